What follows belongs to an exercise in optimizing a design on an open flow for small area, a short achievable clock period and few clock cycles; a production flow would make more cautious choices. Where RTL was checked, it was by simulation tests only, not by an equivalence proof against the original. Order is by start time. A run may have started before the one above it ended, and the first run may already hold edits. The series may have gaps, and a smaller design here may also do less where the tests do not look. No functional check of the RTL was part of runs 11, 12, 25 and 26.

**config.mk**
```make
export PLATFORM = sky130hd
export DESIGN_NAME = hsv2rgb_stream
export DESIGN_NICKNAME = hsv2rgb_stream
export VERILOG_FILES = /design/flow/design.v
export SDC_FILE = /design/flow/constraint.sdc
export NUM_CORES = 4
export LEC_CHECK = 0
export CAP_MARGIN = 20
export CORE_MARGIN = 2
export CORE_UTILIZATION = 40
export SLEW_MARGIN = 20
```
**constraint.sdc**
```tcl
create_clock -name core_clock -period 17.0 [get_ports {clk}]
set_input_delay 3.4000 -clock core_clock [delete_from_list [all_inputs] [get_ports {clk}]]
set_output_delay 3.4000 -clock core_clock [all_outputs]
set_load 0.01 [all_outputs]
```
**design.v**
```verilog
module gr_hsv2rgb (
    input  wire [7:0]  h,
    input  wire [7:0]  s,
    input  wire [7:0]  v,
    output wire [31:0] rgba
);
    wire [2:0]  guard     = h[7:5];
    wire [7:0]  offset8   = {h[4:0], 3'b000};
    wire [15:0] third_p   = offset8 * 8'd85;
    wire [15:0] twoth_p   = offset8 * 8'd170;
    wire [7:0]  third     = third_p[15:8];
    wire [7:0]  twothirds = twoth_p[15:8];
    reg [7:0] r0, g0, b0;
    always @(*) begin
        case (guard)
            3'd0: begin r0 = 8'd255 - third;     g0 = third;              b0 = 8'd0;               end
            3'd1: begin r0 = 8'd171;             g0 = 8'd85 + third;      b0 = 8'd0;               end
            3'd2: begin r0 = 8'd171 - twothirds; g0 = 8'd170 + third;     b0 = 8'd0;               end
            3'd3: begin r0 = 8'd0;               g0 = 8'd255 - third;     b0 = third;              end
            3'd4: begin r0 = 8'd0;               g0 = 8'd171 - twothirds; b0 = 8'd85 + twothirds;  end
            3'd5: begin r0 = third;              g0 = 8'd0;               b0 = 8'd255 - third;     end
            3'd6: begin r0 = 8'd85 + third;      g0 = 8'd0;               b0 = 8'd171 - third;     end
            default: begin r0 = 8'd170 + third;  g0 = 8'd0;               b0 = 8'd85 - third;      end
        endcase
    end
    wire [7:0] r1, g1, b1;
    gr_sat_chan u_sat_r (.c(r0), .s(s), .y(r1));
    gr_sat_chan u_sat_g (.c(g0), .s(s), .y(g1));
    gr_sat_chan u_sat_b (.c(b0), .s(s), .y(b1));
    wire [7:0] r2, g2, b2;
    gr_val_chan u_val_r (.c(r1), .v(v), .y(r2));
    gr_val_chan u_val_g (.c(g1), .v(v), .y(g2));
    gr_val_chan u_val_b (.c(b1), .v(v), .y(b2));
    assign rgba = {r2, g2, b2, 8'hFF};
endmodule
module gr_sat_chan (
    input  wire [7:0] c,
    input  wire [7:0] s,
    output reg  [7:0] y
);
    wire [15:0] prod = c * s;
    wire [8:0]  sum  = {1'b0, prod[15:8]} + 9'd1 + {1'b0, 8'd255 - s};
    always @(*) begin
        if (s == 8'd255)
            y = c;
        else if (s == 8'd0)
            y = 8'd255;
        else
            y = sum[7:0];
    end
endmodule
module gr_val_chan (
    input  wire [7:0] c,
    input  wire [7:0] v,
    output reg  [7:0] y
);
    wire [15:0] prod = c * v;
    always @(*) begin
        if (v == 8'd255)
            y = c;
        else if (v == 8'd0)
            y = 8'd0;
        else
            y = prod[15:8] + 8'd1;
    end
endmodule
module hsv2rgb_stream (
    input  wire        clk,
    input  wire        rst,         
    input  wire        in_valid,
    output wire        in_ready,
    input  wire [23:0] in_hsv,      
    output reg         out_valid,
    input  wire        out_ready,
    output reg  [31:0] out_rgba     
);
    wire [31:0] rgba;
    gr_hsv2rgb u_ct (
        .h(in_hsv[23:16]), .s(in_hsv[15:8]), .v(in_hsv[7:0]), .rgba(rgba)
    );
    assign in_ready = !out_valid || out_ready;
    always @(posedge clk) begin
        if (rst) begin
            out_valid <= 1'b0;
        end else if (in_ready) begin
            out_valid <= in_valid;
            if (in_valid)
                out_rgba <= rgba;
        end
    end
endmodule
```
**run.sh**
```bash
#!/bin/bash
# synth_recipe.tcl (not shown) runs the flow's synth.tcl, then flattens the netlist and writes it again
# the make line also repeats each setting of config.mk as NAME=value (left out here)
make -C /OpenROAD-flow-scripts/flow DESIGN_CONFIG=/design/flow/config.mk WORK_HOME=/design/flow/orfs CLKGATE_MAP_FILE= SYNTH_SCRIPT=/design/flow/synth_recipe.tcl finish
```
==> impl_summary.txt, run 1 <==
----------------------------------------------------
[Global route]
  Maximum number of pins on one net before global-route repair ... 38
  Via count of the first global-routing pass ... 14500
  All-Layer GR Usage ... 22.4%
  Initial antenna violation count ... 0
  First-pass GRT wire length ... 74900 um
  GR Overflow Total ... 0

[Synth]
  Main area contributors after synthesis ... fa_1 (27%), ha_1 (19%), and2_1 (7.8%)
  Number of enable flip-flop cells after synthesis ... 24
  Cell type with the largest total area after synthesis ... fa_1
  Flops & latches, synth ... 25
  Count leader, synth ... inv_1
  Synth top area share ... 27.1%
  Synthesized instance count ... 1924
  Total standard cell area after synthesis ... 0.0160 sq mm
  Main synth FF type ... edfxtp_1
  Netlist cell types ... 94
  Yosys warnings ... 4
  Async set-reset flop share out of synthesis ... 0%
  Sequential area share after synthesis ... 4.63%
  Mean Syn Cell Area ... 8.31 sq um
  Most frequent cells after synthesis ... inv_1 (312), ha_1 (237), fa_1 (216)

[Worst setup path]
  Crit Path Max Fanout ... 16
  R2r worst-path depth ... 3
  Reg2reg end ... out_rgba[12]$_DFFE_PP_
  Reg-to-Reg Start ... out_valid$_SDFFE_PP0P_
  Arrival time reported for the critical path endpoint ... 16400 ps
  CP Class ... in -> reg
  Worst path bufs/invs ... 14
  Most prevalent standard cell on the critical path ... fa_1
  CP delay by family, top ... adder cells
  Data required time at the worst endpoint ... 16990 ps
  Worst R2R Setup Slack ... 15730 ps
  Highest cell delay on the worst timing path ... 580 ps
  Kind of end point of the critical path ... flop
  Worst path depth ... 56
  Nature of the critical path startpoint ... input pin
  Slowest stage cell, crit path ... fa_1

[Hold path]
  Worst hold stages ... 3
  Worst hold path startpoint ... out_valid$_SDFFE_PP0P_
  Worst hold path type ... reg -> reg
  End of the worst hold path ... out_valid$_SDFFE_PP0P_

[Die]
  Die Footprint ... 0.0416 sq mm
  Die span in x ... 204 um
  Placeable core area ... 0.0395 sq mm
  # rows ... 73
  Vert. Die Dim ... 204 um
  Initial Util ... 40.4%
  I/O Pins ... 62

[Timing]
  Final period demand of the worst path ... 16410 ps
  Max-slew violation count ... 0
  Fin crit share ... 96.5%
  Worst slew pin tran ... 1030 ps
  Final setup viols ... 0
  F_max ... 60.9 MHz
  Clock tree skew after final layout ... 2.25 ps
  Worst rel slew slack ... 31.0%
  Number of endpoints with negative hold slack in the final report ... 0

[Final layout]
  Number of nets in the final layout ... 2545
  Final Core Density ... 46.7%
  Share of final-layout standard cells stronger than drive strength 1 ... 12.4%
  Inserted Diodes ... 0
  Layout area overhead ... 15.6%

[Drt]
  Number of vias in the routed layout ... 13800
  Mean number of vias per cell ... 5.32
  Initial DRT Pass Iterations ... 5
  DRC ... 0
  Wire length per cell ... 17.7 um
  Antenna Violating Nets Remaining ... 0
  First DRT Iteration DRCs ... 775
  Routed WL ... 45700 um

[Clocking]
  H-tree depth ... 1
  CTS tree ... built
  Skew-Pair Late Insertion Delay ... 250 ps
  Num CTS Buffers ... 3
  Clock tree sinks ... 25
  CTS clock-pin slew for the worst setup and hold paths ... 60 ps
  Max Buffers Root-to-Sink ... 2
  Root Buffer Master ... clkbuf_16

[Placed design]
  Placer congestion estimate ... 0.936
  HPWL after detailed placement ... 35700 um
  Count of port buffers added during placement ... 53

[Run]
  Max-cap violation count ... 0

[Run status]
  Status ... complete, no violations

----------------------------------------------------
==> stage by stage <==
stage / instance area (sq um) / setup TNS, ps / worst slack, ps / hold WS [ps] / instances
global placement: 17900 / -474 / -217 / 612 / 2572
global route: 18500 / -94.9 / -56.4 / 700 / 2588
floorplan: 16000 / 0 / 509 / 625 / 1931
detailed placement: 17900 / -1040 / -340 / 632 / 2572
CTS: 18000 / 0 / 50.8 / 646 / 2576
finish: 18500 / 0 / 588 / 643 / 2588
==> kinds of logic after synthesis <==
group	after synthesis	share of synthesized area [%]
xor+xnor	113	6.29
other cells	1	0.0235
buf+inv	395	9.75
compound gates	292	12.5
simple gates	640	20.9
fa+ha+maj	453	45.6
flops	25	4.63
mux	5	0.344
==> final cells by class <==
class,instances,area (sq um)
sequential,25,741
multi-input combinational,1511,14100
fill,3882,21100
clock buffer,4,78.8
timing repair buffer,204,1690
tap,525,657
inverter,319,1200
==> tightest hold or removal path, delay by kind of cell (launching register included) <==
kind | cells | cell delay (ps)
flip-flops | 1 | 310
AND/OR/NAND/NOR | 3 | 290
==> sequential cells by signal, summed over array words and instances, names as in the netlist <==
| signal | flops |
|---|---|
| out_valid | 1 |
| out_rgba | 24 |
==> worst max-delay path by stage <==
| stage | slack, ps | from | endpoint |
|---|---|---|---|
| 4_1_cts | 50 | in_hsv[18] | out_rgba[22]$_DFFE_PP_ |
| 3_3_place_gp | -220 | in_hsv[18] | out_rgba[23]$_DFFE_PP_ |
| 2_1_floorplan | 510 | in_hsv[18] | out_rgba[15]$_DFFE_PP_ |
| 5_1_grt | -60 | in_hsv[20] | out_rgba[31]$_DFFE_PP_ |
| 6_report | 590 | in_hsv[20] | out_rgba[31]$_DFFE_PP_ |
| 3_5_place_dp | -340 | in_hsv[18] | out_rgba[22]$_DFFE_PP_ |
==> cell usage in the layout (no fill, tap or decap), types with 50 or more instances in the layout <==
cell             synthesis  final
inv_1                  312    312
ha_1                   237    229
fa_1                   216    213
and2_1                 199    199
nand2_1                174    174
buf_4                    9    146
nor2_1                 109    108
xnor2_1                 83     79
a21oi_1                 75     58
clkdlybuf4s50_1          0     50
==> repair_timing <==
action,4_1_cts,5_1_grt
gates resized for setup,2,84
setup buffers,0,12
pin swaps,0,22
endpoints found under the setup margin,2,20
hold buffers,0,0
==> metal layers <==
metal,vias up,wire length (um),GRT usage [%]
li1,6539,-,-
met3,81,2280,2.65
met5,-,0,0
met2,352,21800,38.3
met4,0,1170,5.66
met1,6806,20500,29.9
Testbench counts, summed over its fixed seeds: cycles 32,008.
Power of run 1 is not shown: default switching activity piles up to over one toggle a cycle in this logic, so the estimate is an artifact.
==> run 2, diff against run 1 <==
==> design.v (replaced) <==
module gr_hue (
    input  wire [7:0] h,
    output reg  [7:0] a0,
    output reg  [7:0] b0,
    output reg  [1:0] grp
);
    always @(*) begin
        case (h)
            8'd0: begin a0 = 8'd255; b0 = 8'd0; end
            8'd1: begin a0 = 8'd253; b0 = 8'd2; end
            8'd2: begin a0 = 8'd250; b0 = 8'd5; end
            8'd3: begin a0 = 8'd248; b0 = 8'd7; end
            8'd4: begin a0 = 8'd245; b0 = 8'd10; end
            8'd5: begin a0 = 8'd242; b0 = 8'd13; end
            8'd6: begin a0 = 8'd240; b0 = 8'd15; end
            8'd7: begin a0 = 8'd237; b0 = 8'd18; end
            8'd8: begin a0 = 8'd234; b0 = 8'd21; end
            8'd9: begin a0 = 8'd232; b0 = 8'd23; end
            8'd10: begin a0 = 8'd229; b0 = 8'd26; end
            8'd11: begin a0 = 8'd226; b0 = 8'd29; end
            8'd12: begin a0 = 8'd224; b0 = 8'd31; end
            8'd13: begin a0 = 8'd221; b0 = 8'd34; end
            8'd14: begin a0 = 8'd218; b0 = 8'd37; end
            8'd15: begin a0 = 8'd216; b0 = 8'd39; end
            8'd16: begin a0 = 8'd213; b0 = 8'd42; end
            8'd17: begin a0 = 8'd210; b0 = 8'd45; end
            8'd18: begin a0 = 8'd208; b0 = 8'd47; end
            8'd19: begin a0 = 8'd205; b0 = 8'd50; end
            8'd20: begin a0 = 8'd202; b0 = 8'd53; end
            8'd21: begin a0 = 8'd200; b0 = 8'd55; end
            8'd22: begin a0 = 8'd197; b0 = 8'd58; end
            8'd23: begin a0 = 8'd194; b0 = 8'd61; end
            8'd24: begin a0 = 8'd192; b0 = 8'd63; end
            8'd25: begin a0 = 8'd189; b0 = 8'd66; end
            8'd26: begin a0 = 8'd186; b0 = 8'd69; end
            8'd27: begin a0 = 8'd184; b0 = 8'd71; end
            8'd28: begin a0 = 8'd181; b0 = 8'd74; end
            8'd29: begin a0 = 8'd178; b0 = 8'd77; end
            8'd30: begin a0 = 8'd176; b0 = 8'd79; end
            8'd31: begin a0 = 8'd173; b0 = 8'd82; end
            8'd32: begin a0 = 8'd171; b0 = 8'd85; end
            8'd33: begin a0 = 8'd171; b0 = 8'd87; end
            8'd34: begin a0 = 8'd171; b0 = 8'd90; end
            8'd35: begin a0 = 8'd171; b0 = 8'd92; end
            8'd36: begin a0 = 8'd171; b0 = 8'd95; end
            8'd37: begin a0 = 8'd171; b0 = 8'd98; end
            8'd38: begin a0 = 8'd171; b0 = 8'd100; end
            8'd39: begin a0 = 8'd171; b0 = 8'd103; end
            8'd40: begin a0 = 8'd171; b0 = 8'd106; end
            8'd41: begin a0 = 8'd171; b0 = 8'd108; end
            8'd42: begin a0 = 8'd171; b0 = 8'd111; end
            8'd43: begin a0 = 8'd171; b0 = 8'd114; end
            8'd44: begin a0 = 8'd171; b0 = 8'd116; end
            8'd45: begin a0 = 8'd171; b0 = 8'd119; end
            8'd46: begin a0 = 8'd171; b0 = 8'd122; end
            8'd47: begin a0 = 8'd171; b0 = 8'd124; end
            8'd48: begin a0 = 8'd171; b0 = 8'd127; end
            8'd49: begin a0 = 8'd171; b0 = 8'd130; end
            8'd50: begin a0 = 8'd171; b0 = 8'd132; end
            8'd51: begin a0 = 8'd171; b0 = 8'd135; end
            8'd52: begin a0 = 8'd171; b0 = 8'd138; end
            8'd53: begin a0 = 8'd171; b0 = 8'd140; end
            8'd54: begin a0 = 8'd171; b0 = 8'd143; end
            8'd55: begin a0 = 8'd171; b0 = 8'd146; end
            8'd56: begin a0 = 8'd171; b0 = 8'd148; end
            8'd57: begin a0 = 8'd171; b0 = 8'd151; end
            8'd58: begin a0 = 8'd171; b0 = 8'd154; end
            8'd59: begin a0 = 8'd171; b0 = 8'd156; end
            8'd60: begin a0 = 8'd171; b0 = 8'd159; end
            8'd61: begin a0 = 8'd171; b0 = 8'd162; end
            8'd62: begin a0 = 8'd171; b0 = 8'd164; end
            8'd63: begin a0 = 8'd171; b0 = 8'd167; end
            8'd64: begin a0 = 8'd171; b0 = 8'd170; end
            8'd65: begin a0 = 8'd166; b0 = 8'd172; end
            8'd66: begin a0 = 8'd161; b0 = 8'd175; end
            8'd67: begin a0 = 8'd156; b0 = 8'd177; end
            8'd68: begin a0 = 8'd150; b0 = 8'd180; end
            8'd69: begin a0 = 8'd145; b0 = 8'd183; end
            8'd70: begin a0 = 8'd140; b0 = 8'd185; end
            8'd71: begin a0 = 8'd134; b0 = 8'd188; end
            8'd72: begin a0 = 8'd129; b0 = 8'd191; end
            8'd73: begin a0 = 8'd124; b0 = 8'd193; end
            8'd74: begin a0 = 8'd118; b0 = 8'd196; end
            8'd75: begin a0 = 8'd113; b0 = 8'd199; end
            8'd76: begin a0 = 8'd108; b0 = 8'd201; end
            8'd77: begin a0 = 8'd102; b0 = 8'd204; end
            8'd78: begin a0 = 8'd97; b0 = 8'd207; end
            8'd79: begin a0 = 8'd92; b0 = 8'd209; end
            8'd80: begin a0 = 8'd86; b0 = 8'd212; end
            8'd81: begin a0 = 8'd81; b0 = 8'd215; end
            8'd82: begin a0 = 8'd76; b0 = 8'd217; end
            8'd83: begin a0 = 8'd71; b0 = 8'd220; end
            8'd84: begin a0 = 8'd65; b0 = 8'd223; end
            8'd85: begin a0 = 8'd60; b0 = 8'd225; end
            8'd86: begin a0 = 8'd55; b0 = 8'd228; end
            8'd87: begin a0 = 8'd49; b0 = 8'd231; end
            8'd88: begin a0 = 8'd44; b0 = 8'd233; end
            8'd89: begin a0 = 8'd39; b0 = 8'd236; end
            8'd90: begin a0 = 8'd33; b0 = 8'd239; end
            8'd91: begin a0 = 8'd28; b0 = 8'd241; end
            8'd92: begin a0 = 8'd23; b0 = 8'd244; end
            8'd93: begin a0 = 8'd17; b0 = 8'd247; end
            8'd94: begin a0 = 8'd12; b0 = 8'd249; end
            8'd95: begin a0 = 8'd7; b0 = 8'd252; end
            8'd96: begin a0 = 8'd255; b0 = 8'd0; end
            8'd97: begin a0 = 8'd253; b0 = 8'd2; end
            8'd98: begin a0 = 8'd250; b0 = 8'd5; end
            8'd99: begin a0 = 8'd248; b0 = 8'd7; end
            8'd100: begin a0 = 8'd245; b0 = 8'd10; end
            8'd101: begin a0 = 8'd242; b0 = 8'd13; end
            8'd102: begin a0 = 8'd240; b0 = 8'd15; end
            8'd103: begin a0 = 8'd237; b0 = 8'd18; end
            8'd104: begin a0 = 8'd234; b0 = 8'd21; end
            8'd105: begin a0 = 8'd232; b0 = 8'd23; end
            8'd106: begin a0 = 8'd229; b0 = 8'd26; end
            8'd107: begin a0 = 8'd226; b0 = 8'd29; end
            8'd108: begin a0 = 8'd224; b0 = 8'd31; end
            8'd109: begin a0 = 8'd221; b0 = 8'd34; end
            8'd110: begin a0 = 8'd218; b0 = 8'd37; end
            8'd111: begin a0 = 8'd216; b0 = 8'd39; end
            8'd112: begin a0 = 8'd213; b0 = 8'd42; end
            8'd113: begin a0 = 8'd210; b0 = 8'd45; end
            8'd114: begin a0 = 8'd208; b0 = 8'd47; end
            8'd115: begin a0 = 8'd205; b0 = 8'd50; end
            8'd116: begin a0 = 8'd202; b0 = 8'd53; end
            8'd117: begin a0 = 8'd200; b0 = 8'd55; end
            8'd118: begin a0 = 8'd197; b0 = 8'd58; end
            8'd119: begin a0 = 8'd194; b0 = 8'd61; end
            8'd120: begin a0 = 8'd192; b0 = 8'd63; end
            8'd121: begin a0 = 8'd189; b0 = 8'd66; end
            8'd122: begin a0 = 8'd186; b0 = 8'd69; end
            8'd123: begin a0 = 8'd184; b0 = 8'd71; end
            8'd124: begin a0 = 8'd181; b0 = 8'd74; end
            8'd125: begin a0 = 8'd178; b0 = 8'd77; end
            8'd126: begin a0 = 8'd176; b0 = 8'd79; end
            8'd127: begin a0 = 8'd173; b0 = 8'd82; end
            8'd128: begin a0 = 8'd171; b0 = 8'd85; end
            8'd129: begin a0 = 8'd166; b0 = 8'd90; end
            8'd130: begin a0 = 8'd161; b0 = 8'd95; end
            8'd131: begin a0 = 8'd156; b0 = 8'd100; end
            8'd132: begin a0 = 8'd150; b0 = 8'd106; end
            8'd133: begin a0 = 8'd145; b0 = 8'd111; end
            8'd134: begin a0 = 8'd140; b0 = 8'd116; end
            8'd135: begin a0 = 8'd134; b0 = 8'd122; end
            8'd136: begin a0 = 8'd129; b0 = 8'd127; end
            8'd137: begin a0 = 8'd124; b0 = 8'd132; end
            8'd138: begin a0 = 8'd118; b0 = 8'd138; end
            8'd139: begin a0 = 8'd113; b0 = 8'd143; end
            8'd140: begin a0 = 8'd108; b0 = 8'd148; end
            8'd141: begin a0 = 8'd102; b0 = 8'd154; end
            8'd142: begin a0 = 8'd97; b0 = 8'd159; end
            8'd143: begin a0 = 8'd92; b0 = 8'd164; end
            8'd144: begin a0 = 8'd86; b0 = 8'd170; end
            8'd145: begin a0 = 8'd81; b0 = 8'd175; end
            8'd146: begin a0 = 8'd76; b0 = 8'd180; end
            8'd147: begin a0 = 8'd71; b0 = 8'd185; end
            8'd148: begin a0 = 8'd65; b0 = 8'd191; end
            8'd149: begin a0 = 8'd60; b0 = 8'd196; end
            8'd150: begin a0 = 8'd55; b0 = 8'd201; end
            8'd151: begin a0 = 8'd49; b0 = 8'd207; end
            8'd152: begin a0 = 8'd44; b0 = 8'd212; end
            8'd153: begin a0 = 8'd39; b0 = 8'd217; end
            8'd154: begin a0 = 8'd33; b0 = 8'd223; end
            8'd155: begin a0 = 8'd28; b0 = 8'd228; end
            8'd156: begin a0 = 8'd23; b0 = 8'd233; end
            8'd157: begin a0 = 8'd17; b0 = 8'd239; end
            8'd158: begin a0 = 8'd12; b0 = 8'd244; end
            8'd159: begin a0 = 8'd7; b0 = 8'd249; end
            8'd160: begin a0 = 8'd0; b0 = 8'd255; end
            8'd161: begin a0 = 8'd2; b0 = 8'd253; end
            8'd162: begin a0 = 8'd5; b0 = 8'd250; end
            8'd163: begin a0 = 8'd7; b0 = 8'd248; end
            8'd164: begin a0 = 8'd10; b0 = 8'd245; end
            8'd165: begin a0 = 8'd13; b0 = 8'd242; end
            8'd166: begin a0 = 8'd15; b0 = 8'd240; end
            8'd167: begin a0 = 8'd18; b0 = 8'd237; end
            8'd168: begin a0 = 8'd21; b0 = 8'd234; end
            8'd169: begin a0 = 8'd23; b0 = 8'd232; end
            8'd170: begin a0 = 8'd26; b0 = 8'd229; end
            8'd171: begin a0 = 8'd29; b0 = 8'd226; end
            8'd172: begin a0 = 8'd31; b0 = 8'd224; end
            8'd173: begin a0 = 8'd34; b0 = 8'd221; end
            8'd174: begin a0 = 8'd37; b0 = 8'd218; end
            8'd175: begin a0 = 8'd39; b0 = 8'd216; end
            8'd176: begin a0 = 8'd42; b0 = 8'd213; end
            8'd177: begin a0 = 8'd45; b0 = 8'd210; end
            8'd178: begin a0 = 8'd47; b0 = 8'd208; end
            8'd179: begin a0 = 8'd50; b0 = 8'd205; end
            8'd180: begin a0 = 8'd53; b0 = 8'd202; end
            8'd181: begin a0 = 8'd55; b0 = 8'd200; end
            8'd182: begin a0 = 8'd58; b0 = 8'd197; end
            8'd183: begin a0 = 8'd61; b0 = 8'd194; end
            8'd184: begin a0 = 8'd63; b0 = 8'd192; end
            8'd185: begin a0 = 8'd66; b0 = 8'd189; end
            8'd186: begin a0 = 8'd69; b0 = 8'd186; end
            8'd187: begin a0 = 8'd71; b0 = 8'd184; end
            8'd188: begin a0 = 8'd74; b0 = 8'd181; end
            8'd189: begin a0 = 8'd77; b0 = 8'd178; end
            8'd190: begin a0 = 8'd79; b0 = 8'd176; end
            8'd191: begin a0 = 8'd82; b0 = 8'd173; end
            8'd192: begin a0 = 8'd85; b0 = 8'd171; end
            8'd193: begin a0 = 8'd87; b0 = 8'd169; end
            8'd194: begin a0 = 8'd90; b0 = 8'd166; end
            8'd195: begin a0 = 8'd92; b0 = 8'd164; end
            8'd196: begin a0 = 8'd95; b0 = 8'd161; end
            8'd197: begin a0 = 8'd98; b0 = 8'd158; end
            8'd198: begin a0 = 8'd100; b0 = 8'd156; end
            8'd199: begin a0 = 8'd103; b0 = 8'd153; end
            8'd200: begin a0 = 8'd106; b0 = 8'd150; end
            8'd201: begin a0 = 8'd108; b0 = 8'd148; end
            8'd202: begin a0 = 8'd111; b0 = 8'd145; end
            8'd203: begin a0 = 8'd114; b0 = 8'd142; end
            8'd204: begin a0 = 8'd116; b0 = 8'd140; end
            8'd205: begin a0 = 8'd119; b0 = 8'd137; end
            8'd206: begin a0 = 8'd122; b0 = 8'd134; end
            8'd207: begin a0 = 8'd124; b0 = 8'd132; end
            8'd208: begin a0 = 8'd127; b0 = 8'd129; end
            8'd209: begin a0 = 8'd130; b0 = 8'd126; end
            8'd210: begin a0 = 8'd132; b0 = 8'd124; end
            8'd211: begin a0 = 8'd135; b0 = 8'd121; end
            8'd212: begin a0 = 8'd138; b0 = 8'd118; end
            8'd213: begin a0 = 8'd140; b0 = 8'd116; end
            8'd214: begin a0 = 8'd143; b0 = 8'd113; end
            8'd215: begin a0 = 8'd146; b0 = 8'd110; end
            8'd216: begin a0 = 8'd148; b0 = 8'd108; end
            8'd217: begin a0 = 8'd151; b0 = 8'd105; end
            8'd218: begin a0 = 8'd154; b0 = 8'd102; end
            8'd219: begin a0 = 8'd156; b0 = 8'd100; end
            8'd220: begin a0 = 8'd159; b0 = 8'd97; end
            8'd221: begin a0 = 8'd162; b0 = 8'd94; end
            8'd222: begin a0 = 8'd164; b0 = 8'd92; end
            8'd223: begin a0 = 8'd167; b0 = 8'd89; end
            8'd224: begin a0 = 8'd170; b0 = 8'd85; end
            8'd225: begin a0 = 8'd172; b0 = 8'd83; end
            8'd226: begin a0 = 8'd175; b0 = 8'd80; end
            8'd227: begin a0 = 8'd177; b0 = 8'd78; end
            8'd228: begin a0 = 8'd180; b0 = 8'd75; end
            8'd229: begin a0 = 8'd183; b0 = 8'd72; end
            8'd230: begin a0 = 8'd185; b0 = 8'd70; end
            8'd231: begin a0 = 8'd188; b0 = 8'd67; end
            8'd232: begin a0 = 8'd191; b0 = 8'd64; end
            8'd233: begin a0 = 8'd193; b0 = 8'd62; end
            8'd234: begin a0 = 8'd196; b0 = 8'd59; end
            8'd235: begin a0 = 8'd199; b0 = 8'd56; end
            8'd236: begin a0 = 8'd201; b0 = 8'd54; end
            8'd237: begin a0 = 8'd204; b0 = 8'd51; end
            8'd238: begin a0 = 8'd207; b0 = 8'd48; end
            8'd239: begin a0 = 8'd209; b0 = 8'd46; end
            8'd240: begin a0 = 8'd212; b0 = 8'd43; end
            8'd241: begin a0 = 8'd215; b0 = 8'd40; end
            8'd242: begin a0 = 8'd217; b0 = 8'd38; end
            8'd243: begin a0 = 8'd220; b0 = 8'd35; end
            8'd244: begin a0 = 8'd223; b0 = 8'd32; end
            8'd245: begin a0 = 8'd225; b0 = 8'd30; end
            8'd246: begin a0 = 8'd228; b0 = 8'd27; end
            8'd247: begin a0 = 8'd231; b0 = 8'd24; end
            8'd248: begin a0 = 8'd233; b0 = 8'd22; end
            8'd249: begin a0 = 8'd236; b0 = 8'd19; end
            8'd250: begin a0 = 8'd239; b0 = 8'd16; end
            8'd251: begin a0 = 8'd241; b0 = 8'd14; end
            8'd252: begin a0 = 8'd244; b0 = 8'd11; end
            8'd253: begin a0 = 8'd247; b0 = 8'd8; end
            8'd254: begin a0 = 8'd249; b0 = 8'd6; end
            8'd255: begin a0 = 8'd252; b0 = 8'd3; end
            default: begin a0 = 8'd0; b0 = 8'd0; end
        endcase
        grp = (h[7:5] <= 3'd2) ? 2'd0 : (h[7:5] <= 3'd4) ? 2'd1 : 2'd2;
    end
endmodule
module gr_sat (
    input  wire [7:0] a0,
    input  wire [7:0] b0,
    input  wire [1:0] grp,
    input  wire [7:0] s,
    output reg  [7:0] r1,
    output reg  [7:0] g1,
    output reg  [7:0] b1
);
    wire s0   = (s == 8'd0);
    wire s255 = (s == 8'd255);
    wire [7:0] am, bm;
    gr_sat_mul u_a (.c(a0), .s(s), .y(am));
    gr_sat_mul u_b (.c(b0), .s(s), .y(bm));
    wire [7:0] a1 = s0 ? 8'd255 : (s255 && a0 == 8'd0) ? 8'd0 : am;
    wire [7:0] c1 = s0 ? 8'd255 : (s255 && b0 == 8'd0) ? 8'd0 : bm;
    wire [7:0] z1 = s0 ? 8'd255 : s255 ? 8'd0 : 8'd0 - s;
    always @(*) begin
        case (grp)
            2'd0:    begin r1 = a1; g1 = c1; b1 = z1; end
            2'd1:    begin r1 = z1; g1 = a1; b1 = c1; end
            default: begin r1 = a1; g1 = z1; b1 = c1; end
        endcase
    end
endmodule
module gr_val (
    input  wire [7:0] c,
    input  wire [7:0] v,
    output wire [7:0] y
);
    wire [7:0] m;
    gr_val_mul u_m (.c(c), .v(v), .y(m));
    wire kill = (v == 8'd0) || (v == 8'd255 && c == 8'd0);
    assign y = kill ? 8'd0 : m;
endmodule
module gr_sat_mul (input wire [7:0] c, input wire [7:0] s, output wire [7:0] y);
    wire t_1 = (c[0] & s[6]) ^ (c[1] & s[5]);
    wire t_2 = (c[0] & s[6]) & (c[1] & s[5]);
    wire t_3 = (c[0] & s[7]) ^ (c[1] & s[6]) ^ (c[2] & s[5]);
    wire t_4 = ((c[0] & s[7]) & (c[1] & s[6])) | ((c[0] & s[7]) & (c[2] & s[5])) | ((c[1] & s[6]) & (c[2] & s[5]));
    wire t_5 = (c[3] & s[4]) ^ (c[4] & s[3]);
    wire t_6 = (c[3] & s[4]) & (c[4] & s[3]);
    wire t_7 = (c[1] & s[7]) ^ (c[2] & s[6]) ^ (c[3] & s[5]);
    wire t_8 = ((c[1] & s[7]) & (c[2] & s[6])) | ((c[1] & s[7]) & (c[3] & s[5])) | ((c[2] & s[6]) & (c[3] & s[5]));
    wire t_9 = (c[4] & s[4]) ^ (c[5] & s[3]) ^ (c[6] & s[2]);
    wire t_10 = ((c[4] & s[4]) & (c[5] & s[3])) | ((c[4] & s[4]) & (c[6] & s[2])) | ((c[5] & s[3]) & (c[6] & s[2]));
    wire t_11 = (c[7] & s[1]) ^ (~s[0]);
    wire t_12 = (c[7] & s[1]) & (~s[0]);
    wire t_13 = (c[2] & s[7]) ^ (c[3] & s[6]) ^ (c[4] & s[5]);
    wire t_14 = ((c[2] & s[7]) & (c[3] & s[6])) | ((c[2] & s[7]) & (c[4] & s[5])) | ((c[3] & s[6]) & (c[4] & s[5]));
    wire t_15 = (c[5] & s[4]) ^ (c[6] & s[3]) ^ (c[7] & s[2]);
    wire t_16 = ((c[5] & s[4]) & (c[6] & s[3])) | ((c[5] & s[4]) & (c[7] & s[2])) | ((c[6] & s[3]) & (c[7] & s[2]));
    wire t_17 = (c[3] & s[7]) ^ (c[4] & s[6]) ^ (c[5] & s[5]);
    wire t_18 = ((c[3] & s[7]) & (c[4] & s[6])) | ((c[3] & s[7]) & (c[5] & s[5])) | ((c[4] & s[6]) & (c[5] & s[5]));
    wire t_19 = (c[0] & s[4]) ^ (c[1] & s[3]);
    wire t_20 = (c[0] & s[4]) & (c[1] & s[3]);
    wire t_21 = (c[0] & s[5]) ^ (c[1] & s[4]) ^ (c[2] & s[3]);
    wire t_22 = ((c[0] & s[5]) & (c[1] & s[4])) | ((c[0] & s[5]) & (c[2] & s[3])) | ((c[1] & s[4]) & (c[2] & s[3]));
    wire t_23 = (c[3] & s[2]) ^ (c[4] & s[1]);
    wire t_24 = (c[3] & s[2]) & (c[4] & s[1]);
    wire t_25 = t_1 ^ (c[2] & s[4]) ^ (c[3] & s[3]);
    wire t_26 = (t_1 & (c[2] & s[4])) | (t_1 & (c[3] & s[3])) | ((c[2] & s[4]) & (c[3] & s[3]));
    wire t_27 = (c[4] & s[2]) ^ (c[5] & s[1]) ^ (c[6] & s[0]);
    wire t_28 = ((c[4] & s[2]) & (c[5] & s[1])) | ((c[4] & s[2]) & (c[6] & s[0])) | ((c[5] & s[1]) & (c[6] & s[0]));
    wire t_29 = t_3 ^ t_5 ^ (c[5] & s[2]);
    wire t_30 = (t_3 & t_5) | (t_3 & (c[5] & s[2])) | (t_5 & (c[5] & s[2]));
    wire t_31 = (c[6] & s[1]) ^ (c[7] & s[0]) ^ t_2;
    wire t_32 = ((c[6] & s[1]) & (c[7] & s[0])) | ((c[6] & s[1]) & t_2) | ((c[7] & s[0]) & t_2);
    wire t_33 = t_7 ^ t_9 ^ t_11;
    wire t_34 = (t_7 & t_9) | (t_7 & t_11) | (t_9 & t_11);
    wire t_35 = 1'b1 ^ t_4 ^ t_6;
    wire t_36 = (1'b1 & t_4) | (1'b1 & t_6) | (t_4 & t_6);
    wire t_37 = t_13 ^ t_15 ^ (~s[1]);
    wire t_38 = (t_13 & t_15) | (t_13 & (~s[1])) | (t_15 & (~s[1]));
    wire t_39 = t_8 ^ t_10 ^ t_12;
    wire t_40 = (t_8 & t_10) | (t_8 & t_12) | (t_10 & t_12);
    wire t_41 = t_17 ^ (c[6] & s[4]) ^ (c[7] & s[3]);
    wire t_42 = (t_17 & (c[6] & s[4])) | (t_17 & (c[7] & s[3])) | ((c[6] & s[4]) & (c[7] & s[3]));
    wire t_43 = (~s[2]) ^ t_14 ^ t_16;
    wire t_44 = ((~s[2]) & t_14) | ((~s[2]) & t_16) | (t_14 & t_16);
    wire t_45 = (c[4] & s[7]) ^ (c[5] & s[6]) ^ (c[6] & s[5]);
    wire t_46 = ((c[4] & s[7]) & (c[5] & s[6])) | ((c[4] & s[7]) & (c[6] & s[5])) | ((c[5] & s[6]) & (c[6] & s[5]));
    wire t_47 = (c[7] & s[4]) ^ (~s[3]) ^ t_18;
    wire t_48 = ((c[7] & s[4]) & (~s[3])) | ((c[7] & s[4]) & t_18) | ((~s[3]) & t_18);
    wire t_49 = (c[5] & s[7]) ^ (c[6] & s[6]) ^ (c[7] & s[5]);
    wire t_50 = ((c[5] & s[7]) & (c[6] & s[6])) | ((c[5] & s[7]) & (c[7] & s[5])) | ((c[6] & s[6]) & (c[7] & s[5]));
    wire t_51 = (c[0] & s[3]) ^ (c[1] & s[2]);
    wire t_52 = (c[0] & s[3]) & (c[1] & s[2]);
    wire t_53 = t_19 ^ (c[2] & s[2]) ^ (c[3] & s[1]);
    wire t_54 = (t_19 & (c[2] & s[2])) | (t_19 & (c[3] & s[1])) | ((c[2] & s[2]) & (c[3] & s[1]));
    wire t_55 = t_21 ^ t_23 ^ (c[5] & s[0]);
    wire t_56 = (t_21 & t_23) | (t_21 & (c[5] & s[0])) | (t_23 & (c[5] & s[0]));
    wire t_57 = t_25 ^ t_27 ^ t_22;
    wire t_58 = (t_25 & t_27) | (t_25 & t_22) | (t_27 & t_22);
    wire t_59 = t_29 ^ t_31 ^ t_26;
    wire t_60 = (t_29 & t_31) | (t_29 & t_26) | (t_31 & t_26);
    wire t_61 = t_33 ^ t_35 ^ t_30;
    wire t_62 = (t_33 & t_35) | (t_33 & t_30) | (t_35 & t_30);
    wire t_63 = t_37 ^ t_39 ^ t_34;
    wire t_64 = (t_37 & t_39) | (t_37 & t_34) | (t_39 & t_34);
    wire t_65 = t_41 ^ t_43 ^ t_38;
    wire t_66 = (t_41 & t_43) | (t_41 & t_38) | (t_43 & t_38);
    wire t_67 = t_45 ^ t_47 ^ t_42;
    wire t_68 = (t_45 & t_47) | (t_45 & t_42) | (t_47 & t_42);
    wire t_69 = t_49 ^ (~s[4]) ^ t_46;
    wire t_70 = (t_49 & (~s[4])) | (t_49 & t_46) | ((~s[4]) & t_46);
    wire t_71 = (c[6] & s[7]) ^ (c[7] & s[6]) ^ (~s[5]);
    wire t_72 = ((c[6] & s[7]) & (c[7] & s[6])) | ((c[6] & s[7]) & (~s[5])) | ((c[7] & s[6]) & (~s[5]));
    wire t_73 = (c[0] & s[2]) ^ (c[1] & s[1]);
    wire t_74 = (c[0] & s[2]) & (c[1] & s[1]);
    wire t_75 = t_51 ^ (c[2] & s[1]) ^ (c[3] & s[0]);
    wire t_76 = (t_51 & (c[2] & s[1])) | (t_51 & (c[3] & s[0])) | ((c[2] & s[1]) & (c[3] & s[0]));
    wire t_77 = t_53 ^ (c[4] & s[0]) ^ t_52;
    wire t_78 = (t_53 & (c[4] & s[0])) | (t_53 & t_52) | ((c[4] & s[0]) & t_52);
    wire t_79 = t_55 ^ t_20 ^ t_54;
    wire t_80 = (t_55 & t_20) | (t_55 & t_54) | (t_20 & t_54);
    wire t_81 = t_57 ^ t_24 ^ t_56;
    wire t_82 = (t_57 & t_24) | (t_57 & t_56) | (t_24 & t_56);
    wire t_83 = t_59 ^ t_28 ^ t_58;
    wire t_84 = (t_59 & t_28) | (t_59 & t_58) | (t_28 & t_58);
    wire t_85 = t_61 ^ t_32 ^ t_60;
    wire t_86 = (t_61 & t_32) | (t_61 & t_60) | (t_32 & t_60);
    wire t_87 = t_63 ^ t_36 ^ t_62;
    wire t_88 = (t_63 & t_36) | (t_63 & t_62) | (t_36 & t_62);
    wire t_89 = t_65 ^ t_40 ^ t_64;
    wire t_90 = (t_65 & t_40) | (t_65 & t_64) | (t_40 & t_64);
    wire t_91 = t_67 ^ t_44 ^ t_66;
    wire t_92 = (t_67 & t_44) | (t_67 & t_66) | (t_44 & t_66);
    wire t_93 = t_69 ^ t_48 ^ t_68;
    wire t_94 = (t_69 & t_48) | (t_69 & t_68) | (t_48 & t_68);
    wire t_95 = t_71 ^ t_50 ^ t_70;
    wire t_96 = (t_71 & t_50) | (t_71 & t_70) | (t_50 & t_70);
    wire t_97 = (c[7] & s[7]) ^ (~s[6]) ^ t_72;
    wire t_98 = ((c[7] & s[7]) & (~s[6])) | ((c[7] & s[7]) & t_72) | ((~s[6]) & t_72);
    wire [15:0] t_99 = {(~s[7]), t_97, t_95, t_93, t_91, t_89, t_87, t_85, t_83, t_81, t_79, t_77, t_75, t_73, (c[0] & s[1]), (c[0] & s[0])};
    wire [15:0] t_100 = {t_98, t_96, t_94, t_92, t_90, t_88, t_86, t_84, t_82, t_80, t_78, t_76, t_74, (c[2] & s[0]), (c[1] & s[0]), 1'b0};
    wire [15:0] t_101 = t_99 + t_100;
    assign y = {t_101[15], t_101[14], t_101[13], t_101[12], t_101[11], t_101[10], t_101[9], t_101[8]};
endmodule
module gr_val_mul (input wire [7:0] c, input wire [7:0] v, output wire [7:0] y);
    wire t_1 = (c[0] & v[6]) ^ (c[1] & v[5]);
    wire t_2 = (c[0] & v[6]) & (c[1] & v[5]);
    wire t_3 = (c[0] & v[7]) ^ (c[1] & v[6]) ^ (c[2] & v[5]);
    wire t_4 = ((c[0] & v[7]) & (c[1] & v[6])) | ((c[0] & v[7]) & (c[2] & v[5])) | ((c[1] & v[6]) & (c[2] & v[5]));
    wire t_5 = (c[3] & v[4]) ^ (c[4] & v[3]);
    wire t_6 = (c[3] & v[4]) & (c[4] & v[3]);
    wire t_7 = (c[1] & v[7]) ^ (c[2] & v[6]) ^ (c[3] & v[5]);
    wire t_8 = ((c[1] & v[7]) & (c[2] & v[6])) | ((c[1] & v[7]) & (c[3] & v[5])) | ((c[2] & v[6]) & (c[3] & v[5]));
    wire t_9 = (c[4] & v[4]) ^ (c[5] & v[3]) ^ (c[6] & v[2]);
    wire t_10 = ((c[4] & v[4]) & (c[5] & v[3])) | ((c[4] & v[4]) & (c[6] & v[2])) | ((c[5] & v[3]) & (c[6] & v[2]));
    wire t_11 = (c[2] & v[7]) ^ (c[3] & v[6]) ^ (c[4] & v[5]);
    wire t_12 = ((c[2] & v[7]) & (c[3] & v[6])) | ((c[2] & v[7]) & (c[4] & v[5])) | ((c[3] & v[6]) & (c[4] & v[5]));
    wire t_13 = (c[0] & v[4]) ^ (c[1] & v[3]);
    wire t_14 = (c[0] & v[4]) & (c[1] & v[3]);
    wire t_15 = (c[0] & v[5]) ^ (c[1] & v[4]) ^ (c[2] & v[3]);
    wire t_16 = ((c[0] & v[5]) & (c[1] & v[4])) | ((c[0] & v[5]) & (c[2] & v[3])) | ((c[1] & v[4]) & (c[2] & v[3]));
    wire t_17 = (c[3] & v[2]) ^ (c[4] & v[1]);
    wire t_18 = (c[3] & v[2]) & (c[4] & v[1]);
    wire t_19 = t_1 ^ (c[2] & v[4]) ^ (c[3] & v[3]);
    wire t_20 = (t_1 & (c[2] & v[4])) | (t_1 & (c[3] & v[3])) | ((c[2] & v[4]) & (c[3] & v[3]));
    wire t_21 = (c[4] & v[2]) ^ (c[5] & v[1]) ^ (c[6] & v[0]);
    wire t_22 = ((c[4] & v[2]) & (c[5] & v[1])) | ((c[4] & v[2]) & (c[6] & v[0])) | ((c[5] & v[1]) & (c[6] & v[0]));
    wire t_23 = t_3 ^ t_5 ^ (c[5] & v[2]);
    wire t_24 = (t_3 & t_5) | (t_3 & (c[5] & v[2])) | (t_5 & (c[5] & v[2]));
    wire t_25 = (c[6] & v[1]) ^ (c[7] & v[0]) ^ t_2;
    wire t_26 = ((c[6] & v[1]) & (c[7] & v[0])) | ((c[6] & v[1]) & t_2) | ((c[7] & v[0]) & t_2);
    wire t_27 = t_7 ^ t_9 ^ (c[7] & v[1]);
    wire t_28 = (t_7 & t_9) | (t_7 & (c[7] & v[1])) | (t_9 & (c[7] & v[1]));
    wire t_29 = 1'b1 ^ t_4 ^ t_6;
    wire t_30 = (1'b1 & t_4) | (1'b1 & t_6) | (t_4 & t_6);
    wire t_31 = t_11 ^ (c[5] & v[4]) ^ (c[6] & v[3]);
    wire t_32 = (t_11 & (c[5] & v[4])) | (t_11 & (c[6] & v[3])) | ((c[5] & v[4]) & (c[6] & v[3]));
    wire t_33 = (c[7] & v[2]) ^ t_8 ^ t_10;
    wire t_34 = ((c[7] & v[2]) & t_8) | ((c[7] & v[2]) & t_10) | (t_8 & t_10);
    wire t_35 = (c[3] & v[7]) ^ (c[4] & v[6]) ^ (c[5] & v[5]);
    wire t_36 = ((c[3] & v[7]) & (c[4] & v[6])) | ((c[3] & v[7]) & (c[5] & v[5])) | ((c[4] & v[6]) & (c[5] & v[5]));
    wire t_37 = (c[6] & v[4]) ^ (c[7] & v[3]) ^ t_12;
    wire t_38 = ((c[6] & v[4]) & (c[7] & v[3])) | ((c[6] & v[4]) & t_12) | ((c[7] & v[3]) & t_12);
    wire t_39 = (c[4] & v[7]) ^ (c[5] & v[6]) ^ (c[6] & v[5]);
    wire t_40 = ((c[4] & v[7]) & (c[5] & v[6])) | ((c[4] & v[7]) & (c[6] & v[5])) | ((c[5] & v[6]) & (c[6] & v[5]));
    wire t_41 = (c[0] & v[3]) ^ (c[1] & v[2]);
    wire t_42 = (c[0] & v[3]) & (c[1] & v[2]);
    wire t_43 = t_13 ^ (c[2] & v[2]) ^ (c[3] & v[1]);
    wire t_44 = (t_13 & (c[2] & v[2])) | (t_13 & (c[3] & v[1])) | ((c[2] & v[2]) & (c[3] & v[1]));
    wire t_45 = t_15 ^ t_17 ^ (c[5] & v[0]);
    wire t_46 = (t_15 & t_17) | (t_15 & (c[5] & v[0])) | (t_17 & (c[5] & v[0]));
    wire t_47 = t_19 ^ t_21 ^ t_16;
    wire t_48 = (t_19 & t_21) | (t_19 & t_16) | (t_21 & t_16);
    wire t_49 = t_23 ^ t_25 ^ t_20;
    wire t_50 = (t_23 & t_25) | (t_23 & t_20) | (t_25 & t_20);
    wire t_51 = t_27 ^ t_29 ^ t_24;
    wire t_52 = (t_27 & t_29) | (t_27 & t_24) | (t_29 & t_24);
    wire t_53 = t_31 ^ t_33 ^ t_28;
    wire t_54 = (t_31 & t_33) | (t_31 & t_28) | (t_33 & t_28);
    wire t_55 = t_35 ^ t_37 ^ t_32;
    wire t_56 = (t_35 & t_37) | (t_35 & t_32) | (t_37 & t_32);
    wire t_57 = t_39 ^ (c[7] & v[4]) ^ t_36;
    wire t_58 = (t_39 & (c[7] & v[4])) | (t_39 & t_36) | ((c[7] & v[4]) & t_36);
    wire t_59 = (c[5] & v[7]) ^ (c[6] & v[6]) ^ (c[7] & v[5]);
    wire t_60 = ((c[5] & v[7]) & (c[6] & v[6])) | ((c[5] & v[7]) & (c[7] & v[5])) | ((c[6] & v[6]) & (c[7] & v[5]));
    wire t_61 = (c[0] & v[2]) ^ (c[1] & v[1]);
    wire t_62 = (c[0] & v[2]) & (c[1] & v[1]);
    wire t_63 = t_41 ^ (c[2] & v[1]) ^ (c[3] & v[0]);
    wire t_64 = (t_41 & (c[2] & v[1])) | (t_41 & (c[3] & v[0])) | ((c[2] & v[1]) & (c[3] & v[0]));
    wire t_65 = t_43 ^ (c[4] & v[0]) ^ t_42;
    wire t_66 = (t_43 & (c[4] & v[0])) | (t_43 & t_42) | ((c[4] & v[0]) & t_42);
    wire t_67 = t_45 ^ t_14 ^ t_44;
    wire t_68 = (t_45 & t_14) | (t_45 & t_44) | (t_14 & t_44);
    wire t_69 = t_47 ^ t_18 ^ t_46;
    wire t_70 = (t_47 & t_18) | (t_47 & t_46) | (t_18 & t_46);
    wire t_71 = t_49 ^ t_22 ^ t_48;
    wire t_72 = (t_49 & t_22) | (t_49 & t_48) | (t_22 & t_48);
    wire t_73 = t_51 ^ t_26 ^ t_50;
    wire t_74 = (t_51 & t_26) | (t_51 & t_50) | (t_26 & t_50);
    wire t_75 = t_53 ^ t_30 ^ t_52;
    wire t_76 = (t_53 & t_30) | (t_53 & t_52) | (t_30 & t_52);
    wire t_77 = t_55 ^ t_34 ^ t_54;
    wire t_78 = (t_55 & t_34) | (t_55 & t_54) | (t_34 & t_54);
    wire t_79 = t_57 ^ t_38 ^ t_56;
    wire t_80 = (t_57 & t_38) | (t_57 & t_56) | (t_38 & t_56);
    wire t_81 = t_59 ^ t_40 ^ t_58;
    wire t_82 = (t_59 & t_40) | (t_59 & t_58) | (t_40 & t_58);
    wire t_83 = (c[6] & v[7]) ^ (c[7] & v[6]) ^ t_60;
    wire t_84 = ((c[6] & v[7]) & (c[7] & v[6])) | ((c[6] & v[7]) & t_60) | ((c[7] & v[6]) & t_60);
    wire [15:0] t_85 = {1'b0, (c[7] & v[7]), t_83, t_81, t_79, t_77, t_75, t_73, t_71, t_69, t_67, t_65, t_63, t_61, (c[0] & v[1]), (c[0] & v[0])};
    wire [15:0] t_86 = {1'b0, t_84, t_82, t_80, t_78, t_76, t_74, t_72, t_70, t_68, t_66, t_64, t_62, (c[2] & v[0]), (c[1] & v[0]), 1'b0};
    wire [15:0] t_87 = t_85 + t_86;
    assign y = {t_87[15], t_87[14], t_87[13], t_87[12], t_87[11], t_87[10], t_87[9], t_87[8]};
endmodule
module hsv2rgb_stream (
    input  wire        clk,
    input  wire        rst,         
    input  wire        in_valid,
    output wire        in_ready,
    input  wire [23:0] in_hsv,      
    output reg         out_valid,
    input  wire        out_ready,
    output wire [31:0] out_rgba     
);
    reg sk_valid;
    wire en = !sk_valid;
    assign in_ready = en;
    wire [7:0] a0, b0;
    wire [1:0] grp;
    gr_hue u_hue (.h(in_hsv[23:16]), .a0(a0), .b0(b0), .grp(grp));
    reg        v1;
    reg [7:0]  a0_q, b0_q, s_q, v1_q;
    reg [1:0]  grp_q;
    always @(posedge clk) begin
        if (rst)
            v1 <= 1'b0;
        else if (en)
            v1 <= in_valid;
        if (en) begin
            a0_q <= a0; b0_q <= b0; grp_q <= grp;
            s_q  <= in_hsv[15:8]; v1_q <= in_hsv[7:0];
        end
    end
    wire [7:0] r1, g1, b1;
    gr_sat u_sat (.a0(a0_q), .b0(b0_q), .grp(grp_q), .s(s_q), .r1(r1), .g1(g1), .b1(b1));
    reg        v2;
    reg [7:0]  r1_q, g1_q, b1_q, v2_q;
    always @(posedge clk) begin
        if (rst)
            v2 <= 1'b0;
        else if (en)
            v2 <= v1;
        if (en) begin
            r1_q <= r1; g1_q <= g1; b1_q <= b1; v2_q <= v1_q;
        end
    end
    wire [23:0] rgb;
    gr_val u_val_r (.c(r1_q), .v(v2_q), .y(rgb[23:16]));
    gr_val u_val_g (.c(g1_q), .v(v2_q), .y(rgb[15:8]));
    gr_val u_val_b (.c(b1_q), .v(v2_q), .y(rgb[7:0]));
    wire push     = v2 && en;                   
    wire out_free = !out_valid || out_ready;    
    reg  [23:0] sk_rgb, out_rgb;
    always @(posedge clk) begin
        if (rst) begin
            out_valid <= 1'b0;
            sk_valid  <= 1'b0;
        end else begin
            if (out_free)
                out_valid <= sk_valid || push;
            sk_valid <= sk_valid ? !out_free : (push && !out_free);
        end
        if (out_free)
            out_rgb <= sk_valid ? sk_rgb : rgb;
        if (!sk_valid)
            sk_rgb <= rgb;
    end
    assign out_rgba = {out_rgb, 8'hFF};
endmodule
==> impl_summary.txt, run 2 <==
----------------------------------------------------
[Run]
  Max-cap violation count ... 0

[Global route]
  Maximum number of pins on one net before global-route repair ... 68
  Initial antenna violation count ... 0
  First-pass GRT wire length ... 59700 um
  Via count of the first global-routing pass ... 11800
  All-Layer GR Usage ... 19.0%
  GR Overflow Total ... 0

[Worst setup path]
  CP delay by family, top ... buffers and inverters
  Kind of end point of the critical path ... flop
  CP Class ... in -> reg
  Nature of the critical path startpoint ... input pin
  Arrival time reported for the critical path endpoint ... 6300 ps
  Slowest stage cell, crit path ... clkdlybuf4s50_1
  Worst R2R Setup Slack ... 11180 ps
  Worst path bufs/invs ... 2
  Crit Path Max Fanout ... 12
  Highest cell delay on the worst timing path ... 710 ps
  Data required time at the worst endpoint ... 17170 ps
  Ordered list of cells on the worst path ... clkdlybuf4s50_1, inv_1, ha_1, nor2_1, a21oi_1, mux2i_1, mux2i_1, nor2_1, nor3_1, a311o_1, o21ai_0

[Placed design]
  HPWL after detailed placement ... 26100 um
  Area of placed instances ... 0.0161 sq mm
  Placer congestion estimate ... 0.900
  Count of port buffers added during placement ... 53

[Clocking]
  Num CTS Buffers ... 17
  Clock tree sinks ... 118
  # Post-CTS Setup Buffers ... 0
  H-tree depth ... 4
  CTS tree ... built
  Number of instances resized during post-cts repair ... 0
  Skew-Pair Late Insertion Delay ... 430 ps
  Max Buffers Root-to-Sink ... 2
  Hold buffer count at cts ... 0
  CTS clock-pin slew for the worst setup and hold paths ... 60 ps
  Root Buffer Master ... clkbuf_16

[Synth]
  Cell type with the largest total area after synthesis ... fa_1
  Netlist cell types ... 76
  Async set-reset flop share out of synthesis ... 0%
  Main synth FF type ... edfxtp_1
  Most frequent cells after synthesis ... inv_1 (233), nand2_1 (195), fa_1 (187)
  Synthesized instance count ... 1678
  Flops & latches, synth ... 118
  Total standard cell area after synthesis ... 0.0152 sq mm
  Main area contributors after synthesis ... fa_1 (25%), edfxtp_1 (18%), ha_1 (9.2%)
  Number of enable flip-flop cells after synthesis ... 90
  Mean Syn Cell Area ... 9.03 sq um
  Sequential area share after synthesis ... 21.5%
  Yosys warnings ... 3
  Count leader, synth ... inv_1
  Synth top area share ... 24.7%

[Drt]
  Mean number of vias per cell ... 5.28
  First DRT Iteration DRCs ... 779
  Number of vias in the routed layout ... 11600
  Routed WL ... 35400 um
  Wire length per cell ... 16.1 um
  Antenna Violating Nets Remaining ... 0
  DRC ... 0
  Initial DRT Pass Iterations ... 6

[Die]
  Die span in x ... 199 um
  # rows ... 71
  Initial Util ... 40.4%
  I/O Pins ... 62
  Vert. Die Dim ... 199 um
  Placeable core area ... 0.0375 sq mm
  Die Footprint ... 0.0395 sq mm

[Timing]
  Max-slew violation count ... 0
  Worst rel slew slack ... 28.9%
  F_max ... 163 MHz
  Summed negative setup slack over all endpoints ... 0 ps
  Setup repair after global routing missed its margin ... false
  Final setup viols ... 0
  Clock tree skew after final layout ... 11.4 ps
  Worst slew pin tran ... 1070 ps
  Number of endpoints with negative hold slack in the final report ... 0
  Final period demand of the worst path ... 6140 ps
  Fin crit share ... 36.1%

[Final layout]
  Leading cell type in the layout, fill and taps excluded ... inv_1
  Finished layout cell area ... 0.0166 sq mm
  Commonest cells after routing, fill and taps aside ... inv_1 (232), nand2_1 (195), fa_1 (187)
  Layout area overhead ... 9.73%
  Inserted Diodes ... 0
  Largest registers ... out_rgb (24), sk_rgb (24)
  Share of final-layout standard cells stronger than drive strength 1 ... 4.39%
  Number of nets in the final layout ... 2001

[Hold path]
  Worst hold path type ... reg -> reg

[Run status]
  Status ... complete, no violations

----------------------------------------------------
## run 2: cell types whose count changed in the layout (fill, tap and decap cells not counted), moves of 14 or more
cell       delta
a21oi_1      +20
a21oi_2      -16
buf_4       -131
clkbuf_16    +14
dfxtp_1      +27
edfxtp_1     +66
fa_1         -26
ha_1        -117
inv_1        -80
nand2_1      +21
nor2_1       -33
xnor2_1      -57
## run 2: cell families (layout without fill, tap and decap cells)
group,after synthesis,after routing,share of synthesized area [%]
flops,118,118,21.5
fa+ha+maj,299,299,33.9
xor+xnor,37,37,2.14
other cells,1,8,0.0247
mux,21,21,1.68
simple gates,574,574,18.9
compound gates,295,295,13.3
buf+inv,333,335,8.49
## run 2: cell type report
class,instances,area [sq um]
Clock buffer,18,429
Clock inverter,14,151
Fill cell,3704,20900
Inverter,235,882
Multi-Input combinational cell,1234,10600
Sequential cell,118,3260
Tap cell,511,639
Timing Repair Buffer,68,633
## run 2: metrics by stage
step / hold WS [ps] / instances / worst slack (ps) / utilization (%)
finish: 423 / 2198 / 10860 / 44.4
global route: 426 / 2198 / 10430 / 44.4
CTS: 425 / 2198 / 10900 / 44.4
detailed placement: 408 / 2166 / 10430 / 42.8
global placement: 404 / 2166 / 10480 / 42.8
floorplan: 400 / 1685 / 11680 / -
## run 2: path summary, 6_finish.rpt
kind / cells after the start / end / start
max reg2reg: 16 / g1_q[6]$_DFFE_PN_ / s_q[5]$_DFFE_PN_
min: 0 / v2_q[3]$_DFFE_PN_ / v1_q[3]$_DFFE_PN_
max: 11 / b0_q[2]$_DFFE_PN_ / in_hsv[17]
min reg2reg: 0 / v2_q[3]$_DFFE_PN_ / v1_q[3]$_DFFE_PN_
## run 2: per-layer routing
metal  routed length [um]  global-route usage [%]  part of all wire, %  vias to the layer above
met5                    0                       0                    0                        -
met4                  474                    4.42                  1.3                        0
met3                 1060                    2.85                  3.0                       43
met2                17400                    33.0                   49                      219
met1                16400                    25.0                   46                     5810
li1                     -                       -                    -                     5530
Testbench counts for the RTL of run 2, summed over its fixed seeds: cycles 32,024.
Power of run 2 is left out for the same reason.
==> run 3, diff against run 2 <==
--- a/design.v
+++ b/design.v
@@ -1,271 +1,66 @@
 module gr_hue (
     input  wire [7:0] h,
-    output reg  [7:0] a0,
-    output reg  [7:0] b0,
+    output wire [7:0] a0,
+    output wire [7:0] b0,
     output reg  [1:0] grp
 );
+    reg [6:0] t;
+    reg       e;
     always @(*) begin
-        case (h)
-            8'd0: begin a0 = 8'd255; b0 = 8'd0; end
-            8'd1: begin a0 = 8'd253; b0 = 8'd2; end
-            8'd2: begin a0 = 8'd250; b0 = 8'd5; end
-            8'd3: begin a0 = 8'd248; b0 = 8'd7; end
-            8'd4: begin a0 = 8'd245; b0 = 8'd10; end
-            8'd5: begin a0 = 8'd242; b0 = 8'd13; end
-            8'd6: begin a0 = 8'd240; b0 = 8'd15; end
-            8'd7: begin a0 = 8'd237; b0 = 8'd18; end
-            8'd8: begin a0 = 8'd234; b0 = 8'd21; end
-            8'd9: begin a0 = 8'd232; b0 = 8'd23; end
-            8'd10: begin a0 = 8'd229; b0 = 8'd26; end
-            8'd11: begin a0 = 8'd226; b0 = 8'd29; end
-            8'd12: begin a0 = 8'd224; b0 = 8'd31; end
-            8'd13: begin a0 = 8'd221; b0 = 8'd34; end
-            8'd14: begin a0 = 8'd218; b0 = 8'd37; end
-            8'd15: begin a0 = 8'd216; b0 = 8'd39; end
-            8'd16: begin a0 = 8'd213; b0 = 8'd42; end
-            8'd17: begin a0 = 8'd210; b0 = 8'd45; end
-            8'd18: begin a0 = 8'd208; b0 = 8'd47; end
-            8'd19: begin a0 = 8'd205; b0 = 8'd50; end
-            8'd20: begin a0 = 8'd202; b0 = 8'd53; end
-            8'd21: begin a0 = 8'd200; b0 = 8'd55; end
-            8'd22: begin a0 = 8'd197; b0 = 8'd58; end
-            8'd23: begin a0 = 8'd194; b0 = 8'd61; end
-            8'd24: begin a0 = 8'd192; b0 = 8'd63; end
-            8'd25: begin a0 = 8'd189; b0 = 8'd66; end
-            8'd26: begin a0 = 8'd186; b0 = 8'd69; end
-            8'd27: begin a0 = 8'd184; b0 = 8'd71; end
-            8'd28: begin a0 = 8'd181; b0 = 8'd74; end
-            8'd29: begin a0 = 8'd178; b0 = 8'd77; end
-            8'd30: begin a0 = 8'd176; b0 = 8'd79; end
-            8'd31: begin a0 = 8'd173; b0 = 8'd82; end
-            8'd32: begin a0 = 8'd171; b0 = 8'd85; end
-            8'd33: begin a0 = 8'd171; b0 = 8'd87; end
-            8'd34: begin a0 = 8'd171; b0 = 8'd90; end
-            8'd35: begin a0 = 8'd171; b0 = 8'd92; end
-            8'd36: begin a0 = 8'd171; b0 = 8'd95; end
-            8'd37: begin a0 = 8'd171; b0 = 8'd98; end
-            8'd38: begin a0 = 8'd171; b0 = 8'd100; end
-            8'd39: begin a0 = 8'd171; b0 = 8'd103; end
-            8'd40: begin a0 = 8'd171; b0 = 8'd106; end
-            8'd41: begin a0 = 8'd171; b0 = 8'd108; end
-            8'd42: begin a0 = 8'd171; b0 = 8'd111; end
-            8'd43: begin a0 = 8'd171; b0 = 8'd114; end
-            8'd44: begin a0 = 8'd171; b0 = 8'd116; end
-            8'd45: begin a0 = 8'd171; b0 = 8'd119; end
-            8'd46: begin a0 = 8'd171; b0 = 8'd122; end
-            8'd47: begin a0 = 8'd171; b0 = 8'd124; end
-            8'd48: begin a0 = 8'd171; b0 = 8'd127; end
-            8'd49: begin a0 = 8'd171; b0 = 8'd130; end
-            8'd50: begin a0 = 8'd171; b0 = 8'd132; end
-            8'd51: begin a0 = 8'd171; b0 = 8'd135; end
-            8'd52: begin a0 = 8'd171; b0 = 8'd138; end
-            8'd53: begin a0 = 8'd171; b0 = 8'd140; end
-            8'd54: begin a0 = 8'd171; b0 = 8'd143; end
-            8'd55: begin a0 = 8'd171; b0 = 8'd146; end
-            8'd56: begin a0 = 8'd171; b0 = 8'd148; end
-            8'd57: begin a0 = 8'd171; b0 = 8'd151; end
-            8'd58: begin a0 = 8'd171; b0 = 8'd154; end
-            8'd59: begin a0 = 8'd171; b0 = 8'd156; end
-            8'd60: begin a0 = 8'd171; b0 = 8'd159; end
-            8'd61: begin a0 = 8'd171; b0 = 8'd162; end
-            8'd62: begin a0 = 8'd171; b0 = 8'd164; end
-            8'd63: begin a0 = 8'd171; b0 = 8'd167; end
-            8'd64: begin a0 = 8'd171; b0 = 8'd170; end
-            8'd65: begin a0 = 8'd166; b0 = 8'd172; end
-            8'd66: begin a0 = 8'd161; b0 = 8'd175; end
-            8'd67: begin a0 = 8'd156; b0 = 8'd177; end
-            8'd68: begin a0 = 8'd150; b0 = 8'd180; end
-            8'd69: begin a0 = 8'd145; b0 = 8'd183; end
-            8'd70: begin a0 = 8'd140; b0 = 8'd185; end
-            8'd71: begin a0 = 8'd134; b0 = 8'd188; end
-            8'd72: begin a0 = 8'd129; b0 = 8'd191; end
-            8'd73: begin a0 = 8'd124; b0 = 8'd193; end
-            8'd74: begin a0 = 8'd118; b0 = 8'd196; end
-            8'd75: begin a0 = 8'd113; b0 = 8'd199; end
-            8'd76: begin a0 = 8'd108; b0 = 8'd201; end
-            8'd77: begin a0 = 8'd102; b0 = 8'd204; end
-            8'd78: begin a0 = 8'd97; b0 = 8'd207; end
-            8'd79: begin a0 = 8'd92; b0 = 8'd209; end
-            8'd80: begin a0 = 8'd86; b0 = 8'd212; end
-            8'd81: begin a0 = 8'd81; b0 = 8'd215; end
-            8'd82: begin a0 = 8'd76; b0 = 8'd217; end
-            8'd83: begin a0 = 8'd71; b0 = 8'd220; end
-            8'd84: begin a0 = 8'd65; b0 = 8'd223; end
-            8'd85: begin a0 = 8'd60; b0 = 8'd225; end
-            8'd86: begin a0 = 8'd55; b0 = 8'd228; end
-            8'd87: begin a0 = 8'd49; b0 = 8'd231; end
-            8'd88: begin a0 = 8'd44; b0 = 8'd233; end
-            8'd89: begin a0 = 8'd39; b0 = 8'd236; end
-            8'd90: begin a0 = 8'd33; b0 = 8'd239; end
-            8'd91: begin a0 = 8'd28; b0 = 8'd241; end
-            8'd92: begin a0 = 8'd23; b0 = 8'd244; end
-            8'd93: begin a0 = 8'd17; b0 = 8'd247; end
-            8'd94: begin a0 = 8'd12; b0 = 8'd249; end
-            8'd95: begin a0 = 8'd7; b0 = 8'd252; end
-            8'd96: begin a0 = 8'd255; b0 = 8'd0; end
-            8'd97: begin a0 = 8'd253; b0 = 8'd2; end
-            8'd98: begin a0 = 8'd250; b0 = 8'd5; end
-            8'd99: begin a0 = 8'd248; b0 = 8'd7; end
-            8'd100: begin a0 = 8'd245; b0 = 8'd10; end
-            8'd101: begin a0 = 8'd242; b0 = 8'd13; end
-            8'd102: begin a0 = 8'd240; b0 = 8'd15; end
-            8'd103: begin a0 = 8'd237; b0 = 8'd18; end
-            8'd104: begin a0 = 8'd234; b0 = 8'd21; end
-            8'd105: begin a0 = 8'd232; b0 = 8'd23; end
-            8'd106: begin a0 = 8'd229; b0 = 8'd26; end
-            8'd107: begin a0 = 8'd226; b0 = 8'd29; end
-            8'd108: begin a0 = 8'd224; b0 = 8'd31; end
-            8'd109: begin a0 = 8'd221; b0 = 8'd34; end
-            8'd110: begin a0 = 8'd218; b0 = 8'd37; end
-            8'd111: begin a0 = 8'd216; b0 = 8'd39; end
-            8'd112: begin a0 = 8'd213; b0 = 8'd42; end
-            8'd113: begin a0 = 8'd210; b0 = 8'd45; end
-            8'd114: begin a0 = 8'd208; b0 = 8'd47; end
-            8'd115: begin a0 = 8'd205; b0 = 8'd50; end
-            8'd116: begin a0 = 8'd202; b0 = 8'd53; end
-            8'd117: begin a0 = 8'd200; b0 = 8'd55; end
-            8'd118: begin a0 = 8'd197; b0 = 8'd58; end
-            8'd119: begin a0 = 8'd194; b0 = 8'd61; end
-            8'd120: begin a0 = 8'd192; b0 = 8'd63; end
-            8'd121: begin a0 = 8'd189; b0 = 8'd66; end
-            8'd122: begin a0 = 8'd186; b0 = 8'd69; end
-            8'd123: begin a0 = 8'd184; b0 = 8'd71; end
-            8'd124: begin a0 = 8'd181; b0 = 8'd74; end
-            8'd125: begin a0 = 8'd178; b0 = 8'd77; end
-            8'd126: begin a0 = 8'd176; b0 = 8'd79; end
-            8'd127: begin a0 = 8'd173; b0 = 8'd82; end
-            8'd128: begin a0 = 8'd171; b0 = 8'd85; end
-            8'd129: begin a0 = 8'd166; b0 = 8'd90; end
-            8'd130: begin a0 = 8'd161; b0 = 8'd95; end
-            8'd131: begin a0 = 8'd156; b0 = 8'd100; end
-            8'd132: begin a0 = 8'd150; b0 = 8'd106; end
-            8'd133: begin a0 = 8'd145; b0 = 8'd111; end
-            8'd134: begin a0 = 8'd140; b0 = 8'd116; end
-            8'd135: begin a0 = 8'd134; b0 = 8'd122; end
-            8'd136: begin a0 = 8'd129; b0 = 8'd127; end
-            8'd137: begin a0 = 8'd124; b0 = 8'd132; end
-            8'd138: begin a0 = 8'd118; b0 = 8'd138; end
-            8'd139: begin a0 = 8'd113; b0 = 8'd143; end
-            8'd140: begin a0 = 8'd108; b0 = 8'd148; end
-            8'd141: begin a0 = 8'd102; b0 = 8'd154; end
-            8'd142: begin a0 = 8'd97; b0 = 8'd159; end
-            8'd143: begin a0 = 8'd92; b0 = 8'd164; end
-            8'd144: begin a0 = 8'd86; b0 = 8'd170; end
-            8'd145: begin a0 = 8'd81; b0 = 8'd175; end
-            8'd146: begin a0 = 8'd76; b0 = 8'd180; end
-            8'd147: begin a0 = 8'd71; b0 = 8'd185; end
-            8'd148: begin a0 = 8'd65; b0 = 8'd191; end
-            8'd149: begin a0 = 8'd60; b0 = 8'd196; end
-            8'd150: begin a0 = 8'd55; b0 = 8'd201; end
-            8'd151: begin a0 = 8'd49; b0 = 8'd207; end
-            8'd152: begin a0 = 8'd44; b0 = 8'd212; end
-            8'd153: begin a0 = 8'd39; b0 = 8'd217; end
-            8'd154: begin a0 = 8'd33; b0 = 8'd223; end
-            8'd155: begin a0 = 8'd28; b0 = 8'd228; end
-            8'd156: begin a0 = 8'd23; b0 = 8'd233; end
-            8'd157: begin a0 = 8'd17; b0 = 8'd239; end
-            8'd158: begin a0 = 8'd12; b0 = 8'd244; end
-            8'd159: begin a0 = 8'd7; b0 = 8'd249; end
-            8'd160: begin a0 = 8'd0; b0 = 8'd255; end
-            8'd161: begin a0 = 8'd2; b0 = 8'd253; end
-            8'd162: begin a0 = 8'd5; b0 = 8'd250; end
-            8'd163: begin a0 = 8'd7; b0 = 8'd248; end
-            8'd164: begin a0 = 8'd10; b0 = 8'd245; end
-            8'd165: begin a0 = 8'd13; b0 = 8'd242; end
-            8'd166: begin a0 = 8'd15; b0 = 8'd240; end
-            8'd167: begin a0 = 8'd18; b0 = 8'd237; end
-            8'd168: begin a0 = 8'd21; b0 = 8'd234; end
-            8'd169: begin a0 = 8'd23; b0 = 8'd232; end
-            8'd170: begin a0 = 8'd26; b0 = 8'd229; end
-            8'd171: begin a0 = 8'd29; b0 = 8'd226; end
-            8'd172: begin a0 = 8'd31; b0 = 8'd224; end
-            8'd173: begin a0 = 8'd34; b0 = 8'd221; end
-            8'd174: begin a0 = 8'd37; b0 = 8'd218; end
-            8'd175: begin a0 = 8'd39; b0 = 8'd216; end
-            8'd176: begin a0 = 8'd42; b0 = 8'd213; end
-            8'd177: begin a0 = 8'd45; b0 = 8'd210; end
-            8'd178: begin a0 = 8'd47; b0 = 8'd208; end
-            8'd179: begin a0 = 8'd50; b0 = 8'd205; end
-            8'd180: begin a0 = 8'd53; b0 = 8'd202; end
-            8'd181: begin a0 = 8'd55; b0 = 8'd200; end
-            8'd182: begin a0 = 8'd58; b0 = 8'd197; end
-            8'd183: begin a0 = 8'd61; b0 = 8'd194; end
-            8'd184: begin a0 = 8'd63; b0 = 8'd192; end
-            8'd185: begin a0 = 8'd66; b0 = 8'd189; end
-            8'd186: begin a0 = 8'd69; b0 = 8'd186; end
-            8'd187: begin a0 = 8'd71; b0 = 8'd184; end
-            8'd188: begin a0 = 8'd74; b0 = 8'd181; end
-            8'd189: begin a0 = 8'd77; b0 = 8'd178; end
-            8'd190: begin a0 = 8'd79; b0 = 8'd176; end
-            8'd191: begin a0 = 8'd82; b0 = 8'd173; end
-            8'd192: begin a0 = 8'd85; b0 = 8'd171; end
-            8'd193: begin a0 = 8'd87; b0 = 8'd169; end
-            8'd194: begin a0 = 8'd90; b0 = 8'd166; end
-            8'd195: begin a0 = 8'd92; b0 = 8'd164; end
-            8'd196: begin a0 = 8'd95; b0 = 8'd161; end
-            8'd197: begin a0 = 8'd98; b0 = 8'd158; end
-            8'd198: begin a0 = 8'd100; b0 = 8'd156; end
-            8'd199: begin a0 = 8'd103; b0 = 8'd153; end
-            8'd200: begin a0 = 8'd106; b0 = 8'd150; end
-            8'd201: begin a0 = 8'd108; b0 = 8'd148; end
-            8'd202: begin a0 = 8'd111; b0 = 8'd145; end
-            8'd203: begin a0 = 8'd114; b0 = 8'd142; end
-            8'd204: begin a0 = 8'd116; b0 = 8'd140; end
-            8'd205: begin a0 = 8'd119; b0 = 8'd137; end
-            8'd206: begin a0 = 8'd122; b0 = 8'd134; end
-            8'd207: begin a0 = 8'd124; b0 = 8'd132; end
-            8'd208: begin a0 = 8'd127; b0 = 8'd129; end
-            8'd209: begin a0 = 8'd130; b0 = 8'd126; end
-            8'd210: begin a0 = 8'd132; b0 = 8'd124; end
-            8'd211: begin a0 = 8'd135; b0 = 8'd121; end
-            8'd212: begin a0 = 8'd138; b0 = 8'd118; end
-            8'd213: begin a0 = 8'd140; b0 = 8'd116; end
-            8'd214: begin a0 = 8'd143; b0 = 8'd113; end
-            8'd215: begin a0 = 8'd146; b0 = 8'd110; end
-            8'd216: begin a0 = 8'd148; b0 = 8'd108; end
-            8'd217: begin a0 = 8'd151; b0 = 8'd105; end
-            8'd218: begin a0 = 8'd154; b0 = 8'd102; end
-            8'd219: begin a0 = 8'd156; b0 = 8'd100; end
-            8'd220: begin a0 = 8'd159; b0 = 8'd97; end
-            8'd221: begin a0 = 8'd162; b0 = 8'd94; end
-            8'd222: begin a0 = 8'd164; b0 = 8'd92; end
-            8'd223: begin a0 = 8'd167; b0 = 8'd89; end
-            8'd224: begin a0 = 8'd170; b0 = 8'd85; end
-            8'd225: begin a0 = 8'd172; b0 = 8'd83; end
-            8'd226: begin a0 = 8'd175; b0 = 8'd80; end
-            8'd227: begin a0 = 8'd177; b0 = 8'd78; end
-            8'd228: begin a0 = 8'd180; b0 = 8'd75; end
-            8'd229: begin a0 = 8'd183; b0 = 8'd72; end
-            8'd230: begin a0 = 8'd185; b0 = 8'd70; end
-            8'd231: begin a0 = 8'd188; b0 = 8'd67; end
-            8'd232: begin a0 = 8'd191; b0 = 8'd64; end
-            8'd233: begin a0 = 8'd193; b0 = 8'd62; end
-            8'd234: begin a0 = 8'd196; b0 = 8'd59; end
-            8'd235: begin a0 = 8'd199; b0 = 8'd56; end
-            8'd236: begin a0 = 8'd201; b0 = 8'd54; end
-            8'd237: begin a0 = 8'd204; b0 = 8'd51; end
-            8'd238: begin a0 = 8'd207; b0 = 8'd48; end
-            8'd239: begin a0 = 8'd209; b0 = 8'd46; end
-            8'd240: begin a0 = 8'd212; b0 = 8'd43; end
-            8'd241: begin a0 = 8'd215; b0 = 8'd40; end
-            8'd242: begin a0 = 8'd217; b0 = 8'd38; end
-            8'd243: begin a0 = 8'd220; b0 = 8'd35; end
-            8'd244: begin a0 = 8'd223; b0 = 8'd32; end
-            8'd245: begin a0 = 8'd225; b0 = 8'd30; end
-            8'd246: begin a0 = 8'd228; b0 = 8'd27; end
-            8'd247: begin a0 = 8'd231; b0 = 8'd24; end
-            8'd248: begin a0 = 8'd233; b0 = 8'd22; end
-            8'd249: begin a0 = 8'd236; b0 = 8'd19; end
-            8'd250: begin a0 = 8'd239; b0 = 8'd16; end
-            8'd251: begin a0 = 8'd241; b0 = 8'd14; end
-            8'd252: begin a0 = 8'd244; b0 = 8'd11; end
-            8'd253: begin a0 = 8'd247; b0 = 8'd8; end
-            8'd254: begin a0 = 8'd249; b0 = 8'd6; end
-            8'd255: begin a0 = 8'd252; b0 = 8'd3; end
-            default: begin a0 = 8'd0; b0 = 8'd0; end
+        case (h[4:0])
+            5'd0: begin t = 7'd0; e = 1'b0; end
+            5'd1: begin t = 7'd2; e = 1'b1; end
+            5'd2: begin t = 7'd5; e = 1'b0; end
+            5'd3: begin t = 7'd7; e = 1'b1; end
+            5'd4: begin t = 7'd10; e = 1'b1; end
+            5'd5: begin t = 7'd13; e = 1'b0; end
+            5'd6: begin t = 7'd15; e = 1'b1; end
+            5'd7: begin t = 7'd18; e = 1'b1; end
+            5'd8: begin t = 7'd21; e = 1'b0; end
+            5'd9: begin t = 7'd23; e = 1'b1; end
+            5'd10: begin t = 7'd26; e = 1'b1; end
+            5'd11: begin t = 7'd29; e = 1'b0; end
+            5'd12: begin t = 7'd31; e = 1'b1; end
+            5'd13: begin t = 7'd34; e = 1'b1; end
+            5'd14: begin t = 7'd37; e = 1'b0; end
+            5'd15: begin t = 7'd39; e = 1'b1; end
+            5'd16: begin t = 7'd42; e = 1'b1; end
+            5'd17: begin t = 7'd45; e = 1'b0; end
+            5'd18: begin t = 7'd47; e = 1'b1; end
+            5'd19: begin t = 7'd50; e = 1'b0; end
+            5'd20: begin t = 7'd53; e = 1'b0; end
+            5'd21: begin t = 7'd55; e = 1'b1; end
+            5'd22: begin t = 7'd58; e = 1'b0; end
+            5'd23: begin t = 7'd61; e = 1'b0; end
+            5'd24: begin t = 7'd63; e = 1'b1; end
+            5'd25: begin t = 7'd66; e = 1'b0; end
+            5'd26: begin t = 7'd69; e = 1'b0; end
+            5'd27: begin t = 7'd71; e = 1'b1; end
+            5'd28: begin t = 7'd74; e = 1'b0; end
+            5'd29: begin t = 7'd77; e = 1'b0; end
+            5'd30: begin t = 7'd79; e = 1'b1; end
+            5'd31: begin t = 7'd82; e = 1'b0; end
+            default: begin t = 7'd0; e = 1'b0; end
         endcase
-        grp = (h[7:5] <= 3'd2) ? 2'd0 : (h[7:5] <= 3'd4) ? 2'd1 : 2'd2;
     end
+    wire [7:0] third     = {1'b0, t};
+    wire [7:0] twothirds = {t, e};
+    reg [7:0] ka, kb, ua, ub;
+    reg       na, nb;
+    always @(*) begin
+        case (h[7:5])
+            3'd0: begin ka = 8'd0;   ua = third;     na = 1'b1;  kb = 8'd0;   ub = third;     nb = 1'b0; grp = 2'd0; end
+            3'd1: begin ka = 8'd171; ua = 8'd0;      na = 1'b0;  kb = 8'd85;  ub = third;     nb = 1'b0; grp = 2'd0; end
+            3'd2: begin ka = 8'd172; ua = twothirds; na = 1'b1;  kb = 8'd170; ub = third;     nb = 1'b0; grp = 2'd0; end
+            3'd3: begin ka = 8'd0;   ua = third;     na = 1'b1;  kb = 8'd0;   ub = third;     nb = 1'b0; grp = 2'd1; end
+            3'd4: begin ka = 8'd172; ua = twothirds; na = 1'b1;  kb = 8'd85;  ub = twothirds; nb = 1'b0; grp = 2'd1; end
+            3'd5: begin ka = 8'd0;   ua = third;     na = 1'b0;  kb = 8'd0;   ub = third;     nb = 1'b1; grp = 2'd2; end
+            3'd6: begin ka = 8'd85;  ua = third;     na = 1'b0;  kb = 8'd172; ub = third;     nb = 1'b1; grp = 2'd2; end
+            default: begin ka = 8'd170; ua = third;  na = 1'b0;  kb = 8'd86;  ub = third;     nb = 1'b1; grp = 2'd2; end
+        endcase
+    end
+    assign a0 = ka + (ua ^ {8{na}});
+    assign b0 = kb + (ub ^ {8{nb}});
 endmodule
 module gr_sat (
     input  wire [7:0] a0,
==> impl_summary.txt, run 3 <==
----------------------------------------------------
[Clocking]
  Hold buffer count at cts ... 0
  H-tree depth ... 4
  Max Buffers Root-to-Sink ... 2
  Num CTS Buffers ... 17
  Clock tree sinks ... 118
  CTS tree ... built
  Skew-Pair Late Insertion Delay ... 450 ps
  # Post-CTS Setup Buffers ... 0
  Root Buffer Master ... clkbuf_16
  Number of instances resized during post-cts repair ... 0
  CTS clock-pin slew for the worst setup and hold paths ... 60 ps

[Placed design]
  Count of port buffers added during placement ... 53
  Placer congestion estimate ... 0.876
  HPWL after detailed placement ... 24500 um

[Worst setup path]
  Arrival time reported for the critical path endpoint ... 7370 ps
  CP Class ... in -> reg
  Data required time at the worst endpoint ... 17180 ps
  Kind of end point of the critical path ... flop
  Crit Path Max Fanout ... 6
  Worst R2R Setup Slack ... 11380 ps
  Nature of the critical path startpoint ... input pin

[Die]
  Initial Util ... 40.9%
  # rows ... 69
  Die Footprint ... 0.0381 sq mm
  Die span in x ... 195 um
  Vert. Die Dim ... 195 um
  Placeable core area ... 0.0357 sq mm
  I/O Pins ... 62

[Synth]
  Synthesized instance count ... 1565
  Mean Syn Cell Area ... 9.33 sq um
  Main area contributors after synthesis ... fa_1 (26%), edfxtp_1 (19%), ha_1 (11%)
  Count leader, synth ... inv_1
  Total standard cell area after synthesis ... 0.0146 sq mm
  Most frequent cells after synthesis ... inv_1 (247), and2_1 (191), fa_1 (189)
  Cell type with the largest total area after synthesis ... fa_1
  Netlist cell types ... 67
  Flops & latches, synth ... 118
  Async set-reset flop share out of synthesis ... 0%
  Synth top area share ... 25.9%
  Yosys warnings ... 3
  Main synth FF type ... edfxtp_1
  Sequential area share after synthesis ... 22.3%
  Number of enable flip-flop cells after synthesis ... 90

[Global route]
  Initial antenna violation count ... 0
  First-pass GRT wire length ... 56400 um
  All-Layer GR Usage ... 18.4%
  Via count of the first global-routing pass ... 11300
  GR Overflow Total ... 0
  Maximum number of pins on one net before global-route repair ... 61

[Drt]
  Antenna Violating Nets Remaining ... 0
  Mean number of vias per cell ... 5.20
  Routed WL ... 32900 um
  DRC ... 0
  Number of vias in the routed layout ... 10700
  First DRT Iteration DRCs ... 520
  Wire length per cell ... 16.0 um
  Initial DRT Pass Iterations ... 5

[Timing]
  Clock tree skew after final layout ... 14.0 ps
  Setup repair after global routing missed its margin ... false
  F_max ... 139 MHz
  Max-slew violation count ... 0
  Fin crit share ... 42.3%
  Final period demand of the worst path ... 7190 ps
  Worst rel slew slack ... 32.6%
  Worst slew pin tran ... 1010 ps
  Summed negative setup slack over all endpoints ... 0 ps
  Final setup viols ... 0
  Number of endpoints with negative hold slack in the final report ... 0

[Run]
  Max-cap violation count ... 0

[Final layout]
  Inserted Diodes ... 0
  Largest registers ... out_rgb (24), sk_rgb (24)
  Commonest cells after routing, fill and taps aside ... inv_1 (246), and2_1 (191), fa_1 (189)
  Number of nets in the final layout ... 1920
  Leading cell type in the layout, fill and taps excluded ... inv_1
  Share of final-layout standard cells stronger than drive strength 1 ... 3.64%
  Layout area overhead ... 10.8%

[Run status]
  Status ... complete, no violations

[Hold path]
  Worst hold path type ... reg -> reg

----------------------------------------------------
## run 3: cell types whose count changed in the layout (fill, tap and decap cells not counted), moves of 12 or more
cell     change
ha_1        +12
inv_1       +14
nand2_1     -31
nor2_1      -21
o21ai_1     -21
xnor2_1     +14
## run 3: layer usage
layer | vias to the layer above | routed length [um] | global-route usage (%)
li1 | 5115 | - | -
met2 | 221 | 16400 | 32.7
met3 | 49 | 1310 | 3.28
met1 | 5285 | 14600 | 23.1
met4 | 0 | 531 | 4.86
met5 | - | 0 | 0
## run 3: area by class of cell
class | count | area (sq um)
Inverter | 248 | 931
Fill cell | 3475 | 19600
Tap cell | 461 | 577
Sequential cell | 118 | 3260
Clock inverter | 15 | 240
Timing Repair Buffer | 68 | 643
Clock buffer | 17 | 425
Multi-Input combinational cell | 1126 | 10100
## run 3: logic make-up after synthesis
kind of cell | Yosys count | share of synthesized area, %
AO/OA/AOI/OAI | 239 | 10.9
XOR/XNOR | 48 | 2.88
adder cells (fa/ha/maj) | 313 | 36.5
buffers and inverters | 328 | 8.65
flip-flops | 118 | 22.3
multiplexers | 14 | 1.05
other | 1 | 0.0257
AND/OR/NAND/NOR | 504 | 17.6
## run 3: stage by stage
| step | setup slack [ps] | hold slack [ps] | instance area [sq um] | cells | utilization (%) |
|---|---|---|---|---|---|
| after global placement | 9420 | 406 | 15500 | 2021 | 43.4 |
| after detailed placement | 9360 | 405 | 15500 | 2021 | 43.4 |
| after CTS | 9800 | 419 | 16200 | 2053 | 45.3 |
| after floorplan | 10360 | 400 | 14600 | 1572 | - |
| final | 9810 | 414 | 16200 | 2053 | 45.3 |
| after global routing | 9510 | 425 | 16200 | 2053 | 45.3 |
## run 3: critical path: stages
cell and delay (ps):
clkdlybuf4s50_1 550, inv_1 130, ha_1 330, nor2_1 60
a21o_1 190, mux4_2 550, nand2b_1 260, o221ai_1 220
o31ai_1 100, and2_1 190, ha_1 300, a21o_1 180
a21oi_1 210, o21bai_1 90, a21oi_1 230, o21bai_1 90
a21oi_1 180, xnor2_1 90
## run 3: final timing paths
path                           from               endpoint  cells after the start
hold reg to reg   v1_q[6]$_DFFE_PN_      v2_q[6]$_DFFE_PN_                      0
setup / recovery         in_hsv[17]      a0_q[7]$_DFFE_PN_                     18
hold / removal    v1_q[6]$_DFFE_PN_      v2_q[6]$_DFFE_PN_                      0
setup reg to reg  v2_q[7]$_DFFE_PN_  out_rgb[14]$_DFFE_PN_                     17
Testbench counts for the RTL of run 3, summed over its fixed seeds: cycles 32,024.
Power of run 3 is left out for the same reason.
==> run 4, diff against run 3 <==
==> flow/run.sh (new file) <==
#!/bin/bash
# The standard layout, with repair_timing aiming for 10 ns of setup slack
# (at the design's clock period and constraints) instead of 0.
set -euo pipefail
bash standard.sh SETUP_SLACK_MARGIN=10 finish > standard_flow.log 2>&1
==> standard.sh (new file) <==
#!/bin/bash
# synth_recipe.tcl (not shown) runs the flow's synth.tcl, then flattens the netlist and writes it again
# the make line also repeats each setting of config.mk as NAME=value (left out here)
make -C /OpenROAD-flow-scripts/flow DESIGN_CONFIG=/design/flow/config.mk WORK_HOME=/design/flow/orfs CLKGATE_MAP_FILE= SYNTH_SCRIPT=/design/flow/synth_recipe.tcl "${@:-finish}"
removed: run.sh
==> impl_summary.txt, run 4 <==
----------------------------------------------------
[Die]
  Die span in x ... 195 um
  Vert. Die Dim ... 195 um
  Placeable core area ... 0.0357 sq mm
  Die Footprint ... 0.0381 sq mm
  # rows ... 69
  Initial Util ... 40.9%
  I/O Pins ... 62

[Global route]
  Initial antenna violation count ... 0
  Maximum number of pins on one net before global-route repair ... 61
  All-Layer GR Usage ... 18.4%
  GR Overflow Total ... 0
  Via count of the first global-routing pass ... 11300
  First-pass GRT wire length ... 56500 um

[Synth]
  Async set-reset flop share out of synthesis ... 0%
  Synth top area share ... 25.9%
  Mean Syn Cell Area ... 9.33 sq um
  Sequential area share after synthesis ... 22.3%
  Netlist cell types ... 67
  Count leader, synth ... inv_1
  Yosys warnings ... 3
  Synthesized instance count ... 1565
  Number of enable flip-flop cells after synthesis ... 90
  Most frequent cells after synthesis ... inv_1 (247), and2_1 (191), fa_1 (189)
  Total standard cell area after synthesis ... 0.0146 sq mm
  Flops & latches, synth ... 118
  Main area contributors after synthesis ... fa_1 (26%), edfxtp_1 (19%), ha_1 (11%)
  Cell type with the largest total area after synthesis ... fa_1
  Main synth FF type ... edfxtp_1

[Placed design]
  Placer congestion estimate ... 0.876
  HPWL after detailed placement ... 24500 um
  Count of port buffers added during placement ... 53

[Timing]
  Worst rel slew slack ... 32.9%
  Summed negative setup slack over all endpoints ... 0 ps
  Fin crit share ... 39.9%
  Worst slew pin tran ... 1000 ps
  Final setup viols ... 0
  Final period demand of the worst path ... 6790 ps
  Setup repair after global routing missed its margin ... true
  Clock tree skew after final layout ... 13.9 ps
  F_max ... 147 MHz
  Number of endpoints with negative hold slack in the final report ... 0
  Max-slew violation count ... 0

[Final layout]
  Number of nets in the final layout ... 1921
  Commonest cells after routing, fill and taps aside ... inv_1 (246), and2_1 (191), fa_1 (189)
  Share of final-layout standard cells stronger than drive strength 1 ... 3.95%
  Leading cell type in the layout, fill and taps excluded ... inv_1
  Layout area overhead ... 11.0%
  Largest registers ... out_rgb (24), sk_rgb (24)
  Inserted Diodes ... 0

[Drt]
  Initial DRT Pass Iterations ... 5
  Mean number of vias per cell ... 5.19
  Antenna Violating Nets Remaining ... 0
  DRC ... 0
  First DRT Iteration DRCs ... 500
  Wire length per cell ... 16.1 um
  Number of vias in the routed layout ... 10700
  Routed WL ... 33000 um

[Worst setup path]
  Crit Path Max Fanout ... 9
  Arrival time reported for the critical path endpoint ... 6970 ps
  Kind of end point of the critical path ... flop
  CP Class ... in -> reg
  Nature of the critical path startpoint ... input pin
  Data required time at the worst endpoint ... 17180 ps

[Clocking]
  CTS tree ... built
  Clock tree sinks ... 118
  Hold buffer count at cts ... 0
  Skew-Pair Late Insertion Delay ... 450 ps
  CTS clock-pin slew for the worst setup and hold paths ... 60 ps
  Root Buffer Master ... clkbuf_16
  H-tree depth ... 4
  Max Buffers Root-to-Sink ... 2
  Num CTS Buffers ... 17

[Hold path]
  Worst hold path type ... reg -> reg

[Run status]
  Status ... complete, no violations

[Run]
  Max-cap violation count ... 0

----------------------------------------------------
## run 4: kinds of logic after synthesis
kind of cell / count (synthesis) / synth area share [%]
compound gates: 239 / 10.9
mux: 14 / 1.05
other cells: 1 / 0.0257
buf+inv: 328 / 8.65
fa+ha+maj: 313 / 36.5
xor+xnor: 48 / 2.88
flops: 118 / 22.3
simple gates: 504 / 17.6
## run 4: final cells by class
| cell class | count | area, sq um |
|---|---|---|
| repair buffers | 69 | 654 |
| inverters | 248 | 931 |
| well taps | 461 | 577 |
| multi-input cells | 1126 | 10100 |
| clock buffers | 17 | 425 |
| fillers | 3476 | 19500 |
| flip-flops and latches | 118 | 3260 |
| clock inverters | 15 | 240 |
## run 4: path summary, 6_finish.rpt
check | start | end | slack (ps) | depth (start not counted)
setup / recovery | in_hsv[19] | a0_q[7]$_DFFE_PN_ | 10210 | 15
hold / removal | v1_q[6]$_DFFE_PN_ | v2_q[6]$_DFFE_PN_ | 410 | 0
setup reg to reg | v2_q[7]$_DFFE_PN_ | out_rgb[14]$_DFFE_PN_ | 11360 | 17
hold reg to reg | v1_q[6]$_DFFE_PN_ | v2_q[6]$_DFFE_PN_ | 410 | 0
## run 4: worst max-delay path: stages
cell and delay [ps]:
clkdlybuf4s50_1 660, clkinv_1 330, mux4_2 550, nand2b_2 250, o221ai_1 200, o31ai_1 100, and2_1 190, ha_1 300
a21o_1 190, a21oi_2 160, o21bai_1 90, a21oi_2 180, o21bai_1 80, a21oi_1 190, xnor2_1 100
## run 4: metrics by stage
stage | area, sq um | util, % | hold WS [ps] | setup slack, ps | std cells
after floorplan | 14600 | - | 400 | 10360 | 1572
after global placement | 15500 | 43.4 | 406 | 9420 | 2021
after detailed placement | 15500 | 43.4 | 405 | 9360 | 2021
after CTS | 16200 | 45.3 | 419 | 10010 | 2054
after global routing | 16200 | 45.4 | 425 | 9960 | 2054
final | 16200 | 45.4 | 414 | 10210 | 2054
## run 4: per-layer routing
layer / global-route usage [%] / up-vias / routed length [um]
met4: 4.86 / 0 / 526
li1: - / 5116 / -
met2: 32.8 / 211 / 16500
met5: 0 / - / 0
met3: 3.28 / 47 / 1330
met1: 23.1 / 5294 / 14700
## run 4: repair_timing
action / in CTS / in global routing
setup buffers: 1 / 0
resized for setup: 4 / 3
endpoints found under the setup margin: 1 / 4
Power of run 4 is left out for the same reason.
==> run 5, diff against run 4 <==
==> design.v: back to that of run 2 <==
==> flow/run.sh (replaced) <==
#!/bin/bash
# The standard layout, with repair_timing aiming for 12.5 ns of setup slack
# (at the design's clock period and constraints) instead of 0.
set -euo pipefail
bash standard.sh SETUP_SLACK_MARGIN=12.5 finish > standard_flow.log 2>&1
==> impl_summary.txt, run 5 <==
----------------------------------------------------
[Final layout]
  Number of nets in the final layout ... 2207
  Commonest cells after routing, fill and taps aside ... inv_1 (208), fa_1 (181), and2_1 (172)
  Inserted Diodes ... 0
  Leading cell type in the layout, fill and taps excluded ... inv_1
  Layout area overhead ... 35.7%
  Finished Layout Cells ... 2404
  Share of final-layout standard cells stronger than drive strength 1 ... 28.4%
  Finished layout cell area ... 0.0206 sq mm
  Largest registers ... out_rgb (24), sk_rgb (24)

[Synth]
  Synthesized instance count ... 1678
  Total standard cell area after synthesis ... 0.0152 sq mm
  Flops & latches, synth ... 118
  Count leader, synth ... inv_1
  Async set-reset flop share out of synthesis ... 0%
  Number of enable flip-flop cells after synthesis ... 90
  Most frequent cells after synthesis ... inv_1 (233), nand2_1 (195), fa_1 (187)
  Main area contributors after synthesis ... fa_1 (25%), edfxtp_1 (18%), ha_1 (9.2%)
  Netlist cell types ... 76
  Sequential area share after synthesis ... 21.5%
  Mean Syn Cell Area ... 9.03 sq um
  Synth top area share ... 24.7%
  Main synth FF type ... edfxtp_1
  Yosys warnings ... 3
  Cell type with the largest total area after synthesis ... fa_1

[Timing]
  Final period demand of the worst path ... 4930 ps
  Post-route worst setup slack ... 12070 ps
  Worst rel slew slack ... 33.2%
  Setup repair after global routing missed its margin ... true
  Worst slew pin tran ... 998 ps
  F_max ... 203 MHz
  Clock tree skew after final layout ... 12.9 ps
  Fin crit share ... 29.0%
  Max-slew violation count ... 0
  Final setup viols ... 0
  Summed negative setup slack over all endpoints ... 0 ps
  Number of endpoints with negative hold slack in the final report ... 0

[Global route]
  Via count of the first global-routing pass ... 12900
  Initial antenna violation count ... 0
  Busiest grt layer ... met2
  GR Overflow Total ... 0
  First-pass GRT wire length ... 67500 um
  Fraction of met1 tracks used by global routing ... 27.7%
  Met2 track utilization from global routing ... 37.8%
  Maximum number of pins on one net before global-route repair ... 63
  Global Route met3 Usage ... 3.98%
  All-Layer GR Usage ... 21.9%

[Clocking]
  Skew-Pair Late Insertion Delay ... 450 ps
  Hold buffer count at cts ... 0
  Max Buffers Root-to-Sink ... 2
  Num CTS Buffers ... 17
  CTS tree ... built
  CTS clock-pin slew for the worst setup and hold paths ... 50 ps
  Clock tree sinks ... 118
  Root Buffer Master ... clkbuf_16
  H-tree depth ... 4

[Die]
  # rows ... 71
  Placeable core area ... 0.0375 sq mm
  Die span in x ... 199 um
  I/O Pins ... 62
  Initial Util ... 40.4%
  Vert. Die Dim ... 199 um
  Die Footprint ... 0.0395 sq mm

[Placed design]
  Area of placed instances ... 0.0163 sq mm
  Worst slack after detailed placement ... 10620 ps
  Post-Place Cells ... 2166
  HPWL after detailed placement ... 26500 um
  Count of port buffers added during placement ... 53
  Placer congestion estimate ... 0.849

[Drt]
  DRC ... 0
  Wire length per cell ... 18.7 um
  Routed WL ... 44900 um
  Initial DRT Pass Iterations ... 8
  First DRT Iteration DRCs ... 840
  Mean number of vias per cell ... 5.46
  Antenna Violating Nets Remaining ... 0
  Number of vias in the routed layout ... 13100

[Worst setup path]
  Ordered list of cells on the worst path ... buf_12, clkinv_8, buf_4, buf_4, ha_4, mux2i_2, o21ai_0, a221oi_2, a21oi_1, a21oi_1, a21o_1
  Nature of the critical path startpoint ... input pin
  Data required time at the worst endpoint ... 17310 ps
  Crit Path Max Fanout ... 6
  Slowest stage cell, crit path ... a221oi_2
  Worst path bufs/invs ... 4
  Arrival time reported for the critical path endpoint ... 5240 ps
  Kind of end point of the critical path ... flop
  Highest cell delay on the worst timing path ... 320 ps
  CP startpoint ... in_hsv[16]
  CP delay by family, top ... compound AO/OA/AOI/OAI gates
  Reg-to-Reg Start ... s_q[7]$_DFFE_PN_
  CP Class ... in -> reg

[Run status]
  Status ... complete, no violations

[Run]
  Max-cap violation count ... 0

[Hold path]
  Worst hold path startpoint ... v1_q[6]$_DFFE_PN_
  Worst hold path type ... reg -> reg

----------------------------------------------------
-- run 5: logic make-up after synthesis --
logic type	share of synthesized area (%)
mux	1.68
fa+ha+maj	33.9
simple gates	18.9
flops	21.5
other cells	0.0247
buf+inv	8.49
xor+xnor	2.14
compound gates	13.3
-- run 5: final timing paths --
path / end / slack [ps] / cells past startpoint
max: a0_q[2]$_DFFE_PN_ / 12070 / 11
min: v2_q[6]$_DFFE_PN_ / 420 / 0
min reg2reg: v2_q[6]$_DFFE_PN_ / 420 / 0
max reg2reg: g1_q[7]$_DFFE_PN_ / 12140 / 18
-- run 5: final cells by class --
cell class | count | area (sq um)
clock inverter | 8 | 47.5
sequential | 118 | 3270
multi-input combinational | 1234 | 12300
fill | 3214 | 16900
inverter | 235 | 920
clock buffer | 24 | 493
timing repair inverter | 2 | 12.5
tap | 511 | 639
timing repair buffer | 272 | 2890
-- run 5: worst reg2reg max path, cell delays in order, from the launching register on --
cell      delay [ps]
edfxtp_1         410
buf_6            160
buf_6            110
and2_4           150
fa_2             470
fa_1             540
inv_2             40
fa_1             490
inv_2             40
fa_1             500
ha_4             320
nand2_4           60
a211o_4          350
a31oi_4          200
a31oi_4          140
buf_6            150
nand4_1           70
a31oi_1          110
a221o_1          300
-- run 5: metal layers --
metal	wire, um	part of all wire [%]	up-vias
li1	-	-	5963
met1	18500	41	6597
met2	22300	50	458
met3	2550	5.7	117
met4	1510	3.4	0
met5	0	0	-
-- run 5: timing repair --
item,4_1_cts,5_1_grt
resized for setup,281,210
pin swaps,124,111
setup buffers,132,57
gates cloned,12,5
endpoints found under the setup margin,98,83
-- run 5: metrics by stage --
| stage | utilization, % | hold WS, ps |
|---|---|---|
| 5_1_grt | 54.9 | 424 |
| 3_3_place_gp | 43.6 | 406 |
| 6_report | 54.9 | 416 |
| 2_1_floorplan | - | 400 |
| 4_1_cts | 51.1 | 415 |
| 3_5_place_dp | 43.6 | 405 |
Testbench counts for the RTL of run 5, summed over its fixed seeds: cycles 32,024.
Power of run 5 is left out for the same reason.
==> run 6, diff against run 5 <==
==> flow/run.sh (replaced) <==
#!/bin/bash
# The standard layout, with repair_timing aiming for 12 ns of setup slack
# (at the design's clock period and constraints) instead of 0.
set -euo pipefail
bash standard.sh SETUP_SLACK_MARGIN=12 finish > standard_flow.log 2>&1
==> impl_summary.txt, run 6 <==
----------------------------------------------------
[Drt]
  Antenna Violating Nets Remaining ... 0
  Mean number of vias per cell ... 5.34
  Wire length per cell ... 17.1 um
  Number of vias in the routed layout ... 12500
  Routed WL ... 39800 um
  Initial DRT Pass Iterations ... 7
  First DRT Iteration DRCs ... 934
  DRC ... 0

[Die]
  Vert. Die Dim ... 199 um
  Initial Util ... 40.4%
  Placeable core area ... 0.0375 sq mm
  I/O Pins ... 62
  Die span in x ... 199 um
  Die Footprint ... 0.0395 sq mm
  # rows ... 71

[Clocking]
  Max Buffers Root-to-Sink ... 2
  H-tree depth ... 4
  Hold buffer count at cts ... 0
  CTS clock-pin slew for the worst setup and hold paths ... 60 ps
  Root Buffer Master ... clkbuf_16
  Clock tree sinks ... 118
  Skew-Pair Late Insertion Delay ... 440 ps
  CTS tree ... built
  Num CTS Buffers ... 17

[Timing]
  F_max ... 199 MHz
  Worst slew pin tran ... 920 ps
  Fin crit share ... 29.6%
  Final period demand of the worst path ... 5030 ps
  Final Hold Slack ... 422 ps
  Max-slew violation count ... 0
  Number of endpoints with negative hold slack in the final report ... 0
  Setup repair after global routing missed its margin ... true
  Final setup viols ... 0
  Worst rel slew slack ... 38.4%
  Clock tree skew after final layout ... 17.5 ps
  Summed negative setup slack over all endpoints ... 0 ps

[Final layout]
  Layout area overhead ... 23.5%
  Largest registers ... out_rgb (24), sk_rgb (24)
  Commonest cells after routing, fill and taps aside ... inv_1 (224), nand2_1 (187), fa_1 (186)
  Leading cell type in the layout, fill and taps excluded ... inv_1
  Number of nets in the final layout ... 2136
  Share of final-layout standard cells stronger than drive strength 1 ... 17.8%
  Finished Layout Cells ... 2333
  Final Core Density ... 49.9%
  Inserted Diodes ... 0
  Layout fillers ... 3493

[Worst setup path]
  Highest cell delay on the worst timing path ... 540 ps
  Arrival time reported for the critical path endpoint ... 5220 ps
  Nature of the critical path startpoint ... flop
  Reg-to-Reg Start ... s_q[6]$_DFFE_PN_
  Reg2reg end ... g1_q[6]$_DFFE_PN_
  Most prevalent standard cell on the critical path ... fa_1
  Ordered list of cells on the worst path ... buf_6, and2_4, fa_1, fa_1, inv_2, fa_1, inv_1, fa_1, ha_4, nand2_4, a211oi_4, a2111oi_4, o31ai_4, a21oi_2, xnor2_2, nor2b_2, o41a_1
  Crit Path Max Fanout ... 5
  CP Class ... reg -> reg
  Data required time at the worst endpoint ... 17190 ps
  R2r worst-path depth ... 17
  Worst path depth ... 17
  Slowest stage cell, crit path ... fa_1
  Worst path bufs/invs ... 3
  CP delay by family, top ... adder cells
  Worst R2R Setup Slack ... 11970 ps
  Kind of end point of the critical path ... flop

[Run status]
  Status ... complete, no violations

[Hold path]
  Worst hold path type ... reg -> reg
  Worst hold stages ... 0
  End of the worst hold path ... v2_q[2]$_DFFE_PN_
  Worst hold path startpoint ... v1_q[2]$_DFFE_PN_

[Synth]
  Total standard cell area after synthesis ... 0.0152 sq mm
  Synth top area share ... 24.7%
  Most frequent cells after synthesis ... inv_1 (233), nand2_1 (195), fa_1 (187)
  Number of enable flip-flop cells after synthesis ... 90
  Synthesized instance count ... 1678
  Sequential area share after synthesis ... 21.5%
  Count leader, synth ... inv_1
  Async set-reset flop share out of synthesis ... 0%
  Cell type with the largest total area after synthesis ... fa_1
  Flops & latches, synth ... 118
  Yosys warnings ... 3
  Netlist cell types ... 76
  Mean Syn Cell Area ... 9.03 sq um
  Main area contributors after synthesis ... fa_1 (25%), edfxtp_1 (18%), ha_1 (9.2%)
  Main synth FF type ... edfxtp_1

[Global route]
  GR Overflow Total ... 0
  Initial antenna violation count ... 0
  First-pass GRT wire length ... 64000 um
  Maximum number of pins on one net before global-route repair ... 67
  Via count of the first global-routing pass ... 12600
  All-Layer GR Usage ... 20.6%

[Placed design]
  Count of port buffers added during placement ... 53
  Post-Place Cells ... 2167
  Placer congestion estimate ... 0.912
  HPWL after detailed placement ... 26500 um

[Run]
  Max-cap violation count ... 0

----------------------------------------------------
==> run 6: final cells by class <==
| cell class | count | area (sq um) | share of cell area, % |
|---|---|---|---|
| clock buffer | 23 | 489 | 2.61 |
| clock inverter | 9 | 66.3 | 0.354 |
| inverter | 235 | 897 | 4.79 |
| multi-input combinational | 1234 | 11400 | 60.9 |
| sequential | 118 | 3260 | 17.4 |
| tap | 511 | 639 | 3.41 |
| timing repair buffer | 202 | 1970 | 10.5 |
| timing repair inverter | 1 | 5.00 | 0.0267 |
==> run 6: worst max path at each step <==
stage,start,to
floorplan,in_hsv[16],b0_q[4]$_DFFE_PN_
global placement,in_hsv[17],b0_q[4]$_DFFE_PN_
detailed placement,in_hsv[17],b0_q[4]$_DFFE_PN_
CTS,in_hsv[18],b0_q[4]$_DFFE_PN_
global route,s_q[6]$_DFFE_PN_,g1_q[6]$_DFFE_PN_
finish,s_q[6]$_DFFE_PN_,g1_q[6]$_DFFE_PN_
==> run 6: per-stage QoR <==
stage,setup WS [ps],area [sq um]
after global placement,10650,16100
final,11970,18700
after global routing,11820,18700
after floorplan,11830,15300
after CTS,11960,17700
after detailed placement,10530,16100
==> run 6: what timing repair did <==
| action | in CTS | in global routing |
|---|---|---|
| pin swaps | 39 | 69 |
| setup buffers | 67 | 57 |
| setup endpoints to repair | 47 | 35 |
| cloned | 6 | 4 |
| resized for setup | 86 | 109 |
==> run 6: cells by family (layout without fill, tap and decap cells) <==
kind of cell,after synthesis,count (layout),synth area share [%]
simple gates,574,574,18.9
buf+inv,333,470,8.49
mux,21,21,1.68
compound gates,295,295,13.3
xor+xnor,37,37,2.14
fa+ha+maj,299,299,33.9
flops,118,118,21.5
other cells,1,8,0.0247
==> run 6: metal layers <==
metal	part of all wire (%)	routed length, um	GRT usage, %
met4	2.3	902	6.77
met2	50	19800	35.5
met5	0	0	0
met1	43	17000	26.1
met3	5.4	2160	3.87
Power of run 6 is left out for the same reason.
==> run 7, diff against run 6 <==
==> flow/run.sh (replaced) <==
#!/bin/bash
# The standard layout, with the port buffers made of buf_2 cells and repair_timing
# aiming for 11.8 ns of setup slack (at the design's clock period and constraints).
set -euo pipefail
bash standard.sh "BUFFER_PORTS_ARGS=-buffer_cell sky130_fd_sc_hd__buf_2" SETUP_SLACK_MARGIN=11.8 finish > standard_flow.log 2>&1
--- a/config.mk
+++ b/config.mk
@@ -5,7 +5,9 @@
 export SDC_FILE = /design/flow/constraint.sdc
 export NUM_CORES = 4
 export LEC_CHECK = 0
-export CAP_MARGIN = 20
+export CAP_MARGIN = 5
 export CORE_MARGIN = 2
-export CORE_UTILIZATION = 40
-export SLEW_MARGIN = 20
+export CORE_UTILIZATION = 65
+export CTS_BUF_LIST = sky130_fd_sc_hd__clkbuf_4 sky130_fd_sc_hd__clkbuf_8
+export PLACE_DENSITY = 0.75
+export SLEW_MARGIN = 5
==> impl_summary.txt, run 7 <==
----------------------------------------------------
[Run status]
  Status ... complete, no violations

[Synth]
  Netlist cell types ... 76
  Async set-reset flop share out of synthesis ... 0%
  Most frequent cells after synthesis ... inv_1 (233), nand2_1 (195), fa_1 (187)
  Yosys warnings ... 3
  Mean Syn Cell Area ... 9.03 sq um
  Number of enable flip-flop cells after synthesis ... 90
  Count leader, synth ... inv_1
  Cell type with the largest total area after synthesis ... fa_1
  Main area contributors after synthesis ... fa_1 (25%), edfxtp_1 (18%), ha_1 (9.2%)
  Main synth FF type ... edfxtp_1
  Sequential area share after synthesis ... 21.5%
  Synth top area share ... 24.7%
  Flops & latches, synth ... 118
  Total standard cell area after synthesis ... 0.0152 sq mm
  Synthesized instance count ... 1678

[Drt]
  Routed WL ... 36300 um
  First DRT Iteration DRCs ... 939
  WL met2 ... 18200 um
  DRC ... 0
  Mean number of vias per cell ... 5.94
  Topmost layer with routed signal wires ... met4
  Amount of wire on met3 after detailed routing ... 1990 um
  Antenna Violating Nets Remaining ... 0
  Number of vias in the routed layout ... 12200
  Initial DRT Pass Iterations ... 6
  Wire length per cell ... 17.6 um
  Wire length the detailed router placed on met1 ... 15000 um

[Global route]
  Via count of the first global-routing pass ... 12100
  All-Layer GR Usage ... 30.2%
  First-pass GRT wire length ... 58900 um
  Initial antenna violation count ... 0
  Maximum number of pins on one net before global-route repair ... 68
  GR Overflow Total ... 0

[Final layout]
  Layout area overhead ... 11.8%
  Leading cell type in the layout, fill and taps excluded ... inv_1
  Number of nets in the final layout ... 2060
  Final Core Density ... 74.4%
  Layout fillers ... 1701
  Commonest cells after routing, fill and taps aside ... inv_1 (227), nand2_1 (190), fa_1 (186)
  Area of the multi-input gates ... 0.0110 sq mm
  Inserted Diodes ... 0
  Share of final-layout standard cells stronger than drive strength 1 ... 14.5%
  Largest registers ... out_rgb (24), sk_rgb (24)
  Area taken by flip-flops and latches ... 0.00326 sq mm

[Worst setup path]
  Crit Path Max Fanout ... 6
  Arrival time reported for the critical path endpoint ... 5370 ps
  Worst path bufs/invs ... 3
  R2r worst-path depth ... 17
  Slowest stage cell, crit path ... fa_1
  Nature of the critical path startpoint ... flop
  Ordered list of cells on the worst path ... and2_4, fa_1, fa_1, inv_2, fa_1, inv_1, fa_1, ha_4, nand2_4, a211oi_4, a2111oi_4, buf_4, o31ai_4, a21oi_2, xnor2_2, nor2b_1, o41a_1
  Highest cell delay on the worst timing path ... 570 ps
  Kind of end point of the critical path ... flop
  CP Class ... reg -> reg
  Worst R2R Setup Slack ... 11810 ps
  Worst path depth ... 17
  Data required time at the worst endpoint ... 17180 ps
  Most prevalent standard cell on the critical path ... fa_1
  Reg2reg end ... g1_q[6]$_DFFE_PN_
  Reg-to-Reg Start ... b0_q[7]$_DFFE_PN_
  CP delay by family, top ... adder cells

[Timing]
  F_max ... 193 MHz
  Fin crit share ... 30.5%
  Final setup viols ... 0
  Summed negative setup slack over all endpoints ... 0 ps
  Setup repair after global routing missed its margin ... true
  Number of endpoints with negative hold slack in the final report ... 0
  Max-slew violation count ... 0
  Worst slew pin tran ... 888 ps
  Worst rel slew slack ... 40.5%
  Clock tree skew after final layout ... 17.9 ps
  Final period demand of the worst path ... 5190 ps
  Post-route worst setup slack ... 11810 ps

[Clocking]
  H-tree depth ... 4
  CTS tree ... built
  CTS clock-pin slew for the worst setup and hold paths ... 70 ps
  Clock tree sinks ... 118
  Max Buffers Root-to-Sink ... 2
  Skew-Pair Late Insertion Delay ... 460 ps
  Root Buffer Master ... clkbuf_8
  Num CTS Buffers ... 17

[Placed design]
  Count of port buffers added during placement ... 53
  HPWL after detailed placement ... 24600 um
  Worst slack after detailed placement ... 10770 ps
  Placer congestion estimate ... 0.963

[Die]
  Initial Util ... 66.5%
  I/O Pins ... 62
  Die Footprint ... 0.0246 sq mm
  Vert. Die Dim ... 157 um
  # rows ... 55
  Die span in x ... 157 um
  Placeable core area ... 0.0228 sq mm

[Hold path]
  Worst hold path startpoint ... v1_q[6]$_DFFE_PN_
  Worst hold stages ... 0
  End of the worst hold path ... v2_q[6]$_DFFE_PN_
  Worst hold path type ... reg -> reg

[Run]
  Max-cap violation count ... 0

----------------------------------------------------
-- run 7: layer usage --
| metal | up-vias | track usage, % |
|---|---|---|
| met1 | 6018 | 38.8 |
| met3 | 115 | 4.60 |
| met5 | - | 0 |
| li1 | 5652 | - |
| met4 | 0 | 10.2 |
| met2 | 438 | 52.4 |
-- run 7: worst max path at each step --
stage | from | end | slack (ps)
4_1_cts | in_hsv[17] | b0_q[4]$_DFFE_PN_ | 11790
3_5_place_dp | in_hsv[21] | b0_q[4]$_DFFE_PN_ | 10770
6_report | b0_q[7]$_DFFE_PN_ | g1_q[6]$_DFFE_PN_ | 11810
2_1_floorplan | in_hsv[17] | b0_q[4]$_DFFE_PN_ | 11790
3_3_place_gp | in_hsv[21] | b0_q[4]$_DFFE_PN_ | 10870
5_1_grt | b0_q[7]$_DFFE_PN_ | g1_q[6]$_DFFE_PN_ | 11740
-- run 7: cell families after synthesis --
| kind of cell | synth area share (%) |
|---|---|
| DFF | 21.5 |
| buffers and inverters | 8.49 |
| muxes | 1.68 |
| other | 0.0247 |
| and+or+nand+nor | 18.9 |
| xor gates and xnor gates | 2.14 |
| AOI/OAI and AO/OA | 13.3 |
| adders and majority gates | 33.9 |
-- run 7: final cells by class --
type                    count  area share (%)
multi-input cells        1234            65.1
clock inverters            14            1.14
well taps                 313            2.31
repair buffers            126            5.47
flip-flops and latches    118            19.3
repair inverters            1          0.0295
clock buffers              18            1.43
inverters                 235            5.27
-- run 7: stage by stage --
step	hold WS [ps]	cell area (sq um)	std cells
finish	425	16900	2059
floorplan	400	15200	1685
CTS	426	16400	2036
global placement	402	15500	1965
global route	426	16900	2059
detailed placement	406	15500	1965
-- run 7: repair_timing --
action | in CTS | in global routing
hold buffers | 0 | 0
cloned | 1 | 2
endpoints found under the setup margin | 26 | 32
resized for setup | 30 | 73
setup buffers | 38 | 21
pin swaps | 13 | 37
Power of run 7 is left out for the same reason.
==> run 8, diff against run 7 <==
==> flow/run.sh (replaced) <==
#!/bin/bash
# The standard layout, with the port buffers made of buf_2 cells.
set -euo pipefail
bash standard.sh "BUFFER_PORTS_ARGS=-buffer_cell sky130_fd_sc_hd__buf_2" finish > standard_flow.log 2>&1
==> impl_summary.txt, run 8 <==
----------------------------------------------------
[Run status]
  Status ... complete, no violations

[Final layout]
  Finished Layout Cells ... 1999
  Number of nets in the final layout ... 2000
  Share of final-layout standard cells stronger than drive strength 1 ... 7.47%
  Layout fillers ... 1857
  Area of the multi-input gates ... 0.0106 sq mm
  Largest registers ... out_rgb (24), sk_rgb (24)
  Area taken by flip-flops and latches ... 0.00326 sq mm
  Commonest cells after routing, fill and taps aside ... inv_1 (232), nand2_1 (195), fa_1 (187)
  Inserted Diodes ... 0
  Leading cell type in the layout, fill and taps excluded ... inv_1
  Layout area overhead ... 5.43%

[Clocking]
  Clock tree sinks ... 118
  Number of instances resized during post-cts repair ... 0
  CTS tree ... built
  Max Buffers Root-to-Sink ... 2
  CTS clock-pin slew for the worst setup and hold paths ... 70 ps
  Root Buffer Master ... clkbuf_8
  Num CTS Buffers ... 17
  # Post-CTS Setup Buffers ... 0
  Skew-Pair Late Insertion Delay ... 470 ps
  Hold buffer count at cts ... 0
  H-tree depth ... 4

[Die]
  Die Footprint ... 0.0246 sq mm
  Die span in x ... 157 um
  Placeable core area ... 0.0228 sq mm
  Vert. Die Dim ... 157 um
  I/O Pins ... 62
  # rows ... 55
  Initial Util ... 66.5%

[Synth]
  Main synth FF type ... edfxtp_1
  Yosys warnings ... 3
  Synth top area share ... 24.7%
  Count leader, synth ... inv_1
  Flops & latches, synth ... 118
  Cell type with the largest total area after synthesis ... fa_1
  Sequential area share after synthesis ... 21.5%
  Number of enable flip-flop cells after synthesis ... 90
  Total standard cell area after synthesis ... 0.0152 sq mm
  Async set-reset flop share out of synthesis ... 0%
  Most frequent cells after synthesis ... inv_1 (233), nand2_1 (195), fa_1 (187)
  Synthesized instance count ... 1678
  Main area contributors after synthesis ... fa_1 (25%), edfxtp_1 (18%), ha_1 (9.2%)
  Netlist cell types ... 76
  Mean Syn Cell Area ... 9.03 sq um

[Placed design]
  Count of port buffers added during placement ... 53
  Placer congestion estimate ... 0.891
  Post-Place Cells ... 1967
  HPWL after detailed placement ... 25000 um

[Global route]
  Maximum number of pins on one net before global-route repair ... 68
  GR Overflow Total ... 0
  All-Layer GR Usage ... 29.8%
  Via count of the first global-routing pass ... 11800
  First-pass GRT wire length ... 57900 um
  Initial antenna violation count ... 0

[Hold path]
  Worst hold path type ... reg -> reg
  Worst hold stages ... 0
  Worst hold path startpoint ... v1_q[3]$_DFFE_PN_

[Worst setup path]
  R2r worst-path depth ... 17
  Arrival time reported for the critical path endpoint ... 5980 ps
  CP delay by family, top ... buffers and inverters
  Worst R2R Setup Slack ... 11290 ps
  Reg2reg end ... g1_q[6]$_DFFE_PN_
  Highest cell delay on the worst timing path ... 620 ps
  Crit Path Max Fanout ... 50
  Most prevalent standard cell on the critical path ... nor2_1
  Critical path destination ... b0_q[4]$_DFFE_PN_
  Worst path bufs/invs ... 2
  Kind of end point of the critical path ... flop
  CP Class ... in -> reg
  CP startpoint ... in_hsv[21]
  Slowest stage cell, crit path ... buf_2
  Worst path depth ... 6
  Nature of the critical path startpoint ... input pin
  Reg-to-Reg Start ... s_q[4]$_DFFE_PN_
  Data required time at the worst endpoint ... 17200 ps
  Ordered list of cells on the worst path ... buf_2, inv_1, nor2_1, nor2_1, a221o_1, mux4_2

[Drt]
  Mean number of vias per cell ... 5.87
  Wire length per cell ... 17.1 um
  Number of vias in the routed layout ... 11700
  DRC ... 0
  Antenna Violating Nets Remaining ... 0
  First DRT Iteration DRCs ... 849
  Initial DRT Pass Iterations ... 5
  Routed WL ... 34200 um

[Timing]
  Final setup viols ... 0
  Worst slew pin tran ... 956 ps
  F_max ... 173 MHz
  Summed negative setup slack over all endpoints ... 0 ps
  Number of endpoints with negative hold slack in the final report ... 0
  Final period demand of the worst path ... 5780 ps
  Fin crit share ... 34.0%
  Max-slew violation count ... 0
  Clock tree skew after final layout ... 19.2 ps
  Setup repair after global routing missed its margin ... false
  Worst rel slew slack ... 36.3%

[Run]
  Max-cap violation count ... 0

----------------------------------------------------
==> run 8: routing by layer <==
metal | routed length (um) | vias up | share of wire [%] | GRT usage (%)
met5 | 0 | - | 0 | 0
met4 | 704 | 0 | 2.1 | 9.39
met3 | 1670 | 66 | 4.9 | 3.60
met2 | 17300 | 351 | 51 | 52.4
met1 | 14500 | 5789 | 42 | 38.4
li1 | - | 5531 | - | -
==> run 8: cell families (layout without fill, tap and decap cells) <==
group / after synthesis / count (layout) / synth area share [%]
other: 1 / 8 / 0.0247
AOI/OAI and AO/OA: 295 / 295 / 13.3
xor gates and xnor gates: 37 / 37 / 2.14
DFF: 118 / 118 / 21.5
adders and majority gates: 299 / 299 / 33.9
buffers and inverters: 333 / 334 / 8.49
muxes: 21 / 21 / 1.68
and+or+nand+nor: 574 / 574 / 18.9
==> run 8: how the worst min path moves through the flow <==
stage / end / slack, ps
3_3_place_gp: v2_q[1]$_DFFE_PN_ / 400
5_1_grt: v2_q[3]$_DFFE_PN_ / 430
2_1_floorplan: v2_q[0]$_DFFE_PN_ / 400
6_report: v2_q[3]$_DFFE_PN_ / 430
4_1_cts: v2_q[3]$_DFFE_PN_ / 420
3_5_place_dp: v2_q[0]$_DFFE_PN_ / 400
==> run 8: worst reg2reg max path, stage by stage, from the launching register on <==
cell and delay (ps):
edfxtp_1 890, nand2_1 180, fa_1 560, inv_1 50, fa_1 510, inv_1 70
fa_1 540, inv_1 60, fa_1 470, ha_1 340, nand2_1 90, o21ai_0 360
a2111oi_4 130, o31ai_2 390, a21oi_2 110, xnor2_1 160, nor2b_1 140, o41a_1 400
==> run 8: final cells by class <==
class                   count  share of cell area [%]
flip-flops and latches    118                    20.4
well taps                 313                    2.45
clock buffers              18                    1.51
inverters                 235                    5.52
repair buffers             67                    2.32
multi-input cells        1234                    66.5
clock inverters            14                    1.24
==> run 8: per-stage QoR <==
| stage | hold WS, ps | utilization, % | setup slack, ps | cell area (sq um) |
|---|---|---|---|---|
| floorplan | 400 | - | 11680 | 15200 |
| global placement | 401 | 68.2 | 10830 | 15500 |
| detailed placement | 405 | 68.2 | 10780 | 15500 |
| CTS | 423 | 70.2 | 11270 | 16000 |
| global route | 427 | 70.2 | 10980 | 16000 |
| finish | 425 | 70.2 | 11220 | 16000 |
Power of run 8 is left out for the same reason.
==> run 9, diff against run 8 <==
==> flow/run.sh (replaced) <==
#!/bin/bash
# The standard layout, with the port buffers made of buf_2 cells and repair_timing
# aiming for 11.5 ns of setup slack (at the design's clock period and constraints).
set -euo pipefail
bash standard.sh "BUFFER_PORTS_ARGS=-buffer_cell sky130_fd_sc_hd__buf_2" SETUP_SLACK_MARGIN=11.5 finish > standard_flow.log 2>&1
==> impl_summary.txt, run 9 <==
----------------------------------------------------
[Global route]
  All-Layer GR Usage ... 29.9%
  Via count of the first global-routing pass ... 11800
  First-pass GRT wire length ... 58200 um
  Maximum number of pins on one net before global-route repair ... 68
  Initial antenna violation count ... 0
  GR Overflow Total ... 0

[Run]
  Max-cap violation count ... 0

[Worst setup path]
  CP delay by family, top ... simple AND/OR/NAND/NOR gates
  Ordered list of cells on the worst path ... clkbuf_4, nor3_1, a22oi_1, o221a_2, nor2_1, a21oi_1, mux4_2
  Reg2reg end ... g1_q[6]$_DFFE_PN_
  Nature of the critical path startpoint ... input pin
  Reg-to-Reg Start ... b0_q[3]$_DFFE_PN_
  Kind of end point of the critical path ... flop
  Worst R2R Setup Slack ... 11680 ps
  CP Class ... in -> reg
  Worst path bufs/invs ... 1
  Arrival time reported for the critical path endpoint ... 5580 ps
  Crit Path Max Fanout ... 54
  Highest cell delay on the worst timing path ... 750 ps
  R2r worst-path depth ... 16
  Slowest stage cell, crit path ... nor3_1
  Data required time at the worst endpoint ... 17200 ps

[Clocking]
  Max Buffers Root-to-Sink ... 2
  Root Buffer Master ... clkbuf_8
  Skew-Pair Late Insertion Delay ... 470 ps
  Clock tree sinks ... 118
  CTS clock-pin slew for the worst setup and hold paths ... 70 ps
  Num CTS Buffers ... 17
  H-tree depth ... 4
  CTS tree ... built
  Hold buffer count at cts ... 0

[Die]
  Initial Util ... 66.5%
  I/O Pins ... 62
  Die span in x ... 157 um
  # rows ... 55
  Die Footprint ... 0.0246 sq mm
  Vert. Die Dim ... 157 um
  Placeable core area ... 0.0228 sq mm

[Drt]
  Antenna Violating Nets Remaining ... 0
  Wire length per cell ... 17.2 um
  First DRT Iteration DRCs ... 949
  Initial DRT Pass Iterations ... 5
  DRC ... 0
  Number of vias in the routed layout ... 11800
  Mean number of vias per cell ... 5.88
  Routed WL ... 34600 um

[Timing]
  F_max ... 186 MHz
  Number of endpoints with negative hold slack in the final report ... 0
  Fin crit share ... 31.7%
  Clock tree skew after final layout ... 21.1 ps
  Max-slew violation count ... 0
  Worst rel slew slack ... 40.8%
  Worst slew pin tran ... 889 ps
  Setup repair after global routing missed its margin ... false
  Post-route worst setup slack ... 11620 ps
  Final period demand of the worst path ... 5380 ps
  Final setup viols ... 0
  Summed negative setup slack over all endpoints ... 0 ps

[Synth]
  Cell type with the largest total area after synthesis ... fa_1
  Synth top area share ... 24.7%
  Flops & latches, synth ... 118
  Number of enable flip-flop cells after synthesis ... 90
  Total standard cell area after synthesis ... 0.0152 sq mm
  Async set-reset flop share out of synthesis ... 0%
  Count leader, synth ... inv_1
  Mean Syn Cell Area ... 9.03 sq um
  Sequential area share after synthesis ... 21.5%
  Netlist cell types ... 76
  Most frequent cells after synthesis ... inv_1 (233), nand2_1 (195), fa_1 (187)
  Main area contributors after synthesis ... fa_1 (25%), edfxtp_1 (18%), ha_1 (9.2%)
  Yosys warnings ... 3
  Synthesized instance count ... 1678
  Main synth FF type ... edfxtp_1

[Hold path]
  Worst hold path startpoint ... v1_q[3]$_DFFE_PN_
  End of the worst hold path ... v2_q[3]$_DFFE_PN_
  Worst hold path type ... reg -> reg
  Worst hold stages ... 0

[Final layout]
  Layout area overhead ... 6.68%
  Leading cell type in the layout, fill and taps excluded ... inv_1
  Commonest cells after routing, fill and taps aside ... inv_1 (231), nand2_1 (195), fa_1 (187)
  Largest registers ... out_rgb (24), sk_rgb (24)
  Inserted Diodes ... 0
  Number of nets in the final layout ... 2014
  Share of final-layout standard cells stronger than drive strength 1 ... 8.94%

[Run status]
  Status ... complete, no violations

[Placed design]
  Worst slack after detailed placement ... 10780 ps
  Placer congestion estimate ... 0.891
  HPWL after detailed placement ... 25000 um
  Count of port buffers added during placement ... 53

----------------------------------------------------
run 9: cell count changes in the layout (fill, tap and decap cells not counted), sizes merged:
| cell | before | now |
|---|---|---|
| clkinvlp | 1 | 3 |
| inv | 240 | 239 |
| buf | 67 | 78 |
| clkbuf | 18 | 20 |
run 9: layout make-up:
| class | count | area [sq um] |
|---|---|---|
| repair inverters | 1 | 5.00 |
| well taps | 313 | 392 |
| inverters | 235 | 886 |
| fillers | 1833 | 6610 |
| clock inverters | 14 | 198 |
| clock buffers | 18 | 241 |
| repair buffers | 80 | 478 |
| multi-input cells | 1234 | 10700 |
| flip-flops and latches | 118 | 3260 |
run 9: cell families after synthesis:
group / synth area share, %
other: 0.0247
adders and majority gates: 33.9
DFF: 21.5
and+or+nand+nor: 18.9
AOI/OAI and AO/OA: 13.3
buffers and inverters: 8.49
xor gates and xnor gates: 2.14
muxes: 1.68
run 9: how the worst max path moves through the flow:
stage / startpoint / end / slack [ps] / depth (start not counted)
3_5_place_dp: in_hsv[21] / b0_q[4]$_DFFE_PN_ / 10780 / 6
5_1_grt: s_q[7]$_DFFE_PN_ / g1_q[6]$_DFFE_PN_ / 11510 / 17
2_1_floorplan: in_hsv[17] / b0_q[4]$_DFFE_PN_ / 11680 / 9
3_3_place_gp: in_hsv[21] / b0_q[4]$_DFFE_PN_ / 10830 / 6
4_1_cts: in_hsv[17] / a0_q[1]$_DFFE_PN_ / 11500 / 10
6_report: in_hsv[20] / b0_q[4]$_DFFE_PN_ / 11620 / 7
run 9: repair_timing:
| action | 4_1_cts | 5_1_grt |
|---|---|---|
| setup endpoints to repair | 6 | 16 |
| pin swaps | 0 | 1 |
| setup buffers | 5 | 8 |
| gates cloned | 1 | 0 |
| endpoints found under the hold margin | 0 | 0 |
| gates resized for setup | 3 | 17 |
run 9: layer usage:
metal	GRT usage, %	vias to the layer above	wire (um)
met5	0	-	0
met4	10.0	0	572
met3	3.68	57	1760
met2	52.3	407	17600
met1	38.7	5818	14600
li1	-	5554	-
run 9: through the flow:
stage	hold WS (ps)	utilization [%]	area, sq um	cells
after floorplan	400	-	15200	1685
after global placement	401	68.2	15500	1967
after detailed placement	405	68.2	15500	1967
after CTS	423	70.4	16000	2005
after global routing	427	71.0	16200	2013
final	427	71.0	16200	2013
Power of run 9 is left out for the same reason.
==> run 10, diff against run 9 <==
--- a/design.v
+++ b/design.v
@@ -281,9 +281,12 @@
     wire [7:0] am, bm;
     gr_sat_mul u_a (.c(a0), .s(s), .y(am));
     gr_sat_mul u_b (.c(b0), .s(s), .y(bm));
-    wire [7:0] a1 = s0 ? 8'd255 : (s255 && a0 == 8'd0) ? 8'd0 : am;
-    wire [7:0] c1 = s0 ? 8'd255 : (s255 && b0 == 8'd0) ? 8'd0 : bm;
-    wire [7:0] z1 = s0 ? 8'd255 : s255 ? 8'd0 : 8'd0 - s;
+    wire       ka = s255 && a0 == 8'd0;
+    wire       kb = s255 && b0 == 8'd0;
+    wire [7:0] ns = 8'd0 - s;
+    wire [7:0] a1 = {am[7:1] | {7{s0}}, (am[0] & !ka) | s0};
+    wire [7:0] c1 = {bm[7:1] | {7{s0}}, (bm[0] & !kb) | s0};
+    wire [7:0] z1 = {ns[7:1] | {7{s0}}, (ns[0] & !s255) | s0};
     always @(*) begin
         case (grp)
             2'd0:    begin r1 = a1; g1 = c1; b1 = z1; end
@@ -300,7 +303,7 @@
     wire [7:0] m;
     gr_val_mul u_m (.c(c), .v(v), .y(m));
     wire kill = (v == 8'd0) || (v == 8'd255 && c == 8'd0);
-    assign y = kill ? 8'd0 : m;
+    assign y = {m[7:1], m[0] & !kill};
 endmodule
 module gr_sat_mul (input wire [7:0] c, input wire [7:0] s, output wire [7:0] y);
     wire t_1 = (c[0] & s[6]) ^ (c[1] & s[5]);
==> flow/run.sh (replaced) <==
#!/bin/bash
# The standard layout, with: port buffers made of buf_2 cells; clock tree from
# clkbuf_4/clkbuf_8 with larger sink clusters and no dummy loads; repair_timing
# aiming for 11.5 ns of setup slack (at the design's clock period and constraints).
set -euo pipefail
bash standard.sh \
  "BUFFER_PORTS_ARGS=-buffer_cell sky130_fd_sc_hd__buf_2" \
  "CTS_ARGS=-sink_clustering_enable -repair_clock_nets -buf_list {sky130_fd_sc_hd__clkbuf_4 sky130_fd_sc_hd__clkbuf_8} -sink_clustering_size 30 -sink_clustering_max_diameter 80 -dont_use_dummy_load" \
  SETUP_SLACK_MARGIN=11.5 finish > standard_flow.log 2>&1
==> impl_summary.txt, run 10 <==
----------------------------------------------------
[Drt]
  Routed WL ... 34600 um
  First DRT Iteration DRCs ... 822
  Mean number of vias per cell ... 5.86
  Antenna Violating Nets Remaining ... 0
  DRC ... 0
  Initial DRT Pass Iterations ... 5
  Wire length per cell ... 17.2 um
  Number of vias in the routed layout ... 11800

[Placed design]
  Placer congestion estimate ... 0.903
  Count of port buffers added during placement ... 53
  HPWL after detailed placement ... 25000 um

[Die]
  Die Footprint ... 0.0250 sq mm
  Vert. Die Dim ... 158 um
  Placeable core area ... 0.0234 sq mm
  Die span in x ... 158 um
  # rows ... 56
  I/O Pins ... 62
  Initial Util ... 65.9%

[Synth]
  Main synth FF type ... edfxtp_1
  Mean Syn Cell Area ... 9.08 sq um
  Synthesized instance count ... 1699
  Count leader, synth ... inv_1
  Netlist cell types ... 89
  Total standard cell area after synthesis ... 0.0154 sq mm
  Main area contributors after synthesis ... fa_1 (24%), edfxtp_1 (18%), ha_1 (9.1%)
  Sequential area share after synthesis ... 21.1%
  Most frequent cells after synthesis ... inv_1 (237), nand2_1 (209), and2_1 (194)
  Yosys warnings ... 3
  Synth top area share ... 24.3%
  Async set-reset flop share out of synthesis ... 0%
  Number of enable flip-flop cells after synthesis ... 90
  Flops & latches, synth ... 118
  Cell type with the largest total area after synthesis ... fa_1

[Worst setup path]
  Crit Path Max Fanout ... 7
  Slowest stage cell, crit path ... mux4_2
  Highest cell delay on the worst timing path ... 450 ps
  Nature of the critical path startpoint ... input pin
  Data required time at the worst endpoint ... 17190 ps
  Kind of end point of the critical path ... flop
  Arrival time reported for the critical path endpoint ... 5510 ps
  Ordered list of cells on the worst path ... buf_2, inv_1, ha_2, or2_1, nand3_1, o21ai_0, a21oi_2, nor2_1, a21o_1, mux4_2
  CP Class ... in -> reg

[Clocking]
  H-tree depth ... 4
  Max Buffers Root-to-Sink ... 2
  Root Buffer Master ... clkbuf_8
  CTS tree ... built
  Hold buffer count at cts ... 0
  CTS clock-pin slew for the worst setup and hold paths ... 80 ps
  Num CTS Buffers ... 17
  Clock tree sinks ... 118
  Skew-Pair Late Insertion Delay ... 460 ps

[Global route]
  Via count of the first global-routing pass ... 11700
  GR Overflow Total ... 0
  First-pass GRT wire length ... 56800 um
  Initial antenna violation count ... 0
  All-Layer GR Usage ... 28.7%
  Maximum number of pins on one net before global-route repair ... 66

[Timing]
  Final period demand of the worst path ... 5330 ps
  F_max ... 188 MHz
  Worst rel slew slack ... 43.4%
  Final setup viols ... 0
  Max-slew violation count ... 0
  Clock tree skew after final layout ... 34.1 ps
  Fin crit share ... 31.3%
  Number of endpoints with negative hold slack in the final report ... 0
  Worst slew pin tran ... 849 ps
  Setup repair after global routing missed its margin ... true
  Summed negative setup slack over all endpoints ... 0 ps

[Final layout]
  Share of final-layout standard cells stronger than drive strength 1 ... 7.80%
  Number of nets in the final layout ... 2022
  Commonest cells after routing, fill and taps aside ... inv_1 (234), nand2_1 (209), and2_1 (194)
  Final Core Density ... 68.6%
  Largest registers ... out_rgb (24), sk_rgb (24)
  Leading cell type in the layout, fill and taps excluded ... inv_1
  Layout area overhead ... 3.99%
  Inserted Diodes ... 0

[Hold path]
  Worst hold path type ... reg -> reg

[Run]
  Max-cap violation count ... 0

[Run status]
  Status ... complete, no violations

----------------------------------------------------
==> run 10: changes by cell type in the layout (fill, tap and decap cells not counted), sizes merged, moves of 6 or more <==
cell / delta
a21oi: -8
o21ai: +7
nor3b: +7
nand2: +15
mux2i: +9
and2: +9
nor3: -7
xnor2: -6
nor2: -14
buf: -10
a22o: -14
==> run 10: per-stage QoR <==
stage | hold WS [ps] | instance area (sq um) | worst slack [ps] | instances
2_1_floorplan | 400 | 15500 | 11640 | 1706
3_3_place_gp | 403 | 15700 | 10950 | 1986
3_5_place_dp | 406 | 15700 | 10920 | 1986
4_1_cts | 393 | 15900 | 11520 | 2003
5_1_grt | 395 | 16000 | 11470 | 2012
6_report | 397 | 16000 | 11670 | 2012
==> run 10: layer usage <==
metal | GRT usage [%] | routed length [um] | vias to the layer above | part of all wire, %
li1 | - | - | 5574 | -
met1 | 37.2 | 14600 | 5807 | 42
met3 | 4.54 | 1880 | 60 | 5.4
met2 | 49.6 | 17300 | 340 | 50
met5 | 0 | 0 | - | 0
met4 | 9.27 | 857 | 0 | 2.5
==> run 10: final timing paths <==
check,start,endpoint,slack (ps),cells past startpoint
setup / recovery,in_hsv[16],b0_q[1]$_DFFE_PN_,11670,10
hold / removal,v1_q[6]$_DFFE_PN_,v2_q[6]$_DFFE_PN_,400,0
setup reg to reg,s_q[7]$_DFFE_PN_,g1_q[4]$_DFFE_PN_,11740,15
hold reg to reg,v1_q[6]$_DFFE_PN_,v2_q[6]$_DFFE_PN_,400,0
==> run 10: layout make-up <==
cell class / count / area (sq um)
clock buffer: 17 / 234
fill: 1921 / 7350
inverter: 238 / 897
multi-input combinational: 1249 / 10800
sequential: 118 / 3260
tap: 319 / 399
timing repair buffer: 70 / 424
timing repair inverter: 1 / 5.00
==> run 10: cell families after synthesis <==
kind of cell / after synthesis / synth area share [%]
buffers and inverters: 339 / 8.96
XOR/XNOR: 31 / 1.81
multiplexers: 34 / 2.87
AO/OA/AOI/OAI: 281 / 12.1
adder cells (fa/ha/maj): 299 / 33.3
AND/OR/NAND/NOR: 596 / 19.8
flip-flops: 118 / 21.1
other: 1 / 0.0243
==> run 10: worst max-delay path, delay by kind of cell <==
family / cells / cell delay [ps]
adder cells (fa/ha/maj): 1 / 340
AND/OR/NAND/NOR: 3 / 450
buffers and inverters: 2 / 280
multiplexers: 1 / 450
AO/OA/AOI/OAI: 3 / 580
==> run 10: repair_timing <==
action / in CTS / in global routing
pin swaps: 0 / 1
resized for setup: 1 / 6
setup buffers: 0 / 8
endpoints found under the setup margin: 5 / 31
gates cloned: 0 / 1
Testbench counts for the RTL of run 10, summed over its fixed seeds: cycles 32,024.
Power of run 10 is left out for the same reason.
==> run 11, diff against run 10 <==
--- a/design.v
+++ b/design.v
@@ -1,271 +1,66 @@
 module gr_hue (
     input  wire [7:0] h,
-    output reg  [7:0] a0,
-    output reg  [7:0] b0,
+    output wire [7:0] a0,
+    output wire [7:0] b0,
     output reg  [1:0] grp
 );
+    reg [6:0] t;
+    reg       e;
     always @(*) begin
-        case (h)
-            8'd0: begin a0 = 8'd255; b0 = 8'd0; end
-            8'd1: begin a0 = 8'd253; b0 = 8'd2; end
-            8'd2: begin a0 = 8'd250; b0 = 8'd5; end
-            8'd3: begin a0 = 8'd248; b0 = 8'd7; end
-            8'd4: begin a0 = 8'd245; b0 = 8'd10; end
-            8'd5: begin a0 = 8'd242; b0 = 8'd13; end
-            8'd6: begin a0 = 8'd240; b0 = 8'd15; end
-            8'd7: begin a0 = 8'd237; b0 = 8'd18; end
-            8'd8: begin a0 = 8'd234; b0 = 8'd21; end
-            8'd9: begin a0 = 8'd232; b0 = 8'd23; end
-            8'd10: begin a0 = 8'd229; b0 = 8'd26; end
-            8'd11: begin a0 = 8'd226; b0 = 8'd29; end
-            8'd12: begin a0 = 8'd224; b0 = 8'd31; end
-            8'd13: begin a0 = 8'd221; b0 = 8'd34; end
-            8'd14: begin a0 = 8'd218; b0 = 8'd37; end
-            8'd15: begin a0 = 8'd216; b0 = 8'd39; end
-            8'd16: begin a0 = 8'd213; b0 = 8'd42; end
-            8'd17: begin a0 = 8'd210; b0 = 8'd45; end
-            8'd18: begin a0 = 8'd208; b0 = 8'd47; end
-            8'd19: begin a0 = 8'd205; b0 = 8'd50; end
-            8'd20: begin a0 = 8'd202; b0 = 8'd53; end
-            8'd21: begin a0 = 8'd200; b0 = 8'd55; end
-            8'd22: begin a0 = 8'd197; b0 = 8'd58; end
-            8'd23: begin a0 = 8'd194; b0 = 8'd61; end
-            8'd24: begin a0 = 8'd192; b0 = 8'd63; end
-            8'd25: begin a0 = 8'd189; b0 = 8'd66; end
-            8'd26: begin a0 = 8'd186; b0 = 8'd69; end
-            8'd27: begin a0 = 8'd184; b0 = 8'd71; end
-            8'd28: begin a0 = 8'd181; b0 = 8'd74; end
-            8'd29: begin a0 = 8'd178; b0 = 8'd77; end
-            8'd30: begin a0 = 8'd176; b0 = 8'd79; end
-            8'd31: begin a0 = 8'd173; b0 = 8'd82; end
-            8'd32: begin a0 = 8'd171; b0 = 8'd85; end
-            8'd33: begin a0 = 8'd171; b0 = 8'd87; end
-            8'd34: begin a0 = 8'd171; b0 = 8'd90; end
-            8'd35: begin a0 = 8'd171; b0 = 8'd92; end
-            8'd36: begin a0 = 8'd171; b0 = 8'd95; end
-            8'd37: begin a0 = 8'd171; b0 = 8'd98; end
-            8'd38: begin a0 = 8'd171; b0 = 8'd100; end
-            8'd39: begin a0 = 8'd171; b0 = 8'd103; end
-            8'd40: begin a0 = 8'd171; b0 = 8'd106; end
-            8'd41: begin a0 = 8'd171; b0 = 8'd108; end
-            8'd42: begin a0 = 8'd171; b0 = 8'd111; end
-            8'd43: begin a0 = 8'd171; b0 = 8'd114; end
-            8'd44: begin a0 = 8'd171; b0 = 8'd116; end
-            8'd45: begin a0 = 8'd171; b0 = 8'd119; end
-            8'd46: begin a0 = 8'd171; b0 = 8'd122; end
-            8'd47: begin a0 = 8'd171; b0 = 8'd124; end
-            8'd48: begin a0 = 8'd171; b0 = 8'd127; end
-            8'd49: begin a0 = 8'd171; b0 = 8'd130; end
-            8'd50: begin a0 = 8'd171; b0 = 8'd132; end
-            8'd51: begin a0 = 8'd171; b0 = 8'd135; end
-            8'd52: begin a0 = 8'd171; b0 = 8'd138; end
-            8'd53: begin a0 = 8'd171; b0 = 8'd140; end
-            8'd54: begin a0 = 8'd171; b0 = 8'd143; end
-            8'd55: begin a0 = 8'd171; b0 = 8'd146; end
-            8'd56: begin a0 = 8'd171; b0 = 8'd148; end
-            8'd57: begin a0 = 8'd171; b0 = 8'd151; end
-            8'd58: begin a0 = 8'd171; b0 = 8'd154; end
-            8'd59: begin a0 = 8'd171; b0 = 8'd156; end
-            8'd60: begin a0 = 8'd171; b0 = 8'd159; end
-            8'd61: begin a0 = 8'd171; b0 = 8'd162; end
-            8'd62: begin a0 = 8'd171; b0 = 8'd164; end
-            8'd63: begin a0 = 8'd171; b0 = 8'd167; end
-            8'd64: begin a0 = 8'd171; b0 = 8'd170; end
-            8'd65: begin a0 = 8'd166; b0 = 8'd172; end
-            8'd66: begin a0 = 8'd161; b0 = 8'd175; end
-            8'd67: begin a0 = 8'd156; b0 = 8'd177; end
-            8'd68: begin a0 = 8'd150; b0 = 8'd180; end
-            8'd69: begin a0 = 8'd145; b0 = 8'd183; end
-            8'd70: begin a0 = 8'd140; b0 = 8'd185; end
-            8'd71: begin a0 = 8'd134; b0 = 8'd188; end
-            8'd72: begin a0 = 8'd129; b0 = 8'd191; end
-            8'd73: begin a0 = 8'd124; b0 = 8'd193; end
-            8'd74: begin a0 = 8'd118; b0 = 8'd196; end
-            8'd75: begin a0 = 8'd113; b0 = 8'd199; end
-            8'd76: begin a0 = 8'd108; b0 = 8'd201; end
-            8'd77: begin a0 = 8'd102; b0 = 8'd204; end
-            8'd78: begin a0 = 8'd97; b0 = 8'd207; end
-            8'd79: begin a0 = 8'd92; b0 = 8'd209; end
-            8'd80: begin a0 = 8'd86; b0 = 8'd212; end
-            8'd81: begin a0 = 8'd81; b0 = 8'd215; end
-            8'd82: begin a0 = 8'd76; b0 = 8'd217; end
-            8'd83: begin a0 = 8'd71; b0 = 8'd220; end
-            8'd84: begin a0 = 8'd65; b0 = 8'd223; end
-            8'd85: begin a0 = 8'd60; b0 = 8'd225; end
-            8'd86: begin a0 = 8'd55; b0 = 8'd228; end
-            8'd87: begin a0 = 8'd49; b0 = 8'd231; end
-            8'd88: begin a0 = 8'd44; b0 = 8'd233; end
-            8'd89: begin a0 = 8'd39; b0 = 8'd236; end
-            8'd90: begin a0 = 8'd33; b0 = 8'd239; end
-            8'd91: begin a0 = 8'd28; b0 = 8'd241; end
-            8'd92: begin a0 = 8'd23; b0 = 8'd244; end
-            8'd93: begin a0 = 8'd17; b0 = 8'd247; end
-            8'd94: begin a0 = 8'd12; b0 = 8'd249; end
-            8'd95: begin a0 = 8'd7; b0 = 8'd252; end
-            8'd96: begin a0 = 8'd255; b0 = 8'd0; end
-            8'd97: begin a0 = 8'd253; b0 = 8'd2; end
-            8'd98: begin a0 = 8'd250; b0 = 8'd5; end
-            8'd99: begin a0 = 8'd248; b0 = 8'd7; end
-            8'd100: begin a0 = 8'd245; b0 = 8'd10; end
-            8'd101: begin a0 = 8'd242; b0 = 8'd13; end
-            8'd102: begin a0 = 8'd240; b0 = 8'd15; end
-            8'd103: begin a0 = 8'd237; b0 = 8'd18; end
-            8'd104: begin a0 = 8'd234; b0 = 8'd21; end
-            8'd105: begin a0 = 8'd232; b0 = 8'd23; end
-            8'd106: begin a0 = 8'd229; b0 = 8'd26; end
-            8'd107: begin a0 = 8'd226; b0 = 8'd29; end
-            8'd108: begin a0 = 8'd224; b0 = 8'd31; end
-            8'd109: begin a0 = 8'd221; b0 = 8'd34; end
-            8'd110: begin a0 = 8'd218; b0 = 8'd37; end
-            8'd111: begin a0 = 8'd216; b0 = 8'd39; end
-            8'd112: begin a0 = 8'd213; b0 = 8'd42; end
-            8'd113: begin a0 = 8'd210; b0 = 8'd45; end
-            8'd114: begin a0 = 8'd208; b0 = 8'd47; end
-            8'd115: begin a0 = 8'd205; b0 = 8'd50; end
-            8'd116: begin a0 = 8'd202; b0 = 8'd53; end
-            8'd117: begin a0 = 8'd200; b0 = 8'd55; end
-            8'd118: begin a0 = 8'd197; b0 = 8'd58; end
-            8'd119: begin a0 = 8'd194; b0 = 8'd61; end
-            8'd120: begin a0 = 8'd192; b0 = 8'd63; end
-            8'd121: begin a0 = 8'd189; b0 = 8'd66; end
-            8'd122: begin a0 = 8'd186; b0 = 8'd69; end
-            8'd123: begin a0 = 8'd184; b0 = 8'd71; end
-            8'd124: begin a0 = 8'd181; b0 = 8'd74; end
-            8'd125: begin a0 = 8'd178; b0 = 8'd77; end
-            8'd126: begin a0 = 8'd176; b0 = 8'd79; end
-            8'd127: begin a0 = 8'd173; b0 = 8'd82; end
-            8'd128: begin a0 = 8'd171; b0 = 8'd85; end
-            8'd129: begin a0 = 8'd166; b0 = 8'd90; end
-            8'd130: begin a0 = 8'd161; b0 = 8'd95; end
-            8'd131: begin a0 = 8'd156; b0 = 8'd100; end
-            8'd132: begin a0 = 8'd150; b0 = 8'd106; end
-            8'd133: begin a0 = 8'd145; b0 = 8'd111; end
-            8'd134: begin a0 = 8'd140; b0 = 8'd116; end
-            8'd135: begin a0 = 8'd134; b0 = 8'd122; end
-            8'd136: begin a0 = 8'd129; b0 = 8'd127; end
-            8'd137: begin a0 = 8'd124; b0 = 8'd132; end
-            8'd138: begin a0 = 8'd118; b0 = 8'd138; end
-            8'd139: begin a0 = 8'd113; b0 = 8'd143; end
-            8'd140: begin a0 = 8'd108; b0 = 8'd148; end
-            8'd141: begin a0 = 8'd102; b0 = 8'd154; end
-            8'd142: begin a0 = 8'd97; b0 = 8'd159; end
-            8'd143: begin a0 = 8'd92; b0 = 8'd164; end
-            8'd144: begin a0 = 8'd86; b0 = 8'd170; end
-            8'd145: begin a0 = 8'd81; b0 = 8'd175; end
-            8'd146: begin a0 = 8'd76; b0 = 8'd180; end
-            8'd147: begin a0 = 8'd71; b0 = 8'd185; end
-            8'd148: begin a0 = 8'd65; b0 = 8'd191; end
-            8'd149: begin a0 = 8'd60; b0 = 8'd196; end
-            8'd150: begin a0 = 8'd55; b0 = 8'd201; end
-            8'd151: begin a0 = 8'd49; b0 = 8'd207; end
-            8'd152: begin a0 = 8'd44; b0 = 8'd212; end
-            8'd153: begin a0 = 8'd39; b0 = 8'd217; end
-            8'd154: begin a0 = 8'd33; b0 = 8'd223; end
-            8'd155: begin a0 = 8'd28; b0 = 8'd228; end
-            8'd156: begin a0 = 8'd23; b0 = 8'd233; end
-            8'd157: begin a0 = 8'd17; b0 = 8'd239; end
-            8'd158: begin a0 = 8'd12; b0 = 8'd244; end
-            8'd159: begin a0 = 8'd7; b0 = 8'd249; end
-            8'd160: begin a0 = 8'd0; b0 = 8'd255; end
-            8'd161: begin a0 = 8'd2; b0 = 8'd253; end
-            8'd162: begin a0 = 8'd5; b0 = 8'd250; end
-            8'd163: begin a0 = 8'd7; b0 = 8'd248; end
-            8'd164: begin a0 = 8'd10; b0 = 8'd245; end
-            8'd165: begin a0 = 8'd13; b0 = 8'd242; end
-            8'd166: begin a0 = 8'd15; b0 = 8'd240; end
-            8'd167: begin a0 = 8'd18; b0 = 8'd237; end
-            8'd168: begin a0 = 8'd21; b0 = 8'd234; end
-            8'd169: begin a0 = 8'd23; b0 = 8'd232; end
-            8'd170: begin a0 = 8'd26; b0 = 8'd229; end
-            8'd171: begin a0 = 8'd29; b0 = 8'd226; end
-            8'd172: begin a0 = 8'd31; b0 = 8'd224; end
-            8'd173: begin a0 = 8'd34; b0 = 8'd221; end
-            8'd174: begin a0 = 8'd37; b0 = 8'd218; end
-            8'd175: begin a0 = 8'd39; b0 = 8'd216; end
-            8'd176: begin a0 = 8'd42; b0 = 8'd213; end
-            8'd177: begin a0 = 8'd45; b0 = 8'd210; end
-            8'd178: begin a0 = 8'd47; b0 = 8'd208; end
-            8'd179: begin a0 = 8'd50; b0 = 8'd205; end
-            8'd180: begin a0 = 8'd53; b0 = 8'd202; end
-            8'd181: begin a0 = 8'd55; b0 = 8'd200; end
-            8'd182: begin a0 = 8'd58; b0 = 8'd197; end
-            8'd183: begin a0 = 8'd61; b0 = 8'd194; end
-            8'd184: begin a0 = 8'd63; b0 = 8'd192; end
-            8'd185: begin a0 = 8'd66; b0 = 8'd189; end
-            8'd186: begin a0 = 8'd69; b0 = 8'd186; end
-            8'd187: begin a0 = 8'd71; b0 = 8'd184; end
-            8'd188: begin a0 = 8'd74; b0 = 8'd181; end
-            8'd189: begin a0 = 8'd77; b0 = 8'd178; end
-            8'd190: begin a0 = 8'd79; b0 = 8'd176; end
-            8'd191: begin a0 = 8'd82; b0 = 8'd173; end
-            8'd192: begin a0 = 8'd85; b0 = 8'd171; end
-            8'd193: begin a0 = 8'd87; b0 = 8'd169; end
-            8'd194: begin a0 = 8'd90; b0 = 8'd166; end
-            8'd195: begin a0 = 8'd92; b0 = 8'd164; end
-            8'd196: begin a0 = 8'd95; b0 = 8'd161; end
-            8'd197: begin a0 = 8'd98; b0 = 8'd158; end
-            8'd198: begin a0 = 8'd100; b0 = 8'd156; end
-            8'd199: begin a0 = 8'd103; b0 = 8'd153; end
-            8'd200: begin a0 = 8'd106; b0 = 8'd150; end
-            8'd201: begin a0 = 8'd108; b0 = 8'd148; end
-            8'd202: begin a0 = 8'd111; b0 = 8'd145; end
-            8'd203: begin a0 = 8'd114; b0 = 8'd142; end
-            8'd204: begin a0 = 8'd116; b0 = 8'd140; end
-            8'd205: begin a0 = 8'd119; b0 = 8'd137; end
-            8'd206: begin a0 = 8'd122; b0 = 8'd134; end
-            8'd207: begin a0 = 8'd124; b0 = 8'd132; end
-            8'd208: begin a0 = 8'd127; b0 = 8'd129; end
-            8'd209: begin a0 = 8'd130; b0 = 8'd126; end
-            8'd210: begin a0 = 8'd132; b0 = 8'd124; end
-            8'd211: begin a0 = 8'd135; b0 = 8'd121; end
-            8'd212: begin a0 = 8'd138; b0 = 8'd118; end
-            8'd213: begin a0 = 8'd140; b0 = 8'd116; end
-            8'd214: begin a0 = 8'd143; b0 = 8'd113; end
-            8'd215: begin a0 = 8'd146; b0 = 8'd110; end
-            8'd216: begin a0 = 8'd148; b0 = 8'd108; end
-            8'd217: begin a0 = 8'd151; b0 = 8'd105; end
-            8'd218: begin a0 = 8'd154; b0 = 8'd102; end
-            8'd219: begin a0 = 8'd156; b0 = 8'd100; end
-            8'd220: begin a0 = 8'd159; b0 = 8'd97; end
-            8'd221: begin a0 = 8'd162; b0 = 8'd94; end
-            8'd222: begin a0 = 8'd164; b0 = 8'd92; end
-            8'd223: begin a0 = 8'd167; b0 = 8'd89; end
-            8'd224: begin a0 = 8'd170; b0 = 8'd85; end
-            8'd225: begin a0 = 8'd172; b0 = 8'd83; end
-            8'd226: begin a0 = 8'd175; b0 = 8'd80; end
-            8'd227: begin a0 = 8'd177; b0 = 8'd78; end
-            8'd228: begin a0 = 8'd180; b0 = 8'd75; end
-            8'd229: begin a0 = 8'd183; b0 = 8'd72; end
-            8'd230: begin a0 = 8'd185; b0 = 8'd70; end
-            8'd231: begin a0 = 8'd188; b0 = 8'd67; end
-            8'd232: begin a0 = 8'd191; b0 = 8'd64; end
-            8'd233: begin a0 = 8'd193; b0 = 8'd62; end
-            8'd234: begin a0 = 8'd196; b0 = 8'd59; end
-            8'd235: begin a0 = 8'd199; b0 = 8'd56; end
-            8'd236: begin a0 = 8'd201; b0 = 8'd54; end
-            8'd237: begin a0 = 8'd204; b0 = 8'd51; end
-            8'd238: begin a0 = 8'd207; b0 = 8'd48; end
-            8'd239: begin a0 = 8'd209; b0 = 8'd46; end
-            8'd240: begin a0 = 8'd212; b0 = 8'd43; end
-            8'd241: begin a0 = 8'd215; b0 = 8'd40; end
-            8'd242: begin a0 = 8'd217; b0 = 8'd38; end
-            8'd243: begin a0 = 8'd220; b0 = 8'd35; end
-            8'd244: begin a0 = 8'd223; b0 = 8'd32; end
-            8'd245: begin a0 = 8'd225; b0 = 8'd30; end
-            8'd246: begin a0 = 8'd228; b0 = 8'd27; end
-            8'd247: begin a0 = 8'd231; b0 = 8'd24; end
-            8'd248: begin a0 = 8'd233; b0 = 8'd22; end
-            8'd249: begin a0 = 8'd236; b0 = 8'd19; end
-            8'd250: begin a0 = 8'd239; b0 = 8'd16; end
-            8'd251: begin a0 = 8'd241; b0 = 8'd14; end
-            8'd252: begin a0 = 8'd244; b0 = 8'd11; end
-            8'd253: begin a0 = 8'd247; b0 = 8'd8; end
-            8'd254: begin a0 = 8'd249; b0 = 8'd6; end
-            8'd255: begin a0 = 8'd252; b0 = 8'd3; end
-            default: begin a0 = 8'd0; b0 = 8'd0; end
+        case (h[4:0])
+            5'd0: begin t = 7'd0; e = 1'b0; end
+            5'd1: begin t = 7'd2; e = 1'b1; end
+            5'd2: begin t = 7'd5; e = 1'b0; end
+            5'd3: begin t = 7'd7; e = 1'b1; end
+            5'd4: begin t = 7'd10; e = 1'b1; end
+            5'd5: begin t = 7'd13; e = 1'b0; end
+            5'd6: begin t = 7'd15; e = 1'b1; end
+            5'd7: begin t = 7'd18; e = 1'b1; end
+            5'd8: begin t = 7'd21; e = 1'b0; end
+            5'd9: begin t = 7'd23; e = 1'b1; end
+            5'd10: begin t = 7'd26; e = 1'b1; end
+            5'd11: begin t = 7'd29; e = 1'b0; end
+            5'd12: begin t = 7'd31; e = 1'b1; end
+            5'd13: begin t = 7'd34; e = 1'b1; end
+            5'd14: begin t = 7'd37; e = 1'b0; end
+            5'd15: begin t = 7'd39; e = 1'b1; end
+            5'd16: begin t = 7'd42; e = 1'b1; end
+            5'd17: begin t = 7'd45; e = 1'b0; end
+            5'd18: begin t = 7'd47; e = 1'b1; end
+            5'd19: begin t = 7'd50; e = 1'b0; end
+            5'd20: begin t = 7'd53; e = 1'b0; end
+            5'd21: begin t = 7'd55; e = 1'b1; end
+            5'd22: begin t = 7'd58; e = 1'b0; end
+            5'd23: begin t = 7'd61; e = 1'b0; end
+            5'd24: begin t = 7'd63; e = 1'b1; end
+            5'd25: begin t = 7'd66; e = 1'b0; end
+            5'd26: begin t = 7'd69; e = 1'b0; end
+            5'd27: begin t = 7'd71; e = 1'b1; end
+            5'd28: begin t = 7'd74; e = 1'b0; end
+            5'd29: begin t = 7'd77; e = 1'b0; end
+            5'd30: begin t = 7'd79; e = 1'b1; end
+            5'd31: begin t = 7'd82; e = 1'b0; end
+            default: begin t = 7'd0; e = 1'b0; end
         endcase
-        grp = (h[7:5] <= 3'd2) ? 2'd0 : (h[7:5] <= 3'd4) ? 2'd1 : 2'd2;
     end
+    wire [7:0] third     = {1'b0, t};
+    wire [7:0] twothirds = {t, e};
+    reg [7:0] ka, kb, ua, ub;
+    reg       na, nb;
+    always @(*) begin
+        case (h[7:5])
+            3'd0: begin ka = 8'd0;   ua = third;     na = 1'b1;  kb = 8'd0;   ub = third;     nb = 1'b0; grp = 2'd0; end
+            3'd1: begin ka = 8'd171; ua = 8'd0;      na = 1'b0;  kb = 8'd85;  ub = third;     nb = 1'b0; grp = 2'd0; end
+            3'd2: begin ka = 8'd172; ua = twothirds; na = 1'b1;  kb = 8'd170; ub = third;     nb = 1'b0; grp = 2'd0; end
+            3'd3: begin ka = 8'd0;   ua = third;     na = 1'b1;  kb = 8'd0;   ub = third;     nb = 1'b0; grp = 2'd1; end
+            3'd4: begin ka = 8'd172; ua = twothirds; na = 1'b1;  kb = 8'd85;  ub = twothirds; nb = 1'b0; grp = 2'd1; end
+            3'd5: begin ka = 8'd0;   ua = third;     na = 1'b0;  kb = 8'd0;   ub = third;     nb = 1'b1; grp = 2'd2; end
+            3'd6: begin ka = 8'd85;  ua = third;     na = 1'b0;  kb = 8'd172; ub = third;     nb = 1'b1; grp = 2'd2; end
+            default: begin ka = 8'd170; ua = third;  na = 1'b0;  kb = 8'd86;  ub = third;     nb = 1'b1; grp = 2'd2; end
+        endcase
+    end
+    assign a0 = ka + (ua ^ {8{na}});
+    assign b0 = kb + (ub ^ {8{nb}});
 endmodule
 module gr_sat (
     input  wire [7:0] a0,
==> impl_summary.txt, run 11 <==
----------------------------------------------------
[Synth]
  Main synth FF type ... edfxtp_1
  Synthesized instance count ... 1600
  Async set-reset flop share out of synthesis ... 0%
  Total standard cell area after synthesis ... 0.0148 sq mm
  Yosys warnings ... 3
  Sequential area share after synthesis ... 22.1%
  Netlist cell types ... 72
  Main area contributors after synthesis ... fa_1 (26%), edfxtp_1 (18%), ha_1 (10%)
  Cell type with the largest total area after synthesis ... fa_1
  Mean Syn Cell Area ... 9.24 sq um
  Number of enable flip-flop cells after synthesis ... 90
  Most frequent cells after synthesis ... inv_1 (248), and2_1 (191), fa_1 (189)
  Synth top area share ... 25.6%
  Count leader, synth ... inv_1
  Flops & latches, synth ... 118

[Run status]
  Status ... complete, no violations

[Timing]
  Fin crit share ... 35.7%
  Final period demand of the worst path ... 6070 ps
  Worst slew pin tran ... 926 ps
  Summed negative setup slack over all endpoints ... 0 ps
  Final Hold Slack ... 423 ps
  Worst rel slew slack ... 38.2%
  Final setup viols ... 0
  Max-slew violation count ... 0
  F_max ... 165 MHz
  Setup repair after global routing missed its margin ... true
  Number of endpoints with negative hold slack in the final report ... 0
  Clock tree skew after final layout ... 43.0 ps

[Global route]
  Initial antenna violation count ... 0
  GR Overflow Total ... 0
  Maximum number of pins on one net before global-route repair ... 72
  Via count of the first global-routing pass ... 11400
  All-Layer GR Usage ... 29.5%
  First-pass GRT wire length ... 56200 um

[Hold path]
  Worst hold path startpoint ... v1_q[7]$_DFFE_PN_
  End of the worst hold path ... v2_q[7]$_DFFE_PN_
  Worst hold stages ... 0
  Worst hold path type ... reg -> reg

[Clocking]
  H-tree depth ... 4
  Num CTS Buffers ... 17
  Clock tree sinks ... 118
  CTS tree ... built
  CTS clock-pin slew for the worst setup and hold paths ... 70 ps
  Hold buffer count at cts ... 0
  Max Buffers Root-to-Sink ... 2
  Skew-Pair Late Insertion Delay ... 470 ps
  Root Buffer Master ... clkbuf_8

[Final layout]
  Layout area overhead ... 7.46%
  Inserted Diodes ... 0
  Number of nets in the final layout ... 1987
  Share of final-layout standard cells stronger than drive strength 1 ... 10.6%
  Final Core Density ... 70.6%
  Commonest cells after routing, fill and taps aside ... inv_1 (239), and2_1 (191), fa_1 (187)
  Finished Layout Cells ... 1929
  Leading cell type in the layout, fill and taps excluded ... inv_1
  Largest registers ... out_rgb (24), sk_rgb (24)

[Placed design]
  Count of port buffers added during placement ... 53
  Placer congestion estimate ... 0.931
  HPWL after detailed placement ... 25000 um
  Post-Place Cells ... 1876

[Worst setup path]
  Arrival time reported for the critical path endpoint ... 6260 ps
  Reg-to-Reg Start ... s_q[7]$_DFFE_PN_
  Nature of the critical path startpoint ... input pin
  CP Class ... in -> reg
  Worst path bufs/invs ... 4
  Highest cell delay on the worst timing path ... 580 ps
  Slowest stage cell, crit path ... mux4_2
  Worst R2R Setup Slack ... 11700 ps
  CP delay by family, top ... compound AO/OA/AOI/OAI gates
  R2r worst-path depth ... 15
  Reg2reg end ... b1_q[5]$_DFFE_PN_
  Crit Path Max Fanout ... 6
  Data required time at the worst endpoint ... 17200 ps
  Kind of end point of the critical path ... flop
  Ordered list of cells on the worst path ... buf_12, inv_12, ha_4, nor2_4, a21o_1, mux4_2, nand2_2, o311ai_2, o31ai_1, and2_1, ha_2, inv_2, fa_2, inv_2, a21oi_2, o21bai_1, a21o_1, a21oi_2, xnor2_1

[Die]
  Initial Util ... 65.7%
  Vert. Die Dim ... 155 um
  Die span in x ... 155 um
  # rows ... 55
  Placeable core area ... 0.0225 sq mm
  I/O Pins ... 62
  Die Footprint ... 0.0240 sq mm

[Drt]
  Mean number of vias per cell ... 5.79
  First DRT Iteration DRCs ... 664
  DRC ... 0
  Number of vias in the routed layout ... 11200
  Antenna Violating Nets Remaining ... 0
  Initial DRT Pass Iterations ... 6
  Routed WL ... 33700 um
  Wire length per cell ... 17.5 um

[Run]
  Max-cap violation count ... 0

----------------------------------------------------
-- run 11: cell types whose count changed after synthesis, moves of 8 or more --
cell,before,now
o21ai_0,62,54
mux2i_1,20,11
xnor2_1,16,34
a21o_1,8,20
inv_1,237,248
buf_2,10,1
nand2_1,209,182
o211ai_1,16,7
ha_1,112,124
-- run 11: final cells by class --
cell class                      instances  area [sq um]
Inverter                              249           960
Fill cell                            1804          6620
Multi-Input combinational cell       1161         10400
Timing Repair Buffer                   99           658
Sequential cell                       118          3260
Tap cell                              285           357
Clock buffer                           17           234
-- run 11: how the worst max path moves through the flow --
stage,from,end,slack [ps],cells after the start
6_report,in_hsv[17],a0_q[6]$_DFFE_PN_,10930,19
5_1_grt,in_hsv[17],a0_q[6]$_DFFE_PN_,10810,19
4_1_cts,in_hsv[17],a0_q[6]$_DFFE_PN_,11000,19
3_5_place_dp,in_hsv[17],a0_q[7]$_DFFE_PN_,10290,17
3_3_place_gp,in_hsv[16],a0_q[6]$_DFFE_PN_,10360,19
2_1_floorplan,in_hsv[16],a0_q[6]$_DFFE_PN_,10770,18
-- run 11: worst reg2reg max path: cells and delay by family, from the launching register on --
family,cells,cell delay (ps)
buffers and inverters,3,340
and+or+nand+nor,2,430
adders and majority gates,5,2330
xor gates and xnor gates,1,230
DFF,1,360
AOI/OAI and AO/OA,4,1300
-- run 11: timing repair --
action / in CTS / in global routing
setup endpoints to repair: 19 / 27
pin swaps: 21 / 18
setup buffers: 19 / 17
gates resized for setup: 22 / 15
-- run 11: logic make-up (layout without fill, tap and decap cells) --
group | Yosys count | count (layout) | synth area share [%]
simple gates | 534 | 534 | 18.4
buf+inv | 328 | 365 | 8.70
fa+ha+maj | 313 | 313 | 36.1
compound gates | 241 | 241 | 10.4
flops | 118 | 118 | 22.1
xor+xnor | 48 | 48 | 2.84
mux | 17 | 17 | 1.43
other cells | 1 | 8 | 0.0254
-- run 11: per-stage QoR --
stage          instance area [sq um]  setup WS, ps
6_report                       15900         10930
5_1_grt                        15900         10810
4_1_cts                        15700         11000
3_5_place_dp                   15300         10290
3_3_place_gp                   15300         10360
2_1_floorplan                  14900         10770
-- run 11: per-layer routing --
metal  track usage [%]  part of all wire, %  vias up
met5                 0                    0        -
met2              52.9                   51      324
li1                  -                    -     5262
met3              3.75                  4.9       62
met1              37.2                   41     5519
met4              9.52                  2.6        0
Power of run 11 is left out for the same reason.
==> run 12, diff against run 11 <==
==> design.v (replaced) <==
module gr_hue (
    input  wire [7:0] h,
    output reg  [7:0] a0,
    output reg  [7:0] b0,
    output reg  [1:0] grp
);
    always @(*) begin
        case (h)
            8'd0: begin a0 = 8'd255; b0 = 8'd0; end
            8'd1: begin a0 = 8'd253; b0 = 8'd2; end
            8'd2: begin a0 = 8'd250; b0 = 8'd5; end
            8'd3: begin a0 = 8'd248; b0 = 8'd7; end
            8'd4: begin a0 = 8'd245; b0 = 8'd10; end
            8'd5: begin a0 = 8'd242; b0 = 8'd13; end
            8'd6: begin a0 = 8'd240; b0 = 8'd15; end
            8'd7: begin a0 = 8'd237; b0 = 8'd18; end
            8'd8: begin a0 = 8'd234; b0 = 8'd21; end
            8'd9: begin a0 = 8'd232; b0 = 8'd23; end
            8'd10: begin a0 = 8'd229; b0 = 8'd26; end
            8'd11: begin a0 = 8'd226; b0 = 8'd29; end
            8'd12: begin a0 = 8'd224; b0 = 8'd31; end
            8'd13: begin a0 = 8'd221; b0 = 8'd34; end
            8'd14: begin a0 = 8'd218; b0 = 8'd37; end
            8'd15: begin a0 = 8'd216; b0 = 8'd39; end
            8'd16: begin a0 = 8'd213; b0 = 8'd42; end
            8'd17: begin a0 = 8'd210; b0 = 8'd45; end
            8'd18: begin a0 = 8'd208; b0 = 8'd47; end
            8'd19: begin a0 = 8'd205; b0 = 8'd50; end
            8'd20: begin a0 = 8'd202; b0 = 8'd53; end
            8'd21: begin a0 = 8'd200; b0 = 8'd55; end
            8'd22: begin a0 = 8'd197; b0 = 8'd58; end
            8'd23: begin a0 = 8'd194; b0 = 8'd61; end
            8'd24: begin a0 = 8'd192; b0 = 8'd63; end
            8'd25: begin a0 = 8'd189; b0 = 8'd66; end
            8'd26: begin a0 = 8'd186; b0 = 8'd69; end
            8'd27: begin a0 = 8'd184; b0 = 8'd71; end
            8'd28: begin a0 = 8'd181; b0 = 8'd74; end
            8'd29: begin a0 = 8'd178; b0 = 8'd77; end
            8'd30: begin a0 = 8'd176; b0 = 8'd79; end
            8'd31: begin a0 = 8'd173; b0 = 8'd82; end
            8'd32: begin a0 = 8'd171; b0 = 8'd85; end
            8'd33: begin a0 = 8'd171; b0 = 8'd87; end
            8'd34: begin a0 = 8'd171; b0 = 8'd90; end
            8'd35: begin a0 = 8'd171; b0 = 8'd92; end
            8'd36: begin a0 = 8'd171; b0 = 8'd95; end
            8'd37: begin a0 = 8'd171; b0 = 8'd98; end
            8'd38: begin a0 = 8'd171; b0 = 8'd100; end
            8'd39: begin a0 = 8'd171; b0 = 8'd103; end
            8'd40: begin a0 = 8'd171; b0 = 8'd106; end
            8'd41: begin a0 = 8'd171; b0 = 8'd108; end
            8'd42: begin a0 = 8'd171; b0 = 8'd111; end
            8'd43: begin a0 = 8'd171; b0 = 8'd114; end
            8'd44: begin a0 = 8'd171; b0 = 8'd116; end
            8'd45: begin a0 = 8'd171; b0 = 8'd119; end
            8'd46: begin a0 = 8'd171; b0 = 8'd122; end
            8'd47: begin a0 = 8'd171; b0 = 8'd124; end
            8'd48: begin a0 = 8'd171; b0 = 8'd127; end
            8'd49: begin a0 = 8'd171; b0 = 8'd130; end
            8'd50: begin a0 = 8'd171; b0 = 8'd132; end
            8'd51: begin a0 = 8'd171; b0 = 8'd135; end
            8'd52: begin a0 = 8'd171; b0 = 8'd138; end
            8'd53: begin a0 = 8'd171; b0 = 8'd140; end
            8'd54: begin a0 = 8'd171; b0 = 8'd143; end
            8'd55: begin a0 = 8'd171; b0 = 8'd146; end
            8'd56: begin a0 = 8'd171; b0 = 8'd148; end
            8'd57: begin a0 = 8'd171; b0 = 8'd151; end
            8'd58: begin a0 = 8'd171; b0 = 8'd154; end
            8'd59: begin a0 = 8'd171; b0 = 8'd156; end
            8'd60: begin a0 = 8'd171; b0 = 8'd159; end
            8'd61: begin a0 = 8'd171; b0 = 8'd162; end
            8'd62: begin a0 = 8'd171; b0 = 8'd164; end
            8'd63: begin a0 = 8'd171; b0 = 8'd167; end
            8'd64: begin a0 = 8'd171; b0 = 8'd170; end
            8'd65: begin a0 = 8'd166; b0 = 8'd172; end
            8'd66: begin a0 = 8'd161; b0 = 8'd175; end
            8'd67: begin a0 = 8'd156; b0 = 8'd177; end
            8'd68: begin a0 = 8'd150; b0 = 8'd180; end
            8'd69: begin a0 = 8'd145; b0 = 8'd183; end
            8'd70: begin a0 = 8'd140; b0 = 8'd185; end
            8'd71: begin a0 = 8'd134; b0 = 8'd188; end
            8'd72: begin a0 = 8'd129; b0 = 8'd191; end
            8'd73: begin a0 = 8'd124; b0 = 8'd193; end
            8'd74: begin a0 = 8'd118; b0 = 8'd196; end
            8'd75: begin a0 = 8'd113; b0 = 8'd199; end
            8'd76: begin a0 = 8'd108; b0 = 8'd201; end
            8'd77: begin a0 = 8'd102; b0 = 8'd204; end
            8'd78: begin a0 = 8'd97; b0 = 8'd207; end
            8'd79: begin a0 = 8'd92; b0 = 8'd209; end
            8'd80: begin a0 = 8'd86; b0 = 8'd212; end
            8'd81: begin a0 = 8'd81; b0 = 8'd215; end
            8'd82: begin a0 = 8'd76; b0 = 8'd217; end
            8'd83: begin a0 = 8'd71; b0 = 8'd220; end
            8'd84: begin a0 = 8'd65; b0 = 8'd223; end
            8'd85: begin a0 = 8'd60; b0 = 8'd225; end
            8'd86: begin a0 = 8'd55; b0 = 8'd228; end
            8'd87: begin a0 = 8'd49; b0 = 8'd231; end
            8'd88: begin a0 = 8'd44; b0 = 8'd233; end
            8'd89: begin a0 = 8'd39; b0 = 8'd236; end
            8'd90: begin a0 = 8'd33; b0 = 8'd239; end
            8'd91: begin a0 = 8'd28; b0 = 8'd241; end
            8'd92: begin a0 = 8'd23; b0 = 8'd244; end
            8'd93: begin a0 = 8'd17; b0 = 8'd247; end
            8'd94: begin a0 = 8'd12; b0 = 8'd249; end
            8'd95: begin a0 = 8'd7; b0 = 8'd252; end
            8'd96: begin a0 = 8'd255; b0 = 8'd0; end
            8'd97: begin a0 = 8'd253; b0 = 8'd2; end
            8'd98: begin a0 = 8'd250; b0 = 8'd5; end
            8'd99: begin a0 = 8'd248; b0 = 8'd7; end
            8'd100: begin a0 = 8'd245; b0 = 8'd10; end
            8'd101: begin a0 = 8'd242; b0 = 8'd13; end
            8'd102: begin a0 = 8'd240; b0 = 8'd15; end
            8'd103: begin a0 = 8'd237; b0 = 8'd18; end
            8'd104: begin a0 = 8'd234; b0 = 8'd21; end
            8'd105: begin a0 = 8'd232; b0 = 8'd23; end
            8'd106: begin a0 = 8'd229; b0 = 8'd26; end
            8'd107: begin a0 = 8'd226; b0 = 8'd29; end
            8'd108: begin a0 = 8'd224; b0 = 8'd31; end
            8'd109: begin a0 = 8'd221; b0 = 8'd34; end
            8'd110: begin a0 = 8'd218; b0 = 8'd37; end
            8'd111: begin a0 = 8'd216; b0 = 8'd39; end
            8'd112: begin a0 = 8'd213; b0 = 8'd42; end
            8'd113: begin a0 = 8'd210; b0 = 8'd45; end
            8'd114: begin a0 = 8'd208; b0 = 8'd47; end
            8'd115: begin a0 = 8'd205; b0 = 8'd50; end
            8'd116: begin a0 = 8'd202; b0 = 8'd53; end
            8'd117: begin a0 = 8'd200; b0 = 8'd55; end
            8'd118: begin a0 = 8'd197; b0 = 8'd58; end
            8'd119: begin a0 = 8'd194; b0 = 8'd61; end
            8'd120: begin a0 = 8'd192; b0 = 8'd63; end
            8'd121: begin a0 = 8'd189; b0 = 8'd66; end
            8'd122: begin a0 = 8'd186; b0 = 8'd69; end
            8'd123: begin a0 = 8'd184; b0 = 8'd71; end
            8'd124: begin a0 = 8'd181; b0 = 8'd74; end
            8'd125: begin a0 = 8'd178; b0 = 8'd77; end
            8'd126: begin a0 = 8'd176; b0 = 8'd79; end
            8'd127: begin a0 = 8'd173; b0 = 8'd82; end
            8'd128: begin a0 = 8'd171; b0 = 8'd85; end
            8'd129: begin a0 = 8'd166; b0 = 8'd90; end
            8'd130: begin a0 = 8'd161; b0 = 8'd95; end
            8'd131: begin a0 = 8'd156; b0 = 8'd100; end
            8'd132: begin a0 = 8'd150; b0 = 8'd106; end
            8'd133: begin a0 = 8'd145; b0 = 8'd111; end
            8'd134: begin a0 = 8'd140; b0 = 8'd116; end
            8'd135: begin a0 = 8'd134; b0 = 8'd122; end
            8'd136: begin a0 = 8'd129; b0 = 8'd127; end
            8'd137: begin a0 = 8'd124; b0 = 8'd132; end
            8'd138: begin a0 = 8'd118; b0 = 8'd138; end
            8'd139: begin a0 = 8'd113; b0 = 8'd143; end
            8'd140: begin a0 = 8'd108; b0 = 8'd148; end
            8'd141: begin a0 = 8'd102; b0 = 8'd154; end
            8'd142: begin a0 = 8'd97; b0 = 8'd159; end
            8'd143: begin a0 = 8'd92; b0 = 8'd164; end
            8'd144: begin a0 = 8'd86; b0 = 8'd170; end
            8'd145: begin a0 = 8'd81; b0 = 8'd175; end
            8'd146: begin a0 = 8'd76; b0 = 8'd180; end
            8'd147: begin a0 = 8'd71; b0 = 8'd185; end
            8'd148: begin a0 = 8'd65; b0 = 8'd191; end
            8'd149: begin a0 = 8'd60; b0 = 8'd196; end
            8'd150: begin a0 = 8'd55; b0 = 8'd201; end
            8'd151: begin a0 = 8'd49; b0 = 8'd207; end
            8'd152: begin a0 = 8'd44; b0 = 8'd212; end
            8'd153: begin a0 = 8'd39; b0 = 8'd217; end
            8'd154: begin a0 = 8'd33; b0 = 8'd223; end
            8'd155: begin a0 = 8'd28; b0 = 8'd228; end
            8'd156: begin a0 = 8'd23; b0 = 8'd233; end
            8'd157: begin a0 = 8'd17; b0 = 8'd239; end
            8'd158: begin a0 = 8'd12; b0 = 8'd244; end
            8'd159: begin a0 = 8'd7; b0 = 8'd249; end
            8'd160: begin a0 = 8'd0; b0 = 8'd255; end
            8'd161: begin a0 = 8'd2; b0 = 8'd253; end
            8'd162: begin a0 = 8'd5; b0 = 8'd250; end
            8'd163: begin a0 = 8'd7; b0 = 8'd248; end
            8'd164: begin a0 = 8'd10; b0 = 8'd245; end
            8'd165: begin a0 = 8'd13; b0 = 8'd242; end
            8'd166: begin a0 = 8'd15; b0 = 8'd240; end
            8'd167: begin a0 = 8'd18; b0 = 8'd237; end
            8'd168: begin a0 = 8'd21; b0 = 8'd234; end
            8'd169: begin a0 = 8'd23; b0 = 8'd232; end
            8'd170: begin a0 = 8'd26; b0 = 8'd229; end
            8'd171: begin a0 = 8'd29; b0 = 8'd226; end
            8'd172: begin a0 = 8'd31; b0 = 8'd224; end
            8'd173: begin a0 = 8'd34; b0 = 8'd221; end
            8'd174: begin a0 = 8'd37; b0 = 8'd218; end
            8'd175: begin a0 = 8'd39; b0 = 8'd216; end
            8'd176: begin a0 = 8'd42; b0 = 8'd213; end
            8'd177: begin a0 = 8'd45; b0 = 8'd210; end
            8'd178: begin a0 = 8'd47; b0 = 8'd208; end
            8'd179: begin a0 = 8'd50; b0 = 8'd205; end
            8'd180: begin a0 = 8'd53; b0 = 8'd202; end
            8'd181: begin a0 = 8'd55; b0 = 8'd200; end
            8'd182: begin a0 = 8'd58; b0 = 8'd197; end
            8'd183: begin a0 = 8'd61; b0 = 8'd194; end
            8'd184: begin a0 = 8'd63; b0 = 8'd192; end
            8'd185: begin a0 = 8'd66; b0 = 8'd189; end
            8'd186: begin a0 = 8'd69; b0 = 8'd186; end
            8'd187: begin a0 = 8'd71; b0 = 8'd184; end
            8'd188: begin a0 = 8'd74; b0 = 8'd181; end
            8'd189: begin a0 = 8'd77; b0 = 8'd178; end
            8'd190: begin a0 = 8'd79; b0 = 8'd176; end
            8'd191: begin a0 = 8'd82; b0 = 8'd173; end
            8'd192: begin a0 = 8'd85; b0 = 8'd171; end
            8'd193: begin a0 = 8'd87; b0 = 8'd169; end
            8'd194: begin a0 = 8'd90; b0 = 8'd166; end
            8'd195: begin a0 = 8'd92; b0 = 8'd164; end
            8'd196: begin a0 = 8'd95; b0 = 8'd161; end
            8'd197: begin a0 = 8'd98; b0 = 8'd158; end
            8'd198: begin a0 = 8'd100; b0 = 8'd156; end
            8'd199: begin a0 = 8'd103; b0 = 8'd153; end
            8'd200: begin a0 = 8'd106; b0 = 8'd150; end
            8'd201: begin a0 = 8'd108; b0 = 8'd148; end
            8'd202: begin a0 = 8'd111; b0 = 8'd145; end
            8'd203: begin a0 = 8'd114; b0 = 8'd142; end
            8'd204: begin a0 = 8'd116; b0 = 8'd140; end
            8'd205: begin a0 = 8'd119; b0 = 8'd137; end
            8'd206: begin a0 = 8'd122; b0 = 8'd134; end
            8'd207: begin a0 = 8'd124; b0 = 8'd132; end
            8'd208: begin a0 = 8'd127; b0 = 8'd129; end
            8'd209: begin a0 = 8'd130; b0 = 8'd126; end
            8'd210: begin a0 = 8'd132; b0 = 8'd124; end
            8'd211: begin a0 = 8'd135; b0 = 8'd121; end
            8'd212: begin a0 = 8'd138; b0 = 8'd118; end
            8'd213: begin a0 = 8'd140; b0 = 8'd116; end
            8'd214: begin a0 = 8'd143; b0 = 8'd113; end
            8'd215: begin a0 = 8'd146; b0 = 8'd110; end
            8'd216: begin a0 = 8'd148; b0 = 8'd108; end
            8'd217: begin a0 = 8'd151; b0 = 8'd105; end
            8'd218: begin a0 = 8'd154; b0 = 8'd102; end
            8'd219: begin a0 = 8'd156; b0 = 8'd100; end
            8'd220: begin a0 = 8'd159; b0 = 8'd97; end
            8'd221: begin a0 = 8'd162; b0 = 8'd94; end
            8'd222: begin a0 = 8'd164; b0 = 8'd92; end
            8'd223: begin a0 = 8'd167; b0 = 8'd89; end
            8'd224: begin a0 = 8'd170; b0 = 8'd85; end
            8'd225: begin a0 = 8'd172; b0 = 8'd83; end
            8'd226: begin a0 = 8'd175; b0 = 8'd80; end
            8'd227: begin a0 = 8'd177; b0 = 8'd78; end
            8'd228: begin a0 = 8'd180; b0 = 8'd75; end
            8'd229: begin a0 = 8'd183; b0 = 8'd72; end
            8'd230: begin a0 = 8'd185; b0 = 8'd70; end
            8'd231: begin a0 = 8'd188; b0 = 8'd67; end
            8'd232: begin a0 = 8'd191; b0 = 8'd64; end
            8'd233: begin a0 = 8'd193; b0 = 8'd62; end
            8'd234: begin a0 = 8'd196; b0 = 8'd59; end
            8'd235: begin a0 = 8'd199; b0 = 8'd56; end
            8'd236: begin a0 = 8'd201; b0 = 8'd54; end
            8'd237: begin a0 = 8'd204; b0 = 8'd51; end
            8'd238: begin a0 = 8'd207; b0 = 8'd48; end
            8'd239: begin a0 = 8'd209; b0 = 8'd46; end
            8'd240: begin a0 = 8'd212; b0 = 8'd43; end
            8'd241: begin a0 = 8'd215; b0 = 8'd40; end
            8'd242: begin a0 = 8'd217; b0 = 8'd38; end
            8'd243: begin a0 = 8'd220; b0 = 8'd35; end
            8'd244: begin a0 = 8'd223; b0 = 8'd32; end
            8'd245: begin a0 = 8'd225; b0 = 8'd30; end
            8'd246: begin a0 = 8'd228; b0 = 8'd27; end
            8'd247: begin a0 = 8'd231; b0 = 8'd24; end
            8'd248: begin a0 = 8'd233; b0 = 8'd22; end
            8'd249: begin a0 = 8'd236; b0 = 8'd19; end
            8'd250: begin a0 = 8'd239; b0 = 8'd16; end
            8'd251: begin a0 = 8'd241; b0 = 8'd14; end
            8'd252: begin a0 = 8'd244; b0 = 8'd11; end
            8'd253: begin a0 = 8'd247; b0 = 8'd8; end
            8'd254: begin a0 = 8'd249; b0 = 8'd6; end
            8'd255: begin a0 = 8'd252; b0 = 8'd3; end
            default: begin a0 = 8'd0; b0 = 8'd0; end
        endcase
        grp = (h[7:5] <= 3'd2) ? 2'd0 : (h[7:5] <= 3'd4) ? 2'd1 : 2'd2;
    end
endmodule
module gr_sat (
    input  wire [7:0] a0,
    input  wire [7:0] b0,
    input  wire [1:0] grp,
    input  wire [7:0] s,
    output reg  [7:0] r1,
    output reg  [7:0] g1,
    output reg  [7:0] b1
);
    wire s0   = (s == 8'd0);
    wire s255 = (s == 8'd255);
    wire [7:0] am, bm;
    gr_sat_mul u_a (.c(a0), .s(s), .y(am));
    gr_sat_mul u_b (.c(b0), .s(s), .y(bm));
    wire       ka = s255 && a0 == 8'd0;
    wire       kb = s255 && b0 == 8'd0;
    wire [7:0] ns = 8'd0 - s;
    wire [7:0] a1 = {am[7:1] | {7{s0}}, (am[0] & !ka) | s0};
    wire [7:0] c1 = {bm[7:1] | {7{s0}}, (bm[0] & !kb) | s0};
    wire [7:0] z1 = {ns[7:1] | {7{s0}}, (ns[0] & !s255) | s0};
    always @(*) begin
        case (grp)
            2'd0:    begin r1 = a1; g1 = c1; b1 = z1; end
            2'd1:    begin r1 = z1; g1 = a1; b1 = c1; end
            default: begin r1 = a1; g1 = z1; b1 = c1; end
        endcase
    end
endmodule
module gr_val (
    input  wire [7:0] c,
    input  wire [7:0] v,
    output wire [7:0] y
);
    wire [7:0] m;
    gr_val_mul u_m (.c(c), .v(v), .y(m));
    wire kill = (v == 8'd0) || (v == 8'd255 && c == 8'd0);
    assign y = {m[7:1], m[0] & !kill};
endmodule
module gr_sat_mul (input wire [7:0] c, input wire [7:0] s, output wire [7:0] y);
    wire t_1, t_2;
    gr_ha ut_1 (.a((c[0] & s[6])), .b((c[1] & s[5])), .s(t_1), .co(t_2));
    wire t_3, t_4;
    gr_fa ut_3 (.a((c[0] & s[7])), .b((c[1] & s[6])), .c((c[2] & s[5])), .s(t_3), .co(t_4));
    wire t_5, t_6;
    gr_ha ut_5 (.a((c[3] & s[4])), .b((c[4] & s[3])), .s(t_5), .co(t_6));
    wire t_7, t_8;
    gr_fa ut_7 (.a((c[1] & s[7])), .b((c[2] & s[6])), .c((c[3] & s[5])), .s(t_7), .co(t_8));
    wire t_9, t_10;
    gr_fa ut_9 (.a((c[4] & s[4])), .b((c[5] & s[3])), .c((c[6] & s[2])), .s(t_9), .co(t_10));
    wire t_11, t_12;
    gr_ha ut_11 (.a((c[7] & s[1])), .b((~s[0])), .s(t_11), .co(t_12));
    wire t_13, t_14;
    gr_fa ut_13 (.a((c[2] & s[7])), .b((c[3] & s[6])), .c((c[4] & s[5])), .s(t_13), .co(t_14));
    wire t_15, t_16;
    gr_fa ut_15 (.a((c[5] & s[4])), .b((c[6] & s[3])), .c((c[7] & s[2])), .s(t_15), .co(t_16));
    wire t_17, t_18;
    gr_fa ut_17 (.a((c[3] & s[7])), .b((c[4] & s[6])), .c((c[5] & s[5])), .s(t_17), .co(t_18));
    wire t_19, t_20;
    gr_ha ut_19 (.a((c[0] & s[4])), .b((c[1] & s[3])), .s(t_19), .co(t_20));
    wire t_21, t_22;
    gr_fa ut_21 (.a((c[0] & s[5])), .b((c[1] & s[4])), .c((c[2] & s[3])), .s(t_21), .co(t_22));
    wire t_23, t_24;
    gr_ha ut_23 (.a((c[3] & s[2])), .b((c[4] & s[1])), .s(t_23), .co(t_24));
    wire t_25, t_26;
    gr_fa ut_25 (.a(t_1), .b((c[2] & s[4])), .c((c[3] & s[3])), .s(t_25), .co(t_26));
    wire t_27, t_28;
    gr_fa ut_27 (.a((c[4] & s[2])), .b((c[5] & s[1])), .c((c[6] & s[0])), .s(t_27), .co(t_28));
    wire t_29, t_30;
    gr_fa ut_29 (.a(t_3), .b(t_5), .c((c[5] & s[2])), .s(t_29), .co(t_30));
    wire t_31, t_32;
    gr_fa ut_31 (.a((c[6] & s[1])), .b((c[7] & s[0])), .c(t_2), .s(t_31), .co(t_32));
    wire t_33, t_34;
    gr_fa ut_33 (.a(t_7), .b(t_9), .c(t_11), .s(t_33), .co(t_34));
    wire t_35, t_36;
    gr_fa ut_35 (.a(1'b1), .b(t_4), .c(t_6), .s(t_35), .co(t_36));
    wire t_37, t_38;
    gr_fa ut_37 (.a(t_13), .b(t_15), .c((~s[1])), .s(t_37), .co(t_38));
    wire t_39, t_40;
    gr_fa ut_39 (.a(t_8), .b(t_10), .c(t_12), .s(t_39), .co(t_40));
    wire t_41, t_42;
    gr_fa ut_41 (.a(t_17), .b((c[6] & s[4])), .c((c[7] & s[3])), .s(t_41), .co(t_42));
    wire t_43, t_44;
    gr_fa ut_43 (.a((~s[2])), .b(t_14), .c(t_16), .s(t_43), .co(t_44));
    wire t_45, t_46;
    gr_fa ut_45 (.a((c[4] & s[7])), .b((c[5] & s[6])), .c((c[6] & s[5])), .s(t_45), .co(t_46));
    wire t_47, t_48;
    gr_fa ut_47 (.a((c[7] & s[4])), .b((~s[3])), .c(t_18), .s(t_47), .co(t_48));
    wire t_49, t_50;
    gr_fa ut_49 (.a((c[5] & s[7])), .b((c[6] & s[6])), .c((c[7] & s[5])), .s(t_49), .co(t_50));
    wire t_51, t_52;
    gr_ha ut_51 (.a((c[0] & s[3])), .b((c[1] & s[2])), .s(t_51), .co(t_52));
    wire t_53, t_54;
    gr_fa ut_53 (.a(t_19), .b((c[2] & s[2])), .c((c[3] & s[1])), .s(t_53), .co(t_54));
    wire t_55, t_56;
    gr_fa ut_55 (.a(t_21), .b(t_23), .c((c[5] & s[0])), .s(t_55), .co(t_56));
    wire t_57, t_58;
    gr_fa ut_57 (.a(t_25), .b(t_27), .c(t_22), .s(t_57), .co(t_58));
    wire t_59, t_60;
    gr_fa ut_59 (.a(t_29), .b(t_31), .c(t_26), .s(t_59), .co(t_60));
    wire t_61, t_62;
    gr_fa ut_61 (.a(t_33), .b(t_35), .c(t_30), .s(t_61), .co(t_62));
    wire t_63, t_64;
    gr_fa ut_63 (.a(t_37), .b(t_39), .c(t_34), .s(t_63), .co(t_64));
    wire t_65, t_66;
    gr_fa ut_65 (.a(t_41), .b(t_43), .c(t_38), .s(t_65), .co(t_66));
    wire t_67, t_68;
    gr_fa ut_67 (.a(t_45), .b(t_47), .c(t_42), .s(t_67), .co(t_68));
    wire t_69, t_70;
    gr_fa ut_69 (.a(t_49), .b((~s[4])), .c(t_46), .s(t_69), .co(t_70));
    wire t_71, t_72;
    gr_fa ut_71 (.a((c[6] & s[7])), .b((c[7] & s[6])), .c((~s[5])), .s(t_71), .co(t_72));
    wire t_73, t_74;
    gr_ha ut_73 (.a((c[0] & s[2])), .b((c[1] & s[1])), .s(t_73), .co(t_74));
    wire t_75, t_76;
    gr_fa ut_75 (.a(t_51), .b((c[2] & s[1])), .c((c[3] & s[0])), .s(t_75), .co(t_76));
    wire t_77, t_78;
    gr_fa ut_77 (.a(t_53), .b((c[4] & s[0])), .c(t_52), .s(t_77), .co(t_78));
    wire t_79, t_80;
    gr_fa ut_79 (.a(t_55), .b(t_20), .c(t_54), .s(t_79), .co(t_80));
    wire t_81, t_82;
    gr_fa ut_81 (.a(t_57), .b(t_24), .c(t_56), .s(t_81), .co(t_82));
    wire t_83, t_84;
    gr_fa ut_83 (.a(t_59), .b(t_28), .c(t_58), .s(t_83), .co(t_84));
    wire t_85, t_86;
    gr_fa ut_85 (.a(t_61), .b(t_32), .c(t_60), .s(t_85), .co(t_86));
    wire t_87, t_88;
    gr_fa ut_87 (.a(t_63), .b(t_36), .c(t_62), .s(t_87), .co(t_88));
    wire t_89, t_90;
    gr_fa ut_89 (.a(t_65), .b(t_40), .c(t_64), .s(t_89), .co(t_90));
    wire t_91, t_92;
    gr_fa ut_91 (.a(t_67), .b(t_44), .c(t_66), .s(t_91), .co(t_92));
    wire t_93, t_94;
    gr_fa ut_93 (.a(t_69), .b(t_48), .c(t_68), .s(t_93), .co(t_94));
    wire t_95, t_96;
    gr_fa ut_95 (.a(t_71), .b(t_50), .c(t_70), .s(t_95), .co(t_96));
    wire t_97, t_98;
    gr_fa ut_97 (.a((c[7] & s[7])), .b((~s[6])), .c(t_72), .s(t_97), .co(t_98));
    wire [15:0] t_99 = {(~s[7]), t_97, t_95, t_93, t_91, t_89, t_87, t_85, t_83, t_81, t_79, t_77, t_75, t_73, (c[0] & s[1]), (c[0] & s[0])};
    wire [15:0] t_100 = {t_98, t_96, t_94, t_92, t_90, t_88, t_86, t_84, t_82, t_80, t_78, t_76, t_74, (c[2] & s[0]), (c[1] & s[0]), 1'b0};
    wire [15:0] t_101 = t_99 + t_100;
    assign y = {t_101[15], t_101[14], t_101[13], t_101[12], t_101[11], t_101[10], t_101[9], t_101[8]};
endmodule
module gr_val_mul (input wire [7:0] c, input wire [7:0] v, output wire [7:0] y);
    wire t_1, t_2;
    gr_ha ut_1 (.a((c[0] & v[6])), .b((c[1] & v[5])), .s(t_1), .co(t_2));
    wire t_3, t_4;
    gr_fa ut_3 (.a((c[0] & v[7])), .b((c[1] & v[6])), .c((c[2] & v[5])), .s(t_3), .co(t_4));
    wire t_5, t_6;
    gr_ha ut_5 (.a((c[3] & v[4])), .b((c[4] & v[3])), .s(t_5), .co(t_6));
    wire t_7, t_8;
    gr_fa ut_7 (.a((c[1] & v[7])), .b((c[2] & v[6])), .c((c[3] & v[5])), .s(t_7), .co(t_8));
    wire t_9, t_10;
    gr_fa ut_9 (.a((c[4] & v[4])), .b((c[5] & v[3])), .c((c[6] & v[2])), .s(t_9), .co(t_10));
    wire t_11, t_12;
    gr_fa ut_11 (.a((c[2] & v[7])), .b((c[3] & v[6])), .c((c[4] & v[5])), .s(t_11), .co(t_12));
    wire t_13, t_14;
    gr_ha ut_13 (.a((c[0] & v[4])), .b((c[1] & v[3])), .s(t_13), .co(t_14));
    wire t_15, t_16;
    gr_fa ut_15 (.a((c[0] & v[5])), .b((c[1] & v[4])), .c((c[2] & v[3])), .s(t_15), .co(t_16));
    wire t_17, t_18;
    gr_ha ut_17 (.a((c[3] & v[2])), .b((c[4] & v[1])), .s(t_17), .co(t_18));
    wire t_19, t_20;
    gr_fa ut_19 (.a(t_1), .b((c[2] & v[4])), .c((c[3] & v[3])), .s(t_19), .co(t_20));
    wire t_21, t_22;
    gr_fa ut_21 (.a((c[4] & v[2])), .b((c[5] & v[1])), .c((c[6] & v[0])), .s(t_21), .co(t_22));
    wire t_23, t_24;
    gr_fa ut_23 (.a(t_3), .b(t_5), .c((c[5] & v[2])), .s(t_23), .co(t_24));
    wire t_25, t_26;
    gr_fa ut_25 (.a((c[6] & v[1])), .b((c[7] & v[0])), .c(t_2), .s(t_25), .co(t_26));
    wire t_27, t_28;
    gr_fa ut_27 (.a(t_7), .b(t_9), .c((c[7] & v[1])), .s(t_27), .co(t_28));
    wire t_29, t_30;
    gr_fa ut_29 (.a(1'b1), .b(t_4), .c(t_6), .s(t_29), .co(t_30));
    wire t_31, t_32;
    gr_fa ut_31 (.a(t_11), .b((c[5] & v[4])), .c((c[6] & v[3])), .s(t_31), .co(t_32));
    wire t_33, t_34;
    gr_fa ut_33 (.a((c[7] & v[2])), .b(t_8), .c(t_10), .s(t_33), .co(t_34));
    wire t_35, t_36;
    gr_fa ut_35 (.a((c[3] & v[7])), .b((c[4] & v[6])), .c((c[5] & v[5])), .s(t_35), .co(t_36));
    wire t_37, t_38;
    gr_fa ut_37 (.a((c[6] & v[4])), .b((c[7] & v[3])), .c(t_12), .s(t_37), .co(t_38));
    wire t_39, t_40;
    gr_fa ut_39 (.a((c[4] & v[7])), .b((c[5] & v[6])), .c((c[6] & v[5])), .s(t_39), .co(t_40));
    wire t_41, t_42;
    gr_ha ut_41 (.a((c[0] & v[3])), .b((c[1] & v[2])), .s(t_41), .co(t_42));
    wire t_43, t_44;
    gr_fa ut_43 (.a(t_13), .b((c[2] & v[2])), .c((c[3] & v[1])), .s(t_43), .co(t_44));
    wire t_45, t_46;
    gr_fa ut_45 (.a(t_15), .b(t_17), .c((c[5] & v[0])), .s(t_45), .co(t_46));
    wire t_47, t_48;
    gr_fa ut_47 (.a(t_19), .b(t_21), .c(t_16), .s(t_47), .co(t_48));
    wire t_49, t_50;
    gr_fa ut_49 (.a(t_23), .b(t_25), .c(t_20), .s(t_49), .co(t_50));
    wire t_51, t_52;
    gr_fa ut_51 (.a(t_27), .b(t_29), .c(t_24), .s(t_51), .co(t_52));
    wire t_53, t_54;
    gr_fa ut_53 (.a(t_31), .b(t_33), .c(t_28), .s(t_53), .co(t_54));
    wire t_55, t_56;
    gr_fa ut_55 (.a(t_35), .b(t_37), .c(t_32), .s(t_55), .co(t_56));
    wire t_57, t_58;
    gr_fa ut_57 (.a(t_39), .b((c[7] & v[4])), .c(t_36), .s(t_57), .co(t_58));
    wire t_59, t_60;
    gr_fa ut_59 (.a((c[5] & v[7])), .b((c[6] & v[6])), .c((c[7] & v[5])), .s(t_59), .co(t_60));
    wire t_61, t_62;
    gr_ha ut_61 (.a((c[0] & v[2])), .b((c[1] & v[1])), .s(t_61), .co(t_62));
    wire t_63, t_64;
    gr_fa ut_63 (.a(t_41), .b((c[2] & v[1])), .c((c[3] & v[0])), .s(t_63), .co(t_64));
    wire t_65, t_66;
    gr_fa ut_65 (.a(t_43), .b((c[4] & v[0])), .c(t_42), .s(t_65), .co(t_66));
    wire t_67, t_68;
    gr_fa ut_67 (.a(t_45), .b(t_14), .c(t_44), .s(t_67), .co(t_68));
    wire t_69, t_70;
    gr_fa ut_69 (.a(t_47), .b(t_18), .c(t_46), .s(t_69), .co(t_70));
    wire t_71, t_72;
    gr_fa ut_71 (.a(t_49), .b(t_22), .c(t_48), .s(t_71), .co(t_72));
    wire t_73, t_74;
    gr_fa ut_73 (.a(t_51), .b(t_26), .c(t_50), .s(t_73), .co(t_74));
    wire t_75, t_76;
    gr_fa ut_75 (.a(t_53), .b(t_30), .c(t_52), .s(t_75), .co(t_76));
    wire t_77, t_78;
    gr_fa ut_77 (.a(t_55), .b(t_34), .c(t_54), .s(t_77), .co(t_78));
    wire t_79, t_80;
    gr_fa ut_79 (.a(t_57), .b(t_38), .c(t_56), .s(t_79), .co(t_80));
    wire t_81, t_82;
    gr_fa ut_81 (.a(t_59), .b(t_40), .c(t_58), .s(t_81), .co(t_82));
    wire t_83, t_84;
    gr_fa ut_83 (.a((c[6] & v[7])), .b((c[7] & v[6])), .c(t_60), .s(t_83), .co(t_84));
    wire [15:0] t_85 = {1'b0, (c[7] & v[7]), t_83, t_81, t_79, t_77, t_75, t_73, t_71, t_69, t_67, t_65, t_63, t_61, (c[0] & v[1]), (c[0] & v[0])};
    wire [15:0] t_86 = {1'b0, t_84, t_82, t_80, t_78, t_76, t_74, t_72, t_70, t_68, t_66, t_64, t_62, (c[2] & v[0]), (c[1] & v[0]), 1'b0};
    wire [15:0] t_87 = t_85 + t_86;
    assign y = {t_87[15], t_87[14], t_87[13], t_87[12], t_87[11], t_87[10], t_87[9], t_87[8]};
endmodule
module gr_fa (input wire a, input wire b, input wire c, output wire s, output wire co);
    assign s  = a ^ b ^ c;
    assign co = (a & b) | (a & c) | (b & c);
endmodule
module gr_ha (input wire a, input wire b, output wire s, output wire co);
    assign s  = a ^ b;
    assign co = a & b;
endmodule
module hsv2rgb_stream (
    input  wire        clk,
    input  wire        rst,         
    input  wire        in_valid,
    output wire        in_ready,
    input  wire [23:0] in_hsv,      
    output reg         out_valid,
    input  wire        out_ready,
    output wire [31:0] out_rgba     
);
    reg sk_valid;
    wire en = !sk_valid;
    assign in_ready = en;
    wire [7:0] a0, b0;
    wire [1:0] grp;
    gr_hue u_hue (.h(in_hsv[23:16]), .a0(a0), .b0(b0), .grp(grp));
    reg        v1;
    reg [7:0]  a0_q, b0_q, s_q, v1_q;
    reg [1:0]  grp_q;
    always @(posedge clk) begin
        if (rst)
            v1 <= 1'b0;
        else if (en)
            v1 <= in_valid;
        if (en) begin
            a0_q <= a0; b0_q <= b0; grp_q <= grp;
            s_q  <= in_hsv[15:8]; v1_q <= in_hsv[7:0];
        end
    end
    wire [7:0] r1, g1, b1;
    gr_sat u_sat (.a0(a0_q), .b0(b0_q), .grp(grp_q), .s(s_q), .r1(r1), .g1(g1), .b1(b1));
    reg        v2;
    reg [7:0]  r1_q, g1_q, b1_q, v2_q;
    always @(posedge clk) begin
        if (rst)
            v2 <= 1'b0;
        else if (en)
            v2 <= v1;
        if (en) begin
            r1_q <= r1; g1_q <= g1; b1_q <= b1; v2_q <= v1_q;
        end
    end
    wire [23:0] rgb;
    gr_val u_val_r (.c(r1_q), .v(v2_q), .y(rgb[23:16]));
    gr_val u_val_g (.c(g1_q), .v(v2_q), .y(rgb[15:8]));
    gr_val u_val_b (.c(b1_q), .v(v2_q), .y(rgb[7:0]));
    wire push     = v2 && en;                   
    wire out_free = !out_valid || out_ready;    
    reg  [23:0] sk_rgb, out_rgb;
    always @(posedge clk) begin
        if (rst) begin
            out_valid <= 1'b0;
            sk_valid  <= 1'b0;
        end else begin
            if (out_free)
                out_valid <= sk_valid || push;
            sk_valid <= sk_valid ? !out_free : (push && !out_free);
        end
        if (out_free)
            out_rgb <= sk_valid ? sk_rgb : rgb;
        if (!sk_valid)
            sk_rgb <= rgb;
    end
    assign out_rgba = {out_rgb, 8'hFF};
endmodule
--- a/config.mk
+++ b/config.mk
@@ -11,3 +11,4 @@
 export CTS_BUF_LIST = sky130_fd_sc_hd__clkbuf_4 sky130_fd_sc_hd__clkbuf_8
 export PLACE_DENSITY = 0.75
 export SLEW_MARGIN = 5
+export SYNTH_HIERARCHICAL = 1
==> impl_summary.txt, run 12 <==
----------------------------------------------------
[Synth]
  Synthesized instance count ... 1540
  Total standard cell area after synthesis ... 0.0159 sq mm
  Netlist cell types ... 109
  Sequential area share after synthesis ... 20.5%
  Async set-reset flop share out of synthesis ... 0%
  Mean Syn Cell Area ... 10.3 sq um
  Most frequent cells after synthesis ... and2_1 (293), fa_1 (192), ha_1 (107)
  Yosys warnings ... 9
  Main synth FF type ... edfxtp_1
  Flops & latches, synth ... 118
  Main area contributors after synthesis ... fa_1 (24%), edfxtp_1 (17%), and2_1 (12%)
  Number of enable flip-flop cells after synthesis ... 90
  Synth top area share ... 24.1%
  Count leader, synth ... and2_1
  Cell type with the largest total area after synthesis ... fa_1

[Timing]
  Worst rel slew slack ... 19.4%
  Number of endpoints with negative hold slack in the final report ... 0
  Final period demand of the worst path ... 5380 ps
  Worst slew pin tran ... 1210 ps
  Summed negative setup slack over all endpoints ... 0 ps
  Fin crit share ... 31.6%
  Post-route worst setup slack ... 11620 ps
  Max-slew violation count ... 0
  Clock tree skew after final layout ... 40.6 ps
  Final setup viols ... 0
  Setup repair after global routing missed its margin ... true
  F_max ... 186 MHz

[Clocking]
  Max Buffers Root-to-Sink ... 2
  CTS clock-pin slew for the worst setup and hold paths ... 70 ps
  Hold buffer count at cts ... 0
  Clock tree sinks ... 118
  Skew-Pair Late Insertion Delay ... 440 ps
  CTS tree ... built
  Num CTS Buffers ... 17
  H-tree depth ... 4
  Root Buffer Master ... clkbuf_8

[Final layout]
  Leading cell type in the layout, fill and taps excluded ... and2_1
  Finished layout cell area ... 0.0166 sq mm
  Commonest cells after routing, fill and taps aside ... and2_1 (293), fa_1 (192), ha_1 (107)
  Share of final-layout standard cells stronger than drive strength 1 ... 11.4%
  Largest registers ... out_rgb (24), sk_rgb (24)
  Layout area overhead ... 4.10%
  Layout fillers ... 1898
  Number of nets in the final layout ... 1905
  Inserted Diodes ... 0

[Placed design]
  Area of placed instances ... 0.0163 sq mm
  Worst slack after detailed placement ... 11180 ps
  Count of port buffers added during placement ... 53
  Placer congestion estimate ... 0.902
  HPWL after detailed placement ... 27200 um

[Global route]
  Initial antenna violation count ... 0
  All-Layer GR Usage ... 29.6%
  First-pass GRT wire length ... 61300 um
  Maximum number of pins on one net before global-route repair ... 68
  GR Overflow Total ... 0
  Via count of the first global-routing pass ... 12100

[Die]
  Die span in x ... 161 um
  Die Footprint ... 0.0258 sq mm
  Initial Util ... 65.9%
  I/O Pins ... 62
  Vert. Die Dim ... 161 um
  # rows ... 57
  Placeable core area ... 0.0242 sq mm

[Drt]
  Mean number of vias per cell ... 6.33
  Wire length per cell ... 19.6 um
  DRC ... 0
  Routed WL ... 37300 um
  Initial DRT Pass Iterations ... 5
  Number of vias in the routed layout ... 12000
  Antenna Violating Nets Remaining ... 0
  First DRT Iteration DRCs ... 835

[Worst setup path]
  Kind of end point of the critical path ... flop
  Arrival time reported for the critical path endpoint ... 5520 ps
  Data required time at the worst endpoint ... 17150 ps
  Ordered list of cells on the worst path ... buf_2, inv_1, ha_1, nor2b_2, or3_1, a31oi_2, a22oi_1, a32o_1
  Slowest stage cell, crit path ... or3_1
  Nature of the critical path startpoint ... input pin
  CP Class ... in -> reg
  CP delay by family, top ... simple AND/OR/NAND/NOR gates
  Worst path bufs/invs ... 2
  Highest cell delay on the worst timing path ... 460 ps
  Crit Path Max Fanout ... 12

[Run status]
  Status ... complete, no violations

[Hold path]
  Worst hold path type ... reg -> reg

[Run]
  Max-cap violation count ... 0

----------------------------------------------------
## run 12: changes by cell type after synthesis, moves of 12 or more
cell      change
ha_1         -17
or4_1        +13
and2_2       +12
xnor2_1      -17
o211ai_1     +12
nand2_1     -101
mux2_4       +16
and2_1      +102
inv_1       -205
clkbuf_1     -45
## run 12: kinds of logic after synthesis
group	synth area share (%)
xor+xnor	2.09
simple gates	22.2
compound gates	15.2
other cells	0.141
mux	3.72
fa+ha+maj	32.5
flops	20.5
buf+inv	3.64
## run 12: what timing repair did
item                                    4_1_cts  5_1_grt
pin swaps                                     0        0
gates resized for setup                       1        3
setup buffers                                 0        4
endpoints found under the setup margin        1       12
## run 12: path summary, 6_finish.rpt
path | start | end | slack [ps] | cells after the start
worst max-delay path | in_hsv[17] | b0_q[2]$_DFFE_PN_ | 11620 | 8
worst min-delay path | v1_q[2]$_DFFE_PN_ | v2_q[2]$_DFFE_PN_ | 400 | 0
worst max register to register | v2_q[6]$_DFFE_PN_ | out_rgb[23]$_DFFE_PN_ | 11670 | 12
worst min register to register | v1_q[2]$_DFFE_PN_ | v2_q[2]$_DFFE_PN_ | 400 | 0
## run 12: per-layer routing
layer | wire length, um | part of all wire, % | up-vias | track usage, %
met4 | 841 | 2.3 | 0 | 9.17
met1 | 16200 | 43 | 5989 | 39.5
met5 | 0 | 0 | - | 0
met2 | 18400 | 49 | 371 | 50.1
met3 | 1930 | 5.2 | 59 | 4.31
li1 | - | - | 5610 | -
## run 12: modules after synthesis, one instance, submodules excluded
| module | copies in the design | flops+latches | cells |
|---|---|---|---|
| gr_val | 3 | 0 | 9 |
| gr_fa | 192 | 0 | 1 |
| hsv2rgb_stream | 1 | 118 | 163 |
| gr_hue | 1 | 0 | 339 |
| gr_sat_mul | 2 | 0 | 138 |
| gr_ha | 32 | 0 | 1 |
| gr_sat | 1 | 0 | 112 |
| gr_val_mul | 3 | 0 | 133 |
## run 12: worst reg2reg max path, cell delays in order, from the launching register on
cell and delay [ps]:
edfxtp_1 970, and2_1 290, fa_1 450, fa_1 520, fa_1 520, fa_1 490, ha_1 360, a21oi_2 170
nor2_1 60, o41a_1 390, o2111a_1 280, a211o_1 310, mux2_2 280
## run 12: stage by stage
| step | hold WS (ps) | std cells | util, % |
|---|---|---|---|
| final | 401 | 1900 | 68.6 |
| after CTS | 400 | 1896 | 68.4 |
| after detailed placement | 405 | 1879 | 67.4 |
| after floorplan | 400 | 1547 | - |
| after global routing | 406 | 1900 | 68.6 |
| after global placement | 401 | 1879 | 67.4 |
## run 12: layout make-up
class	instances	area [sq um]	area share [%]
Tap cell	324	405	2.44
Inverter	47	176	1.06
Sequential cell	118	3270	19.7
Multi-Input combinational cell	1328	12100	73.1
Clock buffer	17	234	1.41
Timing Repair Buffer	66	380	2.29
Power of run 12 is left out for the same reason.
==> run 13, diff against run 12 <==
==> design.v: back to that of run 10 <==
==> flow/run.sh (replaced) <==
#!/bin/bash
# The standard layout, with: port buffers made of buf_2 cells; clock tree from
# clkbuf_4/clkbuf_8 with larger sink clusters and no dummy loads; repair_timing
# aiming for 11.7 ns of setup slack (at the design's clock period and constraints).
set -euo pipefail
bash standard.sh \
  "BUFFER_PORTS_ARGS=-buffer_cell sky130_fd_sc_hd__buf_2" \
  "CTS_ARGS=-sink_clustering_enable -repair_clock_nets -buf_list {sky130_fd_sc_hd__clkbuf_4 sky130_fd_sc_hd__clkbuf_8} -sink_clustering_size 30 -sink_clustering_max_diameter 80 -dont_use_dummy_load" \
  SETUP_SLACK_MARGIN=11.7 finish > standard_flow.log 2>&1
--- a/config.mk
+++ b/config.mk
@@ -11,4 +11,3 @@
 export CTS_BUF_LIST = sky130_fd_sc_hd__clkbuf_4 sky130_fd_sc_hd__clkbuf_8
 export PLACE_DENSITY = 0.75
 export SLEW_MARGIN = 5
-export SYNTH_HIERARCHICAL = 1
==> impl_summary.txt, run 13 <==
----------------------------------------------------
[Global route]
  Initial antenna violation count ... 0
  All-Layer GR Usage ... 29.3%
  Fraction of met1 tracks used by global routing ... 36.0%
  Via count of the first global-routing pass ... 12000
  First-pass GRT wire length ... 57400 um
  Met2 track utilization from global routing ... 50.9%
  Global Route met3 Usage ... 5.15%
  GR Overflow Total ... 0
  Busiest grt layer ... met2
  Maximum number of pins on one net before global-route repair ... 66

[Final layout]
  Layout fillers ... 1886
  Largest registers ... out_rgb (24), sk_rgb (24)
  Layout area overhead ... 6.16%
  Leading cell type in the layout, fill and taps excluded ... inv_1
  Number of nets in the final layout ... 2059
  Finished Layout Cells ... 2049
  Share of final-layout standard cells stronger than drive strength 1 ... 10.2%
  Inserted Diodes ... 0
  Commonest cells after routing, fill and taps aside ... inv_1 (234), nand2_1 (209), and2_1 (194)
  Finished layout cell area ... 0.0164 sq mm

[Synth]
  Cell type with the largest total area after synthesis ... fa_1
  Netlist cell types ... 89
  Synthesized instance count ... 1699
  Total standard cell area after synthesis ... 0.0154 sq mm
  Most frequent cells after synthesis ... inv_1 (237), nand2_1 (209), and2_1 (194)
  Number of enable flip-flop cells after synthesis ... 90
  Async set-reset flop share out of synthesis ... 0%
  Count leader, synth ... inv_1
  Flops & latches, synth ... 118
  Sequential area share after synthesis ... 21.1%
  Mean Syn Cell Area ... 9.08 sq um
  Yosys warnings ... 3
  Main synth FF type ... edfxtp_1
  Synth top area share ... 24.3%
  Main area contributors after synthesis ... fa_1 (24%), edfxtp_1 (18%), ha_1 (9.1%)

[Worst setup path]
  Crit Path Max Fanout ... 8
  Kind of end point of the critical path ... flop
  CP Class ... in -> reg
  Arrival time reported for the critical path endpoint ... 5400 ps
  Nature of the critical path startpoint ... input pin
  Data required time at the worst endpoint ... 17200 ps

[Clocking]
  CTS tree ... built
  Num CTS Buffers ... 17
  Root Buffer Master ... clkbuf_8
  Skew-Pair Late Insertion Delay ... 480 ps
  H-tree depth ... 4
  CTS clock-pin slew for the worst setup and hold paths ... 70 ps
  Max Buffers Root-to-Sink ... 2
  Clock tree sinks ... 118

[Timing]
  F_max ... 192 MHz
  Final setup viols ... 0
  Summed negative setup slack over all endpoints ... 0 ps
  Max-slew violation count ... 0
  Worst rel slew slack ... 42.8%
  Clock tree skew after final layout ... 39.5 ps
  Number of endpoints with negative hold slack in the final report ... 0
  Final period demand of the worst path ... 5200 ps
  Fin crit share ... 30.6%
  Setup repair after global routing missed its margin ... false
  Post-route worst setup slack ... 11800 ps
  Worst slew pin tran ... 859 ps

[Die]
  Placeable core area ... 0.0234 sq mm
  Initial Util ... 65.9%
  I/O Pins ... 62
  Vert. Die Dim ... 158 um
  # rows ... 56
  Die span in x ... 158 um
  Die Footprint ... 0.0250 sq mm

[Placed design]
  Count of port buffers added during placement ... 53
  Placer congestion estimate ... 0.916
  Post-Place Cells ... 1984
  Worst slack after detailed placement ... 10970 ps
  Area of placed instances ... 0.0157 sq mm
  HPWL after detailed placement ... 25100 um

[Run status]
  Status ... complete, no violations

[Drt]
  Initial DRT Pass Iterations ... 5
  Antenna Violating Nets Remaining ... 0
  Mean number of vias per cell ... 5.81
  DRC ... 0
  Wire length per cell ... 17.2 um
  Number of vias in the routed layout ... 11900
  First DRT Iteration DRCs ... 872
  Routed WL ... 35200 um

[Hold path]
  Worst hold path type ... reg -> reg

[Run]
  Max-cap violation count ... 0

----------------------------------------------------
## run 13: path summary, 6_finish.rpt
path | startpoint | end | slack, ps | cells past startpoint
setup / recovery | in_hsv[17] | b0_q[3]$_DFFE_PN_ | 11800 | 9
hold / removal | v1_q[6]$_DFFE_PN_ | v2_q[6]$_DFFE_PN_ | 410 | 0
setup reg to reg | b0_q[1]$_DFFE_PN_ | g1_q[4]$_DFFE_PN_ | 11880 | 15
hold reg to reg | v1_q[6]$_DFFE_PN_ | v2_q[6]$_DFFE_PN_ | 410 | 0
## run 13: worst max-delay path, cell delays in order
cell and delay, ps:
buf_4 150, clkinvlp_4 180, ha_4 300, or4_4 410
o21ai_1 100, a221o_2 150, or2b_1 150, o21ai_0 90
mux4_2 470
## run 13: final cells by class
| class | count | area (sq um) | area share (%) |
|---|---|---|---|
| well taps | 319 | 399 | 2.44 |
| multi-input cells | 1249 | 10900 | 66.3 |
| repair buffers | 107 | 712 | 4.35 |
| flip-flops and latches | 118 | 3260 | 19.9 |
| repair inverters | 1 | 5.00 | 0.0305 |
| clock buffers | 17 | 234 | 1.43 |
| inverters | 238 | 901 | 5.50 |
## run 13: cells by family (layout without fill, tap and decap cells)
group / Yosys count / after routing / share of synthesized area, %
simple gates: 596 / 596 / 19.8
buf+inv: 339 / 363 / 8.96
fa+ha+maj: 299 / 299 / 33.3
compound gates: 281 / 281 / 12.1
flops: 118 / 118 / 21.1
mux: 34 / 34 / 2.87
xor+xnor: 31 / 31 / 1.81
other cells: 1 / 8 / 0.0243
## run 13: repair_timing
action,4_1_cts,5_1_grt
pin swaps,1,2
gates cloned,1,0
gates resized for setup,7,10
hold buffers,0,0
setup buffers,11,36
setup endpoints to repair,28,25
## run 13: per-stage QoR
| step | util [%] | hold WS [ps] |
|---|---|---|
| after floorplan | - | 400 |
| after global placement | 67.1 | 401 |
| after detailed placement | 67.1 | 408 |
| after CTS | 68.6 | 398 |
| after global routing | 70.0 | 417 |
| final | 70.0 | 408 |
## run 13: metal layers
metal,wire [um],up-vias
met5,0,-
met4,1160,0
met3,1740,78
met2,17700,341
met1,14500,5847
li1,-,5641
Testbench counts for the RTL of run 13, summed over its fixed seeds: cycles 32,024.
Power of run 13 is left out for the same reason.
==> run 14, diff against run 13 <==
==> flow/run.sh (replaced) <==
#!/bin/bash
# The standard layout, with: port buffers made of buf_2 cells; clock tree from
# clkbuf_4/clkbuf_8 with larger sink clusters and no dummy loads; repair_timing
# aiming for 11.6 ns of setup slack (at the design's clock period and constraints).
set -euo pipefail
bash standard.sh \
  "BUFFER_PORTS_ARGS=-buffer_cell sky130_fd_sc_hd__buf_2" \
  "CTS_ARGS=-sink_clustering_enable -repair_clock_nets -buf_list {sky130_fd_sc_hd__clkbuf_4 sky130_fd_sc_hd__clkbuf_8} -sink_clustering_size 30 -sink_clustering_max_diameter 80 -dont_use_dummy_load" \
  SETUP_SLACK_MARGIN=11.6 finish > standard_flow.log 2>&1
--- a/config.mk
+++ b/config.mk
@@ -7,7 +7,7 @@
 export LEC_CHECK = 0
 export CAP_MARGIN = 5
 export CORE_MARGIN = 2
-export CORE_UTILIZATION = 65
+export CORE_UTILIZATION = 58
 export CTS_BUF_LIST = sky130_fd_sc_hd__clkbuf_4 sky130_fd_sc_hd__clkbuf_8
-export PLACE_DENSITY = 0.75
+export PLACE_DENSITY = 0.7
 export SLEW_MARGIN = 5
==> impl_summary.txt, run 14 <==
----------------------------------------------------
[Synth]
  Yosys warnings ... 3
  Flops & latches, synth ... 118
  Synthesized instance count ... 1699
  Netlist cell types ... 89
  Main area contributors after synthesis ... fa_1 (24%), edfxtp_1 (18%), ha_1 (9.1%)
  Async set-reset flop share out of synthesis ... 0%
  Total standard cell area after synthesis ... 0.0154 sq mm
  Synth top area share ... 24.3%
  Sequential area share after synthesis ... 21.1%
  Number of enable flip-flop cells after synthesis ... 90
  Mean Syn Cell Area ... 9.08 sq um
  Main synth FF type ... edfxtp_1
  Most frequent cells after synthesis ... inv_1 (237), nand2_1 (209), and2_1 (194)
  Cell type with the largest total area after synthesis ... fa_1
  Count leader, synth ... inv_1

[Die]
  # rows ... 59
  I/O Pins ... 62
  Die span in x ... 167 um
  Die Footprint ... 0.0279 sq mm
  Initial Util ... 59.2%
  Vert. Die Dim ... 167 um
  Placeable core area ... 0.0261 sq mm

[Clocking]
  CTS clock-pin slew for the worst setup and hold paths ... 60 ps
  Root Buffer Master ... clkbuf_8
  Clock tree sinks ... 118
  Max Buffers Root-to-Sink ... 2
  Skew-Pair Late Insertion Delay ... 450 ps
  CTS tree ... built
  Num CTS Buffers ... 17
  Hold buffer count at cts ... 0
  H-tree depth ... 4

[Placed design]
  Post-Place Cells ... 2004
  HPWL after detailed placement ... 25700 um
  Count of port buffers added during placement ... 53
  Worst slack after detailed placement ... 10980 ps
  Placer congestion estimate ... 0.911

[Global route]
  All-Layer GR Usage ... 25.8%
  Initial antenna violation count ... 0
  Maximum number of pins on one net before global-route repair ... 71
  First-pass GRT wire length ... 58700 um
  GR Overflow Total ... 0
  Via count of the first global-routing pass ... 11900

[Timing]
  Final period demand of the worst path ... 5320 ps
  Max-slew violation count ... 0
  Clock tree skew after final layout ... 31.4 ps
  Post-route worst setup slack ... 11680 ps
  Worst slew pin tran ... 946 ps
  Setup repair after global routing missed its margin ... false
  Summed negative setup slack over all endpoints ... 0 ps
  Final setup viols ... 0
  Number of endpoints with negative hold slack in the final report ... 0
  F_max ... 188 MHz
  Worst rel slew slack ... 37.0%
  Fin crit share ... 31.3%

[Drt]
  DRC ... 0
  Initial DRT Pass Iterations ... 7
  Routed WL ... 34900 um
  Antenna Violating Nets Remaining ... 0
  First DRT Iteration DRCs ... 714
  Mean number of vias per cell ... 5.77
  Wire length per cell ... 17.1 um
  Number of vias in the routed layout ... 11800

[Worst setup path]
  CP delay by family, top ... multiplexers
  Highest cell delay on the worst timing path ... 440 ps
  Crit Path Max Fanout ... 7
  Arrival time reported for the critical path endpoint ... 5600 ps
  Ordered list of cells on the worst path ... buf_2, inv_1, ha_2, and2_1, or3b_1, o21ai_2, mux2i_4, buf_4, mux4_2, mux2i_1
  Worst path bufs/invs ... 3
  Slowest stage cell, crit path ... mux4_2
  Worst R2R Setup Slack ... 11820 ps
  CP Class ... in -> reg
  Data required time at the worst endpoint ... 17280 ps
  Nature of the critical path startpoint ... input pin
  Kind of end point of the critical path ... flop

[Run]
  Max-cap violation count ... 0

[Final layout]
  Largest registers ... out_rgb (24), sk_rgb (24)
  Inserted Diodes ... 0
  Share of final-layout standard cells stronger than drive strength 1 ... 8.73%
  Finished Layout Cells ... 2042
  Number of nets in the final layout ... 2036
  Commonest cells after routing, fill and taps aside ... inv_1 (234), nand2_1 (209), and2_1 (194)
  Layout area overhead ... 4.83%
  Leading cell type in the layout, fill and taps excluded ... inv_1

[Run status]
  Status ... complete, no violations

[Hold path]
  Worst hold path type ... reg -> reg

----------------------------------------------------
==> run 14: metrics by stage <==
stage | utilization [%] | hold WS [ps] | instance area [sq um]
6_report | 62.1 | 411 | 16200
5_1_grt | 62.1 | 407 | 16200
2_1_floorplan | - | 400 | 15500
4_1_cts | 61.4 | 409 | 16000
3_3_place_gp | 60.4 | 403 | 15700
3_5_place_dp | 60.4 | 409 | 15700
==> run 14: worst register-to-register path, delay by kind of cell (launching register included) <==
family,cells,cell delay [ps]
flops,1,740
simple gates,3,490
buf+inv,3,430
compound gates,4,1180
fa+ha+maj,5,2210
==> run 14: area by class of cell <==
type | instances | area [sq um]
clock buffers | 17 | 234
fillers | 2244 | 9880
inverters | 238 | 897
multi-input cells | 1249 | 10800
flip-flops and latches | 118 | 3260
well taps | 335 | 419
repair buffers | 84 | 522
repair inverters | 1 | 5.00
==> run 14: path summary, 6_finish.rpt <==
kind,endpoint,startpoint,depth (start not counted)
worst min-delay path,v2_q[4]$_DFFE_PN_,v1_q[4]$_DFFE_PN_,0
worst max-delay path,b0_q[2]$_DFFE_PN_,in_hsv[16],10
worst min register to register,v2_q[4]$_DFFE_PN_,v1_q[4]$_DFFE_PN_,0
worst max register to register,g1_q[7]$_DFFE_PN_,s_q[0]$_DFFE_PN_,15
==> run 14: routing by layer <==
metal  GRT usage, %  wire length, um  vias up
li1               -                -     5596
met1           34.0            15100     5824
met2           44.8            17700      319
met3           3.97             1520       47
met4           6.56              566        0
met5              0                0        -
==> run 14: what timing repair did <==
| item | CTS | global route |
|---|---|---|
| setup buffers | 2 | 18 |
| pin swaps | 1 | 1 |
| gates cloned | 0 | 1 |
| resized for setup | 5 | 6 |
| setup endpoints to repair | 10 | 23 |
==> run 14: kinds of logic after synthesis <==
kind of cell,count (synthesis),share of synthesized area [%]
AOI/OAI and AO/OA,281,12.1
DFF,118,21.1
adders and majority gates,299,33.3
xor gates and xnor gates,31,1.81
and+or+nand+nor,596,19.8
buffers and inverters,339,8.96
other,1,0.0243
muxes,34,2.87
Power of run 14 is left out for the same reason.
==> run 15, diff against run 14 <==
==> flow/run.sh (replaced) <==
#!/bin/bash
# The standard layout, with: port buffers made of buf_2 cells; clock tree from
# clkbuf_4/clkbuf_8 with larger sink clusters and no dummy loads; repair_timing
# aiming for 11.6 ns of setup slack (at the design's clock period and constraints).
set -euo pipefail
bash standard.sh \
  "BUFFER_PORTS_ARGS=-buffer_cell sky130_fd_sc_hd__buf_2" \
  "CTS_ARGS=-sink_clustering_enable -repair_clock_nets -buf_list {sky130_fd_sc_hd__clkbuf_4 sky130_fd_sc_hd__clkbuf_8} -sink_clustering_size 50 -sink_clustering_max_diameter 150 -dont_use_dummy_load" \
  SETUP_SLACK_MARGIN=11.6 finish > standard_flow.log 2>&1
--- a/config.mk
+++ b/config.mk
@@ -7,7 +7,7 @@
 export LEC_CHECK = 0
 export CAP_MARGIN = 5
 export CORE_MARGIN = 2
-export CORE_UTILIZATION = 58
+export CORE_UTILIZATION = 65
 export CTS_BUF_LIST = sky130_fd_sc_hd__clkbuf_4 sky130_fd_sc_hd__clkbuf_8
-export PLACE_DENSITY = 0.7
+export PLACE_DENSITY = 0.75
 export SLEW_MARGIN = 5
==> impl_summary.txt, run 15 <==
----------------------------------------------------
[Worst setup path]
  R2r worst-path depth ... 15
  Arrival time reported for the critical path endpoint ... 5510 ps
  Slowest stage cell, crit path ... clkinvlp_4
  Data required time at the worst endpoint ... 17170 ps
  Crit Path Max Fanout ... 38
  Reg-to-Reg Start ... b0_q[1]$_DFFE_PN_
  Ordered list of cells on the worst path ... buf_2, clkinvlp_4, nand2_1, o21ai_1, a21oi_1, o21a_1, o22a_1, o22ai_1
  CP Class ... in -> reg
  Worst path bufs/invs ... 2
  CP delay by family, top ... buffers and inverters
  Nature of the critical path startpoint ... input pin
  Highest cell delay on the worst timing path ... 570 ps
  Reg2reg end ... g1_q[4]$_DFFE_PN_
  Kind of end point of the critical path ... flop
  Worst R2R Setup Slack ... 11820 ps

[Drt]
  Mean number of vias per cell ... 5.86
  Antenna Violating Nets Remaining ... 0
  Wire length per cell ... 17.2 um
  First DRT Iteration DRCs ... 934
  Number of vias in the routed layout ... 11900
  Initial DRT Pass Iterations ... 6
  DRC ... 0
  Routed WL ... 34900 um

[Final layout]
  Largest registers ... out_rgb (24), sk_rgb (24)
  Leading cell type in the layout, fill and taps excluded ... inv_1
  Area of the multi-input gates ... 0.0108 sq mm
  Number of nets in the final layout ... 2036
  Layout fillers ... 1908
  Final Core Density ... 69.1%
  Inserted Diodes ... 0
  Area taken by flip-flops and latches ... 0.00326 sq mm
  Layout area overhead ... 4.84%
  Share of final-layout standard cells stronger than drive strength 1 ... 8.67%
  Commonest cells after routing, fill and taps aside ... inv_1 (234), nand2_1 (209), and2_1 (194)

[Run]
  Max-cap violation count ... 0

[Synth]
  Synth top area share ... 24.3%
  Area share of fa/ha/maj cells after synthesis ... 33.3%
  Main area contributors after synthesis ... fa_1 (24%), edfxtp_1 (18%), ha_1 (9.1%)
  Yosys warnings ... 3
  Mean Syn Cell Area ... 9.08 sq um
  Total standard cell area after synthesis ... 0.0154 sq mm
  XOR/XNOR Fraction of Synth Area ... 1.81%
  Combinational family with the most area after synthesis ... adder cells
  Main synth FF type ... edfxtp_1
  Count leader, synth ... inv_1
  Proportion of synthesized area in mux cells ... 2.87%
  Async set-reset flop share out of synthesis ... 0%
  Cell type with the largest total area after synthesis ... fa_1
  Flops & latches, synth ... 118
  Sequential area share after synthesis ... 21.1%
  Area fraction in compound gates after synthesis ... 12.1%
  Netlist cell types ... 89
  Synthesized instance count ... 1699
  Most frequent cells after synthesis ... inv_1 (237), nand2_1 (209), and2_1 (194)
  Fraction of the mapped netlist area in simple logic gates ... 19.8%
  Number of enable flip-flop cells after synthesis ... 90

[Die]
  Initial Util ... 65.9%
  Placeable core area ... 0.0234 sq mm
  Vert. Die Dim ... 158 um
  Die span in x ... 158 um
  # rows ... 56
  Die Footprint ... 0.0250 sq mm
  I/O Pins ... 62

[Hold path]
  Worst hold path startpoint ... v1_q[6]$_DFFE_PN_
  End of the worst hold path ... v2_q[6]$_DFFE_PN_
  Worst hold path type ... reg -> reg
  Worst hold stages ... 0

[Placed design]
  Placer congestion estimate ... 0.903
  Worst slack after detailed placement ... 10920 ps
  HPWL after detailed placement ... 25000 um
  Count of port buffers added during placement ... 53

[Global route]
  First-pass GRT wire length ... 57400 um
  Via count of the first global-routing pass ... 11700
  All-Layer GR Usage ... 29.1%
  GR Overflow Total ... 0
  Maximum number of pins on one net before global-route repair ... 66
  Initial antenna violation count ... 0

[Clocking]
  Clock tree sinks ... 118
  CTS tree ... built
  Root Buffer Master ... clkbuf_8
  Hold buffer count at cts ... 0
  CTS clock-pin slew for the worst setup and hold paths ... 80 ps
  Num CTS Buffers ... 17
  Skew-Pair Late Insertion Delay ... 450 ps
  H-tree depth ... 4
  Max Buffers Root-to-Sink ... 2

[Timing]
  Clock tree skew after final layout ... 34.1 ps
  Final setup viols ... 0
  Setup repair after global routing missed its margin ... true
  Max-slew violation count ... 0
  Fin crit share ... 31.4%
  Worst rel slew slack ... 44.0%
  Worst slew pin tran ... 840 ps
  Summed negative setup slack over all endpoints ... 0 ps
  Final period demand of the worst path ... 5340 ps
  Number of endpoints with negative hold slack in the final report ... 0
  F_max ... 187 MHz
  Post-route worst setup slack ... 11660 ps

[Run status]
  Status ... complete, no violations

----------------------------------------------------
-- run 15: cell counts after synthesis --
Identical to the previous run, type by type.
-- run 15: timing repair --
action	in CTS	in global routing
cloned	0	1
setup buffers	4	18
pin swaps	1	1
gates resized for setup	4	8
endpoints found under the setup margin	12	29
-- run 15: worst max path at each step --
stage	from	end	cells past startpoint
after floorplan	in_hsv[17]	a0_q[5]$_DFFE_PN_	10
after global placement	in_hsv[19]	b0_q[3]$_DFFE_PN_	7
after detailed placement	in_hsv[19]	a0_q[3]$_DFFE_PN_	7
after CTS	in_hsv[18]	a0_q[3]$_DFFE_PN_	7
after global routing	b0_q[1]$_DFFE_PN_	g1_q[4]$_DFFE_PN_	15
final	in_hsv[21]	a0_q[6]$_DFFE_PN_	8
-- run 15: routing by layer --
layer | GRT usage (%) | part of all wire (%)
met1 | 37.7 | 42
met2 | 50.3 | 50
met3 | 4.16 | 5.7
met4 | 10.0 | 2.4
met5 | 0 | 0
-- run 15: final cells by class --
type | count | area share (%)
Sequential cell | 118 | 20.2
Multi-Input combinational cell | 1249 | 67.0
Timing Repair inverter | 1 | 0.0309
Inverter | 238 | 5.57
Clock buffer | 17 | 1.45
Timing Repair Buffer | 84 | 3.31
Tap cell | 319 | 2.47
-- run 15: cells by family (layout without fill, tap and decap cells) --
| logic type | count (synthesis) | in the layout |
|---|---|---|
| simple gates | 596 | 596 |
| buf+inv | 339 | 340 |
| fa+ha+maj | 299 | 299 |
| compound gates | 281 | 281 |
| flops | 118 | 118 |
| mux | 34 | 34 |
| xor+xnor | 31 | 31 |
| other cells | 1 | 8 |
-- run 15: stage by stage --
stage	hold slack (ps)	cell area, sq um	instances
6_report	398	16200	2026
5_1_grt	395	16200	2026
4_1_cts	393	16000	2007
3_5_place_dp	406	15700	1986
3_3_place_gp	403	15700	1986
2_1_floorplan	400	15500	1706
Power of run 15 is left out for the same reason.
==> run 16, diff against run 15 <==
==> flow/run.sh (replaced) <==
#!/bin/bash
# The standard layout, with: port buffers made of buf_2 cells; clock tree from
# clkbuf_4/clkbuf_8 with larger sink clusters and no dummy loads; repair_timing
# aiming for 11.6 ns of setup slack (at the design's clock period and constraints).
set -euo pipefail
bash standard.sh \
  "BUFFER_PORTS_ARGS=-buffer_cell sky130_fd_sc_hd__buf_2" \
  "CTS_ARGS=-sink_clustering_enable -repair_clock_nets -buf_list {sky130_fd_sc_hd__clkbuf_4 sky130_fd_sc_hd__clkbuf_8} -sink_clustering_size 30 -sink_clustering_max_diameter 80 -dont_use_dummy_load" \
  SETUP_SLACK_MARGIN=11.6 finish > standard_flow.log 2>&1
--- a/config.mk
+++ b/config.mk
@@ -7,7 +7,7 @@
 export LEC_CHECK = 0
 export CAP_MARGIN = 5
 export CORE_MARGIN = 2
-export CORE_UTILIZATION = 65
+export CORE_UTILIZATION = 70
 export CTS_BUF_LIST = sky130_fd_sc_hd__clkbuf_4 sky130_fd_sc_hd__clkbuf_8
-export PLACE_DENSITY = 0.75
+export PLACE_DENSITY = 0.8
 export SLEW_MARGIN = 5
==> impl_summary.txt, run 16 <==
----------------------------------------------------
[Final layout]
  Layout fillers ... 1648
  Layout area overhead ... 4.18%
  Number of nets in the final layout ... 2032
  Share of final-layout standard cells stronger than drive strength 1 ... 8.51%
  Leading cell type in the layout, fill and taps excluded ... inv_1
  Area taken by flip-flops and latches ... 0.00326 sq mm
  Commonest cells after routing, fill and taps aside ... inv_1 (233), nand2_1 (209), and2_1 (194)
  Largest registers ... out_rgb (24), sk_rgb (24)
  Inserted Diodes ... 0
  Area of the multi-input gates ... 0.0108 sq mm

[Timing]
  Clock tree skew after final layout ... 23.7 ps
  Summed negative setup slack over all endpoints ... 0 ps
  Number of endpoints with negative hold slack in the final report ... 0
  Post-route worst setup slack ... 11690 ps
  Worst slew pin tran ... 829 ps
  Max-slew violation count ... 0
  Worst rel slew slack ... 44.7%
  Final period demand of the worst path ... 5310 ps
  Fin crit share ... 31.2%
  Setup repair after global routing missed its margin ... true
  Final setup viols ... 0
  F_max ... 188 MHz

[Synth]
  Most frequent cells after synthesis ... inv_1 (237), nand2_1 (209), and2_1 (194)
  Netlist cell types ... 89
  Yosys warnings ... 3
  Flops & latches, synth ... 118
  Synthesized instance count ... 1699
  Count leader, synth ... inv_1
  Main synth FF type ... edfxtp_1
  Synth top area share ... 24.3%
  Cell type with the largest total area after synthesis ... fa_1
  Main area contributors after synthesis ... fa_1 (24%), edfxtp_1 (18%), ha_1 (9.1%)
  Total standard cell area after synthesis ... 0.0154 sq mm
  Number of enable flip-flop cells after synthesis ... 90
  Sequential area share after synthesis ... 21.1%
  Async set-reset flop share out of synthesis ... 0%
  Mean Syn Cell Area ... 9.08 sq um

[Drt]
  Mean number of vias per cell ... 6.05
  Antenna Violating Nets Remaining ... 0
  First DRT Iteration DRCs ... 784
  Routed WL ... 35200 um
  Initial DRT Pass Iterations ... 7
  Number of vias in the routed layout ... 12000
  Wire length per cell ... 17.8 um
  DRC ... 0

[Die]
  Die Footprint ... 0.0233 sq mm
  Die span in x ... 152 um
  Placeable core area ... 0.0218 sq mm
  Initial Util ... 70.9%
  # rows ... 54
  Vert. Die Dim ... 152 um
  I/O Pins ... 62

[Worst setup path]
  Kind of end point of the critical path ... flop
  CP delay by family, top ... compound AO/OA/AOI/OAI gates
  Worst path bufs/invs ... 2
  CP Class ... in -> reg
  Slowest stage cell, crit path ... mux4_2
  Ordered list of cells on the worst path ... buf_2, inv_2, ha_2, or2_1, nand3_1, o21ai_0, a21oi_2, nor2_1, a21o_1, mux4_2
  Nature of the critical path startpoint ... input pin
  Data required time at the worst endpoint ... 17170 ps
  Crit Path Max Fanout ... 8
  Highest cell delay on the worst timing path ... 440 ps
  Arrival time reported for the critical path endpoint ... 5480 ps

[Clocking]
  Root Buffer Master ... clkbuf_8
  CTS clock-pin slew for the worst setup and hold paths ... 60 ps
  CTS tree ... built
  Skew-Pair Late Insertion Delay ... 450 ps
  Clock tree sinks ... 118
  H-tree depth ... 4
  Hold buffer count at cts ... 0
  Num CTS Buffers ... 17
  Max Buffers Root-to-Sink ... 2

[Placed design]
  Count of port buffers added during placement ... 53
  HPWL after detailed placement ... 25700 um
  Placer congestion estimate ... 0.901
  Worst slack after detailed placement ... 10940 ps

[Hold path]
  Worst hold path type ... reg -> reg

[Global route]
  Initial antenna violation count ... 2
  Via count of the first global-routing pass ... 12200
  GR Overflow Total ... 0
  Maximum number of pins on one net before global-route repair ... 66
  All-Layer GR Usage ... 31.0%
  First-pass GRT wire length ... 58800 um

[Run]
  Max-cap violation count ... 0

[Run status]
  Status ... complete, no violations

----------------------------------------------------
-- run 16: logic make-up after synthesis --
family	after synthesis	share of synthesized area [%]
DFF	118	21.1
muxes	34	2.87
adders and majority gates	299	33.3
other	1	0.0243
xor gates and xnor gates	31	1.81
and+or+nand+nor	596	19.8
AOI/OAI and AO/OA	281	12.1
buffers and inverters	339	8.96
-- run 16: worst paths after layout --
path,from,to,slack (ps),cells past startpoint
min reg2reg,v1_q[5]$_DFFE_PN_,v2_q[5]$_DFFE_PN_,410,0
max,in_hsv[17],b0_q[1]$_DFFE_PN_,11690,10
max reg2reg,s_q[7]$_DFFE_PN_,b1_q[6]$_DFFE_PN_,11740,15
min,v1_q[5]$_DFFE_PN_,v2_q[5]$_DFFE_PN_,410,0
-- run 16: cell type report --
type	instances	share of cell area (%)
multi-input combinational	1249	67.4
timing repair inverter	1	0.0311
clock buffer	17	1.46
sequential	118	20.3
tap	280	2.18
timing repair buffer	80	3.07
inverter	238	5.58
-- run 16: metrics by stage --
| step | util (%) | hold slack (ps) | instance area [sq um] | instances |
|---|---|---|---|---|
| 6_report | 73.9 | 411 | 16100 | 1983 |
| 4_1_cts | 73.2 | 411 | 15900 | 1966 |
| 2_1_floorplan | - | 400 | 15500 | 1706 |
| 5_1_grt | 73.9 | 414 | 16100 | 1983 |
| 3_3_place_gp | 72.0 | 403 | 15700 | 1947 |
| 3_5_place_dp | 72.0 | 405 | 15700 | 1947 |
-- run 16: routing by layer --
layer	GRT usage [%]	up-vias	share of wire [%]
met3	4.58	103	6.0
li1	-	5596	-
met5	0	-	0.062
met4	11.1	4	3.5
met2	53.5	462	50
met1	40.4	5837	41
-- run 16: timing repair --
action | 4_1_cts | 5_1_grt
setup buffers | 2 | 16
gates resized for setup | 4 | 7
pin swaps | 0 | 1
endpoints found under the setup margin | 12 | 41
cloned | 0 | 1
Power of run 16 is left out for the same reason.
==> run 17, diff against run 16 <==
==> flow/run.sh (replaced) <==
#!/bin/bash
# The standard layout, with: port buffers made of buf_2 cells; clock tree from
# clkbuf_4/clkbuf_8 with larger sink clusters and no dummy loads; repair_timing
# aiming for 11.7 ns of setup slack (at the design's clock period and constraints).
set -euo pipefail
bash standard.sh \
  "BUFFER_PORTS_ARGS=-buffer_cell sky130_fd_sc_hd__buf_2" \
  "CTS_ARGS=-sink_clustering_enable -repair_clock_nets -buf_list {sky130_fd_sc_hd__clkbuf_4 sky130_fd_sc_hd__clkbuf_8} -sink_clustering_size 30 -sink_clustering_max_diameter 80 -dont_use_dummy_load" \
  SETUP_SLACK_MARGIN=11.7 finish > standard_flow.log 2>&1
--- a/config.mk
+++ b/config.mk
@@ -7,7 +7,8 @@
 export LEC_CHECK = 0
 export CAP_MARGIN = 5
 export CORE_MARGIN = 2
-export CORE_UTILIZATION = 70
+export CORE_UTILIZATION = 65
 export CTS_BUF_LIST = sky130_fd_sc_hd__clkbuf_4 sky130_fd_sc_hd__clkbuf_8
-export PLACE_DENSITY = 0.8
+export PLACE_DENSITY = 0.75
 export SLEW_MARGIN = 5
+export TNS_END_PERCENT = 0
==> impl_summary.txt, run 17 <==
----------------------------------------------------
[Clocking]
  CTS tree ... built
  Skew-Pair Late Insertion Delay ... 480 ps
  Clock tree sinks ... 118
  Num CTS Buffers ... 17
  Max Buffers Root-to-Sink ... 2
  H-tree depth ... 4
  CTS clock-pin slew for the worst setup and hold paths ... 70 ps
  Root Buffer Master ... clkbuf_8
  Hold buffer count at cts ... 0

[Die]
  I/O Pins ... 62
  # rows ... 56
  Initial Util ... 65.9%
  Placeable core area ... 0.0234 sq mm
  Die Footprint ... 0.0250 sq mm
  Die span in x ... 158 um
  Vert. Die Dim ... 158 um

[Synth]
  Netlist cell types ... 89
  Flops & latches, synth ... 118
  Proportion of synthesized area in mux cells ... 2.87%
  Fraction of the mapped netlist area in simple logic gates ... 19.8%
  Synthesized instance count ... 1699
  Combinational family with the most area after synthesis ... adder cells
  XOR/XNOR Fraction of Synth Area ... 1.81%
  Number of enable flip-flop cells after synthesis ... 90
  Main synth FF type ... edfxtp_1
  Cell type with the largest total area after synthesis ... fa_1
  Async set-reset flop share out of synthesis ... 0%
  Yosys warnings ... 3
  Sequential area share after synthesis ... 21.1%
  Count leader, synth ... inv_1
  Mean Syn Cell Area ... 9.08 sq um
  Area fraction in compound gates after synthesis ... 12.1%
  Area share of fa/ha/maj cells after synthesis ... 33.3%
  Main area contributors after synthesis ... fa_1 (24%), edfxtp_1 (18%), ha_1 (9.1%)
  Synth top area share ... 24.3%
  Most frequent cells after synthesis ... inv_1 (237), nand2_1 (209), and2_1 (194)
  Total standard cell area after synthesis ... 0.0154 sq mm

[Timing]
  Final setup viols ... 0
  F_max ... 191 MHz
  Summed negative setup slack over all endpoints ... 0 ps
  Number of endpoints with negative hold slack in the final report ... 0
  Fin crit share ... 30.7%
  Max-slew violation count ... 0
  Final Hold Slack ... 410 ps
  Setup repair after global routing missed its margin ... true
  Clock tree skew after final layout ... 50.1 ps
  Final period demand of the worst path ... 5230 ps
  Worst rel slew slack ... 47.0%
  Worst slew pin tran ... 796 ps

[Worst setup path]
  Crit Path Max Fanout ... 38
  Reg-to-Reg Start ... s_q[7]$_DFFE_PN_
  Ordered list of cells on the worst path ... buf_2, clkinvlp_4, or2b_1, o21ai_0, mux4_2
  Slowest stage cell, crit path ... clkinvlp_4
  CP Class ... in -> reg
  Arrival time reported for the critical path endpoint ... 5410 ps
  Critical path destination ... b0_q[3]$_DFFE_PN_
  Highest cell delay on the worst timing path ... 560 ps
  Worst R2R Setup Slack ... 11880 ps
  Reg2reg end ... g1_q[7]$_DFFE_PN_
  R2r worst-path depth ... 16
  Data required time at the worst endpoint ... 17190 ps
  Kind of end point of the critical path ... flop
  Nature of the critical path startpoint ... input pin
  CP startpoint ... in_hsv[21]

[Run]
  Max-cap violation count ... 0

[Drt]
  Mean number of vias per cell ... 5.82
  First DRT Iteration DRCs ... 865
  Number of vias in the routed layout ... 11900
  DRC ... 0
  Routed WL ... 35600 um
  Wire length per cell ... 17.4 um
  Initial DRT Pass Iterations ... 6
  Antenna Violating Nets Remaining ... 0

[Run status]
  Status ... complete, no violations

[Global route]
  Via count of the first global-routing pass ... 11800
  Initial antenna violation count ... 0
  Maximum number of pins on one net before global-route repair ... 66
  All-Layer GR Usage ... 29.6%
  GR Overflow Total ... 0
  First-pass GRT wire length ... 57800 um

[Final layout]
  Share of final-layout standard cells stronger than drive strength 1 ... 9.60%
  Layout area overhead ... 5.44%
  Leading cell type in the layout, fill and taps excluded ... inv_1
  Final Core Density ... 69.5%
  Inserted Diodes ... 0
  Number of nets in the final layout ... 2048
  Largest registers ... out_rgb (24), sk_rgb (24)
  Commonest cells after routing, fill and taps aside ... inv_1 (233), nand2_1 (209), and2_1 (194)

[Hold path]
  Worst hold path type ... reg -> reg
  Worst hold stages ... 0

[Placed design]
  Count of port buffers added during placement ... 53
  HPWL after detailed placement ... 25300 um
  Placer congestion estimate ... 0.891

----------------------------------------------------
## run 17: how the worst min path moves through the flow
stage                         to              start  slack (ps)
2_1_floorplan  v2_q[0]$_DFFE_PN_  v1_q[0]$_DFFE_PN_         400
3_3_place_gp   v2_q[4]$_DFFE_PN_  v1_q[4]$_DFFE_PN_         400
3_5_place_dp   v2_q[2]$_DFFE_PN_  v1_q[2]$_DFFE_PN_         400
4_1_cts        v2_q[1]$_DFFE_PN_  v1_q[1]$_DFFE_PN_         410
5_1_grt        v2_q[3]$_DFFE_PN_  v1_q[3]$_DFFE_PN_         420
6_report       v2_q[1]$_DFFE_PN_  v1_q[1]$_DFFE_PN_         410
## run 17: layer usage
metal  wire length [um]  track usage (%)  share of wire [%]
met5                  0                0                  0
met4                977             11.1                2.7
met3               1830             4.52                5.2
met2              18000             51.8                 51
met1              14700             37.1                 41
## run 17: final cells by class
type | count | area, sq um
Clock buffer | 17 | 234
Sequential cell | 118 | 3260
Tap cell | 319 | 399
Multi-Input combinational cell | 1249 | 10900
Timing Repair Buffer | 96 | 607
Timing Repair inverter | 1 | 5.00
Inverter | 238 | 900
Fill cell | 1933 | 7130
## run 17: kinds of logic after synthesis
| group | Yosys count |
|---|---|
| other | 1 |
| muxes | 34 |
| xor gates and xnor gates | 31 |
| adders and majority gates | 299 |
| buffers and inverters | 339 |
| AOI/OAI and AO/OA | 281 |
| and+or+nand+nor | 596 |
| DFF | 118 |
## run 17: timing repair
item | CTS | global route
resized for setup | 4 | 13
cloned | 0 | 1
setup endpoints to repair | 18 | 53
setup buffers | 5 | 30
pin swaps | 1 | 1
## run 17: critical path, delay by kind of cell
family	cells	cell delay (ps)
buffers and inverters	2	1100
AO/OA/AOI/OAI	1	100
AND/OR/NAND/NOR	1	320
multiplexers	1	460
## run 17: through the flow
stage               worst slack (ps)  cell area, sq um  cells
floorplan                      11650             15500   1706
global placement               11010             15700   1985
detailed placement             10950             15700   1985
CTS                            11630             16000   2007
global route                   11640             16300   2038
finish                         11770             16300   2038
Power of run 17 is left out for the same reason.
==> run 18, diff against run 17 <==
==> flow/run.sh (replaced) <==
#!/bin/bash
# The standard layout, with: port buffers made of buf_2 cells; clock tree from
# clkbuf_4/clkbuf_8 with larger sink clusters and no dummy loads; repair_timing
# aiming for 12.0 ns of setup slack (at the design's clock period and constraints).
set -euo pipefail
bash standard.sh \
  "BUFFER_PORTS_ARGS=-buffer_cell sky130_fd_sc_hd__buf_2" \
  "CTS_ARGS=-sink_clustering_enable -repair_clock_nets -buf_list {sky130_fd_sc_hd__clkbuf_4 sky130_fd_sc_hd__clkbuf_8} -sink_clustering_size 30 -sink_clustering_max_diameter 80 -dont_use_dummy_load" \
  SETUP_SLACK_MARGIN=12.0 finish > standard_flow.log 2>&1
==> impl_summary.txt, run 18 <==
----------------------------------------------------
[Synth]
  Synthesized instance count ... 1699
  Mean Syn Cell Area ... 9.08 sq um
  Netlist cell types ... 89
  Async set-reset flop share out of synthesis ... 0%
  Yosys warnings ... 3
  Cell type with the largest total area after synthesis ... fa_1
  Number of enable flip-flop cells after synthesis ... 90
  Count leader, synth ... inv_1
  Synth top area share ... 24.3%
  Main area contributors after synthesis ... fa_1 (24%), edfxtp_1 (18%), ha_1 (9.1%)
  Sequential area share after synthesis ... 21.1%
  Main synth FF type ... edfxtp_1
  Flops & latches, synth ... 118
  Total standard cell area after synthesis ... 0.0154 sq mm
  Most frequent cells after synthesis ... inv_1 (237), nand2_1 (209), and2_1 (194)

[Worst setup path]
  Ordered list of cells on the worst path ... buf_12, clkinvlp_4, ha_4, or4_4, o21ai_1, a221o_2, or2b_1, o21ai_0, mux4_2
  Worst path bufs/invs ... 2
  Nature of the critical path startpoint ... input pin
  CP startpoint ... in_hsv[17]
  Slowest stage cell, crit path ... mux4_2
  Highest cell delay on the worst timing path ... 460 ps
  Data required time at the worst endpoint ... 17180 ps
  Crit Path Max Fanout ... 6
  Reg-to-Reg Start ... s_q[7]$_DFFE_PN_
  Arrival time reported for the critical path endpoint ... 5310 ps
  CP Class ... in -> reg
  CP delay by family, top ... simple AND/OR/NAND/NOR gates
  Kind of end point of the critical path ... flop

[Clocking]
  Root Buffer Master ... clkbuf_8
  H-tree depth ... 4
  Clock tree sinks ... 118
  Skew-Pair Late Insertion Delay ... 460 ps
  CTS tree ... built
  Num CTS Buffers ... 17
  CTS clock-pin slew for the worst setup and hold paths ... 90 ps
  Max Buffers Root-to-Sink ... 2
  Hold buffer count at cts ... 0

[Drt]
  Routed WL ... 35500 um
  Mean number of vias per cell ... 5.81
  Initial DRT Pass Iterations ... 5
  DRC ... 0
  First DRT Iteration DRCs ... 791
  Number of vias in the routed layout ... 11900
  Antenna Violating Nets Remaining ... 0
  Wire length per cell ... 17.3 um

[Global route]
  Maximum number of pins on one net before global-route repair ... 66
  All-Layer GR Usage ... 29.8%
  Via count of the first global-routing pass ... 12000
  First-pass GRT wire length ... 58500 um
  GR Overflow Total ... 0
  Initial antenna violation count ... 0

[Timing]
  Number of endpoints with negative hold slack in the final report ... 0
  Worst rel slew slack ... 44.8%
  Final period demand of the worst path ... 5130 ps
  Setup repair after global routing missed its margin ... true
  Final setup viols ... 0
  Max-slew violation count ... 0
  F_max ... 195 MHz
  Summed negative setup slack over all endpoints ... 0 ps
  Clock tree skew after final layout ... 40.0 ps
  Worst slew pin tran ... 829 ps
  Post-route worst setup slack ... 11870 ps
  Fin crit share ... 30.2%

[Final layout]
  Commonest cells after routing, fill and taps aside ... inv_1 (233), nand2_1 (209), and2_1 (193)
  Share of final-layout standard cells stronger than drive strength 1 ... 11.1%
  Largest registers ... out_rgb (24), sk_rgb (24)
  Layout area overhead ... 7.28%
  Inserted Diodes ... 0
  Leading cell type in the layout, fill and taps excluded ... inv_1
  Number of nets in the final layout ... 2065

[Placed design]
  HPWL after detailed placement ... 25200 um
  Count of port buffers added during placement ... 53
  Worst slack after detailed placement ... 10990 ps
  Placer congestion estimate ... 0.922

[Die]
  I/O Pins ... 62
  Die Footprint ... 0.0250 sq mm
  Die span in x ... 158 um
  Vert. Die Dim ... 158 um
  Initial Util ... 65.9%
  # rows ... 56
  Placeable core area ... 0.0234 sq mm

[Run status]
  Status ... complete, no violations

[Hold path]
  Worst hold path type ... reg -> reg
  Worst hold path startpoint ... v1_q[1]$_DFFE_PN_

[Run]
  Max-cap violation count ... 0

----------------------------------------------------
-- run 18: repair_timing --
action                                  in CTS  in global routing
gates cloned                                 1                  0
setup buffers                               28                 25
endpoints found under the setup margin      57                 57
pin swaps                                    1                  7
gates resized for setup                     12                 34
-- run 18: path summary, 6_finish.rpt --
path,to,slack [ps],depth (start not counted)
worst max-delay path,b0_q[3]$_DFFE_PN_,11870,9
worst min-delay path,v2_q[1]$_DFFE_PN_,400,0
worst max register to register,g1_q[4]$_DFFE_PN_,11970,16
worst min register to register,v2_q[1]$_DFFE_PN_,400,0
-- run 18: cell families after synthesis --
| group | Yosys count | synth area share [%] |
|---|---|---|
| compound gates | 281 | 12.1 |
| xor+xnor | 31 | 1.81 |
| simple gates | 596 | 19.8 |
| mux | 34 | 2.87 |
| flops | 118 | 21.1 |
| fa+ha+maj | 299 | 33.3 |
| other cells | 1 | 0.0243 |
| buf+inv | 339 | 8.96 |
-- run 18: layout make-up --
type                    instances  area, sq um
clock buffers                  17          234
fillers                      1899         6850
inverters                     238          905
multi-input cells            1249        10900
flip-flops and latches        118         3260
well taps                     319          399
repair buffers                113          807
repair inverters                1         5.00
-- run 18: through the flow --
stage	instances	hold WS (ps)	area, sq um	utilization, %
5_1_grt	2055	410	16600	70.7
3_5_place_dp	1984	405	15700	67.1
6_report	2055	403	16600	70.7
2_1_floorplan	1706	400	15500	-
3_3_place_gp	1984	401	15700	67.1
4_1_cts	2030	398	16200	69.3
-- run 18: per-layer routing --
metal | global-route usage (%) | up-vias | wire length, um
met1 | 37.9 | 5905 | 14900
met5 | 0 | - | 0
met4 | 10.3 | 0 | 850
met2 | 52.5 | 334 | 17900
met3 | 4.05 | 55 | 1840
li1 | - | 5654 | -
-- run 18: worst register-to-register path: cells and delay by family, from the launching register on --
| family | cells | cell delay (ps) |
|---|---|---|
| fa+ha+maj | 5 | 2420 |
| compound gates | 6 | 1320 |
| flops | 1 | 470 |
| buf+inv | 3 | 340 |
| simple gates | 1 | 160 |
| xor+xnor | 1 | 120 |
Power of run 18 is left out for the same reason.
==> run 19, diff against run 18 <==
==> flow/run.sh (replaced) <==
#!/bin/bash
# The standard layout, with: port buffers made of buf_2 cells; clock tree from
# clkbuf_4/clkbuf_8 with larger sink clusters and no dummy loads; repair_timing
# aiming for 12.3 ns of setup slack (at the design's clock period and constraints).
set -euo pipefail
bash standard.sh \
  "BUFFER_PORTS_ARGS=-buffer_cell sky130_fd_sc_hd__buf_2" \
  "CTS_ARGS=-sink_clustering_enable -repair_clock_nets -buf_list {sky130_fd_sc_hd__clkbuf_4 sky130_fd_sc_hd__clkbuf_8} -sink_clustering_size 30 -sink_clustering_max_diameter 80 -dont_use_dummy_load" \
  SETUP_SLACK_MARGIN=12.3 finish > standard_flow.log 2>&1
==> impl_summary.txt, run 19 <==
----------------------------------------------------
[Run status]
  Status ... complete, no violations

[Worst setup path]
  Kind of end point of the critical path ... flop
  Crit Path Max Fanout ... 4
  CP startpoint ... in_hsv[17]
  Slowest stage cell, crit path ... mux4_2
  Worst R2R Setup Slack ... 12040 ps
  Data required time at the worst endpoint ... 17300 ps
  Worst path bufs/invs ... 4
  Nature of the critical path startpoint ... input pin
  R2r worst-path depth ... 16
  Ordered list of cells on the worst path ... buf_12, clkinvlp_4, buf_12, ha_4, mux2_4, mux2_4, nor2_4, a21oi_4, buf_4, mux4_2, a21oi_2
  Reg2reg end ... g1_q[4]$_DFFE_PN_
  Arrival time reported for the critical path endpoint ... 5390 ps
  Highest cell delay on the worst timing path ... 460 ps
  Reg-to-Reg Start ... s_q[5]$_DFFE_PN_
  CP delay by family, top ... multiplexers
  CP Class ... in -> reg

[Hold path]
  Worst hold stages ... 0
  Worst hold path type ... reg -> reg
  Worst hold path startpoint ... v1_q[1]$_DFFE_PN_
  End of the worst hold path ... v2_q[1]$_DFFE_PN_

[Synth]
  Main area contributors after synthesis ... fa_1 (24%), edfxtp_1 (18%), ha_1 (9.1%)
  Cell type with the largest total area after synthesis ... fa_1
  Most frequent cells after synthesis ... inv_1 (237), nand2_1 (209), and2_1 (194)
  Yosys warnings ... 3
  Flops & latches, synth ... 118
  Netlist cell types ... 89
  Count leader, synth ... inv_1
  Main synth FF type ... edfxtp_1
  Synth top area share ... 24.3%
  Total standard cell area after synthesis ... 0.0154 sq mm
  Async set-reset flop share out of synthesis ... 0%
  Mean Syn Cell Area ... 9.08 sq um
  Synthesized instance count ... 1699
  Number of enable flip-flop cells after synthesis ... 90
  Sequential area share after synthesis ... 21.1%

[Die]
  Die Footprint ... 0.0250 sq mm
  Die span in x ... 158 um
  Placeable core area ... 0.0234 sq mm
  # rows ... 56
  Vert. Die Dim ... 158 um
  Initial Util ... 65.9%
  I/O Pins ... 62

[Global route]
  Maximum number of pins on one net before global-route repair ... 66
  All-Layer GR Usage ... 30.1%
  Via count of the first global-routing pass ... 12100
  GR Overflow Total ... 0
  Initial antenna violation count ... 0
  First-pass GRT wire length ... 59000 um

[Clocking]
  Clock tree sinks ... 118
  CTS clock-pin slew for the worst setup and hold paths ... 90 ps
  Num CTS Buffers ... 17
  Root Buffer Master ... clkbuf_8
  Hold buffer count at cts ... 0
  H-tree depth ... 4
  Max Buffers Root-to-Sink ... 2
  Skew-Pair Late Insertion Delay ... 450 ps
  CTS tree ... built

[Timing]
  Summed negative setup slack over all endpoints ... 0 ps
  Final Hold Slack ... 396 ps
  Fin crit share ... 29.9%
  Clock tree skew after final layout ... 38.9 ps
  Final setup viols ... 0
  Worst slew pin tran ... 816 ps
  Number of endpoints with negative hold slack in the final report ... 0
  Final period demand of the worst path ... 5090 ps
  Setup repair after global routing missed its margin ... true
  Worst rel slew slack ... 45.6%
  Max-slew violation count ... 0
  Post-route worst setup slack ... 11910 ps
  F_max ... 197 MHz

[Placed design]
  Worst slack after detailed placement ... 10990 ps
  Placer congestion estimate ... 0.922
  HPWL after detailed placement ... 25200 um
  Count of port buffers added during placement ... 53

[Final layout]
  Largest registers ... out_rgb (24), sk_rgb (24)
  Commonest cells after routing, fill and taps aside ... inv_1 (233), nand2_1 (209), and2_1 (192)
  Leading cell type in the layout, fill and taps excluded ... inv_1
  Layout fillers ... 1852
  Number of nets in the final layout ... 2075
  Inserted Diodes ... 0
  Layout area overhead ... 9.02%
  Share of final-layout standard cells stronger than drive strength 1 ... 12.7%

[Drt]
  Antenna Violating Nets Remaining ... 0
  First DRT Iteration DRCs ... 882
  Wire length per cell ... 17.4 um
  Initial DRT Pass Iterations ... 5
  Mean number of vias per cell ... 5.87
  Routed WL ... 35900 um
  Number of vias in the routed layout ... 12100
  DRC ... 0

[Run]
  Max-cap violation count ... 0

----------------------------------------------------
## run 19: cell types whose count changed in the layout (fill, tap and decap cells not counted), sizes merged
cell	previous run	this run
buf	112	122
## run 19: worst max-delay path by stage
| stage | endpoint | slack [ps] | depth (start not counted) |
|---|---|---|---|
| 2_1_floorplan | b0_q[3]$_DFFE_PN_ | 11700 | 8 |
| 3_3_place_gp | a0_q[1]$_DFFE_PN_ | 11000 | 8 |
| 3_5_place_dp | a0_q[1]$_DFFE_PN_ | 10990 | 8 |
| 4_1_cts | b0_q[3]$_DFFE_PN_ | 11930 | 9 |
| 5_1_grt | a0_q[2]$_DFFE_PN_ | 11880 | 11 |
| 6_report | a0_q[2]$_DFFE_PN_ | 11910 | 11 |
## run 19: metal layers
metal,global-route usage (%),wire [um],share of wire (%)
met4,10.6,1000,2.8
met1,38.0,14900,41
met5,0,0,0
met3,4.52,1920,5.4
met2,52.8,18100,50
## run 19: metrics by stage
step | instances | area (sq um) | util, %
after floorplan | 1706 | 15500 | -
after global placement | 1984 | 15700 | 67.1
after detailed placement | 1984 | 15700 | 67.1
after CTS | 2046 | 16400 | 70.3
after global routing | 2065 | 16800 | 71.9
final | 2065 | 16800 | 71.9
## run 19: cell families after synthesis
group	share of synthesized area, %
fa+ha+maj	33.3
flops	21.1
mux	2.87
buf+inv	8.96
other cells	0.0243
compound gates	12.1
xor+xnor	1.81
simple gates	19.8
## run 19: cell type report
class                      count  area [sq um]  share of cell area [%]
tap                          319           399                    2.37
multi-input combinational   1249         11100                    65.8
timing repair inverter         1          5.00                  0.0297
timing repair buffer         123           942                    5.60
clock buffer                  17           234                    1.39
inverter                     238           905                    5.38
sequential                   118          3260                    19.4
## run 19: worst reg2reg max path: cells and delay by family (launching register included)
family	cells	cell delay [ps]
AND/OR/NAND/NOR	1	160
AO/OA/AOI/OAI	6	1010
adder cells (fa/ha/maj)	5	2410
buffers and inverters	3	310
XOR/XNOR	1	280
flip-flops	1	500
## run 19: timing repair
item	4_1_cts	5_1_grt
gates resized for setup	31	44
endpoints found under the setup margin	82	74
pin swaps	4	15
setup buffers	44	19
gates cloned	1	0
Power of run 19 is left out for the same reason.
==> run 20, diff against run 19 <==
==> flow/run.sh (replaced) <==
#!/bin/bash
# The standard layout, with: port buffers made of buf_2 cells; clock tree from
# clkbuf_4/clkbuf_8 with larger sink clusters and no dummy loads; repair_timing
# aiming for 12.6 ns of setup slack (at the design's clock period and constraints).
set -euo pipefail
bash standard.sh \
  "BUFFER_PORTS_ARGS=-buffer_cell sky130_fd_sc_hd__buf_2" \
  "CTS_ARGS=-sink_clustering_enable -repair_clock_nets -buf_list {sky130_fd_sc_hd__clkbuf_4 sky130_fd_sc_hd__clkbuf_8} -sink_clustering_size 30 -sink_clustering_max_diameter 80 -dont_use_dummy_load" \
  SETUP_SLACK_MARGIN=12.6 finish > standard_flow.log 2>&1
==> impl_summary.txt, run 20 <==
----------------------------------------------------
[Run status]
  Status ... complete, no violations

[Clocking]
  Clock tree sinks ... 118
  H-tree depth ... 4
  Skew-Pair Late Insertion Delay ... 450 ps
  CTS tree ... built
  Root Buffer Master ... clkbuf_8
  CTS clock-pin slew for the worst setup and hold paths ... 90 ps
  Num CTS Buffers ... 17
  Max Buffers Root-to-Sink ... 2
  Hold buffer count at cts ... 0

[Worst setup path]
  Nature of the critical path startpoint ... input pin
  Reg2reg end ... g1_q[4]$_DFFE_PN_
  CP startpoint ... in_hsv[17]
  Kind of end point of the critical path ... flop
  Critical path destination ... a0_q[2]$_DFFE_PN_
  CP Class ... in -> reg
  Data required time at the worst endpoint ... 17300 ps
  Arrival time reported for the critical path endpoint ... 5390 ps
  R2r worst-path depth ... 16
  Reg-to-Reg Start ... s_q[5]$_DFFE_PN_
  Crit Path Max Fanout ... 4
  Worst R2R Setup Slack ... 12040 ps

[Die]
  # rows ... 56
  Die Footprint ... 0.0250 sq mm
  Vert. Die Dim ... 158 um
  I/O Pins ... 62
  Placeable core area ... 0.0234 sq mm
  Initial Util ... 65.9%
  Die span in x ... 158 um

[Final layout]
  Commonest cells after routing, fill and taps aside ... inv_1 (233), nand2_1 (209), and2_1 (192)
  Area of the multi-input gates ... 0.0111 sq mm
  Largest registers ... out_rgb (24), sk_rgb (24)
  Leading cell type in the layout, fill and taps excluded ... inv_1
  Area taken by flip-flops and latches ... 0.00326 sq mm
  Layout area overhead ... 9.02%
  Number of nets in the final layout ... 2075
  Layout fillers ... 1852
  Inserted Diodes ... 0
  Share of final-layout standard cells stronger than drive strength 1 ... 12.7%

[Drt]
  Mean number of vias per cell ... 5.87
  Routed WL ... 35900 um
  Initial DRT Pass Iterations ... 5
  Wire length per cell ... 17.4 um
  Antenna Violating Nets Remaining ... 0
  Number of vias in the routed layout ... 12100
  DRC ... 0
  First DRT Iteration DRCs ... 882

[Hold path]
  Worst hold path startpoint ... v1_q[1]$_DFFE_PN_
  Worst hold path type ... reg -> reg

[Synth]
  Yosys warnings ... 3
  Total standard cell area after synthesis ... 0.0154 sq mm
  Mean Syn Cell Area ... 9.08 sq um
  Flops & latches, synth ... 118
  Synth top area share ... 24.3%
  Cell type with the largest total area after synthesis ... fa_1
  Main synth FF type ... edfxtp_1
  Most frequent cells after synthesis ... inv_1 (237), nand2_1 (209), and2_1 (194)
  Netlist cell types ... 89
  Number of enable flip-flop cells after synthesis ... 90
  Count leader, synth ... inv_1
  Synthesized instance count ... 1699
  Async set-reset flop share out of synthesis ... 0%
  Sequential area share after synthesis ... 21.1%
  Main area contributors after synthesis ... fa_1 (24%), edfxtp_1 (18%), ha_1 (9.1%)

[Timing]
  Number of endpoints with negative hold slack in the final report ... 0
  Clock tree skew after final layout ... 38.9 ps
  Summed negative setup slack over all endpoints ... 0 ps
  Worst slew pin tran ... 816 ps
  Fin crit share ... 29.9%
  Setup repair after global routing missed its margin ... true
  F_max ... 197 MHz
  Max-slew violation count ... 0
  Final period demand of the worst path ... 5090 ps
  Final setup viols ... 0
  Worst rel slew slack ... 45.6%

[Global route]
  Via count of the first global-routing pass ... 12100
  GR Overflow Total ... 0
  All-Layer GR Usage ... 30.1%
  First-pass GRT wire length ... 59000 um
  Maximum number of pins on one net before global-route repair ... 66
  Initial antenna violation count ... 0

[Placed design]
  Count of port buffers added during placement ... 53
  Placer congestion estimate ... 0.922
  HPWL after detailed placement ... 25200 um

[Run]
  Max-cap violation count ... 0

----------------------------------------------------
run 20: cell families (layout without fill, tap and decap cells):
kind of cell / Yosys count / in the layout / synth area share, %
other cells: 1 / 8 / 0.0243
xor+xnor: 31 / 31 / 1.81
compound gates: 281 / 281 / 12.1
simple gates: 596 / 596 / 19.8
buf+inv: 339 / 379 / 8.96
fa+ha+maj: 299 / 299 / 33.3
mux: 34 / 34 / 2.87
flops: 118 / 118 / 21.1
run 20: worst min path at each step:
stage	depth (start not counted)	endpoint
after global placement	0	v2_q[4]$_DFFE_PN_
after CTS	0	v2_q[1]$_DFFE_PN_
after global routing	0	v2_q[1]$_DFFE_PN_
after detailed placement	0	v2_q[1]$_DFFE_PN_
final	0	v2_q[1]$_DFFE_PN_
after floorplan	0	v2_q[0]$_DFFE_PN_
run 20: metal layers:
metal	part of all wire, %	GRT usage [%]
met2	50	52.8
met4	2.8	10.6
met1	41	38.0
met5	0	0
met3	5.4	4.52
run 20: timing repair:
action | in CTS | in global routing
gates cloned | 1 | 0
endpoints found under the setup margin | 88 | 99
resized for setup | 31 | 44
setup buffers | 44 | 19
pin swaps | 4 | 15
run 20: metrics by stage:
stage                     cell area (sq um)  std cells  util (%)  setup WS (ps)  hold slack [ps]
after floorplan                       15500       1706         -          11700              400
after global placement                15700       1984      67.1          11000              401
after detailed placement              15700       1984      67.1          10990              405
after CTS                             16400       2046      70.3          11930              398
after global routing                  16800       2065      71.9          11880              410
final                                 16800       2065      71.9          11910              396
run 20: layout make-up:
class | count | area share (%)
multi-input cells | 1249 | 65.8
clock buffers | 17 | 1.39
inverters | 238 | 5.38
well taps | 319 | 2.37
repair inverters | 1 | 0.0297
repair buffers | 123 | 5.60
flip-flops and latches | 118 | 19.4
run 20: critical path, cell delays in order:
cell	delay (ps)
buf_12	80
clkinvlp_4	130
buf_12	160
ha_4	160
mux2_4	280
mux2_4	290
nor2_4	100
a21oi_4	50
buf_4	150
mux4_2	460
a21oi_2	120
Power of run 20 is left out for the same reason.
==> run 21, diff against run 20 <==
==> flow/run.sh (replaced) <==
#!/bin/bash
# The standard layout, with: port buffers made of buf_2 cells; clock tree from
# clkbuf_4/clkbuf_8 with larger sink clusters and no dummy loads; repair_timing
# aiming for 11.9 ns of setup slack (at the design's clock period and constraints).
set -euo pipefail
bash standard.sh \
  "BUFFER_PORTS_ARGS=-buffer_cell sky130_fd_sc_hd__buf_2" \
  "CTS_ARGS=-sink_clustering_enable -repair_clock_nets -buf_list {sky130_fd_sc_hd__clkbuf_4 sky130_fd_sc_hd__clkbuf_8} -sink_clustering_size 30 -sink_clustering_max_diameter 80 -dont_use_dummy_load" \
  SETUP_SLACK_MARGIN=11.9 finish > standard_flow.log 2>&1
--- a/config.mk
+++ b/config.mk
@@ -5,10 +5,10 @@
 export SDC_FILE = /design/flow/constraint.sdc
 export NUM_CORES = 4
 export LEC_CHECK = 0
-export CAP_MARGIN = 5
+export CAP_MARGIN = 0
 export CORE_MARGIN = 2
 export CORE_UTILIZATION = 65
 export CTS_BUF_LIST = sky130_fd_sc_hd__clkbuf_4 sky130_fd_sc_hd__clkbuf_8
 export PLACE_DENSITY = 0.75
-export SLEW_MARGIN = 5
-export TNS_END_PERCENT = 0
+export SLEW_MARGIN = 0
+export TNS_END_PERCENT = 10
==> impl_summary.txt, run 21 <==
----------------------------------------------------
[Run status]
  Status ... complete, no violations

[Clocking]
  Root Buffer Master ... clkbuf_8
  H-tree depth ... 4
  Clock tree sinks ... 118
  CTS tree ... built
  Max Buffers Root-to-Sink ... 2
  CTS clock-pin slew for the worst setup and hold paths ... 90 ps
  Num CTS Buffers ... 17
  Skew-Pair Late Insertion Delay ... 460 ps

[Synth]
  Fraction of the mapped netlist area in simple logic gates ... 19.8%
  Flops & latches, synth ... 118
  Cell type with the largest total area after synthesis ... fa_1
  Main synth FF type ... edfxtp_1
  Area fraction in compound gates after synthesis ... 12.1%
  Netlist cell types ... 89
  Sequential area share after synthesis ... 21.1%
  Synth top area share ... 24.3%
  Number of enable flip-flop cells after synthesis ... 90
  Yosys warnings ... 3
  Main area contributors after synthesis ... fa_1 (24%), edfxtp_1 (18%), ha_1 (9.1%)
  Total standard cell area after synthesis ... 0.0154 sq mm
  Count leader, synth ... inv_1
  Synthesized instance count ... 1699
  Mean Syn Cell Area ... 9.08 sq um
  Area share of fa/ha/maj cells after synthesis ... 33.3%
  Most frequent cells after synthesis ... inv_1 (237), nand2_1 (209), and2_1 (194)
  Combinational family with the most area after synthesis ... adder cells
  Async set-reset flop share out of synthesis ... 0%
  XOR/XNOR Fraction of Synth Area ... 1.81%
  Proportion of synthesized area in mux cells ... 2.87%

[Global route]
  GR Overflow Total ... 0
  All-Layer GR Usage ... 30.1%
  Initial antenna violation count ... 0
  Via count of the first global-routing pass ... 12000
  Maximum number of pins on one net before global-route repair ... 66
  First-pass GRT wire length ... 58900 um

[Placed design]
  Count of port buffers added during placement ... 53
  Placer congestion estimate ... 0.922
  HPWL after detailed placement ... 25200 um
  Area of placed instances ... 0.0157 sq mm

[Final layout]
  Leading cell type in the layout, fill and taps excluded ... inv_1
  Layout area overhead ... 7.59%
  Layout fillers ... 1882
  Commonest cells after routing, fill and taps aside ... inv_1 (233), nand2_1 (209), and2_1 (193)
  Share of final-layout standard cells stronger than drive strength 1 ... 11.3%
  Number of nets in the final layout ... 2065
  Largest registers ... out_rgb (24), sk_rgb (24)
  Finished layout cell area ... 0.0166 sq mm
  Inserted Diodes ... 0

[Die]
  Die span in x ... 158 um
  # rows ... 56
  Die Footprint ... 0.0250 sq mm
  Placeable core area ... 0.0234 sq mm
  I/O Pins ... 62
  Vert. Die Dim ... 158 um
  Initial Util ... 65.9%

[Worst setup path]
  Crit Path Max Fanout ... 6
  Ordered list of cells on the worst path ... buf_12, clkinvlp_4, ha_4, or4_1, o21ai_1, a221o_2, or2b_1, o21ai_1, mux4_2
  Slowest stage cell, crit path ... or4_1
  Most prevalent standard cell on the critical path ... o21ai_1
  Highest cell delay on the worst timing path ... 480 ps
  Arrival time reported for the critical path endpoint ... 5280 ps
  Nature of the critical path startpoint ... input pin
  Worst path bufs/invs ... 2
  CP Class ... in -> reg
  Kind of end point of the critical path ... flop
  CP delay by family, top ... simple AND/OR/NAND/NOR gates
  Data required time at the worst endpoint ... 17180 ps

[Timing]
  Worst slew pin tran ... 827 ps
  F_max ... 196 MHz
  Setup repair after global routing missed its margin ... true
  Summed negative setup slack over all endpoints ... 0 ps
  Clock tree skew after final layout ... 38.8 ps
  Number of endpoints with negative hold slack in the final report ... 0
  Worst rel slew slack ... 44.9%
  Fin crit share ... 30.0%
  Max-slew violation count ... 0
  Final setup viols ... 0
  Final Hold Slack ... 396 ps
  Final period demand of the worst path ... 5100 ps

[Drt]
  Initial DRT Pass Iterations ... 8
  Routed WL ... 35800 um
  Number of vias in the routed layout ... 12000
  DRC ... 0
  Wire length per cell ... 17.4 um
  Mean number of vias per cell ... 5.83
  Antenna Violating Nets Remaining ... 0
  First DRT Iteration DRCs ... 835

[Run]
  Max-cap violation count ... 0

[Hold path]
  Worst hold path type ... reg -> reg

----------------------------------------------------
-- run 21: worst register-to-register path: cells and delay by family (launching register included) --
family | cells | cell delay (ps)
simple gates | 1 | 160
fa+ha+maj | 5 | 2420
buf+inv | 3 | 320
xor+xnor | 1 | 280
flops | 1 | 500
compound gates | 6 | 1010
-- run 21: layout make-up --
type                    instances  area, sq um  share of cell area, %
repair buffers                113          835                   5.03
flip-flops and latches        118         3260                   19.7
well taps                     319          399                   2.40
multi-input cells            1249        11000                   66.0
inverters                     238          905                   5.45
clock buffers                  17          234                   1.41
repair inverters                1         7.51                 0.0452
-- run 21: cells by family (layout without fill, tap and decap cells) --
family / Yosys count / after routing
fa+ha+maj: 299 / 299
flops: 118 / 118
compound gates: 281 / 281
simple gates: 596 / 596
buf+inv: 339 / 369
mux: 34 / 34
other cells: 1 / 8
xor+xnor: 31 / 31
-- run 21: final timing paths --
kind / from / to / slack [ps] / cells past startpoint
worst max register to register: s_q[5]$_DFFE_PN_ / g1_q[4]$_DFFE_PN_ / 12020 / 16
worst max-delay path: in_hsv[16] / b0_q[3]$_DFFE_PN_ / 11900 / 9
worst min register to register: v1_q[1]$_DFFE_PN_ / v2_q[1]$_DFFE_PN_ / 400 / 0
worst min-delay path: v1_q[1]$_DFFE_PN_ / v2_q[1]$_DFFE_PN_ / 400 / 0
-- run 21: layer usage --
metal	up-vias	global-route usage (%)	routed length [um]
met5	-	0	0
met4	0	10.4	998
met3	75	4.38	1870
met2	377	52.9	18100
met1	5858	38.0	14800
li1	5661	-	-
-- run 21: timing repair --
item / in CTS / in global routing
hold buffers: 0 / 0
resized for setup: 21 / 35
cloned: 1 / 0
setup buffers: 36 / 17
endpoints found under the hold margin: 0 / 0
setup endpoints to repair: 49 / 44
pin swaps: 3 / 13
-- run 21: metrics by stage --
step	setup slack [ps]	std cells	util, %
after floorplan	11700	1706	-
after global placement	11000	1984	67.1
after detailed placement	10990	1984	67.1
after CTS	11860	2038	69.7
after global routing	11840	2055	70.9
final	11900	2055	70.9
Power of run 21 is left out for the same reason.
==> run 22, diff against run 21 <==
--- a/config.mk
+++ b/config.mk
@@ -5,10 +5,10 @@
 export SDC_FILE = /design/flow/constraint.sdc
 export NUM_CORES = 4
 export LEC_CHECK = 0
-export CAP_MARGIN = 0
+export CAP_MARGIN = 5
 export CORE_MARGIN = 2
 export CORE_UTILIZATION = 65
 export CTS_BUF_LIST = sky130_fd_sc_hd__clkbuf_4 sky130_fd_sc_hd__clkbuf_8
 export PLACE_DENSITY = 0.75
-export SLEW_MARGIN = 0
+export SLEW_MARGIN = 5
 export TNS_END_PERCENT = 10
==> impl_summary.txt, run 22 <==
----------------------------------------------------
[Drt]
  Antenna Violating Nets Remaining ... 0
  Wire length per cell ... 17.4 um
  DRC ... 0
  Initial DRT Pass Iterations ... 8
  Number of vias in the routed layout ... 12000
  Mean number of vias per cell ... 5.83
  First DRT Iteration DRCs ... 835
  Routed WL ... 35800 um

[Synth]
  Main area contributors after synthesis ... fa_1 (24%), edfxtp_1 (18%), ha_1 (9.1%)
  Main synth FF type ... edfxtp_1
  Cell type with the largest total area after synthesis ... fa_1
  Count leader, synth ... inv_1
  Total standard cell area after synthesis ... 0.0154 sq mm
  Most frequent cells after synthesis ... inv_1 (237), nand2_1 (209), and2_1 (194)
  Async set-reset flop share out of synthesis ... 0%
  Sequential area share after synthesis ... 21.1%
  Flops & latches, synth ... 118
  Netlist cell types ... 89
  Synthesized instance count ... 1699
  Number of enable flip-flop cells after synthesis ... 90
  Synth top area share ... 24.3%
  Mean Syn Cell Area ... 9.08 sq um
  Yosys warnings ... 3

[Timing]
  Setup repair after global routing missed its margin ... true
  Final setup viols ... 0
  Summed negative setup slack over all endpoints ... 0 ps
  Fin crit share ... 30.0%
  Number of endpoints with negative hold slack in the final report ... 0
  Max-slew violation count ... 0
  Worst slew pin tran ... 827 ps
  Final period demand of the worst path ... 5100 ps
  Clock tree skew after final layout ... 38.8 ps
  F_max ... 196 MHz
  Worst rel slew slack ... 44.9%

[Hold path]
  Worst hold path type ... reg -> reg

[Final layout]
  Finished Layout Cells ... 2055
  Finished layout cell area ... 0.0166 sq mm
  Leading cell type in the layout, fill and taps excluded ... inv_1
  Layout area overhead ... 7.59%
  Inserted Diodes ... 0
  Largest registers ... out_rgb (24), sk_rgb (24)
  Number of nets in the final layout ... 2065
  Share of final-layout standard cells stronger than drive strength 1 ... 11.3%
  Commonest cells after routing, fill and taps aside ... inv_1 (233), nand2_1 (209), and2_1 (193)

[Run status]
  Status ... complete, no violations

[Clocking]
  Hold buffer count at cts ... 0
  Max Buffers Root-to-Sink ... 2
  Root Buffer Master ... clkbuf_8
  CTS tree ... built
  Skew-Pair Late Insertion Delay ... 460 ps
  Num CTS Buffers ... 17
  Clock tree sinks ... 118
  H-tree depth ... 4
  CTS clock-pin slew for the worst setup and hold paths ... 90 ps

[Die]
  Placeable core area ... 0.0234 sq mm
  # rows ... 56
  Die Footprint ... 0.0250 sq mm
  I/O Pins ... 62
  Die span in x ... 158 um
  Vert. Die Dim ... 158 um
  Initial Util ... 65.9%

[Global route]
  First-pass GRT wire length ... 58900 um
  Maximum number of pins on one net before global-route repair ... 66
  GR Overflow Total ... 0
  Via count of the first global-routing pass ... 12000
  Initial antenna violation count ... 0
  All-Layer GR Usage ... 30.1%

[Run]
  Max-cap violation count ... 0

[Placed design]
  HPWL after detailed placement ... 25200 um
  Post-Place Cells ... 1984
  Count of port buffers added during placement ... 53
  Area of placed instances ... 0.0157 sq mm
  Placer congestion estimate ... 0.922

[Worst setup path]
  CP Class ... in -> reg
  Arrival time reported for the critical path endpoint ... 5280 ps
  Kind of end point of the critical path ... flop
  Data required time at the worst endpoint ... 17180 ps
  Nature of the critical path startpoint ... input pin
  Crit Path Max Fanout ... 6

----------------------------------------------------
==> run 22: cell counts after synthesis <==
No cell type changed its count.
==> run 22: metal layers <==
| metal | routed length [um] | share of wire (%) | vias up | global-route usage (%) |
|---|---|---|---|---|
| met5 | 0 | 0 | - | 0 |
| met4 | 998 | 2.8 | 0 | 10.4 |
| met3 | 1870 | 5.2 | 75 | 4.38 |
| met2 | 18100 | 50 | 377 | 52.9 |
| met1 | 14800 | 41 | 5858 | 38.0 |
| li1 | - | - | 5661 | - |
==> run 22: cell families (layout without fill, tap and decap cells) <==
family	Yosys count	count (layout)	share of synthesized area (%)
and+or+nand+nor	596	596	19.8
DFF	118	118	21.1
AOI/OAI and AO/OA	281	281	12.1
buffers and inverters	339	369	8.96
other	1	8	0.0243
muxes	34	34	2.87
xor gates and xnor gates	31	31	1.81
adders and majority gates	299	299	33.3
==> run 22: layout make-up <==
cell class / count / area (sq um)
Multi-Input combinational cell: 1249 / 11000
Fill cell: 1882 / 6800
Sequential cell: 118 / 3260
Inverter: 238 / 905
Timing Repair Buffer: 113 / 835
Tap cell: 319 / 399
Clock buffer: 17 / 234
Timing Repair inverter: 1 / 7.51
==> run 22: timing repair <==
item                                   4_1_cts  5_1_grt
setup buffers                               36       17
endpoints found under the hold margin        0        0
setup endpoints to repair                   49       44
pin swaps                                    3       13
gates cloned                                 1        0
gates resized for setup                     21       35
==> run 22: worst paths after layout <==
check                         start                 to  slack (ps)  depth (start not counted)
hold / removal    v1_q[1]$_DFFE_PN_  v2_q[1]$_DFFE_PN_         400                          0
setup reg to reg   s_q[5]$_DFFE_PN_  g1_q[4]$_DFFE_PN_       12020                         16
hold reg to reg   v1_q[1]$_DFFE_PN_  v2_q[1]$_DFFE_PN_         400                          0
setup / recovery         in_hsv[16]  b0_q[3]$_DFFE_PN_       11900                          9
==> run 22: worst max-delay path: stages <==
cell        delay (ps)
buf_12              80
clkinvlp_4         130
ha_4               290
or4_1              480
o21ai_1            110
a221o_2            150
or2b_1             120
o21ai_1             60
mux4_2             450
==> run 22: metrics by stage <==
stage                     hold slack, ps  utilization (%)  worst slack, ps
after floorplan                      400                -            11700
after global placement               401             67.1            11000
after detailed placement             405             67.1            10990
after CTS                            398             69.7            11860
after global routing                 410             70.9            11840
final                                396             70.9            11900
Power of run 22 is left out for the same reason.
==> run 23, diff against run 22 <==
--- a/config.mk
+++ b/config.mk
@@ -7,8 +7,8 @@
 export LEC_CHECK = 0
 export CAP_MARGIN = 5
 export CORE_MARGIN = 2
-export CORE_UTILIZATION = 65
+export CORE_UTILIZATION = 72
 export CTS_BUF_LIST = sky130_fd_sc_hd__clkbuf_4 sky130_fd_sc_hd__clkbuf_8
-export PLACE_DENSITY = 0.75
+export PLACE_DENSITY = 0.8
 export SLEW_MARGIN = 5
 export TNS_END_PERCENT = 10
==> impl_summary.txt, run 23 <==
----------------------------------------------------
[Run status]
  Status ... complete, no violations

[Final layout]
  Inserted Diodes ... 0
  Layout fillers ... 1481
  Share of final-layout standard cells stronger than drive strength 1 ... 10.9%
  Layout area overhead ... 6.40%
  Area of the multi-input gates ... 0.0109 sq mm
  Largest registers ... out_rgb (24), sk_rgb (24)
  Commonest cells after routing, fill and taps aside ... inv_1 (233), nand2_1 (209), and2_1 (194)
  Number of nets in the final layout ... 2057
  Area taken by flip-flops and latches ... 0.00326 sq mm
  Leading cell type in the layout, fill and taps excluded ... inv_1
  Final Core Density ... 78.1%

[Synth]
  Mean Syn Cell Area ... 9.08 sq um
  Netlist cell types ... 89
  Sequential area share after synthesis ... 21.1%
  Number of enable flip-flop cells after synthesis ... 90
  Total standard cell area after synthesis ... 0.0154 sq mm
  Synthesized instance count ... 1699
  Async set-reset flop share out of synthesis ... 0%
  Most frequent cells after synthesis ... inv_1 (237), nand2_1 (209), and2_1 (194)
  Flops & latches, synth ... 118
  Synth top area share ... 24.3%
  Cell type with the largest total area after synthesis ... fa_1
  Count leader, synth ... inv_1
  Main area contributors after synthesis ... fa_1 (24%), edfxtp_1 (18%), ha_1 (9.1%)
  Main synth FF type ... edfxtp_1
  Yosys warnings ... 3

[Drt]
  Wire length per cell ... 17.8 um
  Routed WL ... 35700 um
  Number of vias in the routed layout ... 12100
  DRC ... 0
  Antenna Violating Nets Remaining ... 0
  Mean number of vias per cell ... 6.06
  First DRT Iteration DRCs ... 835
  Initial DRT Pass Iterations ... 6

[Clocking]
  Num CTS Buffers ... 17
  CTS tree ... built
  Clock tree sinks ... 118
  Skew-Pair Late Insertion Delay ... 460 ps
  CTS clock-pin slew for the worst setup and hold paths ... 70 ps
  Hold buffer count at cts ... 0
  Root Buffer Master ... clkbuf_8
  H-tree depth ... 4
  Max Buffers Root-to-Sink ... 2

[Die]
  Vert. Die Dim ... 150 um
  Die Footprint ... 0.0226 sq mm
  Die span in x ... 150 um
  I/O Pins ... 62
  Placeable core area ... 0.0210 sq mm
  # rows ... 53
  Initial Util ... 73.4%

[Hold path]
  Worst hold path type ... reg -> reg
  Worst hold path startpoint ... v1_q[4]$_DFFE_PN_

[Run]
  Max-cap violation count ... 0

[Timing]
  Final Hold Slack ... 409 ps
  Setup repair after global routing missed its margin ... true
  Max-slew violation count ... 0
  Number of endpoints with negative hold slack in the final report ... 0
  Summed negative setup slack over all endpoints ... 0 ps
  Post-route worst setup slack ... 11770 ps
  Worst rel slew slack ... 44.3%
  F_max ... 191 MHz
  Worst slew pin tran ... 836 ps
  Final period demand of the worst path ... 5230 ps
  Clock tree skew after final layout ... 34.7 ps
  Fin crit share ... 30.8%
  Final setup viols ... 0

[Global route]
  Maximum number of pins on one net before global-route repair ... 66
  First-pass GRT wire length ... 59300 um
  All-Layer GR Usage ... 33.3%
  Via count of the first global-routing pass ... 12300
  GR Overflow Total ... 0
  Initial antenna violation count ... 0

[Worst setup path]
  Kind of end point of the critical path ... flop
  Data required time at the worst endpoint ... 17170 ps
  CP startpoint ... in_hsv[21]
  Nature of the critical path startpoint ... input pin
  Reg-to-Reg Start ... s_q[7]$_DFFE_PN_
  CP Class ... in -> reg
  Crit Path Max Fanout ... 38
  Arrival time reported for the critical path endpoint ... 5400 ps

[Placed design]
  HPWL after detailed placement ... 24900 um
  Worst slack after detailed placement ... 10940 ps
  Placer congestion estimate ... 0.931
  Count of port buffers added during placement ... 53

----------------------------------------------------
-- run 23: cell types whose count changed in the layout (fill, tap and decap cells not counted), moves of 2 or more --
| cell | previous run | this run |
|---|---|---|
| ha_1 | 104 | 106 |
| a21oi_1 | 64 | 61 |
| ha_2 | 4 | 2 |
| o21ai_1 | 12 | 7 |
| buf_6 | 9 | 6 |
| buf_12 | 5 | 2 |
| a21oi_2 | 6 | 10 |
| o21ai_0 | 55 | 59 |
-- run 23: repair_timing --
action                                  in CTS  in global routing
gates resized for setup                     19                 21
pin swaps                                    4                  8
endpoints found under the setup margin      52                 56
setup buffers                               24                 21
cloned                                       1                  0
-- run 23: worst paths after layout --
path / to / depth (start not counted) / slack (ps)
worst max-delay path: b0_q[4]$_DFFE_PN_ / 5 / 11770
worst min-delay path: v2_q[4]$_DFFE_PN_ / 0 / 410
worst max register to register: g1_q[2]$_DFFE_PN_ / 17 / 11820
worst min register to register: v2_q[4]$_DFFE_PN_ / 0 / 410
-- run 23: area by class of cell --
cell class	instances	share of cell area (%)
repair inverters	1	0.0457
inverters	238	5.51
clock buffers	17	1.42
repair buffers	105	4.36
flip-flops and latches	118	19.9
well taps	275	2.10
multi-input cells	1249	66.7
-- run 23: metrics by stage --
| stage | instances | instance area [sq um] |
|---|---|---|
| floorplan | 1706 | 15500 |
| CTS | 1982 | 16200 |
| global route | 2003 | 16400 |
| global placement | 1940 | 15700 |
| finish | 2003 | 16400 |
| detailed placement | 1940 | 15700 |
-- run 23: routing by layer --
metal	wire length (um)	vias to the layer above	global-route usage (%)
met4	1280	0	14.1
li1	-	5633	-
met1	14400	5921	42.2
met3	2170	109	5.12
met5	0	-	0
met2	17800	480	57.0
-- run 23: critical path, stage by stage --
cell and delay [ps]:
buf_2 570, nor2b_1 410, nor2_1 170, a221o_1 370, mux4_2 460
-- run 23: logic make-up after synthesis --
| group | after synthesis | share of synthesized area [%] |
|---|---|---|
| adder cells (fa/ha/maj) | 299 | 33.3 |
| buffers and inverters | 339 | 8.96 |
| flip-flops | 118 | 21.1 |
| XOR/XNOR | 31 | 1.81 |
| multiplexers | 34 | 2.87 |
| other | 1 | 0.0243 |
| AND/OR/NAND/NOR | 596 | 19.8 |
| AO/OA/AOI/OAI | 281 | 12.1 |
Power of run 23 is left out for the same reason.
==> run 24, diff against run 23 <==
--- a/config.mk
+++ b/config.mk
@@ -7,8 +7,8 @@
 export LEC_CHECK = 0
 export CAP_MARGIN = 5
 export CORE_MARGIN = 2
-export CORE_UTILIZATION = 72
+export CORE_UTILIZATION = 55
 export CTS_BUF_LIST = sky130_fd_sc_hd__clkbuf_4 sky130_fd_sc_hd__clkbuf_8
-export PLACE_DENSITY = 0.8
+export PLACE_DENSITY = 0.7
 export SLEW_MARGIN = 5
 export TNS_END_PERCENT = 10
==> impl_summary.txt, run 24 <==
----------------------------------------------------
[Placed design]
  Placer congestion estimate ... 0.899
  Worst slack after detailed placement ... 10890 ps
  HPWL after detailed placement ... 25200 um
  Post-Place Cells ... 2044
  Count of port buffers added during placement ... 53

[Synth]
  Yosys warnings ... 3
  Sequential area share after synthesis ... 21.1%
  Cell type with the largest total area after synthesis ... fa_1
  Count leader, synth ... inv_1
  Most frequent cells after synthesis ... inv_1 (237), nand2_1 (209), and2_1 (194)
  Number of enable flip-flop cells after synthesis ... 90
  Total standard cell area after synthesis ... 0.0154 sq mm
  Synthesized instance count ... 1699
  Netlist cell types ... 89
  Flops & latches, synth ... 118
  Main area contributors after synthesis ... fa_1 (24%), edfxtp_1 (18%), ha_1 (9.1%)
  Async set-reset flop share out of synthesis ... 0%
  Main synth FF type ... edfxtp_1
  Mean Syn Cell Area ... 9.08 sq um
  Synth top area share ... 24.3%

[Global route]
  First-pass GRT wire length ... 60200 um
  All-Layer GR Usage ... 26.0%
  Via count of the first global-routing pass ... 12200
  Maximum number of pins on one net before global-route repair ... 66
  GR Overflow Total ... 0
  Initial antenna violation count ... 0

[Timing]
  Summed negative setup slack over all endpoints ... 0 ps
  Setup repair after global routing missed its margin ... true
  Number of endpoints with negative hold slack in the final report ... 0
  Final Hold Slack ... 408 ps
  Fin crit share ... 30.5%
  Post-route worst setup slack ... 11820 ps
  Max-slew violation count ... 0
  Final period demand of the worst path ... 5180 ps
  Clock tree skew after final layout ... 46.7 ps
  Worst slew pin tran ... 808 ps
  Final setup viols ... 0
  Worst rel slew slack ... 46.2%
  F_max ... 193 MHz

[Drt]
  DRC ... 0
  Mean number of vias per cell ... 5.69
  Antenna Violating Nets Remaining ... 0
  Routed WL ... 36600 um
  First DRT Iteration DRCs ... 845
  Wire length per cell ... 17.2 um
  Number of vias in the routed layout ... 12100
  Initial DRT Pass Iterations ... 7

[Worst setup path]
  Nature of the critical path startpoint ... input pin
  Arrival time reported for the critical path endpoint ... 5360 ps
  CP startpoint ... in_hsv[16]
  Kind of end point of the critical path ... flop
  R2r worst-path depth ... 16
  Worst R2R Setup Slack ... 12050 ps
  Crit Path Max Fanout ... 6
  CP Class ... in -> reg
  Critical path destination ... b0_q[1]$_DFFE_PN_
  Data required time at the worst endpoint ... 17180 ps
  Reg-to-Reg Start ... s_q[2]$_DFFE_PN_
  Reg2reg end ... g1_q[4]$_DFFE_PN_

[Clocking]
  Skew-Pair Late Insertion Delay ... 470 ps
  Root Buffer Master ... clkbuf_8
  Max Buffers Root-to-Sink ... 2
  CTS clock-pin slew for the worst setup and hold paths ... 70 ps
  Clock tree sinks ... 118
  Num CTS Buffers ... 17
  CTS tree ... built
  H-tree depth ... 4
  Hold buffer count at cts ... 0

[Final layout]
  Leading cell type in the layout, fill and taps excluded ... inv_1
  Inserted Diodes ... 0
  Finished Layout Cells ... 2124
  Largest registers ... out_rgb (24), sk_rgb (24)
  Number of nets in the final layout ... 2075
  Layout area overhead ... 8.30%
  Share of final-layout standard cells stronger than drive strength 1 ... 12.1%
  Commonest cells after routing, fill and taps aside ... inv_1 (233), nand2_1 (209), and2_1 (193)

[Die]
  Die span in x ... 172 um
  I/O Pins ... 62
  # rows ... 61
  Die Footprint ... 0.0294 sq mm
  Initial Util ... 55.7%
  Vert. Die Dim ... 172 um
  Placeable core area ... 0.0277 sq mm

[Hold path]
  Worst hold path type ... reg -> reg

[Run status]
  Status ... complete, no violations

[Run]
  Max-cap violation count ... 0

----------------------------------------------------
[run 24: area by class of cell]
class                      instances  area, sq um
inverter                         238          905
clock buffer                      17          234
tap                              378          473
timing repair inverter             1         7.51
sequential                       118         3260
timing repair buffer             123          867
fill                            2433        11000
multi-input combinational       1249        11000
[run 24: worst min path at each step]
stage          depth (start not counted)                 to  slack (ps)         startpoint
4_1_cts                                0  v2_q[2]$_DFFE_PN_         400  v1_q[2]$_DFFE_PN_
3_3_place_gp                           0  v2_q[4]$_DFFE_PN_         410  v1_q[4]$_DFFE_PN_
6_report                               0  v2_q[2]$_DFFE_PN_         410  v1_q[2]$_DFFE_PN_
3_5_place_dp                           0  v2_q[0]$_DFFE_PN_         410  v1_q[0]$_DFFE_PN_
2_1_floorplan                          0  v2_q[0]$_DFFE_PN_         400  v1_q[0]$_DFFE_PN_
5_1_grt                                0  v2_q[2]$_DFFE_PN_         420  v1_q[2]$_DFFE_PN_
[run 24: repair_timing]
item | in CTS | in global routing
pin swaps | 3 | 4
setup buffers | 40 | 22
gates cloned | 1 | 0
endpoints found under the setup margin | 49 | 39
resized for setup | 22 | 35
[run 24: cells by family (layout without fill, tap and decap cells)]
kind of cell               after synthesis  after routing  share of synthesized area (%)
AOI/OAI and AO/OA                      281            281                           12.1
xor gates and xnor gates                31             31                           1.81
adders and majority gates              299            299                           33.3
buffers and inverters                  339            379                           8.96
DFF                                    118            118                           21.1
muxes                                   34             34                           2.87
other                                    1              8                         0.0243
and+or+nand+nor                        596            596                           19.8
[run 24: layer usage]
metal,routed length (um),global-route usage (%)
met4,863,7.55
met5,0,0
met3,1670,3.87
met1,15500,32.9
met2,18500,46.0
[run 24: per-stage QoR]
| stage | util [%] | cell area [sq um] |
|---|---|---|
| after floorplan | - | 15500 |
| after global placement | 57.0 | 15800 |
| after detailed placement | 57.0 | 15800 |
| after CTS | 59.3 | 16400 |
| after global routing | 60.3 | 16700 |
| final | 60.3 | 16700 |
[run 24: critical path, cell delays in order]
cell and delay (ps):
buf_8 100, clkinvlp_4 190, ha_4 320, or2_4 240
nand3_1 80, o21ai_1 70, a21oi_2 230, buf_4 150
o21ai_0 80, mux4_2 490
Power of run 24 is left out for the same reason.
==> run 25, diff against run 24 <==
--- a/design.v
+++ b/design.v
@@ -166,102 +166,102 @@
             8'd157: begin a0 = 8'd17; b0 = 8'd239; end
             8'd158: begin a0 = 8'd12; b0 = 8'd244; end
             8'd159: begin a0 = 8'd7; b0 = 8'd249; end
-            8'd160: begin a0 = 8'd0; b0 = 8'd255; end
-            8'd161: begin a0 = 8'd2; b0 = 8'd253; end
-            8'd162: begin a0 = 8'd5; b0 = 8'd250; end
-            8'd163: begin a0 = 8'd7; b0 = 8'd248; end
-            8'd164: begin a0 = 8'd10; b0 = 8'd245; end
-            8'd165: begin a0 = 8'd13; b0 = 8'd242; end
-            8'd166: begin a0 = 8'd15; b0 = 8'd240; end
-            8'd167: begin a0 = 8'd18; b0 = 8'd237; end
-            8'd168: begin a0 = 8'd21; b0 = 8'd234; end
-            8'd169: begin a0 = 8'd23; b0 = 8'd232; end
-            8'd170: begin a0 = 8'd26; b0 = 8'd229; end
-            8'd171: begin a0 = 8'd29; b0 = 8'd226; end
-            8'd172: begin a0 = 8'd31; b0 = 8'd224; end
-            8'd173: begin a0 = 8'd34; b0 = 8'd221; end
-            8'd174: begin a0 = 8'd37; b0 = 8'd218; end
-            8'd175: begin a0 = 8'd39; b0 = 8'd216; end
-            8'd176: begin a0 = 8'd42; b0 = 8'd213; end
-            8'd177: begin a0 = 8'd45; b0 = 8'd210; end
-            8'd178: begin a0 = 8'd47; b0 = 8'd208; end
-            8'd179: begin a0 = 8'd50; b0 = 8'd205; end
-            8'd180: begin a0 = 8'd53; b0 = 8'd202; end
-            8'd181: begin a0 = 8'd55; b0 = 8'd200; end
-            8'd182: begin a0 = 8'd58; b0 = 8'd197; end
-            8'd183: begin a0 = 8'd61; b0 = 8'd194; end
-            8'd184: begin a0 = 8'd63; b0 = 8'd192; end
-            8'd185: begin a0 = 8'd66; b0 = 8'd189; end
-            8'd186: begin a0 = 8'd69; b0 = 8'd186; end
-            8'd187: begin a0 = 8'd71; b0 = 8'd184; end
-            8'd188: begin a0 = 8'd74; b0 = 8'd181; end
-            8'd189: begin a0 = 8'd77; b0 = 8'd178; end
-            8'd190: begin a0 = 8'd79; b0 = 8'd176; end
-            8'd191: begin a0 = 8'd82; b0 = 8'd173; end
-            8'd192: begin a0 = 8'd85; b0 = 8'd171; end
-            8'd193: begin a0 = 8'd87; b0 = 8'd169; end
-            8'd194: begin a0 = 8'd90; b0 = 8'd166; end
-            8'd195: begin a0 = 8'd92; b0 = 8'd164; end
-            8'd196: begin a0 = 8'd95; b0 = 8'd161; end
-            8'd197: begin a0 = 8'd98; b0 = 8'd158; end
-            8'd198: begin a0 = 8'd100; b0 = 8'd156; end
-            8'd199: begin a0 = 8'd103; b0 = 8'd153; end
-            8'd200: begin a0 = 8'd106; b0 = 8'd150; end
-            8'd201: begin a0 = 8'd108; b0 = 8'd148; end
-            8'd202: begin a0 = 8'd111; b0 = 8'd145; end
-            8'd203: begin a0 = 8'd114; b0 = 8'd142; end
-            8'd204: begin a0 = 8'd116; b0 = 8'd140; end
-            8'd205: begin a0 = 8'd119; b0 = 8'd137; end
-            8'd206: begin a0 = 8'd122; b0 = 8'd134; end
-            8'd207: begin a0 = 8'd124; b0 = 8'd132; end
-            8'd208: begin a0 = 8'd127; b0 = 8'd129; end
-            8'd209: begin a0 = 8'd130; b0 = 8'd126; end
-            8'd210: begin a0 = 8'd132; b0 = 8'd124; end
-            8'd211: begin a0 = 8'd135; b0 = 8'd121; end
-            8'd212: begin a0 = 8'd138; b0 = 8'd118; end
-            8'd213: begin a0 = 8'd140; b0 = 8'd116; end
-            8'd214: begin a0 = 8'd143; b0 = 8'd113; end
-            8'd215: begin a0 = 8'd146; b0 = 8'd110; end
-            8'd216: begin a0 = 8'd148; b0 = 8'd108; end
-            8'd217: begin a0 = 8'd151; b0 = 8'd105; end
-            8'd218: begin a0 = 8'd154; b0 = 8'd102; end
-            8'd219: begin a0 = 8'd156; b0 = 8'd100; end
-            8'd220: begin a0 = 8'd159; b0 = 8'd97; end
-            8'd221: begin a0 = 8'd162; b0 = 8'd94; end
-            8'd222: begin a0 = 8'd164; b0 = 8'd92; end
-            8'd223: begin a0 = 8'd167; b0 = 8'd89; end
-            8'd224: begin a0 = 8'd170; b0 = 8'd85; end
-            8'd225: begin a0 = 8'd172; b0 = 8'd83; end
-            8'd226: begin a0 = 8'd175; b0 = 8'd80; end
-            8'd227: begin a0 = 8'd177; b0 = 8'd78; end
-            8'd228: begin a0 = 8'd180; b0 = 8'd75; end
-            8'd229: begin a0 = 8'd183; b0 = 8'd72; end
-            8'd230: begin a0 = 8'd185; b0 = 8'd70; end
-            8'd231: begin a0 = 8'd188; b0 = 8'd67; end
-            8'd232: begin a0 = 8'd191; b0 = 8'd64; end
-            8'd233: begin a0 = 8'd193; b0 = 8'd62; end
-            8'd234: begin a0 = 8'd196; b0 = 8'd59; end
-            8'd235: begin a0 = 8'd199; b0 = 8'd56; end
-            8'd236: begin a0 = 8'd201; b0 = 8'd54; end
-            8'd237: begin a0 = 8'd204; b0 = 8'd51; end
-            8'd238: begin a0 = 8'd207; b0 = 8'd48; end
-            8'd239: begin a0 = 8'd209; b0 = 8'd46; end
-            8'd240: begin a0 = 8'd212; b0 = 8'd43; end
-            8'd241: begin a0 = 8'd215; b0 = 8'd40; end
-            8'd242: begin a0 = 8'd217; b0 = 8'd38; end
-            8'd243: begin a0 = 8'd220; b0 = 8'd35; end
-            8'd244: begin a0 = 8'd223; b0 = 8'd32; end
-            8'd245: begin a0 = 8'd225; b0 = 8'd30; end
-            8'd246: begin a0 = 8'd228; b0 = 8'd27; end
-            8'd247: begin a0 = 8'd231; b0 = 8'd24; end
-            8'd248: begin a0 = 8'd233; b0 = 8'd22; end
-            8'd249: begin a0 = 8'd236; b0 = 8'd19; end
-            8'd250: begin a0 = 8'd239; b0 = 8'd16; end
-            8'd251: begin a0 = 8'd241; b0 = 8'd14; end
-            8'd252: begin a0 = 8'd244; b0 = 8'd11; end
-            8'd253: begin a0 = 8'd247; b0 = 8'd8; end
-            8'd254: begin a0 = 8'd249; b0 = 8'd6; end
-            8'd255: begin a0 = 8'd252; b0 = 8'd3; end
+            8'd160: begin a0 = 8'd255; b0 = 8'd0; end
+            8'd161: begin a0 = 8'd253; b0 = 8'd2; end
+            8'd162: begin a0 = 8'd250; b0 = 8'd5; end
+            8'd163: begin a0 = 8'd248; b0 = 8'd7; end
+            8'd164: begin a0 = 8'd245; b0 = 8'd10; end
+            8'd165: begin a0 = 8'd242; b0 = 8'd13; end
+            8'd166: begin a0 = 8'd240; b0 = 8'd15; end
+            8'd167: begin a0 = 8'd237; b0 = 8'd18; end
+            8'd168: begin a0 = 8'd234; b0 = 8'd21; end
+            8'd169: begin a0 = 8'd232; b0 = 8'd23; end
+            8'd170: begin a0 = 8'd229; b0 = 8'd26; end
+            8'd171: begin a0 = 8'd226; b0 = 8'd29; end
+            8'd172: begin a0 = 8'd224; b0 = 8'd31; end
+            8'd173: begin a0 = 8'd221; b0 = 8'd34; end
+            8'd174: begin a0 = 8'd218; b0 = 8'd37; end
+            8'd175: begin a0 = 8'd216; b0 = 8'd39; end
+            8'd176: begin a0 = 8'd213; b0 = 8'd42; end
+            8'd177: begin a0 = 8'd210; b0 = 8'd45; end
+            8'd178: begin a0 = 8'd208; b0 = 8'd47; end
+            8'd179: begin a0 = 8'd205; b0 = 8'd50; end
+            8'd180: begin a0 = 8'd202; b0 = 8'd53; end
+            8'd181: begin a0 = 8'd200; b0 = 8'd55; end
+            8'd182: begin a0 = 8'd197; b0 = 8'd58; end
+            8'd183: begin a0 = 8'd194; b0 = 8'd61; end
+            8'd184: begin a0 = 8'd192; b0 = 8'd63; end
+            8'd185: begin a0 = 8'd189; b0 = 8'd66; end
+            8'd186: begin a0 = 8'd186; b0 = 8'd69; end
+            8'd187: begin a0 = 8'd184; b0 = 8'd71; end
+            8'd188: begin a0 = 8'd181; b0 = 8'd74; end
+            8'd189: begin a0 = 8'd178; b0 = 8'd77; end
+            8'd190: begin a0 = 8'd176; b0 = 8'd79; end
+            8'd191: begin a0 = 8'd173; b0 = 8'd82; end
+            8'd192: begin a0 = 8'd171; b0 = 8'd85; end
+            8'd193: begin a0 = 8'd169; b0 = 8'd87; end
+            8'd194: begin a0 = 8'd166; b0 = 8'd90; end
+            8'd195: begin a0 = 8'd164; b0 = 8'd92; end
+            8'd196: begin a0 = 8'd161; b0 = 8'd95; end
+            8'd197: begin a0 = 8'd158; b0 = 8'd98; end
+            8'd198: begin a0 = 8'd156; b0 = 8'd100; end
+            8'd199: begin a0 = 8'd153; b0 = 8'd103; end
+            8'd200: begin a0 = 8'd150; b0 = 8'd106; end
+            8'd201: begin a0 = 8'd148; b0 = 8'd108; end
+            8'd202: begin a0 = 8'd145; b0 = 8'd111; end
+            8'd203: begin a0 = 8'd142; b0 = 8'd114; end
+            8'd204: begin a0 = 8'd140; b0 = 8'd116; end
+            8'd205: begin a0 = 8'd137; b0 = 8'd119; end
+            8'd206: begin a0 = 8'd134; b0 = 8'd122; end
+            8'd207: begin a0 = 8'd132; b0 = 8'd124; end
+            8'd208: begin a0 = 8'd129; b0 = 8'd127; end
+            8'd209: begin a0 = 8'd126; b0 = 8'd130; end
+            8'd210: begin a0 = 8'd124; b0 = 8'd132; end
+            8'd211: begin a0 = 8'd121; b0 = 8'd135; end
+            8'd212: begin a0 = 8'd118; b0 = 8'd138; end
+            8'd213: begin a0 = 8'd116; b0 = 8'd140; end
+            8'd214: begin a0 = 8'd113; b0 = 8'd143; end
+            8'd215: begin a0 = 8'd110; b0 = 8'd146; end
+            8'd216: begin a0 = 8'd108; b0 = 8'd148; end
+            8'd217: begin a0 = 8'd105; b0 = 8'd151; end
+            8'd218: begin a0 = 8'd102; b0 = 8'd154; end
+            8'd219: begin a0 = 8'd100; b0 = 8'd156; end
+            8'd220: begin a0 = 8'd97; b0 = 8'd159; end
+            8'd221: begin a0 = 8'd94; b0 = 8'd162; end
+            8'd222: begin a0 = 8'd92; b0 = 8'd164; end
+            8'd223: begin a0 = 8'd89; b0 = 8'd167; end
+            8'd224: begin a0 = 8'd85; b0 = 8'd170; end
+            8'd225: begin a0 = 8'd83; b0 = 8'd172; end
+            8'd226: begin a0 = 8'd80; b0 = 8'd175; end
+            8'd227: begin a0 = 8'd78; b0 = 8'd177; end
+            8'd228: begin a0 = 8'd75; b0 = 8'd180; end
+            8'd229: begin a0 = 8'd72; b0 = 8'd183; end
+            8'd230: begin a0 = 8'd70; b0 = 8'd185; end
+            8'd231: begin a0 = 8'd67; b0 = 8'd188; end
+            8'd232: begin a0 = 8'd64; b0 = 8'd191; end
+            8'd233: begin a0 = 8'd62; b0 = 8'd193; end
+            8'd234: begin a0 = 8'd59; b0 = 8'd196; end
+            8'd235: begin a0 = 8'd56; b0 = 8'd199; end
+            8'd236: begin a0 = 8'd54; b0 = 8'd201; end
+            8'd237: begin a0 = 8'd51; b0 = 8'd204; end
+            8'd238: begin a0 = 8'd48; b0 = 8'd207; end
+            8'd239: begin a0 = 8'd46; b0 = 8'd209; end
+            8'd240: begin a0 = 8'd43; b0 = 8'd212; end
+            8'd241: begin a0 = 8'd40; b0 = 8'd215; end
+            8'd242: begin a0 = 8'd38; b0 = 8'd217; end
+            8'd243: begin a0 = 8'd35; b0 = 8'd220; end
+            8'd244: begin a0 = 8'd32; b0 = 8'd223; end
+            8'd245: begin a0 = 8'd30; b0 = 8'd225; end
+            8'd246: begin a0 = 8'd27; b0 = 8'd228; end
+            8'd247: begin a0 = 8'd24; b0 = 8'd231; end
+            8'd248: begin a0 = 8'd22; b0 = 8'd233; end
+            8'd249: begin a0 = 8'd19; b0 = 8'd236; end
+            8'd250: begin a0 = 8'd16; b0 = 8'd239; end
+            8'd251: begin a0 = 8'd14; b0 = 8'd241; end
+            8'd252: begin a0 = 8'd11; b0 = 8'd244; end
+            8'd253: begin a0 = 8'd8; b0 = 8'd247; end
+            8'd254: begin a0 = 8'd6; b0 = 8'd249; end
+            8'd255: begin a0 = 8'd3; b0 = 8'd252; end
             default: begin a0 = 8'd0; b0 = 8'd0; end
         endcase
         grp = (h[7:5] <= 3'd2) ? 2'd0 : (h[7:5] <= 3'd4) ? 2'd1 : 2'd2;
@@ -291,7 +291,7 @@
         case (grp)
             2'd0:    begin r1 = a1; g1 = c1; b1 = z1; end
             2'd1:    begin r1 = z1; g1 = a1; b1 = c1; end
-            default: begin r1 = a1; g1 = z1; b1 = c1; end
+            default: begin r1 = c1; g1 = z1; b1 = a1; end
         endcase
     end
 endmodule
--- a/config.mk
+++ b/config.mk
@@ -7,8 +7,8 @@
 export LEC_CHECK = 0
 export CAP_MARGIN = 5
 export CORE_MARGIN = 2
-export CORE_UTILIZATION = 55
+export CORE_UTILIZATION = 65
 export CTS_BUF_LIST = sky130_fd_sc_hd__clkbuf_4 sky130_fd_sc_hd__clkbuf_8
-export PLACE_DENSITY = 0.7
+export PLACE_DENSITY = 0.75
 export SLEW_MARGIN = 5
 export TNS_END_PERCENT = 10
==> impl_summary.txt, run 25 <==
----------------------------------------------------
[Run status]
  Status ... complete, no violations

[Synth]
  Number of enable flip-flop cells after synthesis ... 90
  Total standard cell area after synthesis ... 0.0149 sq mm
  Async set-reset flop share out of synthesis ... 0%
  Mean Syn Cell Area ... 9.02 sq um
  Main area contributors after synthesis ... fa_1 (25%), edfxtp_1 (18%), ha_1 (9.2%)
  Sequential area share after synthesis ... 21.8%
  Synth top area share ... 25.0%
  Flops & latches, synth ... 118
  Yosys warnings ... 3
  Main synth FF type ... edfxtp_1
  Synthesized instance count ... 1657
  Count leader, synth ... inv_1
  Cell type with the largest total area after synthesis ... fa_1
  Most frequent cells after synthesis ... inv_1 (230), nand2_1 (214), and2_1 (194)
  Netlist cell types ... 71

[Final layout]
  Commonest cells after routing, fill and taps aside ... inv_1 (225), nand2_1 (213), and2_1 (191)
  Number of nets in the final layout ... 2030
  Inserted Diodes ... 0
  Finished Layout Cells ... 1988
  Share of final-layout standard cells stronger than drive strength 1 ... 11.9%
  Layout area overhead ... 8.31%
  Largest registers ... out_rgb (24), sk_rgb (24)
  Leading cell type in the layout, fill and taps excluded ... inv_1

[Drt]
  Mean number of vias per cell ... 5.90
  First DRT Iteration DRCs ... 885
  Antenna Violating Nets Remaining ... 0
  Wire length per cell ... 17.5 um
  Number of vias in the routed layout ... 11700
  DRC ... 0
  Routed WL ... 34900 um
  Initial DRT Pass Iterations ... 5

[Die]
  Die span in x ... 156 um
  Vert. Die Dim ... 156 um
  Placeable core area ... 0.0226 sq mm
  Initial Util ... 66.0%
  Die Footprint ... 0.0242 sq mm
  # rows ... 55
  I/O Pins ... 62

[Clocking]
  Skew-Pair Late Insertion Delay ... 450 ps
  CTS clock-pin slew for the worst setup and hold paths ... 60 ps
  Num CTS Buffers ... 17
  CTS tree ... built
  Root Buffer Master ... clkbuf_8
  H-tree depth ... 4
  Hold buffer count at cts ... 0
  Max Buffers Root-to-Sink ... 2
  Clock tree sinks ... 118

[Timing]
  Final period demand of the worst path ... 5190 ps
  Setup repair after global routing missed its margin ... true
  Max-slew violation count ... 0
  Worst rel slew slack ... 33.2%
  Fin crit share ... 30.5%
  Clock tree skew after final layout ... 24.3 ps
  Worst slew pin tran ... 1000 ps
  Number of endpoints with negative hold slack in the final report ... 0
  Final setup viols ... 0
  F_max ... 193 MHz
  Summed negative setup slack over all endpoints ... 0 ps
  Post-route worst setup slack ... 11810 ps

[Worst setup path]
  Crit Path Max Fanout ... 5
  Reg-to-Reg Start ... s_q[7]$_DFFE_PN_
  CP startpoint ... s_q[7]$_DFFE_PN_
  Arrival time reported for the critical path endpoint ... 5460 ps
  Nature of the critical path startpoint ... flop
  Data required time at the worst endpoint ... 17270 ps
  Worst R2R Setup Slack ... 11810 ps
  CP Class ... reg -> reg
  Kind of end point of the critical path ... flop

[Hold path]
  Worst hold path startpoint ... v1_q[2]$_DFFE_PN_
  Worst hold path type ... reg -> reg

[Placed design]
  Worst slack after detailed placement ... 11160 ps
  HPWL after detailed placement ... 25000 um
  Placer congestion estimate ... 0.899
  Count of port buffers added during placement ... 53
  Post-Place Cells ... 1922

[Global route]
  Via count of the first global-routing pass ... 11800
  GR Overflow Total ... 0
  Initial antenna violation count ... 0
  Maximum number of pins on one net before global-route repair ... 62
  All-Layer GR Usage ... 29.9%
  First-pass GRT wire length ... 57500 um

[Run]
  Max-cap violation count ... 0

----------------------------------------------------
[run 25: per-layer routing]
metal / GRT usage, % / up-vias / wire (um)
li1: - / 5508 / -
met1: 37.8 / 5811 / 14600
met2: 52.5 / 350 / 17600
met3: 3.92 / 67 / 1540
met4: 11.5 / 0 / 1080
met5: 0 / - / 0
[run 25: cell type report]
type	instances	area (sq um)
clock buffers	17	234
multi-input cells	1222	10700
repair buffers	114	793
fillers	1713	6450
well taps	285	357
inverters	232	877
flip-flops and latches	118	3260
[run 25: what timing repair did]
action                                 in CTS  in global routing
resized for setup                          17                 43
setup endpoints to repair                  50                 41
gates cloned                                1                  0
setup buffers                              32                 16
endpoints found under the hold margin       0                  0
pin swaps                                  11                 20
[run 25: per-stage QoR]
| step | utilization (%) | hold slack, ps | area [sq um] |
|---|---|---|---|
| final | 71.5 | 420 | 16200 |
| after floorplan | - | 400 | 15000 |
| after CTS | 70.4 | 416 | 15900 |
| after detailed placement | 67.7 | 406 | 15300 |
| after global placement | 67.7 | 400 | 15300 |
| after global routing | 71.5 | 428 | 16200 |
[run 25: worst paths after layout]
kind | endpoint | depth (start not counted)
max | g1_q[6]$_DFFE_PN_ | 18
min | v2_q[2]$_DFFE_PN_ | 0
max reg2reg | g1_q[6]$_DFFE_PN_ | 18
min reg2reg | v2_q[2]$_DFFE_PN_ | 0
[run 25: kinds of logic after synthesis]
family	after synthesis	share of synthesized area, %
adders and majority gates	297	34.3
AOI/OAI and AO/OA	266	11.6
muxes	31	2.35
buffers and inverters	324	8.42
and+or+nand+nor	592	19.9
other	1	0.0251
xor gates and xnor gates	28	1.64
DFF	118	21.8
[run 25: worst max-delay path, cell delays in order (launching register included)]
cell and delay, ps:
edfxtp_1 420, buf_4 180, and2_1 170, fa_1 500
fa_1 540, inv_1 50, fa_1 530, inv_1 60
fa_2 570, ha_4 230, a21oi_1 190, o221ai_1 200
a31oi_4 220, a21oi_2 110, buf_4 150, or4_1 510
nand3_2 120, mux2i_1 80, mux2i_1 190
Power of run 25 is left out for the same reason.
==> run 26, diff against run 25 <==
==> flow/run.sh (replaced) <==
#!/bin/bash
# The standard layout, with: port buffers made of buf_2 cells; clock tree from
# clkbuf_4/clkbuf_8 with larger sink clusters and no dummy loads; repair_timing
# aiming for 12.0 ns of setup slack (at the design's clock period and constraints).
set -euo pipefail
bash standard.sh \
  "BUFFER_PORTS_ARGS=-buffer_cell sky130_fd_sc_hd__buf_2" \
  "CTS_ARGS=-sink_clustering_enable -repair_clock_nets -buf_list {sky130_fd_sc_hd__clkbuf_4 sky130_fd_sc_hd__clkbuf_8} -sink_clustering_size 30 -sink_clustering_max_diameter 80 -dont_use_dummy_load" \
  SETUP_SLACK_MARGIN=12.0 finish > standard_flow.log 2>&1
--- a/config.mk
+++ b/config.mk
@@ -11,4 +11,4 @@
 export CTS_BUF_LIST = sky130_fd_sc_hd__clkbuf_4 sky130_fd_sc_hd__clkbuf_8
 export PLACE_DENSITY = 0.75
 export SLEW_MARGIN = 5
-export TNS_END_PERCENT = 10
+export TNS_END_PERCENT = 0
==> impl_summary.txt, run 26 <==
----------------------------------------------------
[Run status]
  Status ... complete, no violations

[Final layout]
  Area of the multi-input gates ... 0.0106 sq mm
  Number of nets in the final layout ... 2021
  Inserted Diodes ... 0
  Leading cell type in the layout, fill and taps excluded ... inv_1
  Finished Layout Cells ... 1979
  Largest registers ... out_rgb (24), sk_rgb (24)
  Share of final-layout standard cells stronger than drive strength 1 ... 10.7%
  Layout area overhead ... 7.63%
  Commonest cells after routing, fill and taps aside ... inv_1 (225), nand2_1 (213), and2_1 (193)
  Layout fillers ... 1721
  Area taken by flip-flops and latches ... 0.00326 sq mm

[Run]
  Max-cap violation count ... 0

[Worst setup path]
  R2r worst-path depth ... 17
  Reg2reg end ... g1_q[7]$_DFFE_PN_
  CP delay by family, top ... adder cells
  Worst path bufs/invs ... 3
  Most prevalent standard cell on the critical path ... fa_1
  Worst R2R Setup Slack ... 11810 ps
  Slowest stage cell, crit path ... fa_1
  Kind of end point of the critical path ... flop
  Arrival time reported for the critical path endpoint ... 5370 ps
  Nature of the critical path startpoint ... flop
  Highest cell delay on the worst timing path ... 560 ps
  Data required time at the worst endpoint ... 17180 ps
  Ordered list of cells on the worst path ... buf_12, and2_4, fa_1, fa_1, inv_2, fa_1, inv_2, fa_1, ha_4, a2111oi_4, o21ai_2, o2111ai_2, a21oi_2, o32a_1, a21o_1, mux2i_1, o211a_1
  CP Class ... reg -> reg
  Crit Path Max Fanout ... 4
  Reg-to-Reg Start ... s_q[5]$_DFFE_PN_

[Die]
  # rows ... 55
  Die span in x ... 156 um
  Initial Util ... 66.0%
  Die Footprint ... 0.0242 sq mm
  Vert. Die Dim ... 156 um
  I/O Pins ... 62
  Placeable core area ... 0.0226 sq mm

[Drt]
  Wire length per cell ... 17.5 um
  Initial DRT Pass Iterations ... 5
  Number of vias in the routed layout ... 11600
  Routed WL ... 34600 um
  Mean number of vias per cell ... 5.88
  DRC ... 0
  Antenna Violating Nets Remaining ... 0
  First DRT Iteration DRCs ... 851

[Placed design]
  Post-Place Cells ... 1922
  HPWL after detailed placement ... 25000 um
  Placer congestion estimate ... 0.899
  Count of port buffers added during placement ... 53

[Global route]
  Via count of the first global-routing pass ... 11800
  Maximum number of pins on one net before global-route repair ... 62
  GR Overflow Total ... 0
  First-pass GRT wire length ... 57300 um
  All-Layer GR Usage ... 29.7%
  Initial antenna violation count ... 0

[Synth]
  Synth top area share ... 25.0%
  Number of enable flip-flop cells after synthesis ... 90
  Fraction of the mapped netlist area in simple logic gates ... 19.9%
  Mean Syn Cell Area ... 9.02 sq um
  Most frequent cells after synthesis ... inv_1 (230), nand2_1 (214), and2_1 (194)
  Main synth FF type ... edfxtp_1
  XOR/XNOR Fraction of Synth Area ... 1.64%
  Combinational family with the most area after synthesis ... adder cells
  Synthesized instance count ... 1657
  Area share of fa/ha/maj cells after synthesis ... 34.3%
  Yosys warnings ... 3
  Area fraction in compound gates after synthesis ... 11.6%
  Proportion of synthesized area in mux cells ... 2.35%
  Cell type with the largest total area after synthesis ... fa_1
  Flops & latches, synth ... 118
  Main area contributors after synthesis ... fa_1 (25%), edfxtp_1 (18%), ha_1 (9.2%)
  Sequential area share after synthesis ... 21.8%
  Total standard cell area after synthesis ... 0.0149 sq mm
  Async set-reset flop share out of synthesis ... 0%
  Netlist cell types ... 71
  Count leader, synth ... inv_1

[Timing]
  Setup repair after global routing missed its margin ... true
  Fin crit share ... 30.6%
  Number of endpoints with negative hold slack in the final report ... 0
  Final period demand of the worst path ... 5190 ps
  Final setup viols ... 0
  Worst rel slew slack ... 32.4%
  F_max ... 193 MHz
  Summed negative setup slack over all endpoints ... 0 ps
  Worst slew pin tran ... 1010 ps
  Max-slew violation count ... 0
  Clock tree skew after final layout ... 28.1 ps

[Clocking]
  CTS tree ... built
  Num CTS Buffers ... 17
  CTS clock-pin slew for the worst setup and hold paths ... 60 ps
  Skew-Pair Late Insertion Delay ... 450 ps
  Root Buffer Master ... clkbuf_8
  Clock tree sinks ... 118
  H-tree depth ... 4
  Max Buffers Root-to-Sink ... 2

[Hold path]
  Worst hold path type ... reg -> reg
  End of the worst hold path ... v2_q[2]$_DFFE_PN_
  Worst hold path startpoint ... v1_q[2]$_DFFE_PN_
  Worst hold stages ... 0

----------------------------------------------------
## run 26: cell counts after synthesis
No cell type changed its count.
## run 26: layer usage
layer / share of wire [%] / GRT usage [%] / vias to the layer above
li1: - / - / 5491
met1: 42 / 37.6 / 5716
met2: 50 / 52.2 / 369
met3: 4.8 / 3.92 / 70
met4: 3.3 / 11.5 / 0
met5: 0 / 0 / -
## run 26: logic make-up after synthesis
group	count (synthesis)
mux	31
compound gates	266
xor+xnor	28
simple gates	592
flops	118
buf+inv	324
fa+ha+maj	297
other cells	1
## run 26: repair_timing
| action | CTS | global route |
|---|---|---|
| setup buffers | 31 | 8 |
| hold buffers | 0 | 0 |
| endpoints found under the setup margin | 59 | 54 |
| pin swaps | 9 | 32 |
| cloned | 1 | 0 |
| gates resized for setup | 17 | 26 |
## run 26: how the worst max path moves through the flow
stage | depth (start not counted) | to | from
6_report | 17 | g1_q[7]$_DFFE_PN_ | s_q[5]$_DFFE_PN_
3_5_place_dp | 7 | b0_q[4]$_DFFE_PN_ | in_hsv[19]
4_1_cts | 18 | b1_q[4]$_DFFE_PN_ | s_q[6]$_DFFE_PN_
5_1_grt | 17 | b1_q[5]$_DFFE_PN_ | s_q[1]$_DFFE_PN_
3_3_place_gp | 7 | b0_q[3]$_DFFE_PN_ | in_hsv[19]
2_1_floorplan | 8 | b0_q[2]$_DFFE_PN_ | in_hsv[17]
## run 26: area by class of cell
cell class	count	share of cell area (%)
tap	285	2.22
clock buffer	17	1.45
timing repair buffer	105	4.57
sequential	118	20.3
inverter	232	5.44
multi-input combinational	1222	66.0
## run 26: through the flow
stage	utilization [%]	worst slack, ps	hold slack [ps]	area [sq um]
6_report	71.1	11810	416	16100
5_1_grt	71.1	11650	428	16100
4_1_cts	70.3	11850	416	15900
3_5_place_dp	67.7	11160	406	15300
3_3_place_gp	67.7	11250	400	15300
2_1_floorplan	-	11830	400	15000
Power of run 26 is left out for the same reason.
==> run 27: too many edits to list; what changed since run 26 <==
design.v: 566 -> 820 lines; modules unchanged: 0
  gr_fa: new, 4 lines
  gr_ha: new, 4 lines
  hsv2rgb_stream: edited, 65 -> 812 lines, shown in part
  removed: gr_hue, gr_sat, gr_val, gr_sat_mul, gr_val_mul
==> module gr_fa as of run 27 <==
module gr_fa (input wire a, input wire b, input wire c, output wire s, output wire co);
    assign s  = a ^ b ^ c;
    assign co = (a & b) | (a & c) | (b & c);
endmodule
==> module gr_ha as of run 27 <==
module gr_ha (input wire a, input wire b, output wire s, output wire co);
    assign s  = a ^ b;
    assign co = a & b;
endmodule
==> module hsv2rgb_stream, changes in run 27, first 39 of 786 lines <==
@@ -11,9 +11,271 @@
     reg sk_valid;
     wire en = !sk_valid;
     assign in_ready = en;
-    wire [7:0] a0, b0;
-    wire [1:0] grp;
-    gr_hue u_hue (.h(in_hsv[23:16]), .a0(a0), .b0(b0), .grp(grp));
+    wire [7:0] h = in_hsv[23:16];
+    reg  [7:0] a0, b0;
+    reg  [1:0] grp;
+    always @(*) begin
+        case (h)
+            8'd0: begin a0 = 8'd255; b0 = 8'd0; end
+            8'd1: begin a0 = 8'd253; b0 = 8'd2; end
+            8'd2: begin a0 = 8'd250; b0 = 8'd5; end
+            8'd3: begin a0 = 8'd248; b0 = 8'd7; end
+            8'd4: begin a0 = 8'd245; b0 = 8'd10; end
+            8'd5: begin a0 = 8'd242; b0 = 8'd13; end
+            8'd6: begin a0 = 8'd240; b0 = 8'd15; end
+            8'd7: begin a0 = 8'd237; b0 = 8'd18; end
+            8'd8: begin a0 = 8'd234; b0 = 8'd21; end
+            8'd9: begin a0 = 8'd232; b0 = 8'd23; end
+            8'd10: begin a0 = 8'd229; b0 = 8'd26; end
+            8'd11: begin a0 = 8'd226; b0 = 8'd29; end
+            8'd12: begin a0 = 8'd224; b0 = 8'd31; end
+            8'd13: begin a0 = 8'd221; b0 = 8'd34; end
+            8'd14: begin a0 = 8'd218; b0 = 8'd37; end
+            8'd15: begin a0 = 8'd216; b0 = 8'd39; end
+            8'd16: begin a0 = 8'd213; b0 = 8'd42; end
+            8'd17: begin a0 = 8'd210; b0 = 8'd45; end
+            8'd18: begin a0 = 8'd208; b0 = 8'd47; end
+            8'd19: begin a0 = 8'd205; b0 = 8'd50; end
+            8'd20: begin a0 = 8'd202; b0 = 8'd53; end
+            8'd21: begin a0 = 8'd200; b0 = 8'd55; end
+            8'd22: begin a0 = 8'd197; b0 = 8'd58; end
+            8'd23: begin a0 = 8'd194; b0 = 8'd61; end
+            8'd24: begin a0 = 8'd192; b0 = 8'd63; end
+            8'd25: begin a0 = 8'd189; b0 = 8'd66; end
+            8'd26: begin a0 = 8'd186; b0 = 8'd69; end
==> flow/run.sh (replaced) <==
#!/bin/bash
# The standard layout, with: port buffers made of buf_2 cells; clock tree from
# clkbuf_4/clkbuf_8 with larger sink clusters and no dummy loads; repair_timing
# aiming for 11.9 ns of setup slack (at the design's clock period and constraints).
set -euo pipefail
bash standard.sh \
  "BUFFER_PORTS_ARGS=-buffer_cell sky130_fd_sc_hd__buf_2" \
  "CTS_ARGS=-sink_clustering_enable -repair_clock_nets -buf_list {sky130_fd_sc_hd__clkbuf_4 sky130_fd_sc_hd__clkbuf_8} -sink_clustering_size 30 -sink_clustering_max_diameter 80 -dont_use_dummy_load" \
  SETUP_SLACK_MARGIN=11.9 finish > standard_flow.log 2>&1
--- a/config.mk
+++ b/config.mk
@@ -11,4 +11,4 @@
 export CTS_BUF_LIST = sky130_fd_sc_hd__clkbuf_4 sky130_fd_sc_hd__clkbuf_8
 export PLACE_DENSITY = 0.75
 export SLEW_MARGIN = 5
-export TNS_END_PERCENT = 0
+export TNS_END_PERCENT = 10
==> impl_summary.txt, run 27 <==
----------------------------------------------------
[Global route]
  All-Layer GR Usage ... 30.2%
  Via count of the first global-routing pass ... 12000
  GR Overflow Total ... 0
  Initial antenna violation count ... 0
  Maximum number of pins on one net before global-route repair ... 49
  First-pass GRT wire length ... 58100 um

[Run]
  Max-cap violation count ... 0

[Clocking]
  Clock tree sinks ... 118
  Skew-Pair Late Insertion Delay ... 450 ps
  CTS clock-pin slew for the worst setup and hold paths ... 60 ps
  Num CTS Buffers ... 17
  Root Buffer Master ... clkbuf_8
  H-tree depth ... 4
  CTS tree ... built
  Max Buffers Root-to-Sink ... 2

[Synth]
  Yosys warnings ... 1
  Flops & latches, synth ... 118
  Most frequent cells after synthesis ... inv_1 (233), nand2_1 (207), and2_1 (193)
  Count leader, synth ... inv_1
  Number of enable flip-flop cells after synthesis ... 90
  Main area contributors after synthesis ... fa_1 (25%), edfxtp_1 (18%), ha_1 (9.2%)
  Synthesized instance count ... 1651
  Cell type with the largest total area after synthesis ... fa_1
  Main synth FF type ... edfxtp_1
  Mean Syn Cell Area ... 9.03 sq um
  Async set-reset flop share out of synthesis ... 0%
  Total standard cell area after synthesis ... 0.0149 sq mm
  Synth top area share ... 25.1%
  Netlist cell types ... 76
  Sequential area share after synthesis ... 21.9%

[Hold path]
  Worst hold path type ... reg -> reg

[Timing]
  Worst rel slew slack ... 40.2%
  Final period demand of the worst path ... 5180 ps
  Worst slew pin tran ... 897 ps
  Summed negative setup slack over all endpoints ... 0 ps
  Fin crit share ... 30.5%
  F_max ... 193 MHz
  Max-slew violation count ... 0
  Setup repair after global routing missed its margin ... true
  Clock tree skew after final layout ... 30.7 ps
  Final setup viols ... 0
  Number of endpoints with negative hold slack in the final report ... 0

[Placed design]
  Placer congestion estimate ... 0.890
  Count of port buffers added during placement ... 53
  HPWL after detailed placement ... 24700 um

[Die]
  # rows ... 55
  Die Footprint ... 0.0242 sq mm
  Die span in x ... 155 um
  Vert. Die Dim ... 155 um
  Placeable core area ... 0.0226 sq mm
  Initial Util ... 66.0%
  I/O Pins ... 62

[Final layout]
  Area taken by flip-flops and latches ... 0.00326 sq mm
  Leading cell type in the layout, fill and taps excluded ... inv_1
  Layout area overhead ... 9.54%
  Commonest cells after routing, fill and taps aside ... inv_1 (231), nand2_1 (204), and2_1 (191)
  Number of nets in the final layout ... 2042
  Area of the multi-input gates ... 0.0106 sq mm
  Layout fillers ... 1691
  Inserted Diodes ... 0
  Largest registers ... out_rgb (24), sk_rgb (24)
  Share of final-layout standard cells stronger than drive strength 1 ... 12.4%

[Worst setup path]
  Nature of the critical path startpoint ... flop
  Slowest stage cell, crit path ... fa_1
  Highest cell delay on the worst timing path ... 560 ps
  Kind of end point of the critical path ... flop
  Ordered list of cells on the worst path ... and2_1, fa_1, fa_1, inv_1, fa_1, inv_1, fa_1, ha_4, a21o_1, a21o_1, a221oi_4, o221ai_2, and4_4, nor4_4, nor2_1, o31a_1
  Data required time at the worst endpoint ... 17180 ps
  Most prevalent standard cell on the critical path ... fa_1
  Crit Path Max Fanout ... 5
  Arrival time reported for the critical path endpoint ... 5360 ps
  CP Class ... reg -> reg

[Drt]
  DRC ... 0
  Number of vias in the routed layout ... 11800
  First DRT Iteration DRCs ... 776
  Mean number of vias per cell ... 5.90
  Routed WL ... 35900 um
  Initial DRT Pass Iterations ... 7
  Wire length per cell ... 18.0 um
  Antenna Violating Nets Remaining ... 0

[Run status]
  Status ... complete, no violations

----------------------------------------------------
[run 27: cell count changes in the layout (fill, tap and decap cells not counted), moves of 7 or more]
cell / before / now
o21bai_1: 2 / 9
nor3_1: 16 / 24
or2_2: 8 / 1
a21oi_1: 55 / 68
nand2_1: 213 / 204
buf_4: 48 / 72
mux2i_1: 25 / 15
o21ai_0: 83 / 60
[run 27: kinds of logic (layout without fill, tap and decap cells)]
logic type	Yosys count	after routing	share of synthesized area [%]
adder cells (fa/ha/maj)	297	297	34.3
AND/OR/NAND/NOR	581	581	19.5
flip-flops	118	118	21.9
XOR/XNOR	32	32	1.88
buffers and inverters	330	387	8.55
AO/OA/AOI/OAI	265	265	11.7
other	1	8	0.0252
multiplexers	27	27	2.03
[run 27: what timing repair did]
item,4_1_cts,5_1_grt
hold buffers,0,0
resized for setup,15,48
pin swaps,3,26
cloned,0,1
setup buffers,31,37
hold endpoints to repair,0,0
endpoints found under the setup margin,49,42
[run 27: worst max-delay path: cells and delay by family, from the launching register on]
kind | cells | cell delay (ps)
simple gates | 4 | 790
fa+ha+maj | 5 | 2280
compound gates | 5 | 1240
buf+inv | 2 | 110
flops | 1 | 510
[run 27: metrics by stage]
| step | setup WS [ps] | hold WS [ps] | utilization [%] | cell area (sq um) | cells |
|---|---|---|---|---|---|
| floorplan | 11730 | 400 | - | 14900 | 1658 |
| detailed placement | 11010 | 405 | 67.6 | 15300 | 1914 |
| global route | 11720 | 431 | 72.3 | 16300 | 2000 |
| global placement | 11080 | 401 | 67.6 | 15300 | 1914 |
| finish | 11820 | 419 | 72.3 | 16300 | 2000 |
| CTS | 11810 | 419 | 70.0 | 15800 | 1962 |
[run 27: worst paths after layout]
kind,slack [ps],cells past startpoint,endpoint,start
max,11820,16,b1_q[7]$_DFFE_PN_,s_q[6]$_DFFE_PN_
min,420,0,v2_q[6]$_DFFE_PN_,v1_q[6]$_DFFE_PN_
max reg2reg,11820,16,b1_q[7]$_DFFE_PN_,s_q[6]$_DFFE_PN_
min reg2reg,420,0,v2_q[6]$_DFFE_PN_,v1_q[6]$_DFFE_PN_
[run 27: area by class of cell]
class | instances | area share, %
clock buffer | 17 | 1.43
inverter | 236 | 5.46
multi-input combinational | 1210 | 65.2
sequential | 118 | 20.0
tap | 285 | 2.18
timing repair buffer | 134 | 5.72
[run 27: metal layers]
| layer | share of wire, % | vias up | global-route usage [%] |
|---|---|---|---|
| met3 | 5.2 | 83 | 4.87 |
| li1 | - | 5505 | - |
| met4 | 3.5 | 0 | 11.3 |
| met2 | 52 | 400 | 54.1 |
| met1 | 40 | 5820 | 36.7 |
| met5 | 0 | - | 0 |
Testbench counts for the RTL of run 27, summed over its fixed seeds: cycles 32,024.
Power of run 27 is left out for the same reason.
==> run 28, diff against run 27 <==
--- a/config.mk
+++ b/config.mk
@@ -11,4 +11,5 @@
 export CTS_BUF_LIST = sky130_fd_sc_hd__clkbuf_4 sky130_fd_sc_hd__clkbuf_8
 export PLACE_DENSITY = 0.75
 export SLEW_MARGIN = 5
+export SYNTH_HIERARCHICAL = 1
 export TNS_END_PERCENT = 10
==> impl_summary.txt, run 28 <==
----------------------------------------------------
[Placed design]
  Worst slack after detailed placement ... 11270 ps
  Post-Place Cells ... 1735
  HPWL after detailed placement ... 24900 um
  Count of port buffers added during placement ... 53
  Placer congestion estimate ... 0.912

[Final layout]
  Layout fillers ... 1656
  Share of final-layout standard cells stronger than drive strength 1 ... 12.4%
  Finished Layout Cells ... 1812
  Largest registers ... out_rgb (24), sk_rgb (24)
  Layout area overhead ... 8.73%
  Number of nets in the final layout ... 1859
  Commonest cells after routing, fill and taps aside ... and2_1 (310), fa_1 (192), ha_1 (101)
  Leading cell type in the layout, fill and taps excluded ... and2_1
  Inserted Diodes ... 0

[Drt]
  Amount of wire on met3 after detailed routing ... 2240 um
  Wire length per cell ... 20.0 um
  Mean number of vias per cell ... 6.33
  First DRT Iteration DRCs ... 915
  Wire length the detailed router placed on met1 ... 15000 um
  Antenna Violating Nets Remaining ... 0
  WL met2 ... 17700 um
  Number of vias in the routed layout ... 11500
  Initial DRT Pass Iterations ... 8
  DRC ... 0
  Routed WL ... 36200 um
  Topmost layer with routed signal wires ... met4

[Clocking]
  Clock tree sinks ... 118
  Skew-Pair Late Insertion Delay ... 460 ps
  Root Buffer Master ... clkbuf_8
  H-tree depth ... 4
  CTS tree ... built
  CTS clock-pin slew for the worst setup and hold paths ... 90 ps
  Num CTS Buffers ... 17
  Max Buffers Root-to-Sink ... 2

[Worst setup path]
  CP Class ... in -> reg
  Data required time at the worst endpoint ... 17210 ps
  Arrival time reported for the critical path endpoint ... 5360 ps
  Crit Path Max Fanout ... 5
  Nature of the critical path startpoint ... input pin
  Kind of end point of the critical path ... flop

[Die]
  Die span in x ... 154 um
  # rows ... 54
  Placeable core area ... 0.0220 sq mm
  Initial Util ... 66.5%
  Die Footprint ... 0.0237 sq mm
  I/O Pins ... 62
  Vert. Die Dim ... 154 um

[Run]
  Max-cap violation count ... 0

[Timing]
  Final Hold Slack ... 413 ps
  Max-slew violation count ... 0
  Summed negative setup slack over all endpoints ... 0 ps
  Worst rel slew slack ... 44.9%
  Final setup viols ... 0
  Post-route worst setup slack ... 11850 ps
  Fin crit share ... 30.3%
  Setup repair after global routing missed its margin ... true
  Final period demand of the worst path ... 5150 ps
  Number of endpoints with negative hold slack in the final report ... 0
  F_max ... 194 MHz
  Worst slew pin tran ... 827 ps
  Clock tree skew after final layout ... 37.5 ps

[Synth]
  Main synth FF type ... edfxtp_1
  Mean Syn Cell Area ... 10.0 sq um
  Synth top area share ... 26.3%
  Sequential area share after synthesis ... 22.3%
  Flops & latches, synth ... 118
  Async set-reset flop share out of synthesis ... 0%
  Number of enable flip-flop cells after synthesis ... 90
  Total standard cell area after synthesis ... 0.0146 sq mm
  Cell type with the largest total area after synthesis ... fa_1
  Netlist cell types ... 78
  Count leader, synth ... and2_1
  Main area contributors after synthesis ... fa_1 (26%), edfxtp_1 (18%), and2_1 (13%)
  Yosys warnings ... 7
  Most frequent cells after synthesis ... and2_1 (312), fa_1 (192), ha_1 (105)
  Synthesized instance count ... 1459

[Global route]
  All-Layer GR Usage ... 31.8%
  Initial antenna violation count ... 0
  GR Overflow Total ... 0
  Via count of the first global-routing pass ... 11700
  Maximum number of pins on one net before global-route repair ... 64
  First-pass GRT wire length ... 59500 um

[Run status]
  Status ... complete, no violations

[Hold path]
  Worst hold path type ... reg -> reg

----------------------------------------------------
-- run 28: changes by cell type after synthesis, moves of 10 or more --
cell | before | now
and2_1 | 193 | 312
clkbuf_1 | 73 | 53
inv_1 | 233 | 29
nand2_1 | 207 | 97
o31ai_1 | 8 | 18
-- run 28: repair_timing --
item | CTS | global route
setup buffers | 36 | 24
hold buffers | 0 | 0
endpoints found under the setup margin | 27 | 33
hold endpoints to repair | 0 | 0
pin swaps | 0 | 3
resized for setup | 4 | 20
-- run 28: layout make-up --
class	count	area (sq um)	share of cell area [%]
Inverter	35	140	0.882
Tap cell	280	350	2.21
Clock buffer	17	234	1.47
Multi-Input combinational cell	1244	11100	69.8
Timing Repair Buffer	118	805	5.06
Sequential cell	118	3260	20.5
-- run 28: Yosys stat by module, one instance, submodules excluded --
module	area, sq um	flip-flops and latches	copies in the design	cells inside
gr_fa	20.0	0	192	1
hsv2rgb_stream	10400	118	1	1235
gr_ha	12.5	0	32	1
-- run 28: metrics by stage --
stage	cell area, sq um	utilization, %
floorplan	14700	-
global placement	15000	68.5
detailed placement	15000	68.5
CTS	15600	71.0
global route	15900	72.3
finish	15900	72.3
-- run 28: path summary, 6_finish.rpt --
check | from | end | slack, ps | cells past startpoint
max | in_hsv[16] | b0_q[1]$_DFFE_PN_ | 11850 | 9
min | v1_q[4]$_DFFE_PN_ | v2_q[4]$_DFFE_PN_ | 410 | 0
max reg2reg | b0_q[0]$_DFFE_PN_ | b1_q[7]$_DFFE_PN_ | 11930 | 13
min reg2reg | v1_q[4]$_DFFE_PN_ | v2_q[4]$_DFFE_PN_ | 410 | 0
-- run 28: kinds of logic after synthesis --
kind of cell | Yosys count | synth area share, %
mux | 17 | 1.44
other cells | 1 | 0.0257
fa+ha+maj | 298 | 35.4
flops | 118 | 22.3
simple gates | 602 | 22.7
xor+xnor | 32 | 1.92
compound gates | 282 | 13.1
buf+inv | 109 | 3.08
-- run 28: per-layer routing --
layer  track usage, %  up-vias
li1                 -     5224
met1             41.7     5696
met2             53.3      458
met3             5.81       84
met4             12.1        0
met5                0        -
-- run 28: critical path: stages --
cell and delay, ps:
buf_2 150, clkinvlp_4 130, ha_4 240, or2_4 270, and3_4 180, a21o_1 180
o21ai_2 200, mux2i_1 120, mux4_2 470
Power of run 28 is left out for the same reason.
==> run 29, diff against run 28 <==
==> flow/run.sh (replaced) <==
#!/bin/bash
# The standard layout, with: port buffers made of buf_2 cells; clock tree from
# clkbuf_4/clkbuf_8 with larger sink clusters and no dummy loads; repair_timing
# aiming for 11.5 ns of setup slack (at the design's clock period and constraints).
set -euo pipefail
bash standard.sh \
  "BUFFER_PORTS_ARGS=-buffer_cell sky130_fd_sc_hd__buf_2" \
  "CTS_ARGS=-sink_clustering_enable -repair_clock_nets -buf_list {sky130_fd_sc_hd__clkbuf_4 sky130_fd_sc_hd__clkbuf_8} -sink_clustering_size 30 -sink_clustering_max_diameter 80 -dont_use_dummy_load" \
  SETUP_SLACK_MARGIN=11.5 finish > standard_flow.log 2>&1
--- a/config.mk
+++ b/config.mk
@@ -12,4 +12,3 @@
 export PLACE_DENSITY = 0.75
 export SLEW_MARGIN = 5
 export SYNTH_HIERARCHICAL = 1
-export TNS_END_PERCENT = 10
==> impl_summary.txt, run 29 <==
----------------------------------------------------
[Run status]
  Status ... complete, no violations

[Final layout]
  Share of final-layout standard cells stronger than drive strength 1 ... 8.39%
  Layout area overhead ... 5.32%
  Commonest cells after routing, fill and taps aside ... and2_1 (312), fa_1 (192), ha_1 (104)
  Leading cell type in the layout, fill and taps excluded ... and2_1
  Finished Layout Cells ... 1770
  Inserted Diodes ... 0
  Largest registers ... out_rgb (24), sk_rgb (24)
  Number of nets in the final layout ... 1817

[Die]
  Die Footprint ... 0.0237 sq mm
  Initial Util ... 66.5%
  I/O Pins ... 62
  # rows ... 54
  Placeable core area ... 0.0220 sq mm
  Die span in x ... 154 um
  Vert. Die Dim ... 154 um

[Timing]
  Summed negative setup slack over all endpoints ... 0 ps
  Final period demand of the worst path ... 5330 ps
  Fin crit share ... 31.3%
  Number of endpoints with negative hold slack in the final report ... 0
  Worst slew pin tran ... 965 ps
  Worst rel slew slack ... 35.6%
  Max-slew violation count ... 0
  Final setup viols ... 0
  Setup repair after global routing missed its margin ... true
  Clock tree skew after final layout ... 25.3 ps
  Final Hold Slack ... 412 ps
  F_max ... 188 MHz

[Drt]
  First DRT Iteration DRCs ... 844
  DRC ... 0
  Mean number of vias per cell ... 6.30
  Number of vias in the routed layout ... 11200
  Antenna Violating Nets Remaining ... 0
  Initial DRT Pass Iterations ... 6
  Wire length per cell ... 19.8 um
  Routed WL ... 35000 um

[Hold path]
  Worst hold stages ... 0
  Worst hold path type ... reg -> reg

[Clocking]
  CTS clock-pin slew for the worst setup and hold paths ... 80 ps
  Clock tree sinks ... 118
  CTS tree ... built
  H-tree depth ... 4
  Max Buffers Root-to-Sink ... 2
  Root Buffer Master ... clkbuf_8
  Hold buffer count at cts ... 0
  Skew-Pair Late Insertion Delay ... 450 ps
  Num CTS Buffers ... 17

[Synth]
  Mean Syn Cell Area ... 10.0 sq um
  Sequential area share after synthesis ... 22.3%
  Yosys warnings ... 7
  Most frequent cells after synthesis ... and2_1 (312), fa_1 (192), ha_1 (105)
  Synth top area share ... 26.3%
  Netlist cell types ... 78
  Count leader, synth ... and2_1
  Main area contributors after synthesis ... fa_1 (26%), edfxtp_1 (18%), and2_1 (13%)
  Synthesized instance count ... 1459
  Number of enable flip-flop cells after synthesis ... 90
  Main synth FF type ... edfxtp_1
  Total standard cell area after synthesis ... 0.0146 sq mm
  Async set-reset flop share out of synthesis ... 0%
  Flops & latches, synth ... 118
  Cell type with the largest total area after synthesis ... fa_1

[Global route]
  First-pass GRT wire length ... 57200 um
  GR Overflow Total ... 0
  Maximum number of pins on one net before global-route repair ... 73
  All-Layer GR Usage ... 30.2%
  Via count of the first global-routing pass ... 11400
  Initial antenna violation count ... 0

[Worst setup path]
  Crit Path Max Fanout ... 9
  Kind of end point of the critical path ... flop
  Data required time at the worst endpoint ... 17200 ps
  CP Class ... in -> reg
  R2r worst-path depth ... 13
  Nature of the critical path startpoint ... input pin
  Arrival time reported for the critical path endpoint ... 5530 ps

[Run]
  Max-cap violation count ... 0

[Placed design]
  Post-Place Cells ... 1736
  HPWL after detailed placement ... 24600 um
  Placer congestion estimate ... 0.918
  Count of port buffers added during placement ... 53

----------------------------------------------------
[run 29: cell counts after synthesis]
No cell type changed its count.
[run 29: through the flow]
stage / utilization, % / setup slack [ps] / cell area (sq um)
4_1_cts: 69.4 / 11560 / 15200
6_report: 70.1 / 11670 / 15400
2_1_floorplan: - / 11540 / 14700
5_1_grt: 70.1 / 11490 / 15400
3_5_place_dp: 68.3 / 11160 / 15000
3_3_place_gp: 68.3 / 11230 / 15000
[run 29: routing by layer]
layer	wire [um]	GRT usage [%]	up-vias
li1	-	-	5123
met1	14800	40.9	5554
met2	17100	51.5	415
met3	2190	4.17	65
met4	875	8.59	0
met5	0	0	-
[run 29: area by class of cell]
type | count | area, sq um
Clock buffer | 17 | 234
Fill cell | 1695 | 6570
Inverter | 35 | 131
Multi-Input combinational cell | 1244 | 11000
Sequential cell | 118 | 3260
Tap cell | 280 | 350
Timing Repair Buffer | 76 | 453
[run 29: timing repair]
action	in CTS	in global routing
gates resized for setup	0	3
setup buffers	0	17
setup endpoints to repair	0	13
[run 29: cells by family after synthesis]
| family | count (synthesis) | synth area share, % |
|---|---|---|
| AOI/OAI and AO/OA | 282 | 13.1 |
| xor gates and xnor gates | 32 | 1.92 |
| adders and majority gates | 298 | 35.4 |
| buffers and inverters | 109 | 3.08 |
| DFF | 118 | 22.3 |
| muxes | 17 | 1.44 |
| other | 1 | 0.0257 |
| and+or+nand+nor | 602 | 22.7 |
[run 29: path summary, 6_finish.rpt]
| path | from | to | slack [ps] |
|---|---|---|---|
| hold reg to reg | v1_q[4]$_DFFE_PN_ | v2_q[4]$_DFFE_PN_ | 410 |
| hold / removal | v1_q[4]$_DFFE_PN_ | v2_q[4]$_DFFE_PN_ | 410 |
| setup reg to reg | s_q[0]$_DFFE_PN_ | r1_q[7]$_DFFE_PN_ | 11670 |
| setup / recovery | in_hsv[17] | b0_q[1]$_DFFE_PN_ | 11670 |
[run 29: worst max-delay path: stages]
cell and delay, ps:
buf_2 170, inv_1 100, ha_2 370, nand2b_1 150, a21oi_1 130, o32ai_1 540, mux2i_1 190, mux4_2 480
[run 29: per-module statistics from Yosys, one instance, submodules excluded]
module          flip-flops and latches  cells inside
hsv2rgb_stream                     118          1235
gr_ha                                0             1
gr_fa                                0             1
Power of run 29 is left out for the same reason.
==> run 30, diff against run 29 <==
==> flow/run.sh (replaced) <==
#!/bin/bash
# The standard layout, with: port buffers made of buf_2 cells; clock tree from
# clkbuf_4/clkbuf_8 with larger sink clusters and no dummy loads; repair_timing
# aiming for 12.0 ns of setup slack (at the design's clock period and constraints).
set -euo pipefail
bash standard.sh \
  "BUFFER_PORTS_ARGS=-buffer_cell sky130_fd_sc_hd__buf_2" \
  "CTS_ARGS=-sink_clustering_enable -repair_clock_nets -buf_list {sky130_fd_sc_hd__clkbuf_4 sky130_fd_sc_hd__clkbuf_8} -sink_clustering_size 30 -sink_clustering_max_diameter 80 -dont_use_dummy_load" \
  SETUP_SLACK_MARGIN=12.0 finish > standard_flow.log 2>&1
--- a/config.mk
+++ b/config.mk
@@ -12,3 +12,4 @@
 export PLACE_DENSITY = 0.75
 export SLEW_MARGIN = 5
 export SYNTH_HIERARCHICAL = 1
+export TNS_END_PERCENT = 0
==> impl_summary.txt, run 30 <==
----------------------------------------------------
[Run status]
  Status ... complete, no violations

[Clocking]
  H-tree depth ... 4
  Num CTS Buffers ... 17
  Skew-Pair Late Insertion Delay ... 460 ps
  Root Buffer Master ... clkbuf_8
  CTS tree ... built
  Max Buffers Root-to-Sink ... 2
  CTS clock-pin slew for the worst setup and hold paths ... 90 ps
  Clock tree sinks ... 118

[Die]
  Vert. Die Dim ... 154 um
  # rows ... 54
  Initial Util ... 66.5%
  Die Footprint ... 0.0237 sq mm
  I/O Pins ... 62
  Placeable core area ... 0.0220 sq mm
  Die span in x ... 154 um

[Worst setup path]
  Arrival time reported for the critical path endpoint ... 5240 ps
  Data required time at the worst endpoint ... 17210 ps
  Kind of end point of the critical path ... flop
  Nature of the critical path startpoint ... input pin
  Worst R2R Setup Slack ... 12000 ps
  CP Class ... in -> reg
  Crit Path Max Fanout ... 5

[Global route]
  Maximum number of pins on one net before global-route repair ... 64
  Via count of the first global-routing pass ... 11700
  GR Overflow Total ... 0
  First-pass GRT wire length ... 59400 um
  All-Layer GR Usage ... 31.8%
  Initial antenna violation count ... 0

[Synth]
  Synth top area share ... 26.3%
  Synthesized instance count ... 1459
  Most frequent cells after synthesis ... and2_1 (312), fa_1 (192), ha_1 (105)
  Flops & latches, synth ... 118
  Yosys warnings ... 7
  Mean Syn Cell Area ... 10.0 sq um
  Total standard cell area after synthesis ... 0.0146 sq mm
  Main area contributors after synthesis ... fa_1 (26%), edfxtp_1 (18%), and2_1 (13%)
  Sequential area share after synthesis ... 22.3%
  Number of enable flip-flop cells after synthesis ... 90
  Netlist cell types ... 78
  Count leader, synth ... and2_1
  Cell type with the largest total area after synthesis ... fa_1
  Async set-reset flop share out of synthesis ... 0%
  Main synth FF type ... edfxtp_1

[Placed design]
  Worst slack after detailed placement ... 11270 ps
  Count of port buffers added during placement ... 53
  HPWL after detailed placement ... 24900 um
  Placer congestion estimate ... 0.912

[Timing]
  Fin crit share ... 29.6%
  Max-slew violation count ... 0
  Number of endpoints with negative hold slack in the final report ... 0
  Worst slew pin tran ... 835 ps
  Clock tree skew after final layout ... 37.0 ps
  Setup repair after global routing missed its margin ... true
  Post-route worst setup slack ... 11970 ps
  Final setup viols ... 0
  Summed negative setup slack over all endpoints ... 0 ps
  Final period demand of the worst path ... 5030 ps
  F_max ... 199 MHz
  Worst rel slew slack ... 44.3%

[Drt]
  Wire length the detailed router placed on met1 ... 14900 um
  First DRT Iteration DRCs ... 986
  Amount of wire on met3 after detailed routing ... 2450 um
  Antenna Violating Nets Remaining ... 0
  DRC ... 0
  Wire length per cell ... 20.0 um
  WL met2 ... 17900 um
  Initial DRT Pass Iterations ... 7
  Number of vias in the routed layout ... 11500
  Mean number of vias per cell ... 6.29
  Routed WL ... 36400 um
  Topmost layer with routed signal wires ... met4

[Final layout]
  Leading cell type in the layout, fill and taps excluded ... and2_1
  Largest registers ... out_rgb (24), sk_rgb (24)
  Share of final-layout standard cells stronger than drive strength 1 ... 14.0%
  Inserted Diodes ... 0
  Number of nets in the final layout ... 1868
  Layout area overhead ... 9.82%
  Commonest cells after routing, fill and taps aside ... and2_1 (306), fa_1 (190), nand2_1 (97)

[Hold path]
  Worst hold path type ... reg -> reg

[Run]
  Max-cap violation count ... 0

----------------------------------------------------
==> run 30: cell counts after synthesis <==
No cell type changed its count.
==> run 30: repair_timing <==
action	4_1_cts	5_1_grt
pin swaps	0	14
resized for setup	6	45
hold buffers	0	0
endpoints found under the setup margin	44	47
setup buffers	33	36
==> run 30: final cells by class <==
cell class | instances | area, sq um
clock buffer | 17 | 234
fill | 1632 | 5910
inverter | 35 | 143
multi-input combinational | 1244 | 11200
sequential | 118 | 3260
tap | 280 | 350
timing repair buffer | 127 | 882
==> run 30: stage by stage <==
stage,std cells,hold slack (ps),instance area [sq um],utilization (%)
CTS,1785,417,15600,70.8
detailed placement,1735,406,15000,68.5
floorplan,1471,400,14700,-
global route,1821,422,16000,73.1
finish,1821,413,16000,73.1
global placement,1735,402,15000,68.5
==> run 30: metal layers <==
layer,vias up,global-route usage [%]
met1,5650,41.8
met3,84,5.75
li1,5236,-
met5,-,0
met4,0,12.2
met2,491,53.1
==> run 30: per-module statistics from Yosys, one instance, submodules excluded <==
| module | flip-flops and latches | cells inside |
|---|---|---|
| hsv2rgb_stream | 118 | 1235 |
| gr_ha | 0 | 1 |
| gr_fa | 0 | 1 |
==> run 30: final timing paths <==
path | start | endpoint | depth (start not counted)
hold reg to reg | v1_q[6]$_DFFE_PN_ | v2_q[6]$_DFFE_PN_ | 0
setup reg to reg | b0_q[4]$_DFFE_PN_ | b1_q[7]$_DFFE_PN_ | 13
hold / removal | v1_q[6]$_DFFE_PN_ | v2_q[6]$_DFFE_PN_ | 0
setup / recovery | in_hsv[16] | b0_q[1]$_DFFE_PN_ | 9
==> run 30: cell families (layout without fill, tap and decap cells) <==
| kind of cell | after synthesis | count (layout) | synth area share, % |
|---|---|---|---|
| adders and majority gates | 298 | 298 | 35.4 |
| buffers and inverters | 109 | 179 | 3.08 |
| muxes | 17 | 17 | 1.44 |
| and+or+nand+nor | 602 | 602 | 22.7 |
| xor gates and xnor gates | 32 | 32 | 1.92 |
| other | 1 | 13 | 0.0257 |
| DFF | 118 | 118 | 22.3 |
| AOI/OAI and AO/OA | 282 | 282 | 13.1 |
==> run 30: critical path: stages <==
cell and delay [ps]:
buf_8 80, clkinvlp_4 110, ha_4 270, or2_4 250, and3_4 180, a21o_1 180, o21ai_2 180, mux2i_1 120
mux4_2 470
Power of run 30 is left out for the same reason.
==> run 31, diff against run 30 <==
==> flow/run.sh (replaced) <==
#!/bin/bash
# The standard layout, with: port buffers made of buf_2 cells; clock tree from
# clkbuf_4/clkbuf_8 with larger sink clusters and no dummy loads; repair_timing
# aiming for 12.3 ns of setup slack (at the design's clock period and constraints).
set -euo pipefail
bash standard.sh \
  "BUFFER_PORTS_ARGS=-buffer_cell sky130_fd_sc_hd__buf_2" \
  "CTS_ARGS=-sink_clustering_enable -repair_clock_nets -buf_list {sky130_fd_sc_hd__clkbuf_4 sky130_fd_sc_hd__clkbuf_8} -sink_clustering_size 30 -sink_clustering_max_diameter 80 -dont_use_dummy_load" \
  SETUP_SLACK_MARGIN=12.3 finish > standard_flow.log 2>&1
==> impl_summary.txt, run 31 <==
----------------------------------------------------
[Final layout]
  Layout area overhead ... 10.6%
  Inserted Diodes ... 0
  Commonest cells after routing, fill and taps aside ... and2_1 (309), fa_1 (191), nand2_1 (96), ha_1 (96), edfxtp_1 (90)
  Number of nets in the final layout ... 1877
  Largest registers ... out_rgb (24), sk_rgb (24)
  Leading cell type in the layout, fill and taps excluded ... and2_1
  Share of final-layout standard cells stronger than drive strength 1 ... 14.6%

[Clocking]
  H-tree depth ... 4
  Num CTS Buffers ... 17
  Hold buffer count at cts ... 0
  CTS tree ... built
  Root Buffer Master ... clkbuf_8
  Clock tree sinks ... 118
  Max Buffers Root-to-Sink ... 2
  CTS clock-pin slew for the worst setup and hold paths ... 90 ps
  Skew-Pair Late Insertion Delay ... 460 ps

[Timing]
  Post-route worst setup slack ... 11980 ps
  Fin crit share ... 29.5%
  Final Hold Slack ... 410 ps
  Final setup viols ... 0
  Summed negative setup slack over all endpoints ... 0 ps
  Final period demand of the worst path ... 5020 ps
  Max-slew violation count ... 0
  Setup repair after global routing missed its margin ... true
  Clock tree skew after final layout ... 35.1 ps
  F_max ... 199 MHz
  Worst slew pin tran ... 840 ps
  Worst rel slew slack ... 44.0%
  Number of endpoints with negative hold slack in the final report ... 0

[Global route]
  Fraction of met1 tracks used by global routing ... 42.5%
  Via count of the first global-routing pass ... 11800
  Busiest grt layer ... met2
  All-Layer GR Usage ... 32.4%
  GR Overflow Total ... 0
  Maximum number of pins on one net before global-route repair ... 64
  First-pass GRT wire length ... 60400 um
  Met2 track utilization from global routing ... 54.8%
  Initial antenna violation count ... 0
  Global Route met3 Usage ... 4.96%

[Die]
  Vert. Die Dim ... 154 um
  Placeable core area ... 0.0220 sq mm
  Initial Util ... 66.5%
  Die span in x ... 154 um
  # rows ... 54
  I/O Pins ... 62
  Die Footprint ... 0.0237 sq mm

[Worst setup path]
  CP Class ... in -> reg
  Nature of the critical path startpoint ... input pin
  Crit Path Max Fanout ... 5
  Kind of end point of the critical path ... flop
  Arrival time reported for the critical path endpoint ... 5220 ps
  Data required time at the worst endpoint ... 17210 ps

[Synth]
  Cell type with the largest total area after synthesis ... fa_1
  Synthesized instance count ... 1459
  Most frequent cells after synthesis ... and2_1 (312), fa_1 (192), ha_1 (105)
  Netlist cell types ... 78
  Main synth FF type ... edfxtp_1
  Mean Syn Cell Area ... 10.0 sq um
  Number of enable flip-flop cells after synthesis ... 90
  Main area contributors after synthesis ... fa_1 (26%), edfxtp_1 (18%), and2_1 (13%)
  Yosys warnings ... 7
  Async set-reset flop share out of synthesis ... 0%
  Synth top area share ... 26.3%
  Sequential area share after synthesis ... 22.3%
  Total standard cell area after synthesis ... 0.0146 sq mm
  Flops & latches, synth ... 118
  Count leader, synth ... and2_1

[Drt]
  Wire length per cell ... 20.3 um
  Antenna Violating Nets Remaining ... 0
  Mean number of vias per cell ... 6.40
  Initial DRT Pass Iterations ... 8
  Number of vias in the routed layout ... 11700
  Routed WL ... 37200 um
  DRC ... 0
  First DRT Iteration DRCs ... 941

[Run]
  Max-cap violation count ... 0

[Placed design]
  HPWL after detailed placement ... 24900 um
  Worst slack after detailed placement ... 11270 ps
  Count of port buffers added during placement ... 53
  Placer congestion estimate ... 0.912

[Run status]
  Status ... complete, no violations

[Hold path]
  Worst hold path type ... reg -> reg

----------------------------------------------------
run 31: cell types whose count changed in the layout (fill, tap and decap cells not counted), sizes merged:
cell,change
buf,+12
clkbuf,-3
clkinv,+1
clkinvlp,-1
run 31: final cells by class:
cell class / count / area, sq um
flip-flops and latches: 118 / 3260
multi-input cells: 1244 / 11200
fillers: 1610 / 5800
inverters: 35 / 140
repair buffers: 136 / 951
well taps: 280 / 350
clock buffers: 17 / 234
run 31: logic make-up after synthesis:
group	count (synthesis)	synth area share (%)
compound gates	282	13.1
simple gates	602	22.7
other cells	1	0.0257
buf+inv	109	3.08
mux	17	1.44
xor+xnor	32	1.92
flops	118	22.3
fa+ha+maj	298	35.4
run 31: Yosys stat by module (local to each module, per instance):
module	cell area, sq um	flip-flops and latches	cells inside	times used
gr_fa	20.0	0	1	192
gr_ha	12.5	0	1	32
hsv2rgb_stream	10400	118	1235	1
run 31: path summary, 6_finish.rpt:
path	startpoint	endpoint	slack, ps	depth (start not counted)
setup reg to reg	b0_q[4]$_DFFE_PN_	b1_q[7]$_DFFE_PN_	12040	13
hold / removal	v1_q[6]$_DFFE_PN_	v2_q[6]$_DFFE_PN_	410	0
setup / recovery	in_hsv[16]	b0_q[1]$_DFFE_PN_	11980	9
hold reg to reg	v1_q[6]$_DFFE_PN_	v2_q[6]$_DFFE_PN_	410	0
run 31: through the flow:
| stage | utilization [%] | area (sq um) | instances |
|---|---|---|---|
| floorplan | - | 14700 | 1471 |
| global placement | 68.5 | 15000 | 1735 |
| detailed placement | 68.5 | 15000 | 1735 |
| CTS | 72.3 | 15900 | 1813 |
| global route | 73.6 | 16200 | 1830 |
| finish | 73.6 | 16200 | 1830 |
run 31: repair_timing:
item / CTS / global route
pin swaps: 8 / 10
gates resized for setup: 26 / 34
setup buffers: 61 / 17
setup endpoints to repair: 69 / 67
run 31: critical path, cell delays in order:
cell	delay, ps
buf_8	80
clkinvlp_4	100
ha_4	250
or2_4	250
and3_4	190
a21o_1	170
o21ai_2	180
mux2i_1	130
mux4_2	470
run 31: metal layers:
metal | vias up | wire (um)
met4 | 0 | 1410
met5 | - | 0
li1 | 5251 | -
met2 | 565 | 18300
met1 | 5778 | 14800
met3 | 110 | 2680
Power of run 31 is left out for the same reason.
==> run 32, diff against run 31 <==
==> flow/run.sh (replaced) <==
#!/bin/bash
# The standard layout, with: port buffers made of buf_2 cells; clock tree from
# clkbuf_4/clkbuf_8 with larger sink clusters and no dummy loads; repair_timing
# aiming for 12.15 ns of setup slack (at the design's clock period and constraints).
set -euo pipefail
bash standard.sh \
  "BUFFER_PORTS_ARGS=-buffer_cell sky130_fd_sc_hd__buf_2" \
  "CTS_ARGS=-sink_clustering_enable -repair_clock_nets -buf_list {sky130_fd_sc_hd__clkbuf_4 sky130_fd_sc_hd__clkbuf_8} -sink_clustering_size 30 -sink_clustering_max_diameter 80 -dont_use_dummy_load" \
  SETUP_SLACK_MARGIN=12.15 finish > standard_flow.log 2>&1
==> impl_summary.txt, run 32 <==
----------------------------------------------------
[Timing]
  F_max ... 199 MHz
  Summed negative setup slack over all endpoints ... 0 ps
  Worst slew pin tran ... 840 ps
  Final period demand of the worst path ... 5020 ps
  Setup repair after global routing missed its margin ... true
  Max-slew violation count ... 0
  Clock tree skew after final layout ... 35.1 ps
  Final setup viols ... 0
  Fin crit share ... 29.5%
  Worst rel slew slack ... 44.0%
  Number of endpoints with negative hold slack in the final report ... 0

[Worst setup path]
  Crit Path Max Fanout ... 5
  Arrival time reported for the critical path endpoint ... 5220 ps
  Data required time at the worst endpoint ... 17210 ps
  Kind of end point of the critical path ... flop
  Slowest stage cell, crit path ... mux4_2
  R2r worst-path depth ... 13
  Nature of the critical path startpoint ... input pin
  CP Class ... in -> reg
  Ordered list of cells on the worst path ... buf_8, clkinvlp_4, ha_4, or2_4, and3_4, a21o_1, o21ai_2, mux2i_1, mux4_2
  Highest cell delay on the worst timing path ... 470 ps

[Die]
  Die span in x ... 154 um
  Die Footprint ... 0.0237 sq mm
  I/O Pins ... 62
  Placeable core area ... 0.0220 sq mm
  Initial Util ... 66.5%
  Vert. Die Dim ... 154 um
  # rows ... 54

[Placed design]
  Placer congestion estimate ... 0.912
  HPWL after detailed placement ... 24900 um
  Count of port buffers added during placement ... 53

[Hold path]
  Worst hold path type ... reg -> reg
  Worst hold stages ... 0

[Synth]
  Synthesized instance count ... 1459
  Sequential area share after synthesis ... 22.3%
  Total standard cell area after synthesis ... 0.0146 sq mm
  Area fraction in compound gates after synthesis ... 13.1%
  Cell type with the largest total area after synthesis ... fa_1
  Count leader, synth ... and2_1
  Async set-reset flop share out of synthesis ... 0%
  Number of enable flip-flop cells after synthesis ... 90
  Combinational family with the most area after synthesis ... adder cells
  Proportion of synthesized area in mux cells ... 1.44%
  Most frequent cells after synthesis ... and2_1 (312), fa_1 (192), ha_1 (105)
  Synth top area share ... 26.3%
  Main area contributors after synthesis ... fa_1 (26%), edfxtp_1 (18%), and2_1 (13%)
  Yosys warnings ... 7
  Mean Syn Cell Area ... 10.0 sq um
  Netlist cell types ... 78
  Main synth FF type ... edfxtp_1
  Fraction of the mapped netlist area in simple logic gates ... 22.7%
  Flops & latches, synth ... 118
  Area share of fa/ha/maj cells after synthesis ... 35.4%
  XOR/XNOR Fraction of Synth Area ... 1.92%

[Global route]
  Via count of the first global-routing pass ... 11800
  First-pass GRT wire length ... 60400 um
  All-Layer GR Usage ... 32.4%
  GR Overflow Total ... 0
  Initial antenna violation count ... 0
  Maximum number of pins on one net before global-route repair ... 64

[Final layout]
  Inserted Diodes ... 0
  Share of final-layout standard cells stronger than drive strength 1 ... 14.6%
  Number of nets in the final layout ... 1877
  Largest registers ... out_rgb (24), sk_rgb (24)
  Leading cell type in the layout, fill and taps excluded ... and2_1
  Layout area overhead ... 10.6%
  Commonest cells after routing, fill and taps aside ... and2_1 (309), fa_1 (191), nand2_1 (96), ha_1 (96), edfxtp_1 (90)

[Run]
  Max-cap violation count ... 0

[Clocking]
  Root Buffer Master ... clkbuf_8
  Skew-Pair Late Insertion Delay ... 460 ps
  CTS tree ... built
  Num CTS Buffers ... 17
  CTS clock-pin slew for the worst setup and hold paths ... 90 ps
  Clock tree sinks ... 118
  Max Buffers Root-to-Sink ... 2
  H-tree depth ... 4

[Drt]
  Antenna Violating Nets Remaining ... 0
  Number of vias in the routed layout ... 11700
  Initial DRT Pass Iterations ... 8
  Mean number of vias per cell ... 6.40
  First DRT Iteration DRCs ... 941
  Routed WL ... 37200 um
  Wire length per cell ... 20.3 um
  DRC ... 0

[Run status]
  Status ... complete, no violations

----------------------------------------------------
run 32: cell counts after synthesis:
No cell type changed its count.
run 32: timing repair:
item                                    in CTS  in global routing
endpoints found under the hold margin        0                  0
gates resized for setup                     26                 34
setup buffers                               61                 17
pin swaps                                    8                 10
hold buffers                                 0                  0
endpoints found under the setup margin      55                 52
run 32: per-module statistics from Yosys, one instance, submodules excluded:
| module | area (sq um) | copies in the design | cells | flops+latches |
|---|---|---|---|---|
| gr_fa | 20.0 | 192 | 1 | 0 |
| hsv2rgb_stream | 10400 | 1 | 1235 | 118 |
| gr_ha | 12.5 | 32 | 1 | 0 |
run 32: logic make-up after synthesis:
logic type / count (synthesis)
compound gates: 282
flops: 118
fa+ha+maj: 298
mux: 17
other cells: 1
xor+xnor: 32
simple gates: 602
buf+inv: 109
run 32: final timing paths:
check	from	end	slack, ps
min	v1_q[6]$_DFFE_PN_	v2_q[6]$_DFFE_PN_	410
min reg2reg	v1_q[6]$_DFFE_PN_	v2_q[6]$_DFFE_PN_	410
max reg2reg	b0_q[4]$_DFFE_PN_	b1_q[7]$_DFFE_PN_	12040
max	in_hsv[16]	b0_q[1]$_DFFE_PN_	11980
run 32: layout make-up:
| class | instances | area, sq um |
|---|---|---|
| clock buffers | 17 | 234 |
| fillers | 1610 | 5800 |
| multi-input cells | 1244 | 11200 |
| repair buffers | 136 | 951 |
| well taps | 280 | 350 |
| flip-flops and latches | 118 | 3260 |
| inverters | 35 | 140 |
run 32: per-stage QoR:
step	cells	worst slack [ps]	area, sq um	util, %	hold WS, ps
after detailed placement	1735	11270	15000	68.5	406
after CTS	1813	12020	15900	72.3	417
final	1830	11980	16200	73.6	410
after global routing	1830	11930	16200	73.6	420
after global placement	1735	11350	15000	68.5	402
after floorplan	1471	11710	14700	-	400
run 32: layer usage:
metal  track usage, %  wire length, um
met5                0                0
met2             54.8            18300
met3             4.96             2680
met4             12.6             1410
met1             42.5            14800
run 32: worst max-delay path: cells and delay by family:
family	cells	cell delay [ps]
mux	2	600
fa+ha+maj	1	250
simple gates	2	440
buf+inv	2	180
compound gates	2	350
Power of run 32 is left out for the same reason.
==> run 33, diff against run 32 <==
==> flow/run.sh (replaced) <==
#!/bin/bash
# The standard layout, with: port buffers made of buf_2 cells; clock tree from
# clkbuf_4/clkbuf_8 with larger sink clusters and no dummy loads; repair_timing
# aiming for 12.0 ns of setup slack (at the design's clock period and constraints).
set -euo pipefail
bash standard.sh \
  "BUFFER_PORTS_ARGS=-buffer_cell sky130_fd_sc_hd__buf_2" \
  "CTS_ARGS=-sink_clustering_enable -repair_clock_nets -buf_list {sky130_fd_sc_hd__clkbuf_4 sky130_fd_sc_hd__clkbuf_8} -sink_clustering_size 30 -sink_clustering_max_diameter 80 -dont_use_dummy_load" \
  SETUP_SLACK_MARGIN=12.0 SETUP_MOVE_SEQUENCE=unbuffer,sizeup,swap,clone finish > standard_flow.log 2>&1
==> impl_summary.txt, run 33 <==
----------------------------------------------------
[Final layout]
  Layout area overhead ... 6.44%
  Inserted Diodes ... 0
  Leading cell type in the layout, fill and taps excluded ... and2_1
  Number of nets in the final layout ... 1799
  Commonest cells after routing, fill and taps aside ... and2_1 (303), fa_1 (189), nand2_1 (97), ha_1 (97), edfxtp_1 (90)
  Largest registers ... out_rgb (24), sk_rgb (24)
  Share of final-layout standard cells stronger than drive strength 1 ... 10.5%
  Final Core Density ... 70.8%

[Timing]
  Number of endpoints with negative hold slack in the final report ... 0
  Clock tree skew after final layout ... 35.3 ps
  Final Hold Slack ... 413 ps
  Worst slew pin tran ... 932 ps
  Post-route worst setup slack ... 11780 ps
  Summed negative setup slack over all endpoints ... 0 ps
  Fin crit share ... 30.7%
  Max-slew violation count ... 0
  F_max ... 192 MHz
  Worst rel slew slack ... 37.9%
  Final setup viols ... 0
  Setup repair after global routing missed its margin ... true
  Final period demand of the worst path ... 5220 ps

[Die]
  Placeable core area ... 0.0220 sq mm
  Vert. Die Dim ... 154 um
  Die Footprint ... 0.0237 sq mm
  Die span in x ... 154 um
  Initial Util ... 66.5%
  # rows ... 54
  I/O Pins ... 62

[Drt]
  Routed WL ... 34100 um
  DRC ... 0
  Wire length per cell ... 19.5 um
  Initial DRT Pass Iterations ... 6
  Mean number of vias per cell ... 6.34
  First DRT Iteration DRCs ... 822
  Antenna Violating Nets Remaining ... 0
  Number of vias in the routed layout ... 11100

[Worst setup path]
  Arrival time reported for the critical path endpoint ... 5400 ps
  Crit Path Max Fanout ... 24
  CP Class ... reg -> reg
  Kind of end point of the critical path ... flop
  Nature of the critical path startpoint ... flop
  Data required time at the worst endpoint ... 17180 ps
  CP startpoint ... s_q[7]$_DFFE_PN_
  Reg-to-Reg Start ... s_q[7]$_DFFE_PN_

[Run]
  Max-cap violation count ... 0

[Clocking]
  Skew-Pair Late Insertion Delay ... 460 ps
  Clock tree sinks ... 118
  Max Buffers Root-to-Sink ... 2
  H-tree depth ... 4
  Num CTS Buffers ... 17
  Hold buffer count at cts ... 0
  CTS tree ... built
  # Post-CTS Setup Buffers ... 0
  CTS clock-pin slew for the worst setup and hold paths ... 60 ps
  Root Buffer Master ... clkbuf_8

[Synth]
  Flops & latches, synth ... 118
  Main synth FF type ... edfxtp_1
  Most frequent cells after synthesis ... and2_1 (312), fa_1 (192), ha_1 (105)
  Synth top area share ... 26.3%
  Mean Syn Cell Area ... 10.0 sq um
  Sequential area share after synthesis ... 22.3%
  Yosys warnings ... 7
  Main area contributors after synthesis ... fa_1 (26%), edfxtp_1 (18%), and2_1 (13%)
  Count leader, synth ... and2_1
  Netlist cell types ... 78
  Async set-reset flop share out of synthesis ... 0%
  Total standard cell area after synthesis ... 0.0146 sq mm
  Cell type with the largest total area after synthesis ... fa_1
  Synthesized instance count ... 1459
  Number of enable flip-flop cells after synthesis ... 90

[Hold path]
  Worst hold path startpoint ... v1_q[4]$_DFFE_PN_
  Worst hold path type ... reg -> reg

[Global route]
  Busiest grt layer ... met2
  First-pass GRT wire length ... 57500 um
  Fraction of met1 tracks used by global routing ... 40.9%
  Initial antenna violation count ... 0
  Maximum number of pins on one net before global-route repair ... 64
  Met2 track utilization from global routing ... 51.6%
  All-Layer GR Usage ... 30.5%
  Global Route met3 Usage ... 4.62%
  Via count of the first global-routing pass ... 11500
  GR Overflow Total ... 0

[Placed design]
  Worst slack after detailed placement ... 11270 ps
  Count of port buffers added during placement ... 53
  Placer congestion estimate ... 0.912
  HPWL after detailed placement ... 24900 um

[Run status]
  Status ... complete, no violations

----------------------------------------------------
[run 33: per-stage QoR]
stage | instances | area, sq um
CTS | 1752 | 15400
floorplan | 1471 | 14700
detailed placement | 1735 | 15000
global route | 1752 | 15500
global placement | 1735 | 15000
finish | 1752 | 15500
[run 33: layout make-up]
cell class / count / area, sq um
Clock buffer: 17 / 234
Multi-Input combinational cell: 1244 / 11300
Sequential cell: 118 / 3260
Tap cell: 280 / 350
Fill cell: 1702 / 6410
Timing Repair Buffer: 58 / 310
Inverter: 35 / 136
[run 33: final timing paths]
path	cells past startpoint	slack, ps	end
worst max-delay path	13	11780	b1_q[7]$_DFFE_PN_
worst min-delay path	0	410	v2_q[4]$_DFFE_PN_
worst max register to register	13	11780	b1_q[7]$_DFFE_PN_
worst min register to register	0	410	v2_q[4]$_DFFE_PN_
[run 33: timing repair]
item	4_1_cts	5_1_grt
pin swaps	15	20
resized for setup	29	22
endpoints found under the setup margin	44	66
endpoints found under the hold margin	0	0
[run 33: logic make-up after synthesis]
family,share of synthesized area (%)
AND/OR/NAND/NOR,22.7
adder cells (fa/ha/maj),35.4
AO/OA/AOI/OAI,13.1
flip-flops,22.3
buffers and inverters,3.08
XOR/XNOR,1.92
multiplexers,1.44
other,0.0257
[run 33: worst max-delay path: stages (launching register included)]
cell and delay (ps):
edfxtp_1 930, and2_4 280, fa_1 410, fa_1 580, fa_1 450, fa_1 550
ha_4 330, nand3_4 90, or2_4 270, o311ai_4 100, o31a_4 210, a21oi_4 60
or4_1 480, a31o_1 230
[run 33: per-layer routing]
layer	part of all wire, %	wire [um]	vias up
li1	-	-	5094
met3	5.5	1860	75
met2	50	16900	406
met4	2.8	952	0
met5	0	0	-
met1	42	14400	5530
[run 33: modules after synthesis (local to each module, per instance)]
module | cell area, sq um | cells | flops+latches
gr_ha | 12.5 | 1 | 0
hsv2rgb_stream | 10400 | 1235 | 118
gr_fa | 20.0 | 1 | 0
Power of run 33 is left out for the same reason.
==> run 34, diff against run 33 <==
--- a/design.v
+++ b/design.v
@@ -332,8 +332,8 @@
     gr_fa usa_31 (.a((a0_q[6] & s_q[1])), .b((a0_q[7] & s_q[0])), .c(sa_2), .s(sa_31), .co(sa_32));
     wire sa_33, sa_34;
     gr_fa usa_33 (.a(sa_7), .b(sa_9), .c(sa_11), .s(sa_33), .co(sa_34));
-    wire sa_35, sa_36;
-    gr_fa usa_35 (.a(1'b1), .b(sa_4), .c(sa_6), .s(sa_35), .co(sa_36));
+    wire sa_35 = ~(sa_4 ^ sa_6);
+    wire sa_36 = sa_4 | sa_6;
     wire sa_37, sa_38;
     gr_fa usa_37 (.a(sa_13), .b(sa_15), .c((~s_q[1])), .s(sa_37), .co(sa_38));
     wire sa_39, sa_40;
@@ -434,8 +434,8 @@
     gr_fa usb_31 (.a((b0_q[6] & s_q[1])), .b((b0_q[7] & s_q[0])), .c(sb_2), .s(sb_31), .co(sb_32));
     wire sb_33, sb_34;
     gr_fa usb_33 (.a(sb_7), .b(sb_9), .c(sb_11), .s(sb_33), .co(sb_34));
-    wire sb_35, sb_36;
-    gr_fa usb_35 (.a(1'b1), .b(sb_4), .c(sb_6), .s(sb_35), .co(sb_36));
+    wire sb_35 = ~(sb_4 ^ sb_6);
+    wire sb_36 = sb_4 | sb_6;
     wire sb_37, sb_38;
     gr_fa usb_37 (.a(sb_13), .b(sb_15), .c((~s_q[1])), .s(sb_37), .co(sb_38));
     wire sb_39, sb_40;
@@ -504,10 +504,9 @@
     assign bm = {sb_101[15], sb_101[14], sb_101[13], sb_101[12], sb_101[11], sb_101[10], sb_101[9], sb_101[8]};
     wire       s0   = (s_q == 8'd0);
     wire       s255 = (s_q == 8'd255);
-    wire       ka   = s255 && a0_q == 8'd0;
     wire       kb   = s255 && b0_q == 8'd0;
     wire [7:0] ns   = 8'd0 - s_q;
-    wire [7:0] a1   = {am[7:1] | {7{s0}}, (am[0] & !ka) | s0};
+    wire [7:0] a1   = {am[7:1] | {7{s0}}, am[0] | s0};
     wire [7:0] c1   = {bm[7:1] | {7{s0}}, (bm[0] & !kb) | s0};
     wire [7:0] z1   = {ns[7:1] | {7{s0}}, (ns[0] & !s255) | s0};
     reg  [7:0] r1, g1, b1;
@@ -558,8 +557,8 @@
     gr_fa uvr_25 (.a((r1_q[6] & v2_q[1])), .b((r1_q[7] & v2_q[0])), .c(vr_2), .s(vr_25), .co(vr_26));
     wire vr_27, vr_28;
     gr_fa uvr_27 (.a(vr_7), .b(vr_9), .c((r1_q[7] & v2_q[1])), .s(vr_27), .co(vr_28));
-    wire vr_29, vr_30;
-    gr_fa uvr_29 (.a(1'b1), .b(vr_4), .c(vr_6), .s(vr_29), .co(vr_30));
+    wire vr_29 = ~(vr_4 ^ vr_6);
+    wire vr_30 = vr_4 | vr_6;
     wire vr_31, vr_32;
     gr_fa uvr_31 (.a(vr_11), .b((r1_q[5] & v2_q[4])), .c((r1_q[6] & v2_q[3])), .s(vr_31), .co(vr_32));
     wire vr_33, vr_34;
@@ -646,8 +645,8 @@
     gr_fa uvg_25 (.a((g1_q[6] & v2_q[1])), .b((g1_q[7] & v2_q[0])), .c(vg_2), .s(vg_25), .co(vg_26));
     wire vg_27, vg_28;
     gr_fa uvg_27 (.a(vg_7), .b(vg_9), .c((g1_q[7] & v2_q[1])), .s(vg_27), .co(vg_28));
-    wire vg_29, vg_30;
-    gr_fa uvg_29 (.a(1'b1), .b(vg_4), .c(vg_6), .s(vg_29), .co(vg_30));
+    wire vg_29 = ~(vg_4 ^ vg_6);
+    wire vg_30 = vg_4 | vg_6;
     wire vg_31, vg_32;
     gr_fa uvg_31 (.a(vg_11), .b((g1_q[5] & v2_q[4])), .c((g1_q[6] & v2_q[3])), .s(vg_31), .co(vg_32));
     wire vg_33, vg_34;
@@ -734,8 +733,8 @@
     gr_fa uvb_25 (.a((b1_q[6] & v2_q[1])), .b((b1_q[7] & v2_q[0])), .c(vb_2), .s(vb_25), .co(vb_26));
     wire vb_27, vb_28;
     gr_fa uvb_27 (.a(vb_7), .b(vb_9), .c((b1_q[7] & v2_q[1])), .s(vb_27), .co(vb_28));
-    wire vb_29, vb_30;
-    gr_fa uvb_29 (.a(1'b1), .b(vb_4), .c(vb_6), .s(vb_29), .co(vb_30));
+    wire vb_29 = ~(vb_4 ^ vb_6);
+    wire vb_30 = vb_4 | vb_6;
     wire vb_31, vb_32;
     gr_fa uvb_31 (.a(vb_11), .b((b1_q[5] & v2_q[4])), .c((b1_q[6] & v2_q[3])), .s(vb_31), .co(vb_32));
     wire vb_33, vb_34;
--- a/flow/run.sh
+++ b/flow/run.sh
@@ -6,4 +6,4 @@
 bash standard.sh \
   "BUFFER_PORTS_ARGS=-buffer_cell sky130_fd_sc_hd__buf_2" \
   "CTS_ARGS=-sink_clustering_enable -repair_clock_nets -buf_list {sky130_fd_sc_hd__clkbuf_4 sky130_fd_sc_hd__clkbuf_8} -sink_clustering_size 30 -sink_clustering_max_diameter 80 -dont_use_dummy_load" \
-  SETUP_SLACK_MARGIN=12.0 SETUP_MOVE_SEQUENCE=unbuffer,sizeup,swap,clone finish > standard_flow.log 2>&1
+  SETUP_SLACK_MARGIN=12.0 finish > standard_flow.log 2>&1
==> impl_summary.txt, run 34 <==
----------------------------------------------------
[Run status]
  Status ... complete, no violations

[Synth]
  Number of enable flip-flop cells after synthesis ... 90
  Synthesized instance count ... 1452
  Netlist cell types ... 77
  Main synth FF type ... edfxtp_1
  Most frequent cells after synthesis ... and2_1 (307), fa_1 (187), ha_1 (110)
  Mean Syn Cell Area ... 10.0 sq um
  Yosys warnings ... 7
  Proportion of synthesized area in mux cells ... 2.52%
  Flops & latches, synth ... 118
  XOR/XNOR Fraction of Synth Area ... 1.68%
  Area fraction in compound gates after synthesis ... 12.0%
  Area share of fa/ha/maj cells after synthesis ... 35.1%
  Total standard cell area after synthesis ... 0.0146 sq mm
  Synth top area share ... 25.7%
  Sequential area share after synthesis ... 22.4%
  Combinational family with the most area after synthesis ... adder cells
  Cell type with the largest total area after synthesis ... fa_1
  Main area contributors after synthesis ... fa_1 (26%), edfxtp_1 (19%), and2_1 (13%)
  Async set-reset flop share out of synthesis ... 0%
  Count leader, synth ... and2_1
  Fraction of the mapped netlist area in simple logic gates ... 22.5%

[Clocking]
  CTS tree ... built
  Root Buffer Master ... clkbuf_8
  CTS clock-pin slew for the worst setup and hold paths ... 80 ps
  Clock tree sinks ... 118
  Hold buffer count at cts ... 0
  Skew-Pair Late Insertion Delay ... 450 ps
  Max Buffers Root-to-Sink ... 2
  Num CTS Buffers ... 17
  H-tree depth ... 4

[Worst setup path]
  Crit Path Max Fanout ... 5
  Slowest stage cell, crit path ... fa_1
  Nature of the critical path startpoint ... flop
  Kind of end point of the critical path ... flop
  Ordered list of cells on the worst path ... buf_4, bufbuf_16, and2_1, fa_1, fa_1, fa_2, fa_1, ha_4, a21o_4, or3_4, o211a_1, or4_4, nand3_2, a22oi_2
  Data required time at the worst endpoint ... 17130 ps
  CP Class ... reg -> reg
  Arrival time reported for the critical path endpoint ... 5160 ps
  Most prevalent standard cell on the critical path ... fa_1
  Highest cell delay on the worst timing path ... 600 ps

[Die]
  Initial Util ... 66.6%
  Placeable core area ... 0.0219 sq mm
  I/O Pins ... 62
  Die span in x ... 154 um
  Vert. Die Dim ... 154 um
  Die Footprint ... 0.0236 sq mm
  # rows ... 54

[Timing]
  Worst rel slew slack ... 44.3%
  Final period demand of the worst path ... 5030 ps
  Clock tree skew after final layout ... 31.3 ps
  Number of endpoints with negative hold slack in the final report ... 0
  Worst slew pin tran ... 836 ps
  Final setup viols ... 0
  Fin crit share ... 29.6%
  Setup repair after global routing missed its margin ... true
  Max-slew violation count ... 0
  F_max ... 199 MHz
  Summed negative setup slack over all endpoints ... 0 ps

[Hold path]
  Worst hold path type ... reg -> reg

[Placed design]
  Count of port buffers added during placement ... 53
  Placer congestion estimate ... 0.891
  HPWL after detailed placement ... 23900 um

[Final layout]
  Commonest cells after routing, fill and taps aside ... and2_1 (305), fa_1 (185), ha_1 (103)
  Area taken by flip-flops and latches ... 0.00326 sq mm
  Leading cell type in the layout, fill and taps excluded ... and2_1
  Share of final-layout standard cells stronger than drive strength 1 ... 13.9%
  Inserted Diodes ... 0
  Largest registers ... out_rgb (24), sk_rgb (24)
  Number of nets in the final layout ... 1828
  Layout area overhead ... 8.92%
  Layout fillers ... 1668
  Area of the multi-input gates ... 0.0111 sq mm

[Drt]
  Number of vias in the routed layout ... 11000
  Wire length per cell ... 19.4 um
  DRC ... 0
  Antenna Violating Nets Remaining ... 0
  Routed WL ... 34600 um
  Initial DRT Pass Iterations ... 5
  First DRT Iteration DRCs ... 751
  Mean number of vias per cell ... 6.17

[Run]
  Max-cap violation count ... 0

[Global route]
  Initial antenna violation count ... 0
  All-Layer GR Usage ... 29.8%
  Maximum number of pins on one net before global-route repair ... 63
  GR Overflow Total ... 0
  First-pass GRT wire length ... 56700 um
  Via count of the first global-routing pass ... 11100

----------------------------------------------------
==> run 34: cell types whose count changed after synthesis, moves of 7 or more <==
cell / delta
clkbuf_1: +11
inv_1: +23
mux2i_1: +10
nand2_1: -25
nor2b_1: -8
nor3b_1: +7
o21a_1: -8
==> run 34: worst paths after layout <==
kind                            end  cells past startpoint              start  slack, ps
setup / recovery  r1_q[6]$_DFFE_PN_                     14   s_q[6]$_DFFE_PN_      11970
hold / removal    v2_q[0]$_DFFE_PN_                      0  v1_q[0]$_DFFE_PN_        400
setup reg to reg  r1_q[6]$_DFFE_PN_                     14   s_q[6]$_DFFE_PN_      11970
hold reg to reg   v2_q[0]$_DFFE_PN_                      0  v1_q[0]$_DFFE_PN_        400
==> run 34: per-stage QoR <==
| step | std cells | instance area [sq um] | worst slack [ps] | utilization [%] | hold slack (ps) |
|---|---|---|---|---|---|
| finish | 1781 | 15900 | 11970 | 72.5 | 404 |
| global route | 1781 | 15900 | 11870 | 72.5 | 400 |
| CTS | 1767 | 15600 | 11890 | 71.1 | 398 |
| detailed placement | 1720 | 15000 | 11030 | 68.4 | 406 |
| global placement | 1720 | 15000 | 11100 | 68.4 | 403 |
| floorplan | 1459 | 14600 | 11770 | - | 400 |
==> run 34: area by class of cell <==
| cell class | instances | share of cell area [%] |
|---|---|---|
| clock buffer | 17 | 1.47 |
| timing repair buffer | 108 | 4.76 |
| tap | 280 | 2.21 |
| sequential | 118 | 20.6 |
| inverter | 54 | 1.33 |
| multi-input combinational | 1204 | 69.7 |
==> run 34: critical path: cells and delay by family, from the launching register on <==
family                     cells  cell delay, ps
adders and majority gates      5            2260
and+or+nand+nor                4            1020
DFF                            1             440
AOI/OAI and AO/OA              3             580
buffers and inverters          2             440
==> run 34: timing repair <==
item	in CTS	in global routing
resized for setup	21	45
setup endpoints to repair	45	45
pin swaps	2	23
cloned	2	0
setup buffers	28	14
==> run 34: logic make-up after synthesis <==
kind of cell | after synthesis
adders and majority gates | 297
xor gates and xnor gates | 28
other | 1
and+or+nand+nor | 578
DFF | 118
AOI/OAI and AO/OA | 261
buffers and inverters | 137
muxes | 32
==> run 34: layer usage <==
layer	routed length (um)	up-vias	GRT usage [%]
li1	-	5146	-
met1	15300	5508	40.3
met2	17000	277	49.7
met3	1420	63	4.59
met4	912	0	10.0
met5	0	-	0
==> run 34: Yosys stat by module, one instance, submodules excluded <==
module          cells inside  cell area [sq um]  flops+latches  copies in the design
gr_fa                      1               20.0              0                   187
hsv2rgb_stream          1233              10400            118                     1
gr_ha                      1               12.5              0                    32
Testbench counts for the RTL of run 34, summed over its fixed seeds: cycles 32,024.
Power of run 34 is left out for the same reason.
==> run 35, diff against run 34 <==
==> flow/run.sh (replaced) <==
#!/bin/bash
# The standard layout, with: port buffers made of buf_2 cells; clock tree from
# clkbuf_4/clkbuf_8 with larger sink clusters and no dummy loads; repair_timing
# aiming for 12.15 ns of setup slack (at the design's clock period and constraints).
set -euo pipefail
bash standard.sh \
  "BUFFER_PORTS_ARGS=-buffer_cell sky130_fd_sc_hd__buf_2" \
  "CTS_ARGS=-sink_clustering_enable -repair_clock_nets -buf_list {sky130_fd_sc_hd__clkbuf_4 sky130_fd_sc_hd__clkbuf_8} -sink_clustering_size 30 -sink_clustering_max_diameter 80 -dont_use_dummy_load" \
  SETUP_SLACK_MARGIN=12.15 finish > standard_flow.log 2>&1
==> impl_summary.txt, run 35 <==
----------------------------------------------------
[Run status]
  Status ... complete, no violations

[Drt]
  Antenna Violating Nets Remaining ... 0
  DRC ... 0
  Routed WL ... 34800 um
  Number of vias in the routed layout ... 11000
  Wire length per cell ... 19.5 um
  Mean number of vias per cell ... 6.16
  First DRT Iteration DRCs ... 832
  Initial DRT Pass Iterations ... 5

[Synth]
  Main synth FF type ... edfxtp_1
  Mean Syn Cell Area ... 10.0 sq um
  Most frequent cells after synthesis ... and2_1 (307), fa_1 (187), ha_1 (110)
  Netlist cell types ... 77
  Count leader, synth ... and2_1
  Total standard cell area after synthesis ... 0.0146 sq mm
  Number of enable flip-flop cells after synthesis ... 90
  Async set-reset flop share out of synthesis ... 0%
  Flops & latches, synth ... 118
  Synth top area share ... 25.7%
  Sequential area share after synthesis ... 22.4%
  Yosys warnings ... 7
  Cell type with the largest total area after synthesis ... fa_1
  Synthesized instance count ... 1452
  Main area contributors after synthesis ... fa_1 (26%), edfxtp_1 (19%), and2_1 (13%)

[Timing]
  Final Hold Slack ... 403 ps
  Max-slew violation count ... 0
  Number of endpoints with negative hold slack in the final report ... 0
  Summed negative setup slack over all endpoints ... 0 ps
  Worst rel slew slack ... 45.6%
  Fin crit share ... 29.7%
  Final period demand of the worst path ... 5060 ps
  Clock tree skew after final layout ... 31.0 ps
  Setup repair after global routing missed its margin ... true
  F_max ... 198 MHz
  Worst slew pin tran ... 817 ps
  Final setup viols ... 0

[Global route]
  First-pass GRT wire length ... 57200 um
  Initial antenna violation count ... 0
  GR Overflow Total ... 0
  Via count of the first global-routing pass ... 11100
  All-Layer GR Usage ... 30.1%
  Maximum number of pins on one net before global-route repair ... 63

[Final layout]
  Share of final-layout standard cells stronger than drive strength 1 ... 14.3%
  Commonest cells after routing, fill and taps aside ... and2_1 (305), fa_1 (184), ha_1 (100)
  Inserted Diodes ... 0
  Largest registers ... out_rgb (24), sk_rgb (24)
  Leading cell type in the layout, fill and taps excluded ... and2_1
  Layout area overhead ... 9.72%
  Number of nets in the final layout ... 1835

[Clocking]
  CTS tree ... built
  Num CTS Buffers ... 17
  Max Buffers Root-to-Sink ... 2
  Root Buffer Master ... clkbuf_8
  Hold buffer count at cts ... 0
  H-tree depth ... 4
  CTS clock-pin slew for the worst setup and hold paths ... 80 ps
  Clock tree sinks ... 118
  Skew-Pair Late Insertion Delay ... 450 ps

[Hold path]
  Worst hold path startpoint ... v1_q[0]$_DFFE_PN_
  Worst hold path type ... reg -> reg

[Worst setup path]
  Worst path bufs/invs ... 2
  CP startpoint ... s_q[6]$_DFFE_PN_
  Slowest stage cell, crit path ... fa_1
  CP Class ... reg -> reg
  CP delay by family, top ... adder cells
  Kind of end point of the critical path ... flop
  Most prevalent standard cell on the critical path ... fa_1
  Crit Path Max Fanout ... 5
  Nature of the critical path startpoint ... flop
  Reg-to-Reg Start ... s_q[6]$_DFFE_PN_
  Highest cell delay on the worst timing path ... 520 ps
  Ordered list of cells on the worst path ... buf_4, bufbuf_16, and2_1, fa_1, fa_1, fa_1, fa_1, ha_2, nor2_1, o211ai_1, a21oi_2, nor3_1, or4_4, a21oi_4, a22oi_2
  Data required time at the worst endpoint ... 17130 ps
  Arrival time reported for the critical path endpoint ... 5180 ps

[Die]
  # rows ... 54
  Die Footprint ... 0.0236 sq mm
  Vert. Die Dim ... 154 um
  Placeable core area ... 0.0219 sq mm
  Initial Util ... 66.6%
  Die span in x ... 154 um
  I/O Pins ... 62

[Placed design]
  HPWL after detailed placement ... 23900 um
  Count of port buffers added during placement ... 53
  Placer congestion estimate ... 0.891

[Run]
  Max-cap violation count ... 0

----------------------------------------------------
[run 35: cell types whose count changed in the layout (fill, tap and decap cells not counted), moves of 2 or more]
cell / before / now
ha_4: 3 / 5
mux2i_1: 20 / 22
mux2i_2: 2 / 0
o41ai_1: 3 / 1
o41ai_2: 1 / 3
ha_1: 103 / 100
a221oi_2: 3 / 1
buf_6: 2 / 7
[run 35: cell type report]
type                            count  area [sq um]
Sequential cell                   118          3260
Clock buffer                       17           234
Multi-Input combinational cell   1204         11100
Fill cell                        1658          5900
Tap cell                          280           350
Inverter                           54           208
Timing Repair Buffer              115           837
[run 35: per-stage QoR]
stage | cells | instance area [sq um] | setup WS [ps] | util (%)
finish | 1788 | 16000 | 11940 | 73.0
CTS | 1776 | 15800 | 12060 | 72.0
floorplan | 1459 | 14600 | 11770 | -
global route | 1788 | 16000 | 11850 | 73.0
detailed placement | 1720 | 15000 | 11030 | 68.4
global placement | 1720 | 15000 | 11100 | 68.4
[run 35: what timing repair did]
action,4_1_cts,5_1_grt
endpoints found under the hold margin,0,0
cloned,2,0
resized for setup,51,27
setup endpoints to repair,54,53
pin swaps,23,28
setup buffers,37,12
[run 35: cells by family after synthesis]
| group | synth area share (%) |
|---|---|
| and+or+nand+nor | 22.5 |
| adders and majority gates | 35.1 |
| AOI/OAI and AO/OA | 12.0 |
| buffers and inverters | 3.77 |
| DFF | 22.4 |
| muxes | 2.52 |
| xor gates and xnor gates | 1.68 |
| other | 0.0257 |
[run 35: final timing paths]
kind,cells after the start,slack (ps),to
max,15,11940,r1_q[6]$_DFFE_PN_
min,0,400,v2_q[0]$_DFFE_PN_
max reg2reg,15,11940,r1_q[6]$_DFFE_PN_
min reg2reg,0,400,v2_q[0]$_DFFE_PN_
[run 35: worst register-to-register path: stages (launching register included)]
cell       delay, ps
edfxtp_1         430
buf_4            170
bufbuf_16        260
and2_1           160
fa_1             520
fa_1             450
fa_1             500
fa_1             500
ha_2             220
nor2_1           160
o211ai_1         190
a21oi_2          240
nor3_1           110
or4_4            500
a21oi_4          220
a22oi_2          120
[run 35: per-layer routing]
layer / wire length (um) / part of all wire, % / vias to the layer above / track usage [%]
met3: 1550 / 4.4 / 53 / 4.62
met5: 0 / 0 / - / 0
met4: 806 / 2.3 / 0 / 9.70
met1: 15100 / 43 / 5490 / 40.6
li1: - / - / 5163 / -
met2: 17400 / 50 / 311 / 50.5
[run 35: per-module statistics from Yosys (local to each module, per instance)]
module	flip-flops and latches	cell area, sq um	times used
hsv2rgb_stream	118	10400	1
gr_fa	0	20.0	187
gr_ha	0	12.5	32
Power of run 35 is left out for the same reason.
==> run 36, diff against run 35 <==
==> flow/run.sh (replaced) <==
#!/bin/bash
# The standard layout, with: port buffers made of buf_2 cells; clock tree from
# clkbuf_4 with larger sink clusters and no dummy loads; repair_timing
# aiming for 12.0 ns of setup slack (at the design's clock period and constraints).
set -euo pipefail
bash standard.sh \
  "BUFFER_PORTS_ARGS=-buffer_cell sky130_fd_sc_hd__buf_2" \
  "CTS_ARGS=-sink_clustering_enable -repair_clock_nets -buf_list {sky130_fd_sc_hd__clkbuf_4} -sink_clustering_size 30 -sink_clustering_max_diameter 80 -dont_use_dummy_load" \
  SETUP_SLACK_MARGIN=12.0 finish > standard_flow.log 2>&1
--- a/config.mk
+++ b/config.mk
@@ -8,7 +8,7 @@
 export CAP_MARGIN = 5
 export CORE_MARGIN = 2
 export CORE_UTILIZATION = 65
-export CTS_BUF_LIST = sky130_fd_sc_hd__clkbuf_4 sky130_fd_sc_hd__clkbuf_8
+export CTS_BUF_LIST = sky130_fd_sc_hd__clkbuf_4
 export PLACE_DENSITY = 0.75
 export SLEW_MARGIN = 5
 export SYNTH_HIERARCHICAL = 1
==> impl_summary.txt, run 36 <==
----------------------------------------------------
[Run status]
  Status ... complete, no violations

[Worst setup path]
  Slowest stage cell, crit path ... fa_1
  Kind of end point of the critical path ... flop
  Reg2reg end ... r1_q[4]$_DFFE_PN_
  CP Class ... reg -> reg
  Nature of the critical path startpoint ... flop
  Crit Path Max Fanout ... 5
  Data required time at the worst endpoint ... 17350 ps
  Arrival time reported for the critical path endpoint ... 5340 ps
  Worst R2R Setup Slack ... 12010 ps
  Most prevalent standard cell on the critical path ... fa_1
  R2r worst-path depth ... 14
  Reg-to-Reg Start ... s_q[6]$_DFFE_PN_
  Ordered list of cells on the worst path ... buf_4, bufbuf_16, and2_1, fa_1, fa_1, fa_1, fa_1, ha_1, or2_4, o21a_1, a221oi_1, xnor2_1, o21ai_0, a21oi_1
  Highest cell delay on the worst timing path ... 530 ps

[Clocking]
  Skew-Pair Late Insertion Delay ... 560 ps
  H-tree depth ... 4
  Max Buffers Root-to-Sink ... 2
  Num CTS Buffers ... 17
  Root Buffer Master ... clkbuf_4
  CTS clock-pin slew for the worst setup and hold paths ... 130 ps
  Clock tree sinks ... 118
  CTS tree ... built

[Global route]
  All-Layer GR Usage ... 29.7%
  Via count of the first global-routing pass ... 11000
  Initial antenna violation count ... 1
  Maximum number of pins on one net before global-route repair ... 63
  First-pass GRT wire length ... 56600 um
  GR Overflow Total ... 0

[Synth]
  Total standard cell area after synthesis ... 0.0146 sq mm
  Yosys warnings ... 7
  Sequential area share after synthesis ... 22.4%
  Count leader, synth ... and2_1
  Cell type with the largest total area after synthesis ... fa_1
  Number of enable flip-flop cells after synthesis ... 90
  Netlist cell types ... 77
  Main synth FF type ... edfxtp_1
  Mean Syn Cell Area ... 10.0 sq um
  Flops & latches, synth ... 118
  Most frequent cells after synthesis ... and2_1 (307), fa_1 (187), ha_1 (110)
  Async set-reset flop share out of synthesis ... 0%
  Main area contributors after synthesis ... fa_1 (26%), edfxtp_1 (19%), and2_1 (13%)
  Synthesized instance count ... 1452
  Synth top area share ... 25.7%

[Die]
  Vert. Die Dim ... 154 um
  Initial Util ... 66.6%
  Die Footprint ... 0.0236 sq mm
  Placeable core area ... 0.0219 sq mm
  I/O Pins ... 62
  # rows ... 54
  Die span in x ... 154 um

[Timing]
  F_max ... 200 MHz
  Clock tree skew after final layout ... 50.4 ps
  Final setup viols ... 0
  Fin crit share ... 29.4%
  Setup repair after global routing missed its margin ... true
  Worst rel slew slack ... 45.3%
  Max-slew violation count ... 0
  Summed negative setup slack over all endpoints ... 0 ps
  Final period demand of the worst path ... 4990 ps
  Worst slew pin tran ... 821 ps
  Number of endpoints with negative hold slack in the final report ... 0
  Post-route worst setup slack ... 12010 ps

[Drt]
  Routed WL ... 34400 um
  DRC ... 0
  Number of vias in the routed layout ... 11000
  Amount of wire on met3 after detailed routing ... 1550 um
  Antenna Violating Nets Remaining ... 0
  Wire length per cell ... 19.3 um
  Initial DRT Pass Iterations ... 5
  WL met2 ... 17000 um
  Topmost layer with routed signal wires ... met4
  First DRT Iteration DRCs ... 717
  Mean number of vias per cell ... 6.16
  Wire length the detailed router placed on met1 ... 15000 um

[Final layout]
  Finished Layout Cells ... 1785
  Area of the multi-input gates ... 0.0111 sq mm
  Area taken by flip-flops and latches ... 0.00326 sq mm
  Largest registers ... out_rgb (24), sk_rgb (24)
  Commonest cells after routing, fill and taps aside ... and2_1 (306), fa_1 (184), ha_1 (104)
  Leading cell type in the layout, fill and taps excluded ... and2_1
  Number of nets in the final layout ... 1831
  Share of final-layout standard cells stronger than drive strength 1 ... 13.2%
  Layout area overhead ... 8.39%
  Layout fillers ... 1683

[Hold path]
  Worst hold path type ... reg -> reg
  Worst hold path startpoint ... v1_q[0]$_DFFE_PN_
  Worst hold stages ... 0
  End of the worst hold path ... v2_q[0]$_DFFE_PN_

[Placed design]
  Worst slack after detailed placement ... 11030 ps
  HPWL after detailed placement ... 23900 um
  Post-Place Cells ... 1720
  Count of port buffers added during placement ... 53
  Placer congestion estimate ... 0.891

[Run]
  Max-cap violation count ... 0

----------------------------------------------------
==> run 36: cell counts after synthesis <==
Identical to the previous run, type by type.
==> run 36: worst max-delay path, delay by kind of cell (launching register included) <==
family | cells | cell delay (ps)
AO/OA/AOI/OAI | 4 | 1020
adder cells (fa/ha/maj) | 5 | 2230
XOR/XNOR | 1 | 270
flip-flops | 1 | 440
buffers and inverters | 2 | 430
AND/OR/NAND/NOR | 2 | 420
==> run 36: per-layer routing <==
layer | vias to the layer above | global-route usage [%]
met2 | 313 | 49.8
li1 | 5161 | -
met5 | - | 0
met1 | 5453 | 40.5
met3 | 64 | 3.97
met4 | 0 | 9.26
==> run 36: area by class of cell <==
class	instances	area share (%)
diodes	1	0.0158
well taps	280	2.22
flip-flops and latches	118	20.7
multi-input cells	1204	70.0
inverters	54	1.32
repair buffers	111	5.00
clock buffers	17	0.808
==> run 36: timing repair <==
item | CTS | global route
pin swaps | 4 | 34
endpoints found under the setup margin | 41 | 44
hold buffers | 0 | 0
setup buffers | 25 | 20
gates resized for setup | 17 | 43
gates cloned | 2 | 0
==> run 36: kinds of logic (layout without fill, tap and decap cells) <==
logic type	after synthesis	count (layout)	share of synthesized area [%]
DFF	118	118	22.4
xor gates and xnor gates	28	28	1.68
other	1	9	0.0257
and+or+nand+nor	578	578	22.5
buffers and inverters	137	182	3.77
AOI/OAI and AO/OA	261	261	12.0
muxes	32	32	2.52
adders and majority gates	297	297	35.1
==> run 36: worst max-delay path by stage <==
stage	cells past startpoint	startpoint	end	slack (ps)
5_1_grt	15	s_q[6]$_DFFE_PN_	r1_q[6]$_DFFE_PN_	11920
3_5_place_dp	8	in_hsv[19]	b0_q[1]$_DFFE_PN_	11030
4_1_cts	6	in_hsv[18]	b0_q[4]$_DFFE_PN_	11910
3_3_place_gp	8	in_hsv[19]	b0_q[1]$_DFFE_PN_	11100
6_report	14	s_q[6]$_DFFE_PN_	r1_q[4]$_DFFE_PN_	12010
2_1_floorplan	9	in_hsv[17]	b0_q[0]$_DFFE_PN_	11770
==> run 36: Yosys stat by module, one instance, submodules excluded <==
| module | cell area, sq um | copies in the design | flops+latches | cells inside |
|---|---|---|---|---|
| gr_ha | 12.5 | 32 | 0 | 1 |
| hsv2rgb_stream | 10400 | 1 | 118 | 1233 |
| gr_fa | 20.0 | 187 | 0 | 1 |
==> run 36: per-stage QoR <==
step | instance area, sq um | hold WS (ps) | util [%]
final | 15800 | 401 | 72.1
after global routing | 15800 | 387 | 72.1
after CTS | 15400 | 389 | 70.4
after detailed placement | 15000 | 406 | 68.4
after global placement | 15000 | 403 | 68.4
after floorplan | 14600 | 400 | -
Power of run 36 is left out for the same reason.

-- what the ideal ports hide --
In the flow no input, the clock included, has a driving cell. The finished layouts below were timed again as built, in two steps.
Step 1 sets driving cells, clkbuf_16 on the clock port and buf_2 on the other inputs (assumed; they add their load-dependent delay and slew).
Step 2 adds t to the input delays and takes it off the output delays; t is the mean of the earliest and latest rising clock arrival at the registers after step 1. Input paths then give back, and output paths get back, about the clock's delay inside the block.
a / b / c = no drivers / after step 1 / after step 2; a / b = the first two.
run	t, ns	setup WS [ns]	worst register clock-pin slew, ns	worst slew at a driven data input, ns
run 1	0.281	0.588 / 0.597 / 0.316	0.06 / 0.06	0.05
run 2	0.476	10.861 / 10.884 / 10.408	0.06 / 0.06	0.05
run 3	0.492	9.809 / 9.831 / 9.339	0.07 / 0.07	0.05
run 4	0.492	10.210 / 10.235 / 9.743	0.07 / 0.07	0.05
run 5	0.492	12.073 / 12.051 / 11.558	0.06 / 0.06	0.18
run 6	0.490	11.969 / 11.969 / 11.506	0.06 / 0.06	0.06
run 7	0.493	11.810 / 11.810 / 11.394	0.09 / 0.09	0.04
run 8	0.508	11.216 / 11.238 / 10.730	0.09 / 0.09	0.03
run 9	0.508	11.618 / 11.642 / 11.135	0.09 / 0.09	0.03
run 10	0.483	11.674 / 11.696 / 11.213	0.09 / 0.09	0.04
run 11	0.488	10.933 / 10.913 / 10.425	0.10 / 0.10	0.07
run 12	0.463	11.624 / 11.648 / 11.185	0.08 / 0.08	0.04
run 13	0.503	11.798 / 11.820 / 11.317	0.09 / 0.09	0.05
run 14	0.479	11.683 / 11.709 / 11.231	0.09 / 0.09	0.04
run 15	0.481	11.661 / 11.681 / 11.200	0.09 / 0.09	0.04
run 16	0.484	11.694 / 11.718 / 11.234	0.08 / 0.08	0.04
run 17	0.499	11.775 / 11.796 / 11.297	0.10 / 0.10	0.04
run 18	0.478	11.874 / 11.857 / 11.379	0.09 / 0.09	0.06
run 19	0.478	11.913 / 11.893 / 11.415	0.09 / 0.09	0.06
run 20	0.478	11.913 / 11.893 / 11.415	0.09 / 0.09	0.06
run 21	0.480	11.902 / 11.871 / 11.392	0.09 / 0.09	0.07
run 22	0.480	11.902 / 11.871 / 11.392	0.09 / 0.09	0.07
run 23	0.481	11.771 / 11.792 / 11.312	0.09 / 0.09	0.06
run 24	0.490	11.818 / 11.813 / 11.324	0.10 / 0.10	0.05
run 25	0.484	11.812 / 11.812 / 11.434	0.08 / 0.08	0.03
run 26	0.485	11.806 / 11.806 / 11.374	0.08 / 0.08	0.03
run 27	0.481	11.823 / 11.823 / 11.433	0.09 / 0.09	0.04
run 28	0.478	11.849 / 11.865 / 11.388	0.09 / 0.09	0.05
run 29	0.484	11.671 / 11.672 / 11.209	0.08 / 0.08	0.04
run 30	0.480	11.966 / 11.954 / 11.475	0.09 / 0.09	0.05
run 31	0.479	11.984 / 11.963 / 11.485	0.09 / 0.09	0.06
run 32	0.479	11.984 / 11.963 / 11.485	0.09 / 0.09	0.06
run 33	0.477	11.778 / 11.778 / 11.376	0.09 / 0.09	0.05
run 34	0.482	11.965 / 11.965 / 11.514	0.08 / 0.08	0.04
run 35	0.484	11.945 / 11.945 / 11.522	0.08 / 0.08	0.05
run 36	0.579	12.009 / 12.009 / 11.482	0.13 / 0.13	0.04
After both steps setup and hold are still met in every run listed. The setup slack of run 36, which loses most, moves by 0.000 ns with the drivers and by -0.527 ns with both steps.
